Context: an optimization exercise on an open-source flow, tuned for small area, a short achievable clock period and few clock cycles. The choices shown serve that exercise and are no tape-out recipe.
At most, simulation tests tie the RTL to the original design; equivalence was not proved.
Runs are listed by start time; runs that overlapped did not see each other's results, and the first one shown may already differ from the original design.
The series may have gaps, and a smaller design here may also do less where the tests do not look.
Only the layout flow was run in runs 4 to 9, 16 to 18 and 26; the RTL was not checked for function there.

$ cat flow/design.v
module pluto_rx_step (
    input  wire [1:0]   op,         
    input  wire [1:0]   rate,       
    input  wire         b,          
    input  wire [6:0]   hcnt_i,
    input  wire [31:0]  len_i,
    input  wire [31:0]  crcrx_i,
    input  wire         lenbad_i,
    input  wire         paydone_i,
    input  wire [31:0]  acc_i,
    input  wire [31:0]  target_i,
    input  wire [1:0]   gp_i,
    input  wire         fa_i,
    input  wire         fb_i,
    input  wire [7:0]   dbyte_i,
    input  wire [2:0]   dcnt_i,
    input  wire [31:0]  crc_i,
    input  wire [15:0]  nb_i,
    input  wire [127:0] win_i,
    input  wire [6:0]   best_i,
    input  wire [14:0]  bestoff_i,
    input  wire         stop_i,
    output reg  [6:0]   hcnt_o,
    output reg  [31:0]  len_o,
    output reg  [31:0]  crcrx_o,
    output reg          lenbad_o,
    output reg          paydone_o,
    output reg  [31:0]  acc_o,
    output reg  [31:0]  target_o,
    output reg  [1:0]   gp_o,
    output reg          fa_o,
    output reg          fb_o,
    output reg  [7:0]   dbyte_o,
    output reg  [2:0]   dcnt_o,
    output reg  [31:0]  crc_o,
    output reg  [15:0]  nb_o,
    output reg  [127:0] win_o,
    output reg  [6:0]   best_o,
    output reg  [14:0]  bestoff_o,
    output reg          stop_o,
    output reg          byte_valid,
    output reg  [7:0]   byte_data
);
    localparam [1:0] OP_CRC = 2'd0, OP_DEC = 2'd1, OP_FIND = 2'd2;
    localparam [63:0] PREAMBLE = 64'hB4E5_B4E5_B4E5_B4E5;
    localparam [31:0] MAX_LEN  = 32'd50_000_000;
    localparam [15:0] MAX_SCAN = 16'd30000;
    function [31:0] crc_byte(input [31:0] c, input [7:0] d);
        integer k;
        reg [31:0] r;
        begin
            r = c ^ {24'd0, d};
            for (k = 0; k < 8; k = k + 1)
                r = r[0] ? ((r >> 1) ^ 32'hEDB88320) : (r >> 1);
            crc_byte = r;
        end
    endfunction
    function [6:0] popcount64(input [63:0] v);
        integer k;
        reg [6:0] s;
        begin
            s = 7'd0;
            for (k = 0; k < 64; k = k + 1)
                s = s + {6'd0, v[k]};
            popcount64 = s;
        end
    endfunction
    reg        dvalid;      
    reg        dbit;
    reg [31:0] acc_n;
    reg [1:0]  glast;       
    reg [15:0] off;
    reg [6:0]  cnt;
    reg [127:0] win_n;
    reg [7:0]  nbyte;
    always @* begin
        hcnt_o    = hcnt_i;
        len_o     = len_i;
        crcrx_o   = crcrx_i;
        lenbad_o  = lenbad_i;
        paydone_o = paydone_i;
        acc_o     = acc_i;
        target_o  = target_i;
        gp_o      = gp_i;
        fa_o      = fa_i;
        fb_o      = fb_i;
        dbyte_o   = dbyte_i;
        dcnt_o    = dcnt_i;
        crc_o     = crc_i;
        nb_o      = nb_i;
        win_o     = win_i;
        best_o    = best_i;
        bestoff_o = bestoff_i;
        stop_o    = stop_i;
        byte_valid = 1'b0;
        byte_data  = 8'd0;
        dvalid = 1'b0;
        dbit   = 1'b0;
        acc_n  = 32'd0;
        glast  = 2'd0;
        off    = 16'd0;
        cnt    = 7'd0;
        win_n  = 128'd0;
        nbyte  = 8'd0;
        case (op)
        OP_CRC: begin
            dvalid = 1'b1;
            dbit   = b;
        end
        OP_DEC: begin
            if (hcnt_i < 7'd64) begin
                if (hcnt_i < 7'd32)
                    len_o = {len_i[30:0], b};
                else
                    crcrx_o = {crcrx_i[30:0], b};
                hcnt_o = hcnt_i + 7'd1;
                if (hcnt_i == 7'd63) begin
                    lenbad_o  = (len_i == 32'd0) || (len_i > MAX_LEN);
                    paydone_o = 1'b0;
                    acc_o     = 32'd0;
                    gp_o      = 2'd0;
                    case (rate)
                    2'd0: target_o = len_i << 4;                  
                    2'd1: target_o = (len_i << 4) + (len_i << 3);  
                    2'd2: target_o = (len_i << 4) + (len_i << 3);  
                    default: target_o = len_i << 5;               
                    endcase
                end
            end else if (!lenbad_i && !paydone_i) begin
                case (rate)
                2'd0: acc_n = acc_i + 32'd1;
                2'd1: acc_n = acc_i + 32'd1;
                2'd2: acc_n = acc_i + 32'd2;
                default: acc_n = acc_i + 32'd3;
                endcase
                acc_o     = acc_n;
                paydone_o = (acc_n >= target_i);
                case (rate)
                2'd0: glast = 2'd1;
                2'd1: glast = 2'd2;
                2'd2: glast = 2'd2;
                default: glast = 2'd3;
                endcase
                gp_o = (gp_i == glast) ? 2'd0 : gp_i + 2'd1;
                case (rate)
                2'd0: begin                        
                    if (gp_i == 2'd0) fa_o = b;
                    else begin dvalid = 1'b1; dbit = fa_i | b; end
                end
                2'd1: begin                        
                    if (gp_i == 2'd0) fa_o = b;
                    else if (gp_i == 2'd1) fb_o = b;
                    else begin
                        dvalid = 1'b1;
                        dbit = (fa_i & fb_i) | (fa_i & b) | (fb_i & b);
                    end
                end
                2'd2: begin                        
                    if (gp_i != 2'd2) begin dvalid = 1'b1; dbit = b; end
                end
                default: begin                     
                    if (gp_i != 2'd3) begin dvalid = 1'b1; dbit = b; end
                end
                endcase
            end
        end
        OP_FIND: begin
            win_n = {win_i[126:0], b};
            win_o = win_n;
            nb_o  = (nb_i == 16'hFFFF) ? nb_i : nb_i + 16'd1;
            if (nb_o >= 16'd128 && !stop_i) begin
                off = nb_o - 16'd128;
                if (off < MAX_SCAN) begin
                    cnt = popcount64(~(win_n[127:64] ^ PREAMBLE));
                    if (cnt > best_i) begin
                        best_o    = cnt;
                        bestoff_o = off[14:0];
                    end
                    if (cnt >= 7'd62)
                        stop_o = 1'b1;
                end
            end
        end
        default: ;
        endcase
        if (dvalid) begin
            nbyte   = {dbyte_i[6:0], dbit};
            dbyte_o = nbyte;
            dcnt_o  = dcnt_i + 3'd1;
            if (dcnt_i == 3'd7) begin
                crc_o      = crc_byte(crc_i, nbyte);
                byte_valid = 1'b1;
                byte_data  = nbyte;
            end
        end
    end
endmodule
module pluto_rx (
    input  wire        clk,
    input  wire        rst,
    input  wire        cmd_valid,
    output wire        cmd_ready,
    input  wire [7:0]  cmd,
    input  wire        in_valid,
    output wire        in_ready,
    input  wire [7:0]  in_data,
    input  wire [3:0]  in_nbits,
    input  wire        in_last,
    output reg         out_valid,
    output reg  [7:0]  out_byte,
    output reg         rsp_valid,
    output reg  [3:0]  rsp_status,
    output reg  [2:0]  rsp_sub,
    output reg  [31:0] rsp_value
);
    localparam [1:0] OP_CRC = 2'd0, OP_DEC = 2'd1, OP_FIND = 2'd2;
    localparam [1:0] S_IDLE = 2'd0, S_LOAD = 2'd1, S_SHIFT = 2'd2, S_FIN = 2'd3;
    localparam [3:0] ST_OK = 4'd0, ST_NONE = 4'd1, ST_ILLEGAL = 4'd2;
    localparam [2:0] SUB_SHORT_HEADER = 3'd1, SUB_LEN_RANGE = 3'd2,
                     SUB_SHORT_PAYLOAD = 3'd3, SUB_CRC_MISMATCH = 3'd6;
    reg [1:0] state;
    reg [1:0] op;
    reg [1:0] rate;
    reg [7:0] sh;
    reg [3:0] left;
    reg       last;
    reg [6:0]   hcnt;
    reg [31:0]  len;
    reg [31:0]  crcrx;
    reg         lenbad;
    reg         paydone;
    reg [31:0]  acc;
    reg [31:0]  target;
    reg [1:0]   gp;
    reg         fa, fb;
    reg [7:0]   dbyte;
    reg [2:0]   dcnt;
    reg [31:0]  crc;
    reg [15:0]  nb;
    reg [127:0] win;
    reg [6:0]   best;
    reg [14:0]  bestoff;
    reg         stop;
    wire [6:0]   hcnt_n;
    wire [31:0]  len_n, crcrx_n, acc_n, target_n, crc_n;
    wire         lenbad_n, paydone_n, fa_n, fb_n, stop_n;
    wire [1:0]   gp_n;
    wire [7:0]   dbyte_n;
    wire [2:0]   dcnt_n;
    wire [15:0]  nb_n;
    wire [127:0] win_n;
    wire [6:0]   best_n;
    wire [14:0]  bestoff_n;
    wire         byte_valid;
    wire [7:0]   byte_data;
    pluto_rx_step u_step (
        .op(op), .rate(rate), .b(sh[7]),
        .hcnt_i(hcnt), .len_i(len), .crcrx_i(crcrx), .lenbad_i(lenbad),
        .paydone_i(paydone), .acc_i(acc), .target_i(target), .gp_i(gp),
        .fa_i(fa), .fb_i(fb), .dbyte_i(dbyte), .dcnt_i(dcnt), .crc_i(crc),
        .nb_i(nb), .win_i(win), .best_i(best), .bestoff_i(bestoff), .stop_i(stop),
        .hcnt_o(hcnt_n), .len_o(len_n), .crcrx_o(crcrx_n), .lenbad_o(lenbad_n),
        .paydone_o(paydone_n), .acc_o(acc_n), .target_o(target_n), .gp_o(gp_n),
        .fa_o(fa_n), .fb_o(fb_n), .dbyte_o(dbyte_n), .dcnt_o(dcnt_n), .crc_o(crc_n),
        .nb_o(nb_n), .win_o(win_n), .best_o(best_n), .bestoff_o(bestoff_n), .stop_o(stop_n),
        .byte_valid(byte_valid), .byte_data(byte_data)
    );
    assign cmd_ready = (state == S_IDLE);
    assign in_ready  = (state == S_LOAD);
    wire cmd_crc  = (cmd == 8'h40);
    wire cmd_dec  = (cmd[7:2] == 6'b1000_00);
    wire cmd_find = (cmd == 8'h90);
    always @(posedge clk) begin
        if (rst) begin
            state     <= S_IDLE;
            out_valid <= 1'b0;
            rsp_valid <= 1'b0;
        end else begin
            out_valid <= 1'b0;
            rsp_valid <= 1'b0;
            case (state)
            S_IDLE: begin
                if (cmd_valid) begin
                    if (cmd_crc || cmd_dec || cmd_find) begin
                        op      <= cmd_crc ? OP_CRC : (cmd_dec ? OP_DEC : OP_FIND);
                        rate    <= cmd_dec ? cmd[1:0] : 2'd0;
                        hcnt    <= 7'd0;
                        lenbad  <= 1'b0;
                        paydone <= 1'b0;
                        dcnt    <= 3'd0;
                        crc     <= 32'hFFFF_FFFF;
                        nb      <= 16'd0;
                        best    <= 7'd0;
                        bestoff <= 15'd0;
                        stop    <= 1'b0;
                        state   <= S_LOAD;
                    end else begin
                        rsp_valid  <= 1'b1;
                        rsp_status <= ST_ILLEGAL;
                        rsp_sub    <= 3'd0;
                        rsp_value  <= 32'd0;
                    end
                end
            end
            S_LOAD: begin
                if (in_valid) begin
                    sh   <= in_data;
                    last <= in_last;
                    if (in_last) begin
                        left  <= (in_nbits > 4'd8) ? 4'd8 : in_nbits;
                        state <= (in_nbits == 4'd0) ? S_FIN : S_SHIFT;
                    end else begin
                        left  <= 4'd8;
                        state <= S_SHIFT;
                    end
                end
            end
            S_SHIFT: begin
                hcnt    <= hcnt_n;
                len     <= len_n;
                crcrx   <= crcrx_n;
                lenbad  <= lenbad_n;
                paydone <= paydone_n;
                acc     <= acc_n;
                target  <= target_n;
                gp      <= gp_n;
                fa      <= fa_n;
                fb      <= fb_n;
                dbyte   <= dbyte_n;
                dcnt    <= dcnt_n;
                crc     <= crc_n;
                nb      <= nb_n;
                win     <= win_n;
                best    <= best_n;
                bestoff <= bestoff_n;
                stop    <= stop_n;
                if (byte_valid && op == OP_DEC) begin
                    out_valid <= 1'b1;
                    out_byte  <= byte_data;
                end
                sh   <= {sh[6:0], 1'b0};
                left <= left - 4'd1;
                if (left == 4'd1)
                    state <= last ? S_FIN : S_LOAD;
            end
            S_FIN: begin
                rsp_valid <= 1'b1;
                rsp_sub   <= 3'd0;
                rsp_value <= 32'd0;
                case (op)
                OP_CRC: begin
                    rsp_status <= ST_OK;
                    rsp_value  <= ~crc;
                end
                OP_DEC: begin
                    if (hcnt < 7'd64) begin
                        rsp_status <= ST_NONE;
                        rsp_sub    <= SUB_SHORT_HEADER;
                    end else if (lenbad) begin
                        rsp_status <= ST_NONE;
                        rsp_sub    <= SUB_LEN_RANGE;
                    end else if (!paydone) begin
                        rsp_status <= ST_NONE;
                        rsp_sub    <= SUB_SHORT_PAYLOAD;
                    end else if (~crc != crcrx) begin
                        rsp_status <= ST_NONE;
                        rsp_sub    <= SUB_CRC_MISMATCH;
                    end else begin
                        rsp_status <= ST_OK;
                    end
                end
                default: begin
                    if (best >= 7'd58) begin
                        rsp_status <= ST_OK;
                        rsp_value  <= {17'd0, bestoff};
                    end else begin
                        rsp_status <= ST_NONE;
                    end
                end
                endcase
                state <= S_IDLE;
            end
            endcase
        end
    end
endmodule
$ cat flow/run.sh
#!/bin/bash
# synth_recipe.tcl (not shown) runs the flow's synth.tcl, then flattens the netlist and writes it again
# the make line also repeats each setting of config.mk as NAME=value (left out here)
make -C /OpenROAD-flow-scripts/flow DESIGN_CONFIG=/design/flow/config.mk WORK_HOME=/design/flow/orfs CLKGATE_MAP_FILE= SYNTH_SCRIPT=/design/flow/synth_recipe.tcl finish
$ cat flow/config.mk
export PLATFORM = sky130hd
export DESIGN_NAME = pluto_rx
export DESIGN_NICKNAME = pluto_rx
export VERILOG_FILES = /design/flow/design.v
export SDC_FILE = /design/flow/constraint.sdc
export NUM_CORES = 4
export LEC_CHECK = 0
export CAP_MARGIN = 20
export CORE_MARGIN = 2
export CORE_UTILIZATION = 40
export SLEW_MARGIN = 20
$ cat flow/constraint.sdc
create_clock -name core_clock -period 10.0 [get_ports {clk}]
set_input_delay 2.0000 -clock core_clock [delete_from_list [all_inputs] [get_ports {clk}]]
set_output_delay 2.0000 -clock core_clock [all_outputs]
set_load 0.01 [all_outputs]
==> flow_results.org, run 1 <==
** Critical path
- Data arrives at the worst endpoint at 8.59 ns.
- Crit end category :: register
- The critical path contains buffers and inverters numbering 8 combined.
- Cell type with the highest occurrence count on the critical path :: sky130_fd_sc_hd__fa_1
- Maximum fanout count along the critical path :: 22
- For this design, the slowest cell found on the critical path is sky130_fd_sc_hd__a21oi_4.
- The setup path with the least slack is of type reg2reg.
- For this run, the slowest stage of the critical path takes approximately 0.56 ns.
- The kind of cell with the highest combined delay along the critical path is adder cells.
- Data on the critical path is required at its endpoint by 10.19 ns.
- Startpoint class of the critical path :: register

** GRT
- Largest net degree at the start of global routing :: 69
- All-layer global routing usage :: 0.161
- The number of antenna violations at the first check in global routing is 0.
- Number of global-route vias before repair :: 12,810
- The first global-routing pass estimated 71,000 um of wire.
- For this run the aggregate overflow at the end of global routing stands at 0.

** Die
- The die is 237 um wide.
- FP Rows :: 85
- The die is between 200 and 250 um tall.
- Pin placement for this block handled 76 I/O pins.
- The die covers 0.0561 sq mm.
- The floorplan step defined a core boundary enclosing between 0.05 and 0.06 sq mm.
- Starting Density :: 0.404

** Drt
- Number of vias in the routed layout :: 12,995
- Detailed-routing iteration count for the pre-antenna-repair pass :: 5
- Detail-routed net length per standard cell :: around 17 um
- Overall routed net length :: 44,600 um
- Residual DRC :: 0
- The detail route stage leaves a number of antenna-violating nets equal to 0.
- Mean number of vias per cell :: 5.08
- Number of DRC violations after detailed-routing iteration 0 :: 949

** Logic synthesis
- The share of synthesized area in the top cell type comes to 0.565.
- Of all flip-flops after synthesis, the portion carrying an async set or reset was 0.
- The number of different library cells used by synthesis comes to 87.
- In the synthesized netlist the dominant register cell turns out to be sky130_fd_sc_hd__edfxtp_1.
- The synthesized design contains 408 enable-type register cells.
- By instance count, the leading cell after synthesis is sky130_fd_sc_hd__edfxtp_1.
- Synthesis handed over a netlist of 1,735 instances.
- Synthesized area divided by synthesized cell count :: between 10 and 15 sq um
- By area the synthesized netlist is led by sky130_fd_sc_hd__edfxtp_1 57%, sky130_fd_sc_hd__ha_1 6.9%, sky130_fd_sc_hd__fa_1 5.2%.
- Yosys warning total :: 2
- Biggest area consumer among synthesized cells :: sky130_fd_sc_hd__edfxtp_1
- The commonest cells after synthesis are 408 x sky130_fd_sc_hd__edfxtp_1, 200 x sky130_fd_sc_hd__inv_1, 124 x sky130_fd_sc_hd__nand2_1.
- Register bit total from synthesis :: 412
- The mapped netlist covers ~0.022 sq mm.
- For this run, the register share of the synthesized area comes to 0.569.

** Timing
- The number of max-slew violations in the final report came to 0.
- Unrepaired setup endpoints after global routing :: false
- Final TNS setup :: 0 ns
- Fin crit period :: 8.40 ns
- For the pin with the worst max-slew slack, the measured transition is 1.07 ns.
- Normalized max-slew margin :: 0.280
- In the finished design, the share of the clock period the worst path needs comes to 0.840.
- On the final layout, the worst clock skew is 0.0317 ns.
- Setup violations remaining at the end of the flow were counted as 0.
- The final hold violation count was 0.
- Maximum clock frequency :: around 120 MHz

** Clock network
- After clock tree synthesis, the setup repair step added 0 buffers.
- Total CTS buffers :: 46
- The tree built by TritonCTS fans out to 412 sinks.
- CTS-repair resized insts :: 0
- Cell chosen for the clock root :: sky130_fd_sc_hd__clkbuf_16
- Clock-pin slew on the worst setup and hold paths :: 0.06 ns
- The longest clock path from root to sink contains 3 buffers.
- The clock tree synthesis step divided the H-tree into 2 levels.
- The later pin in the worst-skew pair is clocked with a latency of 0.58 ns.
- For this design, the CTS-stage hold fixing added 0 buffers.
- Clock tree from TritonCTS :: built

** Finish
- Relative to the synthesized area, the layout overhead comes to 14.3%.
- At the end of the flow, the number of nets in the layout was 2,029.
- Number of fill cells in the layout :: 4,756
- Reg area :: 0.0123 sq mm
- The repair_antennas step left the layout with diodes totalling 0.
- For this run, the share of the core covered by cells in the final layout is 0.462.
- Proportion of layout cells with a drive suffix above 1 :: 0.0752
- Summing all multi-input logic gate instances after layout gives approximately 0.0084 sq mm.

** Min path
- The tightest min-delay check is of the reg2reg type.

** Placement
- Final weighted congestion of routability-driven global placement :: between 0.8 and 0.9
- Hpwl dp :: around 32,000 um
- I/O Buffers :: 73

** Run status
- Result of the run :: finished clean

** Flow run
- Reported max-cap violation count :: 0
==> registers in the layout, indices dropped and copies added (netlist names), 3 cells and up <==
name / flops
best: 7
crc: 32
crcrx: 32
bestoff: 15
hcnt: 7
win: 127
sh: 8
out_byte: 8
left: 4
len: 32
dcnt: 3
acc: 32
rsp_sub: 3
target: 29
nb: 16
dbyte: 7
rsp_value: 32
==> layer usage <==
metal / global-route usage / share of wire / up-vias / routed length [um]
met5: 0 / 0 / - / 0
met1: 0.237 / 0.49 / 6357 / 21900
met3: 0.0294 / 0.044 / 69 / 1960
met2: 0.241 / 0.44 / 265 / 19600
met4: 0.0520 / 0.026 / 0 / 1180
li1: - / - / 6304 / -
==> cell families after synthesis <==
family / synth area share
XOR/XNOR: 0.0757
flip-flops: 0.569
AND/OR/NAND/NOR: 0.109
AO/OA/AOI/OAI: 0.0751
multiplexers: 0.00652
adder cells (fa/ha/maj): 0.120
buffers and inverters: 0.0448
other: 0.000173
==> stage by stage <==
step / hold slack, ns / std cells / setup slack [ns] / instance area (sq um)
finish: 0.418 / 2558 / 1.60 / 24800
detailed placement: 0.405 / 2476 / 1.32 / 23200
floorplan: 0.400 / 1736 / 1.46 / 21700
global placement: 0.401 / 2476 / 1.51 / 23200
global route: 0.425 / 2558 / 1.18 / 24800
CTS: 0.419 / 2557 / 1.25 / 24800
==> worst paths after layout <==
| kind | start | cells past startpoint | slack [ns] | end |
|---|---|---|---|---|
| min reg2reg | win[55] | 0 | 0.42 | win[56] |
| max | win[63] | 29 | 1.60 | best[1] |
| min | win[55] | 0 | 0.42 | win[56] |
| max reg2reg | win[63] | 29 | 1.60 | best[1] |
==> cells in the final DEF, fill, tap and decap left out, types with 5 or more instances in the layout <==
master,count
sky130_fd_sc_hd__xnor2_1,93
sky130_fd_sc_hd__fa_1,56
sky130_fd_sc_hd__nand3_1,38
sky130_fd_sc_hd__nand4_1,24
sky130_fd_sc_hd__a21o_1,17
sky130_fd_sc_hd__a221oi_1,19
sky130_fd_sc_hd__nand3b_1,5
sky130_fd_sc_hd__nand2_1,124
sky130_fd_sc_hd__nor2b_1,14
sky130_fd_sc_hd__clkinv_2,10
sky130_fd_sc_hd__clkinvlp_4,5
sky130_fd_sc_hd__a21oi_1,71
sky130_fd_sc_hd__mux2_2,9
sky130_fd_sc_hd__nor2_1,103
sky130_fd_sc_hd__o21a_1,9
sky130_fd_sc_hd__nand2b_1,12
sky130_fd_sc_hd__a211oi_1,13
sky130_fd_sc_hd__and3_1,22
sky130_fd_sc_hd__o221ai_1,10
sky130_fd_sc_hd__o211ai_1,5
sky130_fd_sc_hd__and2_1,48
sky130_fd_sc_hd__nor3_1,13
sky130_fd_sc_hd__clkdlybuf4s50_1,73
sky130_fd_sc_hd__o21ai_0,45
sky130_fd_sc_hd__ha_1,117
sky130_fd_sc_hd__inv_1,200
sky130_fd_sc_hd__or2_2,6
sky130_fd_sc_hd__bufinv_16,7
sky130_fd_sc_hd__clkbuf_16,46
sky130_fd_sc_hd__buf_4,14
sky130_fd_sc_hd__clkinv_1,7
sky130_fd_sc_hd__nor4_1,7
sky130_fd_sc_hd__xor2_1,89
sky130_fd_sc_hd__edfxtp_1,408
==> layout make-up <==
type                       count  area share
clock buffer                  49      0.0469
clock inverter                32      0.0144
inverter                     202      0.0306
multi-input combinational   1079       0.341
sequential                   412       0.497
tap                          696      0.0351
timing repair buffer          88      0.0348
Testbench counts, summed over its fixed seeds: cycles 331,461.
Power of run 1 is not shown: the default activity estimate is doubtful for this run.
==> inputs of run 2 (changes only) <==
==> flow/design.v (replaced) <==
module pluto_rx_step (
    input  wire [15:0] blk,
    output wire [2:0]  mis
);
    localparam [15:0] P16 = 16'hB4E5;
    wire [15:0] e = blk ^ P16;
    integer k;
    reg [4:0] s;
    always @* begin
        s = 5'd0;
        for (k = 0; k < 16; k = k + 1)
            s = s + {4'd0, e[k]};
    end
    assign mis = (s > 5'd7) ? 3'd7 : s[2:0];
endmodule
module pluto_rx (
    input  wire        clk,
    input  wire        rst,
    input  wire        cmd_valid,
    output wire        cmd_ready,
    input  wire [7:0]  cmd,
    input  wire        in_valid,
    output wire        in_ready,
    input  wire [7:0]  in_data,
    input  wire [3:0]  in_nbits,
    input  wire        in_last,
    output reg         out_valid,
    output reg  [7:0]  out_byte,
    output reg         rsp_valid,
    output wire [3:0]  rsp_status,
    output reg  [2:0]  rsp_sub,
    output reg  [31:0] rsp_value
);
    localparam [1:0] OP_CRC = 2'd0, OP_DEC = 2'd1, OP_FIND = 2'd2, OP_ILL = 2'd3;
    localparam [1:0] ST_OK = 2'd0, ST_NONE = 2'd1, ST_ILLEGAL = 2'd2;
    localparam [31:0] MAX_LEN = 32'd50_000_000;
    function [31:0] crc_byte(input [31:0] c, input [7:0] d);
        integer k;
        reg [31:0] r;
        begin
            r = c ^ {24'd0, d};
            for (k = 0; k < 8; k = k + 1)
                r = r[0] ? ((r >> 1) ^ 32'hEDB88320) : (r >> 1);
            crc_byte = r;
        end
    endfunction
    reg        phase;               
    reg [1:0]  op, rate;            
    reg [7:0]  X;                   
    reg [3:0]  t0_m;                
    reg        t0_beat, t0_last, t0_cmd, t0_ill;
    assign cmd_ready = ~phase;
    assign in_ready  = phase;
    wire cmd_fire  = cmd_valid & ~phase;
    wire in_fire   = in_valid & phase;
    wire cmd_crc   = (cmd == 8'h40);
    wire cmd_dec   = (cmd[7:2] == 6'b1000_00);
    wire cmd_find  = (cmd == 8'h90);
    wire cmd_legal = cmd_crc | cmd_dec | cmd_find;
    always @(posedge clk) begin
        if (rst) begin
            phase   <= 1'b0;
            t0_beat <= 1'b0;
            t0_cmd  <= 1'b0;
            t0_ill  <= 1'b0;
        end else begin
            t0_beat <= in_fire;
            t0_cmd  <= cmd_fire & cmd_legal;
            t0_ill  <= cmd_fire & ~cmd_legal;
            if (cmd_fire & cmd_legal)
                phase <= 1'b1;
            else if (in_fire & in_last)
                phase <= 1'b0;
        end
        if (cmd_fire) begin
            op   <= cmd_crc ? OP_CRC : (cmd_dec ? OP_DEC : OP_FIND);
            rate <= cmd[1:0];
        end
        X       <= in_data;
        t0_last <= in_last;
        t0_m    <= !in_last ? 4'd8 : (in_nbits > 4'd8 ? 4'd8 : in_nbits);
    end
    reg  [11:0] bc;                 
    reg  [78:0] W;                  
    reg  [31:0] R;                  
    reg         lenbad;
    reg  [1:0]  gp;                 
    reg  [1:0]  cy;                 
    reg  [7:1]  cur;                
    reg  [2:0]  accn;               
    reg  [23:0] H1, H2, H3, H4, H5, H6;    
    wire is_dec  = (op == OP_DEC);
    wire is_find = (op == OP_FIND);
    wire is_crc  = (op == OP_CRC);
    wire hdr_lt8 = (bc[11:3] == 9'd0);
    wire [86:0] V = {W, X};
    wire x0 = X[7], x1 = X[6], x2 = X[5], x3 = X[4];
    wire x4 = X[3], x5 = X[2], x6 = X[1], x7 = X[0];
    function maj(input a, input b, input c);
        maj = (a & b) | (a & c) | (b & c);
    endfunction
    wire        u3   = (rate == 2'd3);
    wire        big  = (R[31:5] != 27'd0) || (u3 ? (R[4:0] > 5'd24) : (R[4:0] > 5'd8));
    reg  [3:0]  vv;
    always @* begin
        if (!u3) vv = R[3:0];
        else case (R[4:0])
            5'd0: vv = 4'd0;
            5'd1, 5'd2, 5'd3: vv = 4'd1;
            5'd4, 5'd5, 5'd6: vv = 4'd2;
            5'd7, 5'd8, 5'd9: vv = 4'd3;
            5'd10, 5'd11, 5'd12: vv = 4'd4;
            5'd13, 5'd14, 5'd15: vv = 4'd5;
            5'd16, 5'd17, 5'd18: vv = 4'd6;
            5'd19, 5'd20, 5'd21: vv = 4'd7;
            default: vv = 4'd8;
        endcase
    end
    wire        pay  = t0_beat & is_dec & ~hdr_lt8 & ~lenbad;
    wire [3:0]  vcap = big ? 4'd8 : vv;
    wire [3:0]  v    = !pay ? 4'd0 : (vcap < t0_m ? vcap : t0_m);
    wire        paydone = ~big & (vv <= t0_m);
    reg [5:0] dd;
    reg [7:0] em;                   
    always @* begin
        case (rate)
        2'd0: begin
            dd = {x0 | x1, x2 | x3, x4 | x5, x6 | x7, 2'b00};
            em = 8'b1010_1010;
        end
        2'd1: case (gp)
            2'd0: begin
                dd = {maj(x0, x1, x2), maj(x3, x4, x5), 4'b0000};
                em = 8'b0010_0100;
            end
            2'd1: begin
                dd = {maj(cy[0], x0, x1), maj(x2, x3, x4), maj(x5, x6, x7), 3'b000};
                em = 8'b1001_0010;
            end
            default: begin
                dd = {maj(cy[1], cy[0], x0), maj(x1, x2, x3), maj(x4, x5, x6), 3'b000};
                em = 8'b0100_1001;
            end
            endcase
        2'd2: case (gp)
            2'd0: begin
                dd = {x0, x1, x3, x4, x6, x7};
                em = 8'b1101_1011;
            end
            2'd1: begin
                dd = {x0, x2, x3, x5, x6, 1'b0};
                em = 8'b0110_1101;
            end
            default: begin
                dd = {x1, x2, x4, x5, x7, 1'b0};
                em = 8'b1011_0110;
            end
            endcase
        default: begin
            dd = {x0, x1, x2, x4, x5, x6};
            em = 8'b0111_0111;
        end
        endcase
    end
    reg [2:0] k;
    integer p;
    always @* begin
        k = 3'd0;
        for (p = 0; p < 8; p = p + 1)
            if (em[p] && p < v) k = k + 3'd1;
    end
    wire [5:0]  ddm  = dd & ~(6'b111111 >> k);
    wire [15:0] B    = {cur, 9'd0} | ({ddm, 10'd0} >> accn);
    wire [3:0]  tot  = {1'b0, accn} + {1'b0, k};
    wire        emit = tot[3];
    wire [2:0] S [0:7];
    wire [2:0] D [0:7];
    wire [7:0] lane_ok;
    genvar gi;
    generate
        for (gi = 0; gi < 8; gi = gi + 1) begin : g_lane
            pluto_rx_step u_blk (.blk(V[86-gi -: 16]), .mis(S[gi]));
            wire [4:0] sum = {2'b00, S[gi]} + {2'b00, H2[3*gi +: 3]} +
                             {2'b00, H4[3*gi +: 3]} + {2'b00, H6[3*gi +: 3]};
            assign D[gi] = (sum > 5'd7) ? 3'd7 : sum[2:0];
            assign lane_ok[gi] = (gi < t0_m) &&
                ((bc >= 12'd16) || (bc == 12'd15 && gi == 7)) &&
                ((bc <= 12'd3764) || (bc == 12'd3765 && gi <= 6));
        end
    endgenerate
    wire [23:0] Snew = {S[7], S[6], S[5], S[4], S[3], S[2], S[1], S[0]};
    reg        t1_cmd, t1_end, t1_bv;
    reg [1:0]  t1_op, t1_sub;
    reg [7:0]  t1_byte;
    reg [23:0] t1_d;
    reg [7:0]  t1_lv;
    always @(posedge clk) begin
        if (rst) begin
            t1_cmd    <= 1'b0;
            t1_end    <= 1'b0;
            t1_bv     <= 1'b0;
            out_valid <= 1'b0;
        end else begin
            t1_cmd    <= t0_cmd;
            t1_end    <= t0_ill | (t0_beat & t0_last);
            t1_bv     <= t0_beat & (is_crc ? (t0_m == 4'd8) : (is_dec & emit));
            out_valid <= t0_beat & is_dec & emit;
        end
        t1_op   <= t0_ill ? OP_ILL : op;
        if (hdr_lt8 && (bc != 12'd7 || t0_m != 4'd8)) t1_sub <= 2'd1;
        else if (lenbad)                              t1_sub <= 2'd2;
        else if (hdr_lt8 || !paydone)                 t1_sub <= 2'd3;
        else                                          t1_sub <= 2'd0;
        t1_byte <= is_dec ? B[15:8] : X;
        out_byte <= B[15:8];
        t1_d    <= {D[7], D[6], D[5], D[4], D[3], D[2], D[1], D[0]};
        t1_lv   <= (t0_beat && is_find) ? lane_ok : 8'd0;
        if (t0_cmd) begin
            bc   <= 12'd0;
            gp   <= 2'd0;
            cur  <= 7'd0;
            accn <= 3'd0;
        end else if (t0_beat) begin
            if (bc != 12'hFFF) bc <= bc + 12'd1;
            if (!(is_dec && !hdr_lt8)) W <= V[78:0];
            H1 <= Snew; H2 <= H1; H3 <= H2; H4 <= H3; H5 <= H4; H6 <= H5;
            if (is_dec && bc == 12'd4) begin
                lenbad <= (W[31:0] == 32'd0) || (W[31:0] > MAX_LEN);
                case (rate)
                2'd0: R <= {W[27:0], 4'd0};
                2'd1: R <= {W[27:0], 4'd0} + {W[28:0], 3'd0};
                2'd2: R <= {W[28:0], 3'd0} + {W[29:0], 2'd0};
                default: R <= {W[26:0], 5'd0};
                endcase
            end
            if (pay) begin
                R    <= big ? R - (u3 ? 32'd24 : 32'd8) : 32'd0;
                gp   <= (rate[1] == rate[0]) ? 2'd0 :
                        (gp == 2'd0 ? 2'd2 : (gp == 2'd2 ? 2'd1 : 2'd0));
                cy   <= {x6, x7};
                cur  <= emit ? B[7:1] : B[15:9];
                accn <= tot[2:0];
            end
        end
    end
    reg [31:0] crc;
    reg [2:0]  bestd;               
    reg [14:0] bestoff;             
    reg        stop;
    reg        t2_end;
    reg [1:0]  t2_op, t2_sub;
    function [6:0] pick(input [6:0] a, input [6:0] b);    
        begin
            if (a[6])                pick = a;
            else if (b[5:3] < a[5:3]) pick = b;
            else                      pick = {b[6], a[5:0]};
        end
    endfunction
    wire [6:0] L [0:7];
    generate
        for (gi = 0; gi < 8; gi = gi + 1) begin : g_leaf
            assign L[gi] = t1_lv[gi] ? {t1_d[3*gi +: 3] <= 3'd2, t1_d[3*gi +: 3], gi[2:0]}
                                     : {1'b0, 3'd7, gi[2:0]};
        end
    endgenerate
    wire [6:0] P01 = pick(L[0], L[1]), P23 = pick(L[2], L[3]);
    wire [6:0] P45 = pick(L[4], L[5]), P67 = pick(L[6], L[7]);
    wire [6:0] P03 = pick(P01, P23), P47 = pick(P45, P67);
    wire [6:0] PA  = pick(P03, P47);
    always @(posedge clk) begin
        if (rst) t2_end <= 1'b0;
        else     t2_end <= t1_end;
        t2_op  <= t1_op;
        t2_sub <= t1_sub;
        if (t1_cmd) begin
            crc   <= 32'hFFFF_FFFF;
            bestd <= 3'd7;
            stop  <= 1'b0;
        end else begin
            if (t1_bv) crc <= crc_byte(crc, t1_byte);
            if (!stop) begin
                if (PA[5:3] < bestd) begin
                    bestd   <= PA[5:3];
                    bestoff <= {bc, PA[2:0]};
                end
                if (PA[6]) stop <= 1'b1;
            end
        end
    end
    reg [1:0] st;
    assign rsp_status = {2'b00, st};
    wire [14:0] off = bestoff - 15'd135;
    always @(posedge clk) begin
        if (rst) rsp_valid <= 1'b0;
        else     rsp_valid <= t2_end;
        case (t2_op)
        OP_CRC: begin
            st <= ST_OK; rsp_sub <= 3'd0; rsp_value <= ~crc;
        end
        OP_DEC: begin
            rsp_value <= 32'd0;
            if (t2_sub != 2'd0) begin
                st <= ST_NONE; rsp_sub <= {1'b0, t2_sub};
            end else if (~crc != W[31:0]) begin
                st <= ST_NONE; rsp_sub <= 3'd6;
            end else begin
                st <= ST_OK; rsp_sub <= 3'd0;
            end
        end
        OP_FIND: begin
            rsp_sub <= 3'd0;
            if (bestd != 3'd7) begin
                st <= ST_OK; rsp_value <= {17'd0, off};
            end else begin
                st <= ST_NONE; rsp_value <= 32'd0;
            end
        end
        default: begin
            st <= ST_ILLEGAL; rsp_sub <= 3'd0; rsp_value <= 32'd0;
        end
        endcase
    end
endmodule
==> run 2 against run 1 <==
Still clean on timing, DRC and antenna. Via count up 38%. Synthesized area up 20%. Setup slack got worse by 1.2 ns. Critical path depth is 7 higher. Die area is 20% higher. Global-route usage up 2.9 points. Register-to-register slack worse by 1.2 ns. Sequential share of layout area down 9.4 points. First-iteration DRC count up 49%. Synthesized cell count increased by 38%. Critical endpoint is now t1_byte[1]. Largest cell class is now multi-input gates. Highest routed layer unchanged.
==> flow_results.org, run 2 <==
** Run status
- Result of the run :: finished clean (unchanged)

** Critical path
- Family with the most delay on the worst path :: simple AND/OR/NAND/NOR gates (was adder cells)
- The number of buffer and inverter stages on the critical path was 2 (was 8).
- Cell at the slowest stage of the critical path :: sky130_fd_sc_hd__or4b_2 (was sky130_fd_sc_hd__a21oi_4)
- The flop-to-flop setup slack came to 0.42 ns (was 1.60 ns).
- Crit end category :: register (unchanged)
- The data required time of the worst path came to 10.47 ns (was 10.19 ns).
- Worst path arrival time :: 10.05 ns (was 8.59 ns)
- Startpoint class of the critical path :: register (unchanged)
- The number of cells on the critical path was 36 (was 29).
- Maximum fanout count along the critical path :: 12 (was 22)
- The largest stage delay on the critical path is 0.66 ns (was 0.56 ns).
- Cell type with the highest occurrence count on the critical path :: sky130_fd_sc_hd__ha_1 (was sky130_fd_sc_hd__fa_1)
- Path depth of the worst reg2reg path :: 36 (was 29)
- The class of the most critical setup path is reg2reg (unchanged).

** Timing
- The total negative slack for setup checks is 0 ns (unchanged).
- The number of max-slew violations in the final report came to 0 (unchanged).
- The final hold violation count is 0 (unchanged).
- Final worst clock skew :: 0.0359 ns (was 0.0317 ns)
- The smallest hold slack came to 0.326 ns (was 0.418 ns).
- The number of failing setup endpoints in the final timing report was 0 (unchanged).
- Normalized max-slew margin :: 0.297 (was 0.280)
- Unrepaired setup endpoints after global routing :: false (unchanged)
- Fin crit period :: 9.58 ns (was 8.40 ns)
- Transition time at the pin with the least slew margin :: 1.05 ns (was 1.07 ns)
- The maximum operating frequency was 104 MHz (was 119 MHz).
- The share of the clock period used by the worst path after layout is 0.958 (was 0.840).

** Placement
- The cell area after placement came to 0.0278 sq mm (was 0.0232 sq mm).
- The final estimated routing congestion in global placement was 0.924 (was 0.842).
- The sum of net half-perimeters after detailed placement was 47,000 um (was 31,600 um).
- The number of buffers inserted by port buffering is 73 (unchanged).

** Finish
- The most flop-heavy register was W (was win).
- The number of nets in the finished design came to 2,811 (was 2,029).
- The most frequent standard cell in the layout excluding fill and tap cells was sky130_fd_sc_hd__edfxtp_1 (unchanged).
- Area taken by multi-input logic gates :: 0.0130 sq mm (was 0.00845 sq mm)
- The area occupied by registers is 0.0119 sq mm (was 0.0123 sq mm).
- Top library cells by usage in the layout, fill and taps aside: 277 x sky130_fd_sc_hd__edfxtp_1, 267 x sky130_fd_sc_hd__inv_1, 192 x sky130_fd_sc_hd__nand2_1 (was 408 x sky130_fd_sc_hd__edfxtp_1, 200 x sky130_fd_sc_hd__inv_1, 124 x sky130_fd_sc_hd__nand2_1).
- The share of final-layout standard cells stronger than drive strength 1 is 0.0661 (was 0.0752).
- The number of flip-flops in the largest register was 79 (was 127).
- Final standard cell utilization of the core :: 0.459 (was 0.462)
- The count of filler cells inserted in the layout came to 5,972 (was 4,756).
- The growth of design area from synthesis to finish is 13.4% (was 14.3%).
- The post-route standard cell area excluding fillers is 0.0296 sq mm (was 0.0248 sq mm).
- The diode insertion count for antenna repair came to 0 (unchanged).

** GRT
- The number of antenna violations at the first check in global routing came to 2 (was 0).
- The overall overflow remaining after global route is 0 (unchanged).
- Wire length of the first global-routing pass :: 101,000 um (was 71,000 um)
- Number of global-route vias before repair :: 18,217 (was 12,810)
- Largest net degree at the start of global routing :: 81 (was 69)
- All-layer global routing usage :: 0.190 (was 0.161)

** Die
- The die height was 259 um (was 237 um).
- The I/O pin count came to 76 (unchanged).
- Width of the chip :: 259 um (was 237 um)
- Core region area :: 0.0645 sq mm (was 0.0537 sq mm)
- Starting Density :: 0.405 (was 0.404)
- Total Die Area :: 0.0673 sq mm (was 0.0561 sq mm)
- The number of placement rows is 93 (was 85).

** Logic synthesis
- The xor and xnor area share after synthesis came to 0.0650 (was 0.0757).
- Mapped Cells :: 2,401 (was 1,735)
- Main area contributors after synthesis: sky130_fd_sc_hd__edfxtp_1 32%, sky130_fd_sc_hd__dfxtp_1 14%, sky130_fd_sc_hd__fa_1 10% (was sky130_fd_sc_hd__edfxtp_1 57%, sky130_fd_sc_hd__ha_1 6.9%, sky130_fd_sc_hd__fa_1 5.2%).
- Netlist Area Pre-Place :: 0.0261 sq mm (was 0.0217 sq mm)
- Number of different library cells in the post-synthesis netlist :: 83 (was 87)
- The total number of yosys warnings was 2 (unchanged).
- The multiplexer share of the synthesized area was 0.0190 (was 0.00652).
- The total of flip-flops plus latches after synthesis was 457 (was 412).
- Dominant cell by count in the synthesized netlist :: sky130_fd_sc_hd__edfxtp_1 (unchanged)
- Number of enable flip-flop cells after synthesis :: 277 (was 408)
- Flip-flop cell with the highest count after synthesis :: sky130_fd_sc_hd__edfxtp_1 (unchanged)
- Most used standard cells in the synthesized netlist: 277 x sky130_fd_sc_hd__edfxtp_1, 268 x sky130_fd_sc_hd__inv_1, 193 x sky130_fd_sc_hd__nand2_1 (was 408 x sky130_fd_sc_hd__edfxtp_1, 200 x sky130_fd_sc_hd__inv_1, 124 x sky130_fd_sc_hd__nand2_1).
- The synthesized area per cell is 10.9 sq um (was 12.5 sq um).
- Area fraction in and, or, nand and nor cells after synthesis :: 0.115 (was 0.109)
- The cell type with the highest aggregate area in the netlist was sky130_fd_sc_hd__edfxtp_1 (unchanged).
- The proportion of synthesized chip area in sequential cells came to 0.457 (was 0.569).
- The share of Yosys cell area claimed by the top area cell type came to 0.319 (was 0.565).
- Dominant combinational cell family by area after synthesis :: adder cells (unchanged)
- The share of the synthesized area in compound gates (AO/OA/AOI/OAI) came to 0.112 (was 0.0751).
- The adder-cell area share of the yosys netlist came to 0.182 (was 0.120).
- The fraction of registers with async set or reset after synthesis is 0 (unchanged).

** Clock network
- The level count of the clock H-tree is 2 (unchanged).
- Clock-pin slew on the worst setup and hold paths :: 0.06 ns (about the same)
- The clock sink count came to 457 (was 412).
- Clock tree from TritonCTS :: built (unchanged)
- The total of hold buffers inserted after clock tree synthesis is 0 (unchanged).
- The clock root buffer was sky130_fd_sc_hd__clkbuf_16 (unchanged).
- Latest clock arrival within the worst-skew pair :: 0.62 ns (was 0.58 ns)
- The buffer levels on the longest clock path came to 3 (unchanged).
- The number of buffers added by the clock tree synthesis step is 51 (was 46).

** Drt
- The wire length per cell was 18.7 um (was 17.4 um).
- Antenna violation net count after detailed routing :: 0 (unchanged)
- Mean number of vias per cell :: 5.32 (was 5.08)
- Detailed-routing iteration count for the pre-antenna-repair pass :: 6 (was 5)
- Residual DRC :: 0 (unchanged)
- Number of DRC violations after detailed-routing iteration 0 :: 1,415 (was 949)
- The total via count after detailed routing is 17,981 (was 12,995).
- Overall routed net length :: 63,400 um (was 44,600 um)

** Min path
- Path class of the lowest-slack min-delay path :: reg2reg (unchanged)
- Hold-critical path depth :: 0 (unchanged)

** Flow run
- Reported max-cap violation count :: 0 (unchanged)
-- run 2: layer usage --
metal | up-vias | GRT usage | share of wire
met1 | 8811 | 0.249 | 0.44
met3 | 123 | 0.0255 | 0.047
met2 | 485 | 0.323 | 0.49
met5 | - | 0 | 0
met4 | 0 | 0.0647 | 0.029
li1 | 8562 | - | -
-- run 2: kinds of logic (layout without fill, tap and decap cells) --
| family | Yosys count | after routing |
|---|---|---|
| buf+inv | 335 | 461 |
| fa+ha+maj | 302 | 302 |
| xor+xnor | 192 | 192 |
| simple gates | 608 | 608 |
| mux | 46 | 46 |
| compound gates | 460 | 460 |
| flops | 457 | 457 |
| other cells | 1 | 2 |
-- run 2: cell type report --
cell class,instances,share of cell area
Multi-Input combinational cell,1610,0.438
Timing Repair Buffer,94,0.0300
Clock buffer,66,0.0478
Inverter,271,0.0345
Tap cell,855,0.0362
Clock inverter,30,0.0101
Sequential cell,457,0.403
-- run 2: stage by stage --
| stage | std cells | setup WS, ns |
|---|---|---|
| global route | 3383 | 0.0198 |
| detailed placement | 3285 | 0.365 |
| finish | 3383 | 0.418 |
| floorplan | 2402 | 0.277 |
| global placement | 3285 | 0.632 |
| CTS | 3381 | 0.321 |
-- run 2: worst paths after layout --
kind	startpoint	to
max reg2reg	R[23]	t1_byte[1]
min	t1_op[1]	t2_op[1]
max	R[23]	t1_byte[1]
min reg2reg	t1_op[1]	t2_op[1]
-- run 2: worst reg2reg max path: cells and delay by family (launching register included) --
kind                       cells  cell delay (ns)
adders and majority gates      7             1.88
xor gates and xnor gates       4             0.93
and+or+nand+nor               12             3.48
DFF                            1             0.43
muxes                          2             0.76
buffers and inverters          2             0.28
AOI/OAI and AO/OA              9             1.73
-- run 2: repair_timing --
action                                  4_1_cts  5_1_grt
endpoints found under the hold margin         0        0
endpoints found under the setup margin        0       16
resized for setup                             0        8
setup buffers                                 0        2
Testbench counts for the RTL of run 2, summed over its fixed seeds: cycles 38,307.
Power of run 2 is not shown: the default activity estimate is doubtful for this run.
==> inputs of run 3 (changes only) <==
--- a/flow/config.mk
+++ b/flow/config.mk
@@ -7,2 +7,3 @@
 export LEC_CHECK = 0
+export ABC_CLOCK_PERIOD_IN_PS = 3000
 export CAP_MARGIN = 20
@@ -10,2 +11,3 @@
 export CORE_UTILIZATION = 40
+export SETUP_SLACK_MARGIN = 5
 export SLEW_MARGIN = 20
==> run 3 against run 2 <==
Still clean. Critical path depth did not move. Via count up 3.3%. First-iteration DRC count down 15%. Cell area increased by 6.0%.
==> flow_results.org, run 3 <==
** Drt
- The number of detailed-route iterations in the first pass is 5 (was 6).
- The routed wire length came to 66,100 um (was 63,400 um).
- The DRC marker count from the first detailed-route iteration was 1,200 (was 1,415).
- Residual DRC :: 0 (unchanged)
- The post-route antenna net violation count was 0 (unchanged).
- The average via count per standard cell came to 5.31 (was 5.32).
- Detail-routed net length per standard cell :: 18.9 um (was 18.7 um)
- Number of vias in the routed layout :: 18,575 (was 17,981)

** Logic synthesis
- The total of flip-flops plus latches after synthesis was 457 (unchanged).
- The total number of yosys warnings is 2 (unchanged).
- The count of distinct cell types in the synthesized netlist came to 83 (unchanged).
- Biggest area consumer among synthesized cells :: sky130_fd_sc_hd__edfxtp_1 (unchanged)
- Mapped Cells :: 2,401 (unchanged)
- The most frequently used cell type in the post-synthesis netlist is sky130_fd_sc_hd__edfxtp_1 (unchanged).
- The netlist area before placement came to 0.0261 sq mm (unchanged).
- Number of enable flip-flop cells after synthesis :: 277 (unchanged)
- The flip-flop cell with the highest count after synthesis is sky130_fd_sc_hd__edfxtp_1 (unchanged).
- Most used standard cells in the synthesized netlist :: 277 x sky130_fd_sc_hd__edfxtp_1, 268 x sky130_fd_sc_hd__inv_1, 193 x sky130_fd_sc_hd__nand2_1 (unchanged)
- Main area contributors after synthesis :: sky130_fd_sc_hd__edfxtp_1 32%, sky130_fd_sc_hd__dfxtp_1 14%, sky130_fd_sc_hd__fa_1 10% (unchanged)
- The synthesized area per cell is 10.9 sq um (unchanged).
- Post-synthesis async set-or-reset flop share :: 0 (unchanged)
- The proportion of synthesized chip area in sequential cells is 0.457 (unchanged).
- Share of the synthesized area in the top cell type :: 0.319 (unchanged)

** Die
- Core region area :: 0.0645 sq mm (unchanged)
- I/O Pins :: 76 (unchanged)
- Starting Density :: 0.405 (unchanged)
- The die height was 259 um (unchanged).
- Total Die Area :: 0.0673 sq mm (unchanged)
- FP Rows :: 93 (unchanged)
- The die width is 259 um (unchanged).

** Critical path
- Type of the worst setup path :: reg2reg (unchanged)
- Maximum fanout count along the critical path :: 7 (was 12)
- The number of buffer and inverter stages on the critical path came to 2 (unchanged).
- The nature of the critical path endpoint is a register (unchanged).
- The slowest stage cell on the critical path is sky130_fd_sc_hd__or4_4 (was sky130_fd_sc_hd__or4b_2).
- The cell type group with the largest total delay on the critical path is simple AND/OR/NAND/NOR gates (unchanged).
- The arrival time of the worst setup path is 9.21 ns (was 10.05 ns).
- The largest stage delay on the critical path came to 0.55 ns (was 0.66 ns).
- The data required time of the worst path is 10.48 ns (was 10.47 ns).
- Startpoint class of the critical path :: register (unchanged)
- The most repeated library cell on the critical path is sky130_fd_sc_hd__ha_4 (was sky130_fd_sc_hd__ha_1).

** Clock network
- The level count of the clock H-tree came to 2 (unchanged).
- Cell chosen for the clock root :: sky130_fd_sc_hd__clkbuf_16 (unchanged)
- Clock tree from TritonCTS :: built (unchanged)
- The total of hold buffers inserted after clock tree synthesis was 0 (unchanged).
- The clock input transition at the sequential cells of the worst setup and hold paths is 0.06 ns (about the same).
- The buffer levels on the longest clock path is 3 (unchanged).
- The number of buffers added by the clock tree synthesis step came to 50 (was 51).
- The clock sink count was 457 (unchanged).
- Latest clock arrival within the worst-skew pair :: 0.62 ns (about the same)

** Finish
- Layout overhead on the synthesized area :: 20.3% (was 13.4%)
- The share of final-layout standard cells stronger than drive strength 1 was 0.167 (was 0.0661).
- The number of flip-flops in the largest register is 79 (unchanged).
- Most common library cell in the layout ignoring fill and taps :: sky130_fd_sc_hd__edfxtp_1 (unchanged)
- The number of nets in the finished design is 2,926 (was 2,811).
- Register with the most flip-flops :: W (unchanged)
- The filler-free cell count of the finished design came to 3,499 (was 3,383).
- Top library cells by usage in the layout, fill and taps aside: 277 x sky130_fd_sc_hd__edfxtp_1, 231 x sky130_fd_sc_hd__inv_1, 182 x sky130_fd_sc_hd__nand2_1 (was 277 x sky130_fd_sc_hd__edfxtp_1, 267 x sky130_fd_sc_hd__inv_1, 192 x sky130_fd_sc_hd__nand2_1).

** Timing
- Final setup vio count :: 0 (unchanged)
- Fin crit share :: 0.873 (was 0.958)
- Setup ws final :: 1.27 ns (was 0.418 ns)
- Unrepaired setup endpoints after global routing :: true (was false)
- The max-slew headroom at the worst pin came to 0.253 (was 0.297).
- Final hold violation count :: 0 (unchanged)
- Final TNS setup :: 0 ns (unchanged)
- The maximum clock skew at final layout came to 0.0267 ns (was 0.0359 ns).
- The number of max-slew violations in the final report was 0 (unchanged).
- The maximum operating frequency is 115 MHz (was 104 MHz).
- The shortest period the worst path allows is 8.73 ns (was 9.58 ns).
- Transition time at the pin with the least slew margin :: 1.12 ns (was 1.05 ns)

** Placement
- Hpwl dp :: 47,600 um (was 47,000 um)
- I/O Buffers :: 73 (unchanged)
- The worst slack at placement was 0.517 ns (was 0.365 ns).
- The cell total after placement is 3,280 (was 3,285).
- The final estimated routing congestion in global placement came to 0.884 (was 0.924).

** GRT
- Largest net degree at the start of global routing :: 82 (was 81)
- The global router's overall resource usage was 0.196 (was 0.190).
- The global-route wire length before repair came to 104,000 um (was 101,000 um).
- Initial antenna violation count :: 0 (was 2)
- The overall overflow remaining after global route is 0 (unchanged).
- Number of global-route vias before repair :: 18,841 (was 18,217)

** Run status
- Result of the run: finished clean (unchanged).

** Min path
- The worst hold path class was reg2reg (unchanged).

** Flow run
- The count of max-cap constraint violations was 0 (unchanged).
-- run 3: cell type report --
| type | instances | area (sq um) |
|---|---|---|
| Tap cell | 855 | 1070 |
| Clock inverter | 22 | 244 |
| Inverter | 271 | 1060 |
| Antenna cell | 2 | 5.00 |
| Sequential cell | 457 | 11900 |
| Multi-Input combinational cell | 1610 | 13700 |
| Clock buffer | 72 | 1420 |
| Timing Repair Buffer | 210 | 1910 |
| Fill cell | 5804 | 33100 |
-- run 3: worst paths after layout --
check	startpoint	end	slack (ns)	depth (start not counted)
worst min register to register	t1_op[0]	t2_op[0]	0.32	0
worst min-delay path	t1_op[0]	t2_op[0]	0.32	0
worst max register to register	R[25]	t1_byte[5]	1.27	36
worst max-delay path	R[25]	t1_byte[5]	1.27	36
-- run 3: logic make-up after synthesis --
| logic type | Yosys count | share of synthesized area |
|---|---|---|
| flops | 457 | 0.457 |
| xor+xnor | 192 | 0.0650 |
| buf+inv | 335 | 0.0486 |
| simple gates | 608 | 0.115 |
| fa+ha+maj | 302 | 0.182 |
| other cells | 1 | 0.000144 |
| compound gates | 460 | 0.112 |
| mux | 46 | 0.0190 |
-- run 3: repair_timing --
action | 4_1_cts | 5_1_grt
endpoints found under the setup margin | 67 | 73
gates cloned | 0 | 1
gates resized for setup | 63 | 107
pin swaps | 54 | 63
setup buffers | 85 | 36
-- run 3: through the flow --
step | utilization | cell area [sq um] | hold WS, ns
after floorplan | - | 26400 | 0.310
after global placement | 0.435 | 28000 | 0.313
after detailed placement | 0.435 | 28000 | 0.314
after CTS | 0.475 | 30600 | 0.328
after global routing | 0.486 | 31400 | 0.332
final | 0.487 | 31400 | 0.323
-- run 3: worst register-to-register path: cells and delay by family, from the launching register on --
kind | cells | cell delay (ns)
AO/OA/AOI/OAI | 9 | 1.71
XOR/XNOR | 4 | 0.84
buffers and inverters | 2 | 0.34
adder cells (fa/ha/maj) | 7 | 1.59
AND/OR/NAND/NOR | 11 | 2.96
multiplexers | 3 | 0.75
flip-flops | 1 | 0.39
-- run 3: routing by layer --
metal  global-route usage  vias to the layer above  wire [um]  part of all wire
met5                    0                        -          0                 0
met4               0.0632                        0       2000             0.030
met3               0.0252                      113       2900             0.044
met2                0.334                      464      32300              0.49
met1                0.259                     9209      29000              0.44
li1                     -                     8789          -                 -
Power of run 3 is not shown: the default activity estimate is doubtful for this run.
==> inputs of run 4 (changes only) <==
--- a/flow/design.v
+++ b/flow/design.v
@@ -84,3 +84,4 @@
     reg  [78:0] W;                  
-    reg  [31:0] R;                  
+    reg  [30:0] R;                  
+    reg  [8:0]  rm;                 
     reg         lenbad;
@@ -90,3 +91,3 @@
     reg  [2:0]  accn;               
-    reg  [23:0] H1, H2, H3, H4, H5, H6;    
+    reg  [23:0] U1, U2, U3, U4, U5, U6;
     wire is_dec  = (op == OP_DEC);
@@ -101,25 +102,41 @@
     endfunction
-    wire        u3   = (rate == 2'd3);
-    wire        big  = (R[31:5] != 27'd0) || (u3 ? (R[4:0] > 5'd24) : (R[4:0] > 5'd8));
-    reg  [3:0]  vv;
+    reg [7:0] mm;
     always @* begin
-        if (!u3) vv = R[3:0];
-        else case (R[4:0])
-            5'd0: vv = 4'd0;
-            5'd1, 5'd2, 5'd3: vv = 4'd1;
-            5'd4, 5'd5, 5'd6: vv = 4'd2;
-            5'd7, 5'd8, 5'd9: vv = 4'd3;
-            5'd10, 5'd11, 5'd12: vv = 4'd4;
-            5'd13, 5'd14, 5'd15: vv = 4'd5;
-            5'd16, 5'd17, 5'd18: vv = 4'd6;
-            5'd19, 5'd20, 5'd21: vv = 4'd7;
-            default: vv = 4'd8;
+        case (t0_m)
+        4'd0: mm = 8'h00; 4'd1: mm = 8'h01; 4'd2: mm = 8'h03; 4'd3: mm = 8'h07;
+        4'd4: mm = 8'h0F; 4'd5: mm = 8'h1F; 4'd6: mm = 8'h3F; 4'd7: mm = 8'h7F;
+        default: mm = 8'hFF;
         endcase
     end
+    wire        u3   = (rate == 2'd3);
     wire        pay  = t0_beat & is_dec & ~hdr_lt8 & ~lenbad;
-    wire [3:0]  vcap = big ? 4'd8 : vv;
-    wire [3:0]  v    = !pay ? 4'd0 : (vcap < t0_m ? vcap : t0_m);
-    wire        paydone = ~big & (vv <= t0_m);
-    reg [5:0] dd;
-    reg [7:0] em;                   
+    wire [7:0]  vm   = pay ? (mm & rm[7:0]) : 8'h00;
+    wire        paydone = ((rm & ~{1'b0, mm}) == 9'd0);
+    reg [8:0] rm_n;
+    always @* begin
+        rm_n = 9'h1FF;
+        if (R[30:6] == 25'd0) begin
+            if (!u3) begin
+                case (R[5:0])
+                6'd9:  rm_n = 9'h001; 6'd10: rm_n = 9'h003; 6'd11: rm_n = 9'h007;
+                6'd12: rm_n = 9'h00F; 6'd13: rm_n = 9'h01F; 6'd14: rm_n = 9'h03F;
+                6'd15: rm_n = 9'h07F; 6'd16: rm_n = 9'h0FF;
+                default: rm_n = 9'h1FF;
+                endcase
+            end else begin
+                case (R[5:0])
+                6'd25, 6'd26, 6'd27: rm_n = 9'h001;
+                6'd28, 6'd29, 6'd30: rm_n = 9'h003;
+                6'd31, 6'd32, 6'd33: rm_n = 9'h007;
+                6'd34, 6'd35, 6'd36: rm_n = 9'h00F;
+                6'd37, 6'd38, 6'd39: rm_n = 9'h01F;
+                6'd40, 6'd41, 6'd42: rm_n = 9'h03F;
+                6'd43, 6'd44, 6'd45: rm_n = 9'h07F;
+                6'd46, 6'd47, 6'd48: rm_n = 9'h0FF;
+                default: rm_n = 9'h1FF;
+                endcase
+            end
+        end
+    end
+    reg [5:0] dd, vj;
     always @* begin
@@ -128,3 +145,3 @@
             dd = {x0 | x1, x2 | x3, x4 | x5, x6 | x7, 2'b00};
-            em = 8'b1010_1010;
+            vj = {vm[1], vm[3], vm[5], vm[7], 2'b00};
         end
@@ -133,3 +150,3 @@
                 dd = {maj(x0, x1, x2), maj(x3, x4, x5), 4'b0000};
-                em = 8'b0010_0100;
+                vj = {vm[2], vm[5], 4'b0000};
             end
@@ -137,3 +154,3 @@
                 dd = {maj(cy[0], x0, x1), maj(x2, x3, x4), maj(x5, x6, x7), 3'b000};
-                em = 8'b1001_0010;
+                vj = {vm[1], vm[4], vm[7], 3'b000};
             end
@@ -141,3 +158,3 @@
                 dd = {maj(cy[1], cy[0], x0), maj(x1, x2, x3), maj(x4, x5, x6), 3'b000};
-                em = 8'b0100_1001;
+                vj = {vm[0], vm[3], vm[6], 3'b000};
             end
@@ -147,3 +164,3 @@
                 dd = {x0, x1, x3, x4, x6, x7};
-                em = 8'b1101_1011;
+                vj = {vm[0], vm[1], vm[3], vm[4], vm[6], vm[7]};
             end
@@ -151,3 +168,3 @@
                 dd = {x0, x2, x3, x5, x6, 1'b0};
-                em = 8'b0110_1101;
+                vj = {vm[0], vm[2], vm[3], vm[5], vm[6], 1'b0};
             end
@@ -155,3 +172,3 @@
                 dd = {x1, x2, x4, x5, x7, 1'b0};
-                em = 8'b1011_0110;
+                vj = {vm[1], vm[2], vm[4], vm[5], vm[7], 1'b0};
             end
@@ -160,3 +177,3 @@
             dd = {x0, x1, x2, x4, x5, x6};
-            em = 8'b0111_0111;
+            vj = {vm[0], vm[1], vm[2], vm[4], vm[5], vm[6]};
         end
@@ -164,16 +181,27 @@
     end
-    reg [2:0] k;
-    integer p;
+    wire [2:0]  k    = {vj[2], (vj[4] & ~vj[2]) | vj[0],
+                        (vj[5] & ~vj[4]) | (vj[3] & ~vj[2]) | (vj[1] & ~vj[0])};
+    wire [5:0]  ddm  = dd & vj;
+    wire [15:0] B    = {cur, 9'd0} | ({ddm, 10'd0} >> accn);
+    reg         emit;
     always @* begin
-        k = 3'd0;
-        for (p = 0; p < 8; p = p + 1)
-            if (em[p] && p < v) k = k + 3'd1;
+        case (accn)
+        3'd2: emit = vj[0];
+        3'd3: emit = vj[1];
+        3'd4: emit = vj[2];
+        3'd5: emit = vj[3];
+        3'd6: emit = vj[4];
+        3'd7: emit = vj[5];
+        default: emit = 1'b0;
+        endcase
     end
-    wire [5:0]  ddm  = dd & ~(6'b111111 >> k);
-    wire [15:0] B    = {cur, 9'd0} | ({ddm, 10'd0} >> accn);
-    wire [3:0]  tot  = {1'b0, accn} + {1'b0, k};
-    wire        emit = tot[3];
-    wire [2:0] S [0:7];
-    wire [2:0] D [0:7];
-    wire [7:0] lane_ok;
+    function [2:0] sadd(input [2:0] a, input [2:0] b);
+        reg [3:0] s;
+        begin
+            s = {1'b0, a} + {1'b0, b};
+            sadd = s[3] ? 3'd7 : s[2:0];
+        end
+    endfunction
+    wire [23:0] Snew, Dn;
+    wire [7:0]  lane_ok;
     genvar gi;
@@ -181,7 +209,5 @@
         for (gi = 0; gi < 8; gi = gi + 1) begin : g_lane
-            pluto_rx_step u_blk (.blk(V[86-gi -: 16]), .mis(S[gi]));
-            wire [4:0] sum = {2'b00, S[gi]} + {2'b00, H2[3*gi +: 3]} +
-                             {2'b00, H4[3*gi +: 3]} + {2'b00, H6[3*gi +: 3]};
-            assign D[gi] = (sum > 5'd7) ? 3'd7 : sum[2:0];
-            assign lane_ok[gi] = (gi < t0_m) &&
+            pluto_rx_step u_blk (.blk(V[86-gi -: 16]), .mis(Snew[3*gi +: 3]));
+            assign Dn[3*gi +: 3] = sadd(Snew[3*gi +: 3], U6[3*gi +: 3]);
+            assign lane_ok[gi] = mm[gi] &&
                 ((bc >= 12'd16) || (bc == 12'd15 && gi == 7)) &&
@@ -190,6 +216,12 @@
     endgenerate
-    wire [23:0] Snew = {S[7], S[6], S[5], S[4], S[3], S[2], S[1], S[0]};
+    reg [23:0] U3n, U5n;
+    integer li;
+    always @* begin
+        for (li = 0; li < 8; li = li + 1) begin
+            U3n[3*li +: 3] = sadd(U2[3*li +: 3], Snew[3*li +: 3]);
+            U5n[3*li +: 3] = sadd(U4[3*li +: 3], Snew[3*li +: 3]);
+        end
+    end
     reg        t1_cmd, t1_end, t1_bv;
     reg [1:0]  t1_op, t1_sub;
-    reg [7:0]  t1_byte;
     reg [23:0] t1_d;
@@ -205,3 +237,3 @@
             t1_end    <= t0_ill | (t0_beat & t0_last);
-            t1_bv     <= t0_beat & (is_crc ? (t0_m == 4'd8) : (is_dec & emit));
+            t1_bv     <= t0_beat & (is_crc ? mm[7] : (is_dec & emit));
             out_valid <= t0_beat & is_dec & emit;
@@ -209,9 +241,8 @@
         t1_op   <= t0_ill ? OP_ILL : op;
-        if (hdr_lt8 && (bc != 12'd7 || t0_m != 4'd8)) t1_sub <= 2'd1;
-        else if (lenbad)                              t1_sub <= 2'd2;
-        else if (hdr_lt8 || !paydone)                 t1_sub <= 2'd3;
-        else                                          t1_sub <= 2'd0;
-        t1_byte <= is_dec ? B[15:8] : X;
-        out_byte <= B[15:8];
-        t1_d    <= {D[7], D[6], D[5], D[4], D[3], D[2], D[1], D[0]};
+        if (hdr_lt8 && (bc[2:0] != 3'd7 || !mm[7])) t1_sub <= 2'd1;
+        else if (lenbad)                            t1_sub <= 2'd2;
+        else if (hdr_lt8 || !paydone)               t1_sub <= 2'd3;
+        else                                        t1_sub <= 2'd0;
+        out_byte <= is_dec ? B[15:8] : X;
+        t1_d    <= Dn;
         t1_lv   <= (t0_beat && is_find) ? lane_ok : 8'd0;
@@ -225,10 +256,11 @@
             if (!(is_dec && !hdr_lt8)) W <= V[78:0];
-            H1 <= Snew; H2 <= H1; H3 <= H2; H4 <= H3; H5 <= H4; H6 <= H5;
+            U1 <= Snew; U2 <= U1; U3 <= U3n; U4 <= U3; U5 <= U5n; U6 <= U5;
             if (is_dec && bc == 12'd4) begin
                 lenbad <= (W[31:0] == 32'd0) || (W[31:0] > MAX_LEN);
+                rm     <= 9'h1FF;
                 case (rate)
-                2'd0: R <= {W[27:0], 4'd0};
-                2'd1: R <= {W[27:0], 4'd0} + {W[28:0], 3'd0};
-                2'd2: R <= {W[28:0], 3'd0} + {W[29:0], 2'd0};
-                default: R <= {W[26:0], 5'd0};
+                2'd0: R <= {W[26:0], 4'd0};
+                2'd1: R <= {W[26:0], 4'd0} + {W[27:0], 3'd0};
+                2'd2: R <= {W[27:0], 3'd0} + {W[28:0], 2'd0};
+                default: R <= {W[25:0], 5'd0};
                 endcase
@@ -236,3 +268,4 @@
             if (pay) begin
-                R    <= big ? R - (u3 ? 32'd24 : 32'd8) : 32'd0;
+                if (rm[8]) R <= {R[30:3] - (u3 ? 28'd3 : 28'd1), R[2:0]};
+                rm   <= rm[8] ? rm_n : 9'd0;
                 gp   <= (rate[1] == rate[0]) ? 2'd0 :
@@ -241,3 +274,3 @@
                 cur  <= emit ? B[7:1] : B[15:9];
-                accn <= tot[2:0];
+                accn <= accn + k;
             end
@@ -279,3 +312,3 @@
         end else begin
-            if (t1_bv) crc <= crc_byte(crc, t1_byte);
+            if (t1_bv) crc <= crc_byte(crc, out_byte);
             if (!stop) begin
--- a/flow/config.mk
+++ b/flow/config.mk
@@ -7,3 +7,2 @@
 export LEC_CHECK = 0
-export ABC_CLOCK_PERIOD_IN_PS = 3000
 export CAP_MARGIN = 20
==> run 4 against run 3 <==
Utilization grew 1.3 points. Highest routed layer unchanged. Non-clock buffer count shrank 9. Critical endpoint is now U3[13]. Clock skew decreased by 0.0072 ns.
==> flow_results.org, run 4 <==
** Die
- The overall die area was 0.0686 sq mm (was 0.0673 sq mm).
- The die width is 262 um (was 259 um).
- The I/O pin count was 76 (unchanged).
- Starting Density :: 0.404 (was 0.405)
- The die height was 262 um (was 259 um).
- Core region area :: 0.0659 sq mm (was 0.0645 sq mm)
- The number of placement rows is 94 (was 93).

** Critical path
- Endpoint required time on the critical path :: 10.34 ns (was 10.48 ns)
- Largest stage delay on the critical path :: 0.52 ns (was 0.55 ns)
- The critical path goes through ha_1, inv_1, fa_1, inv_2, fa_1, fa_1, inv_1, fa_1, fa_2, fa_2, nand2_1, mux2_4, nor2_4, buf_4, buf_6, nand2_8, fa_2, or3_1.
- Worst path arrival time :: 5.60 ns (was 9.21 ns)
- Cell type with the highest occurrence count on the critical path :: sky130_fd_sc_hd__fa_1 (was sky130_fd_sc_hd__ha_4)
- Cell at the slowest stage of the critical path :: sky130_fd_sc_hd__fa_1 (was sky130_fd_sc_hd__or4_4)
- Maximum fanout count along the critical path :: 6 (was 7)
- Type of the worst setup path :: reg2reg (unchanged)
- The sort of element at the start of the critical path is a register (unchanged).
- Crit end category :: register (unchanged)

** Logic synthesis
- Sequential area share after synthesis :: 0.451 (was 0.457)
- Share of the synthesized area in the top cell type :: 0.321 (was 0.319)
- Area share of fa/ha/maj cells after synthesis :: 0.173 (was 0.182)
- Register bit total from synthesis :: 457 (unchanged)
- Dominant cell by count in the synthesized netlist :: sky130_fd_sc_hd__edfxtp_1 (unchanged)
- The main combinational cell family by area after synthesis is adder cells (unchanged).
- Netlist Area Pre-Place :: 0.0266 sq mm (was 0.0261 sq mm)
- The multiplexer share of the synthesized area is 0.0153 (was 0.0190).
- The count of distinct cell types in the synthesized netlist is 94 (was 83).
- The count of flip-flops with a built-in enable after synthesis came to 285 (was 277).
- The share of the synthesized area in compound gates (AO/OA/AOI/OAI) is 0.125 (was 0.112).
- The number of instances in the synthesized netlist came to 2,526 (was 2,401).
- Most used standard cells in the synthesized netlist: 285 x sky130_fd_sc_hd__edfxtp_1, 221 x sky130_fd_sc_hd__nand2_1, 210 x sky130_fd_sc_hd__inv_1 (was 277 x sky130_fd_sc_hd__edfxtp_1, 268 x sky130_fd_sc_hd__inv_1, 193 x sky130_fd_sc_hd__nand2_1).
- The xor and xnor area share after synthesis was 0.0512 (was 0.0650).
- The simple-gate share of the synthesized area was 0.142 (was 0.115).
- The total number of yosys warnings was 2 (unchanged).
- Flip-flop cell with the highest count after synthesis :: sky130_fd_sc_hd__edfxtp_1 (unchanged)
- Main area contributors after synthesis: sky130_fd_sc_hd__edfxtp_1 32%, sky130_fd_sc_hd__dfxtp_1 13%, sky130_fd_sc_hd__ha_1 9.2% (was sky130_fd_sc_hd__edfxtp_1 32%, sky130_fd_sc_hd__dfxtp_1 14%, sky130_fd_sc_hd__fa_1 10%).
- Biggest area consumer among synthesized cells :: sky130_fd_sc_hd__edfxtp_1 (unchanged)
- The synthesized area per cell came to 10.5 sq um (was 10.9 sq um).
- Post-synthesis async set-or-reset flop share :: 0 (unchanged)

** GRT
- Initial antenna violation count :: 0 (unchanged)
- The met1 track demand over resource in global routing came to 0.267 (was 0.259).
- Busiest grt layer :: met2 (unchanged)
- Number of global-route vias before repair :: 19,754 (was 18,841)
- Wire length of the first global-routing pass :: 109,000 um (was 104,000 um)
- All-layer global routing usage :: 0.202 (was 0.196)
- Total congestion overflow :: 0 (unchanged)
- Routing usage on met2 :: 0.347 (was 0.334)
- The global-route track usage on met3 was 0.0237 (was 0.0252).
- The maximum number of pins on one net before global-route repair is 88 (was 82).

** Clock network
- Clock-pin slew on the worst setup and hold paths :: 0.06 ns (about the same)
- The total of hold buffers inserted after clock tree synthesis was 0 (unchanged).
- Total CTS buffers :: 50 (unchanged)
- The clock root buffer is sky130_fd_sc_hd__clkbuf_16 (unchanged).
- CTS sink count :: 457 (unchanged)
- The buffer levels on the longest clock path came to 3 (unchanged).
- The level count of the clock H-tree is 2 (unchanged).
- The clock tree from TritonCTS is built (unchanged).
- The latest clock arrival within the worst-skew pair is 0.61 ns (was 0.62 ns).

** Drt
- Overall routed net length :: 70,700 um (was 66,100 um)
- Number of DRC violations after detailed-routing iteration 0 :: 1,692 (was 1,200)
- The average via count per standard cell is 5.47 (was 5.31).
- Residual DRC :: 0 (unchanged)
- Detailed-routing iteration count for the pre-antenna-repair pass :: 5 (unchanged)
- Detail-routed net length per standard cell :: 19.6 um (was 18.9 um)
- The post-route antenna net violation count was 0 (unchanged).
- The total via count after detailed routing came to 19,731 (was 18,575).

** Timing
- The number of failing setup endpoints in the final timing report is 0 (unchanged).
- Unrepaired setup endpoints after global routing: true (unchanged).
- The number of max-slew violations in the final report was 0 (unchanged).
- The total negative slack for setup checks is 0 ns (unchanged).
- The share of the clock period used by the worst path after layout came to 0.526 (was 0.873).
- Maximum clock frequency :: 190 MHz (was 115 MHz)
- The maximum clock skew at final layout came to 0.0195 ns (was 0.0267 ns).
- Final hold violation count :: 0 (unchanged)
- The max-slew headroom at the worst pin was 0.324 (was 0.253).
- Transition time at the pin with the least slew margin :: 1.01 ns (was 1.12 ns)
- The shortest period the worst path allows came to 5.26 ns (was 8.73 ns).

** Finish
- The growth of design area from synthesis to finish came to 23.7% (was 20.3%).
- Proportion of layout cells with a drive suffix above 1 :: 0.197 (was 0.167)
- The diode insertion count for antenna repair came to 0 (was 2).
- Largest registers ranked by flip-flop count :: W: 79 flops, crc: 32 flops, rsp_value: 32 flops
- Register with the most flip-flops :: W (unchanged)
- The most frequent standard cell in the layout excluding fill and tap cells was sky130_fd_sc_hd__edfxtp_1 (unchanged).
- The number of flip-flops in the largest register is 79 (unchanged).
- Number of nets in the final layout :: 3,031 (was 2,926)
- Top library cells by usage in the layout, fill and taps aside: 285 x sky130_fd_sc_hd__edfxtp_1, 196 x sky130_fd_sc_hd__nand2_1, 185 x sky130_fd_sc_hd__inv_1 (was 277 x sky130_fd_sc_hd__edfxtp_1, 231 x sky130_fd_sc_hd__inv_1, 182 x sky130_fd_sc_hd__nand2_1).
- Final Non-Filler Cells :: 3,607 (was 3,499)
- Final instance area :: 0.0329 sq mm (was 0.0314 sq mm)

** Min path
- Path class of the lowest-slack min-delay path :: reg2reg (unchanged)

** Placement
- The number of buffers inserted by port buffering came to 73 (unchanged).
- The sum of net half-perimeters after detailed placement is 49,700 um (was 47,600 um).
- The cell area after placement was 0.0284 sq mm (was 0.0280 sq mm).
- Number of cells in the design after placement :: 3,401 (was 3,280)
- The final estimated routing congestion in global placement was 0.907 (was 0.884).

** Flow run
- The count of max-cap constraint violations came to 0 (unchanged).

** Run status
- Result of the run :: finished clean (unchanged)
run 4: changes by cell type after synthesis, moves of 21 or more:
| cell | previous run | this run |
|---|---|---|
| sky130_fd_sc_hd__xnor2_1 | 96 | 71 |
| sky130_fd_sc_hd__nor2_1 | 115 | 158 |
| sky130_fd_sc_hd__fa_1 | 131 | 107 |
| sky130_fd_sc_hd__nor2b_1 | 32 | 61 |
| sky130_fd_sc_hd__nand2_1 | 193 | 221 |
| sky130_fd_sc_hd__inv_1 | 268 | 210 |
| sky130_fd_sc_hd__ha_1 | 170 | 196 |
| sky130_fd_sc_hd__o21ai_0 | 120 | 163 |
| sky130_fd_sc_hd__o22ai_1 | 45 | 24 |
| sky130_fd_sc_hd__or3_1 | 32 | 56 |
run 4: metal layers:
| metal | vias to the layer above | part of all wire |
|---|---|---|
| met5 | - | 0 |
| met4 | 0 | 0.026 |
| li1 | 9357 | - |
| met3 | 111 | 0.043 |
| met2 | 501 | 0.49 |
| met1 | 9762 | 0.44 |
run 4: area by class of cell:
| type | instances | area [sq um] |
|---|---|---|
| fill | 5745 | 32900 |
| tap | 864 | 1080 |
| clock inverter | 16 | 159 |
| clock buffer | 76 | 1610 |
| sequential | 457 | 12000 |
| timing repair buffer | 201 | 1850 |
| inverter | 211 | 823 |
| multi-input combinational | 1782 | 15400 |
run 4: cell families after synthesis:
family | Yosys count
AO/OA/AOI/OAI | 524
XOR/XNOR | 154
adder cells (fa/ha/maj) | 304
buffers and inverters | 288
flip-flops | 457
multiplexers | 39
other | 1
AND/OR/NAND/NOR | 759
run 4: path summary, 6_finish.rpt:
path	start	to	slack, ns	cells after the start
hold / removal	t1_op[1]	t2_op[1]	0.33	0
setup reg to reg	W[60]	U3[13]	4.74	18
setup / recovery	W[60]	U3[13]	4.74	18
hold reg to reg	t1_op[1]	t2_op[1]	0.33	0
run 4: metrics by stage:
| stage | hold WS [ns] | setup WS [ns] | utilization |
|---|---|---|---|
| 5_1_grt | 0.343 | 4.59 | 0.500 |
| 2_1_floorplan | 0.310 | 4.82 | - |
| 3_5_place_dp | 0.315 | 4.42 | 0.431 |
| 4_1_cts | 0.329 | 4.76 | 0.485 |
| 3_3_place_gp | 0.319 | 4.51 | 0.431 |
| 6_report | 0.331 | 4.74 | 0.500 |
run 4: critical path: cells and delay by family, from the launching register on:
| family | cells | cell delay, ns |
|---|---|---|
| multiplexers | 1 | 0.15 |
| AND/OR/NAND/NOR | 4 | 0.59 |
| buffers and inverters | 5 | 0.38 |
| adder cells (fa/ha/maj) | 8 | 3.44 |
| flip-flops | 1 | 0.43 |
run 4: what timing repair did:
item,in CTS,in global routing
endpoints found under the hold margin,0,0
gates cloned,0,1
pin swaps,70,64
gates resized for setup,230,140
endpoints found under the setup margin,90,90
setup buffers,77,34
Power of run 4 is not shown: the default activity estimate is doubtful for this run.
==> inputs of run 5 (changes only) <==
--- a/flow/design.v
+++ b/flow/design.v
@@ -46,2 +46,14 @@
     endfunction
+    function [2:0] sadd(input [2:0] a, input [2:0] b);
+        reg [3:0] s;
+        begin
+            s = {1'b0, a} + {1'b0, b};
+            sadd = s[3] ? 3'd7 : s[2:0];
+        end
+    endfunction
+    function maj(input a, input b, input c);
+        maj = (a & b) | (a & c) | (b & c);
+    endfunction
+    genvar gi;
+    integer li, lj;
     reg        phase;               
@@ -84,3 +96,4 @@
     reg  [78:0] W;                  
-    reg  [30:0] R;                  
+    reg  [27:0] Q;                  
+    reg  [2:0]  Ql;                 
     reg  [8:0]  rm;                 
@@ -89,5 +102,2 @@
     reg  [1:0]  cy;                 
-    reg  [7:1]  cur;                
-    reg  [2:0]  accn;               
-    reg  [23:0] U1, U2, U3, U4, U5, U6;
     wire is_dec  = (op == OP_DEC);
@@ -97,7 +107,5 @@
     wire [86:0] V = {W, X};
+    wire [30:0] R = {Q, Ql};
     wire x0 = X[7], x1 = X[6], x2 = X[5], x3 = X[4];
     wire x4 = X[3], x5 = X[2], x6 = X[1], x7 = X[0];
-    function maj(input a, input b, input c);
-        maj = (a & b) | (a & c) | (b & c);
-    endfunction
     reg [7:0] mm;
@@ -140,2 +148,5 @@
     end
+    wire [6:0]  ql_d = {1'b0, Q[5:0]} - (u3 ? 7'd3 : 7'd1);
+    wire [21:0] qh_d = Q[27:6] - 22'd1;
+    wire [27:0] Q_d  = {ql_d[6] ? qh_d : Q[27:6], ql_d[5:0]};
     reg [5:0] dd, vj;
@@ -181,28 +192,4 @@
     end
-    wire [2:0]  k    = {vj[2], (vj[4] & ~vj[2]) | vj[0],
-                        (vj[5] & ~vj[4]) | (vj[3] & ~vj[2]) | (vj[1] & ~vj[0])};
-    wire [5:0]  ddm  = dd & vj;
-    wire [15:0] B    = {cur, 9'd0} | ({ddm, 10'd0} >> accn);
-    reg         emit;
-    always @* begin
-        case (accn)
-        3'd2: emit = vj[0];
-        3'd3: emit = vj[1];
-        3'd4: emit = vj[2];
-        3'd5: emit = vj[3];
-        3'd6: emit = vj[4];
-        3'd7: emit = vj[5];
-        default: emit = 1'b0;
-        endcase
-    end
-    function [2:0] sadd(input [2:0] a, input [2:0] b);
-        reg [3:0] s;
-        begin
-            s = {1'b0, a} + {1'b0, b};
-            sadd = s[3] ? 3'd7 : s[2:0];
-        end
-    endfunction
-    wire [23:0] Snew, Dn;
+    wire [23:0] Snew;
     wire [7:0]  lane_ok;
-    genvar gi;
     generate
@@ -210,3 +197,2 @@
             pluto_rx_step u_blk (.blk(V[86-gi -: 16]), .mis(Snew[3*gi +: 3]));
-            assign Dn[3*gi +: 3] = sadd(Snew[3*gi +: 3], U6[3*gi +: 3]);
             assign lane_ok[gi] = mm[gi] &&
@@ -216,13 +202,7 @@
     endgenerate
-    reg [23:0] U3n, U5n;
-    integer li;
-    always @* begin
-        for (li = 0; li < 8; li = li + 1) begin
-            U3n[3*li +: 3] = sadd(U2[3*li +: 3], Snew[3*li +: 3]);
-            U5n[3*li +: 3] = sadd(U4[3*li +: 3], Snew[3*li +: 3]);
-        end
-    end
-    reg        t1_cmd, t1_end, t1_bv;
+    reg        t1_cmd, t1_end, t1_beat, t1_dec, t1_bv;
     reg [1:0]  t1_op, t1_sub;
-    reg [23:0] t1_d;
+    reg [7:0]  t1_x;                
+    reg [5:0]  t1_vj;
+    reg [23:0] t1_s;
     reg [7:0]  t1_lv;
@@ -230,13 +210,11 @@
         if (rst) begin
-            t1_cmd    <= 1'b0;
-            t1_end    <= 1'b0;
-            t1_bv     <= 1'b0;
-            out_valid <= 1'b0;
+            t1_cmd  <= 1'b0;
+            t1_end  <= 1'b0;
+            t1_beat <= 1'b0;
         end else begin
-            t1_cmd    <= t0_cmd;
-            t1_end    <= t0_ill | (t0_beat & t0_last);
-            t1_bv     <= t0_beat & (is_crc ? mm[7] : (is_dec & emit));
-            out_valid <= t0_beat & is_dec & emit;
+            t1_cmd  <= t0_cmd;
+            t1_end  <= t0_ill | (t0_beat & t0_last);
+            t1_beat <= t0_beat;
         end
-        t1_op   <= t0_ill ? OP_ILL : op;
+        t1_op  <= t0_ill ? OP_ILL : op;
         if (hdr_lt8 && (bc[2:0] != 3'd7 || !mm[7])) t1_sub <= 2'd1;
@@ -245,10 +223,11 @@
         else                                        t1_sub <= 2'd0;
-        out_byte <= is_dec ? B[15:8] : X;
-        t1_d    <= Dn;
-        t1_lv   <= (t0_beat && is_find) ? lane_ok : 8'd0;
+        t1_dec <= is_dec;
+        t1_bv  <= is_crc & mm[7];
+        t1_x   <= is_dec ? {dd, 2'b00} : X;
+        t1_vj  <= vj;
+        t1_s   <= Snew;
+        t1_lv  <= (t0_beat && is_find) ? lane_ok : 8'd0;
         if (t0_cmd) begin
-            bc   <= 12'd0;
-            gp   <= 2'd0;
-            cur  <= 7'd0;
-            accn <= 3'd0;
+            bc <= 12'd0;
+            gp <= 2'd0;
         end else if (t0_beat) begin
@@ -256,3 +235,2 @@
             if (!(is_dec && !hdr_lt8)) W <= V[78:0];
-            U1 <= Snew; U2 <= U1; U3 <= U3n; U4 <= U3; U5 <= U5n; U6 <= U5;
             if (is_dec && bc == 12'd4) begin
@@ -261,6 +239,6 @@
                 case (rate)
-                2'd0: R <= {W[26:0], 4'd0};
-                2'd1: R <= {W[26:0], 4'd0} + {W[27:0], 3'd0};
-                2'd2: R <= {W[27:0], 3'd0} + {W[28:0], 2'd0};
-                default: R <= {W[25:0], 5'd0};
+                2'd0: {Q, Ql} <= {W[26:0], 4'd0};
+                2'd1: {Q, Ql} <= {W[26:0], 4'd0} + {W[27:0], 3'd0};
+                2'd2: {Q, Ql} <= {W[27:0], 3'd0} + {W[28:0], 2'd0};
+                default: {Q, Ql} <= {W[25:0], 5'd0};
                 endcase
@@ -268,7 +246,92 @@
             if (pay) begin
-                if (rm[8]) R <= {R[30:3] - (u3 ? 28'd3 : 28'd1), R[2:0]};
-                rm   <= rm[8] ? rm_n : 9'd0;
-                gp   <= (rate[1] == rate[0]) ? 2'd0 :
-                        (gp == 2'd0 ? 2'd2 : (gp == 2'd2 ? 2'd1 : 2'd0));
-                cy   <= {x6, x7};
+                if (rm[8]) Q <= Q_d;
+                rm <= rm[8] ? rm_n : 9'd0;
+                gp <= (rate[1] == rate[0]) ? 2'd0 :
+                      (gp == 2'd0 ? 2'd2 : (gp == 2'd2 ? 2'd1 : 2'd0));
+                cy <= {x6, x7};
+            end
+        end
+    end
+    reg  [7:1]  cur;                
+    reg  [2:0]  accn;               
+    reg  [23:0] U1, U2, U3, U4, U5, U6;
+    wire [5:0]  vj2  = t1_dec ? t1_vj : 6'd0;
+    wire [2:0]  k    = {vj2[2], (vj2[4] & ~vj2[2]) | vj2[0],
+                        (vj2[5] & ~vj2[4]) | (vj2[3] & ~vj2[2]) | (vj2[1] & ~vj2[0])};
+    wire [5:0]  ddm  = t1_x[7:2] & vj2;
+    wire [15:0] B    = {cur, 9'd0} | ({ddm, 10'd0} >> accn);
+    reg         emit;
+    always @* begin
+        case (accn)
+        3'd2: emit = vj2[0];
+        3'd3: emit = vj2[1];
+        3'd4: emit = vj2[2];
+        3'd5: emit = vj2[3];
+        3'd6: emit = vj2[4];
+        3'd7: emit = vj2[5];
+        default: emit = 1'b0;
+        endcase
+    end
+    reg [23:0] U3n, U5n, Dn;
+    reg [2:0]  e [0:7];
+    reg [7:0]  stl, win;
+    reg        seen_stop;
+    always @* begin
+        for (li = 0; li < 8; li = li + 1) begin
+            U3n[3*li +: 3] = sadd(U2[3*li +: 3], t1_s[3*li +: 3]);
+            U5n[3*li +: 3] = sadd(U4[3*li +: 3], t1_s[3*li +: 3]);
+            Dn[3*li +: 3]  = sadd(U6[3*li +: 3], t1_s[3*li +: 3]);
+            stl[li] = t1_lv[li] && (Dn[3*li +: 3] <= 3'd2);
+        end
+        seen_stop = 1'b0;
+        for (li = 0; li < 8; li = li + 1) begin
+            e[li] = (t1_lv[li] && !seen_stop) ? Dn[3*li +: 3] : 3'd7;
+            seen_stop = seen_stop | stl[li];
+        end
+        for (li = 0; li < 8; li = li + 1) begin
+            win[li] = 1'b1;
+            for (lj = 0; lj < 8; lj = lj + 1) begin
+                if (lj < li && e[lj] <= e[li]) win[li] = 1'b0;
+                if (lj > li && e[lj] <  e[li]) win[li] = 1'b0;
+            end
+        end
+    end
+    reg [2:0] pd, pi;
+    always @* begin
+        pd = 3'd0; pi = 3'd0;
+        for (li = 0; li < 8; li = li + 1)
+            if (win[li]) begin
+                pd = pd | e[li];
+                pi = pi | li[2:0];
+            end
+    end
+    reg        t2_cmd, t2_end, t2_bv;
+    reg [1:0]  t2_op, t2_sub;
+    reg [2:0]  t2_pd;
+    reg [14:0] t2_po;
+    reg        t2_stp;
+    always @(posedge clk) begin
+        if (rst) begin
+            t2_cmd    <= 1'b0;
+            t2_end    <= 1'b0;
+            t2_bv     <= 1'b0;
+            out_valid <= 1'b0;
+        end else begin
+            t2_cmd    <= t1_cmd;
+            t2_end    <= t1_end;
+            t2_bv     <= t1_beat & (t1_bv | emit);
+            out_valid <= t1_beat & emit;
+        end
+        t2_op    <= t1_op;
+        t2_sub   <= t1_sub;
+        out_byte <= t1_dec ? B[15:8] : t1_x;
+        t2_pd    <= pd;
+        t2_po    <= {bc, pi};
+        t2_stp   <= |stl;
+        if (t1_cmd) begin
+            cur  <= 7'd0;
+            accn <= 3'd0;
+        end else if (t1_beat) begin
+            U1 <= t1_s; U2 <= U1; U3 <= U3n; U4 <= U3; U5 <= U5n; U6 <= U5;
+            if (t1_dec) begin
                 cur  <= emit ? B[7:1] : B[15:9];
@@ -279,2 +342,3 @@
     reg [31:0] crc;
+    reg        crcok;               
     reg [2:0]  bestd;               
@@ -282,28 +346,11 @@
     reg        stop;
-    reg        t2_end;
-    reg [1:0]  t2_op, t2_sub;
-    function [6:0] pick(input [6:0] a, input [6:0] b);    
-        begin
-            if (a[6])                pick = a;
-            else if (b[5:3] < a[5:3]) pick = b;
-            else                      pick = {b[6], a[5:0]};
-        end
-    endfunction
-    wire [6:0] L [0:7];
-    generate
-        for (gi = 0; gi < 8; gi = gi + 1) begin : g_leaf
-            assign L[gi] = t1_lv[gi] ? {t1_d[3*gi +: 3] <= 3'd2, t1_d[3*gi +: 3], gi[2:0]}
-                                     : {1'b0, 3'd7, gi[2:0]};
-        end
-    endgenerate
-    wire [6:0] P01 = pick(L[0], L[1]), P23 = pick(L[2], L[3]);
-    wire [6:0] P45 = pick(L[4], L[5]), P67 = pick(L[6], L[7]);
-    wire [6:0] P03 = pick(P01, P23), P47 = pick(P45, P67);
-    wire [6:0] PA  = pick(P03, P47);
+    reg        t3_end;
+    reg [1:0]  t3_op, t3_sub;
+    wire [31:0] crc_n = crc_byte(crc, out_byte);
     always @(posedge clk) begin
-        if (rst) t2_end <= 1'b0;
-        else     t2_end <= t1_end;
-        t2_op  <= t1_op;
-        t2_sub <= t1_sub;
-        if (t1_cmd) begin
+        if (rst) t3_end <= 1'b0;
+        else     t3_end <= t2_end;
+        t3_op  <= t2_op;
+        t3_sub <= t2_sub;
+        if (t2_cmd) begin
             crc   <= 32'hFFFF_FFFF;
@@ -312,9 +359,12 @@
         end else begin
-            if (t1_bv) crc <= crc_byte(crc, out_byte);
+            if (t2_bv) begin
+                crc   <= crc_n;
+                crcok <= (~crc_n == W[31:0]);
+            end
             if (!stop) begin
-                if (PA[5:3] < bestd) begin
-                    bestd   <= PA[5:3];
-                    bestoff <= {bc, PA[2:0]};
+                if (t2_pd < bestd) begin
+                    bestd   <= t2_pd;
+                    bestoff <= t2_po;
                 end
-                if (PA[6]) stop <= 1'b1;
+                if (t2_stp) stop <= 1'b1;
             end
@@ -327,4 +377,4 @@
         if (rst) rsp_valid <= 1'b0;
-        else     rsp_valid <= t2_end;
-        case (t2_op)
+        else     rsp_valid <= t3_end;
+        case (t3_op)
         OP_CRC: begin
@@ -334,5 +384,5 @@
             rsp_value <= 32'd0;
-            if (t2_sub != 2'd0) begin
-                st <= ST_NONE; rsp_sub <= {1'b0, t2_sub};
-            end else if (~crc != W[31:0]) begin
+            if (t3_sub != 2'd0) begin
+                st <= ST_NONE; rsp_sub <= {1'b0, t3_sub};
+            end else if (!crcok) begin
                 st <= ST_NONE; rsp_sub <= 3'd6;
==> run 5 against run 4 <==
Worst hold slack worse by 0.0043 ns. Synthesized area is 7.4% higher. Global-route usage is 0.31 points lower. Register-to-register slack better by 0.53 ns. First-iteration DRC count is 15% lower. Via count is 4.5% higher. Critical path depth is 2 lower. Setup slack better by 0.53 ns. Die area is 7.3% higher. Cell area is 1.4% lower. Sequential share of layout area is 2.8 points higher.
==> flow_results.org, run 5 <==
** Run status
- Result of the run: finished clean (unchanged).

** Clock network
- The level count of the clock H-tree is 2 (unchanged).
- The latest clock arrival within the worst-skew pair is 0.65 ns (was 0.61 ns).
- Clock-pin slew on the worst setup and hold paths :: 0.06 ns (about the same)
- The number of buffers added by the clock tree synthesis step was 56 (was 50).
- The clock root buffer is sky130_fd_sc_hd__clkbuf_16 (unchanged).
- The total of hold buffers inserted after clock tree synthesis came to 0 (unchanged).
- The buffer levels on the longest clock path was 3 (unchanged).
- The clock sink count came to 496 (was 457).
- Clock tree from TritonCTS :: built (unchanged)

** Logic synthesis
- Netlist Area Pre-Place :: 0.0286 sq mm (was 0.0266 sq mm)
- The proportion of synthesized chip area in sequential cells is 0.446 (was 0.451).
- The total number of yosys warnings is 3 (was 2).
- Register bit total from synthesis :: 496 (was 457)
- Main area contributors after synthesis :: sky130_fd_sc_hd__edfxtp_1 30%, sky130_fd_sc_hd__dfxtp_1 15%, sky130_fd_sc_hd__ha_1 9.1% (was sky130_fd_sc_hd__edfxtp_1 32%, sky130_fd_sc_hd__dfxtp_1 13%, sky130_fd_sc_hd__ha_1 9.2%)
- Synthesized area divided by synthesized cell count :: 10.5 sq um (about the same)
- The flip-flop cell with the highest count after synthesis is sky130_fd_sc_hd__edfxtp_1 (unchanged).
- Share of the synthesized area in the top cell type :: 0.296 (was 0.321)
- Number of enable flip-flop cells after synthesis :: 282 (was 285)
- The fraction of registers with async set or reset after synthesis is 0 (unchanged).
- The cell type with the highest aggregate area in the netlist is sky130_fd_sc_hd__edfxtp_1 (unchanged).
- Mapped Cells :: 2,721 (was 2,526)
- Most used standard cells in the synthesized netlist :: 282 x sky130_fd_sc_hd__edfxtp_1, 240 x sky130_fd_sc_hd__inv_1, 214 x sky130_fd_sc_hd__dfxtp_1 (was 285 x sky130_fd_sc_hd__edfxtp_1, 221 x sky130_fd_sc_hd__nand2_1, 210 x sky130_fd_sc_hd__inv_1)
- The count of distinct cell types in the synthesized netlist was 103 (was 94).
- Dominant cell by count in the synthesized netlist :: sky130_fd_sc_hd__edfxtp_1 (unchanged)

** Critical path
- Type of the worst setup path :: reg2reg (unchanged)
- The largest stage delay on the critical path is 0.60 ns (was 0.52 ns).
- The top fanout value on the critical path came to 8 (was 6).
- Endpoint required time on the critical path :: 10.48 ns (was 10.34 ns)
- Cell-by-cell listing of the critical path: ha_1, inv_1, fa_1, nor2b_1, a2111oi_4, a2111oi_2, and3_2, ha_1, nand2_1, a211oi_1, a311oi_1, maj3_2, and4_1, and2_0, a221o_1, or4_1 (was ha_1, inv_1, fa_1, inv_2, fa_1, fa_1, inv_1, fa_1, fa_2, fa_2, nand2_1, mux2_4, nor2_4, buf_4, buf_6, nand2_8, fa_2, or3_1).
- Startpoint class of the critical path :: register (unchanged)
- Crit end category :: register (unchanged)
- The slowest stage cell on the critical path is sky130_fd_sc_hd__a2111oi_2 (was sky130_fd_sc_hd__fa_1).
- Cell type with the highest occurrence count on the critical path :: sky130_fd_sc_hd__ha_1 (was sky130_fd_sc_hd__fa_1)
- The arrival time of the worst setup path is 5.20 ns (was 5.60 ns).

** Finish
- The most flop-heavy register is W (unchanged).
- Layout overhead on the synthesized area :: 13.5% (was 23.7%)
- Largest registers ranked by flip-flop count :: W: 79 flops, crc: 32 flops, rsp_value: 32 flops (unchanged)
- Flip-flop count of the largest register, all copies and words added :: 79 (unchanged)
- Proportion of layout cells with a drive suffix above 1 :: 0.0747 (was 0.197)
- The most frequent standard cell in the layout excluding fill and tap cells is sky130_fd_sc_hd__edfxtp_1 (unchanged).
- Number of nets in the final layout :: 3,142 (was 3,031)
- Final antenna diode count :: 0 (unchanged)
- Top library cells by usage in the layout, fill and taps aside :: 282 x sky130_fd_sc_hd__edfxtp_1, 239 x sky130_fd_sc_hd__inv_1, 213 x sky130_fd_sc_hd__dfxtp_1 (was 285 x sky130_fd_sc_hd__edfxtp_1, 196 x sky130_fd_sc_hd__nand2_1, 185 x sky130_fd_sc_hd__inv_1)

** GRT
- The global router's overall resource usage was 0.199 (was 0.202).
- The global-route wire length before repair came to 116,000 um (was 109,000 um).
- Number of global-route vias before repair :: 20,830 (was 19,754)
- Total congestion overflow :: 0 (unchanged)
- Largest net degree at the start of global routing :: 85 (was 88)
- The number of antenna violations at the first check in global routing came to 1 (was 0).

** Die
- The die height came to 271 um (was 262 um).
- The area of the placeable core was 0.0711 sq mm (was 0.0659 sq mm).
- Starting Density :: 0.402 (was 0.404)
- I/O Pins :: 76 (unchanged)
- Total Die Area :: 0.0737 sq mm (was 0.0686 sq mm)
- FP Rows :: 98 (was 94)
- The die width came to 271 um (was 262 um).

** Flow run
- The count of max-cap constraint violations came to 0 (unchanged).

** Timing
- Fin crit share :: 0.473 (was 0.526)
- Unrepaired setup endpoints after global routing :: false (was true)
- Final TNS setup :: 0 ns (unchanged)
- Transition time at the pin with the least slew margin :: 1.08 ns (was 1.01 ns)
- Final setup vio count :: 0 (unchanged)
- The final hold violation count is 0 (unchanged).
- Count of pins over their slew limit :: 0 (unchanged)
- Fin crit period :: 4.73 ns (was 5.26 ns)
- The maximum clock skew at final layout was 0.0436 ns (was 0.0195 ns).
- Normalized max-slew margin :: 0.277 (was 0.324)
- The maximum operating frequency was 212 MHz (was 190 MHz).

** Drt
- Overall routed net length :: 73,800 um (was 70,700 um)
- The post-route antenna net violation count was 0 (unchanged).
- Detailed-routing iteration count for the pre-antenna-repair pass :: 5 (unchanged)
- Mean number of vias per cell :: 5.43 (was 5.47)
- Number of vias in the routed layout :: 20,623 (was 19,731)
- Number of DRC violations after detailed-routing iteration 0 :: 1,432 (was 1,692)
- Residual DRC :: 0 (unchanged)
- Detail-routed net length per standard cell :: 19.4 um (was 19.6 um)

** Placement
- The number of buffers inserted by port buffering was 73 (unchanged).
- Final weighted congestion of routability-driven global placement :: 0.909 (was 0.907)
- The sum of net half-perimeters after detailed placement was 55,300 um (was 49,700 um).

** Min path
- The worst hold path class is reg2reg (unchanged).
[run 5: cell count changes in the layout (fill, tap and decap cells not counted), moves of 36 or more]
cell                      previous run  this run
sky130_fd_sc_hd__a21oi_1           110       158
sky130_fd_sc_hd__xnor2_1            71       107
sky130_fd_sc_hd__fa_1               61       107
sky130_fd_sc_hd__ha_4               72         0
sky130_fd_sc_hd__ha_1              122       208
sky130_fd_sc_hd__fa_2               46         0
sky130_fd_sc_hd__dfxtp_1           167       213
sky130_fd_sc_hd__nor2_1            147       200
sky130_fd_sc_hd__buf_4              98        25
sky130_fd_sc_hd__inv_1             185       239
[run 5: final timing paths]
check,from,end,slack [ns],cells past startpoint
worst min register to register,t1_op[1],t2_op[1],0.33,0
worst min-delay path,t1_op[1],t2_op[1],0.33,0
worst max register to register,t1_s[15],t2_pd[2],5.27,16
worst max-delay path,t1_s[15],t2_pd[2],5.27,16
[run 5: through the flow]
step           setup slack, ns  cell area (sq um)  cells  utilization  hold slack [ns]
3_5_place_dp              4.62              30400   3689        0.427            0.316
2_1_floorplan             5.42              28600   2722            -            0.310
3_3_place_gp              4.80              30400   3689        0.427            0.316
6_report                  5.27              32500   3800        0.456            0.326
5_1_grt                   5.01              32500   3800        0.456            0.337
4_1_cts                   5.00              32400   3797        0.455            0.330
[run 5: layout make-up]
type / instances / area (sq um)
clock buffer: 69 / 1530
timing repair buffer: 98 / 918
multi-input combinational: 1904 / 14700
clock inverter: 37 / 413
fill: 6585 / 38700
sequential: 496 / 12800
inverter: 246 / 928
tap: 950 / 1190
[run 5: worst max-delay path, delay by kind of cell, from the launching register on]
kind / cells / cell delay [ns]
compound gates: 5 / 1.30
fa+ha+maj: 4 / 1.26
buf+inv: 1 / 0.06
flops: 1 / 0.40
simple gates: 6 / 1.57
[run 5: kinds of logic (layout without fill, tap and decap cells)]
family,after synthesis,after routing,synth area share
mux,31,31,0.0117
fa+ha+maj,323,323,0.169
simple gates,805,806,0.142
flops,496,496,0.446
xor+xnor,170,170,0.0539
other cells,1,2,0.000131
buf+inv,323,450,0.0437
compound gates,572,572,0.134
[run 5: what timing repair did]
item,in CTS,in global routing
resized for setup,5,14
setup buffers,1,3
setup endpoints to repair,5,5
pin swaps,1,1
cloned,1,0
[run 5: per-layer routing]
layer / part of all wire / GRT usage
met4: 0.031 / 0.0665
met3: 0.043 / 0.0243
met1: 0.44 / 0.255
met5: 0 / 0
met2: 0.49 / 0.346
Power of run 5 is not shown: the default activity estimate is doubtful for this run.
==> inputs of run 6 (changes only) <==
==> flow/flow/run.sh (new file) <==
#!/bin/bash
# Standard layout, run through standard.sh; full output kept in standard.log.
set -e
bash standard.sh > standard.log 2>&1
==> flow/standard.sh (new file) <==
#!/bin/bash
# synth_recipe.tcl (not shown) runs the flow's synth.tcl, then flattens the netlist and writes it again
# the make line also repeats each setting of config.mk as NAME=value (left out here)
make -C /OpenROAD-flow-scripts/flow DESIGN_CONFIG=/design/flow/config.mk WORK_HOME=/design/flow/orfs CLKGATE_MAP_FILE= SYNTH_SCRIPT=/design/flow/synth_recipe.tcl "${@:-finish}"
removed: flow/run.sh
==> run 6 against run 5 <==
Critical path depth unchanged. Setup slack unchanged. Non-clock buffer count unchanged. Sequential share of layout area unchanged. Global-route usage unchanged. Utilization unchanged. Cell count unchanged. Register-to-register slack about the same. Still clean. Count of clock-buffer cells in the layout unchanged. Critical endpoint unchanged. Fmax unchanged. First-iteration DRC count unchanged. Via count unchanged.
==> flow_results.org, run 6 <==
** Run status
- Result of the run: finished clean (unchanged).

** Finish
- The most flop-heavy register was W (unchanged).
- The most frequent standard cell in the layout excluding fill and tap cells is sky130_fd_sc_hd__edfxtp_1 (unchanged).
- Final instance area :: 0.0325 sq mm (unchanged)
- The growth of design area from synthesis to finish was 13.5% (unchanged).
- Top library cells by usage in the layout, fill and taps aside :: 282 x sky130_fd_sc_hd__edfxtp_1, 239 x sky130_fd_sc_hd__inv_1, 213 x sky130_fd_sc_hd__dfxtp_1 (unchanged)
- Number of fill cells in the layout :: 6,585 (unchanged)
- Proportion of layout cells with a drive suffix above 1 :: 0.0747 (unchanged)
- The area of the multi-input gates is 0.0147 sq mm (unchanged).
- Flip-flop count of the largest register, all copies and words added :: 79 (unchanged)
- The final core utilization is 0.456 (unchanged).
- Largest registers ranked by flip-flop count :: W: 79 flops, crc: 32 flops, rsp_value: 32 flops (unchanged)
- Number of nets in the final layout :: 3,142 (unchanged)
- Reg area :: 0.0128 sq mm (unchanged)
- Final antenna diode count :: 0 (unchanged)

** Critical path
- Reg2Reg Capture Point :: t2_pd[2] (unchanged)
- The sort of element at the start of the critical path is a register (unchanged).
- The number of buffer and inverter stages on the critical path is 1 (unchanged).
- Worst-case register-to-register setup slack :: 5.27 ns (about the same)
- Largest stage delay on the critical path :: 0.60 ns (about the same)
- Cell-by-cell listing of the critical path :: ha_1, inv_1, fa_1, nor2b_1, a2111oi_4, a2111oi_2, and3_2, ha_1, nand2_1, a211oi_1, a311oi_1, maj3_2, and4_1, and2_0, a221o_1, or4_1 (unchanged)
- The data required time of the worst path was 10.48 ns (about the same).
- The slowest stage cell on the critical path was sky130_fd_sc_hd__a2111oi_2 (unchanged).
- The nature of the critical path endpoint is a register (unchanged).
- The top fanout value on the critical path is 8 (unchanged).
- The cell type group with the largest total delay on the critical path is simple AND/OR/NAND/NOR gates (unchanged).
- Worst R2R Start :: t1_s[15] (unchanged)
- Type of the worst setup path :: reg2reg (unchanged)
- The arrival time of the worst setup path came to 5.20 ns (about the same).
- The path depth of the worst reg2reg path is 16 (unchanged).
- The most repeated library cell on the critical path was sky130_fd_sc_hd__ha_1 (unchanged).

** Timing
- Final hold violation count :: 0 (unchanged)
- Unrepaired setup endpoints after global routing: false (unchanged).
- Normalized max-slew margin :: 0.277 (unchanged)
- The shortest period the worst path allows is 4.73 ns (unchanged).
- The transition time at the pin with the least slew margin was 1.08 ns (unchanged).
- Fin crit share :: 0.473 (unchanged)
- The maximum clock skew at final layout was 0.0436 ns (unchanged).
- Final setup vio count :: 0 (unchanged)
- The total negative slack for setup checks came to 0 ns (unchanged).
- Count of pins over their slew limit :: 0 (unchanged)
- Worst hold slack :: 0.326 ns (unchanged)
- Maximum clock frequency :: 212 MHz (unchanged)

** Clock network
- The clock sink count is 496 (unchanged).
- Count of H-tree levels built during CTS :: 2 (unchanged)
- The clock input transition at the sequential cells of the worst setup and hold paths came to 0.06 ns (about the same).
- Clock Path Buffers :: 3 (unchanged)
- Cts-stage hold buffer count :: 0 (unchanged)
- Cell chosen for the clock root :: sky130_fd_sc_hd__clkbuf_16 (unchanged)
- Latest clock arrival within the worst-skew pair :: 0.65 ns (about the same)
- Clock tree from TritonCTS :: built (unchanged)
- The number of buffers added by the clock tree synthesis step came to 56 (unchanged).

** Die
- The area of the placeable core was 0.0711 sq mm (unchanged).
- The die height was 271 um (unchanged).
- The die width came to 271 um (unchanged).
- The initial standard-cell utilization of the core is 0.402 (unchanged).
- Total Die Area :: 0.0737 sq mm (unchanged)
- The I/O pin count was 76 (unchanged).
- The number of placement rows came to 98 (unchanged).

** Drt
- Mean number of vias per cell :: 5.43 (unchanged)
- Overall routed net length :: 73,800 um (unchanged)
- The number of detailed-route iterations in the first pass came to 5 (unchanged).
- The highest layer used for signal routing is met4 (unchanged).
- The detailed-route DRC error count is 0 (unchanged).
- The detailed-routed wire length on met3 is 3180 um (unchanged).
- The wire length the detailed router placed on met1 came to 32,200 um (unchanged).
- Detail-routed net length per standard cell :: 19.4 um (unchanged)
- The total via count after detailed routing came to 20,623 (unchanged).
- The post-route antenna net violation count was 0 (unchanged).
- Number of DRC violations after detailed-routing iteration 0 :: 1,432 (unchanged)
- Total met2 wirelength after detailed routing :: 36,100 um (unchanged)

** Logic synthesis
- The flip-flop cell with the highest count after synthesis was sky130_fd_sc_hd__edfxtp_1 (unchanged).
- Main area contributors after synthesis: sky130_fd_sc_hd__edfxtp_1 30%, sky130_fd_sc_hd__dfxtp_1 15%, sky130_fd_sc_hd__ha_1 9.1% (unchanged).
- Yosys warning total :: 3 (unchanged)
- Synthesized area divided by synthesized cell count :: 10.5 sq um (unchanged)
- Register bit total from synthesis :: 496 (unchanged)
- The number of instances in the synthesized netlist was 2,721 (unchanged).
- Sequential area share after synthesis :: 0.446 (unchanged)
- The cell type with the highest aggregate area in the netlist is sky130_fd_sc_hd__edfxtp_1 (unchanged).
- The fraction of registers with async set or reset after synthesis is 0 (unchanged).
- Number of enable flip-flop cells after synthesis :: 282 (unchanged)
- Most used standard cells in the synthesized netlist :: 282 x sky130_fd_sc_hd__edfxtp_1, 240 x sky130_fd_sc_hd__inv_1, 214 x sky130_fd_sc_hd__dfxtp_1 (unchanged)
- The share of Yosys cell area claimed by the top area cell type was 0.296 (unchanged).
- The count of distinct cell types in the synthesized netlist was 103 (unchanged).
- The most frequently used cell type in the post-synthesis netlist is sky130_fd_sc_hd__edfxtp_1 (unchanged).
- The netlist area before placement came to 0.0286 sq mm (unchanged).

** Min path
- Path class of the lowest-slack min-delay path :: reg2reg (unchanged)
- The destination of the worst hold path is t2_op[1] (unchanged).
- Critical hold path startpoint :: t1_op[1] (unchanged)
- Hold-critical path depth :: 0 (unchanged)

** GRT
- Wire length of the first global-routing pass :: 116,000 um (unchanged)
- The maximum number of pins on one net before global-route repair is 85 (unchanged).
- The number of antenna violations at the first check in global routing came to 1 (unchanged).
- Total congestion overflow :: 0 (unchanged)
- Number of global-route vias before repair :: 20,830 (unchanged)
- The global router's overall resource usage is 0.199 (unchanged).

** Placement
- The number of buffers inserted by port buffering is 73 (unchanged).
- Hpwl dp :: 55,300 um (unchanged)
- Final weighted congestion of routability-driven global placement :: 0.909 (unchanged)
- Placed standard-cell area :: 0.0304 sq mm (unchanged)

** Flow run
- The count of max-cap constraint violations came to 0 (unchanged).
## run 6: timing repair
item / in CTS / in global routing
setup buffers: 1 / 3
gates resized for setup: 5 / 14
setup endpoints to repair: 5 / 5
gates cloned: 1 / 0
pin swaps: 1 / 1
## run 6: kinds of logic (layout without fill, tap and decap cells)
logic type	after synthesis	count (layout)	synth area share
fa+ha+maj	323	323	0.169
other cells	1	2	0.000131
compound gates	572	572	0.134
simple gates	805	806	0.142
buf+inv	323	450	0.0437
xor+xnor	170	170	0.0539
flops	496	496	0.446
mux	31	31	0.0117
## run 6: worst max path at each step
stage	start	endpoint	slack, ns	cells after the start
2_1_floorplan	t1_beat	U1[0]	5.42	1
3_3_place_gp	t1_s[6]	t2_pd[2]	4.80	19
3_5_place_dp	t1_s[6]	t2_pd[2]	4.62	19
4_1_cts	t1_s[6]	t2_pd[2]	5.00	18
5_1_grt	t1_s[6]	t2_pd[2]	5.01	18
6_report	t1_s[15]	t2_pd[2]	5.27	16
## run 6: through the flow
step           setup WS, ns  instances
2_1_floorplan          5.42       2722
3_3_place_gp           4.80       3689
3_5_place_dp           4.62       3689
4_1_cts                5.00       3797
5_1_grt                5.01       3800
6_report               5.27       3800
## run 6: area by class of cell
class | instances | area share
clock inverter | 37 | 0.0127
tap | 950 | 0.0366
inverter | 246 | 0.0286
multi-input combinational | 1904 | 0.454
timing repair buffer | 98 | 0.0283
sequential | 496 | 0.393
clock buffer | 69 | 0.0472
## run 6: metal layers
layer / track usage / vias to the layer above
li1: - / 9874
met1: 0.255 / 10065
met2: 0.346 / 549
met3: 0.0243 / 135
met4: 0.0665 / 0
met5: 0 / -
Power of run 6 is not shown: the default activity estimate is doubtful for this run.
==> inputs of run 7 (changes only) <==
==> flow/flow/run.sh (replaced) <==
#!/bin/bash
# The standard layout (standard.sh), with timing repair aimed at a 3.5 ns
# clock (setup margin 6.5 ns at the 10 ns constraint) and plain buf_2 cells as
# the port buffers. Full tool output is kept in standard.log.
set -e
bash standard.sh SETUP_SLACK_MARGIN=6.5 \
    BUFFER_PORTS_ARGS="-buffer_cell sky130_fd_sc_hd__buf_2" finish > standard.log 2>&1
--- a/flow/config.mk
+++ b/flow/config.mk
@@ -9,4 +9,3 @@
 export CORE_MARGIN = 2
-export CORE_UTILIZATION = 40
-export SETUP_SLACK_MARGIN = 5
+export CORE_UTILIZATION = 55
 export SLEW_MARGIN = 20
==> run 7 against run 6 <==
Synthesized area unchanged. Utilization up 20 points. Synthesized cell count unchanged. Critical endpoint is now t2_pd[0]. Critical path depth down 1. Highest routed layer unchanged. Largest cell class unchanged. Clock skew down 0.0091 ns. Cell count down 3.9%. Worst hold slack about the same. Flip-flop and latch count unchanged. Non-clock buffer count up 130. Register-to-register slack better by 0.54 ns. Critical path type unchanged. First-iteration DRC count up 14%.
==> flow_results.org, run 7 <==
** Die
- The number of placement rows was 83 (was 98).
- Overall die height :: 232 um (was 271 um)
- The I/O pin count was 76 (unchanged).
- The die width came to 232 um (was 271 um).
- Core region area :: 0.0514 sq mm (was 0.0711 sq mm)
- Total Die Area :: 0.0539 sq mm (was 0.0737 sq mm)
- Starting Density :: 0.557 (was 0.402)

** Critical path
- Number of buffers and inverters on the critical path :: 1 (unchanged)
- Worst R2R Start :: U6[3] (was t1_s[15])
- Reg2Reg Capture Point :: t2_pd[0] (was t2_pd[2])
- The data required time of the worst path came to 10.50 ns (was 10.48 ns).
- The class of the most critical setup path is reg2reg (unchanged).
- The top fanout value on the critical path came to 8 (unchanged).
- The sort of element at the start of the critical path was a register (unchanged).
- Crit end category :: register (unchanged)
- Worst path arrival time :: 4.69 ns (was 5.20 ns)
- The slowest stage cell on the critical path is sky130_fd_sc_hd__a2111o_2 (was sky130_fd_sc_hd__a2111oi_2).
- The path depth of the worst reg2reg path is 15 (was 16).
- Largest stage delay on the critical path :: 0.55 ns (was 0.60 ns)
- Worst-case register-to-register setup slack :: 5.81 ns (was 5.27 ns)
- Cell-by-cell listing of the critical path :: ha_2, fa_2, xor2_1, a2111o_2, buf_6, and4_4, and3_4, ha_1, and3_1, a21oi_1, o211ai_1, o22ai_2, nand4_1, o221ai_1, or4b_1 (was ha_1, inv_1, fa_1, nor2b_1, a2111oi_4, a2111oi_2, and3_2, ha_1, nand2_1, a211oi_1, a311oi_1, maj3_2, and4_1, and2_0, a221o_1, or4_1)
- The number of cells on the critical path was 15 (was 16).
- Family with the most delay on the worst path :: simple AND/OR/NAND/NOR gates (unchanged)

** Drt
- Number of vias in the routed layout :: 21,444 (was 20,623)
- The post-route antenna net violation count was 0 (unchanged).
- Residual DRC :: 0 (unchanged)
- The routed wire length came to 76,600 um (was 73,800 um).
- Number of DRC violations after detailed-routing iteration 0 :: 1,631 (was 1,432)
- The number of detailed-route iterations in the first pass came to 6 (was 5).
- The wire length per cell was 21.0 um (was 19.4 um).
- Mean number of vias per cell :: 5.87 (was 5.43)

** GRT
- Largest net degree at the start of global routing :: 83 (was 85)
- The global router's overall resource usage was 0.286 (was 0.199).
- Initial antenna violation count :: 0 (was 1)
- The via count of the first global-routing pass came to 21,492 (was 20,830).
- Wire length of the first global-routing pass :: 120,000 um (was 116,000 um)
- Total congestion overflow :: 0 (unchanged)

** Finish
- The count of filler cells inserted in the layout was 4,052 (was 6,585).
- Final Non-Filler Cells :: 3,652 (was 3,800)
- Flip-flop count of the largest register, all copies and words added :: 79 (unchanged)
- The share of final-layout standard cells stronger than drive strength 1 was 0.202 (was 0.0747).
- The growth of design area from synthesis to finish came to 17.4% (was 13.5%).
- Final antenna diode count :: 0 (unchanged)
- Number of nets in the final layout :: 3,268 (was 3,142)
- Top library cells by usage in the layout, fill and taps aside: 282 x sky130_fd_sc_hd__edfxtp_1, 207 x sky130_fd_sc_hd__dfxtp_1, 198 x sky130_fd_sc_hd__inv_1 (was 282 x sky130_fd_sc_hd__edfxtp_1, 239 x sky130_fd_sc_hd__inv_1, 213 x sky130_fd_sc_hd__dfxtp_1).
- Largest registers ranked by flip-flop count :: W: 79 flops, crc: 32 flops, rsp_value: 32 flops (unchanged)
- Most common library cell in the layout ignoring fill and taps :: sky130_fd_sc_hd__edfxtp_1 (unchanged)
- Register with the most flip-flops :: W (unchanged)
- Reg area :: 0.0128 sq mm (about the same)
- The area of the multi-input gates was 0.0156 sq mm (was 0.0147 sq mm).

** Clock network
- The clock input transition at the sequential cells of the worst setup and hold paths is 0.07 ns (was 0.06 ns).
- Clock Path Buffers :: 3 (unchanged)
- Clock tree from TritonCTS :: built (unchanged)
- Total CTS buffers :: 52 (was 56)
- The clock root buffer is sky130_fd_sc_hd__clkbuf_16 (unchanged).
- Latest clock arrival within the worst-skew pair :: 0.62 ns (was 0.65 ns)
- The level count of the clock H-tree is 2 (unchanged).
- CTS sink count :: 496 (unchanged)
- Cts-stage hold buffer count :: 0 (unchanged)

** Min path
- The startpoint of the most critical hold path is t2_op[1] (was t1_op[1]).
- The worst hold path class is reg2reg (unchanged).
- End of the worst hold path :: t3_op[1] (was t2_op[1])
- Hold-critical path depth :: 0 (unchanged)

** Logic synthesis
- Yosys warning total :: 3 (unchanged)
- The cell type with the highest aggregate area in the netlist was sky130_fd_sc_hd__edfxtp_1 (unchanged).
- Sequential area share after synthesis :: 0.446 (unchanged)
- Synthesized area divided by synthesized cell count :: 10.5 sq um (unchanged)
- The number of instances in the synthesized netlist came to 2,721 (unchanged).
- Flip-flop cell with the highest count after synthesis :: sky130_fd_sc_hd__edfxtp_1 (unchanged)
- Most used standard cells in the synthesized netlist: 282 x sky130_fd_sc_hd__edfxtp_1, 240 x sky130_fd_sc_hd__inv_1, 214 x sky130_fd_sc_hd__dfxtp_1 (unchanged).
- Register bit total from synthesis :: 496 (unchanged)
- Number of enable flip-flop cells after synthesis :: 282 (unchanged)
- Main area contributors after synthesis: sky130_fd_sc_hd__edfxtp_1 30%, sky130_fd_sc_hd__dfxtp_1 15%, sky130_fd_sc_hd__ha_1 9.1% (unchanged).
- The netlist area before placement came to 0.0286 sq mm (unchanged).
- The fraction of registers with async set or reset after synthesis is 0 (unchanged).
- The count of distinct cell types in the synthesized netlist was 103 (unchanged).
- Share of the synthesized area in the top cell type :: 0.296 (unchanged)
- Dominant cell by count in the synthesized netlist :: sky130_fd_sc_hd__edfxtp_1 (unchanged)

** Placement
- The final estimated routing congestion in global placement was 0.912 (was 0.909).
- Hpwl dp :: 54,700 um (was 55,300 um)
- Number of cells in the design after placement :: 3,421 (was 3,689)
- The number of buffers inserted by port buffering was 73 (unchanged).

** Timing
- Final TNS setup :: 0 ns (unchanged)
- Count of pins over their slew limit :: 0 (unchanged)
- The number of failing setup endpoints in the final timing report is 0 (unchanged).
- The transition time at the pin with the least slew margin came to 1.07 ns (was 1.08 ns).
- Fin crit share :: 0.419 (was 0.473)
- The shortest period the worst path allows was 4.19 ns (was 4.73 ns).
- Final worst clock skew :: 0.0345 ns (was 0.0436 ns)
- The max-slew headroom at the worst pin was 0.266 (was 0.277).
- Unrepaired setup endpoints after global routing :: true (was false)
- The final hold violation count came to 0 (unchanged).
- Maximum clock frequency :: 239 MHz (was 212 MHz)

** Flow run
- Reported max-cap violation count :: 0 (unchanged)

** Run status
- Result of the run :: finished clean (unchanged)
==> run 7: cell count changes in the layout (fill, tap and decap cells not counted), moves of 22 or more <==
cell | previous run | this run
sky130_fd_sc_hd__buf_2 | 0 | 73
sky130_fd_sc_hd__fa_1 | 107 | 78
sky130_fd_sc_hd__fa_2 | 0 | 29
sky130_fd_sc_hd__buf_4 | 25 | 145
sky130_fd_sc_hd__inv_2 | 5 | 32
sky130_fd_sc_hd__inv_1 | 239 | 198
sky130_fd_sc_hd__clkdlybuf4s50_1 | 73 | 0
sky130_fd_sc_hd__ha_1 | 208 | 186
==> run 7: metrics by stage <==
| step | cell area [sq um] | util | worst slack, ns | hold slack, ns |
|---|---|---|---|---|
| 5_1_grt | 33600 | 0.653 | 5.69 | 0.333 |
| 3_5_place_dp | 29900 | 0.582 | 5.28 | 0.312 |
| 6_report | 33600 | 0.653 | 5.81 | 0.327 |
| 3_3_place_gp | 29900 | 0.582 | 5.40 | 0.310 |
| 4_1_cts | 33000 | 0.643 | 5.78 | 0.326 |
| 2_1_floorplan | 28900 | - | 5.87 | 0.310 |
==> run 7: kinds of logic after synthesis <==
kind of cell | Yosys count | share of synthesized area
and+or+nand+nor | 805 | 0.142
AOI/OAI and AO/OA | 572 | 0.134
muxes | 31 | 0.0117
other | 1 | 0.000131
adders and majority gates | 323 | 0.169
DFF | 496 | 0.446
xor gates and xnor gates | 170 | 0.0539
buffers and inverters | 323 | 0.0437
==> run 7: cell type report <==
class,count,area share
Clock buffer,70,0.0441
Tap cell,680,0.0253
Multi-Input combinational cell,1904,0.466
Inverter,246,0.0292
Timing Repair Buffer,228,0.0469
Clock inverter,28,0.00901
Sequential cell,496,0.380
==> run 7: how the worst max path moves through the flow <==
stage	slack [ns]	end	startpoint
floorplan	5.87	t2_pd[0]	U6[3]
global placement	5.40	t2_pd[0]	t1_s[6]
detailed placement	5.28	t2_pd[0]	t1_s[6]
CTS	5.78	t2_pd[0]	U6[3]
global route	5.69	t2_pd[0]	U6[3]
finish	5.81	t2_pd[0]	U6[3]
==> run 7: what timing repair did <==
item | CTS | global route
gates cloned | 1 | 0
setup buffers | 100 | 32
pin swaps | 68 | 38
endpoints found under the setup margin | 35 | 45
resized for setup | 121 | 80
==> run 7: layer usage <==
metal / vias to the layer above / GRT usage / wire [um]
met1: 10528 / 0.373 / 32400
met5: - / 0 / 0
met4: 0 / 0.102 / 2710
met2: 610 / 0.493 / 38100
met3: 154 / 0.0339 / 3460
li1: 10152 / - / -
Power of run 7 is not shown: the default activity estimate is doubtful for this run.
==> inputs of run 8 (changes only) <==
--- a/flow/design.v
+++ b/flow/design.v
@@ -2,3 +2,3 @@
     input  wire [15:0] blk,
-    output wire [2:0]  mis
+    output wire [4:0]  mis
 );
@@ -13,3 +13,3 @@
     end
-    assign mis = (s > 5'd7) ? 3'd7 : s[2:0];
+    assign mis = s;
 endmodule
@@ -46,7 +46,7 @@
     endfunction
-    function [2:0] sadd(input [2:0] a, input [2:0] b);
-        reg [3:0] s;
+    function [2:0] sadd5(input [2:0] a, input [4:0] b);
+        reg [5:0] s;
         begin
-            s = {1'b0, a} + {1'b0, b};
-            sadd = s[3] ? 3'd7 : s[2:0];
+            s = {3'b000, a} + {1'b0, b};
+            sadd5 = (s > 6'd7) ? 3'd7 : s[2:0];
         end
@@ -57,3 +57,3 @@
     genvar gi;
-    integer li, lj;
+    integer li;
     reg        phase;               
@@ -96,5 +96,4 @@
     reg  [78:0] W;                  
-    reg  [27:0] Q;                  
-    reg  [2:0]  Ql;                 
-    reg  [8:0]  rm;                 
+    reg  [25:0] Q;
+    reg  [1:0]  ph;
     reg         lenbad;
@@ -107,3 +106,2 @@
     wire [86:0] V = {W, X};
-    wire [30:0] R = {Q, Ql};
     wire x0 = X[7], x1 = X[6], x2 = X[5], x3 = X[4];
@@ -118,3 +116,26 @@
     end
-    wire        u3   = (rate == 2'd3);
+    reg [8:0] rm;
+    always @* begin
+        rm = 9'h1FF;
+        if (Q[25:2] == 24'd0) begin
+            case ({rate, Q[1:0], ph})
+            {2'd0, 2'd1, 2'd1}: rm = 9'h0FF;
+            {2'd1, 2'd1, 2'd2}: rm = 9'h0FF;
+            {2'd1, 2'd1, 2'd3}: rm = 9'h000;
+            {2'd2, 2'd1, 2'd1}: rm = 9'h00F;
+            {2'd2, 2'd1, 2'd2}: rm = 9'h000;
+            {2'd2, 2'd1, 2'd3}: rm = 9'h000;
+            {2'd2, 2'd2, 2'd2}: rm = 9'h0FF;
+            {2'd2, 2'd2, 2'd3}: rm = 9'h000;
+            {2'd3, 2'd1, 2'd1}: rm = 9'h007;
+            {2'd3, 2'd1, 2'd2}: rm = 9'h000;
+            {2'd3, 2'd1, 2'd3}: rm = 9'h000;
+            {2'd3, 2'd2, 2'd2}: rm = 9'h03F;
+            {2'd3, 2'd2, 2'd3}: rm = 9'h000;
+            {2'd3, 2'd3, 2'd3}: rm = 9'h0FF;
+            default: rm = 9'h1FF;
+            endcase
+            if (Q[1:0] == 2'd0) rm = 9'h000;
+        end
+    end
     wire        pay  = t0_beat & is_dec & ~hdr_lt8 & ~lenbad;
@@ -122,31 +143,11 @@
     wire        paydone = ((rm & ~{1'b0, mm}) == 9'd0);
-    reg [8:0] rm_n;
+    reg         gend;               
     always @* begin
-        rm_n = 9'h1FF;
-        if (R[30:6] == 25'd0) begin
-            if (!u3) begin
-                case (R[5:0])
-                6'd9:  rm_n = 9'h001; 6'd10: rm_n = 9'h003; 6'd11: rm_n = 9'h007;
-                6'd12: rm_n = 9'h00F; 6'd13: rm_n = 9'h01F; 6'd14: rm_n = 9'h03F;
-                6'd15: rm_n = 9'h07F; 6'd16: rm_n = 9'h0FF;
-                default: rm_n = 9'h1FF;
-                endcase
-            end else begin
-                case (R[5:0])
-                6'd25, 6'd26, 6'd27: rm_n = 9'h001;
-                6'd28, 6'd29, 6'd30: rm_n = 9'h003;
-                6'd31, 6'd32, 6'd33: rm_n = 9'h007;
-                6'd34, 6'd35, 6'd36: rm_n = 9'h00F;
-                6'd37, 6'd38, 6'd39: rm_n = 9'h01F;
-                6'd40, 6'd41, 6'd42: rm_n = 9'h03F;
-                6'd43, 6'd44, 6'd45: rm_n = 9'h07F;
-                6'd46, 6'd47, 6'd48: rm_n = 9'h0FF;
-                default: rm_n = 9'h1FF;
-                endcase
-            end
-        end
+        case (rate)
+        2'd0:    gend = (ph == 2'd1);
+        2'd3:    gend = (ph == 2'd3);
+        default: gend = (ph == 2'd2);
+        endcase
     end
-    wire [6:0]  ql_d = {1'b0, Q[5:0]} - (u3 ? 7'd3 : 7'd1);
-    wire [21:0] qh_d = Q[27:6] - 22'd1;
-    wire [27:0] Q_d  = {ql_d[6] ? qh_d : Q[27:6], ql_d[5:0]};
+    wire [25:0] Q_d  = Q - {24'd0, (rate == 2'd3) ? 2'd3 : (rate == 2'd2 ? 2'd2 : 2'd1)};
     reg [5:0] dd, vj;
@@ -192,3 +193,3 @@
     end
-    wire [23:0] Snew;
+    wire [39:0] Snew;
     wire [7:0]  lane_ok;
@@ -196,3 +197,3 @@
         for (gi = 0; gi < 8; gi = gi + 1) begin : g_lane
-            pluto_rx_step u_blk (.blk(V[86-gi -: 16]), .mis(Snew[3*gi +: 3]));
+            pluto_rx_step u_blk (.blk(V[86-gi -: 16]), .mis(Snew[5*gi +: 5]));
             assign lane_ok[gi] = mm[gi] &&
@@ -206,3 +207,3 @@
     reg [5:0]  t1_vj;
-    reg [23:0] t1_s;
+    reg [39:0] t1_s;
     reg [7:0]  t1_lv;
@@ -237,13 +238,10 @@
                 lenbad <= (W[31:0] == 32'd0) || (W[31:0] > MAX_LEN);
-                rm     <= 9'h1FF;
-                case (rate)
-                2'd0: {Q, Ql} <= {W[26:0], 4'd0};
-                2'd1: {Q, Ql} <= {W[26:0], 4'd0} + {W[27:0], 3'd0};
-                2'd2: {Q, Ql} <= {W[27:0], 3'd0} + {W[28:0], 2'd0};
-                default: {Q, Ql} <= {W[25:0], 5'd0};
-                endcase
+                Q      <= W[25:0];
+                ph     <= 2'd0;
             end
             if (pay) begin
-                if (rm[8]) Q <= Q_d;
-                rm <= rm[8] ? rm_n : 9'd0;
+                if (rm[0]) begin
+                    ph <= gend ? 2'd0 : ph + 2'd1;
+                    if (gend) Q <= Q_d;
+                end
                 gp <= (rate[1] == rate[0]) ? 2'd0 :
@@ -274,34 +272,19 @@
     end
-    reg [23:0] U3n, U5n, Dn;
-    reg [2:0]  e [0:7];
-    reg [7:0]  stl, win;
-    reg        seen_stop;
-    always @* begin
-        for (li = 0; li < 8; li = li + 1) begin
-            U3n[3*li +: 3] = sadd(U2[3*li +: 3], t1_s[3*li +: 3]);
-            U5n[3*li +: 3] = sadd(U4[3*li +: 3], t1_s[3*li +: 3]);
-            Dn[3*li +: 3]  = sadd(U6[3*li +: 3], t1_s[3*li +: 3]);
-            stl[li] = t1_lv[li] && (Dn[3*li +: 3] <= 3'd2);
-        end
-        seen_stop = 1'b0;
-        for (li = 0; li < 8; li = li + 1) begin
-            e[li] = (t1_lv[li] && !seen_stop) ? Dn[3*li +: 3] : 3'd7;
-            seen_stop = seen_stop | stl[li];
-        end
-        for (li = 0; li < 8; li = li + 1) begin
-            win[li] = 1'b1;
-            for (lj = 0; lj < 8; lj = lj + 1) begin
-                if (lj < li && e[lj] <= e[li]) win[li] = 1'b0;
-                if (lj > li && e[lj] <  e[li]) win[li] = 1'b0;
-            end
-        end
-    end
-    reg [2:0] pd, pi;
+    reg [23:0] S1s, U3n, U5n, Dn;
+    reg [7:0]  cand;
+    reg [2:0]  pd, pi;
     always @* begin
         pd = 3'd0; pi = 3'd0;
-        for (li = 0; li < 8; li = li + 1)
-            if (win[li]) begin
-                pd = pd | e[li];
+        for (li = 0; li < 8; li = li + 1) begin
+            S1s[3*li +: 3] = sadd5(3'd0, t1_s[5*li +: 5]);
+            U3n[3*li +: 3] = sadd5(U2[3*li +: 3], t1_s[5*li +: 5]);
+            U5n[3*li +: 3] = sadd5(U4[3*li +: 3], t1_s[5*li +: 5]);
+            Dn[3*li +: 3]  = sadd5(U6[3*li +: 3], t1_s[5*li +: 5]);
+            cand[li] = t1_lv[li] && (Dn[3*li +: 3] != 3'd7);
+            if (cand[li]) begin
+                pd = pd | Dn[3*li +: 3];
                 pi = pi | li[2:0];
             end
+        end
+        if (cand == 8'd0) pd = 3'd7;
     end
@@ -329,3 +312,3 @@
         t2_po    <= {bc, pi};
-        t2_stp   <= |stl;
+        t2_stp   <= (pd <= 3'd2);
         if (t1_cmd) begin
@@ -334,3 +317,3 @@
         end else if (t1_beat) begin
-            U1 <= t1_s; U2 <= U1; U3 <= U3n; U4 <= U3; U5 <= U5n; U6 <= U5;
+            U1 <= S1s; U2 <= U1; U3 <= U3n; U4 <= U3; U5 <= U5n; U6 <= U5;
             if (t1_dec) begin
@@ -342,3 +325,2 @@
     reg [31:0] crc;
-    reg        crcok;               
     reg [2:0]  bestd;               
@@ -359,6 +341,3 @@
         end else begin
-            if (t2_bv) begin
-                crc   <= crc_n;
-                crcok <= (~crc_n == W[31:0]);
-            end
+            if (t2_bv) crc <= crc_n;
             if (!stop) begin
@@ -375,2 +354,3 @@
     wire [14:0] off = bestoff - 15'd135;
+    wire [31:0] crcrx = t1_beat ? W[39:8] : W[31:0];
     always @(posedge clk) begin
@@ -386,3 +366,3 @@
                 st <= ST_NONE; rsp_sub <= {1'b0, t3_sub};
-            end else if (!crcok) begin
+            end else if (~crc != crcrx) begin
                 st <= ST_NONE; rsp_sub <= 3'd6;
==> run 8 against run 7 <==
First-iteration DRC count is 33% lower. Cell area is 14% lower. Critical path depth is 2 lower.
==> flow_results.org, run 8 <==
** Logic synthesis
- Most used standard cells in the synthesized netlist :: 273 x sky130_fd_sc_hd__edfxtp_1, 230 x sky130_fd_sc_hd__dfxtp_1, 168 x sky130_fd_sc_hd__nor2_1 (was 282 x sky130_fd_sc_hd__edfxtp_1, 240 x sky130_fd_sc_hd__inv_1, 214 x sky130_fd_sc_hd__dfxtp_1)
- The count of distinct cell types in the synthesized netlist was 85 (was 103).
- Share of the synthesized area in the top cell type :: 0.324 (was 0.296)
- The fraction of registers with async set or reset after synthesis is 0 (unchanged).
- The cell type with the highest aggregate area in the netlist is sky130_fd_sc_hd__edfxtp_1 (unchanged).
- The flip-flop cell with the highest count after synthesis is sky130_fd_sc_hd__edfxtp_1 (unchanged).
- Sequential area share after synthesis :: 0.506 (was 0.446)
- Synthesized area divided by synthesized cell count :: 11.5 sq um (was 10.5 sq um)
- Register bit total from synthesis :: 503 (was 496)
- Main area contributors after synthesis: sky130_fd_sc_hd__edfxtp_1 32%, sky130_fd_sc_hd__dfxtp_1 18%, sky130_fd_sc_hd__fa_1 8.4% (was sky130_fd_sc_hd__edfxtp_1 30%, sky130_fd_sc_hd__dfxtp_1 15%, sky130_fd_sc_hd__ha_1 9.1%).
- The number of instances in the synthesized netlist was 2,198 (was 2,721).
- The most frequently used cell type in the post-synthesis netlist was sky130_fd_sc_hd__edfxtp_1 (unchanged).
- Number of enable flip-flop cells after synthesis :: 273 (was 282)
- Netlist Area Pre-Place :: 0.0253 sq mm (was 0.0286 sq mm)
- The total number of yosys warnings was 2 (was 3).

** Finish
- Register with the most flip-flops :: W (unchanged)
- Layout overhead on the synthesized area :: 13.5% (was 17.4%)
- Most common library cell in the layout ignoring fill and taps :: sky130_fd_sc_hd__edfxtp_1 (unchanged)
- Proportion of layout cells with a drive suffix above 1 :: 0.168 (was 0.202)
- Number of nets in the final layout :: 2,582 (was 3,268)
- Largest registers ranked by flip-flop count :: W: 79 flops, t1_s: 40 flops (was W: 79 flops, crc: 32 flops, rsp_value: 32 flops)
- Top library cells by usage in the layout, fill and taps aside: 273 x sky130_fd_sc_hd__edfxtp_1, 228 x sky130_fd_sc_hd__dfxtp_1, 168 x sky130_fd_sc_hd__nor2_1 (was 282 x sky130_fd_sc_hd__edfxtp_1, 207 x sky130_fd_sc_hd__dfxtp_1, 198 x sky130_fd_sc_hd__inv_1).
- The number of flip-flops in the largest register came to 79 (unchanged).

** Drt
- The wire length per cell is 19.6 um (was 21.0 um).
- Antenna violation net count after detailed routing :: 0 (unchanged)
- The detailed-route DRC error count is 0 (unchanged).
- The number of detailed-route iterations in the first pass came to 5 (was 6).
- Mean number of vias per cell :: 5.64 (was 5.87)
- The total via count after detailed routing is 16,746 (was 21,444).
- The routed wire length was 58,100 um (was 76,600 um).
- Number of DRC violations after detailed-routing iteration 0 :: 1,095 (was 1,631)

** Critical path
- Endpoint required time on the critical path :: 10.50 ns (about the same)
- The arrival time of the worst setup path came to 4.47 ns (was 4.69 ns).
- The nature of the critical path endpoint is a register (unchanged).
- Startpoint class of the critical path :: register (unchanged)
- The top fanout value on the critical path was 4 (was 8).
- The class of the most critical setup path was reg2reg (unchanged).

** GRT
- The global router's overall resource usage is 0.249 (was 0.286).
- The global-route wire length before repair was 91,600 um (was 120,000 um).
- Total congestion overflow :: 0 (unchanged)
- The number of antenna violations at the first check in global routing was 1 (was 0).
- The maximum number of pins on one net before global-route repair came to 80 (was 83).
- Number of global-route vias before repair :: 16,739 (was 21,492)

** Clock network
- Cell chosen for the clock root :: sky130_fd_sc_hd__clkbuf_16 (unchanged)
- The buffer levels on the longest clock path came to 3 (unchanged).
- Clock tree from TritonCTS :: built (unchanged)
- The total of hold buffers inserted after clock tree synthesis came to 0 (unchanged).
- The level count of the clock H-tree was 2 (unchanged).
- The clock input transition at the sequential cells of the worst setup and hold paths is 0.06 ns (was 0.07 ns).
- Latest clock arrival within the worst-skew pair :: 0.61 ns (was 0.62 ns)
- CTS sink count :: 503 (was 496)
- Total CTS buffers :: 53 (was 52)

** Min path
- The worst hold path class was reg2reg (unchanged).

** Placement
- The sum of net half-perimeters after detailed placement was 42,200 um (was 54,700 um).
- The number of buffers inserted by port buffering is 73 (unchanged).
- Final weighted congestion of routability-driven global placement :: 0.895 (was 0.912)

** Die
- The area of the placeable core was 0.0454 sq mm (was 0.0514 sq mm).
- Total Die Area :: 0.0477 sq mm (was 0.0539 sq mm)
- The number of placement rows was 78 (was 83).
- The die width is 218 um (was 232 um).
- I/O Pins :: 76 (unchanged)
- Starting Density :: 0.558 (was 0.557)
- Overall die height :: 218 um (was 232 um)

** Timing
- Maximum clock frequency :: 252 MHz (was 239 MHz)
- The shortest period the worst path allows was 3.97 ns (was 4.19 ns).
- Unrepaired setup endpoints after global routing :: true (unchanged)
- The total negative slack for setup checks was 0 ns (unchanged).
- The share of the clock period used by the worst path after layout was 0.397 (was 0.419).
- The smallest hold slack is 0.319 ns (was 0.327 ns).
- The final hold violation count was 0 (unchanged).
- Final setup vio count :: 0 (unchanged)
- The transition time at the pin with the least slew margin came to 1.10 ns (was 1.07 ns).
- Final worst clock skew :: 0.0276 ns (was 0.0345 ns)
- The max-slew headroom at the worst pin was 0.265 (was 0.266).
- Count of pins over their slew limit :: 0 (unchanged)

** Flow run
- Reported max-cap violation count :: 0 (unchanged)

** Run status
- Result of the run: finished clean (unchanged).
==> run 8: path summary, 6_finish.rpt <==
path,start,end,slack (ns),depth (start not counted)
hold / removal,t1_op[0],t2_op[0],0.32,0
setup / recovery,W[60],t1_s[24],6.03,13
setup reg to reg,W[60],t1_s[24],6.03,13
hold reg to reg,t1_op[0],t2_op[0],0.32,0
==> run 8: cell families after synthesis <==
kind of cell / after synthesis / synth area share
buffers and inverters: 198 / 0.0305
flip-flops: 503 / 0.506
other: 1 / 0.000148
adder cells (fa/ha/maj): 238 / 0.149
AND/OR/NAND/NOR: 661 / 0.137
AO/OA/AOI/OAI: 376 / 0.0969
XOR/XNOR: 167 / 0.0578
multiplexers: 54 / 0.0225
==> run 8: timing repair <==
action	4_1_cts	5_1_grt
gates cloned	1	0
setup buffers	39	10
pin swaps	25	31
resized for setup	38	22
setup endpoints to repair	110	109
==> run 8: per-stage QoR <==
stage          instance area (sq um)   util  setup slack (ns)  std cells
2_1_floorplan                  25400      -              6.07       2199
4_1_cts                        28600  0.629              6.03       2956
3_3_place_gp                   26300  0.580              5.81       2816
6_report                       28700  0.633              6.03       2968
5_1_grt                        28700  0.633              5.95       2966
3_5_place_dp                   26300  0.580              5.77       2816
==> run 8: worst max-delay path, stage by stage, from the launching register on <==
cell and delay, ns:
sky130_fd_sc_hd__edfxtp_1 0.48, sky130_fd_sc_hd__ha_1 0.32, sky130_fd_sc_hd__inv_1 0.04, sky130_fd_sc_hd__fa_1 0.47, sky130_fd_sc_hd__inv_1 0.05, sky130_fd_sc_hd__fa_1 0.48, sky130_fd_sc_hd__fa_1 0.54, sky130_fd_sc_hd__inv_2 0.04
sky130_fd_sc_hd__fa_1 0.47, sky130_fd_sc_hd__inv_1 0.05, sky130_fd_sc_hd__fa_2 0.36, sky130_fd_sc_hd__fa_2 0.38, sky130_fd_sc_hd__a21oi_2 0.14, sky130_fd_sc_hd__nor2b_1 0.05
==> run 8: routing by layer <==
| metal | global-route usage | vias up | wire (um) |
|---|---|---|---|
| li1 | - | 8067 | - |
| met1 | 0.317 | 8148 | 24400 |
| met2 | 0.428 | 411 | 28700 |
| met3 | 0.0362 | 120 | 2700 |
| met4 | 0.0986 | 0 | 2270 |
| met5 | 0 | - | 0 |
==> run 8: area by class of cell <==
class | instances | area (sq um)
clock buffer | 78 | 1570
clock inverter | 22 | 248
fill | 3607 | 16700
tap | 600 | 751
multi-input combinational | 1499 | 12000
inverter | 132 | 517
antenna | 2 | 5.00
sequential | 503 | 12800
timing repair buffer | 132 | 865
Power of run 8 is not shown: the default activity estimate is doubtful for this run.
==> inputs of run 9 (changes only) <==
--- a/flow/design.v
+++ b/flow/design.v
@@ -98,2 +98,3 @@
     reg  [1:0]  ph;
+    reg         q4;                 
     reg         lenbad;
@@ -119,3 +120,3 @@
         rm = 9'h1FF;
-        if (Q[25:2] == 24'd0) begin
+        if (q4) begin
             case ({rate, Q[1:0], ph})
@@ -239,2 +240,3 @@
                 Q      <= W[25:0];
+                q4     <= (W[25:2] == 24'd0);
                 ph     <= 2'd0;
@@ -244,3 +246,8 @@
                     ph <= gend ? 2'd0 : ph + 2'd1;
-                    if (gend) Q <= Q_d;
+                    if (gend) begin
+                        Q  <= Q_d;
+                        q4 <= (Q[25:3] == 23'd0) &&
+                              ({1'b0, Q[2:0]} < 4'd4 + {2'b00, (rate == 2'd3) ? 2'd3 :
+                                                       (rate == 2'd2 ? 2'd2 : 2'd1)});
+                    end
                 end
==> flow/flow/run.sh (replaced) <==
#!/bin/bash
# The standard layout (standard.sh), with timing repair aimed at a 3.5 ns
# clock (setup margin 6.5 ns at the 10 ns constraint), plain buf_2 cells as
# the port buffers, and no separate adder-cell mapping in synthesis (ABC maps
# the adders with the rest of the logic). Full tool output is in standard.log.
set -e
bash standard.sh SETUP_SLACK_MARGIN=6.5 ADDER_MAP_FILE= \
    BUFFER_PORTS_ARGS="-buffer_cell sky130_fd_sc_hd__buf_2" finish > standard.log 2>&1
==> run 9 against run 8 <==
Still clean on timing, DRC and antenna. Global-route usage up 2.9 points. Critical path depth down 2. Clock skew down 0.011 ns. Synthesized cell count up 22%. Die area up 5.2%. Utilization down 0.50 points. Cell area up 4.4%. Count of clock-buffer cells in the layout down 1. Register-to-register slack better by 0.58 ns. Wire length up 22%. Fmax up 17%. Flip-flop and latch count up 1.
==> flow_results.org, run 9 <==
** Run status
- Result of the run :: finished clean (unchanged)

** Drt
- The post-route antenna net violation count was 0 (unchanged).
- The number of detailed-route iterations in the first pass came to 5 (unchanged).
- The average via count per standard cell is 6.09 (was 5.64).
- Detail-routed net length per standard cell :: 20.8 um (was 19.6 um)
- The total via count after detailed routing was 20,697 (was 16,746).
- The detailed-route DRC error count was 0 (unchanged).
- The DRC marker count from the first detailed-route iteration was 1,803 (was 1,095).
- The routed wire length came to 70,700 um (was 58,100 um).

** GRT
- The overall overflow remaining after global route came to 0 (unchanged).
- Wire length of the first global-routing pass :: 109,000 um (was 91,600 um)
- The global router's overall resource usage came to 0.278 (was 0.249).
- Largest net degree at the start of global routing :: 83 (was 80)
- The number of antenna violations at the first check in global routing is 1 (unchanged).
- The via count of the first global-routing pass was 19,571 (was 16,739).

** Logic synthesis
- The flip-flop cell with the highest count after synthesis is sky130_fd_sc_hd__edfxtp_1 (unchanged).
- The netlist area before placement came to 0.0266 sq mm (was 0.0253 sq mm).
- Share of the synthesized area in the top cell type :: 0.309 (was 0.324)
- Register bit total from synthesis :: 504 (was 503)
- The fraction of registers with async set or reset after synthesis came to 0 (unchanged).
- Yosys warning total :: 2 (unchanged)
- Most used standard cells in the synthesized netlist: 274 x sky130_fd_sc_hd__edfxtp_1, 269 x sky130_fd_sc_hd__nor2_1, 230 x sky130_fd_sc_hd__dfxtp_1 (was 273 x sky130_fd_sc_hd__edfxtp_1, 230 x sky130_fd_sc_hd__dfxtp_1, 168 x sky130_fd_sc_hd__nor2_1).
- Main area contributors after synthesis :: sky130_fd_sc_hd__edfxtp_1 31%, sky130_fd_sc_hd__dfxtp_1 17%, sky130_fd_sc_hd__xnor2_1 7.3% (was sky130_fd_sc_hd__edfxtp_1 32%, sky130_fd_sc_hd__dfxtp_1 18%, sky130_fd_sc_hd__fa_1 8.4%)
- Portion of netlist area occupied by mux cells :: 0.0210 (was 0.0225)
- The adder-cell area share of the yosys netlist is 0.0185 (was 0.149).
- The cell type with the highest aggregate area in the netlist was sky130_fd_sc_hd__edfxtp_1 (unchanged).
- Dominant combinational cell family by area after synthesis :: simple AND/OR/NAND/NOR gates (was adder cells)
- Compound-gate portion of the synthesized area :: 0.160 (was 0.0969)
- The simple-gate share of the synthesized area is 0.163 (was 0.137).
- XOR/XNOR share of the synthesized area :: 0.124 (was 0.0578)
- Synthesized area divided by synthesized cell count :: 9.92 sq um (was 11.5 sq um)
- Mapped Cells :: 2,686 (was 2,198)
- The most frequently used cell type in the post-synthesis netlist was sky130_fd_sc_hd__edfxtp_1 (unchanged).
- The count of flip-flops with a built-in enable after synthesis was 274 (was 273).
- Sequential area share after synthesis :: 0.482 (was 0.506)
- Number of different library cells in the post-synthesis netlist :: 91 (was 85)

** Placement
- The number of buffers inserted by port buffering is 73 (unchanged).
- Number of cells in the design after placement :: 3,247 (was 2,816)
- The worst slack at placement is 6.07 ns (was 5.77 ns).
- The sum of net half-perimeters after detailed placement is 49,000 um (was 42,200 um).
- Final weighted congestion of routability-driven global placement :: 0.916 (was 0.895)

** Finish
- The count of filler cells inserted in the layout came to 3,957 (was 3,607).
- The growth of design area from synthesis to finish came to 12.6% (was 13.5%).
- The number of nets in the finished design came to 2,764 (was 2,582).
- The most frequent standard cell in the layout excluding fill and tap cells is sky130_fd_sc_hd__edfxtp_1 (unchanged).
- Top library cells by usage in the layout, fill and taps aside :: 274 x sky130_fd_sc_hd__edfxtp_1, 268 x sky130_fd_sc_hd__nor2_1, 228 x sky130_fd_sc_hd__dfxtp_1 (was 273 x sky130_fd_sc_hd__edfxtp_1, 228 x sky130_fd_sc_hd__dfxtp_1, 168 x sky130_fd_sc_hd__nor2_1)
- Proportion of layout cells with a drive suffix above 1 :: 0.131 (was 0.168)
- Largest registers ranked by flip-flop count: W: 79 flops, t1_s: 40 flops (unchanged).
- The number of flip-flops in the largest register is 79 (unchanged).
- The diode insertion count for antenna repair is 0 (was 2).
- Final Non-Filler Cells :: 3,401 (was 2,968)
- The most flop-heavy register was W (unchanged).

** Flow run
- Reported max-cap violation count :: 0 (unchanged)

** Clock network
- Clock tree from TritonCTS :: built (unchanged)
- Latest clock arrival within the worst-skew pair :: 0.61 ns (about the same)
- Cts-stage hold buffer count :: 0 (unchanged)
- The number of buffers added by the clock tree synthesis step is 55 (was 53).
- The clock sink count came to 504 (was 503).
- Clock Path Buffers :: 3 (unchanged)
- The clock root buffer was sky130_fd_sc_hd__clkbuf_16 (unchanged).
- The level count of the clock H-tree is 2 (unchanged).
- The clock input transition at the sequential cells of the worst setup and hold paths is 0.06 ns (about the same).

** Die
- I/O Pins :: 76 (unchanged)
- The area of the placeable core is 0.0477 sq mm (was 0.0454 sq mm).
- The die height came to 224 um (was 218 um).
- The die width is 224 um (was 218 um).
- Starting Density :: 0.558 (about the same)
- The overall die area came to 0.0502 sq mm (was 0.0477 sq mm).
- FP Rows :: 80 (was 78)

** Critical path
- Type of the worst setup path :: reg2reg (unchanged)
- The flop-to-flop setup slack came to 6.61 ns (was 6.03 ns).
- Endpoint required time on the critical path :: 10.48 ns (was 10.50 ns)
- Path depth of the worst reg2reg path :: 11 (was 13)
- Startpoint class of the critical path :: register (unchanged)
- Maximum fanout count along the critical path :: 7 (was 4)
- The reg-to-reg endpoint is t1_s[28] (was t1_s[24]).
- Worst path arrival time :: 3.86 ns (was 4.47 ns)
- The reg-to-reg critical path startpoint is W[73] (was W[60]).
- Crit end category :: register (unchanged)

** Timing
- The shortest period the worst path allows is 3.39 ns (was 3.97 ns).
- Count of pins over their slew limit :: 0 (unchanged)
- Final hold violation count :: 0 (unchanged)
- The maximum clock skew at final layout was 0.0162 ns (was 0.0276 ns).
- Setup ws final :: 6.61 ns (was 6.03 ns)
- The number of failing setup endpoints in the final timing report came to 0 (unchanged).
- The total negative slack for setup checks was 0 ns (unchanged).
- Normalized max-slew margin :: 0.191 (was 0.265)
- Transition time at the pin with the least slew margin :: 1.18 ns (was 1.10 ns)
- Unrepaired setup endpoints after global routing: true (unchanged).
- Fin crit share :: 0.339 (was 0.397)
- The maximum operating frequency came to 295 MHz (was 252 MHz).

** Min path
- Path class of the lowest-slack min-delay path :: reg2reg (unchanged)
- The startpoint of the most critical hold path is t1_op[1] (was t1_op[0]).
- End of the worst hold path :: t2_op[1] (was t2_op[0])
- Hold-critical path depth :: 0 (unchanged)
==> run 9: cell count changes after synthesis, sizes merged, moves of 47 or more <==
cell,before,now
o21ai,66,121
xnor2,118,233
clkbuf,53,108
fa,106,0
nor2,169,269
nand2,118,197
maj3,2,49
ha,130,0
inv,131,59
==> run 9: repair_timing <==
action                                  4_1_cts  5_1_grt
pin swaps                                     2       11
resized for setup                            16       38
setup buffers                                21       28
cloned                                        0        1
endpoints found under the setup margin       47       48
==> run 9: routing by layer <==
| layer | part of all wire | GRT usage | wire length [um] |
|---|---|---|---|
| met5 | 0.00018 | 0 | 13 |
| met2 | 0.48 | 0.465 | 33700 |
| met3 | 0.059 | 0.0404 | 4180 |
| met1 | 0.42 | 0.358 | 29700 |
| met4 | 0.045 | 0.123 | 3170 |
==> run 9: metrics by stage <==
stage               area (sq um)  utilization  hold WS (ns)
floorplan                  26700            -         0.310
global placement           27400        0.573         0.310
detailed placement         27400        0.573         0.313
CTS                        29500        0.619         0.329
global route               30000        0.628         0.331
finish                     30000        0.628         0.326
==> run 9: area by class of cell <==
type,instances,area [sq um],share of cell area
Clock buffer,77,1620,0.0541
Timing Repair Buffer,147,1030,0.0345
Sequential cell,504,12800,0.428
Tap cell,615,769,0.0257
Multi-Input combinational cell,1968,13200,0.440
Clock inverter,27,285,0.00951
Inverter,63,241,0.00805
==> run 9: logic make-up (layout without fill, tap and decap cells) <==
family	count (synthesis)	after routing
buffers and inverters	215	314
other	1	2
xor gates and xnor gates	331	331
DFF	504	504
and+or+nand+nor	893	893
muxes	53	53
AOI/OAI and AO/OA	640	640
adders and majority gates	49	49
==> run 9: how the worst max path moves through the flow <==
stage	depth (start not counted)	startpoint	slack, ns	end
global route	11	W[61]	6.48	t1_s[13]
detailed placement	10	rate[0]	6.07	Q[24]
global placement	10	rate[0]	6.17	Q[25]
finish	11	W[73]	6.61	t1_s[28]
CTS	11	rate[1]	6.49	Q[25]
floorplan	3	t1_beat	6.57	U1[0]
==> run 9: critical path, stage by stage, from the launching register on <==
cell	delay, ns
sky130_fd_sc_hd__edfxtp_1	0.40
sky130_fd_sc_hd__buf_4	0.18
sky130_fd_sc_hd__inv_1	0.32
sky130_fd_sc_hd__xnor3_1	0.56
sky130_fd_sc_hd__mux2i_1	0.40
sky130_fd_sc_hd__o21ai_0	0.22
sky130_fd_sc_hd__nor3_1	0.24
sky130_fd_sc_hd__a31oi_1	0.05
sky130_fd_sc_hd__or2_2	0.32
sky130_fd_sc_hd__maj3_1	0.33
sky130_fd_sc_hd__o32ai_1	0.16
sky130_fd_sc_hd__a31oi_1	0.07
Power of run 9 is not shown: the default activity estimate is doubtful for this run.
==> inputs of run 10 (changes only) <==
--- a/flow/design.v
+++ b/flow/design.v
@@ -2,3 +2,3 @@
     input  wire [15:0] blk,
-    output wire [4:0]  mis
+    output wire [2:0]  mis
 );
@@ -13,3 +13,3 @@
     end
-    assign mis = s;
+    assign mis = (s > 5'd7) ? 3'd7 : s[2:0];
 endmodule
@@ -46,7 +46,7 @@
     endfunction
-    function [2:0] sadd5(input [2:0] a, input [4:0] b);
-        reg [5:0] s;
+    function [2:0] sadd(input [2:0] a, input [2:0] b);
+        reg [3:0] s;
         begin
-            s = {3'b000, a} + {1'b0, b};
-            sadd5 = (s > 6'd7) ? 3'd7 : s[2:0];
+            s = {1'b0, a} + {1'b0, b};
+            sadd = s[3] ? 3'd7 : s[2:0];
         end
@@ -61,3 +61,3 @@
     reg [7:0]  X;                   
-    reg [3:0]  t0_m;                
+    reg [7:0]  mm;                  
     reg        t0_beat, t0_last, t0_cmd, t0_ill;
@@ -92,3 +92,8 @@
         t0_last <= in_last;
-        t0_m    <= !in_last ? 4'd8 : (in_nbits > 4'd8 ? 4'd8 : in_nbits);
+        if (!in_last) mm <= 8'hFF;
+        else case (in_nbits)
+            4'd0: mm <= 8'h00; 4'd1: mm <= 8'h01; 4'd2: mm <= 8'h03; 4'd3: mm <= 8'h07;
+            4'd4: mm <= 8'h0F; 4'd5: mm <= 8'h1F; 4'd6: mm <= 8'h3F; 4'd7: mm <= 8'h7F;
+            default: mm <= 8'hFF;
+        endcase
     end
@@ -98,3 +103,2 @@
     reg  [1:0]  ph;
-    reg         q4;                 
     reg         lenbad;
@@ -109,10 +113,2 @@
     wire x4 = X[3], x5 = X[2], x6 = X[1], x7 = X[0];
-    reg [7:0] mm;
-    always @* begin
-        case (t0_m)
-        4'd0: mm = 8'h00; 4'd1: mm = 8'h01; 4'd2: mm = 8'h03; 4'd3: mm = 8'h07;
-        4'd4: mm = 8'h0F; 4'd5: mm = 8'h1F; 4'd6: mm = 8'h3F; 4'd7: mm = 8'h7F;
-        default: mm = 8'hFF;
-        endcase
-    end
     reg [8:0] rm;
@@ -120,3 +116,3 @@
         rm = 9'h1FF;
-        if (q4) begin
+        if (Q[25:2] == 24'd0) begin
             case ({rate, Q[1:0], ph})
@@ -194,3 +190,3 @@
     end
-    wire [39:0] Snew;
+    wire [23:0] Snew;
     wire [7:0]  lane_ok;
@@ -198,3 +194,3 @@
         for (gi = 0; gi < 8; gi = gi + 1) begin : g_lane
-            pluto_rx_step u_blk (.blk(V[86-gi -: 16]), .mis(Snew[5*gi +: 5]));
+            pluto_rx_step u_blk (.blk(V[86-gi -: 16]), .mis(Snew[3*gi +: 3]));
             assign lane_ok[gi] = mm[gi] &&
@@ -208,3 +204,3 @@
     reg [5:0]  t1_vj;
-    reg [39:0] t1_s;
+    reg [23:0] t1_s;
     reg [7:0]  t1_lv;
@@ -240,3 +236,2 @@
                 Q      <= W[25:0];
-                q4     <= (W[25:2] == 24'd0);
                 ph     <= 2'd0;
@@ -246,8 +241,3 @@
                     ph <= gend ? 2'd0 : ph + 2'd1;
-                    if (gend) begin
-                        Q  <= Q_d;
-                        q4 <= (Q[25:3] == 23'd0) &&
-                              ({1'b0, Q[2:0]} < 4'd4 + {2'b00, (rate == 2'd3) ? 2'd3 :
-                                                       (rate == 2'd2 ? 2'd2 : 2'd1)});
-                    end
+                    if (gend) Q <= Q_d;
                 end
@@ -279,3 +269,3 @@
     end
-    reg [23:0] S1s, U3n, U5n, Dn;
+    reg [23:0] U3n, U5n, Dn;
     reg [7:0]  cand;
@@ -285,6 +275,5 @@
         for (li = 0; li < 8; li = li + 1) begin
-            S1s[3*li +: 3] = sadd5(3'd0, t1_s[5*li +: 5]);
-            U3n[3*li +: 3] = sadd5(U2[3*li +: 3], t1_s[5*li +: 5]);
-            U5n[3*li +: 3] = sadd5(U4[3*li +: 3], t1_s[5*li +: 5]);
-            Dn[3*li +: 3]  = sadd5(U6[3*li +: 3], t1_s[5*li +: 5]);
+            U3n[3*li +: 3] = sadd(U2[3*li +: 3], t1_s[3*li +: 3]);
+            U5n[3*li +: 3] = sadd(U4[3*li +: 3], t1_s[3*li +: 3]);
+            Dn[3*li +: 3]  = sadd(U6[3*li +: 3], t1_s[3*li +: 3]);
             cand[li] = t1_lv[li] && (Dn[3*li +: 3] != 3'd7);
@@ -324,3 +313,3 @@
         end else if (t1_beat) begin
-            U1 <= S1s; U2 <= U1; U3 <= U3n; U4 <= U3; U5 <= U5n; U6 <= U5;
+            U1 <= t1_s; U2 <= U1; U3 <= U3n; U4 <= U3; U5 <= U5n; U6 <= U5;
             if (t1_dec) begin
--- a/flow/config.mk
+++ b/flow/config.mk
@@ -7,2 +7,3 @@
 export LEC_CHECK = 0
+export ABC_AREA = 1
 export CAP_MARGIN = 20
==> run 10 against run 9 <==
Still clean on timing, DRC and antenna. Count of clock-buffer cells in the layout shrank 8. Synthesized cell count rose by 7.9%. Non-clock buffer count decreased by 63. Critical path depth rose by 8. Wire length fell by 13%. Global-route usage is 0.73 points lower. Cell area shrank 11%. Clock skew grew 0.010 ns. Sequential share of layout area grew 3.8 points. Highest routed layer is now met4.
==> flow_results.org, run 10 <==
** Critical path
- The cell type group with the largest total delay on the critical path is simple AND/OR/NAND/NOR gates (was XOR/XNOR gates).
- The slowest stage cell on the critical path is sky130_fd_sc_hd__edfxtp_1 (was sky130_fd_sc_hd__xnor3_1).
- Crit end category :: register (unchanged)
- The largest stage delay on the critical path is 0.77 ns (was 0.56 ns).
- Startpoint class of the critical path :: register (unchanged)
- Endpoint required time on the critical path :: 10.46 ns (was 10.48 ns)
- Type of the worst setup path :: reg2reg (unchanged)
- Number of buffers and inverters on the critical path :: 1 (was 2)
- The arrival time of the worst setup path is 3.71 ns (was 3.86 ns).
- Cell-by-cell listing of the critical path :: inv_1, nand2_1, a21oi_1, nor2_1, nand3_2, nand2_1, nand2_2, nand2_1, nand2_1, nand3_1, nand2_1, nand2_1, nand3_2, nand3_2, nand2_1, nand2_2, nand3_1, nand2_1, nand2_1 (was buf_4, inv_1, xnor3_1, mux2i_1, o21ai_0, nor3_1, a31oi_1, or2_2, maj3_1, o32ai_1, a31oi_1)
- The most repeated library cell on the critical path was sky130_fd_sc_hd__nand2_1 (was sky130_fd_sc_hd__a31oi_1).
- The top fanout value on the critical path came to 13 (was 7).

** Clock network
- The number of buffers added by the clock tree synthesis step came to 50 (was 55).
- The clock root buffer was sky130_fd_sc_hd__clkbuf_16 (unchanged).
- The clock input transition at the sequential cells of the worst setup and hold paths is 0.06 ns (about the same).
- The clock sink count was 487 (was 504).
- The latest clock arrival within the worst-skew pair is 0.61 ns (about the same).
- Clock Path Buffers :: 3 (unchanged)
- The number of buffers inserted to repair setup after CTS is 0 (was 21).
- The clock tree from TritonCTS is built (unchanged).
- The level count of the clock H-tree was 2 (unchanged).
- The total of hold buffers inserted after clock tree synthesis was 0 (unchanged).

** Die
- Core region area :: 0.0432 sq mm (was 0.0477 sq mm)
- Overall die height :: 214 um (was 224 um)
- I/O Pins :: 76 (unchanged)
- Starting Density :: 0.559 (was 0.558)
- Total Die Area :: 0.0456 sq mm (was 0.0502 sq mm)
- The number of placement rows is 76 (was 80).
- Width of the chip :: 214 um (was 224 um)

** Timing
- Setup ws final :: 6.75 ns (was 6.61 ns)
- The number of max-slew violations in the final report is 0 (unchanged).
- Maximum clock frequency :: 308 MHz (was 295 MHz)
- The share of the clock period used by the worst path after layout came to 0.325 (was 0.339).
- The maximum clock skew at final layout came to 0.0263 ns (was 0.0162 ns).
- Unrepaired setup endpoints after global routing: false (was true).
- The max-slew headroom at the worst pin came to 0.320 (was 0.191).
- The transition time at the pin with the least slew margin was 1.02 ns (was 1.18 ns).
- Fin crit period :: 3.25 ns (was 3.39 ns)
- The number of failing setup endpoints in the final timing report was 0 (unchanged).
- The final hold violation count is 0 (unchanged).
- The total negative slack for setup checks was 0 ns (unchanged).

** Placement
- Number of cells in the design after placement :: 3,507 (was 3,247)
- I/O Buffers :: 73 (unchanged)
- Hpwl dp :: 44,500 um (was 49,000 um)
- Placement-stage worst setup slack :: 6.54 ns (was 6.07 ns)
- The final estimated routing congestion in global placement came to 0.889 (was 0.916).

** Logic synthesis
- Main area contributors after synthesis: sky130_fd_sc_hd__edfxtp_1 34%, sky130_fd_sc_hd__dfxtp_1 18%, sky130_fd_sc_hd__nand2_1 12% (was sky130_fd_sc_hd__edfxtp_1 31%, sky130_fd_sc_hd__dfxtp_1 17%, sky130_fd_sc_hd__xnor2_1 7.3%).
- Number of different library cells in the post-synthesis netlist :: 63 (was 91)
- The netlist area before placement was 0.0241 sq mm (was 0.0266 sq mm).
- The cell type with the highest aggregate area in the netlist is sky130_fd_sc_hd__edfxtp_1 (unchanged).
- The fraction of registers with async set or reset after synthesis is 0 (unchanged).
- The count of flip-flops with a built-in enable after synthesis was 273 (was 274).
- The proportion of synthesized chip area in sequential cells is 0.517 (was 0.482).
- Synthesized area divided by synthesized cell count :: 8.33 sq um (was 9.92 sq um)
- The flip-flop cell with the highest count after synthesis was sky130_fd_sc_hd__edfxtp_1 (unchanged).
- Yosys warning total :: 2 (unchanged)
- Most used standard cells in the synthesized netlist :: 746 x sky130_fd_sc_hd__nand2_1, 349 x sky130_fd_sc_hd__inv_1, 273 x sky130_fd_sc_hd__edfxtp_1 (was 274 x sky130_fd_sc_hd__edfxtp_1, 269 x sky130_fd_sc_hd__nor2_1, 230 x sky130_fd_sc_hd__dfxtp_1)
- Mapped Cells :: 2,898 (was 2,686)
- Register bit total from synthesis :: 487 (was 504)
- Share of the synthesized area in the top cell type :: 0.340 (was 0.309)
- The most frequently used cell type in the post-synthesis netlist is sky130_fd_sc_hd__nand2_1 (was sky130_fd_sc_hd__edfxtp_1).

** Finish
- Top library cells by usage in the layout, fill and taps aside :: 746 x sky130_fd_sc_hd__nand2_1, 348 x sky130_fd_sc_hd__inv_1, 273 x sky130_fd_sc_hd__edfxtp_1 (was 274 x sky130_fd_sc_hd__edfxtp_1, 268 x sky130_fd_sc_hd__nor2_1, 228 x sky130_fd_sc_hd__dfxtp_1)
- Final antenna diode count :: 0 (unchanged)
- Largest registers ranked by flip-flop count :: W: 79 flops, crc: 32 flops, rsp_value: 32 flops (was W: 79 flops, t1_s: 40 flops)
- Flip-flop count of the largest register, all copies and words added :: 79 (unchanged)
- Final standard cell utilization of the core :: 0.621 (was 0.628)
- Proportion of layout cells with a drive suffix above 1 :: 0.104 (was 0.131)
- The number of nets in the finished design is 2,999 (was 2,764).
- Final Non-Filler Cells :: 3,601 (was 3,401)
- The most flop-heavy register is W (unchanged).
- Layout overhead on the synthesized area :: 11.0% (was 12.6%)
- Most common library cell in the layout ignoring fill and taps :: sky130_fd_sc_hd__nand2_1 (was sky130_fd_sc_hd__edfxtp_1)

** Drt
- Antenna violation net count after detailed routing :: 0 (unchanged)
- The total via count after detailed routing came to 19,720 (was 20,697).
- The average via count per standard cell is 5.48 (was 6.09).
- The wire length per cell was 17.0 um (was 20.8 um).
- Detailed-routing iteration count for the pre-antenna-repair pass :: 6 (was 5)
- Overall routed net length :: 61,200 um (was 70,700 um)
- Number of DRC violations after detailed-routing iteration 0 :: 1,514 (was 1,803)
- The detailed-route DRC error count is 0 (unchanged).

** GRT
- All-layer global routing usage :: 0.270 (was 0.278)
- The number of antenna violations at the first check in global routing is 0 (was 1).
- Wire length of the first global-routing pass :: 96,100 um (was 109,000 um)
- Total congestion overflow :: 0 (unchanged)
- The via count of the first global-routing pass came to 18,475 (was 19,571).
- Largest net degree at the start of global routing :: 145 (was 83)

** Flow run
- Reported max-cap violation count :: 0 (unchanged)

** Run status
- Result of the run :: finished clean (unchanged)

** Min path
- Path class of the lowest-slack min-delay path :: reg2reg (unchanged)
-- run 10: cell count changes after synthesis, sizes merged, moves of 35 or more --
cell and change:
clkbuf -72, or3 -57, nand3 +150, a21oi -60
maj3 -49, xnor2 -204, mux2i -47, or2 -35
o21ai +105, nand2 +592, nand2b -36, inv +307
-- run 10: cells by family (layout without fill, tap and decap cells) --
group	Yosys count	count (layout)	synth area share
xor gates and xnor gates	139	139	0.0507
muxes	1	1	0.000415
other	1	2	0.000155
DFF	487	487	0.517
and+or+nand+nor	1395	1395	0.258
AOI/OAI and AO/OA	446	446	0.104
buffers and inverters	429	546	0.0694
-- run 10: worst paths after layout --
kind | startpoint | to | slack [ns] | cells past startpoint
setup / recovery | W[70] | t1_s[13] | 6.75 | 19
hold / removal | t2_op[0] | t3_op[0] | 0.32 | 0
setup reg to reg | W[70] | t1_s[13] | 6.75 | 19
hold reg to reg | t2_op[0] | t3_op[0] | 0.32 | 0
-- run 10: through the flow --
stage	instance area [sq um]	hold WS, ns
after floorplan	24200	0.310
after global placement	25100	0.310
after detailed placement	25100	0.313
after CTS	26800	0.320
after global routing	26800	0.322
final	26800	0.320
-- run 10: repair_timing --
item                                   CTS  global route
resized for setup                        0             3
setup endpoints to repair                0            12
endpoints found under the hold margin    0             0
-- run 10: layout make-up --
cell class	instances	area, sq um
sequential	487	12500
clock buffer	69	1410
tap	585	732
timing repair buffer	84	460
inverter	368	1390
fill	3737	16400
clock inverter	25	307
multi-input combinational	1983	10000
-- run 10: routing by layer --
layer,track usage,wire length (um)
met1,0.348,26500
met2,0.460,29100
met3,0.0353,3190
met4,0.116,2400
met5,0,0
-- run 10: worst reg2reg max path, delay by kind of cell, from the launching register on --
kind                   cells  cell delay (ns)
AO/OA/AOI/OAI              1             0.08
buffers and inverters      1             0.36
flip-flops                 1             0.77
AND/OR/NAND/NOR           17             1.90
Testbench counts for the RTL of run 10, summed over its fixed seeds: cycles 38,315.
Power of run 10 is not shown: the default activity estimate is doubtful for this run.
==> inputs of run 11 (changes only) <==
--- a/flow/config.mk
+++ b/flow/config.mk
@@ -10,3 +10,3 @@
 export CORE_MARGIN = 2
-export CORE_UTILIZATION = 55
+export CORE_UTILIZATION = 65
 export SLEW_MARGIN = 20
==> run 11 against run 10 <==
Critical path depth shrank 17. Setup slack lost 0.018 ns. Utilization grew 11 points. Cell count shrank 3.2%. Global-route usage grew 4.5 points. Fmax shrank 0.54%. Clock skew shrank 0.013 ns. First-iteration DRC count shrank 1.1%. Critical endpoint is now cmd_ready. Largest cell class unchanged.
==> flow_results.org, run 11 <==
** Logic synthesis
- The most frequently used cell type in the post-synthesis netlist was sky130_fd_sc_hd__nand2_1 (unchanged).
- Number of enable flip-flop cells after synthesis :: 273 (unchanged)
- The synthesized area per cell was 8.33 sq um (unchanged).
- The count of distinct cell types in the synthesized netlist came to 63 (unchanged).
- The share of Yosys cell area claimed by the top area cell type came to 0.340 (unchanged).
- The flip-flop cell with the highest count after synthesis was sky130_fd_sc_hd__edfxtp_1 (unchanged).
- Most used standard cells in the synthesized netlist: 746 x sky130_fd_sc_hd__nand2_1, 349 x sky130_fd_sc_hd__inv_1, 273 x sky130_fd_sc_hd__edfxtp_1 (unchanged).
- Main area contributors after synthesis :: sky130_fd_sc_hd__edfxtp_1 34%, sky130_fd_sc_hd__dfxtp_1 18%, sky130_fd_sc_hd__nand2_1 12% (unchanged)
- The netlist area before placement is 0.0241 sq mm (unchanged).
- Mapped Cells :: 2,898 (unchanged)
- The cell type with the highest aggregate area in the netlist is sky130_fd_sc_hd__edfxtp_1 (unchanged).
- Register bit total from synthesis :: 487 (unchanged)
- Post-synthesis async set-or-reset flop share :: 0 (unchanged)
- Yosys warning total :: 2 (unchanged)
- Sequential area share after synthesis :: 0.517 (unchanged)

** Timing
- The max-slew headroom at the worst pin was 0.333 (was 0.320).
- The shortest period the worst path allows is 3.27 ns (was 3.25 ns).
- The maximum operating frequency came to 306 MHz (was 308 MHz).
- Unrepaired setup endpoints after global routing: true (was false).
- Final hold violation count :: 0 (unchanged)
- The transition time at the pin with the least slew margin is 0.998 ns (was 1.02 ns).
- The share of the clock period used by the worst path after layout came to 0.327 (was 0.325).
- The number of max-slew violations in the final report came to 0 (unchanged).
- The number of failing setup endpoints in the final timing report was 0 (unchanged).
- Final TNS setup :: 0 ns (unchanged)
- Final worst clock skew :: 0.0131 ns (was 0.0263 ns)

** Drt
- The post-route antenna net violation count was 0 (unchanged).
- Overall routed net length :: 60,800 um (was 61,200 um)
- Detailed-routing iteration count for the pre-antenna-repair pass :: 6 (unchanged)
- The wire length per cell came to 17.5 um (was 17.0 um).
- Number of vias in the routed layout :: 20,103 (was 19,720)
- Mean number of vias per cell :: 5.77 (was 5.48)
- The DRC marker count from the first detailed-route iteration was 1,498 (was 1,514).
- Residual DRC :: 0 (unchanged)

** Critical path
- Cell-by-cell listing of the critical path: inv_1, buf_2 (was inv_1, nand2_1, a21oi_1, nor2_1, nand3_2, nand2_1, nand2_2, nand2_1, nand2_1, nand3_1, nand2_1, nand2_1, nand3_2, nand3_2, nand2_1, nand2_2, nand3_1, nand2_1, nand2_1).
- Startpoint class of the critical path :: register (unchanged)
- Crit end category :: output pin (was register)
- Type of the worst setup path :: reg2out (was reg2reg)
- The arrival time of the worst setup path was 1.27 ns (was 3.71 ns).
- Maximum fanout count along the critical path :: 5 (was 13)
- The slowest stage cell on the critical path was sky130_fd_sc_hd__dfxtp_1 (was sky130_fd_sc_hd__edfxtp_1).
- The data required time of the worst path is 8.00 ns (was 10.46 ns).
- Largest stage delay on the critical path :: 0.42 ns (was 0.77 ns)

** Clock network
- Clock tree from TritonCTS :: built (unchanged)
- CTS sink count :: 487 (unchanged)
- Total CTS buffers :: 48 (was 50)
- Cell chosen for the clock root :: sky130_fd_sc_hd__clkbuf_16 (unchanged)
- The level count of the clock H-tree came to 2 (unchanged).
- The latest clock arrival within the worst-skew pair is 0.59 ns (was 0.61 ns).
- The buffer levels on the longest clock path is 3 (unchanged).
- The total of hold buffers inserted after clock tree synthesis is 0 (unchanged).
- The clock input transition at the sequential cells of the worst setup and hold paths was 0.06 ns (about the same).

** Finish
- Flip-flop count of the largest register, all copies and words added :: 79 (unchanged)
- The growth of design area from synthesis to finish came to 10.5% (was 11.0%).
- The most frequent standard cell in the layout excluding fill and tap cells was sky130_fd_sc_hd__nand2_1 (unchanged).
- The share of final-layout standard cells stronger than drive strength 1 came to 0.108 (was 0.104).
- Largest registers ranked by flip-flop count: W: 79 flops, crc: 32 flops, rsp_value: 32 flops (unchanged).
- The post-route standard cell area excluding fillers came to 0.0267 sq mm (was 0.0268 sq mm).
- The filler-free cell count of the finished design came to 3,484 (was 3,601).
- Final antenna diode count :: 0 (unchanged)
- The most flop-heavy register is W (unchanged).
- The number of nets in the finished design came to 3,001 (was 2,999).
- Top library cells by usage in the layout, fill and taps aside: 745 x sky130_fd_sc_hd__nand2_1, 349 x sky130_fd_sc_hd__inv_1, 273 x sky130_fd_sc_hd__edfxtp_1 (was 746 x sky130_fd_sc_hd__nand2_1, 348 x sky130_fd_sc_hd__inv_1, 273 x sky130_fd_sc_hd__edfxtp_1).

** Placement
- Hpwl dp :: 43,100 um (was 44,500 um)
- I/O Buffers :: 73 (unchanged)
- Placed standard-cell area :: 0.0249 sq mm (was 0.0251 sq mm)
- Number of cells in the design after placement :: 3,389 (was 3,507)
- Final weighted congestion of routability-driven global placement :: 0.932 (was 0.889)

** GRT
- The global-route track usage on met2 came to 0.549 (was 0.460).
- The global-route wire length before repair is 96,200 um (was 96,100 um).
- Busiest grt layer :: met2 (unchanged)
- Largest net degree at the start of global routing :: 86 (was 145)
- The global router's overall resource usage was 0.315 (was 0.270).
- Total congestion overflow :: 0 (unchanged)
- Number of global-route vias before repair :: 19,523 (was 18,475)
- The global-route track usage on met3 was 0.0354 (was 0.0353).
- The met1 track demand over resource in global routing came to 0.390 (was 0.348).
- The number of antenna violations at the first check in global routing is 0 (unchanged).

** Die
- The I/O pin count was 76 (unchanged).
- The area of the placeable core was 0.0366 sq mm (was 0.0432 sq mm).
- Starting Density :: 0.659 (was 0.559)
- Overall die height :: 197 um (was 214 um)
- Total Die Area :: 0.0387 sq mm (was 0.0456 sq mm)
- The number of placement rows is 70 (was 76).
- Width of the chip :: 197 um (was 214 um)

** Flow run
- The count of max-cap constraint violations was 0 (unchanged).

** Min path
- Path class of the lowest-slack min-delay path :: reg2reg (unchanged)

** Run status
- Result of the run: finished clean (unchanged).
## run 11: cell counts after synthesis
No cell type changed its count.
## run 11: final cells by class
class / instances / area (sq um)
fill: 2753 / 9940
inverter: 368 / 1390
clock buffer: 58 / 1330
clock inverter: 32 / 368
timing repair buffer: 88 / 482
multi-input combinational: 1983 / 10000
sequential: 487 / 12500
tap: 468 / 586
## run 11: kinds of logic (layout without fill, tap and decap cells)
family                 Yosys count  count (layout)  share of synthesized area
flip-flops                     487             487                      0.517
other                            1               2                   0.000155
multiplexers                     1               1                   0.000415
AO/OA/AOI/OAI                  446             446                      0.104
AND/OR/NAND/NOR               1395            1395                      0.258
buffers and inverters          429             546                     0.0694
XOR/XNOR                       139             139                     0.0507
## run 11: path summary, 6_finish.rpt
path,start,endpoint,slack [ns],depth (start not counted)
worst max-delay path,phase,cmd_ready,6.73,2
worst min register to register,t1_sub[1],t2_sub[1],0.33,0
worst max register to register,W[67],t1_s[21],6.77,18
worst min-delay path,t1_sub[1],t2_sub[1],0.33,0
## run 11: layer usage
metal | up-vias | routed length [um]
met5 | - | 0
met4 | 0 | 2950
met3 | 191 | 3560
met2 | 738 | 29500
met1 | 9405 | 24800
li1 | 9769 | -
## run 11: stage by stage
stage               setup slack [ns]  hold WS, ns  utilization
finish                          6.73        0.327        0.729
detailed placement              5.99        0.312        0.680
global route                    6.50        0.333        0.729
global placement                6.16        0.313        0.680
floorplan                       6.63        0.310            -
CTS                             6.58        0.327        0.727
## run 11: timing repair
item	CTS	global route
setup buffers	0	5
pin swaps	0	0
setup endpoints to repair	24	22
resized for setup	2	4
hold endpoints to repair	0	0
## run 11: worst max-delay path, delay by kind of cell, from the launching register on
family	cells	cell delay (ns)
buffers and inverters	2	0.25
flip-flops	1	0.42
Power of run 11 is not shown: the default activity estimate is doubtful for this run.
==> inputs of run 12 (changes only) <==
==> flow/flow/run.sh (replaced) <==
#!/bin/bash
# The standard layout (standard.sh), with timing repair aimed at a 3 ns
# clock (setup margin 7 ns at the 10 ns constraint), plain buf_2 cells as
# the port buffers, and no separate adder-cell mapping in synthesis (ABC maps
# the adders with the rest of the logic). Full tool output is in standard.log.
set -e
bash standard.sh SETUP_SLACK_MARGIN=7 ADDER_MAP_FILE= \
    BUFFER_PORTS_ARGS="-buffer_cell sky130_fd_sc_hd__buf_2" finish > standard.log 2>&1
--- a/flow/config.mk
+++ b/flow/config.mk
@@ -10,3 +10,3 @@
 export CORE_MARGIN = 2
-export CORE_UTILIZATION = 65
+export CORE_UTILIZATION = 55
 export SLEW_MARGIN = 20
==> run 12 against run 11 <==
First-iteration DRC count rose by 3.7%. Via count fell by 1.5%. Synthesized cell count did not move. Critical path type unchanged. Critical endpoint unchanged.
==> flow_results.org, run 12 <==
** Drt
- The routed wire length is 61,500 um (was 60,800 um).
- Mean number of vias per cell :: 5.41 (was 5.77)
- The DRC marker count from the first detailed-route iteration was 1,554 (was 1,498).
- The wire length per cell was 16.8 um (was 17.5 um).
- The number of detailed-route iterations in the first pass was 5 (was 6).
- Antenna violation net count after detailed routing :: 0 (unchanged)
- The total via count after detailed routing is 19,799 (was 20,103).
- The detailed-route DRC error count came to 0 (unchanged).

** Run status
- Result of the run: finished clean (unchanged).

** Critical path
- Family with the most delay on the worst path :: flip-flops (unchanged)
- Maximum fanout count along the critical path :: 4 (was 5)
- The class of the most critical setup path is reg2out (unchanged).
- The arrival time of the worst setup path was 1.12 ns (was 1.27 ns).
- The number of buffer and inverter stages on the critical path was 2 (unchanged).
- Crit end category :: output pin (unchanged)
- Cell-by-cell listing of the critical path :: inv_2, buf_6 (was inv_1, buf_2)
- Startpoint class of the critical path :: register (unchanged)
- Largest stage delay on the critical path :: 0.36 ns (was 0.42 ns)
- Cell at the slowest stage of the critical path :: sky130_fd_sc_hd__dfxtp_2 (was sky130_fd_sc_hd__dfxtp_1)
- Endpoint required time on the critical path :: 8.00 ns (about the same)

** Timing
- Final hold violation count :: 0 (unchanged)
- The max-slew headroom at the worst pin came to 0.305 (was 0.333).
- The total negative slack for setup checks is 0 ns (unchanged).
- The maximum operating frequency is 321 MHz (was 306 MHz).
- The share of the clock period used by the worst path after layout came to 0.312 (was 0.327).
- Final setup vio count :: 0 (unchanged)
- Final worst clock skew :: 0.0295 ns (was 0.0131 ns)
- The shortest period the worst path allows was 3.12 ns (was 3.27 ns).
- Unrepaired setup endpoints after global routing: true (unchanged).
- The number of max-slew violations in the final report is 0 (unchanged).
- Transition time at the pin with the least slew margin :: 1.04 ns (was 0.998 ns)

** Finish
- Flip-flop count of the largest register, all copies and words added :: 79 (unchanged)
- Top library cells by usage in the layout, fill and taps aside :: 733 x sky130_fd_sc_hd__nand2_1, 341 x sky130_fd_sc_hd__inv_1, 273 x sky130_fd_sc_hd__edfxtp_1 (was 745 x sky130_fd_sc_hd__nand2_1, 349 x sky130_fd_sc_hd__inv_1, 273 x sky130_fd_sc_hd__edfxtp_1)
- Register with the most flip-flops :: W (unchanged)
- Largest registers ranked by flip-flop count :: W: 79 flops, crc: 32 flops, rsp_value: 32 flops (unchanged)
- Final antenna diode count :: 0 (unchanged)
- Number of nets in the final layout :: 3,059 (was 3,001)
- Proportion of layout cells with a drive suffix above 1 :: 0.146 (was 0.108)
- Layout overhead on the synthesized area :: 15.4% (was 10.5%)
- The most frequent standard cell in the layout excluding fill and tap cells was sky130_fd_sc_hd__nand2_1 (unchanged).

** Logic synthesis
- Netlist Area Pre-Place :: 0.0241 sq mm (unchanged)
- Flip-flop cell with the highest count after synthesis :: sky130_fd_sc_hd__edfxtp_1 (unchanged)
- The cell type with the highest aggregate area in the netlist was sky130_fd_sc_hd__edfxtp_1 (unchanged).
- The count of flip-flops with a built-in enable after synthesis was 273 (unchanged).
- The total of flip-flops plus latches after synthesis is 487 (unchanged).
- Main area contributors after synthesis :: sky130_fd_sc_hd__edfxtp_1 34%, sky130_fd_sc_hd__dfxtp_1 18%, sky130_fd_sc_hd__nand2_1 12% (unchanged)
- Number of different library cells in the post-synthesis netlist :: 63 (unchanged)
- Sequential area share after synthesis :: 0.517 (unchanged)
- The fraction of registers with async set or reset after synthesis came to 0 (unchanged).
- Most used standard cells in the synthesized netlist :: 746 x sky130_fd_sc_hd__nand2_1, 349 x sky130_fd_sc_hd__inv_1, 273 x sky130_fd_sc_hd__edfxtp_1 (unchanged)
- Yosys warning total :: 2 (unchanged)
- The most frequently used cell type in the post-synthesis netlist was sky130_fd_sc_hd__nand2_1 (unchanged).
- Share of the synthesized area in the top cell type :: 0.340 (unchanged)
- Synthesized area divided by synthesized cell count :: 8.33 sq um (unchanged)
- The number of instances in the synthesized netlist came to 2,898 (unchanged).

** GRT
- The global-route wire length before repair was 95,800 um (was 96,200 um).
- Initial antenna violation count :: 0 (unchanged)
- The via count of the first global-routing pass is 18,344 (was 19,523).
- All-layer global routing usage :: 0.269 (was 0.315)
- Total congestion overflow :: 0 (unchanged)
- The maximum number of pins on one net before global-route repair is 78 (was 86).

** Die
- Width of the chip :: 214 um (was 197 um)
- The overall die area came to 0.0456 sq mm (was 0.0387 sq mm).
- Starting Density :: 0.559 (was 0.659)
- Core region area :: 0.0432 sq mm (was 0.0366 sq mm)
- FP Rows :: 76 (was 70)
- The I/O pin count came to 76 (unchanged).
- The die height is 214 um (was 197 um).

** Placement
- I/O Buffers :: 73 (unchanged)
- Final weighted congestion of routability-driven global placement :: 0.924 (was 0.932)
- Hpwl dp :: 43,900 um (was 43,100 um)

** Clock network
- Clock-pin slew on the worst setup and hold paths :: 0.06 ns (about the same)
- Clock tree from TritonCTS :: built (unchanged)
- The number of buffers added by the clock tree synthesis step was 52 (was 48).
- CTS sink count :: 487 (unchanged)
- The latest clock arrival within the worst-skew pair came to 0.61 ns (was 0.59 ns).
- The clock root buffer is sky130_fd_sc_hd__clkbuf_16 (unchanged).
- Clock Path Buffers :: 3 (unchanged)
- The level count of the clock H-tree is 2 (unchanged).

** Flow run
- Reported max-cap violation count :: 0 (unchanged)

** Min path
- Path class of the lowest-slack min-delay path :: reg2reg (unchanged)
-- run 12: cell counts after synthesis --
Identical to the previous run, type by type.
-- run 12: final timing paths --
| kind | from | end | slack (ns) | depth (start not counted) |
|---|---|---|---|---|
| max | phase | cmd_ready | 6.88 | 2 |
| min | t1_op[1] | t2_op[1] | 0.33 | 0 |
| max reg2reg | W[62] | t1_s[7] | 7.17 | 25 |
| min reg2reg | t1_op[1] | t2_op[1] | 0.33 | 0 |
-- run 12: cells by family (layout without fill, tap and decap cells) --
group                  after synthesis  in the layout  synth area share
AND/OR/NAND/NOR                   1395           1395             0.258
multiplexers                         1              1          0.000415
flip-flops                         487            487             0.517
other                                1              2          0.000155
AO/OA/AOI/OAI                      446            446             0.104
buffers and inverters              429            608            0.0694
XOR/XNOR                           139            139            0.0507
-- run 12: stage by stage --
stage | cells | hold slack (ns) | instance area [sq um] | worst slack [ns] | util
final | 3663 | 0.326 | 27800 | 6.88 | 0.645
after global routing | 3663 | 0.331 | 27800 | 6.85 | 0.645
after CTS | 3625 | 0.323 | 27300 | 6.88 | 0.633
after detailed placement | 3508 | 0.312 | 25100 | 6.56 | 0.582
after global placement | 3507 | 0.312 | 25100 | 6.74 | 0.582
after floorplan | 2899 | 0.310 | 24200 | 6.69 | -
-- run 12: metal layers --
metal | wire [um] | GRT usage
met5 | 0 | 0
met4 | 2350 | 0.108
met3 | 3090 | 0.0321
met2 | 29300 | 0.460
met1 | 26700 | 0.349
-- run 12: final cells by class --
cell class	count	area [sq um]
clock inverters	24	214
clock buffers	74	1590
repair buffers	142	1110
well taps	585	732
inverters	368	1410
fillers	3689	15300
flip-flops and latches	487	12600
multi-input cells	1983	10200
-- run 12: repair_timing --
item / 4_1_cts / 5_1_grt
resized for setup: 78 / 54
endpoints found under the setup margin: 166 / 160
gates cloned: 0 / 0
setup buffers: 19 / 38
hold buffers: 0 / 0
pin swaps: 0 / 4
-- run 12: worst register-to-register path: stages (launching register included) --
cell and delay [ns]:
sky130_fd_sc_hd__edfxtp_1 0.55, sky130_fd_sc_hd__buf_12 0.21, sky130_fd_sc_hd__nand2_4 0.09, sky130_fd_sc_hd__nand2_1 0.07
sky130_fd_sc_hd__nand2_2 0.10, sky130_fd_sc_hd__nand2_2 0.08, sky130_fd_sc_hd__nand2_4 0.08, sky130_fd_sc_hd__nand2_2 0.06
sky130_fd_sc_hd__nand2_4 0.07, sky130_fd_sc_hd__nand2_1 0.07, sky130_fd_sc_hd__nand2_2 0.08, sky130_fd_sc_hd__nand2_1 0.07
sky130_fd_sc_hd__nand2_2 0.10, sky130_fd_sc_hd__nand2_2 0.08, sky130_fd_sc_hd__nand2_4 0.09, sky130_fd_sc_hd__nand3_4 0.09
sky130_fd_sc_hd__nand2_2 0.09, sky130_fd_sc_hd__nand2_2 0.07, sky130_fd_sc_hd__nand2_1 0.07, sky130_fd_sc_hd__nand2_1 0.07
sky130_fd_sc_hd__nand3_2 0.12, sky130_fd_sc_hd__nand2_1 0.05, sky130_fd_sc_hd__nand2_1 0.09, sky130_fd_sc_hd__nand3_1 0.09
sky130_fd_sc_hd__nand2_2 0.10, sky130_fd_sc_hd__nand2_2 0.07
Power of run 12 is not shown: the default activity estimate is doubtful for this run.
==> inputs of run 13 (changes only) <==
==> flow/flow/run.sh (replaced) <==
#!/bin/bash
# The standard layout (standard.sh), with timing repair aimed at a 3.2 ns
# clock (setup margin 6.8 ns at the 10 ns constraint), plain buf_2 cells as
# the port buffers, and no separate adder-cell mapping in synthesis (ABC maps
# the adders with the rest of the logic). Full tool output is in standard.log.
set -e
bash standard.sh SETUP_SLACK_MARGIN=6.8 ADDER_MAP_FILE= \
    BUFFER_PORTS_ARGS="-buffer_cell sky130_fd_sc_hd__buf_2" finish > standard.log 2>&1
==> run 13 against run 12 <==
Still clean on timing, DRC and antenna. Non-clock buffer count decreased by 36. Cell count fell by 0.98%. Utilization fell by 1.8 points. Wire length down 1.5%. Count of clock-buffer cells in the layout decreased by 13. Fmax fell by 1.9%. Global-route usage fell by 0.14 points. Cell area fell by 2.8%. Setup slack got worse by 0.061 ns.
==> flow_results.org, run 13 <==
** Timing
- Maximum clock frequency :: 315 MHz (was 321 MHz)
- Fin crit period :: 3.18 ns (was 3.12 ns)
- The maximum clock skew at final layout came to 0.0175 ns (was 0.0295 ns).
- Final hold violation count :: 0 (unchanged)
- Normalized max-slew margin :: 0.290 (was 0.305)
- Transition time at the pin with the least slew margin :: 1.06 ns (was 1.04 ns)
- Unrepaired setup endpoints after global routing: true (unchanged).
- The number of failing setup endpoints in the final timing report is 0 (unchanged).
- Final TNS setup :: 0 ns (unchanged)
- The smallest hold slack was 0.325 ns (was 0.326 ns).
- The number of max-slew violations in the final report came to 0 (unchanged).
- Fin crit share :: 0.318 (was 0.312)

** Logic synthesis
- Netlist Area Pre-Place :: 0.0241 sq mm (unchanged)
- Share of the synthesized area in the top cell type :: 0.340 (unchanged)
- The number of instances in the synthesized netlist came to 2,898 (unchanged).
- The synthesized area per cell was 8.33 sq um (unchanged).
- Biggest area consumer among synthesized cells :: sky130_fd_sc_hd__edfxtp_1 (unchanged)
- The fraction of registers with async set or reset after synthesis is 0 (unchanged).
- Number of different library cells in the post-synthesis netlist :: 63 (unchanged)
- Number of enable flip-flop cells after synthesis :: 273 (unchanged)
- The flip-flop cell with the highest count after synthesis is sky130_fd_sc_hd__edfxtp_1 (unchanged).
- The total number of yosys warnings is 2 (unchanged).
- The proportion of synthesized chip area in sequential cells was 0.517 (unchanged).
- Main area contributors after synthesis: sky130_fd_sc_hd__edfxtp_1 34%, sky130_fd_sc_hd__dfxtp_1 18%, sky130_fd_sc_hd__nand2_1 12% (unchanged).
- Most used standard cells in the synthesized netlist :: 746 x sky130_fd_sc_hd__nand2_1, 349 x sky130_fd_sc_hd__inv_1, 273 x sky130_fd_sc_hd__edfxtp_1 (unchanged)
- The most frequently used cell type in the post-synthesis netlist was sky130_fd_sc_hd__nand2_1 (unchanged).
- Register bit total from synthesis :: 487 (unchanged)

** Drt
- The number of detailed-route iterations in the first pass was 5 (unchanged).
- Number of DRC violations after detailed-routing iteration 0 :: 1,438 (was 1,554)
- The post-route antenna net violation count is 0 (unchanged).
- The detailed-route DRC error count came to 0 (unchanged).
- Mean number of vias per cell :: 5.44 (was 5.41)
- The total via count after detailed routing was 19,720 (was 19,799).
- The routed wire length came to 60,500 um (was 61,500 um).
- The wire length per cell is 16.7 um (was 16.8 um).

** Finish
- Flip-flop count of the largest register, all copies and words added :: 79 (unchanged)
- Final antenna diode count :: 0 (unchanged)
- Largest registers ranked by flip-flop count: W: 79 flops, crc: 32 flops, rsp_value: 32 flops (unchanged).
- The share of final-layout standard cells stronger than drive strength 1 is 0.122 (was 0.146).
- The most frequent standard cell in the layout excluding fill and tap cells was sky130_fd_sc_hd__nand2_1 (unchanged).
- The most flop-heavy register was W (unchanged).
- Top library cells by usage in the layout, fill and taps aside :: 745 x sky130_fd_sc_hd__nand2_1, 346 x sky130_fd_sc_hd__inv_1, 273 x sky130_fd_sc_hd__edfxtp_1 (was 733 x sky130_fd_sc_hd__nand2_1, 341 x sky130_fd_sc_hd__inv_1, 273 x sky130_fd_sc_hd__edfxtp_1)
- The number of nets in the finished design is 3,023 (was 3,059).
- The growth of design area from synthesis to finish was 12.1% (was 15.4%).
- Number of fill cells in the layout :: 3,761 (was 3,689)

** Critical path
- Startpoint class of the critical path :: register (unchanged)
- Number of buffers and inverters on the critical path :: 1 (was 2)
- The top fanout value on the critical path came to 1 (was 4).
- Cell-by-cell listing of the critical path :: buf_2 (was inv_2, buf_6)
- The data required time of the worst path was 8.00 ns (about the same).
- Worst path arrival time :: 1.18 ns (was 1.12 ns)
- Worst R2R Start :: op[1] (was W[62])
- Largest stage delay on the critical path :: 0.41 ns (was 0.36 ns)
- Crit end category :: output pin (unchanged)
- Type of the worst setup path :: reg2out (unchanged)
- The slowest stage cell on the critical path was sky130_fd_sc_hd__dfxtp_1 (was sky130_fd_sc_hd__dfxtp_2).
- The cell type group with the largest total delay on the critical path was flip-flops (unchanged).
- CP startpoint :: rsp_value[5] (was phase)

** GRT
- The number of antenna violations at the first check in global routing came to 1 (was 0).
- Total congestion overflow :: 0 (unchanged)
- The global router's overall resource usage came to 0.268 (was 0.269).
- The maximum number of pins on one net before global-route repair came to 84 (was 78).
- Number of global-route vias before repair :: 18,319 (was 18,344)
- Wire length of the first global-routing pass :: 95,300 um (was 95,800 um)

** Clock network
- Latest clock arrival within the worst-skew pair :: 0.61 ns (about the same)
- Cell chosen for the clock root :: sky130_fd_sc_hd__clkbuf_16 (unchanged)
- Total CTS buffers :: 52 (unchanged)
- Cts-stage hold buffer count :: 0 (unchanged)
- The clock sink count is 487 (unchanged).
- The clock input transition at the sequential cells of the worst setup and hold paths is 0.06 ns (about the same).
- The clock tree from TritonCTS was built (unchanged).
- Clock Path Buffers :: 3 (unchanged)
- The level count of the clock H-tree is 2 (unchanged).

** Placement
- The final estimated routing congestion in global placement is 0.900 (was 0.924).
- The number of buffers inserted by port buffering came to 73 (unchanged).
- The sum of net half-perimeters after detailed placement is 43,900 um (about the same).

** Die
- Width of the chip :: 214 um (unchanged)
- Overall die height :: 214 um (unchanged)
- The number of placement rows was 76 (unchanged).
- I/O Pins :: 76 (unchanged)
- Core region area :: 0.0432 sq mm (unchanged)
- Total Die Area :: 0.0456 sq mm (unchanged)
- The initial standard-cell utilization of the core came to 0.559 (unchanged).

** Min path
- The startpoint of the most critical hold path is t2_op[0] (was t1_op[1]).
- Path class of the lowest-slack min-delay path :: reg2reg (unchanged)

** Run status
- Result of the run: finished clean (unchanged).

** Flow run
- Reported max-cap violation count :: 0 (unchanged)
[run 13: cell count changes in the layout (fill, tap and decap cells not counted), sizes merged]
cell / previous run / this run
clkbuf: 75 / 61
buf: 141 / 106
inv: 364 / 370
bufinv: 2 / 4
clkinvlp: 7 / 12
[run 13: path summary, 6_finish.rpt]
check                      end  slack (ns)  cells past startpoint
setup / recovery  rsp_value[5]        6.82                      1
hold / removal        t3_op[0]        0.33                      0
setup reg to reg         Q[23]        7.10                     10
hold reg to reg       t3_op[0]        0.33                      0
[run 13: cell type report]
cell class                      instances  area, sq um  area share
Clock buffer                           61         1390      0.0512
Clock inverter                         37          365      0.0135
Inverter                              368         1390      0.0513
Multi-Input combinational cell       1983        10100       0.372
Sequential cell                       487        12500       0.462
Tap cell                              585          732      0.0270
Timing Repair Buffer                  106          613      0.0227
[run 13: repair_timing]
action	4_1_cts	5_1_grt
pin swaps	0	0
setup endpoints to repair	32	40
gates resized for setup	10	9
setup buffers	0	21
[run 13: metal layers]
layer,global-route usage,wire length [um]
met3,0.0322,2970
met4,0.110,2190
met1,0.346,26400
met2,0.458,29000
met5,0,0
[run 13: cells by family (layout without fill, tap and decap cells)]
| family | after synthesis | after routing | share of synthesized area |
|---|---|---|---|
| compound gates | 446 | 446 | 0.104 |
| simple gates | 1395 | 1395 | 0.258 |
| other cells | 1 | 2 | 0.000155 |
| buf+inv | 429 | 572 | 0.0694 |
| xor+xnor | 139 | 139 | 0.0507 |
| mux | 1 | 1 | 0.000415 |
| flops | 487 | 487 | 0.517 |
[run 13: stage by stage]
step / std cells / cell area (sq um) / util / worst slack, ns
finish: 3627 / 27100 / 0.627 / 6.82
global placement: 3508 / 25100 / 0.582 / 6.13
detailed placement: 3508 / 25100 / 0.582 / 5.90
CTS: 3606 / 26900 / 0.623 / 6.81
global route: 3627 / 27100 / 0.627 / 6.77
floorplan: 2899 / 24200 / - / 6.69
Power of run 13 is not shown: the default activity estimate is doubtful for this run.
==> inputs of run 14 (changes only) <==
--- a/flow/config.mk
+++ b/flow/config.mk
@@ -10,3 +10,3 @@
 export CORE_MARGIN = 2
-export CORE_UTILIZATION = 55
+export CORE_UTILIZATION = 65
 export SLEW_MARGIN = 20
==> run 14 against run 13 <==
Via count rose by 1.5%. Wire length fell by 2.2%. First-iteration DRC count rose by 18%. Count of clock-buffer cells in the layout rose by 7. Utilization rose by 11 points. Global-route usage rose by 4.1 points. Synthesized area did not move. Cell area fell by 0.93%. Sequential share of layout area rose by 0.40 points. Critical path type unchanged.
==> flow_results.org, run 14 <==
** Drt
- Antenna violation net count after detailed routing :: 0 (unchanged)
- The average via count per standard cell is 5.72 (was 5.44).
- The DRC marker count from the first detailed-route iteration was 1,691 (was 1,438).
- The number of detailed-route iterations in the first pass was 6 (was 5).
- Residual DRC :: 0 (unchanged)
- The wire length per cell came to 16.9 um (was 16.7 um).
- The total via count after detailed routing is 20,025 (was 19,720).
- The routed wire length was 59,200 um (was 60,500 um).

** Logic synthesis
- Register bit total from synthesis :: 487 (unchanged)
- The flip-flop cell with the highest count after synthesis is sky130_fd_sc_hd__edfxtp_1 (unchanged).
- Most used standard cells in the synthesized netlist :: 746 x sky130_fd_sc_hd__nand2_1, 349 x sky130_fd_sc_hd__inv_1, 273 x sky130_fd_sc_hd__edfxtp_1 (unchanged)
- Dominant cell by count in the synthesized netlist :: sky130_fd_sc_hd__nand2_1 (unchanged)
- The proportion of synthesized chip area in sequential cells came to 0.517 (unchanged).
- Main area contributors after synthesis: sky130_fd_sc_hd__edfxtp_1 34%, sky130_fd_sc_hd__dfxtp_1 18%, sky130_fd_sc_hd__nand2_1 12% (unchanged).
- The number of instances in the synthesized netlist came to 2,898 (unchanged).
- The fraction of registers with async set or reset after synthesis came to 0 (unchanged).
- Synthesized area divided by synthesized cell count :: 8.33 sq um (unchanged)
- The total number of yosys warnings came to 2 (unchanged).
- The share of Yosys cell area claimed by the top area cell type came to 0.340 (unchanged).
- Biggest area consumer among synthesized cells :: sky130_fd_sc_hd__edfxtp_1 (unchanged)
- The netlist area before placement came to 0.0241 sq mm (unchanged).
- Number of enable flip-flop cells after synthesis :: 273 (unchanged)
- Number of different library cells in the post-synthesis netlist :: 63 (unchanged)

** Critical path
- Maximum fanout count along the critical path :: 1 (unchanged)
- Type of the worst setup path :: reg2out (unchanged)
- Family with the most delay on the worst path :: flip-flops (unchanged)
- Largest stage delay on the critical path :: 0.40 ns (was 0.41 ns)
- Endpoint required time on the critical path :: 8.00 ns (about the same)
- Crit end category :: output pin (unchanged)
- Number of buffers and inverters on the critical path :: 1 (unchanged)
- Worst path arrival time :: 1.16 ns (was 1.18 ns)
- Cell-by-cell listing of the critical path: buf_2 (unchanged).
- The sort of element at the start of the critical path is a register (unchanged).
- The slowest stage cell on the critical path is sky130_fd_sc_hd__dfxtp_1 (unchanged).

** Clock network
- Cell chosen for the clock root :: sky130_fd_sc_hd__clkbuf_16 (unchanged)
- Cts-stage hold buffer count :: 0 (unchanged)
- Clock tree from TritonCTS :: built (unchanged)
- Total CTS buffers :: 49 (was 52)
- Clock Path Buffers :: 3 (unchanged)
- Clock-pin slew on the worst setup and hold paths :: 0.06 ns (about the same)
- The clock sink count is 487 (unchanged).
- The level count of the clock H-tree was 2 (unchanged).
- Latest clock arrival within the worst-skew pair :: 0.60 ns (was 0.61 ns)

** Finish
- The number of nets in the finished design came to 3,015 (was 3,023).
- Register with the most flip-flops :: W (unchanged)
- Proportion of layout cells with a drive suffix above 1 :: 0.117 (was 0.122)
- The count of filler cells inserted in the layout is 2,769 (was 3,761).
- Layout overhead on the synthesized area :: 11.1% (was 12.1%)
- Top library cells by usage in the layout, fill and taps aside :: 745 x sky130_fd_sc_hd__nand2_1, 344 x sky130_fd_sc_hd__inv_1, 273 x sky130_fd_sc_hd__edfxtp_1 (was 745 x sky130_fd_sc_hd__nand2_1, 346 x sky130_fd_sc_hd__inv_1, 273 x sky130_fd_sc_hd__edfxtp_1)
- Most common library cell in the layout ignoring fill and taps :: sky130_fd_sc_hd__nand2_1 (unchanged)
- The number of flip-flops in the largest register was 79 (unchanged).
- Largest registers ranked by flip-flop count: W: 79 flops, crc: 32 flops, rsp_value: 32 flops (unchanged).
- The post-route standard cell area excluding fillers is 0.0268 sq mm (was 0.0271 sq mm).
- Final antenna diode count :: 0 (unchanged)

** Timing
- The shortest period the worst path allows is 3.16 ns (was 3.18 ns).
- Final worst clock skew :: 0.0185 ns (was 0.0175 ns)
- Unrepaired setup endpoints after global routing :: false (was true)
- The final hold violation count came to 0 (unchanged).
- The maximum operating frequency is 316 MHz (was 315 MHz).
- The number of max-slew violations in the final report was 0 (unchanged).
- The share of the clock period used by the worst path after layout is 0.316 (was 0.318).
- Transition time at the pin with the least slew margin :: 0.973 ns (was 1.06 ns)
- The max-slew headroom at the worst pin came to 0.350 (was 0.290).
- The slack of the critical path was 6.84 ns (was 6.82 ns).
- Final TNS setup :: 0 ns (unchanged)
- Final setup vio count :: 0 (unchanged)

** GRT
- The overall overflow remaining after global route was 0 (unchanged).
- Number of global-route vias before repair :: 18,919 (was 18,319)
- Wire length of the first global-routing pass :: 94,700 um (was 95,300 um)
- The maximum number of pins on one net before global-route repair came to 78 (was 84).
- The number of antenna violations at the first check in global routing came to 0 (was 1).
- The global router's overall resource usage came to 0.309 (was 0.268).

** Die
- The area of the placeable core came to 0.0366 sq mm (was 0.0432 sq mm).
- Overall die height :: 197 um (was 214 um)
- Width of the chip :: 197 um (was 214 um)
- Total Die Area :: 0.0387 sq mm (was 0.0456 sq mm)
- FP Rows :: 70 (was 76)
- The I/O pin count was 76 (unchanged).
- Starting Density :: 0.659 (was 0.559)

** Placement
- The cell area after placement came to 0.0250 sq mm (was 0.0251 sq mm).
- The worst slack at placement was 5.96 ns (was 5.90 ns).
- Hpwl dp :: 42,500 um (was 43,900 um)
- The final estimated routing congestion in global placement came to 0.932 (was 0.900).
- I/O Buffers :: 73 (unchanged)

** Min path
- Path class of the lowest-slack min-delay path :: reg2reg (unchanged)

** Flow run
- Reported max-cap violation count :: 0 (unchanged)

** Run status
- Result of the run: finished clean (unchanged).
-- run 14: cell types whose count changed in the layout (fill, tap and decap cells not counted), moves of 3 or more --
cell	before	now
sky130_fd_sc_hd__buf_4	33	27
sky130_fd_sc_hd__dfxtp_1	199	203
sky130_fd_sc_hd__clkinvlp_4	12	2
sky130_fd_sc_hd__clkinv_4	5	2
sky130_fd_sc_hd__clkinv_2	6	11
sky130_fd_sc_hd__clkbuf_1	5	9
-- run 14: repair_timing --
| item | 4_1_cts | 5_1_grt |
|---|---|---|
| pin swaps | 0 | 0 |
| endpoints found under the hold margin | 0 | 0 |
| gates resized for setup | 12 | 6 |
| setup endpoints to repair | 110 | 36 |
| setup buffers | 0 | 17 |
-- run 14: path summary, 6_finish.rpt --
kind | slack [ns] | start | cells past startpoint | to
worst max-delay path | 6.84 | rsp_value[13] | 1 | rsp_value[13]
worst min register to register | 0.32 | t1_op[1] | 0 | t2_op[1]
worst min-delay path | 0.32 | t1_op[1] | 0 | t2_op[1]
worst max register to register | 6.97 | t1_beat | 5 | U1[1]
-- run 14: cells by family after synthesis --
kind of cell	Yosys count	share of synthesized area
and+or+nand+nor	1395	0.258
other	1	0.000155
DFF	487	0.517
buffers and inverters	429	0.0694
AOI/OAI and AO/OA	446	0.104
xor gates and xnor gates	139	0.0507
muxes	1	0.000415
-- run 14: stage by stage --
| stage | util | cells | hold slack [ns] |
|---|---|---|---|
| after floorplan | - | 2899 | 0.310 |
| after global placement | 0.682 | 3390 | 0.311 |
| after detailed placement | 0.682 | 3390 | 0.315 |
| after CTS | 0.728 | 3482 | 0.319 |
| after global routing | 0.732 | 3499 | 0.314 |
| final | 0.732 | 3499 | 0.322 |
-- run 14: layout make-up --
class / instances / area (sq um) / share of cell area
Clock buffer: 68 / 1450 / 0.0542
Clock inverter: 24 / 228 / 0.00849
Timing Repair Buffer: 101 / 579 / 0.0216
Tap cell: 468 / 586 / 0.0218
Inverter: 368 / 1400 / 0.0522
Sequential cell: 487 / 12500 / 0.466
Multi-Input combinational cell: 1983 / 10100 / 0.376
-- run 14: routing by layer --
metal / part of all wire / vias to the layer above / track usage / wire (um)
li1: - / 9792 / - / -
met1: 0.41 / 9367 / 0.387 / 24300
met2: 0.48 / 710 / 0.536 / 28700
met3: 0.063 / 156 / 0.0406 / 3720
met4: 0.042 / 0 / 0.140 / 2480
met5: 0 / - / 0 / 0
Power of run 14 is not shown: the default activity estimate is doubtful for this run.
==> inputs of run 15 (changes only) <==
--- a/flow/config.mk
+++ b/flow/config.mk
@@ -10,3 +10,5 @@
 export CORE_MARGIN = 2
-export CORE_UTILIZATION = 65
+export CORE_UTILIZATION = 55
+export CTS_CLUSTER_DIAMETER = 90
+export CTS_CLUSTER_SIZE = 24
 export SLEW_MARGIN = 20
==> run 15 against run 14 <==
Cell area decreased by 2.4%. Critical path depth unchanged. Critical path type unchanged. Sequential share of layout area increased by 1.2 points. Count of clock-buffer cells in the layout decreased by 28. Register-to-register slack improved by 0.12 ns. Non-clock buffer count increased by 6. First-iteration DRC count decreased by 8.0%. Synthesized area unchanged. Highest routed layer unchanged. Utilization decreased by 13 points. Worst hold slack improved by 0.0074 ns. Clock skew about the same.
==> flow_results.org, run 15 <==
** Run status
- Result of the run: finished clean (unchanged).

** Placement
- The number of buffers inserted by port buffering was 73 (unchanged).
- Hpwl dp :: 43,900 um (was 42,500 um)
- Placement-stage worst setup slack :: 5.90 ns (was 5.96 ns)
- Final weighted congestion of routability-driven global placement :: 0.900 (was 0.932)

** Timing
- The final hold violation count came to 0 (unchanged).
- The slack of the critical path came to 6.84 ns (about the same).
- Normalized max-slew margin :: 0.286 (was 0.350)
- The share of the clock period used by the worst path after layout came to 0.316 (about the same).
- Final worst clock skew :: 0.0185 ns (about the same)
- Count of pins over their slew limit :: 0 (unchanged)
- The transition time at the pin with the least slew margin is 1.07 ns (was 0.973 ns).
- The maximum operating frequency is 316 MHz (about the same).
- The number of failing setup endpoints in the final timing report is 0 (unchanged).
- The shortest period the worst path allows is 3.16 ns (about the same).
- Unrepaired setup endpoints after global routing: false (unchanged).
- Final TNS setup :: 0 ns (unchanged)

** Critical path
- The slowest stage cell on the critical path was sky130_fd_sc_hd__dfxtp_1 (unchanged).
- The class of the most critical setup path was reg2out (unchanged).
- The nature of the critical path endpoint is an output pin (unchanged).
- The sort of element at the start of the critical path is a register (unchanged).
- Endpoint required time on the critical path :: 8.00 ns (about the same)
- The cell type group with the largest total delay on the critical path is flip-flops (unchanged).
- Maximum fanout count along the critical path :: 1 (unchanged)
- The arrival time of the worst setup path is 1.16 ns (about the same).
- The largest stage delay on the critical path was 0.40 ns (about the same).
- Number of buffers and inverters on the critical path :: 1 (unchanged)
- Cell-by-cell listing of the critical path: buf_2 (unchanged).

** Finish
- The area of the multi-input gates came to 0.0101 sq mm (about the same).
- Proportion of layout cells with a drive suffix above 1 :: 0.109 (was 0.117)
- Layout overhead on the synthesized area :: 8.44% (was 11.1%)
- Flip-flop count of the largest register, all copies and words added :: 79 (unchanged)
- The diode insertion count for antenna repair was 0 (unchanged).
- Top library cells by usage in the layout, fill and taps aside: 745 x sky130_fd_sc_hd__nand2_1, 346 x sky130_fd_sc_hd__inv_1, 273 x sky130_fd_sc_hd__edfxtp_1 (was 745 x sky130_fd_sc_hd__nand2_1, 344 x sky130_fd_sc_hd__inv_1, 273 x sky130_fd_sc_hd__edfxtp_1).
- The final core utilization is 0.606 (was 0.732).
- The area occupied by registers came to 0.0125 sq mm (about the same).
- Most common library cell in the layout ignoring fill and taps :: sky130_fd_sc_hd__nand2_1 (unchanged)
- The count of filler cells inserted in the layout was 3,845 (was 2,769).
- Largest registers ranked by flip-flop count: W: 79 flops, crc: 32 flops, rsp_value: 32 flops (unchanged).
- The most flop-heavy register is W (unchanged).
- Number of nets in the final layout :: 2,999 (was 3,015)

** Flow run
- Reported max-cap violation count :: 0 (unchanged)

** Clock network
- Latest clock arrival within the worst-skew pair :: 0.61 ns (was 0.60 ns)
- The buffer levels on the longest clock path was 3 (unchanged).
- Clock-pin slew on the worst setup and hold paths :: 0.09 ns (was 0.06 ns)
- Cell chosen for the clock root :: sky130_fd_sc_hd__clkbuf_16 (unchanged)
- The clock sink count came to 487 (unchanged).
- Total CTS buffers :: 27 (was 49)
- Count of H-tree levels built during CTS :: 1 (was 2)
- Clock tree from TritonCTS :: built (unchanged)
- The total of hold buffers inserted after clock tree synthesis was 0 (unchanged).

** Logic synthesis
- Dominant combinational cell family by area after synthesis :: simple AND/OR/NAND/NOR gates (unchanged)
- The total number of yosys warnings is 2 (unchanged).
- Compound-gate portion of the synthesized area :: 0.104 (unchanged)
- Portion of netlist area occupied by mux cells :: 0.000415 (unchanged)
- Main area contributors after synthesis: sky130_fd_sc_hd__edfxtp_1 34%, sky130_fd_sc_hd__dfxtp_1 18%, sky130_fd_sc_hd__nand2_1 12% (unchanged).
- The simple-gate share of the synthesized area is 0.258 (unchanged).
- Share of the synthesized area in the top cell type :: 0.340 (unchanged)
- Number of enable flip-flop cells after synthesis :: 273 (unchanged)
- The fraction of registers with async set or reset after synthesis was 0 (unchanged).
- Area share of fa/ha/maj cells after synthesis :: 0 (unchanged)
- Sequential area share after synthesis :: 0.517 (unchanged)
- Biggest area consumer among synthesized cells :: sky130_fd_sc_hd__edfxtp_1 (unchanged)
- Netlist Area Pre-Place :: 0.0241 sq mm (unchanged)
- Most used standard cells in the synthesized netlist :: 746 x sky130_fd_sc_hd__nand2_1, 349 x sky130_fd_sc_hd__inv_1, 273 x sky130_fd_sc_hd__edfxtp_1 (unchanged)
- The flip-flop cell with the highest count after synthesis was sky130_fd_sc_hd__edfxtp_1 (unchanged).
- Synthesized area divided by synthesized cell count :: 8.33 sq um (unchanged)
- The most frequently used cell type in the post-synthesis netlist is sky130_fd_sc_hd__nand2_1 (unchanged).
- Mapped Cells :: 2,898 (unchanged)
- The xor and xnor area share after synthesis is 0.0507 (unchanged).
- The count of distinct cell types in the synthesized netlist is 63 (unchanged).
- Register bit total from synthesis :: 487 (unchanged)

** Die
- Starting Density :: 0.559 (was 0.659)
- Width of the chip :: 214 um (was 197 um)
- The die height is 214 um (was 197 um).
- The overall die area came to 0.0456 sq mm (was 0.0387 sq mm).
- I/O Pins :: 76 (unchanged)
- FP Rows :: 76 (was 70)
- The area of the placeable core came to 0.0432 sq mm (was 0.0366 sq mm).

** GRT
- The number of antenna violations at the first check in global routing came to 2 (was 0).
- The global-route wire length before repair is 94,000 um (was 94,700 um).
- Number of global-route vias before repair :: 18,059 (was 18,919)
- The overall overflow remaining after global route was 0 (unchanged).
- Largest net degree at the start of global routing :: 84 (was 78)
- The global router's overall resource usage came to 0.263 (was 0.309).

** Drt
- The total via count after detailed routing was 19,430 (was 20,025).
- Detailed-routing iteration count for the pre-antenna-repair pass :: 5 (was 6)
- The routed wire length came to 59,700 um (was 59,200 um).
- The wire length per cell is 16.7 um (was 16.9 um).
- Mean number of vias per cell :: 5.43 (was 5.72)
- Residual DRC :: 0 (unchanged)
- Antenna violation net count after detailed routing :: 0 (unchanged)
- Number of DRC violations after detailed-routing iteration 0 :: 1,556 (was 1,691)

** Min path
- Path class of the lowest-slack min-delay path :: reg2reg (unchanged)
## run 15: cell count changes in the layout (fill, tap and decap cells not counted), moves of 3 or more
cell	delta
sky130_fd_sc_hd__clkbuf_1	+4
sky130_fd_sc_hd__bufinv_16	-3
sky130_fd_sc_hd__clkbuf_8	-5
sky130_fd_sc_hd__buf_4	+7
sky130_fd_sc_hd__clkinv_1	-3
sky130_fd_sc_hd__clkbuf_16	-27
sky130_fd_sc_hd__dfxtp_1	-9
sky130_fd_sc_hd__dfxtp_2	+7
sky130_fd_sc_hd__clkinv_2	-10
## run 15: path summary, 6_finish.rpt
kind,from,cells after the start,to,slack (ns)
worst max-delay path,rsp_value[12],1,rsp_value[12],6.84
worst min-delay path,t1_op[0],0,t2_op[0],0.33
worst max register to register,op[1],10,Q[23],7.09
worst min register to register,t1_op[0],0,t2_op[0],0.33
## run 15: final cells by class
| cell class | count | share of cell area |
|---|---|---|
| inverters | 368 | 0.0531 |
| clock buffers | 40 | 0.0277 |
| multi-input cells | 1983 | 0.385 |
| flip-flops and latches | 487 | 0.478 |
| clock inverters | 10 | 0.00483 |
| well taps | 585 | 0.0280 |
| repair buffers | 107 | 0.0237 |
## run 15: kinds of logic (layout without fill, tap and decap cells)
| family | after synthesis | count (layout) |
|---|---|---|
| multiplexers | 1 | 1 |
| buffers and inverters | 429 | 525 |
| AO/OA/AOI/OAI | 446 | 446 |
| AND/OR/NAND/NOR | 1395 | 1395 |
| other | 1 | 2 |
| XOR/XNOR | 139 | 139 |
| flip-flops | 487 | 487 |
## run 15: routing by layer
| metal | wire [um] | global-route usage | vias to the layer above |
|---|---|---|---|
| li1 | - | - | 9739 |
| met1 | 26300 | 0.345 | 9152 |
| met2 | 28900 | 0.460 | 450 |
| met3 | 2590 | 0.0218 | 89 |
| met4 | 1910 | 0.0876 | 0 |
| met5 | 0 | 0 | - |
## run 15: per-stage QoR
step	cell area (sq um)	hold WS, ns	cells
final	26200	0.330	3580
after global routing	26200	0.342	3580
after CTS	26000	0.332	3558
after detailed placement	25100	0.312	3508
after global placement	25100	0.311	3508
after floorplan	24200	0.310	2899
## run 15: what timing repair did
action,in CTS,in global routing
endpoints found under the hold margin,0,0
setup endpoints to repair,37,42
setup buffers,0,22
gates resized for setup,15,10
Power of run 15 is not shown: the default activity estimate is doubtful for this run.
==> inputs of run 16 (changes only) <==
--- a/flow/design.v
+++ b/flow/design.v
@@ -251,3 +251,4 @@
     reg  [2:0]  accn;               
-    reg  [23:0] U1, U2, U3, U4, U5, U6;
+    reg  [23:0] U1, U2, U3, U4;
+    reg  [5:0]  C5, C6;
     wire [5:0]  vj2  = t1_dec ? t1_vj : 6'd0;
@@ -269,7 +270,7 @@
     end
-    reg [23:0] U3n, U5n, Dn;
-    reg [7:0]  cand;
-    reg [2:0]  pd, pi;
+    reg [23:0] U3n, U5n;
+    reg [5:0]  C5n;
+    reg [2:0]  ci, cv, s6, pd, pi;
     always @* begin
-        pd = 3'd0; pi = 3'd0;
+        ci = 3'd0; cv = 3'd0;
         for (li = 0; li < 8; li = li + 1) begin
@@ -277,10 +278,12 @@
             U5n[3*li +: 3] = sadd(U4[3*li +: 3], t1_s[3*li +: 3]);
-            Dn[3*li +: 3]  = sadd(U6[3*li +: 3], t1_s[3*li +: 3]);
-            cand[li] = t1_lv[li] && (Dn[3*li +: 3] != 3'd7);
-            if (cand[li]) begin
-                pd = pd | Dn[3*li +: 3];
-                pi = pi | li[2:0];
+            if (U5n[3*li +: 3] != 3'd7) begin
+                ci = ci | li[2:0];
+                cv = cv | U5n[3*li +: 3];
             end
         end
-        if (cand == 8'd0) pd = 3'd7;
+        C5n = (U5n == 24'hFFFFFF) ? {3'd0, 3'd7} : {ci, cv};
+        s6  = t1_s[3*C6[5:3] +: 3];
+        pi  = C6[5:3];
+        pd  = sadd(s6, C6[2:0]);
+        if (!t1_lv[pi]) pd = 3'd7;
     end
@@ -313,3 +316,3 @@
         end else if (t1_beat) begin
-            U1 <= t1_s; U2 <= U1; U3 <= U3n; U4 <= U3; U5 <= U5n; U6 <= U5;
+            U1 <= t1_s; U2 <= U1; U3 <= U3n; U4 <= U3; C5 <= C5n; C6 <= C5;
             if (t1_dec) begin
--- a/flow/config.mk
+++ b/flow/config.mk
@@ -11,4 +11,2 @@
 export CORE_UTILIZATION = 55
-export CTS_CLUSTER_DIAMETER = 90
-export CTS_CLUSTER_SIZE = 24
 export SLEW_MARGIN = 20
==> run 16 against run 15 <==
First-iteration DRC count shrank 17%. Non-clock buffer count grew 12. Cell count grew 0.42%. Flip-flop and latch count shrank 36. Fmax is essentially flat. Die area shrank 4.8%. Register-to-register slack lost 0.09 ns. Via count grew 0.44%. Global-route usage grew 1.1 points. Clock skew grew 0.0092 ns. Critical path depth is the same. Critical path type unchanged.
==> flow_results.org, run 16 <==
** GRT
- Total congestion overflow :: 0 (unchanged)
- All-layer global routing usage :: 0.274 (was 0.263)
- The maximum number of pins on one net before global-route repair came to 83 (was 84).
- Wire length of the first global-routing pass :: 94,800 um (was 94,000 um)
- Initial antenna violation count :: 1 (was 2)
- The via count of the first global-routing pass was 18,458 (was 18,059).

** Critical path
- The slowest stage cell on the critical path was sky130_fd_sc_hd__dfxtp_1 (unchanged).
- The top fanout value on the critical path was 2 (was 1).
- The reg-to-reg endpoint is Q[6] (was Q[23]).
- The flop-to-flop setup slack is 7.00 ns (was 7.09 ns).
- The largest stage delay on the critical path was 0.42 ns (was 0.40 ns).
- The number of buffer and inverter stages on the critical path is 1 (unchanged).
- Cell-by-cell listing of the critical path :: buf_2 (unchanged)
- Startpoint class of the critical path :: register (unchanged)
- The path depth of the worst reg2reg path was 12 (was 10).
- The nature of the critical path endpoint is an output pin (unchanged).
- Worst path arrival time :: 1.16 ns (about the same)
- Family with the most delay on the worst path :: flip-flops (unchanged)
- Endpoint required time on the critical path :: 8.00 ns (about the same)
- The startpoint of the worst setup timing path was out_byte[4] (was rsp_value[12]).
- Type of the worst setup path :: reg2out (unchanged)
- The reg-to-reg critical path startpoint was bc[9] (was op[1]).

** Run status
- Result of the run :: finished clean (unchanged)

** Timing
- Final worst clock skew :: 0.0276 ns (was 0.0185 ns)
- Final setup vio count :: 0 (unchanged)
- Count of pins over their slew limit :: 0 (unchanged)
- Final TNS setup :: 0 ns (unchanged)
- Unrepaired setup endpoints after global routing :: false (unchanged)
- The slack of the critical path came to 6.84 ns (about the same).
- Fin crit period :: 3.16 ns (about the same)
- Maximum clock frequency :: 316 MHz (about the same)
- Final hold violation count :: 0 (unchanged)
- The share of the clock period used by the worst path after layout is 0.316 (about the same).
- The max-slew headroom at the worst pin was 0.282 (was 0.286).
- The smallest hold slack is 0.327 ns (was 0.330 ns).
- Transition time at the pin with the least slew margin :: 1.08 ns (was 1.07 ns)

** Logic synthesis
- Share of the synthesized area in the top cell type :: 0.310 (was 0.340)
- Most used standard cells in the synthesized netlist :: 879 x sky130_fd_sc_hd__nand2_1, 356 x sky130_fd_sc_hd__inv_1, 256 x sky130_fd_sc_hd__nor2_1 (was 746 x sky130_fd_sc_hd__nand2_1, 349 x sky130_fd_sc_hd__inv_1, 273 x sky130_fd_sc_hd__edfxtp_1)
- The fraction of registers with async set or reset after synthesis came to 0 (unchanged).
- Portion of netlist area occupied by mux cells :: 0 (was 0.000415)
- The count of flip-flops with a built-in enable after synthesis was 237 (was 273).
- Biggest area consumer among synthesized cells :: sky130_fd_sc_hd__edfxtp_1 (unchanged)
- Area fraction in and, or, nand and nor cells after synthesis :: 0.275 (was 0.258)
- The netlist area before placement came to 0.0230 sq mm (was 0.0241 sq mm).
- The total of flip-flops plus latches after synthesis was 451 (was 487).
- Yosys warning total :: 2 (unchanged)
- Compound-gate portion of the synthesized area :: 0.108 (was 0.104)
- Dominant cell by count in the synthesized netlist :: sky130_fd_sc_hd__nand2_1 (unchanged)
- Mapped Cells :: 2,918 (was 2,898)
- The flip-flop cell with the highest count after synthesis was sky130_fd_sc_hd__edfxtp_1 (unchanged).
- Main area contributors after synthesis :: sky130_fd_sc_hd__edfxtp_1 31%, sky130_fd_sc_hd__dfxtp_1 19%, sky130_fd_sc_hd__nand2_1 14% (was sky130_fd_sc_hd__edfxtp_1 34%, sky130_fd_sc_hd__dfxtp_1 18%, sky130_fd_sc_hd__nand2_1 12%)
- The count of distinct cell types in the synthesized netlist is 63 (unchanged).
- Sequential area share after synthesis :: 0.496 (was 0.517)
- Synthesized area divided by synthesized cell count :: 7.87 sq um (was 8.33 sq um)
- Dominant combinational cell family by area after synthesis :: simple AND/OR/NAND/NOR gates (unchanged)
- XOR/XNOR share of the synthesized area :: 0.0469 (was 0.0507)
- Area share of fa/ha/maj cells after synthesis :: 0.000436 (was 0)

** Placement
- The number of buffers inserted by port buffering was 73 (unchanged).
- The final estimated routing congestion in global placement came to 0.957 (was 0.900).
- Placement-stage worst setup slack :: 6.62 ns (was 5.90 ns)
- The sum of net half-perimeters after detailed placement was 44,000 um (was 43,900 um).
- The cell total after placement was 3,467 (was 3,508).

** Clock network
- CTS sink count :: 451 (was 487)
- Clock Path Buffers :: 3 (unchanged)
- Cts-stage hold buffer count :: 0 (unchanged)
- The clock input transition at the sequential cells of the worst setup and hold paths came to 0.06 ns (was 0.09 ns).
- Total CTS buffers :: 48 (was 27)
- Clock tree from TritonCTS :: built (unchanged)
- Latest clock arrival within the worst-skew pair :: 0.60 ns (was 0.61 ns)
- Count of H-tree levels built during CTS :: 2 (was 1)
- The clock root buffer was sky130_fd_sc_hd__clkbuf_16 (unchanged).

** Finish
- Top library cells by usage in the layout, fill and taps aside :: 875 x sky130_fd_sc_hd__nand2_1, 354 x sky130_fd_sc_hd__inv_1, 250 x sky130_fd_sc_hd__nor2_1 (was 745 x sky130_fd_sc_hd__nand2_1, 346 x sky130_fd_sc_hd__inv_1, 273 x sky130_fd_sc_hd__edfxtp_1)
- Final antenna diode count :: 0 (unchanged)
- Layout overhead on the synthesized area :: 12.8% (was 8.44%)
- Proportion of layout cells with a drive suffix above 1 :: 0.104 (was 0.109)
- The most flop-heavy register was W (unchanged).
- Largest registers ranked by flip-flop count: W: 79 flops, crc: 32 flops, rsp_value: 32 flops (unchanged).
- The most frequent standard cell in the layout excluding fill and tap cells is sky130_fd_sc_hd__nand2_1 (unchanged).
- The number of nets in the finished design came to 3,048 (was 2,999).
- The filler-free cell count of the finished design was 3,595 (was 3,580).
- The number of flip-flops in the largest register is 79 (unchanged).

** Die
- I/O Pins :: 76 (unchanged)
- Width of the chip :: 208 um (was 214 um)
- The die height is 208 um (was 214 um).
- The number of placement rows is 74 (was 76).
- Total Die Area :: 0.0434 sq mm (was 0.0456 sq mm)
- The area of the placeable core came to 0.0410 sq mm (was 0.0432 sq mm).
- Starting Density :: 0.560 (was 0.559)

** Drt
- Residual DRC :: 0 (unchanged)
- Antenna violation net count after detailed routing :: 0 (unchanged)
- Number of vias in the routed layout :: 19,515 (was 19,430)
- The DRC marker count from the first detailed-route iteration was 1,285 (was 1,556).
- Mean number of vias per cell :: 5.43 (about the same)
- The wire length per cell is 16.6 um (was 16.7 um).
- Detailed-routing iteration count for the pre-antenna-repair pass :: 6 (was 5)
- Overall routed net length :: 59,800 um (was 59,700 um)

** Flow run
- The count of max-cap constraint violations was 0 (unchanged).

** Min path
- The hold path depth was 0 (unchanged).
- The destination of the worst hold path is t2_op[1] (was t2_op[0]).
- Path class of the lowest-slack min-delay path :: reg2reg (unchanged)
- Critical hold path startpoint :: t1_op[1] (was t1_op[0])
-- run 16: routing by layer --
| layer | global-route usage | routed length [um] | up-vias |
|---|---|---|---|
| met3 | 0.0331 | 2990 | 131 |
| met2 | 0.484 | 29700 | 555 |
| met4 | 0.122 | 2400 | 0 |
| met5 | 0 | 0 | - |
| met1 | 0.336 | 24700 | 9018 |
| li1 | - | - | 9811 |
-- run 16: how the worst max path moves through the flow --
stage	end	slack [ns]	cells past startpoint
5_1_grt	t1_s[8]	6.78	27
3_3_place_gp	Q[9]	6.69	11
2_1_floorplan	W[0]	6.73	5
4_1_cts	rsp_value[9]	6.81	1
6_report	out_byte[4]	6.84	1
3_5_place_dp	Q[9]	6.62	11
-- run 16: metrics by stage --
step	util	instance area, sq um
floorplan	-	23000
global placement	0.580	23800
detailed placement	0.580	23800
CTS	0.622	25500
global route	0.632	25900
finish	0.632	25900
-- run 16: logic make-up after synthesis --
family	Yosys count
adders and majority gates	1
buffers and inverters	438
DFF	451
xor gates and xnor gates	123
and+or+nand+nor	1469
other	1
AOI/OAI and AO/OA	435
-- run 16: final cells by class --
class	instances	area (sq um)
clock buffers	67	1400
clock inverters	23	277
fillers	3696	15100
inverters	373	1420
multi-input cells	2030	10000
flip-flops and latches	451	11400
well taps	532	666
repair buffers	119	718
-- run 16: what timing repair did --
item                                    CTS  global route
endpoints found under the setup margin   20            38
setup buffers                             1            37
resized for setup                        11            28
pin swaps                                 0             1
Power of run 16 is not shown: the default activity estimate is doubtful for this run.
==> inputs of run 17 (changes only) <==
--- a/flow/config.mk
+++ b/flow/config.mk
@@ -11,2 +11,4 @@
 export CORE_UTILIZATION = 55
+export CTS_CLUSTER_DIAMETER = 90
+export CTS_CLUSTER_SIZE = 24
 export SLEW_MARGIN = 20
==> run 17 against run 16 <==
Cell area fell by 3.3%. Die area is the same. Largest cell class unchanged. First-iteration DRC count rose by 16%. Worst hold slack improved by 0.0056 ns. Clock skew fell by 0.0025 ns. Synthesized area stayed put. Highest routed layer unchanged.
==> flow_results.org, run 17 <==
** Finish
- The most flop-heavy register was W (unchanged).
- Final antenna diode count :: 0 (unchanged)
- Final instance area :: 0.0250 sq mm (was 0.0259 sq mm)
- Top library cells by usage in the layout, fill and taps aside :: 874 x sky130_fd_sc_hd__nand2_1, 354 x sky130_fd_sc_hd__inv_1, 249 x sky130_fd_sc_hd__nor2_1 (was 875 x sky130_fd_sc_hd__nand2_1, 354 x sky130_fd_sc_hd__inv_1, 250 x sky130_fd_sc_hd__nor2_1)
- The most frequent standard cell in the layout excluding fill and tap cells was sky130_fd_sc_hd__nand2_1 (unchanged).
- The share of final-layout standard cells stronger than drive strength 1 came to 0.0936 (was 0.104).
- Flip-flop count of the largest register, all copies and words added :: 79 (unchanged)
- Number of fill cells in the layout :: 3,775 (was 3,696)
- Largest registers ranked by flip-flop count :: W: 79 flops, crc: 32 flops, rsp_value: 32 flops (unchanged)
- The growth of design area from synthesis to finish was 9.03% (was 12.8%).
- The number of nets in the finished design is 3,028 (was 3,048).

** Die
- The number of placement rows is 74 (unchanged).
- Total Die Area :: 0.0434 sq mm (unchanged)
- The die width came to 208 um (unchanged).
- The I/O pin count is 76 (unchanged).
- The die height was 208 um (unchanged).
- Starting Density :: 0.560 (unchanged)
- Core region area :: 0.0410 sq mm (unchanged)

** Placement
- The sum of net half-perimeters after detailed placement was 44,000 um (unchanged).
- The cell area after placement is 0.0238 sq mm (unchanged).
- The final estimated routing congestion in global placement was 0.957 (unchanged).
- The number of buffers inserted by port buffering was 73 (unchanged).
- Placement-stage worst setup slack :: 6.62 ns (unchanged)

** Critical path
- Capture point of the critical path :: cmd_ready (was out_byte[4])
- Worst-case register-to-register setup slack :: 7.01 ns (was 7.00 ns)
- Endpoint required time on the critical path :: 8.00 ns (about the same)
- Type of the worst setup path :: reg2out (unchanged)
- Maximum fanout count along the critical path :: 4 (was 2)
- The startpoint of the worst setup timing path was phase (was out_byte[4]).
- The reg-to-reg critical path startpoint is bc[9] (unchanged).
- The arrival time of the worst setup path was 1.16 ns (about the same).
- The reg-to-reg endpoint is Q[6] (unchanged).
- Path depth of the worst reg2reg path :: 12 (unchanged)
- The nature of the critical path endpoint is an output pin (unchanged).
- Startpoint class of the critical path :: register (unchanged)

** Run status
- Result of the run: finished clean (unchanged).

** Logic synthesis
- Biggest area consumer among synthesized cells :: sky130_fd_sc_hd__edfxtp_1 (unchanged)
- Yosys warning total :: 2 (unchanged)
- Share of the synthesized area in the top cell type :: 0.310 (unchanged)
- Flip-flop cell with the highest count after synthesis :: sky130_fd_sc_hd__edfxtp_1 (unchanged)
- Post-synthesis async set-or-reset flop share :: 0 (unchanged)
- Sequential area share after synthesis :: 0.496 (unchanged)
- The count of distinct cell types in the synthesized netlist came to 63 (unchanged).
- Number of enable flip-flop cells after synthesis :: 237 (unchanged)
- Main area contributors after synthesis :: sky130_fd_sc_hd__edfxtp_1 31%, sky130_fd_sc_hd__dfxtp_1 19%, sky130_fd_sc_hd__nand2_1 14% (unchanged)
- The netlist area before placement is 0.0230 sq mm (unchanged).
- Dominant cell by count in the synthesized netlist :: sky130_fd_sc_hd__nand2_1 (unchanged)
- Synthesized area divided by synthesized cell count :: 7.87 sq um (unchanged)
- Register bit total from synthesis :: 451 (unchanged)
- Most used standard cells in the synthesized netlist: 879 x sky130_fd_sc_hd__nand2_1, 356 x sky130_fd_sc_hd__inv_1, 256 x sky130_fd_sc_hd__nor2_1 (unchanged).
- The number of instances in the synthesized netlist was 2,918 (unchanged).

** Timing
- The max-slew headroom at the worst pin came to 0.284 (was 0.282).
- The share of the clock period used by the worst path after layout was 0.316 (about the same).
- The number of max-slew violations in the final report is 0 (unchanged).
- Setup ws final :: 6.84 ns (about the same)
- Final hold violation count :: 0 (unchanged)
- Final TNS setup :: 0 ns (unchanged)
- Final setup vio count :: 0 (unchanged)
- The maximum operating frequency was 317 MHz (was 316 MHz).
- Unrepaired setup endpoints after global routing :: true (was false)
- Transition time at the pin with the least slew margin :: 1.07 ns (was 1.08 ns)
- Fin crit period :: 3.16 ns (about the same)
- Final worst clock skew :: 0.0252 ns (was 0.0276 ns)
- The smallest hold slack came to 0.332 ns (was 0.327 ns).

** GRT
- The via count of the first global-routing pass is 18,145 (was 18,458).
- The global-route track usage on met2 was 0.486 (was 0.484).
- All-layer global routing usage :: 0.268 (was 0.274)
- The global-route wire length before repair is 93,700 um (was 94,800 um).
- Largest net degree at the start of global routing :: 83 (unchanged)
- The met1 track demand over resource in global routing is 0.336 (about the same).
- The global routing's busiest layer was met2 (unchanged).
- Met3 global-route usage :: 0.0273 (was 0.0331)
- The number of antenna violations at the first check in global routing came to 1 (unchanged).
- The overall overflow remaining after global route came to 0 (unchanged).

** Drt
- The detailed-route DRC error count was 0 (unchanged).
- Mean number of vias per cell :: 5.44 (was 5.43)
- Number of DRC violations after detailed-routing iteration 0 :: 1,493 (was 1,285)
- Detailed-routing iteration count for the pre-antenna-repair pass :: 6 (unchanged)
- The wire length per cell is 16.6 um (about the same).
- Overall routed net length :: 58,900 um (was 59,800 um)
- Number of vias in the routed layout :: 19,343 (was 19,515)
- Antenna violation net count after detailed routing :: 0 (unchanged)

** Clock network
- Cts-stage hold buffer count :: 0 (unchanged)
- The clock root buffer is sky130_fd_sc_hd__clkbuf_16 (unchanged).
- The latest clock arrival within the worst-skew pair was 0.59 ns (was 0.60 ns).
- The clock sink count was 451 (unchanged).
- Clock Path Buffers :: 3 (unchanged)
- The number of buffers added by the clock tree synthesis step came to 25 (was 48).
- The clock input transition at the sequential cells of the worst setup and hold paths came to 0.10 ns (was 0.06 ns).
- Count of H-tree levels built during CTS :: 1 (was 2)
- Clock tree from TritonCTS :: built (unchanged)

** Min path
- The worst hold path class is reg2reg (unchanged).

** Flow run
- The count of max-cap constraint violations came to 0 (unchanged).
run 17: changes by cell type in the layout (fill, tap and decap cells not counted), sizes merged:
| cell | previous run | this run |
|---|---|---|
| buf | 119 | 122 |
| clkinv | 15 | 5 |
| clkbuf | 67 | 38 |
| bufinv | 5 | 0 |
run 17: how the worst min path moves through the flow:
stage               slack (ns)  startpoint        end  cells after the start
detailed placement        0.31    t1_op[0]   t2_op[0]                      0
floorplan                 0.31    t1_op[0]   t2_op[0]                      0
global placement          0.31   t2_sub[0]  t3_sub[0]                      0
CTS                       0.33   t1_sub[0]  t2_sub[0]                      0
finish                    0.33   t1_sub[0]  t2_sub[0]                      0
global route              0.34   t2_sub[1]  t3_sub[1]                      0
run 17: timing repair:
action | in CTS | in global routing
endpoints found under the setup margin | 21 | 41
pin swaps | 0 | 1
setup buffers | 1 | 40
resized for setup | 11 | 32
run 17: critical path, stage by stage (launching register included):
cell                      delay [ns]
sky130_fd_sc_hd__dfxtp_2        0.37
sky130_fd_sc_hd__inv_1          0.06
sky130_fd_sc_hd__buf_2          0.14
run 17: cells by family after synthesis:
| logic type | share of synthesized area |
|---|---|
| XOR/XNOR | 0.0469 |
| flip-flops | 0.496 |
| adder cells (fa/ha/maj) | 0.000436 |
| buffers and inverters | 0.0737 |
| AND/OR/NAND/NOR | 0.275 |
| AO/OA/AOI/OAI | 0.108 |
| other | 0.000163 |
run 17: stage by stage:
stage                     std cells  utilization
after floorplan                2919            -
after global placement         3467        0.580
after detailed placement       3467        0.580
after CTS                      3514        0.600
after global routing           3554        0.610
final                          3554        0.610
run 17: cell type report:
type	instances	area (sq um)	share of cell area
Clock buffer	38	674	0.0269
Timing Repair Buffer	122	737	0.0294
Sequential cell	451	11400	0.456
Multi-Input combinational cell	2030	10000	0.400
Inverter	373	1420	0.0565
Tap cell	532	666	0.0266
Clock inverter	8	101	0.00405
run 17: routing by layer:
metal	part of all wire	routed length, um
met5	0	0
met4	0.029	1710
met3	0.047	2770
met2	0.50	29600
met1	0.42	24800
Power of run 17 is not shown: the default activity estimate is doubtful for this run.
==> inputs of run 18 (changes only) <==
--- a/flow/design.v
+++ b/flow/design.v
@@ -291,5 +291,5 @@
     reg [1:0]  t2_op, t2_sub;
-    reg [2:0]  t2_pd;
-    reg [14:0] t2_po;
-    reg        t2_stp;
+    reg [2:0]  bestd;               
+    reg [14:0] bestoff;             
+    reg        stop;
     always @(posedge clk) begin
@@ -309,5 +309,12 @@
         out_byte <= t1_dec ? B[15:8] : t1_x;
-        t2_pd    <= pd;
-        t2_po    <= {bc, pi};
-        t2_stp   <= (pd <= 3'd2);
+        if (t2_cmd) begin
+            bestd <= 3'd7;
+            stop  <= 1'b0;
+        end else if (!stop) begin
+            if (pd < bestd) begin
+                bestd   <= pd;
+                bestoff <= {bc, pi};
+            end
+            if (pd <= 3'd2) stop <= 1'b1;
+        end
         if (t1_cmd) begin
@@ -324,5 +331,2 @@
     reg [31:0] crc;
-    reg [2:0]  bestd;               
-    reg [14:0] bestoff;             
-    reg        stop;
     reg        t3_end;
@@ -335,16 +339,4 @@
         t3_sub <= t2_sub;
-        if (t2_cmd) begin
-            crc   <= 32'hFFFF_FFFF;
-            bestd <= 3'd7;
-            stop  <= 1'b0;
-        end else begin
-            if (t2_bv) crc <= crc_n;
-            if (!stop) begin
-                if (t2_pd < bestd) begin
-                    bestd   <= t2_pd;
-                    bestoff <= t2_po;
-                end
-                if (t2_stp) stop <= 1'b1;
-            end
-        end
+        if (t2_cmd)     crc <= 32'hFFFF_FFFF;
+        else if (t2_bv) crc <= crc_n;
     end
==> run 18 against run 17 <==
Still clean. Sequential share of layout area shrank 1.0 points. Synthesized cell count shrank 1.6%. Utilization is essentially flat. Non-clock buffer count grew 6. Count of clock-buffer cells in the layout shrank 2. Wire length grew 0.43%. Critical path type unchanged. Critical endpoint is now rsp_value[13].
==> flow_results.org, run 18 <==
** Die
- The overall die area was 0.0425 sq mm (was 0.0434 sq mm).
- FP Rows :: 74 (unchanged)
- Core region area :: 0.0406 sq mm (was 0.0410 sq mm)
- The I/O pin count is 76 (unchanged).
- The initial standard-cell utilization of the core was 0.554 (was 0.560).
- Overall die height :: 206 um (was 208 um)
- Width of the chip :: 206 um (was 208 um)

** GRT
- Busiest grt layer :: met2 (unchanged)
- The met1 track demand over resource in global routing came to 0.359 (was 0.336).
- The global-route track usage on met2 was 0.481 (was 0.486).
- Number of global-route vias before repair :: 17,817 (was 18,145)
- Met3 global-route usage :: 0.0248 (was 0.0273)
- Wire length of the first global-routing pass :: 92,200 um (was 93,700 um)
- Largest net degree at the start of global routing :: 70 (was 83)
- All-layer global routing usage :: 0.274 (was 0.268)
- Initial antenna violation count :: 1 (unchanged)
- The overall overflow remaining after global route came to 0 (unchanged).

** Drt
- Detailed-routing iteration count for the pre-antenna-repair pass :: 6 (unchanged)
- Number of vias in the routed layout :: 19,464 (was 19,343)
- The DRC marker count from the first detailed-route iteration is 1,421 (was 1,493).
- Residual DRC :: 0 (unchanged)
- Overall routed net length :: 59,100 um (was 58,900 um)
- The wire length per cell came to 16.8 um (was 16.6 um).
- Mean number of vias per cell :: 5.54 (was 5.44)
- Antenna violation net count after detailed routing :: 0 (unchanged)

** Finish
- The most flop-heavy register is W (unchanged).
- The count of filler cells inserted in the layout was 3,693 (was 3,775).
- The growth of design area from synthesis to finish is 10.1% (was 9.03%).
- The share of final-layout standard cells stronger than drive strength 1 was 0.0945 (was 0.0936).
- Most common library cell in the layout ignoring fill and taps :: sky130_fd_sc_hd__nand2_1 (unchanged)
- Largest registers ranked by flip-flop count :: W: 79 flops, crc: 32 flops, rsp_value: 32 flops (unchanged)
- Number of nets in the final layout :: 2,989 (was 3,028)
- The diode insertion count for antenna repair was 0 (unchanged).
- Top library cells by usage in the layout, fill and taps aside: 782 x sky130_fd_sc_hd__nand2_1, 350 x sky130_fd_sc_hd__inv_1, 260 x sky130_fd_sc_hd__nor2_1 (was 874 x sky130_fd_sc_hd__nand2_1, 354 x sky130_fd_sc_hd__inv_1, 249 x sky130_fd_sc_hd__nor2_1).
- The number of flip-flops in the largest register came to 79 (unchanged).

** Critical path
- The path depth of the worst reg2reg path came to 13 (was 12).
- The cell type group with the largest total delay on the critical path was flip-flops (unchanged).
- Type of the worst setup path :: reg2out (unchanged)
- Reg2Reg Capture Point :: Q[6] (unchanged)
- Worst R2R Start :: Q[16] (was bc[9])
- Cell at the slowest stage of the critical path :: sky130_fd_sc_hd__dfxtp_1 (was sky130_fd_sc_hd__dfxtp_2)
- Largest stage delay on the critical path :: 0.42 ns (was 0.37 ns)
- The data required time of the worst path came to 8.00 ns (about the same).
- Crit end category :: output pin (unchanged)
- Number of buffers and inverters on the critical path :: 1 (was 2)
- Startpoint class of the critical path :: register (unchanged)
- Worst path arrival time :: 1.17 ns (was 1.16 ns)
- Worst-case register-to-register setup slack :: 7.00 ns (was 7.01 ns)
- The top fanout value on the critical path was 1 (was 4).
- Cell-by-cell listing of the critical path :: buf_2 (was inv_1, buf_2)

** Timing
- Normalized max-slew margin :: 0.363 (was 0.284)
- The maximum clock skew at final layout came to 0.0385 ns (was 0.0252 ns).
- Worst hold slack :: 0.331 ns (was 0.332 ns)
- The shortest period the worst path allows was 3.17 ns (was 3.16 ns).
- Fin crit share :: 0.317 (was 0.316)
- The number of failing setup endpoints in the final timing report is 0 (unchanged).
- The transition time at the pin with the least slew margin was 0.955 ns (was 1.07 ns).
- Maximum clock frequency :: 315 MHz (was 317 MHz)
- Unrepaired setup endpoints after global routing :: true (unchanged)
- Final hold violation count :: 0 (unchanged)
- Final TNS setup :: 0 ns (unchanged)
- The number of max-slew violations in the final report came to 0 (unchanged).

** Logic synthesis
- Number of enable flip-flop cells after synthesis :: 237 (unchanged)
- Sequential area share after synthesis :: 0.490 (was 0.496)
- Biggest area consumer among synthesized cells :: sky130_fd_sc_hd__edfxtp_1 (unchanged)
- Portion of netlist area occupied by mux cells :: 0.000891 (was 0)
- XOR/XNOR share of the synthesized area :: 0.0503 (was 0.0469)
- The share of Yosys cell area claimed by the top area cell type was 0.317 (was 0.310).
- The share of the synthesized area in compound gates (AO/OA/AOI/OAI) is 0.120 (was 0.108).
- Main area contributors after synthesis: sky130_fd_sc_hd__edfxtp_1 32%, sky130_fd_sc_hd__dfxtp_1 17%, sky130_fd_sc_hd__nand2_1 13% (was sky130_fd_sc_hd__edfxtp_1 31%, sky130_fd_sc_hd__dfxtp_1 19%, sky130_fd_sc_hd__nand2_1 14%).
- Number of different library cells in the post-synthesis netlist :: 58 (was 63)
- The number of instances in the synthesized netlist came to 2,871 (was 2,918).
- The total of flip-flops plus latches after synthesis is 432 (was 451).
- Area fraction in and, or, nand and nor cells after synthesis :: 0.265 (was 0.275)
- Most used standard cells in the synthesized netlist: 786 x sky130_fd_sc_hd__nand2_1, 352 x sky130_fd_sc_hd__inv_1, 266 x sky130_fd_sc_hd__nor2_1 (was 879 x sky130_fd_sc_hd__nand2_1, 356 x sky130_fd_sc_hd__inv_1, 256 x sky130_fd_sc_hd__nor2_1).
- The synthesized area per cell came to 7.83 sq um (was 7.87 sq um).
- Dominant cell by count in the synthesized netlist :: sky130_fd_sc_hd__nand2_1 (unchanged)
- Dominant combinational cell family by area after synthesis :: simple AND/OR/NAND/NOR gates (unchanged)
- The total number of yosys warnings came to 2 (unchanged).
- The fraction of registers with async set or reset after synthesis was 0 (unchanged).
- Flip-flop cell with the highest count after synthesis :: sky130_fd_sc_hd__edfxtp_1 (unchanged)
- Area share of fa/ha/maj cells after synthesis :: 0.000445 (was 0.000436)
- Netlist Area Pre-Place :: 0.0225 sq mm (was 0.0230 sq mm)

** Placement
- I/O Buffers :: 73 (unchanged)
- The final estimated routing congestion in global placement came to 0.928 (was 0.957).
- Hpwl dp :: 43,200 um (was 44,000 um)

** Clock network
- The buffer levels on the longest clock path was 3 (unchanged).
- Clock-pin slew on the worst setup and hold paths :: 0.09 ns (was 0.10 ns)
- The clock root buffer was sky130_fd_sc_hd__clkbuf_16 (unchanged).
- Count of H-tree levels built during CTS :: 1 (unchanged)
- Clock tree from TritonCTS :: built (unchanged)
- The latest clock arrival within the worst-skew pair was 0.59 ns (about the same).
- The clock sink count came to 432 (was 451).
- Total CTS buffers :: 25 (unchanged)

** Min path
- The startpoint of the most critical hold path is t2_op[1] (was t1_sub[0]).
- The hold path depth is 0 (unchanged).
- Path class of the lowest-slack min-delay path :: reg2reg (unchanged)
- The destination of the worst hold path is t3_op[1] (was t2_sub[0]).

** Run status
- Result of the run: finished clean (unchanged).

** Flow run
- Reported max-cap violation count :: 0 (unchanged)
run 18: changes by cell type after synthesis, moves of 5 or more:
cell and delta:
sky130_fd_sc_hd__nand2_1 -93, sky130_fd_sc_hd__nand3_1 +41, sky130_fd_sc_hd__a21oi_1 +22, sky130_fd_sc_hd__dfxtp_1 -19
sky130_fd_sc_hd__nand3_2 -17, sky130_fd_sc_hd__nor2_1 +10, sky130_fd_sc_hd__o221ai_1 +8, sky130_fd_sc_hd__buf_2 -7
sky130_fd_sc_hd__o22ai_1 +6, sky130_fd_sc_hd__a21boi_1 +5, sky130_fd_sc_hd__a21oi_2 +5, sky130_fd_sc_hd__clkbuf_1 +5
sky130_fd_sc_hd__nand3b_1 +5, sky130_fd_sc_hd__xor2_1 +5
run 18: logic make-up after synthesis:
logic type | count (synthesis)
simple gates | 1407
compound gates | 472
flops | 432
buf+inv | 427
xor+xnor | 129
mux | 2
fa+ha+maj | 1
other cells | 1
run 18: layer usage:
| metal | part of all wire | vias to the layer above |
|---|---|---|
| li1 | - | 9701 |
| met1 | 0.43 | 9082 |
| met2 | 0.48 | 562 |
| met3 | 0.050 | 119 |
| met4 | 0.033 | 0 |
| met5 | 0 | - |
run 18: final cells by class:
| cell class | count | area, sq um | area share |
|---|---|---|---|
| Clock buffer | 36 | 688 | 0.0278 |
| Clock inverter | 10 | 139 | 0.00561 |
| Inverter | 364 | 1380 | 0.0558 |
| Multi-Input combinational cell | 2013 | 10100 | 0.406 |
| Sequential cell | 432 | 11000 | 0.446 |
| Tap cell | 532 | 666 | 0.0269 |
| Timing Repair Buffer | 128 | 795 | 0.0321 |
run 18: how the worst max path moves through the flow:
stage	startpoint	endpoint	slack, ns	depth (start not counted)
after floorplan	C6[3]	bestoff[0]	6.87	13
after global placement	C6[3]	bestoff[5]	6.33	14
after detailed placement	op[1]	Q[7]	6.14	13
after CTS	rsp_value[4]	rsp_value[4]	6.80	1
after global routing	W[57]	t1_s[20]	6.72	24
final	rsp_value[13]	rsp_value[13]	6.83	1
run 18: metrics by stage:
step | area (sq um) | setup slack [ns] | util | std cells
after floorplan | 22500 | 6.87 | - | 2872
after global placement | 23300 | 6.33 | 0.576 | 3425
after detailed placement | 23300 | 6.14 | 0.576 | 3425
after CTS | 24300 | 6.80 | 0.599 | 3482
after global routing | 24800 | 6.72 | 0.610 | 3515
final | 24800 | 6.83 | 0.610 | 3515
run 18: what timing repair did:
item	4_1_cts	5_1_grt
setup buffers	11	33
setup endpoints to repair	55	52
hold buffers	0	0
resized for setup	13	52
pin swaps	0	7
endpoints found under the hold margin	0	0
Power of run 18 is not shown: the default activity estimate is doubtful for this run.
==> inputs of run 19 (changes only) <==
--- a/flow/design.v
+++ b/flow/design.v
@@ -333,2 +333,3 @@
     reg [1:0]  t3_op, t3_sub;
+    reg         crcok;              
     wire [31:0] crc_n = crc_byte(crc, out_byte);
@@ -340,3 +341,6 @@
         if (t2_cmd)     crc <= 32'hFFFF_FFFF;
-        else if (t2_bv) crc <= crc_n;
+        else if (t2_bv) begin
+            crc   <= crc_n;
+            crcok <= (~crc_n == W[31:0]);
+        end
     end
@@ -345,3 +349,2 @@
     wire [14:0] off = bestoff - 15'd135;
-    wire [31:0] crcrx = t1_beat ? W[39:8] : W[31:0];
     always @(posedge clk) begin
@@ -357,3 +360,3 @@
                 st <= ST_NONE; rsp_sub <= {1'b0, t3_sub};
-            end else if (~crc != crcrx) begin
+            end else if (!crcok) begin
                 st <= ST_NONE; rsp_sub <= 3'd6;
==> run 19 against run 18 <==
Cell count is 2.3% lower. Highest routed layer unchanged. Fmax is 0.12% lower. Die area hardly changed. Utilization decreased by 0.67 points. Critical path depth unchanged. Count of clock-buffer cells in the layout stayed put. Flip-flop and latch count grew 1. Wire length is 2.3% lower. Non-clock buffer count shrank 10.
==> flow_results.org, run 19 <==
** Run status
- Result of the run: finished clean (unchanged).

** Finish
- The share of final-layout standard cells stronger than drive strength 1 was 0.0996 (was 0.0945).
- Largest registers ranked by flip-flop count :: W: 79 flops, crc: 32 flops, rsp_value: 32 flops (unchanged)
- Final antenna diode count :: 0 (unchanged)
- Number of fill cells in the layout :: 3,607 (was 3,693)
- Most common library cell in the layout ignoring fill and taps :: sky130_fd_sc_hd__nand2_1 (unchanged)
- Area taken by multi-input logic gates :: 0.00998 sq mm (was 0.0101 sq mm)
- The number of nets in the finished design is 2,908 (was 2,989).
- The growth of design area from synthesis to finish was 8.83% (was 10.1%).
- Flip-flop count of the largest register, all copies and words added :: 79 (unchanged)
- Reg area :: 0.0111 sq mm (was 0.0110 sq mm)
- Top library cells by usage in the layout, fill and taps aside: 757 x sky130_fd_sc_hd__nand2_1, 310 x sky130_fd_sc_hd__inv_1, 261 x sky130_fd_sc_hd__nor2_1 (was 782 x sky130_fd_sc_hd__nand2_1, 350 x sky130_fd_sc_hd__inv_1, 260 x sky130_fd_sc_hd__nor2_1).
- Final standard cell utilization of the core :: 0.604 (was 0.610)
- The most flop-heavy register is W (unchanged).

** GRT
- Wire length of the first global-routing pass :: 90,200 um (was 92,200 um)
- The via count of the first global-routing pass came to 17,561 (was 17,817).
- Initial antenna violation count :: 0 (was 1)
- Largest net degree at the start of global routing :: 80 (was 70)
- The global router's overall resource usage came to 0.270 (was 0.274).
- The overall overflow remaining after global route was 0 (unchanged).

** Die
- The area of the placeable core was 0.0406 sq mm (unchanged).
- The number of placement rows was 74 (unchanged).
- The overall die area was 0.0425 sq mm (about the same).
- Width of the chip :: 206 um (about the same)
- I/O Pins :: 76 (unchanged)
- Overall die height :: 206 um (about the same)
- Starting Density :: 0.555 (was 0.554)

** Logic synthesis
- Biggest area consumer among synthesized cells :: sky130_fd_sc_hd__edfxtp_1 (unchanged)
- The count of distinct cell types in the synthesized netlist is 70 (was 58).
- Register bit total from synthesis :: 433 (was 432)
- Main area contributors after synthesis: sky130_fd_sc_hd__edfxtp_1 32%, sky130_fd_sc_hd__dfxtp_1 17%, sky130_fd_sc_hd__nand2_1 13% (unchanged).
- Synthesized area divided by synthesized cell count :: 8.06 sq um (was 7.83 sq um)
- The share of Yosys cell area claimed by the top area cell type was 0.318 (was 0.317).
- Netlist Area Pre-Place :: 0.0225 sq mm (about the same)
- The flip-flop cell with the highest count after synthesis is sky130_fd_sc_hd__edfxtp_1 (unchanged).
- The total number of yosys warnings is 2 (unchanged).
- The fraction of registers with async set or reset after synthesis was 0 (unchanged).
- Most used standard cells in the synthesized netlist: 758 x sky130_fd_sc_hd__nand2_1, 311 x sky130_fd_sc_hd__inv_1, 266 x sky130_fd_sc_hd__nor2_1 (was 786 x sky130_fd_sc_hd__nand2_1, 352 x sky130_fd_sc_hd__inv_1, 266 x sky130_fd_sc_hd__nor2_1).
- The count of flip-flops with a built-in enable after synthesis is 238 (was 237).
- The number of instances in the synthesized netlist is 2,791 (was 2,871).
- The most frequently used cell type in the post-synthesis netlist was sky130_fd_sc_hd__nand2_1 (unchanged).
- Sequential area share after synthesis :: 0.491 (was 0.490)

** Critical path
- The path depth of the worst reg2reg path is 20 (was 13).
- Worst R2R Start :: rate[1] (was Q[16])
- The data required time of the worst path is 8.00 ns (about the same).
- The nature of the critical path endpoint was an output pin (unchanged).
- Reg2Reg Capture Point :: Q[25] (was Q[6])
- Number of buffers and inverters on the critical path :: 1 (unchanged)
- Worst path arrival time :: 1.18 ns (was 1.17 ns)
- The class of the most critical setup path was reg2out (unchanged).
- Cell-by-cell listing of the critical path :: buf_2 (unchanged)
- Startpoint class of the critical path :: register (unchanged)
- Worst-case register-to-register setup slack :: 7.06 ns (was 7.00 ns)
- The top fanout value on the critical path came to 3 (was 1).
- Cell at the slowest stage of the critical path :: sky130_fd_sc_hd__dfxtp_1 (unchanged)
- The cell type group with the largest total delay on the critical path is flip-flops (unchanged).
- Largest stage delay on the critical path :: 0.43 ns (was 0.42 ns)

** Timing
- The number of failing setup endpoints in the final timing report was 0 (unchanged).
- The total negative slack for setup checks came to 0 ns (unchanged).
- Final hold violation count :: 0 (unchanged)
- The max-slew headroom at the worst pin is 0.307 (was 0.363).
- Setup ws final :: 6.82 ns (was 6.83 ns)
- Maximum clock frequency :: 315 MHz (about the same)
- Unrepaired setup endpoints after global routing: false (was true).
- The maximum clock skew at final layout came to 0.0336 ns (was 0.0385 ns).
- The shortest period the worst path allows was 3.18 ns (was 3.17 ns).
- The number of max-slew violations in the final report is 0 (unchanged).
- The transition time at the pin with the least slew margin was 1.04 ns (was 0.955 ns).
- Fin crit share :: 0.318 (was 0.317)

** Clock network
- Latest clock arrival within the worst-skew pair :: 0.59 ns (about the same)
- The clock input transition at the sequential cells of the worst setup and hold paths was 0.09 ns (about the same).
- Cts-stage hold buffer count :: 0 (unchanged)
- Cell chosen for the clock root :: sky130_fd_sc_hd__clkbuf_16 (unchanged)
- The clock tree from TritonCTS is built (unchanged).
- Clock Path Buffers :: 3 (unchanged)
- The number of buffers added by the clock tree synthesis step is 24 (was 25).
- The level count of the clock H-tree came to 1 (unchanged).
- CTS sink count :: 433 (was 432)

** Drt
- Number of DRC violations after detailed-routing iteration 0 :: 1,455 (was 1,421)
- The average via count per standard cell was 5.50 (was 5.54).
- Residual DRC :: 0 (unchanged)
- Overall routed net length :: 57,800 um (was 59,100 um)
- Number of vias in the routed layout :: 18,882 (was 19,464)
- The post-route antenna net violation count came to 0 (unchanged).
- The number of detailed-route iterations in the first pass came to 6 (unchanged).
- Detail-routed net length per standard cell :: 16.8 um (about the same)

** Min path
- Hold-critical path depth :: 0 (unchanged)
- Path class of the lowest-slack min-delay path :: reg2reg (unchanged)
- The destination of the worst hold path was t2_op[1] (was t3_op[1]).
- Critical hold path startpoint :: t1_op[1] (was t2_op[1])

** Placement
- I/O Buffers :: 73 (unchanged)
- Final weighted congestion of routability-driven global placement :: 0.913 (was 0.928)
- Hpwl dp :: 42,700 um (was 43,200 um)
- Placement-stage worst setup slack :: 6.19 ns (was 6.14 ns)

** Flow run
- Reported max-cap violation count :: 0 (unchanged)
[run 19: cells by family after synthesis]
group | share of synthesized area
buf+inv | 0.0671
flops | 0.491
fa+ha+maj | 0.000445
simple gates | 0.272
other cells | 0.000167
xor+xnor | 0.0568
compound gates | 0.112
[run 19: final cells by class]
| cell class | instances | area share |
|---|---|---|
| inverter | 332 | 0.0518 |
| timing repair inverter | 1 | 0.000307 |
| sequential | 433 | 0.452 |
| clock buffer | 36 | 0.0272 |
| clock inverter | 8 | 0.00383 |
| timing repair buffer | 118 | 0.0297 |
| tap | 532 | 0.0272 |
| multi-input combinational | 1973 | 0.408 |
[run 19: worst max path at each step]
stage               slack, ns        start           to  depth (start not counted)
finish                   6.82  out_byte[4]  out_byte[4]                          1
global route             6.79        W[62]      t1_s[7]                         21
CTS                      6.78        W[65]      t1_s[3]                         18
detailed placement       6.19        C6[3]   bestoff[7]                         14
global placement         6.35        C6[3]   bestoff[5]                         14
floorplan                6.86        bc[6]         W[0]                          5
[run 19: metrics by stage]
stage / hold slack, ns / cell area, sq um / instances
floorplan: 0.310 / 22500 / 2792
global placement: 0.310 / 23400 / 3351
detailed placement: 0.312 / 23400 / 3351
CTS: 0.335 / 24200 / 3399
global route: 0.343 / 24500 / 3433
finish: 0.332 / 24500 / 3433
[run 19: repair_timing]
item                       4_1_cts  5_1_grt
setup endpoints to repair       56       53
setup buffers                    3       34
pin swaps                        0        2
gates cloned                     1        0
gates resized for setup         15        7
[run 19: per-layer routing]
layer,global-route usage,wire (um),up-vias
li1,-,-,9439
met1,0.351,24900,8796
met2,0.465,27600,526
met3,0.0273,2890,121
met4,0.106,2440,0
met5,0,0,-
Testbench counts for the RTL of run 19, summed over its fixed seeds: cycles 38,315.
Power of run 19 is not shown: the default activity estimate is doubtful for this run.
==> inputs of run 20 (changes only) <==
--- a/flow/config.mk
+++ b/flow/config.mk
@@ -10,3 +10,3 @@
 export CORE_MARGIN = 2
-export CORE_UTILIZATION = 55
+export CORE_UTILIZATION = 65
 export CTS_CLUSTER_DIAMETER = 90
==> run 20 against run 19 <==
First-iteration DRC count is 15% higher. Clock skew decreased by 0.016 ns. Synthesized area did not move. Register-to-register slack lost 0.07 ns. Fmax grew 0.97%. Die area decreased by 15%. Non-clock buffer count shrank 5. Largest cell class unchanged.
==> flow_results.org, run 20 <==
** Finish
- Top library cells by usage in the layout, fill and taps aside :: 757 x sky130_fd_sc_hd__nand2_1, 309 x sky130_fd_sc_hd__inv_1, 262 x sky130_fd_sc_hd__nor2_1 (was 757 x sky130_fd_sc_hd__nand2_1, 310 x sky130_fd_sc_hd__inv_1, 261 x sky130_fd_sc_hd__nor2_1)
- Proportion of layout cells with a drive suffix above 1 :: 0.0961 (was 0.0996)
- Largest registers ranked by flip-flop count :: W: 79 flops, crc: 32 flops, rsp_value: 32 flops (unchanged)
- Register with the most flip-flops :: W (unchanged)
- Final standard cell utilization of the core :: 0.707 (was 0.604)
- Final antenna diode count :: 0 (unchanged)
- The growth of design area from synthesis to finish is 7.76% (was 8.83%).
- The number of flip-flops in the largest register was 79 (unchanged).
- The most frequent standard cell in the layout excluding fill and tap cells is sky130_fd_sc_hd__nand2_1 (unchanged).
- Number of nets in the final layout :: 2,902 (was 2,908)

** Logic synthesis
- Main area contributors after synthesis :: sky130_fd_sc_hd__edfxtp_1 32%, sky130_fd_sc_hd__dfxtp_1 17%, sky130_fd_sc_hd__nand2_1 13% (unchanged)
- The total of flip-flops plus latches after synthesis was 433 (unchanged).
- The share of Yosys cell area claimed by the top area cell type was 0.318 (unchanged).
- Dominant cell by count in the synthesized netlist :: sky130_fd_sc_hd__nand2_1 (unchanged)
- The netlist area before placement is 0.0225 sq mm (unchanged).
- Flip-flop cell with the highest count after synthesis :: sky130_fd_sc_hd__edfxtp_1 (unchanged)
- The count of flip-flops with a built-in enable after synthesis is 238 (unchanged).
- The cell type with the highest aggregate area in the netlist was sky130_fd_sc_hd__edfxtp_1 (unchanged).
- The count of distinct cell types in the synthesized netlist came to 70 (unchanged).
- The synthesized area per cell was 8.06 sq um (unchanged).
- The total number of yosys warnings is 2 (unchanged).
- The fraction of registers with async set or reset after synthesis is 0 (unchanged).
- Sequential area share after synthesis :: 0.491 (unchanged)
- Most used standard cells in the synthesized netlist: 758 x sky130_fd_sc_hd__nand2_1, 311 x sky130_fd_sc_hd__inv_1, 266 x sky130_fd_sc_hd__nor2_1 (unchanged).
- Mapped Cells :: 2,791 (unchanged)

** Die
- Total Die Area :: 0.0361 sq mm (was 0.0425 sq mm)
- The die width came to 190 um (was 206 um).
- I/O Pins :: 76 (unchanged)
- The area of the placeable core came to 0.0343 sq mm (was 0.0406 sq mm).
- Starting Density :: 0.656 (was 0.555)
- Overall die height :: 190 um (was 206 um)
- FP Rows :: 68 (was 74)

** Clock network
- The total of hold buffers inserted after clock tree synthesis is 0 (unchanged).
- The clock tree from TritonCTS is built (unchanged).
- The latest clock arrival within the worst-skew pair was 0.55 ns (was 0.59 ns).
- Cell chosen for the clock root :: sky130_fd_sc_hd__clkbuf_16 (unchanged)
- The clock input transition at the sequential cells of the worst setup and hold paths was 0.10 ns (was 0.09 ns).
- The buffer levels on the longest clock path was 3 (unchanged).
- CTS sink count :: 433 (unchanged)
- The level count of the clock H-tree came to 1 (unchanged).
- Total CTS buffers :: 22 (was 24)

** Critical path
- Worst path arrival time :: 1.15 ns (was 1.18 ns)
- The top fanout value on the critical path is 2 (was 3).
- The reg-to-reg endpoint was Q[7] (was Q[25]).
- The slowest stage cell on the critical path is sky130_fd_sc_hd__dfxtp_2 (was sky130_fd_sc_hd__dfxtp_1).
- Path depth of the worst reg2reg path :: 9 (was 20)
- Number of buffers and inverters on the critical path :: 1 (unchanged)
- The sort of element at the start of the critical path was a register (unchanged).
- Endpoint required time on the critical path :: 8.00 ns (about the same)
- Worst R2R Start :: op[1] (was rate[1])
- Cell-by-cell listing of the critical path :: buf_2 (unchanged)
- The largest stage delay on the critical path came to 0.43 ns (about the same).
- Type of the worst setup path :: reg2out (unchanged)
- The flop-to-flop setup slack came to 6.99 ns (was 7.06 ns).
- Family with the most delay on the worst path :: flip-flops (unchanged)
- Crit end category :: output pin (unchanged)

** Drt
- Detailed-routing iteration count for the pre-antenna-repair pass :: 5 (was 6)
- The average via count per standard cell came to 5.77 (was 5.50).
- The routed wire length is 56,700 um (was 57,800 um).
- The wire length per cell came to 16.9 um (was 16.8 um).
- The DRC marker count from the first detailed-route iteration was 1,666 (was 1,455).
- The detailed-route DRC error count was 0 (unchanged).
- Antenna violation net count after detailed routing :: 0 (unchanged)
- Number of vias in the routed layout :: 19,302 (was 18,882)

** Timing
- Unrepaired setup endpoints after global routing: false (unchanged).
- The share of the clock period used by the worst path after layout is 0.315 (was 0.318).
- Fin crit period :: 3.15 ns (was 3.18 ns)
- Transition time at the pin with the least slew margin :: 1.04 ns (about the same)
- Normalized max-slew margin :: 0.305 (was 0.307)
- Final setup vio count :: 0 (unchanged)
- Final hold violation count :: 0 (unchanged)
- The total negative slack for setup checks is 0 ns (unchanged).
- Count of pins over their slew limit :: 0 (unchanged)
- Final worst clock skew :: 0.0174 ns (was 0.0336 ns)
- The maximum operating frequency came to 318 MHz (was 315 MHz).

** GRT
- All-layer global routing usage :: 0.308 (was 0.270)
- The overall overflow remaining after global route came to 0 (unchanged).
- The number of antenna violations at the first check in global routing is 0 (unchanged).
- Wire length of the first global-routing pass :: 89,100 um (was 90,200 um)
- The via count of the first global-routing pass came to 17,699 (was 17,561).
- The maximum number of pins on one net before global-route repair came to 80 (unchanged).

** Placement
- The sum of net half-perimeters after detailed placement is 41,300 um (was 42,700 um).
- The number of buffers inserted by port buffering was 73 (unchanged).
- Final weighted congestion of routability-driven global placement :: 0.949 (was 0.913)

** Min path
- The hold path depth is 0 (unchanged).
- Critical hold path startpoint :: t2_op[1] (was t1_op[1])
- The destination of the worst hold path is t3_op[1] (was t2_op[1]).
- The worst hold path class is reg2reg (unchanged).

** Run status
- Result of the run: finished clean (unchanged).

** Flow run
- Reported max-cap violation count :: 0 (unchanged)
run 20: cell count changes in the layout (fill, tap and decap cells not counted), moves of 2 or more:
cell / delta
sky130_fd_sc_hd__clkbuf_16: -2
sky130_fd_sc_hd__dfxtp_4: -3
sky130_fd_sc_hd__inv_6: -3
sky130_fd_sc_hd__buf_4: -5
sky130_fd_sc_hd__dfxtp_2: +3
sky130_fd_sc_hd__clkbuf_1: +4
run 20: worst max path at each step:
stage | cells after the start | from | endpoint | slack, ns
final | 1 | out_byte[7] | out_byte[7] | 6.85
after global routing | 15 | C6[4] | bestoff[9] | 6.77
after CTS | 11 | op[1] | Q[14] | 6.78
after detailed placement | 14 | C6[3] | bestoff[8] | 6.18
after global placement | 14 | C6[3] | bestoff[7] | 6.38
after floorplan | 5 | bc[6] | W[0] | 6.86
run 20: timing repair:
item | in CTS | in global routing
gates resized for setup | 10 | 9
cloned | 0 | 2
setup buffers | 2 | 30
pin swaps | 0 | 1
setup endpoints to repair | 48 | 57
run 20: through the flow:
step | std cells | worst slack [ns] | hold WS (ns) | area [sq um]
global route | 3348 | 6.77 | 0.346 | 24200
detailed placement | 3273 | 6.18 | 0.312 | 23200
CTS | 3315 | 6.78 | 0.332 | 23900
global placement | 3273 | 6.38 | 0.311 | 23200
finish | 3348 | 6.85 | 0.333 | 24200
floorplan | 2792 | 6.86 | 0.310 | 22500
run 20: metal layers:
layer  wire [um]  global-route usage
met5           0                   0
met1       23200               0.401
met3        3620              0.0282
met4        2240               0.117
met2       27600               0.537
run 20: area by class of cell:
class | count | area [sq um]
multi-input combinational | 1973 | 9980
tap | 455 | 569
fill | 2768 | 10000
timing repair buffer | 113 | 691
inverter | 332 | 1270
timing repair inverter | 2 | 15.0
clock inverter | 2 | 26.3
sequential | 433 | 11100
clock buffer | 38 | 632
run 20: kinds of logic (layout without fill, tap and decap cells):
logic type,count (synthesis),after routing,synth area share
AOI/OAI and AO/OA,440,440,0.112
xor gates and xnor gates,133,133,0.0568
adders and majority gates,1,1,0.000445
buffers and inverters,386,487,0.0671
DFF,433,433,0.491
other,1,2,0.000167
and+or+nand+nor,1397,1397,0.272
Power of run 20 is not shown: the default activity estimate is doubtful for this run.
==> inputs of run 21 (changes only) <==
==> flow/flow/run.sh (replaced) <==
#!/bin/bash
# The standard layout (standard.sh), with timing repair aimed at a 3.1 ns
# clock (setup margin 6.9 ns at the 10 ns constraint), plain buf_2 cells as
# the port buffers, and no separate adder-cell mapping in synthesis (ABC maps
# the adders with the rest of the logic). Full tool output is in standard.log.
set -e
bash standard.sh SETUP_SLACK_MARGIN=6.9 ADDER_MAP_FILE= \
    BUFFER_PORTS_ARGS="-buffer_cell sky130_fd_sc_hd__buf_2" finish > standard.log 2>&1
==> run 21 against run 20 <==
Critical path depth rose by 1. Count of clock-buffer cells in the layout fell by 2. Utilization rose by 0.55 points. Non-clock buffer count rose by 17. Worst hold slack barely moved. Synthesized area did not move. Sequential share of layout area fell by 0.22 points. Global-route usage rose by 0.37 points. Clock skew rose by 0.017 ns. Setup slack improved by 0.076 ns. Cell count rose by 0.48%. Cell area rose by 0.78%. Critical path type unchanged. Largest cell class unchanged.
==> flow_results.org, run 21 <==
** Clock network
- Clock tree from TritonCTS :: built (unchanged)
- Cell chosen for the clock root :: sky130_fd_sc_hd__clkbuf_16 (unchanged)
- The level count of the clock H-tree came to 1 (unchanged).
- The total of hold buffers inserted after clock tree synthesis is 0 (unchanged).
- Clock Path Buffers :: 3 (unchanged)
- CTS sink count :: 433 (unchanged)
- Total CTS buffers :: 22 (unchanged)
- Clock-pin slew on the worst setup and hold paths :: 0.09 ns (was 0.10 ns)
- Latest clock arrival within the worst-skew pair :: 0.57 ns (was 0.55 ns)

** Critical path
- Largest stage delay on the critical path :: 0.36 ns (was 0.43 ns)
- Worst path arrival time :: 1.07 ns (was 1.15 ns)
- Cell-by-cell listing of the critical path :: inv_2, buf_6 (was buf_2)
- The slowest stage cell on the critical path is sky130_fd_sc_hd__dfxtp_2 (unchanged).
- Endpoint required time on the critical path :: 8.00 ns (about the same)
- The cell type group with the largest total delay on the critical path was flip-flops (unchanged).
- Number of buffers and inverters on the critical path :: 2 (was 1)
- Maximum fanout count along the critical path :: 3 (was 2)
- Type of the worst setup path :: reg2out (unchanged)
- Crit end category :: output pin (unchanged)
- Startpoint class of the critical path :: register (unchanged)

** Die
- Starting Density :: 0.656 (unchanged)
- The area of the placeable core is 0.0343 sq mm (unchanged).
- The number of placement rows came to 68 (unchanged).
- Width of the chip :: 190 um (unchanged)
- Total Die Area :: 0.0361 sq mm (unchanged)
- I/O Pins :: 76 (unchanged)
- Overall die height :: 190 um (unchanged)

** Finish
- Layout overhead on the synthesized area :: 8.61% (was 7.76%)
- The count of filler cells inserted in the layout was 2,685 (was 2,768).
- The share of final-layout standard cells stronger than drive strength 1 was 0.109 (was 0.0961).
- The most frequent standard cell in the layout excluding fill and tap cells was sky130_fd_sc_hd__nand2_1 (unchanged).
- Final antenna diode count :: 0 (unchanged)
- The number of flip-flops in the largest register is 79 (unchanged).
- Number of nets in the final layout :: 2,918 (was 2,902)
- Register with the most flip-flops :: W (unchanged)
- Top library cells by usage in the layout, fill and taps aside: 758 x sky130_fd_sc_hd__nand2_1, 307 x sky130_fd_sc_hd__inv_1, 258 x sky130_fd_sc_hd__nor2_1 (was 757 x sky130_fd_sc_hd__nand2_1, 309 x sky130_fd_sc_hd__inv_1, 262 x sky130_fd_sc_hd__nor2_1).
- Largest registers ranked by flip-flop count :: W: 79 flops, crc: 32 flops, rsp_value: 32 flops (unchanged)

** Drt
- Detailed-routing iteration count for the pre-antenna-repair pass :: 6 (was 5)
- The post-route antenna net violation count came to 0 (unchanged).
- The routed wire length is 57,400 um (was 56,700 um).
- The total via count after detailed routing was 19,168 (was 19,302).
- Mean number of vias per cell :: 5.70 (was 5.77)
- Residual DRC :: 0 (unchanged)
- The DRC marker count from the first detailed-route iteration came to 1,722 (was 1,666).
- Detail-routed net length per standard cell :: 17.1 um (was 16.9 um)

** Timing
- Count of pins over their slew limit :: 0 (unchanged)
- Fin crit period :: 3.07 ns (was 3.15 ns)
- Final hold violation count :: 0 (unchanged)
- The share of the clock period used by the worst path after layout came to 0.307 (was 0.315).
- The number of failing setup endpoints in the final timing report was 0 (unchanged).
- Transition time at the pin with the least slew margin :: 1.02 ns (was 1.04 ns)
- The maximum operating frequency was 326 MHz (was 318 MHz).
- Final TNS setup :: 0 ns (unchanged)
- The maximum clock skew at final layout is 0.0346 ns (was 0.0174 ns).
- Normalized max-slew margin :: 0.322 (was 0.305)
- Unrepaired setup endpoints after global routing: true (was false).

** Logic synthesis
- Main area contributors after synthesis :: sky130_fd_sc_hd__edfxtp_1 32%, sky130_fd_sc_hd__dfxtp_1 17%, sky130_fd_sc_hd__nand2_1 13% (unchanged)
- Most used standard cells in the synthesized netlist :: 758 x sky130_fd_sc_hd__nand2_1, 311 x sky130_fd_sc_hd__inv_1, 266 x sky130_fd_sc_hd__nor2_1 (unchanged)
- Sequential area share after synthesis :: 0.491 (unchanged)
- The total of flip-flops plus latches after synthesis came to 433 (unchanged).
- Number of enable flip-flop cells after synthesis :: 238 (unchanged)
- Dominant cell by count in the synthesized netlist :: sky130_fd_sc_hd__nand2_1 (unchanged)
- The synthesized area per cell is 8.06 sq um (unchanged).
- Yosys warning total :: 2 (unchanged)
- Post-synthesis async set-or-reset flop share :: 0 (unchanged)
- The netlist area before placement is 0.0225 sq mm (unchanged).
- The share of Yosys cell area claimed by the top area cell type is 0.318 (unchanged).
- Number of different library cells in the post-synthesis netlist :: 70 (unchanged)
- The number of instances in the synthesized netlist came to 2,791 (unchanged).
- Biggest area consumer among synthesized cells :: sky130_fd_sc_hd__edfxtp_1 (unchanged)
- Flip-flop cell with the highest count after synthesis :: sky130_fd_sc_hd__edfxtp_1 (unchanged)

** Run status
- Result of the run :: finished clean (unchanged)

** GRT
- The number of antenna violations at the first check in global routing is 0 (unchanged).
- Largest net degree at the start of global routing :: 80 (unchanged)
- The global-route wire length before repair is 90,000 um (was 89,100 um).
- The global router's overall resource usage was 0.312 (was 0.308).
- The via count of the first global-routing pass is 17,861 (was 17,699).
- Total congestion overflow :: 0 (unchanged)

** Placement
- I/O Buffers :: 73 (unchanged)
- The final estimated routing congestion in global placement came to 0.948 (was 0.949).
- The sum of net half-perimeters after detailed placement is 41,700 um (was 41,300 um).

** Min path
- Path class of the lowest-slack min-delay path :: reg2reg (unchanged)

** Flow run
- The count of max-cap constraint violations was 0 (unchanged).
[run 21: cell types whose count changed in the layout (fill, tap and decap cells not counted), sizes merged]
cell,delta
buf,+17
clkbuf,-2
clkinvlp,+1
[run 21: final cells by class]
type                            count  area, sq um  area share
Clock inverter                      4         43.8     0.00179
Sequential cell                   433        11100       0.454
Tap cell                          455          569      0.0233
Multi-Input combinational cell   1973        10000       0.410
Timing Repair Buffer              130          830      0.0340
Timing Repair inverter              1         7.51    0.000307
Clock buffer                       36          603      0.0247
Inverter                          332         1270      0.0520
[run 21: what timing repair did]
item,CTS,global route
endpoints found under the setup margin,69,64
pin swaps,0,2
setup buffers,17,33
gates resized for setup,32,16
gates cloned,1,0
[run 21: per-layer routing]
layer,routed length (um),part of all wire,GRT usage,vias to the layer above
met5,0,0,0,-
li1,-,-,-,9456
met3,3470,0.060,0.0304,123
met1,23600,0.41,0.396,8922
met4,1880,0.033,0.107,0
met2,28400,0.50,0.558,667
[run 21: kinds of logic after synthesis]
kind of cell | count (synthesis) | share of synthesized area
compound gates | 440 | 0.112
xor+xnor | 133 | 0.0568
fa+ha+maj | 1 | 0.000445
simple gates | 1397 | 0.272
buf+inv | 386 | 0.0671
other cells | 1 | 0.000167
flops | 433 | 0.491
[run 21: final timing paths]
check                           startpoint   endpoint  slack [ns]  depth (start not counted)
worst max-delay path                 phase  cmd_ready        6.93                          2
worst min-delay path             t2_sub[0]  t3_sub[0]        0.33                          0
worst max register to register     rate[0]      Q[14]        7.09                         13
worst min register to register   t2_sub[0]  t3_sub[0]        0.33                          0
[run 21: per-stage QoR]
step	setup WS, ns	instance area (sq um)	std cells	hold WS, ns	util
after floorplan	6.90	22500	2792	0.310	-
final	6.93	24400	3364	0.333	0.712
after global routing	6.86	24400	3364	0.346	0.712
after global placement	6.37	23200	3272	0.311	0.678
after CTS	6.91	24100	3331	0.333	0.703
after detailed placement	6.18	23300	3273	0.312	0.678
Power of run 21 is not shown: the default activity estimate is doubtful for this run.
==> inputs of run 22 (changes only) <==
==> flow/flow/run.sh (replaced) <==
#!/bin/bash
# The standard layout (standard.sh), with timing repair aimed at a 3.2 ns
# clock (setup margin 6.8 ns at the 10 ns constraint), plain buf_2 cells as
# the port buffers, and no separate adder-cell mapping in synthesis (ABC maps
# the adders with the rest of the logic). Full tool output is in standard.log.
set -e
bash standard.sh SETUP_SLACK_MARGIN=6.8 ADDER_MAP_FILE= \
    BUFFER_PORTS_ARGS="-buffer_cell sky130_fd_sc_hd__buf_2" finish > standard.log 2>&1
--- a/flow/config.mk
+++ b/flow/config.mk
@@ -10,3 +10,3 @@
 export CORE_MARGIN = 2
-export CORE_UTILIZATION = 65
+export CORE_UTILIZATION = 72
 export CTS_CLUSTER_DIAMETER = 90
==> run 22 against run 21 <==
Critical endpoint is now out_byte[3]. Synthesized cell count did not move. Largest cell class unchanged. Worst hold slack improved by 0.0021 ns. Via count rose by 3.0%. Global-route usage rose by 3.0 points.
==> flow_results.org, run 22 <==
** Die
- FP Rows :: 64 (was 68)
- The area of the placeable core came to 0.0307 sq mm (was 0.0343 sq mm).
- The initial standard-cell utilization of the core is 0.733 (was 0.656).
- The die width was 181 um (was 190 um).
- The I/O pin count was 76 (unchanged).
- The overall die area was 0.0327 sq mm (was 0.0361 sq mm).
- The die height is 181 um (was 190 um).

** Clock network
- Clock Path Buffers :: 3 (unchanged)
- The total of hold buffers inserted after clock tree synthesis was 0 (unchanged).
- Count of H-tree levels built during CTS :: 1 (unchanged)
- CTS sink count :: 433 (unchanged)
- Cell chosen for the clock root :: sky130_fd_sc_hd__clkbuf_16 (unchanged)
- Total CTS buffers :: 22 (unchanged)
- Clock tree from TritonCTS :: built (unchanged)
- The clock input transition at the sequential cells of the worst setup and hold paths was 0.09 ns (about the same).
- Latest clock arrival within the worst-skew pair :: 0.57 ns (about the same)

** Drt
- Mean number of vias per cell :: 6.00 (was 5.70)
- The detailed-route DRC error count was 0 (unchanged).
- The total via count after detailed routing is 19,751 (was 19,168).
- Number of DRC violations after detailed-routing iteration 0 :: 2,146 (was 1,722)
- Antenna violation net count after detailed routing :: 0 (unchanged)
- Detail-routed net length per standard cell :: 17.5 um (was 17.1 um)
- The number of detailed-route iterations in the first pass came to 6 (unchanged).
- The routed wire length came to 57,700 um (was 57,400 um).

** GRT
- Largest net degree at the start of global routing :: 87 (was 80)
- Initial antenna violation count :: 0 (unchanged)
- Number of global-route vias before repair :: 18,419 (was 17,861)
- All-layer global routing usage :: 0.342 (was 0.312)
- Wire length of the first global-routing pass :: 90,800 um (was 90,000 um)
- The overall overflow remaining after global route came to 0 (unchanged).

** Logic synthesis
- The share of Yosys cell area claimed by the top area cell type was 0.318 (unchanged).
- Most used standard cells in the synthesized netlist: 758 x sky130_fd_sc_hd__nand2_1, 311 x sky130_fd_sc_hd__inv_1, 266 x sky130_fd_sc_hd__nor2_1 (unchanged).
- The synthesized area per cell came to 8.06 sq um (unchanged).
- Biggest area consumer among synthesized cells :: sky130_fd_sc_hd__edfxtp_1 (unchanged)
- The flip-flop cell with the highest count after synthesis is sky130_fd_sc_hd__edfxtp_1 (unchanged).
- The count of flip-flops with a built-in enable after synthesis came to 238 (unchanged).
- Register bit total from synthesis :: 433 (unchanged)
- The most frequently used cell type in the post-synthesis netlist is sky130_fd_sc_hd__nand2_1 (unchanged).
- Main area contributors after synthesis: sky130_fd_sc_hd__edfxtp_1 32%, sky130_fd_sc_hd__dfxtp_1 17%, sky130_fd_sc_hd__nand2_1 13% (unchanged).
- The netlist area before placement came to 0.0225 sq mm (unchanged).
- The count of distinct cell types in the synthesized netlist is 70 (unchanged).
- The proportion of synthesized chip area in sequential cells is 0.491 (unchanged).
- Mapped Cells :: 2,791 (unchanged)
- The fraction of registers with async set or reset after synthesis was 0 (unchanged).
- Yosys warning total :: 2 (unchanged)

** Finish
- Most common library cell in the layout ignoring fill and taps :: sky130_fd_sc_hd__nand2_1 (unchanged)
- The growth of design area from synthesis to finish was 7.73% (was 8.61%).
- The count of filler cells inserted in the layout was 2,087 (was 2,685).
- Largest registers ranked by flip-flop count: W: 79 flops, crc: 32 flops, rsp_value: 32 flops (unchanged).
- The number of nets in the finished design came to 2,909 (was 2,918).
- Final standard cell utilization of the core :: 0.790 (was 0.712)
- The number of flip-flops in the largest register is 79 (unchanged).
- Final antenna diode count :: 0 (unchanged)
- Register with the most flip-flops :: W (unchanged)
- Top library cells by usage in the layout, fill and taps aside: 758 x sky130_fd_sc_hd__nand2_1, 309 x sky130_fd_sc_hd__inv_1, 260 x sky130_fd_sc_hd__nor2_1 (was 758 x sky130_fd_sc_hd__nand2_1, 307 x sky130_fd_sc_hd__inv_1, 258 x sky130_fd_sc_hd__nor2_1).
- The share of final-layout standard cells stronger than drive strength 1 was 0.100 (was 0.109).

** Placement
- I/O Buffers :: 73 (unchanged)
- Final weighted congestion of routability-driven global placement :: 0.935 (was 0.948)
- Hpwl dp :: 40,900 um (was 41,700 um)

** Timing
- Final TNS setup :: 0 ns (unchanged)
- The max-slew headroom at the worst pin is 0.259 (was 0.322).
- Final hold violation count :: 0 (unchanged)
- Unrepaired setup endpoints after global routing: false (was true).
- Count of pins over their slew limit :: 0 (unchanged)
- Transition time at the pin with the least slew margin :: 1.11 ns (was 1.02 ns)
- Final setup vio count :: 0 (unchanged)
- Final worst clock skew :: 0.0215 ns (was 0.0346 ns)
- The share of the clock period used by the worst path after layout came to 0.319 (was 0.307).
- The maximum operating frequency came to 314 MHz (was 326 MHz).
- The shortest period the worst path allows is 3.19 ns (was 3.07 ns).

** Critical path
- Cell at the slowest stage of the critical path :: sky130_fd_sc_hd__dfxtp_1 (was sky130_fd_sc_hd__dfxtp_2)
- The data required time of the worst path is 8.00 ns (about the same).
- The top fanout value on the critical path was 3 (unchanged).
- Family with the most delay on the worst path :: flip-flops (unchanged)
- Worst path arrival time :: 1.19 ns (was 1.07 ns)
- The nature of the critical path endpoint was an output pin (unchanged).
- The class of the most critical setup path is reg2out (unchanged).
- The largest stage delay on the critical path is 0.46 ns (was 0.36 ns).
- The sort of element at the start of the critical path was a register (unchanged).
- Cell-by-cell listing of the critical path :: buf_2 (was inv_2, buf_6)
- Number of buffers and inverters on the critical path :: 1 (was 2)
- Worst-case register-to-register setup slack :: 6.95 ns (was 7.09 ns)

** Flow run
- The count of max-cap constraint violations is 0 (unchanged).

** Run status
- Result of the run: finished clean (unchanged).

** Min path
- The worst hold path class is reg2reg (unchanged).
[run 22: metrics by stage]
step / cells / hold slack (ns) / area [sq um] / setup slack (ns)
3_5_place_dp: 3214 / 0.314 / 23200 / 6.23
6_report: 3293 / 0.335 / 24200 / 6.81
2_1_floorplan: 2792 / 0.310 / 22500 / 6.86
3_3_place_gp: 3214 / 0.310 / 23200 / 6.45
4_1_cts: 3258 / 0.335 / 23900 / 6.80
5_1_grt: 3293 / 0.339 / 24200 / 6.75
[run 22: cell type report]
class                      instances  area [sq um]  area share
inverter                         332          1270      0.0525
clock inverter                     3          41.3     0.00170
tap                              396           495      0.0204
timing repair inverter             2          12.5    0.000516
clock buffer                      34           617      0.0255
multi-input combinational       1973         10000       0.413
timing repair buffer             120           728      0.0301
sequential                       433         11100       0.456
[run 22: cell families (layout without fill, tap and decap cells)]
family          after synthesis  count (layout)  share of synthesized area
flops                       433             433                      0.491
fa+ha+maj                     1               1                   0.000445
compound gates              440             440                      0.112
xor+xnor                    133             133                     0.0568
other cells                   1               2                   0.000167
buf+inv                     386             491                     0.0671
simple gates               1397            1397                      0.272
[run 22: path summary, 6_finish.rpt]
kind	startpoint	to	depth (start not counted)
max	out_byte[3]	out_byte[3]	1
min	t1_op[1]	t2_op[1]	0
max reg2reg	op[1]	Q[8]	12
min reg2reg	t1_op[1]	t2_op[1]	0
[run 22: per-layer routing]
layer	up-vias	track usage	wire, um	share of wire
met1	9113	0.429	21900	0.38
met2	988	0.605	28600	0.50
met5	-	0	0	0
li1	9430	-	-	-
met4	0	0.126	2320	0.040
met3	220	0.0437	4790	0.083
[run 22: repair_timing]
action | 4_1_cts | 5_1_grt
endpoints found under the setup margin | 46 | 58
setup buffers | 6 | 34
pin swaps | 0 | 1
gates cloned | 1 | 1
gates resized for setup | 10 | 14
Power of run 22 is not shown: the default activity estimate is doubtful for this run.
==> inputs of run 23 (changes only) <==
--- a/flow/design.v
+++ b/flow/design.v
@@ -6,10 +6,20 @@
     wire [15:0] e = blk ^ P16;
-    integer k;
-    reg [4:0] s;
-    always @* begin
-        s = 5'd0;
-        for (k = 0; k < 16; k = k + 1)
-            s = s + {4'd0, e[k]};
-    end
-    assign mis = (s > 5'd7) ? 3'd7 : s[2:0];
+    function [1:0] fa(input a, input b, input c);    
+        fa = {(a & b) | (a & c) | (b & c), a ^ b ^ c};
+    endfunction
+    wire [1:0] f0 = fa(e[0],  e[1],  e[2]);
+    wire [1:0] f1 = fa(e[3],  e[4],  e[5]);
+    wire [1:0] f2 = fa(e[6],  e[7],  e[8]);
+    wire [1:0] f3 = fa(e[9],  e[10], e[11]);
+    wire [1:0] f4 = fa(e[12], e[13], e[14]);
+    wire [1:0] g0 = fa(f0[0], f1[0], f2[0]);
+    wire [1:0] g1 = fa(f3[0], f4[0], e[15]);
+    wire [1:0] h0 = fa(g0[0], g1[0], 1'b0);
+    wire [1:0] k0 = fa(f0[1], f1[1], f2[1]);
+    wire [1:0] k1 = fa(f3[1], f4[1], g0[1]);
+    wire [1:0] k2 = fa(g1[1], h0[1], 1'b0);
+    wire [1:0] m0 = fa(k0[0], k1[0], k2[0]);
+    wire [1:0] n0 = fa(k0[1], k1[1], k2[1]);
+    wire [1:0] p0 = fa(n0[0], m0[1], 1'b0);
+    assign mis = (n0[1] | p0[1]) ? 3'd7 : {p0[0], m0[0], h0[0]};
 endmodule
--- a/flow/config.mk
+++ b/flow/config.mk
@@ -10,3 +10,3 @@
 export CORE_MARGIN = 2
-export CORE_UTILIZATION = 72
+export CORE_UTILIZATION = 65
 export CTS_CLUSTER_DIAMETER = 90
==> run 23 against run 22 <==
Die area increased by 6.8%. Flip-flop and latch count is the same. Critical endpoint is now out_byte[6]. Synthesized area down 3.5%. Register-to-register slack improved by 0.19 ns. Worst hold slack got worse by 0.0023 ns. Cell area is 3.9% lower. Count of clock-buffer cells in the layout grew 4. Utilization decreased by 7.8 points.
==> flow_results.org, run 23 <==
** Logic synthesis
- The share of Yosys cell area claimed by the top area cell type was 0.329 (was 0.318).
- Main area contributors after synthesis: sky130_fd_sc_hd__edfxtp_1 33%, sky130_fd_sc_hd__dfxtp_1 18%, sky130_fd_sc_hd__nand2_1 12% (was sky130_fd_sc_hd__edfxtp_1 32%, sky130_fd_sc_hd__dfxtp_1 17%, sky130_fd_sc_hd__nand2_1 13%).
- Register bit total from synthesis :: 433 (unchanged)
- Synthesized area divided by synthesized cell count :: 8.25 sq um (was 8.06 sq um)
- The count of flip-flops with a built-in enable after synthesis was 238 (unchanged).
- The flip-flop cell with the highest count after synthesis was sky130_fd_sc_hd__edfxtp_1 (unchanged).
- The netlist area before placement was 0.0217 sq mm (was 0.0225 sq mm).
- Sequential area share after synthesis :: 0.509 (was 0.491)
- The fraction of registers with async set or reset after synthesis is 0 (unchanged).
- Most used standard cells in the synthesized netlist: 678 x sky130_fd_sc_hd__nand2_1, 317 x sky130_fd_sc_hd__inv_1, 261 x sky130_fd_sc_hd__nor2_1 (was 758 x sky130_fd_sc_hd__nand2_1, 311 x sky130_fd_sc_hd__inv_1, 266 x sky130_fd_sc_hd__nor2_1).
- Yosys warning total :: 2 (unchanged)
- Number of different library cells in the post-synthesis netlist :: 59 (was 70)
- Biggest area consumer among synthesized cells :: sky130_fd_sc_hd__edfxtp_1 (unchanged)
- The most frequently used cell type in the post-synthesis netlist was sky130_fd_sc_hd__nand2_1 (unchanged).
- Mapped Cells :: 2,632 (was 2,791)

** Timing
- Unrepaired setup endpoints after global routing :: false (unchanged)
- The max-slew headroom at the worst pin is 0.308 (was 0.259).
- Fin crit period :: 3.15 ns (was 3.19 ns)
- The maximum operating frequency was 317 MHz (was 314 MHz).
- Fin crit share :: 0.315 (was 0.319)
- The number of failing setup endpoints in the final timing report came to 0 (unchanged).
- Final hold violation count :: 0 (unchanged)
- Worst hold slack :: 0.333 ns (was 0.335 ns)
- Final worst clock skew :: 0.0218 ns (was 0.0215 ns)
- The total negative slack for setup checks was 0 ns (unchanged).
- The transition time at the pin with the least slew margin is 1.04 ns (was 1.11 ns).
- Count of pins over their slew limit :: 0 (unchanged)

** Run status
- Result of the run: finished clean (unchanged).

** Die
- Starting Density :: 0.664 (was 0.733)
- I/O Pins :: 76 (unchanged)
- Total Die Area :: 0.0349 sq mm (was 0.0327 sq mm)
- The die width was 187 um (was 181 um).
- The area of the placeable core was 0.0327 sq mm (was 0.0307 sq mm).
- The number of placement rows came to 66 (was 64).
- The die height is 187 um (was 181 um).

** GRT
- Total congestion overflow :: 0 (unchanged)
- The global router's overall resource usage was 0.300 (was 0.342).
- Number of global-route vias before repair :: 16,683 (was 18,419)
- The maximum number of pins on one net before global-route repair was 84 (was 87).
- The global-route wire length before repair is 84,900 um (was 90,800 um).
- The number of antenna violations at the first check in global routing came to 0 (unchanged).

** Clock network
- Count of H-tree levels built during CTS :: 1 (unchanged)
- The buffer levels on the longest clock path came to 3 (unchanged).
- The clock root buffer was sky130_fd_sc_hd__clkbuf_16 (unchanged).
- Cts-stage hold buffer count :: 0 (unchanged)
- The clock input transition at the sequential cells of the worst setup and hold paths came to 0.09 ns (about the same).
- CTS sink count :: 433 (unchanged)
- The number of buffers added by the clock tree synthesis step is 22 (unchanged).
- The latest clock arrival within the worst-skew pair is 0.57 ns (about the same).
- The clock tree from TritonCTS was built (unchanged).

** Critical path
- Largest stage delay on the critical path :: 0.43 ns (was 0.46 ns)
- Cell at the slowest stage of the critical path :: sky130_fd_sc_hd__dfxtp_2 (was sky130_fd_sc_hd__dfxtp_1)
- Worst path arrival time :: 1.15 ns (was 1.19 ns)
- Maximum fanout count along the critical path :: 4 (was 3)
- Family with the most delay on the worst path :: flip-flops (unchanged)
- Crit end category :: output pin (unchanged)
- The number of buffer and inverter stages on the critical path came to 1 (unchanged).
- The flop-to-flop setup slack was 7.14 ns (was 6.95 ns).
- Type of the worst setup path :: reg2out (unchanged)
- The sort of element at the start of the critical path is a register (unchanged).
- Endpoint required time on the critical path :: 8.00 ns (about the same)
- Cell-by-cell listing of the critical path :: buf_2 (unchanged)

** Drt
- Residual DRC :: 0 (unchanged)
- The wire length per cell is 16.8 um (was 17.5 um).
- The post-route antenna net violation count was 0 (unchanged).
- Overall routed net length :: 53,100 um (was 57,700 um)
- The total via count after detailed routing is 17,788 (was 19,751).
- The number of detailed-route iterations in the first pass came to 6 (unchanged).
- Number of DRC violations after detailed-routing iteration 0 :: 1,546 (was 2,146)
- The average via count per standard cell came to 5.63 (was 6.00).

** Flow run
- Reported max-cap violation count :: 0 (unchanged)

** Finish
- The number of flip-flops in the largest register was 79 (unchanged).
- Top library cells by usage in the layout, fill and taps aside: 677 x sky130_fd_sc_hd__nand2_1, 317 x sky130_fd_sc_hd__inv_1, 257 x sky130_fd_sc_hd__nor2_1 (was 758 x sky130_fd_sc_hd__nand2_1, 309 x sky130_fd_sc_hd__inv_1, 260 x sky130_fd_sc_hd__nor2_1).
- The number of nets in the finished design is 2,723 (was 2,909).
- The count of filler cells inserted in the layout is 2,639 (was 2,087).
- Largest registers ranked by flip-flop count :: W: 79 flops, crc: 32 flops, rsp_value: 32 flops (unchanged)
- The most frequent standard cell in the layout excluding fill and tap cells is sky130_fd_sc_hd__nand2_1 (unchanged).
- Register with the most flip-flops :: W (unchanged)
- Layout overhead on the synthesized area :: 7.28% (was 7.73%)
- Proportion of layout cells with a drive suffix above 1 :: 0.0814 (was 0.100)

** Min path
- The worst hold path class was reg2reg (unchanged).

** Placement
- I/O Buffers :: 73 (unchanged)
- Hpwl dp :: 39,700 um (was 40,900 um)
- The final estimated routing congestion in global placement was 0.946 (was 0.935).
==> run 23: changes by cell type after synthesis, moves of 7 or more <==
cell / delta
sky130_fd_sc_hd__a21boi_1: -7
sky130_fd_sc_hd__inv_2: +9
sky130_fd_sc_hd__nand2_1: -80
sky130_fd_sc_hd__nand2_2: -7
sky130_fd_sc_hd__nand3_1: -34
sky130_fd_sc_hd__nand3_2: -30
sky130_fd_sc_hd__nand3b_1: -7
sky130_fd_sc_hd__o21ai_0: -12
sky130_fd_sc_hd__or2_2: +9
sky130_fd_sc_hd__xor2_1: +35
sky130_fd_sc_hd__xor2_2: +12
==> run 23: worst paths after layout <==
path / depth (start not counted) / end / startpoint
worst max-delay path: 1 / out_byte[6] / out_byte[6]
worst min-delay path: 0 / t2_sub[1] / t1_sub[1]
worst max register to register: 13 / bestoff[1] / C6[4]
worst min register to register: 0 / t2_sub[1] / t1_sub[1]
==> run 23: layout make-up <==
class                   instances  area, sq um  share of cell area
inverters                     341         1280              0.0551
multi-input cells            1814         9220               0.396
diodes                          1         2.50            0.000107
clock inverters                 2         25.0             0.00107
well taps                     442          553              0.0237
clock buffers                  38          653              0.0280
flip-flops and latches        433        11100               0.475
repair buffers                 86          495              0.0213
==> run 23: kinds of logic after synthesis <==
logic type	share of synthesized area
other	0.000173
buffers and inverters	0.0685
DFF	0.509
xor gates and xnor gates	0.0796
AOI/OAI and AO/OA	0.102
adders and majority gates	0.000519
and+or+nand+nor	0.240
==> run 23: timing repair <==
item                                    4_1_cts  5_1_grt
setup buffers                                 0        6
gates cloned                                  0        1
pin swaps                                     0        2
endpoints found under the setup margin       36       30
gates resized for setup                       7        4
==> run 23: routing by layer <==
layer | up-vias | routed length, um | GRT usage
met5 | - | 0 | 0
met4 | 0 | 1630 | 0.0946
met3 | 98 | 3500 | 0.0322
met2 | 628 | 26100 | 0.525
met1 | 8323 | 21800 | 0.392
li1 | 8739 | - | -
==> run 23: stage by stage <==
stage           util  worst slack [ns]  instances  area [sq um]
6_report       0.712              6.85       3157         23300
5_1_grt        0.712              6.81       3156         23300
4_1_cts        0.710              6.82       3149         23200
3_5_place_dp   0.689              6.43       3109         22500
3_3_place_gp   0.688              6.62       3108         22500
2_1_floorplan      -              6.94       2633         21700
Testbench counts for the RTL of run 23, summed over its fixed seeds: cycles 38,315.
Power of run 23 is not shown: the default activity estimate is doubtful for this run.
==> inputs of run 24 (changes only) <==
==> flow/flow/run.sh (replaced) <==
#!/bin/bash
# The standard layout (standard.sh), with timing repair aimed at a 3.1 ns
# clock (setup margin 6.9 ns at the 10 ns constraint), plain buf_2 cells as
# the port buffers, and no separate adder-cell mapping in synthesis (ABC maps
# the adders with the rest of the logic). Full tool output is in standard.log.
set -e
bash standard.sh SETUP_SLACK_MARGIN=6.9 ADDER_MAP_FILE= \
    BUFFER_PORTS_ARGS="-buffer_cell sky130_fd_sc_hd__buf_2" finish > standard.log 2>&1
==> run 24 against run 23 <==
Still clean on timing, DRC and antenna. Flip-flop and latch count is the same. First-iteration DRC count is 2.6% lower. Utilization grew 0.29 points. Register-to-register slack improved by 0.05 ns. Fmax grew 2.5%.
==> flow_results.org, run 24 <==
** Logic synthesis
- Number of enable flip-flop cells after synthesis :: 238 (unchanged)
- The count of distinct cell types in the synthesized netlist came to 59 (unchanged).
- The most frequently used cell type in the post-synthesis netlist is sky130_fd_sc_hd__nand2_1 (unchanged).
- Yosys warning total :: 2 (unchanged)
- Flip-flop cell with the highest count after synthesis :: sky130_fd_sc_hd__edfxtp_1 (unchanged)
- The proportion of synthesized chip area in sequential cells is 0.509 (unchanged).
- The number of instances in the synthesized netlist is 2,632 (unchanged).
- Biggest area consumer among synthesized cells :: sky130_fd_sc_hd__edfxtp_1 (unchanged)
- The fraction of registers with async set or reset after synthesis came to 0 (unchanged).
- Main area contributors after synthesis :: sky130_fd_sc_hd__edfxtp_1 33%, sky130_fd_sc_hd__dfxtp_1 18%, sky130_fd_sc_hd__nand2_1 12% (unchanged)
- The synthesized area per cell was 8.25 sq um (unchanged).
- The share of Yosys cell area claimed by the top area cell type was 0.329 (unchanged).
- Most used standard cells in the synthesized netlist :: 678 x sky130_fd_sc_hd__nand2_1, 317 x sky130_fd_sc_hd__inv_1, 261 x sky130_fd_sc_hd__nor2_1 (unchanged)
- Netlist Area Pre-Place :: 0.0217 sq mm (unchanged)
- Register bit total from synthesis :: 433 (unchanged)

** GRT
- Number of global-route vias before repair :: 16,742 (was 16,683)
- Largest net degree at the start of global routing :: 84 (unchanged)
- Total congestion overflow :: 0 (unchanged)
- The number of antenna violations at the first check in global routing was 0 (unchanged).
- The global-route wire length before repair came to 85,000 um (was 84,900 um).
- All-layer global routing usage :: 0.300 (about the same)

** Drt
- The detailed-route DRC error count was 0 (unchanged).
- Met3 WL post-DR :: 3650 um (was 3500 um)
- The DRC marker count from the first detailed-route iteration came to 1,506 (was 1,546).
- The routed wire length is 53,200 um (was 53,100 um).
- The wire length the detailed router placed on met1 was 21,800 um (about the same).
- Number of vias in the routed layout :: 17,869 (was 17,788)
- Mean number of vias per cell :: 5.65 (was 5.63)
- Highest Signal Layer :: met4 (unchanged)
- Antenna violation net count after detailed routing :: 0 (unchanged)
- The number of detailed-route iterations in the first pass was 5 (was 6).
- The wire length on met2 came to 26,100 um (about the same).
- The wire length per cell came to 16.8 um (about the same).

** Timing
- The maximum operating frequency is 325 MHz (was 317 MHz).
- Unrepaired setup endpoints after global routing :: true (was false)
- Final setup vio count :: 0 (unchanged)
- Count of pins over their slew limit :: 0 (unchanged)
- Transition time at the pin with the least slew margin :: 1.04 ns (about the same)
- The shortest period the worst path allows is 3.08 ns (was 3.15 ns).
- Normalized max-slew margin :: 0.309 (was 0.308)
- Final TNS setup :: 0 ns (unchanged)
- The share of the clock period used by the worst path after layout is 0.308 (was 0.315).
- Final worst clock skew :: 0.0206 ns (was 0.0218 ns)
- Setup ws final :: 6.92 ns (was 6.85 ns)
- The final hold violation count was 0 (unchanged).
- The smallest hold slack was 0.334 ns (was 0.333 ns).

** Clock network
- The clock tree from TritonCTS was built (unchanged).
- The buffer levels on the longest clock path came to 3 (unchanged).
- The clock input transition at the sequential cells of the worst setup and hold paths is 0.09 ns (about the same).
- Latest clock arrival within the worst-skew pair :: 0.57 ns (about the same)
- The clock sink count is 433 (unchanged).
- The level count of the clock H-tree was 1 (unchanged).
- The total of hold buffers inserted after clock tree synthesis was 0 (unchanged).
- Total CTS buffers :: 22 (unchanged)
- The clock root buffer was sky130_fd_sc_hd__clkbuf_16 (unchanged).

** Critical path
- The data required time of the worst path is 8.00 ns (about the same).
- The class of the most critical setup path was reg2out (unchanged).
- The sort of element at the start of the critical path is a register (unchanged).
- The arrival time of the worst setup path was 1.08 ns (was 1.15 ns).
- Maximum fanout count along the critical path :: 4 (unchanged)
- The nature of the critical path endpoint is an output pin (unchanged).

** Die
- The area of the placeable core was 0.0327 sq mm (unchanged).
- I/O Pins :: 76 (unchanged)
- Width of the chip :: 187 um (unchanged)
- FP Rows :: 66 (unchanged)
- Starting Density :: 0.664 (unchanged)
- The die height is 187 um (unchanged).
- Total Die Area :: 0.0349 sq mm (unchanged)

** Min path
- Path class of the lowest-slack min-delay path :: reg2reg (unchanged)

** Finish
- The most frequent standard cell in the layout excluding fill and tap cells is sky130_fd_sc_hd__nand2_1 (unchanged).
- Final instance area :: 0.0234 sq mm (was 0.0233 sq mm)
- Largest registers ranked by flip-flop count :: W: 79 flops, crc: 32 flops, rsp_value: 32 flops (unchanged)
- The area occupied by registers was 0.0111 sq mm (about the same).
- The number of nets in the finished design came to 2,730 (was 2,723).
- The most flop-heavy register is W (unchanged).
- The growth of design area from synthesis to finish came to 7.71% (was 7.28%).
- The number of flip-flops in the largest register was 79 (unchanged).
- Area taken by multi-input logic gates :: 0.00922 sq mm (unchanged)
- The share of final-layout standard cells stronger than drive strength 1 was 0.0893 (was 0.0814).
- The diode insertion count for antenna repair came to 0 (was 1).
- The count of filler cells inserted in the layout was 2,628 (was 2,639).
- Top library cells by usage in the layout, fill and taps aside: 677 x sky130_fd_sc_hd__nand2_1, 316 x sky130_fd_sc_hd__inv_1, 257 x sky130_fd_sc_hd__nor2_1 (was 677 x sky130_fd_sc_hd__nand2_1, 317 x sky130_fd_sc_hd__inv_1, 257 x sky130_fd_sc_hd__nor2_1).

** Placement
- The sum of net half-perimeters after detailed placement was 39,700 um (unchanged).
- The worst slack at placement is 6.43 ns (unchanged).
- Placed standard-cell area :: 0.0225 sq mm (unchanged)
- The number of buffers inserted by port buffering is 73 (unchanged).
- The final estimated routing congestion in global placement came to 0.946 (unchanged).

** Run status
- Result of the run :: finished clean (unchanged)

** Flow run
- Reported max-cap violation count :: 0 (unchanged)
[run 24: cell types whose count changed in the layout (fill, tap and decap cells not counted), sizes merged]
cell      change
buf           +7
clkinv        -1
clkinvlp      +1
diode         -1
[run 24: kinds of logic (layout without fill, tap and decap cells)]
| logic type | Yosys count | count (layout) | synth area share |
|---|---|---|---|
| xor gates and xnor gates | 179 | 179 | 0.0796 |
| other | 1 | 2 | 0.000173 |
| AOI/OAI and AO/OA | 396 | 396 | 0.102 |
| buffers and inverters | 387 | 474 | 0.0685 |
| adders and majority gates | 1 | 1 | 0.000519 |
| and+or+nand+nor | 1235 | 1236 | 0.240 |
| DFF | 433 | 433 | 0.509 |
[run 24: layout make-up]
class	count	area share
Multi-Input combinational cell	1814	0.394
Sequential cell	433	0.474
Clock buffer	38	0.0279
Clock inverter	2	0.00107
Tap cell	442	0.0236
Timing Repair Buffer	93	0.0237
Inverter	341	0.0550
[run 24: repair_timing]
action / CTS / global route
endpoints found under the setup margin: 49 / 41
resized for setup: 24 / 10
pin swaps: 0 / 2
setup buffers: 3 / 10
gates cloned: 0 / 1
[run 24: worst paths after layout]
kind              startpoint         end  slack (ns)  cells past startpoint
hold reg to reg    t1_sub[1]   t2_sub[1]        0.33                      0
setup reg to reg       C6[4]  bestoff[1]        7.19                     13
setup / recovery       phase   cmd_ready        6.92                      2
hold / removal     t1_sub[1]   t2_sub[1]        0.33                      0
[run 24: stage by stage]
stage	std cells	utilization
floorplan	2633	-
global placement	3108	0.688
detailed placement	3109	0.689
CTS	3152	0.712
global route	3163	0.715
finish	3163	0.715
[run 24: worst max-delay path, cell delays in order, from the launching register on]
cell	delay (ns)
sky130_fd_sc_hd__dfxtp_2	0.37
sky130_fd_sc_hd__inv_2	0.04
sky130_fd_sc_hd__buf_6	0.11
[run 24: per-layer routing]
metal / vias to the layer above / track usage
met5: - / 0
met4: 0 / 0.0965
met3: 111 / 0.0320
met2: 664 / 0.526
met1: 8340 / 0.392
li1: 8754 / -
Power of run 24 is not shown: the default activity estimate is doubtful for this run.
==> inputs of run 25 (changes only) <==
==> flow/flow/run.sh (replaced) <==
#!/bin/bash
# The standard layout (standard.sh), with timing repair aimed at a 3 ns
# clock (setup margin 7 ns at the 10 ns constraint), plain buf_2 cells as
# the port buffers, and no separate adder-cell mapping in synthesis (ABC maps
# the adders with the rest of the logic). Full tool output is in standard.log.
set -e
bash standard.sh SETUP_SLACK_MARGIN=7 ADDER_MAP_FILE= \
    BUFFER_PORTS_ARGS="-buffer_cell sky130_fd_sc_hd__buf_2" finish > standard.log 2>&1
==> run 25 against run 24 <==
Flip-flop and latch count stayed put. Utilization up 0.57 points. Worst hold slack about the same. Synthesized area is the same. Setup slack gained 0.0012 ns. Critical path depth is the same. First-iteration DRC count up 12%. Largest cell class unchanged.
==> flow_results.org, run 25 <==
** Finish
- The number of flip-flops in the largest register is 79 (unchanged).
- Largest registers ranked by flip-flop count :: W: 79 flops, crc: 32 flops, rsp_value: 32 flops (unchanged)
- Top library cells by usage in the layout, fill and taps aside: 677 x sky130_fd_sc_hd__nand2_1, 316 x sky130_fd_sc_hd__inv_1, 257 x sky130_fd_sc_hd__nor2_1 (unchanged).
- The most frequent standard cell in the layout excluding fill and tap cells is sky130_fd_sc_hd__nand2_1 (unchanged).
- Final standard cell utilization of the core :: 0.721 (was 0.715)
- Register with the most flip-flops :: W (unchanged)
- Number of nets in the final layout :: 2,731 (was 2,730)
- Final antenna diode count :: 0 (unchanged)
- The post-route standard cell area excluding fillers is 0.0236 sq mm (was 0.0234 sq mm).
- Proportion of layout cells with a drive suffix above 1 :: 0.0940 (was 0.0893)
- The growth of design area from synthesis to finish is 8.56% (was 7.71%).

** Placement
- Hpwl dp :: 39,300 um (was 39,700 um)
- The cell area after placement is 0.0225 sq mm (about the same).
- The number of buffers inserted by port buffering was 73 (unchanged).
- The final estimated routing congestion in global placement is 0.953 (was 0.946).

** Min path
- The startpoint of the most critical hold path is t2_op[1] (was t1_sub[1]).
- Path class of the lowest-slack min-delay path :: reg2reg (unchanged)
- Hold-critical path depth :: 0 (unchanged)
- The destination of the worst hold path was t3_op[1] (was t2_sub[1]).

** Clock network
- The clock sink count came to 433 (unchanged).
- The buffer levels on the longest clock path was 3 (unchanged).
- Count of H-tree levels built during CTS :: 1 (unchanged)
- Latest clock arrival within the worst-skew pair :: 0.56 ns (was 0.57 ns)
- The clock input transition at the sequential cells of the worst setup and hold paths was 0.09 ns (about the same).
- The total of hold buffers inserted after clock tree synthesis was 0 (unchanged).
- Total CTS buffers :: 22 (unchanged)
- The clock root buffer is sky130_fd_sc_hd__clkbuf_16 (unchanged).
- The clock tree from TritonCTS is built (unchanged).

** Timing
- Transition time at the pin with the least slew margin :: 1.06 ns (was 1.04 ns)
- Final hold violation count :: 0 (unchanged)
- The total negative slack for setup checks is 0 ns (unchanged).
- Final setup vio count :: 0 (unchanged)
- Unrepaired setup endpoints after global routing: true (unchanged).
- The smallest hold slack is 0.334 ns (about the same).
- Maximum clock frequency :: 325 MHz (about the same)
- Final worst clock skew :: 0.0177 ns (was 0.0206 ns)
- The shortest period the worst path allows is 3.07 ns (was 3.08 ns).
- Normalized max-slew margin :: 0.293 (was 0.309)
- Fin crit share :: 0.307 (was 0.308)
- Count of pins over their slew limit :: 0 (unchanged)

** Logic synthesis
- Sequential area share after synthesis :: 0.509 (unchanged)
- The total number of yosys warnings came to 2 (unchanged).
- Main area contributors after synthesis: sky130_fd_sc_hd__edfxtp_1 33%, sky130_fd_sc_hd__dfxtp_1 18%, sky130_fd_sc_hd__nand2_1 12% (unchanged).
- The share of Yosys cell area claimed by the top area cell type is 0.329 (unchanged).
- The count of flip-flops with a built-in enable after synthesis is 238 (unchanged).
- Dominant cell by count in the synthesized netlist :: sky130_fd_sc_hd__nand2_1 (unchanged)
- The netlist area before placement was 0.0217 sq mm (unchanged).
- The total of flip-flops plus latches after synthesis is 433 (unchanged).
- Synthesized area divided by synthesized cell count :: 8.25 sq um (unchanged)
- The number of instances in the synthesized netlist came to 2,632 (unchanged).
- Number of different library cells in the post-synthesis netlist :: 59 (unchanged)
- The cell type with the highest aggregate area in the netlist is sky130_fd_sc_hd__edfxtp_1 (unchanged).
- Flip-flop cell with the highest count after synthesis :: sky130_fd_sc_hd__edfxtp_1 (unchanged)
- The fraction of registers with async set or reset after synthesis was 0 (unchanged).
- Most used standard cells in the synthesized netlist :: 678 x sky130_fd_sc_hd__nand2_1, 317 x sky130_fd_sc_hd__inv_1, 261 x sky130_fd_sc_hd__nor2_1 (unchanged)

** Critical path
- The slowest stage cell on the critical path is sky130_fd_sc_hd__dfxtp_2 (unchanged).
- The sort of element at the start of the critical path was a register (unchanged).
- Cell-by-cell listing of the critical path: inv_2, buf_6 (unchanged).
- Path depth of the worst reg2reg path :: 14 (was 13)
- Reg2Reg Capture Point :: bestoff[6] (was bestoff[1])
- The flop-to-flop setup slack came to 7.28 ns (was 7.19 ns).
- Worst path arrival time :: 1.07 ns (was 1.08 ns)
- The top fanout value on the critical path is 4 (unchanged).
- The nature of the critical path endpoint is an output pin (unchanged).
- The reg-to-reg critical path startpoint was C6[3] (was C6[4]).
- Endpoint required time on the critical path :: 8.00 ns (about the same)
- Type of the worst setup path :: reg2out (unchanged)
- Largest stage delay on the critical path :: 0.36 ns (was 0.37 ns)

** Drt
- The wire length per cell was 16.8 um (about the same).
- Residual DRC :: 0 (unchanged)
- Number of vias in the routed layout :: 18,019 (was 17,869)
- The post-route antenna net violation count was 0 (unchanged).
- The DRC marker count from the first detailed-route iteration was 1,691 (was 1,506).
- The number of detailed-route iterations in the first pass is 6 (was 5).
- The average via count per standard cell came to 5.70 (was 5.65).
- The routed wire length is 53,300 um (was 53,200 um).

** GRT
- Number of global-route vias before repair :: 16,947 (was 16,742)
- All-layer global routing usage :: 0.301 (was 0.300)
- The maximum number of pins on one net before global-route repair came to 84 (unchanged).
- The global-route wire length before repair is 85,100 um (was 85,000 um).
- Initial antenna violation count :: 0 (unchanged)
- The overall overflow remaining after global route came to 0 (unchanged).

** Die
- Starting Density :: 0.664 (unchanged)
- I/O Pins :: 76 (unchanged)
- Core region area :: 0.0327 sq mm (unchanged)
- The die height is 187 um (unchanged).
- Total Die Area :: 0.0349 sq mm (unchanged)
- The number of placement rows is 66 (unchanged).
- Width of the chip :: 187 um (unchanged)

** Flow run
- Reported max-cap violation count :: 0 (unchanged)

** Run status
- Result of the run: finished clean (unchanged).
-- run 25: kinds of logic (layout without fill, tap and decap cells) --
logic type,after synthesis,after routing,share of synthesized area
other,1,2,0.000173
AOI/OAI and AO/OA,396,396,0.102
buffers and inverters,387,475,0.0685
and+or+nand+nor,1235,1236,0.240
xor gates and xnor gates,179,179,0.0796
adders and majority gates,1,1,0.000519
DFF,433,433,0.509
-- run 25: final cells by class --
class / count / area (sq um)
Clock inverter: 2 / 27.5
Inverter: 341 / 1290
Fill cell: 2531 / 9130
Clock buffer: 38 / 632
Tap cell: 442 / 553
Multi-Input combinational cell: 1814 / 9230
Sequential cell: 433 / 11100
Timing Repair Buffer: 94 / 733
-- run 25: critical path: cells and delay by family (launching register included) --
family	cells	cell delay [ns]
flip-flops	1	0.36
buffers and inverters	2	0.16
-- run 25: layer usage --
layer  global-route usage  wire [um]  vias to the layer above  share of wire
li1                     -          -                     8742              -
met5                    0          0                        -              0
met3               0.0305       3320                       99          0.062
met4                0.101       1630                        0          0.031
met1                0.388      22000                     8514           0.41
met2                0.532      26300                      664           0.49
-- run 25: through the flow --
step           std cells  setup slack [ns]
2_1_floorplan       2633              7.18
3_3_place_gp        3107              6.59
3_5_place_dp        3107              6.43
4_1_cts             3159              6.91
5_1_grt             3164              6.89
6_report            3164              6.93
-- run 25: how the worst max path moves through the flow --
stage / start / to / slack, ns / depth (start not counted)
floorplan: C6[3] / bestoff[0] / 7.18 / 15
global placement: C6[3] / bestoff[11] / 6.59 / 14
detailed placement: C6[3] / bestoff[13] / 6.43 / 14
CTS: phase / cmd_ready / 6.91 / 2
global route: phase / cmd_ready / 6.89 / 2
finish: phase / cmd_ready / 6.93 / 2
-- run 25: timing repair --
item / 4_1_cts / 5_1_grt
pin swaps: 1 / 2
endpoints found under the setup margin: 80 / 160
resized for setup: 64 / 15
gates cloned: 1 / 0
setup buffers: 11 / 5
Power of run 25 is not shown: the default activity estimate is doubtful for this run.
==> inputs of run 26 (changes only) <==
--- a/flow/design.v
+++ b/flow/design.v
@@ -69,2 +69,3 @@
     reg        phase;               
+    reg        cmd_rdy;             
     reg [1:0]  op, rate;            
@@ -73,5 +74,5 @@
     reg        t0_beat, t0_last, t0_cmd, t0_ill;
-    assign cmd_ready = ~phase;
+    assign cmd_ready = cmd_rdy;
     assign in_ready  = phase;
-    wire cmd_fire  = cmd_valid & ~phase;
+    wire cmd_fire  = cmd_valid & cmd_rdy;
     wire in_fire   = in_valid & phase;
@@ -84,2 +85,3 @@
             phase   <= 1'b0;
+            cmd_rdy <= 1'b1;
             t0_beat <= 1'b0;
@@ -91,6 +93,9 @@
             t0_ill  <= cmd_fire & ~cmd_legal;
-            if (cmd_fire & cmd_legal)
-                phase <= 1'b1;
-            else if (in_fire & in_last)
-                phase <= 1'b0;
+            if (cmd_fire & cmd_legal) begin
+                phase   <= 1'b1;
+                cmd_rdy <= 1'b0;
+            end else if (in_fire & in_last) begin
+                phase   <= 1'b0;
+                cmd_rdy <= 1'b1;
+            end
         end
==> flow/flow/run.sh (replaced) <==
#!/bin/bash
# The standard layout (standard.sh), with timing repair aimed at a 3.1 ns
# clock (setup margin 6.9 ns at the 10 ns constraint), plain buf_2 cells as
# the port buffers, and no separate adder-cell mapping in synthesis (ABC maps
# the adders with the rest of the logic). Full tool output is in standard.log.
set -e
bash standard.sh SETUP_SLACK_MARGIN=6.9 ADDER_MAP_FILE= \
    BUFFER_PORTS_ARGS="-buffer_cell sky130_fd_sc_hd__buf_2" finish > standard.log 2>&1
==> run 26 against run 25 <==
Die area about the same. Cell count increased by 0.16%. Non-clock buffer count decreased by 4. Global-route usage decreased by 0.52 points. Critical path type unchanged. Still clean. Via count decreased by 2.7%. Cell area decreased by 1.2%.
==> flow_results.org, run 26 <==
** Placement
- I/O Buffers :: 73 (unchanged)
- The final estimated routing congestion in global placement came to 0.929 (was 0.953).
- Hpwl dp :: 38,400 um (was 39,300 um)

** Critical path
- Cell-by-cell listing of the critical path: buf_6 (was inv_2, buf_6).
- Capture point of the critical path :: rsp_value[11] (was cmd_ready)
- Endpoint required time on the critical path :: 8.00 ns (about the same)
- Worst-case register-to-register setup slack :: 7.11 ns (was 7.28 ns)
- Family with the most delay on the worst path :: flip-flops (unchanged)
- The class of the most critical setup path is reg2out (unchanged).
- CP startpoint :: rsp_value[11] (was phase)
- Startpoint class of the critical path :: register (unchanged)
- Maximum fanout count along the critical path :: 1 (was 4)
- The reg-to-reg endpoint was W[77] (was bestoff[6]).
- The path depth of the worst reg2reg path came to 5 (was 14).
- Cell at the slowest stage of the critical path :: sky130_fd_sc_hd__dfxtp_2 (unchanged)
- Crit end category :: output pin (unchanged)
- Largest stage delay on the critical path :: 0.39 ns (was 0.36 ns)
- Worst R2R Start :: t0_beat (was C6[3])
- Logic depth of the worst path, buffers included :: 1 (was 2)
- The arrival time of the worst setup path was 1.06 ns (was 1.07 ns).
- Number of buffers and inverters on the critical path :: 1 (was 2)

** Run status
- Result of the run: finished clean (unchanged).

** GRT
- Number of global-route vias before repair :: 16,870 (was 16,947)
- The maximum number of pins on one net before global-route repair is 93 (was 84).
- Met3 global-route usage :: 0.0308 (was 0.0305)
- Wire length of the first global-routing pass :: 83,900 um (was 85,100 um)
- The global-route track usage on met2 was 0.530 (was 0.532).
- Busiest grt layer :: met2 (unchanged)
- Initial antenna violation count :: 0 (unchanged)
- The met1 track demand over resource in global routing came to 0.367 (was 0.388).
- Total congestion overflow :: 0 (unchanged)
- The global router's overall resource usage was 0.296 (was 0.301).

** Drt
- The wire length per cell was 16.2 um (was 16.8 um).
- Number of vias in the routed layout :: 17,528 (was 18,019)
- The DRC marker count from the first detailed-route iteration was 1,353 (was 1,691).
- The number of detailed-route iterations in the first pass is 6 (unchanged).
- The average via count per standard cell is 5.53 (was 5.70).
- Overall routed net length :: 51,300 um (was 53,300 um)
- Residual DRC :: 0 (unchanged)
- Antenna violation net count after detailed routing :: 0 (unchanged)

** Timing
- The transition time at the pin with the least slew margin is 1.05 ns (was 1.06 ns).
- The total negative slack for setup checks is 0 ns (unchanged).
- Count of pins over their slew limit :: 0 (unchanged)
- Fin crit share :: 0.306 (was 0.307)
- Unrepaired setup endpoints after global routing :: true (unchanged)
- The maximum operating frequency is 327 MHz (was 325 MHz).
- The max-slew headroom at the worst pin is 0.302 (was 0.293).
- Final setup vio count :: 0 (unchanged)
- The maximum clock skew at final layout is 0.0262 ns (was 0.0177 ns).
- The final hold violation count is 0 (unchanged).
- Fin crit period :: 3.06 ns (was 3.07 ns)

** Flow run
- Reported max-cap violation count :: 0 (unchanged)

** Die
- The I/O pin count was 76 (unchanged).
- The die height is 187 um (about the same).
- The initial standard-cell utilization of the core came to 0.663 (was 0.664).
- Total Die Area :: 0.0348 sq mm (was 0.0349 sq mm)
- The number of placement rows came to 66 (unchanged).
- Width of the chip :: 187 um (about the same)
- Core region area :: 0.0327 sq mm (unchanged)

** Logic synthesis
- Number of enable flip-flop cells after synthesis :: 238 (unchanged)
- The fraction of registers with async set or reset after synthesis was 0 (unchanged).
- Main area contributors after synthesis :: sky130_fd_sc_hd__edfxtp_1 33%, sky130_fd_sc_hd__dfxtp_1 18%, sky130_fd_sc_hd__nand2_1 12% (unchanged)
- Flip-flop cell with the highest count after synthesis :: sky130_fd_sc_hd__edfxtp_1 (unchanged)
- The adder-cell area share of the yosys netlist was 0 (was 0.000519).
- The simple-gate share of the synthesized area is 0.238 (was 0.240).
- Register bit total from synthesis :: 434 (was 433)
- The netlist area before placement was 0.0217 sq mm (about the same).
- The count of distinct cell types in the synthesized netlist is 64 (was 59).
- The share of the synthesized area in compound gates (AO/OA/AOI/OAI) is 0.104 (was 0.102).
- Biggest area consumer among synthesized cells :: sky130_fd_sc_hd__edfxtp_1 (unchanged)
- The number of instances in the synthesized netlist is 2,643 (was 2,632).
- Synthesized area divided by synthesized cell count :: 8.21 sq um (was 8.25 sq um)
- The multiplexer share of the synthesized area came to 0 (unchanged).
- The xor and xnor area share after synthesis was 0.0759 (was 0.0796).
- Sequential area share after synthesis :: 0.510 (was 0.509)
- Dominant combinational cell family by area after synthesis :: simple AND/OR/NAND/NOR gates (unchanged)
- Yosys warning total :: 2 (unchanged)
- Most used standard cells in the synthesized netlist :: 682 x sky130_fd_sc_hd__nand2_1, 332 x sky130_fd_sc_hd__inv_1, 262 x sky130_fd_sc_hd__nor2_1 (was 678 x sky130_fd_sc_hd__nand2_1, 317 x sky130_fd_sc_hd__inv_1, 261 x sky130_fd_sc_hd__nor2_1)
- The most frequently used cell type in the post-synthesis netlist is sky130_fd_sc_hd__nand2_1 (unchanged).
- The share of Yosys cell area claimed by the top area cell type came to 0.329 (about the same).

** Finish
- Top library cells by usage in the layout, fill and taps aside: 681 x sky130_fd_sc_hd__nand2_1, 332 x sky130_fd_sc_hd__inv_1, 258 x sky130_fd_sc_hd__nor2_1 (was 677 x sky130_fd_sc_hd__nand2_1, 316 x sky130_fd_sc_hd__inv_1, 257 x sky130_fd_sc_hd__nor2_1).
- Layout overhead on the synthesized area :: 7.41% (was 8.56%)
- Largest registers ranked by flip-flop count :: W: 79 flops, crc: 32 flops, rsp_value: 32 flops (unchanged)
- Number of fill cells in the layout :: 2,602 (was 2,531)
- Number of nets in the final layout :: 2,737 (was 2,731)
- The diode insertion count for antenna repair is 0 (unchanged).
- Final standard cell utilization of the core :: 0.712 (was 0.721)
- Most common library cell in the layout ignoring fill and taps :: sky130_fd_sc_hd__nand2_1 (unchanged)
- Register with the most flip-flops :: W (unchanged)
- The number of flip-flops in the largest register was 79 (unchanged).
- The share of final-layout standard cells stronger than drive strength 1 came to 0.0858 (was 0.0940).

** Clock network
- The level count of the clock H-tree is 1 (unchanged).
- The clock root buffer is sky130_fd_sc_hd__clkbuf_16 (unchanged).
- Clock-pin slew on the worst setup and hold paths :: 0.10 ns (was 0.09 ns)
- Clock Path Buffers :: 3 (unchanged)
- The clock sink count is 434 (was 433).
- The number of buffers added by the clock tree synthesis step was 22 (unchanged).
- Clock tree from TritonCTS :: built (unchanged)
- Latest clock arrival within the worst-skew pair :: 0.56 ns (about the same)

** Min path
- Path class of the lowest-slack min-delay path :: reg2reg (unchanged)
[run 26: kinds of logic after synthesis]
| group | Yosys count |
|---|---|
| buf+inv | 401 |
| simple gates | 1226 |
| other cells | 1 |
| xor+xnor | 175 |
| compound gates | 406 |
| flops | 434 |
[run 26: how the worst min path moves through the flow]
stage               from   endpoint  slack (ns)  depth (start not counted)
6_report       t2_sub[0]  t3_sub[0]        0.33                          0
5_1_grt         t2_op[0]   t3_op[0]        0.34                          0
4_1_cts        t2_sub[0]  t3_sub[0]        0.33                          0
3_5_place_dp   t2_sub[0]  t3_sub[0]        0.31                          0
3_3_place_gp    t2_op[0]   t3_op[0]        0.31                          0
2_1_floorplan   t1_op[0]   t2_op[0]        0.31                          0
[run 26: final cells by class]
class | instances | area [sq um] | area share
Timing Repair Buffer | 90 | 523 | 0.0224
Inverter | 355 | 1340 | 0.0576
Clock buffer | 37 | 628 | 0.0270
Sequential cell | 434 | 11100 | 0.477
Multi-Input combinational cell | 1809 | 9120 | 0.391
Clock inverter | 2 | 27.5 | 0.00118
Tap cell | 442 | 553 | 0.0237
[run 26: layer usage]
metal,vias up,wire [um]
met5,-,0
met4,0,2120
met3,114,3040
met2,537,25600
met1,8130,20600
li1,8747,-
[run 26: timing repair]
action / 4_1_cts / 5_1_grt
hold buffers: 0 / 0
endpoints found under the setup margin: 32 / 32
setup buffers: 8 / 3
hold endpoints to repair: 0 / 0
resized for setup: 22 / 4
pin swaps: 0 / 1
[run 26: through the flow]
step,worst slack (ns),cells,area [sq um],hold WS (ns)
2_1_floorplan,6.99,2644,21700,0.310
3_3_place_gp,6.51,3117,22500,0.311
3_5_place_dp,6.63,3119,22500,0.312
4_1_cts,6.90,3166,23200,0.332
5_1_grt,6.89,3169,23300,0.342
6_report,6.94,3169,23300,0.332
Power of run 26 is not shown: the default activity estimate is doubtful for this run.
==> inputs of run 27 (changes only) <==
--- a/flow/design.v
+++ b/flow/design.v
@@ -116,3 +116,3 @@
     reg  [78:0] W;                  
-    reg  [25:0] Q;
+    wire [25:0] Q = W[57:32];
     reg  [1:0]  ph;
@@ -247,6 +247,6 @@
             if (bc != 12'hFFF) bc <= bc + 12'd1;
-            if (!(is_dec && !hdr_lt8)) W <= V[78:0];
+            if (!(is_dec && !hdr_lt8))   W <= V[78:0];
+            else if (pay && rm[0] && gend) W[57:32] <= Q_d;
             if (is_dec && bc == 12'd4) begin
                 lenbad <= (W[31:0] == 32'd0) || (W[31:0] > MAX_LEN);
-                Q      <= W[25:0];
                 ph     <= 2'd0;
@@ -256,3 +256,2 @@
                     ph <= gend ? 2'd0 : ph + 2'd1;
-                    if (gend) Q <= Q_d;
                 end
==> run 27 against run 26 <==
Still clean. Cell area shrank 4.3%. Wire length shrank 2.5%. Via count shrank 2.3%. Utilization shrank 0.55 points. Worst hold slack gained 0.0013 ns. Sequential share of layout area shrank 1.5 points. Global-route usage grew 0.38 points. Flip-flop and latch count shrank 26. Clock skew grew 0.0021 ns. Register-to-register slack gained 0.11 ns. Critical path type unchanged. Largest cell class unchanged.
==> flow_results.org, run 27 <==
** Logic synthesis
- Sequential area share after synthesis :: 0.495 (was 0.510)
- The multiplexer share of the synthesized area was 0.000481 (was 0).
- Mapped Cells :: 2,546 (was 2,643)
- Most used standard cells in the synthesized netlist :: 628 x sky130_fd_sc_hd__nand2_1, 326 x sky130_fd_sc_hd__inv_1, 270 x sky130_fd_sc_hd__nor2_1 (was 682 x sky130_fd_sc_hd__nand2_1, 332 x sky130_fd_sc_hd__inv_1, 262 x sky130_fd_sc_hd__nor2_1)
- The flip-flop cell with the highest count after synthesis is sky130_fd_sc_hd__edfxtp_1 (unchanged).
- The share of the synthesized area in compound gates (AO/OA/AOI/OAI) is 0.106 (was 0.104).
- Main area contributors after synthesis :: sky130_fd_sc_hd__edfxtp_1 31%, sky130_fd_sc_hd__dfxtp_1 19%, sky130_fd_sc_hd__nand2_1 11% (was sky130_fd_sc_hd__edfxtp_1 33%, sky130_fd_sc_hd__dfxtp_1 18%, sky130_fd_sc_hd__nand2_1 12%)
- The synthesized area per cell was 8.17 sq um (was 8.21 sq um).
- Dominant cell by count in the synthesized netlist :: sky130_fd_sc_hd__nand2_1 (unchanged)
- The fraction of registers with async set or reset after synthesis was 0 (unchanged).
- Yosys warning total :: 2 (unchanged)
- Share of the synthesized area in the top cell type :: 0.306 (was 0.329)
- Area fraction in and, or, nand and nor cells after synthesis :: 0.239 (was 0.238)
- Biggest area consumer among synthesized cells :: sky130_fd_sc_hd__edfxtp_1 (unchanged)
- The main combinational cell family by area after synthesis is simple AND/OR/NAND/NOR gates (unchanged).
- The count of distinct cell types in the synthesized netlist was 60 (was 64).
- XOR/XNOR share of the synthesized area :: 0.0883 (was 0.0759)
- Netlist Area Pre-Place :: 0.0208 sq mm (was 0.0217 sq mm)
- The count of flip-flops with a built-in enable after synthesis is 212 (was 238).
- The adder-cell area share of the yosys netlist came to 0 (unchanged).
- Register bit total from synthesis :: 408 (was 434)

** Critical path
- The cell type group with the largest total delay on the critical path is flip-flops (unchanged).
- Endpoint required time on the critical path :: 8.00 ns (about the same)
- The slowest stage cell on the critical path is sky130_fd_sc_hd__dfxtp_4 (was sky130_fd_sc_hd__dfxtp_2).
- Cell-by-cell listing of the critical path: buf_2 (was buf_6).
- Largest stage delay on the critical path :: 0.40 ns (was 0.39 ns)
- Worst path arrival time :: 1.08 ns (was 1.06 ns)
- The number of buffer and inverter stages on the critical path is 1 (unchanged).
- The class of the most critical setup path is reg2out (unchanged).
- Startpoint class of the critical path :: register (unchanged)
- The top fanout value on the critical path was 3 (was 1).
- Crit end category :: output pin (unchanged)

** Flow run
- Reported max-cap violation count :: 0 (unchanged)

** Timing
- The share of the clock period used by the worst path after layout is 0.308 (was 0.306).
- Final setup vio count :: 0 (unchanged)
- The transition time at the pin with the least slew margin is 1.04 ns (was 1.05 ns).
- The number of max-slew violations in the final report came to 0 (unchanged).
- The max-slew headroom at the worst pin came to 0.304 (was 0.302).
- The final hold violation count is 0 (unchanged).
- Final worst clock skew :: 0.0283 ns (was 0.0262 ns)
- Unrepaired setup endpoints after global routing :: false (was true)
- The total negative slack for setup checks came to 0 ns (unchanged).
- Maximum clock frequency :: 325 MHz (was 327 MHz)
- The shortest period the worst path allows was 3.08 ns (was 3.06 ns).

** Clock network
- The level count of the clock H-tree was 1 (unchanged).
- The number of buffers added by the clock tree synthesis step is 21 (was 22).
- The total of hold buffers inserted after clock tree synthesis came to 0 (unchanged).
- Cell chosen for the clock root :: sky130_fd_sc_hd__clkbuf_16 (unchanged)
- Clock-pin slew on the worst setup and hold paths :: 0.09 ns (was 0.10 ns)
- The clock sink count came to 408 (was 434).
- The clock tree from TritonCTS is built (unchanged).
- The latest clock arrival within the worst-skew pair is 0.55 ns (was 0.56 ns).
- The buffer levels on the longest clock path came to 3 (unchanged).

** Run status
- Result of the run: finished clean (unchanged).

** Die
- The initial standard-cell utilization of the core is 0.659 (was 0.663).
- The I/O pin count is 76 (unchanged).
- Core region area :: 0.0316 sq mm (was 0.0327 sq mm)
- The overall die area is 0.0334 sq mm (was 0.0348 sq mm).
- The die width was 183 um (was 187 um).
- The number of placement rows is 65 (was 66).
- The die height is 183 um (was 187 um).

** Drt
- The routed wire length came to 50,100 um (was 51,300 um).
- Detailed-routing iteration count for the pre-antenna-repair pass :: 6 (unchanged)
- Number of vias in the routed layout :: 17,119 (was 17,528)
- Detail-routed net length per standard cell :: 16.5 um (was 16.2 um)
- Antenna violation net count after detailed routing :: 0 (unchanged)
- The average via count per standard cell was 5.64 (was 5.53).
- The DRC marker count from the first detailed-route iteration came to 1,754 (was 1,353).
- The detailed-route DRC error count was 0 (unchanged).

** Placement
- The sum of net half-perimeters after detailed placement came to 37,600 um (was 38,400 um).
- The number of buffers inserted by port buffering was 73 (unchanged).
- Final weighted congestion of routability-driven global placement :: 0.944 (was 0.929)

** Finish
- The number of nets in the finished design is 2,644 (was 2,737).
- Layout overhead on the synthesized area :: 7.28% (was 7.41%)
- Largest registers ranked by flip-flop count :: W: 79 flops, crc: 32 flops, rsp_value: 32 flops (unchanged)
- The most flop-heavy register was W (unchanged).
- Proportion of layout cells with a drive suffix above 1 :: 0.0855 (was 0.0858)
- Top library cells by usage in the layout, fill and taps aside :: 626 x sky130_fd_sc_hd__nand2_1, 325 x sky130_fd_sc_hd__inv_1, 266 x sky130_fd_sc_hd__nor2_1 (was 681 x sky130_fd_sc_hd__nand2_1, 332 x sky130_fd_sc_hd__inv_1, 258 x sky130_fd_sc_hd__nor2_1)
- The final core utilization is 0.707 (was 0.712).
- The number of flip-flops in the largest register was 79 (unchanged).
- The most frequent standard cell in the layout excluding fill and tap cells is sky130_fd_sc_hd__nand2_1 (unchanged).

** GRT
- The overall overflow remaining after global route is 0 (unchanged).
- The via count of the first global-routing pass was 15,977 (was 16,870).
- The global router's overall resource usage is 0.300 (was 0.296).
- The number of antenna violations at the first check in global routing was 1 (was 0).
- Wire length of the first global-routing pass :: 80,400 um (was 83,900 um)
- The maximum number of pins on one net before global-route repair was 85 (was 93).

** Min path
- The worst hold path class was reg2reg (unchanged).
## run 27: cell count changes in the layout (fill, tap and decap cells not counted), sizes merged, moves of 5 or more
| cell | change |
|---|---|
| nand2 | -51 |
| inv | -13 |
| nand4 | +10 |
| xor2 | +11 |
| nor3 | +5 |
| a21oi | -15 |
| nor4 | +6 |
| or2 | -11 |
| nand3 | -18 |
| edfxtp | -26 |
| nand3b | +5 |
## run 27: worst reg2reg max path, delay by kind of cell (launching register included)
kind          cells  cell delay (ns)
simple gates     13             1.34
buf+inv           3             0.60
flops             1             0.53
## run 27: worst paths after layout
kind / startpoint / endpoint / slack, ns / cells after the start
worst max register to register: C6[3] / bestoff[14] / 7.22 / 16
worst max-delay path: out_byte[1] / out_byte[1] / 6.92 / 1
worst min register to register: t2_op[1] / t3_op[1] / 0.33 / 0
worst min-delay path: t2_op[1] / t3_op[1] / 0.33 / 0
## run 27: per-stage QoR
stage	hold WS, ns	area, sq um	setup slack [ns]	cells
after floorplan	0.310	20800	6.97	2547
after global placement	0.313	21600	6.75	2987
after detailed placement	0.312	21600	6.69	2987
after CTS	0.326	22200	6.90	3024
after global routing	0.333	22300	6.90	3035
final	0.334	22300	6.92	3036
## run 27: what timing repair did
item,4_1_cts,5_1_grt
endpoints found under the setup margin,32,44
setup buffers,0,10
endpoints found under the hold margin,0,0
pin swaps,0,0
gates resized for setup,10,6
## run 27: cell type report
class / instances / area [sq um]
Inverter: 345 / 1300
Antenna cell: 1 / 2.50
Fill cell: 2524 / 9250
Clock inverter: 2 / 26.3
Sequential cell: 408 / 10300
Tap cell: 402 / 503
Clock buffer: 35 / 578
Timing Repair Buffer: 90 / 510
Multi-Input combinational cell: 1753 / 9080
## run 27: cell families (layout without fill, tap and decap cells)
kind of cell	after synthesis	count (layout)
flops	408	408
other cells	1	3
buf+inv	386	472
xor+xnor	187	187
mux	1	1
simple gates	1172	1172
compound gates	391	391
## run 27: per-layer routing
layer	wire length, um	track usage	vias to the layer above
met3	3400	0.0322	85
met1	23700	0.449	7944
met5	0	0	-
met2	21600	0.467	640
li1	-	-	8450
met4	1330	0.0794	0
Testbench counts for the RTL of run 27, summed over its fixed seeds: cycles 38,315.
Power of run 27 is not shown: the default activity estimate is doubtful for this run.
==> inputs of run 28 (changes only) <==
--- a/flow/design.v
+++ b/flow/design.v
@@ -305,5 +305,2 @@
     reg [1:0]  t2_op, t2_sub;
-    reg [2:0]  bestd;               
-    reg [14:0] bestoff;             
-    reg        stop;
     always @(posedge clk) begin
@@ -323,12 +320,2 @@
         out_byte <= t1_dec ? B[15:8] : t1_x;
-        if (t2_cmd) begin
-            bestd <= 3'd7;
-            stop  <= 1'b0;
-        end else if (!stop) begin
-            if (pd < bestd) begin
-                bestd   <= pd;
-                bestoff <= {bc, pi};
-            end
-            if (pd <= 3'd2) stop <= 1'b1;
-        end
         if (t1_cmd) begin
@@ -345,2 +332,5 @@
     reg [31:0] crc;
+    wire [2:0]  bestd   = crc[2:0];     
+    wire        scan    = crc[3];       
+    wire [14:0] bestoff = crc[18:4];    
     reg        t3_end;
@@ -358,2 +348,8 @@
             crcok <= (~crc_n == W[31:0]);
+        end else if (scan) begin
+            if (pd < bestd) begin
+                crc[2:0]  <= pd;
+                crc[18:4] <= {bc, pi};
+            end
+            if (pd <= 3'd2) crc[3] <= 1'b0;
         end
==> run 28 against run 27 <==
First-iteration DRC count up 14%. Critical endpoint unchanged. Synthesized cell count about the same. Via count increased by 0.13%. Count of clock-buffer cells in the layout is 4 lower. Critical path depth is the same. Wire length is 0.98% lower. Worst hold slack better by 0.0012 ns. Setup slack gained 0.014 ns. Flip-flop and latch count down 19. Utilization is 0.066 points higher. Still clean.
==> flow_results.org, run 28 <==
** Drt
- Number of DRC violations after detailed-routing iteration 0 :: 2,005 (was 1,754)
- Detail-routed net length per standard cell :: 16.5 um (about the same)
- The average via count per standard cell was 5.69 (was 5.64).
- The post-route antenna net violation count came to 0 (unchanged).
- Detailed-routing iteration count for the pre-antenna-repair pass :: 8 (was 6)
- Number of vias in the routed layout :: 17,142 (was 17,119)
- The detailed-route DRC error count was 0 (unchanged).
- Overall routed net length :: 49,600 um (was 50,100 um)

** Finish
- The growth of design area from synthesis to finish was 6.58% (was 7.28%).
- The diode insertion count for antenna repair is 0 (was 1).
- Number of nets in the final layout :: 2,629 (was 2,644)
- The most frequent standard cell in the layout excluding fill and tap cells is sky130_fd_sc_hd__nand2_1 (unchanged).
- The count of filler cells inserted in the layout is 2,440 (was 2,524).
- The share of final-layout standard cells stronger than drive strength 1 is 0.0880 (was 0.0855).
- Largest registers ranked by flip-flop count: W: 79 flops, crc: 32 flops, rsp_value: 32 flops (unchanged).
- Flip-flop count of the largest register, all copies and words added :: 79 (unchanged)
- Register with the most flip-flops :: W (unchanged)
- The final core utilization is 0.708 (was 0.707).
- Top library cells by usage in the layout, fill and taps aside: 616 x sky130_fd_sc_hd__nand2_1, 327 x sky130_fd_sc_hd__inv_1, 242 x sky130_fd_sc_hd__nor2_1 (was 626 x sky130_fd_sc_hd__nand2_1, 325 x sky130_fd_sc_hd__inv_1, 266 x sky130_fd_sc_hd__nor2_1).

** Clock network
- The clock sink count came to 389 (was 408).
- Count of H-tree levels built during CTS :: 1 (unchanged)
- The clock input transition at the sequential cells of the worst setup and hold paths is 0.09 ns (about the same).
- The clock root buffer is sky130_fd_sc_hd__clkbuf_16 (unchanged).
- The buffer levels on the longest clock path came to 3 (unchanged).
- The latest clock arrival within the worst-skew pair came to 0.55 ns (about the same).
- Cts-stage hold buffer count :: 0 (unchanged)
- Total CTS buffers :: 20 (was 21)
- The clock tree from TritonCTS is built (unchanged).

** Critical path
- Largest stage delay on the critical path :: 0.37 ns (was 0.40 ns)
- The slowest stage cell on the critical path is sky130_fd_sc_hd__dfxtp_1 (was sky130_fd_sc_hd__dfxtp_4).
- Cell-by-cell listing of the critical path: buf_2 (unchanged).
- The cell type group with the largest total delay on the critical path is flip-flops (unchanged).
- The number of buffer and inverter stages on the critical path was 1 (unchanged).
- Type of the worst setup path :: reg2out (unchanged)
- Maximum fanout count along the critical path :: 3 (unchanged)
- The data required time of the worst path is 8.00 ns (about the same).
- The arrival time of the worst setup path was 1.06 ns (was 1.08 ns).
- The nature of the critical path endpoint is an output pin (unchanged).
- Startpoint class of the critical path :: register (unchanged)

** Logic synthesis
- Number of different library cells in the post-synthesis netlist :: 62 (was 60)
- The cell type with the highest aggregate area in the netlist is sky130_fd_sc_hd__edfxtp_1 (unchanged).
- The number of instances in the synthesized netlist came to 2,547 (was 2,546).
- The share of Yosys cell area claimed by the top area cell type came to 0.290 (was 0.306).
- The netlist area before placement came to 0.0204 sq mm (was 0.0208 sq mm).
- The flip-flop cell with the highest count after synthesis is sky130_fd_sc_hd__edfxtp_1 (unchanged).
- Dominant cell by count in the synthesized netlist :: sky130_fd_sc_hd__nand2_1 (unchanged)
- Post-synthesis async set-or-reset flop share :: 0 (unchanged)
- The synthesized area per cell was 8.01 sq um (was 8.17 sq um).
- The total of flip-flops plus latches after synthesis is 389 (was 408).
- Most used standard cells in the synthesized netlist: 616 x sky130_fd_sc_hd__nand2_1, 328 x sky130_fd_sc_hd__inv_1, 245 x sky130_fd_sc_hd__nor2_1 (was 628 x sky130_fd_sc_hd__nand2_1, 326 x sky130_fd_sc_hd__inv_1, 270 x sky130_fd_sc_hd__nor2_1).
- Main area contributors after synthesis :: sky130_fd_sc_hd__edfxtp_1 29%, sky130_fd_sc_hd__dfxtp_1 19%, sky130_fd_sc_hd__nand2_1 11% (was sky130_fd_sc_hd__edfxtp_1 31%, sky130_fd_sc_hd__dfxtp_1 19%, sky130_fd_sc_hd__nand2_1 11%)
- The total number of yosys warnings came to 2 (unchanged).
- The count of flip-flops with a built-in enable after synthesis was 197 (was 212).
- The proportion of synthesized chip area in sequential cells is 0.478 (was 0.495).

** Timing
- Fin crit period :: 3.06 ns (was 3.08 ns)
- The max-slew headroom at the worst pin came to 0.301 (was 0.304).
- Transition time at the pin with the least slew margin :: 1.05 ns (was 1.04 ns)
- Maximum clock frequency :: 326 MHz (was 325 MHz)
- The number of max-slew violations in the final report was 0 (unchanged).
- Fin crit share :: 0.306 (was 0.308)
- The total negative slack for setup checks is 0 ns (unchanged).
- Final hold violation count :: 0 (unchanged)
- The slack of the critical path came to 6.94 ns (was 6.92 ns).
- Final setup vio count :: 0 (unchanged)
- Final worst clock skew :: 0.0251 ns (was 0.0283 ns)
- Unrepaired setup endpoints after global routing :: false (unchanged)

** Die
- Width of the chip :: 181 um (was 183 um)
- Overall die height :: 181 um (was 183 um)
- The I/O pin count came to 76 (unchanged).
- Starting Density :: 0.664 (was 0.659)
- Total Die Area :: 0.0328 sq mm (was 0.0334 sq mm)
- Core region area :: 0.0307 sq mm (was 0.0316 sq mm)
- The number of placement rows was 64 (was 65).

** Placement
- The number of buffers inserted by port buffering was 73 (unchanged).
- The sum of net half-perimeters after detailed placement is 37,800 um (was 37,600 um).
- The final estimated routing congestion in global placement is 0.953 (was 0.944).
- The worst slack at placement was 6.68 ns (was 6.69 ns).

** Flow run
- The count of max-cap constraint violations was 0 (unchanged).

** GRT
- All-layer global routing usage :: 0.301 (was 0.300)
- The overall overflow remaining after global route was 0 (unchanged).
- Number of global-route vias before repair :: 15,914 (was 15,977)
- The number of antenna violations at the first check in global routing is 0 (was 1).
- Largest net degree at the start of global routing :: 85 (unchanged)
- Wire length of the first global-routing pass :: 79,800 um (was 80,400 um)

** Run status
- Result of the run: finished clean (unchanged).

** Min path
- Path class of the lowest-slack min-delay path :: reg2reg (unchanged)
==> run 28: cell types whose count changed after synthesis, sizes merged, moves of 5 or more <==
cell | previous run | this run
nand3 | 124 | 162
nor2 | 272 | 250
o21ai | 161 | 183
edfxtp | 212 | 197
nand4 | 40 | 27
inv | 340 | 351
a31oi | 21 | 26
==> run 28: cells by family (layout without fill, tap and decap cells) <==
group                  count (synthesis)  in the layout  share of synthesized area
AND/OR/NAND/NOR                     1167           1167                      0.247
AO/OA/AOI/OAI                        404            404                      0.110
flip-flops                           389            389                      0.478
other                                  1              2                   0.000184
XOR/XNOR                             188            188                     0.0896
buffers and inverters                398            465                     0.0757
==> run 28: worst paths after layout <==
kind	cells after the start	to	slack [ns]	from
worst max register to register	15	crc[16]	7.12	C6[3]
worst min-delay path	0	t3_op[0]	0.33	t2_op[0]
worst max-delay path	1	out_byte[1]	6.94	out_byte[1]
worst min register to register	0	t3_op[0]	0.33	t2_op[0]
==> run 28: timing repair <==
action | in CTS | in global routing
setup buffers | 0 | 0
setup endpoints to repair | 29 | 30
endpoints found under the hold margin | 0 | 0
resized for setup | 4 | 7
==> run 28: layer usage <==
layer	part of all wire	GRT usage
met1	0.45	0.447
met2	0.44	0.467
met3	0.090	0.0403
met4	0.025	0.0780
met5	0	0
==> run 28: layout make-up <==
| class | count | area (sq um) | area share |
|---|---|---|---|
| clock inverters | 2 | 22.5 | 0.00104 |
| flip-flops and latches | 389 | 9770 | 0.449 |
| multi-input cells | 1761 | 9160 | 0.421 |
| clock buffers | 31 | 563 | 0.0259 |
| repair buffers | 79 | 418 | 0.0192 |
| well taps | 396 | 495 | 0.0228 |
| inverters | 353 | 1330 | 0.0612 |
==> run 28: per-stage QoR <==
| stage | hold slack [ns] | std cells | area [sq um] |
|---|---|---|---|
| floorplan | 0.310 | 2548 | 20400 |
| global placement | 0.312 | 2978 | 21100 |
| detailed placement | 0.312 | 2978 | 21100 |
| CTS | 0.334 | 3011 | 21700 |
| global route | 0.340 | 3011 | 21800 |
| finish | 0.335 | 3011 | 21800 |
Testbench counts for the RTL of run 28, summed over its fixed seeds: cycles 38,315.
Power of run 28 is not shown: the default activity estimate is doubtful for this run.
==> inputs of run 29 (changes only) <==
--- a/flow/config.mk
+++ b/flow/config.mk
@@ -11,4 +11,4 @@
 export CORE_UTILIZATION = 65
-export CTS_CLUSTER_DIAMETER = 90
-export CTS_CLUSTER_SIZE = 24
+export CTS_CLUSTER_DIAMETER = 100
+export CTS_CLUSTER_SIZE = 28
 export SLEW_MARGIN = 20
==> run 29 against run 28 <==
Still clean. Cell area down 0.10%. Count of clock-buffer cells in the layout down 4. Via count is essentially flat. Highest routed layer unchanged.
==> flow_results.org, run 29 <==
** Logic synthesis
- The total of flip-flops plus latches after synthesis was 389 (unchanged).
- The count of distinct cell types in the synthesized netlist was 62 (unchanged).
- Dominant combinational cell family by area after synthesis :: simple AND/OR/NAND/NOR gates (unchanged)
- Main area contributors after synthesis: sky130_fd_sc_hd__edfxtp_1 29%, sky130_fd_sc_hd__dfxtp_1 19%, sky130_fd_sc_hd__nand2_1 11% (unchanged).
- Share of the synthesized area in the top cell type :: 0.290 (unchanged)
- Dominant cell by count in the synthesized netlist :: sky130_fd_sc_hd__nand2_1 (unchanged)
- XOR/XNOR share of the synthesized area :: 0.0896 (unchanged)
- The flip-flop cell with the highest count after synthesis is sky130_fd_sc_hd__edfxtp_1 (unchanged).
- Area share of fa/ha/maj cells after synthesis :: 0 (unchanged)
- The cell type with the highest aggregate area in the netlist is sky130_fd_sc_hd__edfxtp_1 (unchanged).
- Portion of netlist area occupied by mux cells :: 0 (unchanged)
- Compound-gate portion of the synthesized area :: 0.110 (unchanged)
- The fraction of registers with async set or reset after synthesis was 0 (unchanged).
- Yosys warning total :: 2 (unchanged)
- The synthesized area per cell is 8.01 sq um (unchanged).
- Netlist Area Pre-Place :: 0.0204 sq mm (unchanged)
- Mapped Cells :: 2,547 (unchanged)
- Sequential area share after synthesis :: 0.478 (unchanged)
- Most used standard cells in the synthesized netlist :: 616 x sky130_fd_sc_hd__nand2_1, 328 x sky130_fd_sc_hd__inv_1, 245 x sky130_fd_sc_hd__nor2_1 (unchanged)
- The simple-gate share of the synthesized area came to 0.247 (unchanged).
- Number of enable flip-flop cells after synthesis :: 197 (unchanged)

** Timing
- The transition time at the pin with the least slew margin is 1.04 ns (was 1.05 ns).
- Unrepaired setup endpoints after global routing :: false (unchanged)
- Normalized max-slew margin :: 0.304 (was 0.301)
- Final worst clock skew :: 0.0301 ns (was 0.0251 ns)
- The smallest hold slack came to 0.334 ns (was 0.335 ns).
- Final TNS setup :: 0 ns (unchanged)
- The maximum operating frequency is 325 MHz (was 326 MHz).
- The number of failing setup endpoints in the final timing report is 0 (unchanged).
- Fin crit share :: 0.308 (was 0.306)
- Count of pins over their slew limit :: 0 (unchanged)
- Final hold violation count :: 0 (unchanged)
- The shortest period the worst path allows came to 3.08 ns (was 3.06 ns).

** Clock network
- Clock tree from TritonCTS :: built (unchanged)
- The number of buffers added by the clock tree synthesis step came to 18 (was 20).
- Cell chosen for the clock root :: sky130_fd_sc_hd__clkbuf_16 (unchanged)
- CTS sink count :: 389 (unchanged)
- The buffer levels on the longest clock path came to 3 (unchanged).
- The clock input transition at the sequential cells of the worst setup and hold paths is 0.10 ns (was 0.09 ns).
- Latest clock arrival within the worst-skew pair :: 0.55 ns (about the same)
- Count of H-tree levels built during CTS :: 1 (unchanged)
- The total of hold buffers inserted after clock tree synthesis is 0 (unchanged).

** Finish
- Top library cells by usage in the layout, fill and taps aside: 616 x sky130_fd_sc_hd__nand2_1, 327 x sky130_fd_sc_hd__inv_1, 242 x sky130_fd_sc_hd__nor2_1 (unchanged).
- Largest registers ranked by flip-flop count: W: 79 flops, crc: 32 flops, rsp_value: 32 flops (unchanged).
- The most frequent standard cell in the layout excluding fill and tap cells is sky130_fd_sc_hd__nand2_1 (unchanged).
- Flip-flop count of the largest register, all copies and words added :: 79 (unchanged)
- Proportion of layout cells with a drive suffix above 1 :: 0.0876 (was 0.0880)
- Area taken by multi-input logic gates :: 0.00916 sq mm (unchanged)
- The diode insertion count for antenna repair was 0 (unchanged).
- The count of filler cells inserted in the layout is 2,460 (was 2,440).
- The area occupied by registers came to 0.00977 sq mm (about the same).
- The number of nets in the finished design was 2,627 (was 2,629).
- The growth of design area from synthesis to finish came to 6.47% (was 6.58%).
- Register with the most flip-flops :: W (unchanged)

** Die
- The die height was 181 um (unchanged).
- The die width came to 181 um (unchanged).
- Core region area :: 0.0307 sq mm (unchanged)
- I/O Pins :: 76 (unchanged)
- The overall die area was 0.0328 sq mm (unchanged).
- Starting Density :: 0.664 (unchanged)
- The number of placement rows was 64 (unchanged).

** Critical path
- The top fanout value on the critical path came to 3 (unchanged).
- Cell at the slowest stage of the critical path :: sky130_fd_sc_hd__dfxtp_1 (unchanged)
- Startpoint class of the critical path :: register (unchanged)
- Cell-by-cell listing of the critical path: buf_2 (unchanged).
- The largest stage delay on the critical path was 0.38 ns (was 0.37 ns).
- The number of buffer and inverter stages on the critical path came to 1 (unchanged).
- The nature of the critical path endpoint is an output pin (unchanged).
- The cell type group with the largest total delay on the critical path is flip-flops (unchanged).
- Worst path arrival time :: 1.08 ns (was 1.06 ns)
- Endpoint required time on the critical path :: 8.00 ns (about the same)
- Type of the worst setup path :: reg2out (unchanged)

** Drt
- The wire length per cell came to 16.5 um (about the same).
- The total via count after detailed routing was 17,149 (was 17,142).
- Residual DRC :: 0 (unchanged)
- The average via count per standard cell was 5.70 (was 5.69).
- Antenna violation net count after detailed routing :: 0 (unchanged)
- Overall routed net length :: 49,700 um (was 49,600 um)
- The DRC marker count from the first detailed-route iteration is 1,998 (was 2,005).
- The number of detailed-route iterations in the first pass is 6 (was 8).

** Placement
- I/O Buffers :: 73 (unchanged)
- Final weighted congestion of routability-driven global placement :: 0.953 (unchanged)
- The sum of net half-perimeters after detailed placement came to 37,800 um (unchanged).

** GRT
- Wire length of the first global-routing pass :: 80,000 um (was 79,800 um)
- The via count of the first global-routing pass came to 15,957 (was 15,914).
- The number of antenna violations at the first check in global routing came to 0 (unchanged).
- Total congestion overflow :: 0 (unchanged)
- The global router's overall resource usage came to 0.301 (about the same).
- The maximum number of pins on one net before global-route repair came to 85 (unchanged).

** Run status
- Result of the run: finished clean (unchanged).

** Min path
- Path class of the lowest-slack min-delay path :: reg2reg (unchanged)

** Flow run
- The count of max-cap constraint violations is 0 (unchanged).
run 29: cell counts after synthesis:
Identical to the previous run, type by type.
run 29: cells by family (layout without fill, tap and decap cells):
kind of cell | count (synthesis) | in the layout
AND/OR/NAND/NOR | 1167 | 1167
AO/OA/AOI/OAI | 404 | 404
buffers and inverters | 398 | 463
flip-flops | 389 | 389
XOR/XNOR | 188 | 188
other | 1 | 2
run 29: path summary, 6_finish.rpt:
path	end	slack, ns	from	depth (start not counted)
worst min-delay path	t3_sub[0]	0.33	t2_sub[0]	0
worst max-delay path	out_byte[1]	6.92	out_byte[1]	1
worst max register to register	W[53]	7.15	bc[9]	12
worst min register to register	t3_sub[0]	0.33	t2_sub[0]	0
run 29: area by class of cell:
cell class / count / area share
clock buffers: 27 / 0.0233
clock inverters: 4 / 0.00271
inverters: 353 / 0.0613
multi-input cells: 1761 / 0.421
flip-flops and latches: 389 / 0.449
well taps: 396 / 0.0228
repair buffers: 79 / 0.0192
run 29: layer usage:
layer	vias to the layer above	share of wire	global-route usage
li1	8390	-	-
met4	0	0.024	0.0725
met1	7929	0.45	0.449
met3	89	0.086	0.0349
met5	-	0	0
met2	741	0.44	0.473
run 29: per-stage QoR:
step           utilization  setup slack (ns)  std cells  cell area (sq um)
3_5_place_dp         0.687              6.68       2978              21100
3_3_place_gp         0.687              6.77       2978              21100
2_1_floorplan            -              6.95       2548              20400
5_1_grt              0.707              6.91       3009              21700
4_1_cts              0.706              6.90       3009              21700
6_report             0.707              6.92       3009              21700
run 29: repair_timing:
item	in CTS	in global routing
setup endpoints to repair	29	30
pin swaps	0	0
gates resized for setup	4	6
setup buffers	0	0
Power of run 29 is not shown: the default activity estimate is doubtful for this run.
==> inputs of run 30 (changes only) <==
==> flow/flow/run.sh (replaced) <==
#!/bin/bash
# The standard layout (standard.sh), with timing repair aimed at a 3.1 ns
# clock (setup margin 6.9 ns at the 10 ns constraint), plain buf_2 cells as
# the port buffers, no separate adder-cell mapping in synthesis (ABC maps the
# adders with the rest of the logic), and no buffers placed along clock wires
# between the tree's branch points. Full tool output is in standard.log.
set -e
bash standard.sh SETUP_SLACK_MARGIN=6.9 ADDER_MAP_FILE= CTS_BUF_DISTANCE=400 \
    BUFFER_PORTS_ARGS="-buffer_cell sky130_fd_sc_hd__buf_2" finish > standard.log 2>&1
--- a/flow/config.mk
+++ b/flow/config.mk
@@ -11,4 +11,4 @@
 export CORE_UTILIZATION = 65
-export CTS_CLUSTER_DIAMETER = 100
-export CTS_CLUSTER_SIZE = 28
+export CTS_CLUSTER_DIAMETER = 90
+export CTS_CLUSTER_SIZE = 24
 export SLEW_MARGIN = 20
==> run 30 against run 29 <==
Non-clock buffer count unchanged. Global-route usage hardly changed. Wire length down 0.30%. Count of clock-buffer cells in the layout increased by 4. Cell count about the same. Utilization rose by 0.073 points. Critical path type unchanged. Largest cell class unchanged. Clock skew down 0.0050 ns. Fmax rose by 0.40%. Cell area is 0.10% higher. Still clean on timing, DRC and antenna.
==> flow_results.org, run 30 <==
** Run status
- Result of the run: finished clean (unchanged).

** Logic synthesis
- Main area contributors after synthesis: sky130_fd_sc_hd__edfxtp_1 29%, sky130_fd_sc_hd__dfxtp_1 19%, sky130_fd_sc_hd__nand2_1 11% (unchanged).
- The flip-flop cell with the highest count after synthesis is sky130_fd_sc_hd__edfxtp_1 (unchanged).
- Synthesized area divided by synthesized cell count :: 8.01 sq um (unchanged)
- The share of Yosys cell area claimed by the top area cell type came to 0.290 (unchanged).
- The netlist area before placement came to 0.0204 sq mm (unchanged).
- The total number of yosys warnings is 2 (unchanged).
- The most frequently used cell type in the post-synthesis netlist is sky130_fd_sc_hd__nand2_1 (unchanged).
- The proportion of synthesized chip area in sequential cells is 0.478 (unchanged).
- Biggest area consumer among synthesized cells :: sky130_fd_sc_hd__edfxtp_1 (unchanged)
- Post-synthesis async set-or-reset flop share :: 0 (unchanged)
- Number of different library cells in the post-synthesis netlist :: 62 (unchanged)
- The number of instances in the synthesized netlist is 2,547 (unchanged).
- Number of enable flip-flop cells after synthesis :: 197 (unchanged)
- Most used standard cells in the synthesized netlist :: 616 x sky130_fd_sc_hd__nand2_1, 328 x sky130_fd_sc_hd__inv_1, 245 x sky130_fd_sc_hd__nor2_1 (unchanged)
- The total of flip-flops plus latches after synthesis was 389 (unchanged).

** GRT
- The maximum number of pins on one net before global-route repair came to 85 (unchanged).
- The overall overflow remaining after global route was 0 (unchanged).
- The global-route wire length before repair was 79,800 um (was 80,000 um).
- Initial antenna violation count :: 0 (unchanged)
- The via count of the first global-routing pass was 15,914 (was 15,957).
- The global router's overall resource usage is 0.301 (about the same).

** Clock network
- Cts-stage hold buffer count :: 0 (unchanged)
- The buffer levels on the longest clock path is 3 (unchanged).
- The latest clock arrival within the worst-skew pair is 0.55 ns (about the same).
- CTS sink count :: 389 (unchanged)
- The clock tree from TritonCTS is built (unchanged).
- Total CTS buffers :: 20 (was 18)
- Cell chosen for the clock root :: sky130_fd_sc_hd__clkbuf_16 (unchanged)
- Clock-pin slew on the worst setup and hold paths :: 0.09 ns (was 0.10 ns)
- The level count of the clock H-tree came to 1 (unchanged).

** Timing
- The maximum operating frequency was 326 MHz (was 325 MHz).
- Final hold violation count :: 0 (unchanged)
- Unrepaired setup endpoints after global routing :: false (unchanged)
- Transition time at the pin with the least slew margin :: 1.05 ns (was 1.04 ns)
- The number of failing setup endpoints in the final timing report is 0 (unchanged).
- The number of max-slew violations in the final report came to 0 (unchanged).
- The share of the clock period used by the worst path after layout was 0.306 (was 0.308).
- The max-slew headroom at the worst pin is 0.301 (was 0.304).
- Final worst clock skew :: 0.0251 ns (was 0.0301 ns)
- The shortest period the worst path allows came to 3.06 ns (was 3.08 ns).
- The total negative slack for setup checks is 0 ns (unchanged).

** Finish
- Largest registers ranked by flip-flop count :: W: 79 flops, crc: 32 flops, rsp_value: 32 flops (unchanged)
- Most common library cell in the layout ignoring fill and taps :: sky130_fd_sc_hd__nand2_1 (unchanged)
- Top library cells by usage in the layout, fill and taps aside: 616 x sky130_fd_sc_hd__nand2_1, 327 x sky130_fd_sc_hd__inv_1, 242 x sky130_fd_sc_hd__nor2_1 (unchanged).
- The share of final-layout standard cells stronger than drive strength 1 is 0.0880 (was 0.0876).
- Number of fill cells in the layout :: 2,440 (was 2,460)
- The post-route standard cell area excluding fillers came to 0.0218 sq mm (was 0.0217 sq mm).
- Layout overhead on the synthesized area :: 6.58% (was 6.47%)
- Register with the most flip-flops :: W (unchanged)
- The diode insertion count for antenna repair is 0 (unchanged).
- The number of flip-flops in the largest register is 79 (unchanged).
- The number of nets in the finished design was 2,629 (was 2,627).

** Placement
- Placed standard-cell area :: 0.0211 sq mm (unchanged)
- The number of buffers inserted by port buffering came to 73 (unchanged).
- The sum of net half-perimeters after detailed placement was 37,800 um (unchanged).
- Final weighted congestion of routability-driven global placement :: 0.953 (unchanged)

** Drt
- The wire length per cell was 16.5 um (about the same).
- Mean number of vias per cell :: 5.69 (was 5.70)
- The DRC marker count from the first detailed-route iteration was 2,005 (was 1,998).
- Antenna violation net count after detailed routing :: 0 (unchanged)
- The total via count after detailed routing was 17,142 (was 17,149).
- Detailed-routing iteration count for the pre-antenna-repair pass :: 8 (was 6)
- The routed wire length is 49,600 um (was 49,700 um).
- The detailed-route DRC error count was 0 (unchanged).

** Flow run
- The count of max-cap constraint violations is 0 (unchanged).

** Critical path
- Worst path arrival time :: 1.06 ns (was 1.08 ns)
- Number of buffers and inverters on the critical path :: 1 (unchanged)
- The largest stage delay on the critical path was 0.37 ns (was 0.38 ns).
- The top fanout value on the critical path is 3 (unchanged).
- Endpoint required time on the critical path :: 8.00 ns (about the same)
- The slowest stage cell on the critical path is sky130_fd_sc_hd__dfxtp_1 (unchanged).
- Cell-by-cell listing of the critical path: buf_2 (unchanged).
- Startpoint class of the critical path :: register (unchanged)
- Type of the worst setup path :: reg2out (unchanged)
- The cell type group with the largest total delay on the critical path was flip-flops (unchanged).
- Crit end category :: output pin (unchanged)

** Die
- Overall die height :: 181 um (unchanged)
- The die width came to 181 um (unchanged).
- The I/O pin count came to 76 (unchanged).
- The number of placement rows came to 64 (unchanged).
- Core region area :: 0.0307 sq mm (unchanged)
- Starting Density :: 0.664 (unchanged)
- Total Die Area :: 0.0328 sq mm (unchanged)

** Min path
- The worst hold path class is reg2reg (unchanged).
==> run 30: cell counts after synthesis <==
Identical to the previous run, type by type.
==> run 30: per-layer routing <==
layer,vias up,share of wire,GRT usage
li1,8391,-,-
met1,7925,0.45,0.447
met2,745,0.44,0.467
met3,81,0.090,0.0403
met4,0,0.025,0.0780
met5,-,0,0
==> run 30: metrics by stage <==
step	hold WS [ns]	setup WS (ns)	util	cells
finish	0.335	6.94	0.708	3011
global route	0.340	6.90	0.708	3011
CTS	0.334	6.90	0.707	3011
detailed placement	0.312	6.68	0.687	2978
global placement	0.312	6.77	0.687	2978
floorplan	0.310	6.95	-	2548
==> run 30: area by class of cell <==
class / instances / area [sq um] / area share
clock inverter: 2 / 22.5 / 0.00104
clock buffer: 31 / 563 / 0.0259
multi-input combinational: 1761 / 9160 / 0.421
tap: 396 / 495 / 0.0228
sequential: 389 / 9770 / 0.449
inverter: 353 / 1330 / 0.0612
timing repair buffer: 79 / 418 / 0.0192
==> run 30: worst paths after layout <==
| kind | start | end | slack [ns] | depth (start not counted) |
|---|---|---|---|---|
| worst max-delay path | out_byte[1] | out_byte[1] | 6.94 | 1 |
| worst min-delay path | t2_op[0] | t3_op[0] | 0.33 | 0 |
| worst max register to register | C6[3] | crc[16] | 7.12 | 15 |
| worst min register to register | t2_op[0] | t3_op[0] | 0.33 | 0 |
==> run 30: cell families (layout without fill, tap and decap cells) <==
group | count (synthesis) | count (layout) | synth area share
AND/OR/NAND/NOR | 1167 | 1167 | 0.247
AO/OA/AOI/OAI | 404 | 404 | 0.110
buffers and inverters | 398 | 465 | 0.0757
flip-flops | 389 | 389 | 0.478
XOR/XNOR | 188 | 188 | 0.0896
other | 1 | 2 | 0.000184
==> run 30: repair_timing <==
item | 4_1_cts | 5_1_grt
gates resized for setup | 4 | 7
setup buffers | 0 | 0
endpoints found under the setup margin | 29 | 30
Power of run 30 is not shown: the default activity estimate is doubtful for this run.

-- afterwards: timing with drivers on the ports --
No port has a modelled driver above. Below, the same layouts with a new extraction and two added sets of constraints. Step 1 sets driving cells, clkbuf_16 on the clock port and buf_2 on the other inputs (assumed; they add their load-dependent delay and slew). Step 2, shift: input delay + t, output delay - t, t = (earliest + latest rising clock arrival at the registers) / 2. This alone moves slack from input paths to output paths. Three values: no drivers, after step 1, after step 2; two values: the first two.
run | shift t [ns] | slack for setup (ns) | worst slew at a driven data input, ns | cell pins on the clock port's net
run 1 | 0.627 | 1.596 / 1.596 / 1.596 | 0.08 | 1
run 2 | 0.657 | 0.418 / 0.418 / 0.418 | 0.04 | 1
run 3 | 0.663 | 1.268 / 1.268 / 1.268 | 0.05 | 1
run 4 | 0.665 | 4.741 / 4.741 / 4.741 | 0.04 | 1
run 5 | 0.683 | 5.275 / 5.275 / 5.275 | 0.03 | 1
run 6 | 0.683 | 5.275 / 5.275 / 5.275 | 0.03 | 1
run 7 | 0.667 | 5.812 / 5.812 / 5.812 | 0.03 | 1
run 8 | 0.657 | 6.031 / 6.031 / 6.031 | 0.03 | 1
run 9 | 0.665 | 6.613 / 6.613 / 6.369 | 0.04 | 1
run 10 | 0.653 | 6.752 / 6.728 / 6.752 | 0.06 | 1
run 11 | 0.641 | 6.735 / 6.681 / 6.752 | 0.04 | 1
run 12 | 0.653 | 6.884 / 6.826 / 6.849 | 0.06 | 1
run 13 | 0.661 | 6.822 / 6.766 / 6.860 | 0.06 | 1
run 14 | 0.647 | 6.840 / 6.787 / 6.892 | 0.04 | 1
run 15 | 0.659 | 6.835 / 6.776 / 6.859 | 0.06 | 1
run 16 | 0.647 | 6.835 / 6.776 / 6.597 | 0.06 | 1
run 17 | 0.633 | 6.842 / 6.782 / 6.653 | 0.05 | 1
run 18 | 0.629 | 6.825 / 6.767 / 6.724 | 0.03 | 1
run 19 | 0.631 | 6.821 / 6.765 / 6.577 | 0.06 | 1
run 20 | 0.599 | 6.852 / 6.796 / 6.685 | 0.05 | 1
run 21 | 0.608 | 6.928 / 6.873 / 6.731 | 0.06 | 1
run 22 | 0.617 | 6.811 / 6.754 / 6.656 | 0.03 | 1
run 23 | 0.608 | 6.846 / 6.794 / 6.912 | 0.04 | 1
run 24 | 0.611 | 6.925 / 6.871 / 6.907 | 0.04 | 1
run 25 | 0.610 | 6.926 / 6.866 / 6.938 | 0.03 | 1
run 26 | 0.602 | 6.942 / 6.889 / 6.630 | 0.05 | 1
run 27 | 0.589 | 6.922 / 6.865 / 6.670 | 0.03 | 1
run 28 | 0.593 | 6.936 / 6.880 / 6.641 | 0.03 | 1
run 29 | 0.583 | 6.924 / 6.871 / 6.668 | 0.03 | 1
run 30 | 0.593 | 6.936 / 6.880 / 6.641 | 0.03 | 1
After both steps setup and hold are still met in every run listed. The setup slack of run 26, which loses most, moves by -0.053 ns with the drivers and by -0.312 ns with both steps.
